This is an optimization exercise on Yosys and OpenROAD, whose aim is small area, a short achievable clock period and few clock cycles, not a production implementation. RTL that was checked went through simulation tests only; none was proved equivalent to the original. The runs stand in the order in which they began. Some may have run side by side, so a run need not build on the results above it, and the first need not be the original design. Not every run is shown, and edits may drop behaviour that the tests do not exercise. Only the layout flow was run in runs 4, 5, 10 to 13, 26, 32, 33 and 36; the RTL was not checked for function there. Power figures rest on the tool's default switching activity, not on a simulated workload.

[flow/config.mk]
export PLATFORM = sky130hd
export DESIGN_NAME = fbp_framer_rx
export DESIGN_NICKNAME = fbp_framer_rx
export VERILOG_FILES = /design/flow/design.v
export SDC_FILE = /design/flow/constraint.sdc
export NUM_CORES = 4
export LEC_CHECK = 0
export CAP_MARGIN = 20
export CORE_MARGIN = 2
export CORE_UTILIZATION = 30
export PLACE_DENSITY = 0.45
export SLEW_MARGIN = 20
[flow/constraint.sdc]
create_clock -name core_clock -period 12.0 [get_ports {clk}]
set_input_delay 2.4000 -clock core_clock [delete_from_list [all_inputs] [get_ports {clk}]]
set_output_delay 2.4000 -clock core_clock [all_outputs]
set_load 0.01 [all_outputs]
[flow/design.v]
module fbp_framer_rx (
    input  wire        clk,
    input  wire        rst,
    input  wire        in_valid,
    input  wire [7:0]  in_data,
    output wire        in_ready,
    output reg         ev_valid,
    output reg  [1:0]  ev_kind,
    output reg  [4:0]  ev_type,
    output reg  [10:0] ev_id,
    output reg  [15:0] ev_meta,
    output reg  [7:0]  ev_len,
    output wire        pl_valid,
    output wire [7:0]  pl_data,
    output wire        pl_last,
    output wire        busy,
    output reg  [31:0] stat_ignored,
    output reg  [31:0] stat_resync
);
    localparam integer DEPTH = 272;      
    localparam [2:0] S_SOF1  = 3'd0,
                     S_SOF2  = 3'd1,
                     S_FTYPE = 3'd2,
                     S_DHDR  = 3'd3,
                     S_STORE = 3'd4;
    localparam [1:0] EV_DATA  = 2'd1,
                     EV_LINK  = 2'd2,
                     EV_ERROR = 2'd3;
    function [8:0] ptr_inc(input [8:0] x);
        ptr_inc = (x == DEPTH - 1) ? 9'd0 : x + 9'd1;
    endfunction
    function [8:0] ptr_add8(input [8:0] x);
        reg [9:0] s;
        begin
            s = {1'b0, x} + 10'd8;
            ptr_add8 = (s >= DEPTH) ? s - DEPTH : s[8:0];
        end
    endfunction
    function [7:0] lencrc(input [7:0] x);
        reg [7:0] c;
        integer i;
        begin
            c = x;
            for (i = 0; i < 8; i = i + 1)
                c = c[7] ? ((c << 1) ^ 8'hD7) : (c << 1);
            lencrc = c;
        end
    endfunction
    function [31:0] crc32_byte(input [31:0] c_in, input [7:0] d);
        reg [31:0] c;
        integer i;
        begin
            c = c_in ^ {24'd0, d};
            for (i = 0; i < 8; i = i + 1)
                c = c[0] ? ((c >> 1) ^ 32'hEDB88320) : (c >> 1);
            crc32_byte = c;
        end
    endfunction
    function is_link_type(input [4:0] t);
        is_link_type = (t == 5'h0F) || (t == 5'h17) || (t == 5'h1B) ||
                       (t == 5'h1D) || (t == 5'h1E);
    endfunction
    reg [7:0]  mem [0:DEPTH-1];
    reg [8:0]  wp;           
    reg [8:0]  rp;           
    reg [8:0]  sp;           
    reg [2:0]  state;
    reg [8:0]  n;            
    reg [8:0]  target;       
    reg        is_sync;
    reg [7:0]  h_tid;        
    reg [7:0]  h_idlo;       
    reg [7:0]  h_len;        
    reg [7:0]  h_md0;        
    reg [7:0]  h_md1;        
    reg [31:0] crc;
    reg        crc_ok;
    reg        draining;
    reg [8:0]  dp;
    reg [7:0]  dcnt;
    wire       replaying = (rp != wp);
    assign in_ready = !replaying && !draining;
    wire       take_in  = in_valid && in_ready;
    wire       step     = !draining && (replaying || in_valid);
    wire [7:0] rd_data  = mem[draining ? dp : rp];
    wire [7:0] b        = replaying ? rd_data : in_data;
    assign pl_valid = draining;
    assign pl_data  = rd_data;
    assign pl_last  = draining && (dcnt == 8'd0);
    assign busy     = replaying || draining;
    reg [2:0] nx_state;
    reg [8:0] nx_n;
    reg [8:0] nx_target;
    reg [8:0] nx_sp;
    reg       do_error;
    reg       do_ignore;
    reg       do_resync;
    reg       do_dispatch;
    wire [8:0] n_inc = n + 9'd1;
    always @* begin
        nx_state    = state;
        nx_n        = n;
        nx_target   = target;
        nx_sp       = sp;
        do_error    = 1'b0;
        do_ignore   = 1'b0;
        do_resync   = 1'b0;
        do_dispatch = 1'b0;
        case (state)
            S_SOF1: begin
                if (b == 8'h55) begin
                    nx_sp    = rp;
                    nx_n     = 9'd1;
                    nx_state = S_SOF2;
                end else begin
                    do_error  = 1'b1;
                    do_ignore = 1'b1;
                end
            end
            S_SOF2: begin
                if (b == 8'h00) begin
                    nx_n     = 9'd2;
                    nx_state = S_FTYPE;
                end else if (b == 8'h55) begin
                    do_ignore = 1'b1;
                    nx_sp     = rp;
                end else begin
                    do_resync = 1'b1;
                end
            end
            S_FTYPE: begin
                nx_n = 9'd3;
                if (b[7:3] == 5'h00) begin
                    nx_state = S_DHDR;
                end else if (is_link_type(b[7:3])) begin
                    nx_target = 9'd9;
                    nx_state  = S_STORE;
                end else begin
                    do_resync = 1'b1;
                end
            end
            S_DHDR: begin
                nx_n = n_inc;
                if (n == 9'd5) begin
                    if (b != lencrc(h_len)) begin
                        do_resync = 1'b1;
                    end else begin
                        nx_target = {1'b0, h_len} + 9'd14;
                        nx_state  = S_STORE;
                    end
                end
            end
            default: begin  
                nx_n = n_inc;
                if (n_inc == target) begin
                    if (b == 8'h55 && crc_ok)
                        do_dispatch = 1'b1;
                    else
                        do_resync = 1'b1;
                end
            end
        endcase
        if (do_resync) begin
            do_error  = 1'b1;
            do_ignore = 1'b1;    
            nx_state  = S_SOF1;
            nx_n      = 9'd0;
            nx_target = 9'd0;
        end
        if (do_dispatch) begin
            nx_sp     = rp;
            nx_n      = 9'd1;
            nx_target = 9'd0;
            nx_state  = S_SOF2;
        end
    end
    always @(posedge clk) begin
        if (take_in)
            mem[wp] <= in_data;
    end
    always @(posedge clk) begin
        if (rst) begin
            wp           <= 9'd0;
            rp           <= 9'd0;
            sp           <= 9'd0;
            state        <= S_SOF1;
            n            <= 9'd0;
            target       <= 9'd0;
            is_sync      <= 1'b1;
            h_tid        <= 8'd0;
            h_idlo       <= 8'd0;
            h_len        <= 8'd0;
            h_md0        <= 8'd0;
            h_md1        <= 8'd0;
            crc          <= 32'd0;
            crc_ok       <= 1'b0;
            draining     <= 1'b0;
            dp           <= 9'd0;
            dcnt         <= 8'd0;
            ev_valid     <= 1'b0;
            ev_kind      <= 2'd0;
            ev_type      <= 5'd0;
            ev_id        <= 11'd0;
            ev_meta      <= 16'd0;
            ev_len       <= 8'd0;
            stat_ignored <= 32'd0;
            stat_resync  <= 32'd0;
        end else begin
            ev_valid <= 1'b0;
            if (take_in)
                wp <= ptr_inc(wp);
            if (draining) begin
                dp   <= ptr_inc(dp);
                dcnt <= dcnt - 8'd1;
                if (dcnt == 8'd0)
                    draining <= 1'b0;
            end
            if (step) begin
                state  <= nx_state;
                n      <= nx_n;
                target <= nx_target;
                sp     <= nx_sp;
                rp     <= do_resync ? ptr_inc(sp) : ptr_inc(rp);
                if (state == S_FTYPE) begin
                    h_tid  <= b;
                    crc    <= crc32_byte(32'hFFFFFFFF, b);
                    crc_ok <= 1'b1;
                end else if (state == S_DHDR || state == S_STORE) begin
                    if (n == 9'd3) h_idlo <= b;
                    if (n == 9'd4) h_len  <= b;
                    if (n == 9'd6) h_md0  <= b;
                    if (n == 9'd7) h_md1  <= b;
                    if (state == S_DHDR || n_inc + 9'd5 <= target) begin
                        crc <= crc32_byte(crc, b);
                    end else begin
                        if (b != ~crc[7:0])
                            crc_ok <= 1'b0;
                        crc <= {8'd0, crc[31:8]};
                    end
                end
                if (do_ignore)
                    stat_ignored <= stat_ignored + 32'd1;
                if (do_error && is_sync) begin
                    is_sync     <= 1'b0;
                    stat_resync <= stat_resync + 32'd1;
                    ev_valid    <= 1'b1;
                    ev_kind     <= EV_ERROR;
                end
                if (do_dispatch) begin
                    is_sync  <= 1'b1;
                    ev_valid <= 1'b1;
                    ev_type  <= h_tid[7:3];
                    ev_id    <= {h_tid[2:0], h_idlo};
                    if (h_tid[7:3] == 5'h00) begin
                        ev_kind  <= EV_DATA;
                        ev_meta  <= {h_md1, h_md0};
                        ev_len   <= h_len;
                        draining <= 1'b1;
                        dp       <= ptr_add8(sp);
                        dcnt     <= h_len;
                    end else begin
                        ev_kind  <= EV_LINK;
                    end
                end
            end
        end
    end
endmodule
[flow/run.sh]
#!/bin/bash
# synth_recipe.tcl (not shown) runs the flow's synth.tcl, then flattens the netlist and writes it again
# the make line also repeats each setting of config.mk as NAME=value (left out here)
make -C /OpenROAD-flow-scripts/flow DESIGN_CONFIG=/design/flow/config.mk WORK_HOME=/design/flow/orfs CLKGATE_MAP_FILE= SYNTH_SCRIPT=/design/flow/synth_recipe.tcl finish
==> results of run 1 <==
## cell usage after synthesis (57+ instances only)
cell / instances
nand3_1: 227
xor2_1: 64
o211ai_1: 71
nand2b_1: 177
a221oi_1: 71
dfxtp_1: 247
a21boi_0: 140
and3_1: 61
a211oi_1: 513
buf_2: 412
and2_1: 57
o22ai_1: 152
inv_1: 111
nor2b_1: 149
a31oi_1: 150
buf_4: 134
nor3_1: 94
nand2_1: 1066
xnor2_1: 118
nand4_1: 73
nor2_1: 743
clkbuf_1: 262
a211o_1: 79
o221ai_1: 58
o21ai_0: 359
a21oi_1: 964
a22oi_1: 147
edfxtp_1: 2176
## cell type report
cell class,instances,area share
multi-input combinational,6587,0.310
sequential,2423,0.536
antenna,27,0.000515
timing repair buffer,449,0.0314
clock buffer,390,0.0611
inverter,122,0.00372
tap,5038,0.0481
clock inverter,120,0.00874
## through the flow
stage / hold WS (ns) / instance area, sq um / power [mW] / utilization / setup WS [ns]
after detailed placement: 0.447 / 122000 / 19.8 / 0.319 / 2.38
after global placement: 0.440 / 122000 / 19.8 / 0.318 / 2.15
after CTS: 0.453 / 131000 / 28.6 / 0.343 / 1.57
after global routing: 0.479 / 131000 / 29.6 / 0.343 / 1.40
after floorplan: 0.436 / 115000 / 15.7 / - / 6.76
final: 0.448 / 131000 / 28.8 / 0.343 / 1.11
## sequential cells by signal (all words and copies together), names as in the netlist, 9 cells and up
register,cells
mem,2176
crc,32
stat_ignored,32
stat_resync,32
ev_meta,16
ev_id,11
dp,9
n,9
rp,9
sp,9
target,9
wp,9
## worst register-to-register path, delay by kind of cell, from the launching register on
kind	cells	cell delay, ns
flip-flops	1	0.71
AND/OR/NAND/NOR	6	2.02
AO/OA/AOI/OAI	6	3.92
multiplexers	1	1.12
buffers and inverters	5	2.13
## cells in the final DEF (no fill, tap or decap), types with 140 or more instances in the layout
cell type  Yosys  final
nor2_1       743    711
a22oi_1      147    147
clkbuf_16      0    306
o21ai_0      359    358
a211oi_1     513    512
nand2_1     1066   1059
nor2b_1      149    147
nand2b_1     177    175
edfxtp_1    2176   2176
a31oi_1      150    150
a21oi_1      964    960
buf_4        134    288
a21boi_0     140    140
dfxtp_1      247    242
o22ai_1      152    151
nand3_1      227    215
## power by group through the flow
stage / combinational, mW / sequential (mW) / clock (mW)
CTS: 10.4 / 9.29 / 8.91
detailed placement: 10.4 / 9.47 / 0
finish: 10.7 / 9.30 / 8.83
global route: 11.1 / 9.30 / 9.21
floorplan: 6.27 / 9.43 / 0
global placement: 10.3 / 9.47 / 0
## metal layers
| metal | vias up | GRT usage |
|---|---|---|
| li1 | 38165 | - |
| met1 | 46785 | 0.349 |
| met2 | 5543 | 0.401 |
| met3 | 1112 | 0.0625 |
| met4 | 32 | 0.122 |
| met5 | - | 0 |
## cell families (layout without fill, tap and decap cells)
family | after synthesis | in the layout | share of synthesized area
flops | 2423 | 2423 | 0.611
other cells | 0 | 27 | 0
xor+xnor | 199 | 199 | 0.0168
buf+inv | 982 | 1081 | 0.0419
compound gates | 3376 | 3376 | 0.198
fa+ha+maj | 46 | 46 | 0.00500
mux | 129 | 129 | 0.0143
simple gates | 2837 | 2837 | 0.113
## worst paths after layout
path            start         end  cells past startpoint
min          ev_id[8]    ev_id[8]                      2
max          draining  pl_data[6]                     12
max reg2reg  draining       dp[1]                     18
min reg2reg  ev_id[8]    ev_id[8]                      2
==> run notes, run 1 <==
TritonRoute pass-1 iters 6; Max VDD drop 0.000212 V; post_cts resized 0; area leader, netlist edfxtp_1; FMAX between 90 and 100 MHz; Synth Flop Type edfxtp_1; final critical-path required period 10.89 ns; clk_skew between 0.04 and 0.05 ns; post-synth top area share 0.568; async set-reset flop share out of synthesis 0; syn_nets 10,049; number of port buffers around 130; period utilisation layout 0.908; dpl cells ~15,000; number of enable flip-flop cells after synthesis 2,176; TritonCTS clock tree done; layout cell share with drive strength beyond 1 0.100; core area 382,000 sq um; crit start category flip-flop; max-slew violations 0; Power Density 220 nW/um^2; Syn Inst Count ~10,000; vias in the first global route ~86,000; Wirelength per Cell ~35 um; Crit. End Element primary output; area of the multi-input gates ~41,000 sq um; DR top layer met5; GP Congestion 0.912; H-Tree Depth 5; width of the die around 620 um; crit path max fanout 103; Clock Pin Slew Worst Setup and Hold Paths around 0.06 ns; post-synthesis sequential area ratio 0.611; Clock power frac 0.307; P_int 17.6 mW; initial antenna violation count 48; clk sink count 2,423; Worst path max stage delay 0.98 ns; Hold/Removal Path Class reg2reg; initial DRC count around 12,000; setup TNS 0 ns; Routed met3 length ~53 mm; Crit Path Category reg2out; gr ovfl total 0; Synth Warn # 1; critical path's slowest cell mux2_2; CP arrival about 8.5 ns; flops & latches, synth between 2,000 and 2,500; die area 388,000 sq um; hold buffers post-CTS 0; Final Hold Vio Count 0; Sw Ratio 0.389; post-route non-filler standard cell count between 15,000 and 20,000; clock buffer count from CTS 293; register area approximately 70,000 sq um; Rows around 230; DRC viols 0; met1 wire length around 210 mm; post-synthesis cell type count around 120; FF-to-FF setup slack roughly 1.9 ns; I/O pins 130; Gate power share 0.370; Final nets between 9,000 and 10,000; placed wire-length estimate 323 mm; switching power 11.2 mW; initial core utilization 0.301; leakage power between 40 and 50 nW; CP bufs+invs 4; result of the run no timing/DRC/antenna violations; routed wire length between 500 and 600 mm; Setup Buffers After CTS 0; Vias/cell between 6 and 7; clk buf depth 4; synth top area cells edfxtp_1, dfxtp_1, a21oi_1; GRT Util Overall 0.262; worst path cell trace buf_12, buf_12, inv_8, mux2_2, nand2_1, or4_1, a311oi_1, o22ai_1, o221ai_1, o21ai_2, nand2_1, clkdlybuf4s50_1; Root Buffer clkbuf_16; Via Count roughly 90,000; relative slew slack 0.160; worst-margin pin slew about 1.3 ns; Crit path max-delay family compound AO/OA/AOI/OAI gates; Mapped Area 115,000 sq um; filler cell count 37,349; RSZ-0062 raised after global routing false; latest clock arrival within the worst-skew pair approximately 0.94 ns; Met2 Wirelength around 230 mm; first-pass GRT wire length about 720 mm; die height between 600 and 700 um; Reg power frac 0.323; pin count of the biggest net entering global routing ~140; Max-Cap Viols 0; Layout area overhead 14.0%; syn_area_per_cell approximately 12 sq um; final setup violation count 0; WP data required roughly 9.6 ns; remaining antenna violation count after routing 0
Testbench counts, summed over its fixed seeds: cycles 70,879.
==> run 2: changes to the inputs <==
==> flow/design.v (replaced) <==
module fbp_framer_rx (
    input  wire        clk,
    input  wire        rst,
    input  wire        in_valid,
    input  wire [7:0]  in_data,
    output wire        in_ready,
    output reg         ev_valid,
    output reg  [1:0]  ev_kind,
    output reg  [4:0]  ev_type,
    output reg  [10:0] ev_id,
    output reg  [15:0] ev_meta,
    output reg  [7:0]  ev_len,
    output reg         pl_valid,
    output reg  [7:0]  pl_data,
    output reg         pl_last,
    output reg         busy,
    output reg  [31:0] stat_ignored,
    output reg  [31:0] stat_resync
);
    localparam integer M  = 16;          
    localparam integer K  = 18;          
    localparam integer L  = M * K;       
    localparam integer QD = 4;           
    localparam [2:0] S_SOF1  = 3'd0,
                     S_SOF2  = 3'd1,
                     S_FTYPE = 3'd2,
                     S_DHDR  = 3'd3,
                     S_STORE = 3'd4;
    localparam [1:0] EV_DATA  = 2'd1,
                     EV_LINK  = 2'd2,
                     EV_ERROR = 2'd3;
    localparam [31:0] CRC_RESIDUE = 32'hDEBB20E3;
    function [8:0] padd(input [8:0] x, input [3:0] k);
        reg [9:0] s;
        begin
            s = {1'b0, x} + {6'd0, k};
            padd = (s >= L) ? s - L : s[8:0];
        end
    endfunction
    function [8:0] psub(input [8:0] a, input [8:0] b);
        reg [9:0] s;
        begin
            s = {1'b0, a} - {1'b0, b};
            psub = s[9] ? s + L : s[8:0];
        end
    endfunction
    function [4:0] tapidx(input [8:0] a, input [8:0] t);
        reg [5:0] d;
        begin
            d = {1'b0, a[8:4]} - {1'b0, t[8:4]};
            tapidx = d[5] ? d[4:0] + K : d[4:0];
        end
    endfunction
    function [7:0] lencrc(input [7:0] x);
        reg [7:0] c;
        integer i;
        begin
            c = x;
            for (i = 0; i < 8; i = i + 1)
                c = c[7] ? ((c << 1) ^ 8'hD7) : (c << 1);
            lencrc = c;
        end
    endfunction
    function [31:0] crc32_byte(input [31:0] c_in, input [7:0] d);
        reg [31:0] c;
        integer i;
        begin
            c = c_in ^ {24'd0, d};
            for (i = 0; i < 8; i = i + 1)
                c = c[0] ? ((c >> 1) ^ 32'hEDB88320) : (c >> 1);
            crc32_byte = c;
        end
    endfunction
    function is_link_type(input [4:0] t);
        is_link_type = (t == 5'h0F) || (t == 5'h17) || (t == 5'h1B) ||
                       (t == 5'h1D) || (t == 5'h1E);
    endfunction
    reg  [8*L-1:0] ring;
    reg  [8:0]     tau;
    reg  [7:0]     in_q;
    reg            vq;
    reg            rdy;
    reg  [8:0]     wp;
    assign in_ready = rdy;
    wire [4:0] wtap = tapidx(wp, tau);
    wire [8*L-1:0] ring_rot = {ring[7:0], ring[8*L-1:8]};
    integer j;
    reg [8*L-1:0] ring_nx;
    always @* begin
        ring_nx = ring_rot;
        for (j = 0; j < K; j = j + 1)
            if (vq && wtap == j)
                ring_nx[8*((j*M + L - 1) % L) +: 8] = in_q;
    end
    always @(posedge clk)
        ring <= ring_nx;
    function [7:0] tap_rd(input [4:0] t);
        integer k;
        begin
            tap_rd = 8'd0;
            for (k = 0; k < K; k = k + 1)
                if (t == k) tap_rd = ring[8*(k*M) +: 8];
        end
    endfunction
    reg [8:0]  fa;           
    reg [8:0]  rp;           
    reg [7:0]  rb;
    reg        rbv;
    reg [2:0]  state;
    reg [8:0]  sp;
    reg [3:0]  n;            
    reg [8:0]  rem;          
    reg        is_sync;
    reg [7:0]  h_tid, h_idlo, h_len, h_md0, h_md1, lc_exp;
    reg [31:0] crc;
    reg        d_act;
    reg [8:0]  d_a;
    reg [7:0]  d_cnt;
    reg [8:0]  q_s [0:QD-1];
    reg [7:0]  q_l [0:QD-1];
    reg [2:0]  q_n;
    wire b55 = (rb == 8'h55);
    wire b00 = (rb == 8'h00);
    wire [4:0] bt = rb[7:3];
    wire last = (rem == 9'd1);
    wire q_full = (q_n == QD);
    wire stall = rbv && state == S_STORE && last && h_tid[7:3] == 5'd0 && q_full;
    wire cons  = rbv && !stall;
    reg [2:0] nx_state;
    reg [8:0] nx_sp;
    reg       do_err, do_jump, do_disp;
    reg [1:0] ign;
    always @* begin
        nx_state = state;
        nx_sp    = sp;
        do_err   = 1'b0;
        do_jump  = 1'b0;
        do_disp  = 1'b0;
        ign      = 2'd0;
        case (state)
            S_SOF1: begin
                if (b55) begin
                    nx_sp = rp; nx_state = S_SOF2;
                end else begin
                    do_err = 1'b1; ign = 2'd1;
                end
            end
            S_SOF2: begin
                if (b00) nx_state = S_FTYPE;
                else if (b55) begin ign = 2'd1; nx_sp = rp; end
                else begin do_err = 1'b1; ign = 2'd2; nx_state = S_SOF1; end
            end
            S_FTYPE: begin
                if (bt == 5'd0) nx_state = S_DHDR;
                else if (is_link_type(bt)) nx_state = S_STORE;
                else begin
                    do_err = 1'b1;
                    if (b55) begin ign = 2'd2; nx_sp = rp; nx_state = S_SOF2; end
                    else begin ign = 2'd3; nx_state = S_SOF1; end
                end
            end
            S_DHDR: begin
                if (n == 4'd5) begin
                    if (rb != lc_exp) begin
                        do_err = 1'b1; ign = 2'd2; do_jump = 1'b1; nx_state = S_SOF1;
                    end else nx_state = S_STORE;
                end
            end
            default: begin
                if (last) begin
                    if (b55 && crc == CRC_RESIDUE) begin
                        do_disp = 1'b1; nx_sp = rp; nx_state = S_SOF2;
                    end else begin
                        do_err = 1'b1; ign = 2'd2; do_jump = 1'b1; nx_state = S_SOF1;
                    end
                end
            end
        endcase
    end
    wire [8:0] jump_to = padd(sp, 4'd2);
    wire       f_al    = (fa[3:0] == tau[3:0]);
    wire [7:0] f_tap   = tap_rd(tapidx(fa, tau));
    wire       f_byp   = (fa == wp);
    wire       f_ok    = f_byp ? vq : f_al;
    wire       f_take  = (!rbv || cons) && f_ok && !(cons && do_jump);
    wire       d_al    = (d_a[3:0] == tau[3:0]);
    wire [7:0] d_tap   = tap_rd(tapidx(d_a, tau));
    wire       d_rd    = d_act && d_al;
    wire       d_done  = d_rd && d_cnt == 8'd0;
    wire       d_free  = !d_act || d_done;
    wire       q_push  = cons && do_disp && h_tid[7:3] == 5'd0;
    wire       q_pop   = d_free && q_n != 3'd0;
    wire [8:0] cand_tail = (state == S_SOF1) ? rp : sp;
    wire [8:0] tail = d_act ? d_a : (q_n != 3'd0) ? q_s[0] : cand_tail;
    wire [8:0] used = psub(wp, tail);
    wire       space_ok = (used <= L - 5);
    wire       acc    = in_valid && rdy;
    wire [3:0] al_chk = wp[3:0] + {3'd0, vq} + {3'd0, acc} - tau[3:0] - 4'd2;
    wire [8:0] wp_nx  = vq ? padd(wp, 4'd1) : wp;
    wire       rbv_nx = f_take ? 1'b1 : (cons ? 1'b0 : rbv);
    wire [8:0] fa_nx  = (cons && do_jump) ? jump_to : f_take ? padd(fa, 4'd1) : fa;
    wire       d_act_nx = q_pop ? 1'b1 : (d_done ? 1'b0 : d_act);
    wire [2:0] q_n_nx = q_n + {2'b0, q_push} - {2'b0, q_pop};
    integer qi;
    always @(posedge clk) begin
        if (rst) begin
            tau          <= 9'd0;
            vq           <= 1'b0;
            rdy          <= 1'b0;
            wp           <= 9'd0;
            fa           <= 9'd0;
            rp           <= 9'd0;
            rbv          <= 1'b0;
            state        <= S_SOF1;
            sp           <= 9'd0;
            n            <= 4'd0;
            rem          <= 9'd0;
            is_sync      <= 1'b1;
            d_act        <= 1'b0;
            q_n          <= 2'd0;
            ev_valid     <= 1'b0;
            pl_valid     <= 1'b0;
            busy         <= 1'b0;
            stat_ignored <= 32'd0;
            stat_resync  <= 32'd0;
        end else begin
            tau <= padd(tau, 4'd1);
            in_q <= in_data;
            vq   <= acc;
            wp   <= wp_nx;
            rdy  <= (al_chk == 4'd0) && space_ok;
            rbv <= rbv_nx;
            fa  <= fa_nx;
            if (f_take) begin
                rb <= f_byp ? in_q : f_tap;
                rp <= fa;
            end else if (cons && do_jump) begin
                rp <= jump_to;
            end
            ev_valid <= 1'b0;
            if (cons) begin
                state <= nx_state;
                sp    <= nx_sp;
                n     <= (n == 4'd8) ? n : n + 4'd1;
                if (nx_state == S_SOF2 || nx_state == S_SOF1) n <= 4'd1;
                if (state == S_SOF2 && b00) n <= 4'd2;
                rem <= rem - 9'd1;
                if (state == S_FTYPE) begin
                    h_tid <= rb;
                    crc   <= crc32_byte(32'hFFFFFFFF, rb);
                    rem   <= 9'd6;
                end else begin
                    crc <= crc32_byte(crc, rb);
                end
                if (n == 4'd3) h_idlo <= rb;
                if (n == 4'd4 && state == S_DHDR) begin
                    h_len  <= rb;
                    lc_exp <= lencrc(rb);
                end
                if (n == 4'd5 && state == S_DHDR) rem <= {1'b0, h_len} + 9'd8;
                if (n == 4'd6) h_md0 <= rb;
                if (n == 4'd7) h_md1 <= rb;
                stat_ignored <= stat_ignored + {30'd0, ign};
                if (do_err && is_sync) begin
                    is_sync     <= 1'b0;
                    stat_resync <= stat_resync + 32'd1;
                    ev_valid    <= 1'b1;
                    ev_kind     <= EV_ERROR;
                end
                if (do_disp) begin
                    is_sync  <= 1'b1;
                    ev_valid <= 1'b1;
                    ev_type  <= h_tid[7:3];
                    ev_id    <= {h_tid[2:0], h_idlo};
                    if (h_tid[7:3] == 5'd0) begin
                        ev_kind <= EV_DATA;
                        ev_meta <= {h_md1, h_md0};
                        ev_len  <= h_len;
                    end else begin
                        ev_kind <= EV_LINK;
                    end
                end
            end
            pl_valid <= d_rd;
            if (d_rd) begin
                pl_data <= d_tap;
                pl_last <= (d_cnt == 8'd0);
                d_a     <= padd(d_a, 4'd1);
                d_cnt   <= d_cnt - 8'd1;
            end
            d_act <= d_act_nx;
            if (q_pop) begin
                d_a   <= q_s[0];
                d_cnt <= q_l[0];
            end
            q_n <= q_n_nx;
            if (q_pop) begin
                for (qi = 0; qi < QD - 1; qi = qi + 1) begin
                    q_s[qi] <= q_s[qi+1];
                    q_l[qi] <= q_l[qi+1];
                end
            end
            if (q_push) begin
                q_s[q_n - {2'b0, q_pop}] <= padd(sp, 4'd8);
                q_l[q_n - {2'b0, q_pop}] <= h_len;
            end
            busy <= acc || (fa_nx != wp_nx) || rbv_nx || d_act_nx || (q_n_nx != 3'd0);
        end
    end
endmodule
==> run 2 against run 1 <==
Critical path depth is 8 higher. Critical endpoint is now busy. Synthesized area is 38% lower. Register-to-register slack better by 4.9 ns. Highest routed layer is now met4. Largest power group is now registers. Utilization is 1.8 points higher. Combinational power is 76% lower. Non-clock buffer count is 272 lower. Final cell count is 43% lower. Critical path type is now reg2reg. Still clean.
==> run notes, run 2 <==
most numerous cell in the Yosys netlist dfxtp_1; max-slew violations 0 (unchanged); RSZ-0062 raised after global routing false; GRT Util Overall 0.124 (-0.137); CP arrival 5.90 ns (-2.59 ns); Post-DP Area 76,600 sq um (-37%); Power Density 238 nW/um^2 (+8.2%); filler cell count 22,540 (-40%); leakage power 32.5 nW (-20%); switching power 5.13 mW (-54%); GP Congestion 0.879 (-3.6%); first-pass GRT wire length 229 mm (-68%); remaining antenna violation count after routing 0 (unchanged); biggest regs ring (2304), q_s (36); WP data required 12.69 ns (+3.09 ns); routed wire length 152 mm (-71%); register area 55,800 sq um (-21%); Rows 179 (-21%); width of the die 493 um (-21%); P_int 15.2 mW (-13%); initial core utilization 0.302 (+0.000449); Reg power frac 0.462 (+0.139); max reg flops 2,304 (+5.9%); Hold/Removal Path Class reg2reg; post-layout util 0.361 (+0.0175); clk sink count 2,672 (+10%); I/O pins 130 (unchanged); Setup Buffers After CTS 0 (unchanged); relative slew slack 0.259 (+0.0998); Crit. End Element flip-flop; Crit Path Category reg2reg; area of the multi-input gates 14,800 sq um (-64%); latest clock arrival within the worst-skew pair 0.94 ns (about the same); H-Tree Depth 5 (unchanged); placed wire-length estimate 101 mm (-69%); crit start category flip-flop; Wirelength per Cell 17.7 um (-49%); Synth top cells by count dfxtp_1, nor2_1, edfxtp_1; highest-count cells in the layout ignoring fill and taps dfxtp_1, clkbuf_16, nor2_1, edfxtp_1, nand2_1; Synth Warn # 1 (unchanged); number of port buffers 129 (unchanged); Final nets 5,345 (-46%); Via Count 36,420 (-60%); initial DRC count 2,259 (-82%); DRC viols 0 (unchanged); Clock power frac 0.413 (+0.106); hold buffers post-CTS 0 (unchanged); setup TNS 0 ns (unchanged); post-synthesis sequential area ratio 0.779 (+0.168); TritonCTS clock tree done; Largest Register ring; pin count of the biggest net entering global routing 57 (-58%); post-synth top area share 0.682 (+0.114); post-synthesis cell type count 112 (-5.9%); Max VDD drop 0.000120 V (-44%); syn_area_per_cell 14.5 sq um (+26%); synth top area cells dfxtp_1, edfxtp_1, mux2_2; result of the run no timing/DRC/antenna violations; clk_skew 0.0929 ns (+0.0459 ns); Final Hold Vio Count 0 (unchanged); syn_nets 5,052 (-50%); FMAX 192 MHz (+110%); clk buf depth 4 (unchanged); initial antenna violation count 9 (-81%); number of enable flip-flop cells after synthesis 232 (-89%); Layout area overhead 19.6%; worst-margin pin slew 1.11 ns (-0.142 ns); leading cell type in the layout, fill and taps excluded dfxtp_1; Synth Flop Type dfxtp_1; die height 493 um (-21%); crit path max fanout 16 (-84%); Clock Pin Slew Worst Setup and Hold Paths 0.06 ns (about the same); Vias/cell 4.23 (-30%); Syn Inst Count 4,956 (-50%); Gate power share 0.125 (-0.245); flops & latches, synth 2,672 (+10%); post_cts resized 0 (unchanged); async set-reset flop share out of synthesis 0 (unchanged); final critical-path required period 5.21 ns (-5.69 ns); final hold slack 0.264 ns (-0.184 ns); Mapped Area 71,700 sq um (-38%); Root Buffer clkbuf_16; TritonRoute pass-1 iters 5 (-1); period utilisation layout 0.434 (-0.474); Sw Ratio 0.252 (-0.137); final setup violation count 0 (unchanged); gr ovfl total 0 (unchanged); clock buffer count from CTS 284 (-3.1%); layout cell share with drive strength beyond 1 0.139 (+0.0385); Layout Cell Area excl Fill 85,700 sq um (-35%); core area 238,000 sq um (-38%); Max-Cap Viols 0 (unchanged); vias in the first global route 35,804 (-59%); area leader, netlist dfxtp_1; die area 243,000 sq um (-37%)
## run 2: changes by cell type in the layout (fill, tap and decap cells not counted), moves of 133 or more
cell / previous run / this run
a211oi_1: 512 / 33
buf_4: 288 / 47
mux2_2: 38 / 199
dfxtp_1: 242 / 2440
nand2_1: 1059 / 203
edfxtp_1: 2176 / 232
a21oi_1: 960 / 126
a22oi_1: 147 / 13
nor2_1: 711 / 233
a21boi_0: 140 / 4
o22ai_1: 151 / 18
o21ai_0: 358 / 112
nand2b_1: 175 / 11
a31oi_1: 150 / 12
## run 2: area by class of cell
cell class	instances	share of cell area
tap	3167	0.0462
multi-input combinational	2023	0.173
antenna	5	0.000146
timing repair buffer	177	0.0192
sequential	2672	0.651
inverter	91	0.00399
clock inverter	93	0.0119
clock buffer	389	0.0942
## run 2: kinds of logic after synthesis
family / share of synthesized area
buf+inv: 0.0152
simple gates: 0.0588
fa+ha+maj: 0.0157
mux: 0.0431
xor+xnor: 0.0369
flops: 0.779
compound gates: 0.0513
## run 2: per-stage QoR
step,cells,worst slack (ns),power [mW]
2_1_floorplan,4956,5.94,11.3
5_1_grt,8612,6.25,21.2
3_5_place_dp,8130,6.64,12.1
3_3_place_gp,8128,6.60,12.1
6_report,8617,6.79,20.4
4_1_cts,8612,6.67,20.6
## run 2: worst max-delay path, stage by stage (launching register included)
cell	delay (ns)
edfxtp_1	0.73
inv_1	0.29
ha_1	0.20
nand4_1	0.27
nor4_1	0.53
and3_1	0.32
nand3_1	0.14
ha_1	0.29
inv_1	0.06
ha_1	0.14
inv_1	0.06
fa_1	0.37
xor2_1	0.16
xnor2_1	0.21
nand4b_1	0.14
nor2_1	0.15
o311ai_0	0.15
a311oi_1	0.26
o221ai_1	0.17
nor4_1	0.27
a41oi_1	0.13
## run 2: final timing paths
kind	end	slack (ns)	start	depth (start not counted)
worst max-delay path	busy	6.79	rb[7]	20
worst min-delay path	ring[184]	0.26	ring[192]	0
worst max register to register	busy	6.79	rb[7]	20
worst min register to register	ring[184]	0.26	ring[192]	0
## run 2: power groups by stage
stage	Clock [mW]	Sequential, mW	Combinational (mW)
3_3_place_gp	0	9.60	2.51
3_5_place_dp	0	9.60	2.51
2_1_floorplan	0	9.49	1.83
6_report	8.42	9.40	2.55
4_1_cts	8.70	9.40	2.53
5_1_grt	9.07	9.42	2.76
## run 2: per-layer routing
layer	GRT usage	part of all wire	vias up
li1	-	-	17487
met1	0.164	0.46	17491
met2	0.195	0.45	1050
met3	0.0260	0.053	392
met4	0.0574	0.042	0
met5	0	0	-
Testbench counts for the RTL of run 2, summed over its fixed seeds: cycles 42,382.
==> run 3: changes to the inputs <==
--- a/flow/design.v
+++ b/flow/design.v
@@ -77,12 +77,13 @@
     endfunction
     reg  [8*L-1:0] ring;
     reg  [8:0]     tau;
+    wire [8:0]     tau_nx = padd(tau, 4'd1);
     reg  [7:0]     in_q;
     reg            vq;
     reg            rdy;
     reg  [8:0]     wp;
+    reg  [4:0]     wtap;         
     assign in_ready = rdy;
-    wire [4:0] wtap = tapidx(wp, tau);
     wire [8*L-1:0] ring_rot = {ring[7:0], ring[8*L-1:8]};
     integer j;
     reg [8*L-1:0] ring_nx;
@@ -103,6 +104,8 @@
         end
     endfunction
     reg [8:0]  fa;           
+    reg        fal;          
+    reg [4:0]  ftap;         
     reg [8:0]  rp;           
     reg [7:0]  rb;
     reg        rbv;
@@ -110,10 +113,16 @@
     reg [8:0]  sp;
     reg [3:0]  n;            
     reg [8:0]  rem;          
+    reg        last;         
     reg        is_sync;
     reg [7:0]  h_tid, h_idlo, h_len, h_md0, h_md1, lc_exp;
     reg [31:0] crc;
+    reg        crc_ok;
+    reg [1:0]  ign_d;
+    reg        err_d;
     reg        d_act;
+    reg        dal;
+    reg [4:0]  dtap;
     reg [8:0]  d_a;
     reg [7:0]  d_cnt;
     reg [8:0]  q_s [0:QD-1];
@@ -122,7 +131,6 @@
     wire b55 = (rb == 8'h55);
     wire b00 = (rb == 8'h00);
     wire [4:0] bt = rb[7:3];
-    wire last = (rem == 9'd1);
     wire q_full = (q_n == QD);
     wire stall = rbv && state == S_STORE && last && h_tid[7:3] == 5'd0 && q_full;
     wire cons  = rbv && !stall;
@@ -168,7 +176,7 @@
             end
             default: begin
                 if (last) begin
-                    if (b55 && crc == CRC_RESIDUE) begin
+                    if (b55 && crc_ok) begin
                         do_disp = 1'b1; nx_sp = rp; nx_state = S_SOF2;
                     end else begin
                         do_err = 1'b1; ign = 2'd2; do_jump = 1'b1; nx_state = S_SOF1;
@@ -178,29 +186,27 @@
         endcase
     end
     wire [8:0] jump_to = padd(sp, 4'd2);
-    wire       f_al    = (fa[3:0] == tau[3:0]);
-    wire [7:0] f_tap   = tap_rd(tapidx(fa, tau));
+    wire [7:0] f_tap   = tap_rd(ftap);
     wire       f_byp   = (fa == wp);
-    wire       f_ok    = f_byp ? vq : f_al;
-    wire       f_take  = (!rbv || cons) && f_ok && !(cons && do_jump);
-    wire       d_al    = (d_a[3:0] == tau[3:0]);
-    wire [7:0] d_tap   = tap_rd(tapidx(d_a, tau));
-    wire       d_rd    = d_act && d_al;
+    wire       f_ok    = f_byp ? vq : fal;
+    wire       f_load  = (!rbv || cons) && f_ok;
+    wire       jump    = cons && do_jump;
+    wire       f_take  = f_load && !jump;
+    wire [7:0] d_tap   = tap_rd(dtap);
+    wire       d_rd    = d_act && dal;
     wire       d_done  = d_rd && d_cnt == 8'd0;
     wire       d_free  = !d_act || d_done;
     wire       q_push  = cons && do_disp && h_tid[7:3] == 5'd0;
     wire       q_pop   = d_free && q_n != 3'd0;
     wire [8:0] cand_tail = (state == S_SOF1) ? rp : sp;
     wire [8:0] tail = d_act ? d_a : (q_n != 3'd0) ? q_s[0] : cand_tail;
-    wire [8:0] used = psub(wp, tail);
-    wire       space_ok = (used <= L - 5);
+    reg        space_ok;
     wire       acc    = in_valid && rdy;
-    wire [3:0] al_chk = wp[3:0] + {3'd0, vq} + {3'd0, acc} - tau[3:0] - 4'd2;
-    wire [8:0] wp_nx  = vq ? padd(wp, 4'd1) : wp;
-    wire       rbv_nx = f_take ? 1'b1 : (cons ? 1'b0 : rbv);
-    wire [8:0] fa_nx  = (cons && do_jump) ? jump_to : f_take ? padd(fa, 4'd1) : fa;
-    wire       d_act_nx = q_pop ? 1'b1 : (d_done ? 1'b0 : d_act);
-    wire [2:0] q_n_nx = q_n + {2'b0, q_push} - {2'b0, q_pop};
+    wire [3:0] al0    = wp[3:0] + {3'd0, vq} - tau[3:0] - 4'd2;
+    wire [3:0] al1    = wp[3:0] + {3'd0, vq} - tau[3:0] - 4'd1;
+    wire [8:0] wp1    = padd(wp, 4'd1);
+    wire [8:0] wp_nx  = vq ? wp1 : wp;
+    wire [8:0] fa1    = padd(fa, 4'd1);
     integer qi;
     always @(posedge clk) begin
         if (rst) begin
@@ -209,34 +215,48 @@
             rdy          <= 1'b0;
             wp           <= 9'd0;
             fa           <= 9'd0;
+            fal          <= 1'b0;
             rp           <= 9'd0;
             rbv          <= 1'b0;
             state        <= S_SOF1;
             sp           <= 9'd0;
-            n            <= 4'd0;
-            rem          <= 9'd0;
             is_sync      <= 1'b1;
+            ign_d        <= 2'd0;
+            err_d        <= 1'b0;
             d_act        <= 1'b0;
-            q_n          <= 2'd0;
+            q_n          <= 3'd0;
+            space_ok     <= 1'b0;
             ev_valid     <= 1'b0;
             pl_valid     <= 1'b0;
             busy         <= 1'b0;
             stat_ignored <= 32'd0;
             stat_resync  <= 32'd0;
         end else begin
-            tau <= padd(tau, 4'd1);
+            tau  <= tau_nx;
             in_q <= in_data;
             vq   <= acc;
             wp   <= wp_nx;
-            rdy  <= (al_chk == 4'd0) && space_ok;
-            rbv <= rbv_nx;
-            fa  <= fa_nx;
-            if (f_take) begin
-                rb <= f_byp ? in_q : f_tap;
-                rp <= fa;
-            end else if (cons && do_jump) begin
-                rp <= jump_to;
-            end
+            wtap <= vq ? wtap : tapidx(wp, tau_nx);
+            rdy  <= space_ok && (acc ? (al1 == 4'd0) : (al0 == 4'd0));
+            space_ok <= (psub(wp, tail) <= L - 6);
+            if (f_load) rb <= f_byp ? in_q : f_tap;
+            rbv <= jump ? 1'b0 : f_take ? 1'b1 : cons ? 1'b0 : rbv;
+            if (jump) begin
+                fa   <= jump_to;
+                rp   <= jump_to;
+                fal  <= (jump_to[3:0] == tau_nx[3:0]);
+                ftap <= tapidx(jump_to, tau_nx);
+            end else if (f_take) begin
+                fa   <= fa1;
+                rp   <= fa;
+            end else begin
+                fal  <= (fa[3:0] == tau_nx[3:0]);
+                ftap <= tapidx(fa, tau_nx);
+            end
+            stat_ignored <= stat_ignored + {30'd0, ign_d};
+            stat_resync  <= stat_resync + {31'd0, err_d};
+            ign_d <= 2'd0;
+            err_d <= 1'b0;
             ev_valid <= 1'b0;
             if (cons) begin
                 state <= nx_state;
@@ -244,28 +264,34 @@
                 n     <= (n == 4'd8) ? n : n + 4'd1;
                 if (nx_state == S_SOF2 || nx_state == S_SOF1) n <= 4'd1;
                 if (state == S_SOF2 && b00) n <= 4'd2;
-                rem <= rem - 9'd1;
+                rem  <= rem - 9'd1;
+                last <= (rem == 9'd2);
                 if (state == S_FTYPE) begin
                     h_tid <= rb;
                     crc   <= crc32_byte(32'hFFFFFFFF, rb);
                     rem   <= 9'd6;
+                    last  <= 1'b0;
                 end else begin
                     crc <= crc32_byte(crc, rb);
                 end
+                crc_ok <= (crc32_byte(crc, rb) == CRC_RESIDUE);
                 if (n == 4'd3) h_idlo <= rb;
                 if (n == 4'd4 && state == S_DHDR) begin
                     h_len  <= rb;
                     lc_exp <= lencrc(rb);
                 end
-                if (n == 4'd5 && state == S_DHDR) rem <= {1'b0, h_len} + 9'd8;
+                if (n == 4'd5 && state == S_DHDR) begin
+                    rem  <= {1'b0, h_len} + 9'd8;
+                    last <= 1'b0;
+                end
                 if (n == 4'd6) h_md0 <= rb;
                 if (n == 4'd7) h_md1 <= rb;
-                stat_ignored <= stat_ignored + {30'd0, ign};
+                ign_d <= ign;
                 if (do_err && is_sync) begin
-                    is_sync     <= 1'b0;
-                    stat_resync <= stat_resync + 32'd1;
-                    ev_valid    <= 1'b1;
-                    ev_kind     <= EV_ERROR;
+                    is_sync  <= 1'b0;
+                    err_d    <= 1'b1;
+                    ev_valid <= 1'b1;
+                    ev_kind  <= EV_ERROR;
                 end
                 if (do_disp) begin
                     is_sync  <= 1'b1;
@@ -285,15 +311,24 @@
             if (d_rd) begin
                 pl_data <= d_tap;
                 pl_last <= (d_cnt == 8'd0);
-                d_a     <= padd(d_a, 4'd1);
-                d_cnt   <= d_cnt - 8'd1;
             end
-            d_act <= d_act_nx;
             if (q_pop) begin
+                d_act <= 1'b1;
                 d_a   <= q_s[0];
                 d_cnt <= q_l[0];
+                dal   <= (q_s[0][3:0] == tau_nx[3:0]);
+                dtap  <= tapidx(q_s[0], tau_nx);
+            end else begin
+                if (d_done) d_act <= 1'b0;
+                if (d_rd) begin
+                    d_a   <= padd(d_a, 4'd1);
+                    d_cnt <= d_cnt - 8'd1;
+                end else begin
+                    dal  <= (d_a[3:0] == tau_nx[3:0]);
+                    dtap <= tapidx(d_a, tau_nx);
+                end
             end
-            q_n <= q_n_nx;
+            q_n <= q_n + {2'd0, q_push} - {2'd0, q_pop};
             if (q_pop) begin
                 for (qi = 0; qi < QD - 1; qi = qi + 1) begin
                     q_s[qi] <= q_s[qi+1];
@@ -301,10 +336,11 @@
                 end
             end
             if (q_push) begin
-                q_s[q_n - {2'b0, q_pop}] <= padd(sp, 4'd8);
-                q_l[q_n - {2'b0, q_pop}] <= h_len;
+                q_s[q_n - {2'd0, q_pop}] <= padd(sp, 4'd8);
+                q_l[q_n - {2'd0, q_pop}] <= h_len;
             end
-            busy <= acc || (fa_nx != wp_nx) || rbv_nx || d_act_nx || (q_n_nx != 3'd0);
+            busy <= acc || rbv || f_ok || (fa != wp_nx) || (q_n != 3'd0) ||
+                    (d_act && !d_done);
         end
     end
 endmodule
==> run 3 against run 2 <==
Still clean on timing, DRC and antenna. Design area up 0.90%. Non-clock buffer count grew 10. Final cell count grew 0.75%. Combinational power shrank about 60%. Fmax grew 2.6%. Via count hardly changed. Clock-buffer cell count increased by 6. Critical path type unchanged. Critical endpoint is now q_s[0][8].
==> run notes, run 3 <==
result of the run no timing/DRC/antenna violations; FMAX 197 MHz (+2.6%); Max-Cap Viols 0 (unchanged); vias in the first global route 35,286 (-1.4%); Rows 180 (+0.56%); RSZ-0062 raised after global routing false; Via Count 36,398 (-0.060%); highest-count cells in the layout ignoring fill and taps dfxtp_1, clkbuf_16, edfxtp_1, nor2_1, nand2_1; width of the die 494 um (+0.33%); Synth Flop Type dfxtp_1; biggest regs ring (2304), q_s (36); Hold/Removal Path Class reg2reg; Final Hold Vio Count 0 (unchanged); Power Density 217 nW/um^2 (-8.5%); placed wire-length estimate 99.7 mm (-1.3%); TritonCTS clock tree done; worst-margin pin slew 1.15 ns (+0.0379 ns); flops & latches, synth 2,695 (+0.86%); initial antenna violation count 9 (unchanged); latest clock arrival within the worst-skew pair 0.90 ns (-0.04 ns); die height 494 um (+0.33%); pin count of the biggest net entering global routing 65 (+14%); Routed met3 length 7.35 mm (-8.9%); Crit Path Category reg2reg; DRC viols 0 (unchanged); post-synthesis cell type count 83 (-26%); max reg flops 2,304 (unchanged); Met2 Wirelength 64.5 mm (-5.1%); pre-CTS WS 5.42 ns (-1.22 ns); number of port buffers 129 (unchanged); leakage power 32.9 nW (+1.3%); layout cell share with drive strength beyond 1 0.130 (-0.00847); dpl cells 8,198 (+0.84%); setup ws final 6.93 ns (+0.132 ns); post-synthesis sequential area ratio 0.784 (+0.00556); period utilisation layout 0.423 (-0.0110); final critical-path required period 5.07 ns (-0.132 ns); max-slew violations 0 (unchanged); initial core utilization 0.301 (-0.000824); async set-reset flop share out of synthesis 0 (unchanged); clk buf depth 4 (unchanged); clk_skew 0.0812 ns (-0.0117 ns); first-pass GRT wire length 223 mm (-2.3%); clock buffer count from CTS 283 (-0.35%); Power Total 18.8 mW (-7.6%); Synth top cells by count dfxtp_1, edfxtp_1, nor2_1; area leader, netlist dfxtp_1; Critical Path Source d_cnt[0]; Layout Cell Area excl Fill 86,500 sq um (+0.90%); DR top layer met4; clk sink count 2,695 (+0.86%); Setup Buffers After CTS 0 (unchanged); crit path max fanout 26 (+10); Clock Pin Slew Worst Setup and Hold Paths 0.06 ns (about the same); Root Buffer clkbuf_16; Wirelength per Cell 17.2 um (-2.5%); initial DRC count 2,133 (-5.6%); routed wire length 150 mm (-1.8%); Mapped Area 72,100 sq um (+0.66%); Vias/cell 4.19 (-0.81%); hold buffers post-CTS 0 (unchanged); post_cts resized 0 (unchanged); Synth Warn # 1 (unchanged); most numerous cell in the Yosys netlist dfxtp_1; WP data required 12.56 ns (-0.13 ns); CP arrival 5.64 ns (-0.26 ns); Largest Register ring; number of enable flip-flop cells after synthesis 263 (+13%); post-synth top area share 0.675 (-0.00670); syn_area_per_cell 14.5 sq um (+0.38%); die area 244,000 sq um (+0.66%); Layout area overhead 19.9%; post-route non-filler standard cell count 8,682 (+0.75%); core area 240,000 sq um (+0.94%); H-Tree Depth 5 (unchanged); Final nets 5,413 (+1.3%); TritonRoute pass-1 iters 8 (+3); Post-DP Area 77,300 sq um (+0.95%); Crit. End Element flip-flop; syn_nets 5,084 (+0.63%); gr ovfl total 0 (unchanged); synth top area cells dfxtp_1, edfxtp_1, mux2_2; GP Congestion 0.867 (-1.3%); relative slew slack 0.229 (-0.0303); Max VDD drop 0.000124 V (+3.4%); hold_sp ring[64]; leading cell type in the layout, fill and taps excluded dfxtp_1; I/O pins 130 (unchanged); R2R Path Start d_cnt[0]; met1 wire length 73.0 mm (+4.4%); setup TNS 0 ns (unchanged); final setup violation count 0 (unchanged); FF-to-FF setup slack 6.93 ns (+0.13 ns); remaining antenna violation count after routing 0 (unchanged); GRT Util Overall 0.121 (-0.00341); crit start category flip-flop; Syn Inst Count 4,970 (+0.28%)
## run 3: changes by cell type after synthesis, sizes merged, moves of 13 or more
cell    previous run  this run
a211oi            36        19
a31oi             12        28
buf               72        19
clkbuf            98       124
edfxtp           232       263
ha                77        94
mux2i             49        68
nand2            204       223
nand3             96        77
nor2             238       225
nor2b             20        38
nor4              30        17
xnor2            187       217
## run 3: layout make-up
class	instances	area, sq um
Multi-Input combinational cell	2041	14700
Inverter	91	342
Timing Repair Buffer	187	1740
Antenna cell	5	12.5
Clock buffer	395	8210
Sequential cell	2695	56600
Clock inverter	83	921
Tap cell	3185	3990
Fill cell	22834	153000
## run 3: critical path, stage by stage, from the launching register on
cell	delay [ns]
edfxtp_1	0.42
inv_1	0.08
ha_1	0.17
nor3b_1	0.40
a41oi_1	0.20
or2_2	0.56
inv_1	0.64
ha_1	0.33
xnor2_1	0.18
nand3_1	0.69
o21ai_1	0.78
buf_4	0.31
## run 3: cells by family after synthesis
| family | share of synthesized area |
|---|---|
| AOI/OAI and AO/OA | 0.0464 |
| xor gates and xnor gates | 0.0400 |
| adders and majority gates | 0.0188 |
| buffers and inverters | 0.0128 |
| DFF | 0.784 |
| muxes | 0.0407 |
| and+or+nand+nor | 0.0568 |
## run 3: power breakdown
group	switching (mW)	total, mW	internal [mW]
Clock	3.31	8.44	5.13
Sequential	0.112	9.34	9.23
Combinational	0.646	1.03	0.388
Total	4.07	18.8	14.7
## run 3: worst paths after layout
check,depth (start not counted),end
setup reg to reg,11,q_s[0][8]
hold / removal,0,ring[56]
hold reg to reg,0,ring[56]
setup / recovery,11,q_s[0][8]
## run 3: metal layers
layer  up-vias  track usage
li1      17554            -
met1     17580        0.169
met2       922        0.182
met3       342       0.0256
met4         0       0.0464
met5         -            0
## run 3: through the flow
step | hold WS [ns] | utilization
after global routing | 0.276 | 0.361
after detailed placement | 0.312 | 0.322
final | 0.279 | 0.361
after global placement | 0.310 | 0.322
after CTS | 0.272 | 0.360
after floorplan | 0.310 | -
Testbench counts for the RTL of run 3, summed over its fixed seeds: cycles 42,383.
==> run 4: changes to the inputs <==
--- a/flow/design.v
+++ b/flow/design.v
@@ -18,7 +18,7 @@
     output reg  [31:0] stat_resync
 );
     localparam integer M  = 16;          
-    localparam integer K  = 18;          
+    localparam integer K  = 17;          
     localparam integer L  = M * K;       
     localparam integer QD = 4;           
     localparam [2:0] S_SOF1  = 3'd0,
@@ -115,7 +115,6 @@
     reg [8:0]  rem;          
     reg        last;         
     reg        is_sync;
-    reg [7:0]  h_tid, h_idlo, h_len, h_md0, h_md1, lc_exp;
     reg [31:0] crc;
     reg        crc_ok;
     reg [1:0]  ign_d;
@@ -132,7 +131,7 @@
     wire b00 = (rb == 8'h00);
     wire [4:0] bt = rb[7:3];
     wire q_full = (q_n == QD);
-    wire stall = rbv && state == S_STORE && last && h_tid[7:3] == 5'd0 && q_full;
+    wire stall = rbv && state == S_STORE && last && ev_type == 5'd0 && q_full;
     wire cons  = rbv && !stall;
     reg [2:0] nx_state;
     reg [8:0] nx_sp;
@@ -169,7 +168,7 @@
             end
             S_DHDR: begin
                 if (n == 4'd5) begin
-                    if (rb != lc_exp) begin
+                    if (rb != lencrc(ev_len)) begin
                         do_err = 1'b1; ign = 2'd2; do_jump = 1'b1; nx_state = S_SOF1;
                     end else nx_state = S_STORE;
                 end
@@ -196,9 +195,9 @@
     wire       d_rd    = d_act && dal;
     wire       d_done  = d_rd && d_cnt == 8'd0;
     wire       d_free  = !d_act || d_done;
-    wire       q_push  = cons && do_disp && h_tid[7:3] == 5'd0;
+    wire       q_push  = cons && do_disp && ev_type == 5'd0;
     wire       q_pop   = d_free && q_n != 3'd0;
-    wire [8:0] cand_tail = (state == S_SOF1) ? rp : sp;
+    wire [8:0] cand_tail = (state == S_DHDR || state == S_STORE) ? jump_to : rp;
     wire [8:0] tail = d_act ? d_a : (q_n != 3'd0) ? q_s[0] : cand_tail;
     reg        space_ok;
     wire       acc    = in_valid && rdy;
@@ -238,7 +237,7 @@
             wp   <= wp_nx;
             wtap <= vq ? wtap : tapidx(wp, tau_nx);
             rdy  <= space_ok && (acc ? (al1 == 4'd0) : (al0 == 4'd0));
-            space_ok <= (psub(wp, tail) <= L - 6);
+            space_ok <= (psub(wp, tail) <= L - 5);
             if (f_load) rb <= f_byp ? in_q : f_tap;
             rbv <= jump ? 1'b0 : f_take ? 1'b1 : cons ? 1'b0 : rbv;
             if (jump) begin
@@ -267,7 +266,8 @@
                 rem  <= rem - 9'd1;
                 last <= (rem == 9'd2);
                 if (state == S_FTYPE) begin
-                    h_tid <= rb;
+                    ev_type     <= rb[7:3];
+                    ev_id[10:8] <= rb[2:0];
                     crc   <= crc32_byte(32'hFFFFFFFF, rb);
                     rem   <= 9'd6;
                     last  <= 1'b0;
@@ -275,17 +275,14 @@
                     crc <= crc32_byte(crc, rb);
                 end
                 crc_ok <= (crc32_byte(crc, rb) == CRC_RESIDUE);
-                if (n == 4'd3) h_idlo <= rb;
-                if (n == 4'd4 && state == S_DHDR) begin
-                    h_len  <= rb;
-                    lc_exp <= lencrc(rb);
-                end
+                if (n == 4'd3) ev_id[7:0] <= rb;
+                if (n == 4'd4 && state == S_DHDR) ev_len <= rb;
                 if (n == 4'd5 && state == S_DHDR) begin
-                    rem  <= {1'b0, h_len} + 9'd8;
+                    rem  <= {1'b0, ev_len} + 9'd8;
                     last <= 1'b0;
                 end
-                if (n == 4'd6) h_md0 <= rb;
-                if (n == 4'd7) h_md1 <= rb;
+                if (n == 4'd6) ev_meta[7:0]  <= rb;
+                if (n == 4'd7) ev_meta[15:8] <= rb;
                 ign_d <= ign;
                 if (do_err && is_sync) begin
                     is_sync  <= 1'b0;
@@ -296,15 +293,7 @@
                 if (do_disp) begin
                     is_sync  <= 1'b1;
                     ev_valid <= 1'b1;
-                    ev_type  <= h_tid[7:3];
-                    ev_id    <= {h_tid[2:0], h_idlo};
-                    if (h_tid[7:3] == 5'd0) begin
-                        ev_kind <= EV_DATA;
-                        ev_meta <= {h_md1, h_md0};
-                        ev_len  <= h_len;
-                    end else begin
-                        ev_kind <= EV_LINK;
-                    end
+                    ev_kind  <= (ev_type == 5'd0) ? EV_DATA : EV_LINK;
                 end
             end
             pl_valid <= d_rd;
@@ -337,7 +326,7 @@
             end
             if (q_push) begin
                 q_s[q_n - {2'd0, q_pop}] <= padd(sp, 4'd8);
-                q_l[q_n - {2'd0, q_pop}] <= h_len;
+                q_l[q_n - {2'd0, q_pop}] <= ev_len;
             end
             busy <= acc || rbv || f_ok || (fa != wp_nx) || (q_n != 3'd0) ||
                     (d_act && !d_done);
--- a/flow/config.mk
+++ b/flow/config.mk
@@ -8,5 +8,8 @@
 export CAP_MARGIN = 20
 export CORE_MARGIN = 2
 export CORE_UTILIZATION = 30
+export CTS_BUF_LIST = sky130_fd_sc_hd__clkbuf_8 sky130_fd_sc_hd__clkbuf_16
+export CTS_CLUSTER_DIAMETER = 60
+export CTS_CLUSTER_SIZE = 30
 export PLACE_DENSITY = 0.45
 export SLEW_MARGIN = 20
==> run 4 against run 3 <==
First-iteration DRC count down 3.9%. Via count fell by 8.5%. Worst setup slack worse by 0.054 ns. Still clean. Sequential power fell by 6.5%. Clock skew down 0.026 ns. Largest power group unchanged. Utilization down 1.3 points. Register-to-register slack got worse by 0.05 ns. Design area down 9.4%. Fmax shrank 1.0%.
==> run notes, run 4 <==
result of the run no timing/DRC/antenna violations; Clock Pin Slew Worst Setup and Hold Paths 0.10 ns (+0.04 ns); Final Hold Vio Count 0 (unchanged); Layout area overhead 15.1%; GRT Util Overall 0.119 (-0.00151); post-synthesis cell type count 94 (+13%); I/O pins 130 (unchanged); crit start category flip-flop; latest clock arrival within the worst-skew pair 0.82 ns (-0.08 ns); Mapped Area 68,100 sq um (-5.6%); layout cell share with drive strength beyond 1 0.111 (-0.0194); leakage power 29.9 nW (-9.3%); pre-CTS WS 6.32 ns (+0.899 ns); die height 480 um (-2.8%); placed wire-length estimate 91.6 mm (-8.0%); number of enable flip-flop cells after synthesis 215 (-18%); Synth top cells by count dfxtp_1, nor2_1, nand2_1; hold-critical path depth 0 (unchanged); leading cell type in the layout, fill and taps excluded dfxtp_1; DRC viols 0 (unchanged); worst path cell trace ha_1, nand3_1, xor2_1, inv_1, ha_1, nand4_1, nand4b_1, a21oi_1, nor3_1, nand2_1, xnor2_1, ha_1, inv_1, o21ai_0, a21o_1, a21o_1, or3_1, a21oi_1, a21oi_1; post-synth top area share 0.677 (+0.00231); Via Count 33,322 (-8.5%); setup ws final 6.87 ns (-0.0535 ns); worst-margin pin slew 1.12 ns (-0.0296 ns); Crit Path Category reg2reg; clk_skew 0.0547 ns (-0.0265 ns); post-route non-filler standard cell count 8,097 (-6.7%); async set-reset flop share out of synthesis 0 (unchanged); Final nets 5,092 (-5.9%); gr ovfl total 0 (unchanged); Synth Warn # 1 (unchanged); register area 52,600 sq um (-7.1%); synth top area cells dfxtp_1, edfxtp_1, mux2_2; Setup Buffers After CTS 0 (unchanged); remaining antenna violation count after routing 0 (unchanged); H-Tree Depth 4 (-1); Synth Flop Type dfxtp_1; max reg flops 2,176 (-5.6%); highest-count cells in the layout ignoring fill and taps dfxtp_1, nor2_1, nand2_1, edfxtp_1, xnor2_1; R2R Path Start tau[0]; relative slew slack 0.251 (+0.0222); hold_sp ring[83]; syn_area_per_cell 14.2 sq um (-1.9%); post-synthesis sequential area ratio 0.772 (-0.0124); WP data required 12.53 ns (-0.03 ns); hold buffers post-CTS 0 (unchanged); filler cell count 21,797 (-4.5%); Worst Hold End ring[75]; final critical-path required period 5.13 ns (+0.0535 ns); initial antenna violation count 7 (-2); Max VDD drop 0.000118 V (-5.0%); routed wire length 138 mm (-7.5%); Max-Cap Viols 0 (unchanged); Crit path max-delay family simple AND/OR/NAND/NOR gates; FMAX 195 MHz (-1.0%); TritonCTS clock tree done; first-pass GRT wire length 209 mm (-6.6%); CP arrival 5.66 ns (+0.02 ns); TritonRoute pass-1 iters 7 (-1); Power Total 15.5 mW (-17%); Post-DP Area 73,000 sq um (-5.6%); FF-to-FF setup slack 6.87 ns (-0.05 ns); critical path's slowest cell xnor2_1; RSZ-0062 raised after global routing false; Syn Inst Count 4,781 (-3.8%); max-slew violations 0 (unchanged); period utilisation layout 0.427 (+0.00446); Hold/Removal Path Class reg2reg; area of the multi-input gates 14,500 sq um (-1.0%); setup TNS 0 ns (unchanged); vias in the first global route 32,634 (-7.5%); Power Density 198 nW/um^2 (-8.9%); Root Buffer clkbuf_16; Worst path max stage delay 0.75 ns (-0.03 ns); number of port buffers 129 (unchanged); Layout Cell Area excl Fill 78,400 sq um (-9.4%); final hold slack 0.283 ns (+0.00355 ns); Rows 174 (-3.3%); RR Endpoint ftap[2]; pin count of the biggest net entering global routing 70 (+7.7%); clk buf depth 3 (-1); most numerous cell in the Yosys netlist dfxtp_1; post_cts resized 0 (unchanged); biggest regs ring (2176), q_s (36); R2R cell count 19 (+8); syn_nets 4,897 (-3.7%); initial core utilization 0.302 (+0.00151); dpl cells 7,818 (-4.6%); GP Congestion 0.791 (-8.8%); initial DRC count 2,049 (-3.9%); clk sink count 2,519 (-6.5%); clock buffer count from CTS 148 (-48%); post-layout util 0.348 (-0.0128); area leader, netlist dfxtp_1; core area 225,000 sq um (-6.1%); crit path max fanout 8 (-69%); width of the die 480 um (-2.8%); CP bufs+invs 2 (-1); flops & latches, synth 2,519 (-6.5%); final setup violation count 0 (unchanged); Vias/cell 4.12 (-1.8%); Largest Register ring; die area 231,000 sq um (-5.5%); Crit. End Element flip-flop; Wirelength per Cell 17.1 um (-0.78%)
run 4: cell types whose count changed in the layout (fill, tap and decap cells not counted), sizes merged, moves of 15 or more:
| cell | delta |
|---|---|
| mux2 | -15 |
| edfxtp | -48 |
| o21ai | +32 |
| xnor2 | -18 |
| clkbuf | -237 |
| a21oi | +16 |
| inv | +81 |
| dfxtp | -128 |
| xor2 | +36 |
| nor2 | +18 |
| mux4 | +21 |
| nor2b | -16 |
run 4: cells by family (layout without fill, tap and decap cells):
logic type                 count (synthesis)  count (layout)  share of synthesized area
DFF                                     2519            2519                      0.772
and+or+nand+nor                          814             814                     0.0568
AOI/OAI and AO/OA                        480             480                     0.0435
xor gates and xnor gates                 337             337                     0.0446
muxes                                    271             271                     0.0473
buffers and inverters                    255             572                     0.0153
adders and majority gates                105             105                     0.0203
other                                      0               7                          0
run 4: power by group:
group	switching [mW]	internal, mW	leakage [nW]
Sequential	0.116	8.61	20.5
Combinational	0.678	0.403	6.70
Clock	3.08	2.64	2.63
Total	3.87	11.7	29.9
run 4: area by class of cell:
| cell class | instances | area share |
|---|---|---|
| Inverter | 115 | 0.00551 |
| Sequential cell | 2519 | 0.671 |
| Antenna cell | 7 | 0.000224 |
| Multi-Input combinational cell | 2007 | 0.185 |
| Tap cell | 2992 | 0.0478 |
| Timing Repair Buffer | 185 | 0.0218 |
| Clock inverter | 114 | 0.0190 |
| Clock buffer | 158 | 0.0493 |
run 4: worst max-delay path by stage:
stage	startpoint	endpoint	cells past startpoint
after floorplan	rst	q_l[3][0]	6
after global placement	rst	q_s[2][4]	6
after detailed placement	rst	q_s[2][4]	6
after CTS	d_cnt[0]	q_s[2][8]	12
after global routing	sp[1]	space_ok	19
final	tau[0]	ftap[2]	19
run 4: layer usage:
metal  wire, um  global-route usage
met4       2990              0.0333
met2      62100               0.189
met5          0                   0
met1      67400               0.164
met3       6050              0.0244
==> run 5: changes to the inputs <==
==> flow/config.mk (replaced) <==
export PLATFORM = sky130hd
export DESIGN_NAME = fbp_framer_rx
export DESIGN_NICKNAME = fbp_framer_rx
export VERILOG_FILES = /design/flow/design.v
export SDC_FILE = /design/flow/constraint.sdc
export NUM_CORES = 4
export LEC_CHECK = 0
export ABC_CLOCK_PERIOD_IN_PS = 3500
export CAP_MARGIN = 20
export CORE_MARGIN = 2
export CORE_UTILIZATION = 30
export CTS_BUF_LIST = sky130_fd_sc_hd__clkbuf_4 sky130_fd_sc_hd__clkbuf_8 sky130_fd_sc_hd__clkbuf_16
export CTS_CLUSTER_DIAMETER = 50
export CTS_CLUSTER_SIZE = 20
export PLACE_DENSITY = 0.45
export SLEW_MARGIN = 20
==> run 5 against run 4 <==
First-iteration DRC count is essentially flat. Design area grew 1.5%. Total power grew 5.2%. Largest power group unchanged. Highest routed layer unchanged.
==> run notes, run 5 <==
async set-reset flop share out of synthesis 0 (unchanged); post_cts resized 0 (unchanged); GP Congestion 0.791 (unchanged); relative slew slack 0.306 (+0.0547); most numerous cell in the Yosys netlist dfxtp_1; Largest Register ring; TritonRoute pass-1 iters 5 (-2); FMAX 196 MHz (+0.66%); post-route non-filler standard cell count 8,147 (+0.62%); Crit Path Category reg2reg; filler cell count 21,693 (-0.48%); Max-Cap Viols 0 (unchanged); leading cell type in the layout, fill and taps excluded dfxtp_1; Final Hold Vio Count 0 (unchanged); post-synth top area share 0.677 (unchanged); result of the run no timing/DRC/antenna violations; Final nets 5,136 (+0.86%); Reg power frac 0.534 (-0.028); synth top area cells dfxtp_1, edfxtp_1, mux2_2; Mapped Area 68,100 sq um (unchanged); worst-margin pin slew 1.03 ns (-0.0879 ns); DRC viols 0 (unchanged); Post-DP Area 73,000 sq um (unchanged); Synth Flop Type dfxtp_1; Hold/Removal Path Class reg2reg; CP arrival 5.65 ns (about the same); P_int 12.4 mW (+6.6%); pin count of the biggest net entering global routing 70 (unchanged); area leader, netlist dfxtp_1; die height 480 um (unchanged); biggest regs ring (2176), q_s (36); pre-CTS WS 6.32 ns (unchanged); crit start category flip-flop; core area 225,000 sq um (unchanged); leakage power 30.4 nW (+1.8%); gr ovfl total 0 (unchanged); vias in the first global route 33,014 (+1.2%); RSZ-0062 raised after global routing false; placed wire-length estimate 91.6 mm (unchanged); die area 231,000 sq um (unchanged); initial core utilization 0.302 (unchanged); first-pass GRT wire length 210 mm (+0.51%); TritonCTS clock tree done; final setup violation count 0 (unchanged); highest-count cells in the layout ignoring fill and taps dfxtp_1, nor2_1, nand2_1, edfxtp_1, xnor2_1; met1 wire length 67.4 mm (about the same); Synth Warn # 1 (unchanged); WP data required 12.56 ns (+0.03 ns); number of port buffers 129 (unchanged); dpl cells 7,818 (unchanged); syn_area_per_cell 14.2 sq um (unchanged); hold buffers post-CTS 0 (unchanged); crit path max fanout 8 (unchanged); final critical-path required period 5.09 ns (-0.0338 ns); setup TNS 0 ns (unchanged); initial DRC count 2,051 (+0.098%); Crit. End Element flip-flop; Power Total 16.3 mW (+5.2%); Rows 174 (unchanged); clock buffer count from CTS 192 (+30%); Setup Buffers After CTS 0 (unchanged); GRT Util Overall 0.120 (+0.000528); Max VDD drop 0.000120 V (+2.3%); latest clock arrival within the worst-skew pair 0.85 ns (+0.03 ns); post-synthesis sequential area ratio 0.772 (unchanged); Wirelength per Cell 17.1 um (about the same); I/O pins 130 (unchanged); DR top layer met4; Met2 Wirelength 62.1 mm (about the same); Sw Ratio 0.239 (-0.0104); clk buf depth 3 (unchanged); post-synthesis cell type count 94 (unchanged); syn_nets 4,897 (unchanged); clk_skew 0.0677 ns (+0.0130 ns); H-Tree Depth 4 (unchanged); setup ws final 6.91 ns (+0.0338 ns); width of the die 480 um (unchanged); Clock power frac 0.399 (+0.031); Gate power share 0.066 (-0.004); Layout area overhead 16.8%; Power Density 205 nW/um^2 (+3.6%); final hold slack 0.274 ns (-0.00872 ns); flops & latches, synth 2,519 (unchanged); clk sink count 2,519 (unchanged); Routed met3 length 6.52 mm (+7.8%); Syn Inst Count 4,781 (unchanged); number of enable flip-flop cells after synthesis 215 (unchanged); routed wire length 139 mm (+0.53%); Clock Pin Slew Worst Setup and Hold Paths 0.08 ns (-0.02 ns); post-layout util 0.353 (+0.00529); period utilisation layout 0.424 (-0.00281); max reg flops 2,176 (unchanged); Synth top cells by count dfxtp_1, nor2_1, nand2_1; Root Buffer clkbuf_16; remaining antenna violation count after routing 0 (unchanged); Layout Cell Area excl Fill 79,600 sq um (+1.5%); Vias/cell 4.12 (about the same); switching power 3.90 mW (+0.79%); max-slew violations 0 (unchanged); initial antenna violation count 7 (unchanged); layout cell share with drive strength beyond 1 0.121 (+0.0101); Via Count 33,560 (+0.71%)
-- run 5: changes by cell type in the layout (fill, tap and decap cells not counted), sizes merged --
| cell | delta |
|---|---|
| clkbuf | +60 |
| inv | -32 |
| bufinv | +8 |
| clkinv | +7 |
| clkinvlp | +3 |
| diode | +4 |
-- run 5: critical path: stages (launching register included) --
cell      delay, ns
dfxtp_1        0.51
ha_1           0.32
nand3_1        0.16
xor2_1         0.23
inv_1          0.09
ha_1           0.15
nand4_1        0.14
nand4b_1       0.15
a21oi_1        0.07
nor3_1         0.49
nand2_1        0.15
xnor2_1        0.76
ha_1           0.40
inv_1          0.07
o21ai_0        0.13
a21o_1         0.20
a21o_1         0.24
or3_1          0.37
a21oi_1        0.17
a21oi_1        0.06
-- run 5: path summary, 6_finish.rpt --
kind / from / slack, ns / end / cells after the start
hold / removal: ring[607] / 0.27 / ring[599] / 0
hold reg to reg: ring[607] / 0.27 / ring[599] / 0
setup / recovery: tau[0] / 6.91 / ftap[2] / 19
setup reg to reg: tau[0] / 6.91 / ftap[2] / 19
-- run 5: power groups by stage --
| stage | clock, mW | sequential [mW] | combinational, mW |
|---|---|---|---|
| finish | 6.52 | 8.72 | 1.08 |
| floorplan | 0 | 8.85 | 0.786 |
| global route | 7.07 | 8.74 | 1.21 |
| CTS | 6.75 | 8.73 | 1.09 |
| global placement | 0 | 8.93 | 1.08 |
| detailed placement | 0 | 8.92 | 1.08 |
-- run 5: kinds of logic after synthesis --
family	share of synthesized area
AO/OA/AOI/OAI	0.0435
XOR/XNOR	0.0446
adder cells (fa/ha/maj)	0.0203
buffers and inverters	0.0153
flip-flops	0.772
multiplexers	0.0473
AND/OR/NAND/NOR	0.0568
-- run 5: final cells by class --
| cell class | instances | area, sq um | share of cell area |
|---|---|---|---|
| Inverter | 115 | 432 | 0.00543 |
| Sequential cell | 2519 | 52600 | 0.661 |
| Clock inverter | 100 | 1460 | 0.0183 |
| Clock buffer | 218 | 5080 | 0.0638 |
| Antenna cell | 11 | 27.5 | 0.000346 |
| Timing Repair Buffer | 185 | 1710 | 0.0215 |
| Tap cell | 2992 | 3740 | 0.0471 |
| Multi-Input combinational cell | 2007 | 14500 | 0.183 |
-- run 5: routing by layer --
layer	GRT usage	vias up
met5	0	-
met4	0.0356	0
met3	0.0277	233
met2	0.189	646
met1	0.163	16149
li1	-	16532
==> run 6: changes to the inputs <==
--- a/flow/design.v
+++ b/flow/design.v
@@ -76,8 +76,7 @@
                        (t == 5'h1D) || (t == 5'h1E);
     endfunction
     reg  [8*L-1:0] ring;
-    reg  [8:0]     tau;
-    wire [8:0]     tau_nx = padd(tau, 4'd1);
+    reg  [8:0]     tn;           
     reg  [7:0]     in_q;
     reg            vq;
     reg            rdy;
@@ -106,11 +105,12 @@
     reg [8:0]  fa;           
     reg        fal;          
     reg [4:0]  ftap;         
+    reg        byp;          
     reg [8:0]  rp;           
     reg [7:0]  rb;
     reg        rbv;
     reg [2:0]  state;
-    reg [8:0]  sp;
+    reg [8:0]  sp2;          
     reg [3:0]  n;            
     reg [8:0]  rem;          
     reg        last;         
@@ -124,22 +124,26 @@
     reg [4:0]  dtap;
     reg [8:0]  d_a;
     reg [7:0]  d_cnt;
+    reg        dz;           
     reg [8:0]  q_s [0:QD-1];
     reg [7:0]  q_l [0:QD-1];
+    reg [1:0]  q_wr, q_rd;
     reg [2:0]  q_n;
+    reg [8:0]  tail_r;
+    reg        space_ok;
     wire b55 = (rb == 8'h55);
     wire b00 = (rb == 8'h00);
     wire [4:0] bt = rb[7:3];
-    wire q_full = (q_n == QD);
+    wire q_full = q_n[2];
     wire stall = rbv && state == S_STORE && last && ev_type == 5'd0 && q_full;
     wire cons  = rbv && !stall;
     reg [2:0] nx_state;
-    reg [8:0] nx_sp;
+    reg       nx_sp;             
     reg       do_err, do_jump, do_disp;
     reg [1:0] ign;
     always @* begin
         nx_state = state;
-        nx_sp    = sp;
+        nx_sp    = 1'b0;
         do_err   = 1'b0;
         do_jump  = 1'b0;
         do_disp  = 1'b0;
@@ -147,14 +151,14 @@
         case (state)
             S_SOF1: begin
                 if (b55) begin
-                    nx_sp = rp; nx_state = S_SOF2;
+                    nx_sp = 1'b1; nx_state = S_SOF2;
                 end else begin
                     do_err = 1'b1; ign = 2'd1;
                 end
             end
             S_SOF2: begin
                 if (b00) nx_state = S_FTYPE;
-                else if (b55) begin ign = 2'd1; nx_sp = rp; end
+                else if (b55) begin ign = 2'd1; nx_sp = 1'b1; end
                 else begin do_err = 1'b1; ign = 2'd2; nx_state = S_SOF1; end
             end
             S_FTYPE: begin
@@ -162,7 +166,7 @@
                 else if (is_link_type(bt)) nx_state = S_STORE;
                 else begin
                     do_err = 1'b1;
-                    if (b55) begin ign = 2'd2; nx_sp = rp; nx_state = S_SOF2; end
+                    if (b55) begin ign = 2'd2; nx_sp = 1'b1; nx_state = S_SOF2; end
                     else begin ign = 2'd3; nx_state = S_SOF1; end
                 end
             end
@@ -176,7 +180,7 @@
             default: begin
                 if (last) begin
                     if (b55 && crc_ok) begin
-                        do_disp = 1'b1; nx_sp = rp; nx_state = S_SOF2;
+                        do_disp = 1'b1; nx_sp = 1'b1; nx_state = S_SOF2;
                     end else begin
                         do_err = 1'b1; ign = 2'd2; do_jump = 1'b1; nx_state = S_SOF1;
                     end
@@ -184,73 +188,76 @@
             end
         endcase
     end
-    wire [8:0] jump_to = padd(sp, 4'd2);
     wire [7:0] f_tap   = tap_rd(ftap);
-    wire       f_byp   = (fa == wp);
-    wire       f_ok    = f_byp ? vq : fal;
+    wire       f_ok    = byp ? vq : fal;
     wire       f_load  = (!rbv || cons) && f_ok;
     wire       jump    = cons && do_jump;
     wire       f_take  = f_load && !jump;
+    wire [8:0] fa1     = padd(fa, 4'd1);
     wire [7:0] d_tap   = tap_rd(dtap);
     wire       d_rd    = d_act && dal;
-    wire       d_done  = d_rd && d_cnt == 8'd0;
+    wire       d_done  = d_rd && dz;
     wire       d_free  = !d_act || d_done;
     wire       q_push  = cons && do_disp && ev_type == 5'd0;
     wire       q_pop   = d_free && q_n != 3'd0;
-    wire [8:0] cand_tail = (state == S_DHDR || state == S_STORE) ? jump_to : rp;
-    wire [8:0] tail = d_act ? d_a : (q_n != 3'd0) ? q_s[0] : cand_tail;
-    reg        space_ok;
+    wire [8:0] q_head  = q_s[q_rd];
+    wire [8:0] cand_tail = (state == S_DHDR || state == S_STORE) ? sp2 : rp;
+    wire [8:0] tail = d_act ? d_a : (q_n != 3'd0) ? q_head : cand_tail;
     wire       acc    = in_valid && rdy;
-    wire [3:0] al0    = wp[3:0] + {3'd0, vq} - tau[3:0] - 4'd2;
-    wire [3:0] al1    = wp[3:0] + {3'd0, vq} - tau[3:0] - 4'd1;
+    wire [3:0] al0    = wp[3:0] + {3'd0, vq} - tn[3:0] - 4'd1;
+    wire [3:0] al1    = wp[3:0] + {3'd0, vq} - tn[3:0];
     wire [8:0] wp1    = padd(wp, 4'd1);
-    wire [8:0] wp_nx  = vq ? wp1 : wp;
-    wire [8:0] fa1    = padd(fa, 4'd1);
-    integer qi;
     always @(posedge clk) begin
         if (rst) begin
-            tau          <= 9'd0;
+            tn           <= 9'd1;
             vq           <= 1'b0;
             rdy          <= 1'b0;
             wp           <= 9'd0;
             fa           <= 9'd0;
             fal          <= 1'b0;
+            byp          <= 1'b1;
             rp           <= 9'd0;
             rbv          <= 1'b0;
             state        <= S_SOF1;
-            sp           <= 9'd0;
             is_sync      <= 1'b1;
             ign_d        <= 2'd0;
             err_d        <= 1'b0;
             d_act        <= 1'b0;
             q_n          <= 3'd0;
+            q_wr         <= 2'd0;
+            q_rd         <= 2'd0;
             space_ok     <= 1'b0;
+            tail_r       <= 9'd0;
             ev_valid     <= 1'b0;
             pl_valid     <= 1'b0;
             busy         <= 1'b0;
             stat_ignored <= 32'd0;
             stat_resync  <= 32'd0;
         end else begin
-            tau  <= tau_nx;
+            tn   <= padd(tn, 4'd1);
             in_q <= in_data;
             vq   <= acc;
-            wp   <= wp_nx;
-            wtap <= vq ? wtap : tapidx(wp, tau_nx);
+            if (vq) wp <= wp1;
+            if (!vq) wtap <= tapidx(wp, tn);
             rdy  <= space_ok && (acc ? (al1 == 4'd0) : (al0 == 4'd0));
-            space_ok <= (psub(wp, tail) <= L - 5);
-            if (f_load) rb <= f_byp ? in_q : f_tap;
+            tail_r   <= tail;
+            space_ok <= (psub(wp, tail_r) <= L - 6);
+            if (f_load) rb <= byp ? in_q : f_tap;
             rbv <= jump ? 1'b0 : f_take ? 1'b1 : cons ? 1'b0 : rbv;
             if (jump) begin
-                fa   <= jump_to;
-                rp   <= jump_to;
-                fal  <= (jump_to[3:0] == tau_nx[3:0]);
-                ftap <= tapidx(jump_to, tau_nx);
+                fa   <= sp2;
+                rp   <= sp2;
+                fal  <= (sp2[3:0] == tn[3:0]);
+                ftap <= tapidx(sp2, tn);
+                byp  <= 1'b0;
             end else if (f_take) begin
                 fa   <= fa1;
                 rp   <= fa;
+                byp  <= vq ? byp : (fa1 == wp);
             end else begin
-                fal  <= (fa[3:0] == tau_nx[3:0]);
-                ftap <= tapidx(fa, tau_nx);
+                fal  <= (fa[3:0] == tn[3:0]);
+                ftap <= tapidx(fa, tn);
+                byp  <= vq ? 1'b0 : byp;
             end
             stat_ignored <= stat_ignored + {30'd0, ign_d};
             stat_resync  <= stat_resync + {31'd0, err_d};
@@ -259,7 +266,7 @@
             ev_valid <= 1'b0;
             if (cons) begin
                 state <= nx_state;
-                sp    <= nx_sp;
+                if (nx_sp) sp2 <= padd(rp, 4'd2);
                 n     <= (n == 4'd8) ? n : n + 4'd1;
                 if (nx_state == S_SOF2 || nx_state == S_SOF1) n <= 4'd1;
                 if (state == S_SOF2 && b00) n <= 4'd2;
@@ -299,36 +306,34 @@
             pl_valid <= d_rd;
             if (d_rd) begin
                 pl_data <= d_tap;
-                pl_last <= (d_cnt == 8'd0);
+                pl_last <= dz;
             end
             if (q_pop) begin
                 d_act <= 1'b1;
-                d_a   <= q_s[0];
-                d_cnt <= q_l[0];
-                dal   <= (q_s[0][3:0] == tau_nx[3:0]);
-                dtap  <= tapidx(q_s[0], tau_nx);
+                d_a   <= q_head;
+                d_cnt <= q_l[q_rd];
+                dz    <= (q_l[q_rd] == 8'd0);
+                dal   <= (q_head[3:0] == tn[3:0]);
+                dtap  <= tapidx(q_head, tn);
+                q_rd  <= q_rd + 2'd1;
             end else begin
                 if (d_done) d_act <= 1'b0;
                 if (d_rd) begin
                     d_a   <= padd(d_a, 4'd1);
                     d_cnt <= d_cnt - 8'd1;
+                    dz    <= (d_cnt == 8'd1);
                 end else begin
-                    dal  <= (d_a[3:0] == tau_nx[3:0]);
-                    dtap <= tapidx(d_a, tau_nx);
+                    dal  <= (d_a[3:0] == tn[3:0]);
+                    dtap <= tapidx(d_a, tn);
                 end
             end
             q_n <= q_n + {2'd0, q_push} - {2'd0, q_pop};
-            if (q_pop) begin
-                for (qi = 0; qi < QD - 1; qi = qi + 1) begin
-                    q_s[qi] <= q_s[qi+1];
-                    q_l[qi] <= q_l[qi+1];
-                end
-            end
             if (q_push) begin
-                q_s[q_n - {2'd0, q_pop}] <= padd(sp, 4'd8);
-                q_l[q_n - {2'd0, q_pop}] <= ev_len;
+                q_s[q_wr] <= padd(sp2, 4'd6);
+                q_l[q_wr] <= ev_len;
+                q_wr      <= q_wr + 2'd1;
             end
-            busy <= acc || rbv || f_ok || (fa != wp_nx) || (q_n != 3'd0) ||
+            busy <= acc || rbv || f_ok || !byp || vq || (q_n != 3'd0) ||
                     (d_act && !d_done);
         end
     end
==> flow/config.mk (replaced) <==
export PLATFORM = sky130hd
export DESIGN_NAME = fbp_framer_rx
export DESIGN_NICKNAME = fbp_framer_rx
export VERILOG_FILES = /design/flow/design.v
export SDC_FILE = /design/flow/constraint.sdc
export NUM_CORES = 4
export LEC_CHECK = 0
export CAP_MARGIN = 20
export CORE_MARGIN = 2
export CORE_UTILIZATION = 30
export CTS_BUF_LIST = sky130_fd_sc_hd__clkbuf_8 sky130_fd_sc_hd__clkbuf_16
export CTS_CLUSTER_DIAMETER = 60
export CTS_CLUSTER_SIZE = 30
export PLACE_DENSITY = 0.45
export SLEW_MARGIN = 20
==> run 6 against run 5 <==
Still clean on timing, DRC and antenna. Register-to-register slack improved by 1.3 ns. Synthesized area is 0.39% higher. Non-clock buffer count down 11. Flip-flop and latch count grew 17. Final cell count fell by 0.93%. First-iteration DRC count increased by 11%. Critical path type is now reg2out. Largest cell class unchanged. Largest power group unchanged. Highest routed layer unchanged.
==> run notes, run 6 <==
synth top area cells dfxtp_1, edfxtp_1, xnor2_1; filler cell count 21,752 (+0.27%); post-synthesis sequential area ratio 0.776 (+0.00343); placed wire-length estimate 93.0 mm (+1.5%); final setup violation count 0 (unchanged); layout cell share with drive strength beyond 1 0.104 (-0.0170); critical path's slowest cell edfxtp_1; crit path max fanout 8 (unchanged); area leader, netlist dfxtp_1; flops & latches, synth 2,536 (+0.67%); Hold/Removal Path Class reg2reg; Power Density 199 nW/um^2 (-3.0%); hold buffers post-CTS 0 (unchanged); FF-to-FF setup slack 8.19 ns (+1.28 ns); number of port buffers 129 (unchanged); Mapped Area 68,400 sq um (+0.39%); hold_sp ring[661]; DR top layer met4; Synth Warn # 1 (unchanged); Largest Register ring; core area 227,000 sq um (+0.77%); crit start category flip-flop; syn_area_per_cell 14.4 sq um (+1.0%); R2R Path Start ev_len[7]; Worst path max stage delay 0.68 ns (-0.08 ns); WP data required 9.60 ns (-2.96 ns); width of the die 481 um (+0.19%); Layout area overhead 15.2%; register area 53,000 sq um (+0.84%); die height 481 um (+0.19%); Max-Cap Viols 0 (unchanged); initial DRC count 2,271 (+11%); Wirelength per Cell 17.2 um (+0.77%); post-synth top area share 0.677 (about the same); leakage power 29.7 nW (-2.2%); final critical-path required period 4.50 ns (-0.591 ns); pin count of the biggest net entering global routing 83 (+19%); number of enable flip-flop cells after synthesis 225 (+4.7%); post-synthesis cell type count 95 (+1.1%); max reg flops 2,176 (unchanged); gr ovfl total 0 (unchanged); Critical Path Source ev_len[1]; Rows 175 (+0.57%); async set-reset flop share out of synthesis 0 (unchanged); H-Tree Depth 4 (unchanged); DRC viols 0 (unchanged); CP bufs+invs 1 (-1); latest clock arrival within the worst-skew pair 0.84 ns (about the same); Final nets 5,053 (-1.6%); clock buffer count from CTS 151 (-21%); worst-margin pin slew 1.18 ns (+0.149 ns); area of the multi-input gates 14,400 sq um (-1.2%); FMAX 222 MHz (+13%); max-slew violations 0 (unchanged); highest-count cells in the layout ignoring fill and taps dfxtp_1, nor2_1, edfxtp_1, nand2_1, xnor2_1; post-layout util 0.347 (-0.00623); Crit path max-delay family flip-flops; Routed met3 length 6.04 mm (-7.4%); Crit. End Element primary output; Crit Path Category reg2out; setup TNS 0 ns (unchanged); biggest regs ring (2176), q_s (36); initial core utilization 0.301 (-0.00113); clk sink count 2,536 (+0.67%); Max VDD drop 0.000152 V (+27%); most numerous cell in the Yosys netlist dfxtp_1; relative slew slack 0.208 (-0.0984); clk buf depth 3 (unchanged); Power Total 15.7 mW (-4.0%); TritonRoute pass-1 iters 8 (+3); routed wire length 139 mm (-0.17%); Final Hold Vio Count 0 (unchanged); die area 232,000 sq um (+0.39%); TritonCTS clock tree done; Synth Flop Type dfxtp_1; Clock Pin Slew Worst Setup and Hold Paths 0.10 ns (+0.02 ns); initial antenna violation count 8 (+1); Post-DP Area 73,200 sq um (+0.25%); RSZ-0062 raised after global routing false; vias in the first global route 32,459 (-1.7%); Setup Buffers After CTS 0 (unchanged); first-pass GRT wire length 207 mm (-1.0%); leading cell type in the layout, fill and taps excluded dfxtp_1; result of the run no timing/DRC/antenna violations; met1 wire length 69.0 mm (+2.5%); Vias/cell 4.16 (+0.98%); GP Congestion 0.859 (+8.7%); Via Count 33,572 (+0.036%); final hold slack 0.293 ns (+0.0195 ns); Syn Inst Count 4,752 (-0.61%); I/O pins 130 (unchanged); Met2 Wirelength 58.9 mm (-5.2%); Synth top cells by count dfxtp_1, nor2_1, edfxtp_1; remaining antenna violation count after routing 0 (unchanged); clk_skew 0.0573 ns (-0.0104 ns); period utilisation layout 0.375 (-0.0492); worst path cell trace clkdlybuf4s50_1; CP arrival 2.10 ns (-3.55 ns); syn_nets 4,871 (-0.53%); Root Buffer clkbuf_16; Layout Cell Area excl Fill 78,800 sq um (-1.0%); post_cts resized 0 (unchanged); GRT Util Overall 0.119 (-0.000912)
[run 6: cell count changes in the layout (fill, tap and decap cells not counted), moves of 13 or more]
cell,delta
mux2_2,-39
or3_1,-15
clkbuf_16,-40
nand3_1,+19
clkbuf_4,-17
nand2_1,-22
o21ai_0,-20
buf_4,-13
a21oi_1,-24
[run 6: metal layers]
| layer | GRT usage | vias to the layer above |
|---|---|---|
| li1 | - | 16357 |
| met1 | 0.168 | 16272 |
| met2 | 0.178 | 680 |
| met3 | 0.0232 | 263 |
| met4 | 0.0476 | 0 |
| met5 | 0 | - |
[run 6: cell type report]
| cell class | instances | area share |
|---|---|---|
| antenna | 9 | 0.000286 |
| timing repair buffer | 174 | 0.0210 |
| tap | 3009 | 0.0478 |
| sequential | 2536 | 0.673 |
| clock inverter | 115 | 0.0206 |
| clock buffer | 157 | 0.0495 |
| inverter | 111 | 0.00529 |
| multi-input combinational | 1960 | 0.182 |
[run 6: cell families after synthesis]
kind of cell | after synthesis | share of synthesized area
flip-flops | 2536 | 0.776
AO/OA/AOI/OAI | 473 | 0.0449
buffers and inverters | 256 | 0.0148
XOR/XNOR | 341 | 0.0460
multiplexers | 230 | 0.0418
adder cells (fa/ha/maj) | 108 | 0.0208
AND/OR/NAND/NOR | 808 | 0.0563
[run 6: worst register-to-register path: stages (launching register included)]
cell	delay (ns)
edfxtp_1	0.58
ha_1	0.52
xor3_2	0.51
xnor3_1	0.37
nor2_2	0.11
o2bb2ai_2	0.15
o2111ai_4	0.21
a311oi_1	0.77
nor2_1	0.30
[run 6: power breakdown]
part           leakage [nW]  switching (mW)  internal [mW]
sequential             20.7           0.117           8.63
clock                  2.68            3.13           2.72
combinational          6.40           0.673          0.406
[run 6: through the flow]
step                instances  setup WS [ns]
global route             8063           7.38
global placement         7788           7.06
finish                   8071           7.50
floorplan                4752           7.84
detailed placement       7788           7.11
CTS                      8060           7.38
[run 6: path summary, 6_finish.rpt]
kind                    end  cells past startpoint
hold reg to reg   ring[653]                      0
setup reg to reg    ftap[1]                      8
hold / removal    ring[653]                      0
setup / recovery  ev_len[1]                      1
Testbench counts for the RTL of run 6, summed over its fixed seeds: cycles 42,447.
==> run 7: changes to the inputs <==
==> flow/flow/run.sh (new file) <==
#!/bin/bash
# Standard layout, with the setup repair aiming at a tighter slack than the clock needs.
set -euo pipefail
export SETUP_SLACK_MARGIN=7.8
bash standard.sh > standard_flow.log 2>&1
==> flow/standard.sh (new file) <==
#!/bin/bash
# synth_recipe.tcl (not shown) runs the flow's synth.tcl, then flattens the netlist and writes it again
# the make line also repeats each setting of config.mk as NAME=value (left out here)
make -C /OpenROAD-flow-scripts/flow DESIGN_CONFIG=/design/flow/config.mk WORK_HOME=/design/flow/orfs CLKGATE_MAP_FILE= SYNTH_SCRIPT=/design/flow/synth_recipe.tcl "${@:-finish}"
removed: flow/run.sh
==> run 7 against run 6 <==
Still clean. Design area hardly changed. Non-clock buffer count is 5 higher. Largest power group unchanged. Fmax is 9.8% higher. Register-to-register slack worse by 0.06 ns. Clock skew hardly changed. Sequential share of layout area is 0.067 points higher. Critical path depth stayed put. Final cell count hardly changed. Clock-buffer cell count stayed put. Global-route usage is 0.052 points higher. Worst setup slack better by 0.40 ns.
==> run notes, run 7 <==
result of the run no timing/DRC/antenna violations; relative slew slack 0.225 (+0.0173); Vias/cell 4.16 (about the same); Gate power share 0.069 (about the same); post-synth top area share 0.677 (unchanged); hold buffers post-CTS 0 (unchanged); Synth Flop Type dfxtp_1; crit start category flip-flop; worst path cell trace clkdlybuf4s50_1; Clock Pin Slew Worst Setup and Hold Paths 0.10 ns (about the same); Wirelength per Cell 17.2 um (+0.17%); number of enable flip-flop cells after synthesis 225 (unchanged); clock buffer count from CTS 151 (unchanged); async set-reset flop share out of synthesis 0 (unchanged); Compound-Gate Fraction of Synth Area 0.0449 (unchanged); core area 227,000 sq um (unchanged); initial antenna violation count 8 (unchanged); leakage power 30.1 nW (+1.3%); remaining antenna violation count after routing 0 (unchanged); Crit path max-delay family buffers and inverters; Crit. End Element primary output; placed wire-length estimate 93.0 mm (unchanged); Largest Register ring; Power Density 199 nW/um^2 (about the same); most numerous cell in the Yosys netlist dfxtp_1; Reg power frac 0.558 (about the same); GP Congestion 0.859 (unchanged); post-synthesis xor/xnor area fraction 0.0460 (unchanged); Worst path max stage delay 0.54 ns (-0.14 ns); die area 232,000 sq um (unchanged); Layout Cell Area excl Fill 78,700 sq um (about the same); filler cell count 21,803 (+0.23%); crit path max fanout 4 (-4); hold_sp ring[661]; FMAX 244 MHz (+9.8%); latest clock arrival within the worst-skew pair 0.84 ns (about the same); period utilisation layout 0.342 (-0.0336); Root Buffer clkbuf_16; Critical Path Source stat_resync[14]; clk buf depth 3 (unchanged); highest-count cells in the layout ignoring fill and taps dfxtp_1, nor2_1, edfxtp_1, nand2_1, xnor2_1; Rows 175 (unchanged); number of port buffers 129 (unchanged); die height 481 um (unchanged); Adder-Cell Fraction of Synth Area 0.0208 (unchanged); post-route non-filler standard cell count 8,079 (+0.099%); initial core utilization 0.301 (unchanged); final setup violation count 0 (unchanged); first-pass GRT wire length 208 mm (+0.35%); gr ovfl total 0 (unchanged); max-slew violations 0 (unchanged); clk sink count 2,536 (unchanged); GRT Util Overall 0.120 (+0.000524); initial DRC count 2,267 (-0.18%); post-synthesis cell type count 95 (unchanged); final critical-path required period 4.10 ns (-0.403 ns); CP arrival 1.70 ns (-0.40 ns); TritonRoute pass-1 iters 5 (-3); worst-margin pin slew 1.15 ns (-0.0257 ns); clk_skew 0.0569 ns (-0.000371 ns); Clock power frac 0.373 (about the same); setup TNS 0 ns (unchanged); critical path's slowest cell clkdlybuf4s50_1; Crit Path Category reg2out; post-synthesis sequential area ratio 0.776 (unchanged); Post-DP Area 73,200 sq um (unchanged); pin count of the biggest net entering global routing 83 (unchanged); WP data required 9.60 ns (about the same); synth top area cells dfxtp_1, edfxtp_1, xnor2_1; syn_nets 4,871 (unchanged); flops & latches, synth 2,536 (unchanged); main combinational cell family by area after synthesis simple AND/OR/NAND/NOR gates; I/O pins 130 (unchanged); post-synthesis mux area share 0.0418 (unchanged); Via Count 33,578 (+0.018%); max reg flops 2,176 (unchanged); H-Tree Depth 4 (unchanged); RSZ-0062 raised after global routing false; vias in the first global route 32,487 (+0.086%); Max-Cap Viols 0 (unchanged); setup ws final 7.90 ns (+0.403 ns); routed wire length 139 mm (+0.27%); DRC viols 0 (unchanged); syn_area_per_cell 14.4 sq um (unchanged); dpl cells 7,788 (unchanged); R2R Path Start ev_len[7]; Power Total 15.7 mW (about the same); area leader, netlist dfxtp_1; Synth top cells by count dfxtp_1, nor2_1, edfxtp_1; Final Hold Vio Count 0 (unchanged); Syn Inst Count 4,752 (unchanged); Mapped Area 68,400 sq um (unchanged); simple-gate portion of the synthesized area 0.0563 (unchanged); biggest regs ring (2176), q_s (36); P_int 11.8 mW (about the same); switching power 3.92 mW (about the same); pre-CTS WS 7.11 ns (unchanged); TritonCTS clock tree done; Hold/Removal Path Class reg2reg; width of the die 481 um (unchanged); layout cell share with drive strength beyond 1 0.107 (+0.00306); CP bufs+invs 1 (unchanged); Final nets 5,058 (+0.099%); Synth Warn # 1 (unchanged); leading cell type in the layout, fill and taps excluded dfxtp_1; Max VDD drop 0.000153 V (+0.15%); Layout area overhead 15.1% (about the same); Sw Ratio 0.250 (about the same)
run 7: metal layers:
layer,GRT usage,up-vias,routed length (um)
met4,0.0476,0,4980
li1,-,16362,-
met3,0.0231,256,6050
met2,0.179,691,59400
met1,0.169,16269,69000
met5,0,-,0
run 7: power groups by stage:
| stage | registers (mW) | clock network, mW | logic, mW |
|---|---|---|---|
| after floorplan | 8.86 | 0 | 0.783 |
| after global placement | 8.94 | 0 | 1.06 |
| after detailed placement | 8.94 | 0 | 1.06 |
| after CTS | 8.75 | 6.08 | 1.07 |
| after global routing | 8.76 | 6.39 | 1.18 |
| final | 8.74 | 5.85 | 1.08 |
run 7: timing repair:
item / 4_1_cts / 5_1_grt
gates resized for setup: 122 / 1
setup endpoints to repair: 108 / 1
setup buffers: 5 / 0
run 7: stage by stage:
step / hold slack [ns] / util
after floorplan: 0.310 / -
after global placement: 0.310 / 0.322
after detailed placement: 0.312 / 0.322
after CTS: 0.300 / 0.346
after global routing: 0.296 / 0.346
final: 0.294 / 0.347
run 7: final timing paths:
path / slack, ns / end / depth (start not counted)
setup / recovery: 7.90 / stat_resync[14] / 1
setup reg to reg: 8.13 / ftap[1] / 9
hold / removal: 0.29 / ring[653] / 0
hold reg to reg: 0.29 / ring[653] / 0
run 7: cells by family after synthesis:
group           Yosys count
simple gates            808
flops                  2536
buf+inv                 256
compound gates          473
mux                     230
xor+xnor                341
fa+ha+maj               108
run 7: area by class of cell:
cell class              instances  area, sq um  area share
flip-flops and latches       2536        53000       0.674
multi-input cells            1960        14400       0.183
clock buffers                 157         3890      0.0495
well taps                    3009         3760      0.0478
clock inverters               115         1620      0.0206
repair buffers                179         1580      0.0200
inverters                     111          417     0.00529
diodes                         12         30.0    0.000382
==> run 8: changes to the inputs <==
==> flow/flow/run.sh (replaced) <==
#!/bin/bash
# Standard layout, with the setup repair aiming at a tighter slack than the clock needs.
set -euo pipefail
export SETUP_SLACK_MARGIN=8.4
bash standard.sh > standard_flow.log 2>&1
==> run 8 against run 7 <==
Still clean. Register-to-register slack improved by 0.36 ns. Hold slack got worse by 0.0048 ns. Total power decreased by 0.48%. Clock skew decreased by 0.0056 ns. Global-route usage increased by 0.091 points. Combinational power about the same. Critical path depth unchanged. Via count increased by 0.62%. First-iteration DRC count increased by 2.0%. Largest power group unchanged.
==> run notes, run 8 <==
result of the run no timing/DRC/antenna violations; Hold/Removal Path Class reg2reg; width of the die 481 um (unchanged); die height 481 um (unchanged); crit path max fanout 2 (-2); critical path's slowest cell edfxtp_1; Mapped Area 68,400 sq um (unchanged); Max-Cap Viols 0 (unchanged); die area 232,000 sq um (unchanged); clk sink count 2,536 (unchanged); gr ovfl total 0 (unchanged); Worst path max stage delay 0.53 ns (about the same); remaining antenna violation count after routing 0 (unchanged); initial antenna violation count 10 (+2); GRT Util Overall 0.120 (+0.000911); CP arrival 1.54 ns (-0.16 ns); initial core utilization 0.301 (unchanged); GP Congestion 0.836 (-2.7%); routed wire length 140 mm (+0.74%); flops & latches, synth 2,536 (unchanged); initial DRC count 2,313 (+2.0%); leading cell type in the layout, fill and taps excluded dfxtp_1; Largest Register ring; I/O pins 130 (unchanged); Synth Warn # 1 (unchanged); clk_skew 0.0513 ns (-0.00560 ns); post-synth top area share 0.677 (unchanged); relative slew slack 0.270 (+0.0447); final setup violation count 0 (unchanged); Synth Flop Type dfxtp_1; layout cell share with drive strength beyond 1 0.160 (+0.0535); pin count of the biggest net entering global routing 76 (-8.4%); Max VDD drop 0.000149 V (-2.4%); vias in the first global route 32,757 (+0.83%); DRC viols 0 (unchanged); Final Hold Vio Count 0 (unchanged); Wirelength per Cell 17.2 um (-0.21%); hold buffers post-CTS 0 (unchanged); first-pass GRT wire length 209 mm (+0.47%); highest-count cells in the layout ignoring fill and taps dfxtp_1, nor2_1, edfxtp_1, nand2_1, xnor2_1; TritonRoute pass-1 iters 5 (unchanged); Synth top cells by count dfxtp_1, nor2_1, edfxtp_1; Final nets 5,145 (+1.7%); filler cell count 21,736 (-0.31%); Power Density 196 nW/um^2 (-1.8%); Crit Path Category reg2out; number of port buffers 129 (unchanged); leakage power 30.5 nW (+1.2%); synth top area cells dfxtp_1, edfxtp_1, xnor2_1; Vias/cell 4.14 (-0.33%); number of enable flip-flop cells after synthesis 225 (unchanged); Crit path max-delay family flip-flops; Rows 175 (unchanged); area leader, netlist dfxtp_1; Root Buffer clkbuf_16; H-Tree Depth 4 (unchanged); Clock Pin Slew Worst Setup and Hold Paths 0.10 ns (about the same); syn_area_per_cell 14.4 sq um (unchanged); setup TNS 0 ns (unchanged); worst path cell trace buf_2; latest clock arrival within the worst-skew pair 0.83 ns (about the same); TritonCTS clock tree done; final critical-path required period 3.94 ns (-0.159 ns); clk buf depth 3 (unchanged); clock buffer count from CTS 146 (-3.3%); WP data required 9.60 ns (about the same); Crit. End Element primary output; max reg flops 2,176 (unchanged); CP bufs+invs 1 (unchanged); post-route non-filler standard cell count 8,156 (+0.95%); post-synthesis sequential area ratio 0.776 (unchanged); dpl cells 7,784 (-0.051%); Via Count 33,787 (+0.62%); syn_nets 4,871 (unchanged); most numerous cell in the Yosys netlist dfxtp_1; async set-reset flop share out of synthesis 0 (unchanged); RSZ-0062 raised after global routing true; core area 227,000 sq um (unchanged); post-synthesis cell type count 95 (unchanged); R2R cell count 8 (-1); crit start category flip-flop; period utilisation layout 0.328 (-0.0133); placed wire-length estimate 92.2 mm (-0.83%); max-slew violations 0 (unchanged); Syn Inst Count 4,752 (unchanged); FMAX 254 MHz (+4.0%); worst-margin pin slew 1.09 ns (-0.0604 ns); Layout area overhead 16.6%; hold-critical path depth 0 (unchanged); cell count along the critical path 1 (unchanged); biggest regs ring (2176), q_s (36)
[run 8: cell families (layout without fill, tap and decap cells)]
logic type	after synthesis	in the layout	synth area share
flip-flops	2536	2536	0.776
buffers and inverters	256	643	0.0148
other	0	6	0
multiplexers	230	230	0.0418
adder cells (fa/ha/maj)	108	108	0.0208
XOR/XNOR	341	341	0.0460
AND/OR/NAND/NOR	808	808	0.0563
AO/OA/AOI/OAI	473	475	0.0449
[run 8: cell type report]
class	instances	area, sq um	share of cell area
Sequential cell	2536	53200	0.667
Multi-Input combinational cell	1962	14500	0.182
Clock buffer	157	3850	0.0483
Tap cell	3009	3760	0.0472
Timing Repair Buffer	268	2320	0.0291
Clock inverter	106	1630	0.0205
Inverter	111	438	0.00549
Antenna cell	6	15.0	0.000188
Timing Repair inverter	1	7.51	0.0000942
[run 8: power by group]
part           internal, mW  switching, mW
logic                 0.399          0.678
clock network          2.68           3.09
registers              8.62          0.119
[run 8: per-layer routing]
layer / share of wire / track usage / vias up
met5: 0 / 0 / -
met4: 0.034 / 0.0467 / 0
met3: 0.044 / 0.0227 / 235
met2: 0.44 / 0.184 / 626
met1: 0.49 / 0.168 / 16405
li1: - / - / 16521
[run 8: timing repair]
item	in CTS	in global routing
setup endpoints to repair	198	191
cloned	3	0
resized for setup	677	34
pin swaps	3	4
setup buffers	76	23
[run 8: through the flow]
stage	hold slack, ns	setup WS [ns]	total power, mW	utilization	area [sq um]
3_5_place_dp	0.312	7.33	10.0	0.322	73200
4_1_cts	0.287	7.95	15.8	0.350	79400
6_report	0.289	8.06	15.6	0.351	79700
5_1_grt	0.290	8.00	16.3	0.351	79700
3_3_place_gp	0.309	7.38	10.0	0.322	73200
2_1_floorplan	0.310	8.34	9.65	-	68400
[run 8: final timing paths]
| check | from | end | slack [ns] |
|---|---|---|---|
| setup / recovery | ev_len[0] | ev_len[0] | 8.06 |
| setup reg to reg | ftap[0] | rb[5] | 8.49 |
| hold / removal | ring[357] | ring[349] | 0.29 |
| hold reg to reg | ring[357] | ring[349] | 0.29 |
==> run 9: changes to the inputs <==
==> flow/flow/run.sh (replaced) <==
#!/bin/bash
# Standard layout, with the setup repair aiming at a tighter slack than the clock needs
# and a clock tree built from larger sink clusters without dummy loads.
set -euo pipefail
export SETUP_SLACK_MARGIN=9.0
export CTS_ARGS="-sink_clustering_enable -repair_clock_nets -sink_clustering_size 30 -sink_clustering_max_diameter 60 -buf_list {sky130_fd_sc_hd__clkbuf_8 sky130_fd_sc_hd__clkbuf_16} -dont_use_dummy_load"
bash standard.sh > standard_flow.log 2>&1
--- a/flow/config.mk
+++ b/flow/config.mk
@@ -8,8 +8,5 @@
 export CAP_MARGIN = 20
 export CORE_MARGIN = 2
 export CORE_UTILIZATION = 30
-export CTS_BUF_LIST = sky130_fd_sc_hd__clkbuf_8 sky130_fd_sc_hd__clkbuf_16
-export CTS_CLUSTER_DIAMETER = 60
-export CTS_CLUSTER_SIZE = 30
 export PLACE_DENSITY = 0.45
 export SLEW_MARGIN = 20
==> run 9 against run 8 <==
Sequential share of layout area fell by 0.16 points. Register-to-register slack improved by 0.10 ns. Highest routed layer unchanged. Fmax rose by 1.8%.
==> run notes, run 9 <==
result of the run no timing/DRC/antenna violations; M2 GR Usage 0.189 (+0.00566); leading cell type in the layout, fill and taps excluded dfxtp_1; Final nets 5,255 (+2.1%); crit start category flip-flop; critical path's slowest cell edfxtp_1; Clock Pin Slew Worst Setup and Hold Paths 0.10 ns (about the same); RSZ-0062 raised after global routing true; latest clock arrival within the worst-skew pair 0.83 ns (about the same); GRT Util Overall 0.122 (+0.00177); Synth Warn # 1 (unchanged); Layout Cell Area excl Fill 79,900 sq um (+0.26%); relative slew slack 0.231 (-0.0388); gr ovfl total 0 (unchanged); GP Congestion 0.840 (+0.54%); register area 53,200 sq um (about the same); synth top area cells dfxtp_1, edfxtp_1, xnor2_1; Wirelength per Cell 17.6 um (+2.3%); setup TNS 0 ns (unchanged); Synth top cells by count dfxtp_1, nor2_1, edfxtp_1; worst path cell trace buf_2; flops & latches, synth 2,536 (unchanged); met1 GRT Util 0.171 (+0.00257); syn_area_per_cell 14.4 sq um (unchanged); post-synth top area share 0.677 (unchanged); crit path max fanout 2 (unchanged); Max-Cap Viols 0 (unchanged); die height 481 um (unchanged); Power Density 184 nW/um^2 (-6.1%); H-Tree Depth 4 (unchanged); FMAX 258 MHz (+1.8%); Worst Hold End ring[978]; WP data required 9.60 ns (about the same); area of the multi-input gates 15,300 sq um (+5.4%); layout cell share with drive strength beyond 1 0.184 (+0.0240); Syn Inst Count 4,752 (unchanged); vias in the first global route 33,280 (+1.6%); Max VDD drop 0.000135 V (-9.2%); TritonCTS clock tree done; final critical-path required period 3.87 ns (-0.0687 ns); CP bufs+invs 1 (unchanged); TritonRoute pass-1 iters 5 (unchanged); initial DRC count 2,297 (-0.69%); period utilisation layout 0.323 (-0.00572); Post-DP Area 73,300 sq um (+0.12%); syn_nets 4,871 (unchanged); remaining antenna violation count after routing 0 (unchanged); die area 232,000 sq um (unchanged); clk buf depth 3 (unchanged); number of port buffers 129 (unchanged); max-slew violations 0 (unchanged); leakage power 30.5 nW (about the same); Root Buffer clkbuf_16; Layout area overhead 16.9%; R2R cell count 17 (+9); highest-count cells in the layout ignoring fill and taps dfxtp_1, edfxtp_1, nor2_1, nand2_1, buf_4; async set-reset flop share out of synthesis 0 (unchanged); hold_sp ring[986]; Vias/cell 4.19 (+1.1%); clk sink count 2,536 (unchanged); FF-to-FF setup slack 8.59 ns (+0.10 ns); met3 Use GR 0.0233 (+0.000668); clock buffer count from CTS 146 (unchanged); clk_skew 0.111 ns (+0.0593 ns); Synth Flop Type dfxtp_1; first-pass GRT wire length 213 mm (+1.7%); routed wire length 144 mm (+2.3%); Mapped Area 68,400 sq um (unchanged); CP arrival 1.47 ns (-0.07 ns); RR Endpoint fal; final hold slack 0.230 ns (-0.0596 ns); number of enable flip-flop cells after synthesis 225 (unchanged); Final Hold Vio Count 0 (unchanged); core area 227,000 sq um (unchanged); hold-critical path depth 0 (unchanged); Via Count 34,168 (+1.1%); I/O pins 130 (unchanged); most numerous cell in the Yosys netlist dfxtp_1; post-synthesis cell type count 95 (unchanged); width of the die 481 um (unchanged); Largest Register ring; placed wire-length estimate 92.2 mm (about the same); area leader, netlist dfxtp_1; max reg flops 2,176 (unchanged); Crit. End Element primary output; pin count of the biggest net entering global routing 77 (+1.3%); filler cell count 21,718 (-0.083%); GR peak layer met2; Rows 175 (unchanged); initial antenna violation count 10 (unchanged); DRC viols 0 (unchanged); initial core utilization 0.301 (unchanged); final setup violation count 0 (unchanged); Worst path max stage delay 0.51 ns (-0.02 ns); Crit path max-delay family flip-flops; Hold/Removal Path Class reg2reg; post-synthesis sequential area ratio 0.776 (unchanged); Crit Path Category reg2out; biggest regs ring (2176), q_s (36); worst-margin pin slew 1.15 ns (+0.0563 ns); R2R Path Start ev_len[7]
-- run 9: cell counts after synthesis --
Identical to the previous run, type by type.
-- run 9: routing by layer --
metal / vias to the layer above / wire length [um] / part of all wire
li1: 16631 / - / -
met3: 248 / 6430 / 0.045
met4: 0 / 4350 / 0.030
met5: - / 0 / 0
met1: 16609 / 69500 / 0.48
met2: 680 / 63300 / 0.44
-- run 9: worst max-delay path by stage --
stage          cells past startpoint  slack [ns]         end        from
6_report                           1        8.13   ev_len[1]   ev_len[1]
4_1_cts                            1        8.02  pl_data[5]  pl_data[5]
3_5_place_dp                       5        7.45       wp[7]         rst
2_1_floorplan                      4        8.34  ev_kind[0]         rst
3_3_place_gp                       5        7.44       wp[7]         rst
5_1_grt                            1        8.05  pl_data[5]  pl_data[5]
-- run 9: per-stage QoR --
stage / util / power [mW] / worst slack (ns) / std cells
final: 0.352 / 14.7 / 8.13 / 8155
after global routing: 0.352 / 15.3 / 8.05 / 8144
after CTS: 0.348 / 14.8 / 8.02 / 8097
after detailed placement: 0.323 / 10.0 / 7.45 / 7782
after global placement: 0.323 / 9.99 / 7.44 / 7781
after floorplan: - / 9.66 / 8.34 / 4752
-- run 9: layout make-up --
cell class                      instances  area share
Timing Repair Buffer                  378      0.0442
Timing Repair inverter                  1   0.0000939
Clock buffer                          146      0.0457
Sequential cell                      2536       0.665
Inverter                              111     0.00567
Multi-Input combinational cell       1962       0.192
Antenna cell                           12    0.000376
Tap cell                             3009      0.0471
-- run 9: what timing repair did --
action | CTS | global route
setup buffers | 165 | 44
resized for setup | 817 | 94
pin swaps | 43 | 30
hold buffers | 0 | 0
setup endpoints to repair | 430 | 288
gates cloned | 4 | 2
-- run 9: cells by family after synthesis --
group	share of synthesized area
DFF	0.776
and+or+nand+nor	0.0563
AOI/OAI and AO/OA	0.0449
xor gates and xnor gates	0.0460
buffers and inverters	0.0148
muxes	0.0418
adders and majority gates	0.0208
-- run 9: power breakdown --
part / leakage, nW / internal, mW / switching [mW]
logic: 7.99 / 0.532 / 0.779
registers: 20.7 / 8.62 / 0.0801
clock network: 1.80 / 2.16 / 2.50
total: 30.5 / 11.3 / 3.36
==> run 10: changes to the inputs <==
--- a/flow/design.v
+++ b/flow/design.v
@@ -131,11 +131,14 @@
     reg [2:0]  q_n;
     reg [8:0]  tail_r;
     reg        space_ok;
+    reg        rst_q;        
+    reg        is_data;      
+    reg [7:0]  lc_exp;       
     wire b55 = (rb == 8'h55);
     wire b00 = (rb == 8'h00);
     wire [4:0] bt = rb[7:3];
     wire q_full = q_n[2];
-    wire stall = rbv && state == S_STORE && last && ev_type == 5'd0 && q_full;
+    wire stall = rbv && state == S_STORE && last && is_data && q_full;
     wire cons  = rbv && !stall;
     reg [2:0] nx_state;
     reg       nx_sp;             
@@ -172,7 +175,7 @@
             end
             S_DHDR: begin
                 if (n == 4'd5) begin
-                    if (rb != lencrc(ev_len)) begin
+                    if (rb != lc_exp) begin
                         do_err = 1'b1; ign = 2'd2; do_jump = 1'b1; nx_state = S_SOF1;
                     end else nx_state = S_STORE;
                 end
@@ -198,7 +201,7 @@
     wire       d_rd    = d_act && dal;
     wire       d_done  = d_rd && dz;
     wire       d_free  = !d_act || d_done;
-    wire       q_push  = cons && do_disp && ev_type == 5'd0;
+    wire       q_push  = cons && do_disp && is_data;
     wire       q_pop   = d_free && q_n != 3'd0;
     wire [8:0] q_head  = q_s[q_rd];
     wire [8:0] cand_tail = (state == S_DHDR || state == S_STORE) ? sp2 : rp;
@@ -207,8 +210,10 @@
     wire [3:0] al0    = wp[3:0] + {3'd0, vq} - tn[3:0] - 4'd1;
     wire [3:0] al1    = wp[3:0] + {3'd0, vq} - tn[3:0];
     wire [8:0] wp1    = padd(wp, 4'd1);
+    always @(posedge clk)
+        rst_q <= rst;
     always @(posedge clk) begin
-        if (rst) begin
+        if (rst_q) begin
             tn           <= 9'd1;
             vq           <= 1'b0;
             rdy          <= 1'b0;
@@ -239,7 +244,7 @@
             vq   <= acc;
             if (vq) wp <= wp1;
             if (!vq) wtap <= tapidx(wp, tn);
-            rdy  <= space_ok && (acc ? (al1 == 4'd0) : (al0 == 4'd0));
+            rdy  <= !rst && space_ok && (acc ? (al1 == 4'd0) : (al0 == 4'd0));
             tail_r   <= tail;
             space_ok <= (psub(wp, tail_r) <= L - 6);
             if (f_load) rb <= byp ? in_q : f_tap;
@@ -264,6 +269,7 @@
             ign_d <= 2'd0;
             err_d <= 1'b0;
             ev_valid <= 1'b0;
+            ev_kind  <= (cons && do_err) ? EV_ERROR : is_data ? EV_DATA : EV_LINK;
             if (cons) begin
                 state <= nx_state;
                 if (nx_sp) sp2 <= padd(rp, 4'd2);
@@ -273,6 +279,7 @@
                 rem  <= rem - 9'd1;
                 last <= (rem == 9'd2);
                 if (state == S_FTYPE) begin
+                    is_data     <= (rb[7:3] == 5'd0);
                     ev_type     <= rb[7:3];
                     ev_id[10:8] <= rb[2:0];
                     crc   <= crc32_byte(32'hFFFFFFFF, rb);
@@ -283,10 +290,11 @@
                 end
                 crc_ok <= (crc32_byte(crc, rb) == CRC_RESIDUE);
                 if (n == 4'd3) ev_id[7:0] <= rb;
-                if (n == 4'd4 && state == S_DHDR) ev_len <= rb;
-                if (n == 4'd5 && state == S_DHDR) begin
-                    rem  <= {1'b0, ev_len} + 9'd8;
-                    last <= 1'b0;
+                if (n == 4'd4 && state == S_DHDR) begin
+                    ev_len <= rb;
+                    lc_exp <= lencrc(rb);
+                    rem    <= {1'b0, rb} + 9'd9;
+                    last   <= 1'b0;
                 end
                 if (n == 4'd6) ev_meta[7:0]  <= rb;
                 if (n == 4'd7) ev_meta[15:8] <= rb;
@@ -294,20 +302,16 @@
                 if (do_err && is_sync) begin
                     is_sync  <= 1'b0;
                     err_d    <= 1'b1;
-                    ev_valid <= 1'b1;
-                    ev_kind  <= EV_ERROR;
+                    ev_valid <= !rst;
                 end
                 if (do_disp) begin
                     is_sync  <= 1'b1;
-                    ev_valid <= 1'b1;
-                    ev_kind  <= (ev_type == 5'd0) ? EV_DATA : EV_LINK;
+                    ev_valid <= !rst;
                 end
             end
-            pl_valid <= d_rd;
-            if (d_rd) begin
-                pl_data <= d_tap;
-                pl_last <= dz;
-            end
+            pl_valid <= d_rd && !rst;
+            pl_data  <= d_tap;
+            pl_last  <= dz;
             if (q_pop) begin
                 d_act <= 1'b1;
                 d_a   <= q_head;
@@ -333,7 +337,7 @@
                 q_l[q_wr] <= ev_len;
                 q_wr      <= q_wr + 2'd1;
             end
-            busy <= acc || rbv || f_ok || !byp || vq || (q_n != 3'd0) ||
+            busy <= rst || acc || rbv || f_ok || !byp || vq || (q_n != 3'd0) ||
                     (d_act && !d_done);
         end
     end
==> flow/flow/run.sh (replaced) <==
#!/bin/bash
# Standard layout, with the setup repair aiming at a tighter slack than the clock needs.
set -euo pipefail
export SETUP_SLACK_MARGIN=8.6
bash standard.sh > standard_flow.log 2>&1
--- a/flow/config.mk
+++ b/flow/config.mk
@@ -8,5 +8,8 @@
 export CAP_MARGIN = 20
 export CORE_MARGIN = 2
 export CORE_UTILIZATION = 30
+export CTS_BUF_LIST = sky130_fd_sc_hd__clkbuf_8 sky130_fd_sc_hd__clkbuf_16
+export CTS_CLUSTER_DIAMETER = 60
+export CTS_CLUSTER_SIZE = 30
 export PLACE_DENSITY = 0.45
 export SLEW_MARGIN = 20
==> run 10 against run 9 <==
Critical endpoint is now pl_data[3]. Sequential power rose by 0.7%. Fmax fell by 2.3%. Register-to-register slack better by 0.16 ns. Non-clock buffer count down 106. Die area is 0.62% higher. Clock power rose by 25%. Clock-buffer cell count rose by 12.
==> run notes, run 10 <==
crit path max fanout 1 (-1); layout cell share with drive strength beyond 1 0.157 (-0.0277); period utilisation layout 0.330 (+0.00750); Vias/cell 4.19 (about the same); DRC viols 0 (unchanged); area of the multi-input gates 14,700 sq um (-4.0%); width of the die 483 um (+0.31%); flops & latches, synth 2,546 (+0.39%); relative slew slack 0.280 (+0.0489); FMAX 252 MHz (-2.3%); RSZ-0062 raised after global routing true; gr ovfl total 0 (unchanged); GP Congestion 0.826 (-1.7%); remaining antenna violation count after routing 0 (unchanged); clk_skew 0.0579 ns (-0.0527 ns); Wirelength per Cell 17.4 um (-1.2%); most numerous cell in the Yosys netlist dfxtp_1; worst-margin pin slew 1.08 ns (-0.0731 ns); post-layout util 0.352 (-0.000544); Synth Flop Type dfxtp_1; Final Hold Vio Count 0 (unchanged); clk buf depth 3 (unchanged); Gate power share 0.070 (-0.019); hold buffers post-CTS 0 (unchanged); P_int 11.8 mW (+4.1%); Final nets 5,227 (-0.53%); Worst path max stage delay 0.54 ns (+0.03 ns); WP data required 9.60 ns (about the same); synth top area cells dfxtp_1, edfxtp_1, xnor2_1; TritonCTS clock tree done; initial antenna violation count 9 (-1); first-pass GRT wire length 214 mm (+0.60%); Layout Cell Area excl Fill 80,000 sq um (+0.13%); core area 228,000 sq um (+0.29%); biggest regs ring (2176), q_s (36); Rows 175 (unchanged); Reg power frac 0.559 (-0.034); GRT Util Overall 0.122 (-0.000158); initial DRC count 2,160 (-6.0%); die height 483 um (+0.31%); Layout area overhead 16.4%; syn_nets 4,947 (+1.6%); I/O pins 130 (unchanged); max-slew violations 0 (unchanged); Synth Warn # 1 (unchanged); result of the run no timing/DRC/antenna violations; post-synthesis cell type count 89 (-6.3%); register area 53,400 sq um (+0.48%); number of enable flip-flop cells after synthesis 234 (+4.0%); Hold/Removal Path Class reg2reg; critical path's slowest cell edfxtp_1; initial core utilization 0.302 (+0.00102); final critical-path required period 3.96 ns (+0.0900 ns); Post-DP Area 73,700 sq um (+0.55%); CP arrival 1.56 ns (+0.09 ns); routed wire length 143 mm (-0.25%); post-synthesis sequential area ratio 0.775 (about the same); filler cell count 21,926 (+0.96%); final hold slack 0.306 ns (+0.0766 ns); Crit path max-delay family flip-flops; crit start category flip-flop; pin count of the biggest net entering global routing 71 (-7.8%); clk sink count 2,546 (+0.39%); Largest Register ring; setup TNS 0 ns (unchanged); switching power 3.89 mW (+16%); Power Density 196 nW/um^2 (+6.7%); area leader, netlist dfxtp_1; H-Tree Depth 4 (unchanged); post-synth top area share 0.673 (-0.00394); latest clock arrival within the worst-skew pair 0.83 ns (about the same); Max-Cap Viols 0 (unchanged); Via Count 34,524 (+1.0%); Crit. End Element primary output; Synth top cells by count dfxtp_1, nor2_1, edfxtp_1; Root Buffer clkbuf_16; Max VDD drop 0.000123 V (-8.7%); die area 233,000 sq um (+0.62%); CP bufs+invs 1 (unchanged); syn_area_per_cell 14.3 sq um (-0.89%); final setup violation count 0 (unchanged); Clock power frac 0.371 (+0.054); clock buffer count from CTS 151 (+3.4%); async set-reset flop share out of synthesis 0 (unchanged); worst path cell trace buf_2; Crit Path Category reg2out; TritonRoute pass-1 iters 5 (unchanged); leakage power 30.7 nW (+0.62%); number of port buffers 129 (unchanged); placed wire-length estimate 93.7 mm (+1.6%); highest-count cells in the layout ignoring fill and taps dfxtp_1, nor2_1, edfxtp_1, nand2_1, xnor2_1; Sw Ratio 0.249 (+0.0197); Clock Pin Slew Worst Setup and Hold Paths 0.10 ns (about the same); max reg flops 2,176 (unchanged); leading cell type in the layout, fill and taps excluded dfxtp_1; vias in the first global route 33,515 (+0.71%); Syn Inst Count 4,825 (+1.5%); Mapped Area 68,800 sq um (+0.63%)
-- run 10: changes by cell type in the layout (fill, tap and decap cells not counted), sizes merged, moves of 12 or more --
cell / change
buf: -103
a21oi: +50
inv: +54
a22oi: +15
nor3: -12
mux2: -16
nand2: +18
nand2b: +12
clkinv: +47
-- run 10: timing repair --
item,4_1_cts,5_1_grt
pin swaps,1,2
endpoints found under the setup margin,203,191
resized for setup,653,39
setup buffers,70,26
-- run 10: metrics by stage --
stage	setup WS (ns)	instances	power, mW
after floorplan	8.67	4825	9.68
after global placement	8.05	7862	10.0
after detailed placement	8.06	7864	10.1
after CTS	7.87	8206	15.9
after global routing	7.95	8233	16.4
final	8.04	8234	15.7
-- run 10: cell families (layout without fill, tap and decap cells) --
logic type | Yosys count | count (layout) | synth area share
AOI/OAI and AO/OA | 519 | 519 | 0.0468
adders and majority gates | 111 | 111 | 0.0212
and+or+nand+nor | 838 | 838 | 0.0593
xor gates and xnor gates | 342 | 342 | 0.0452
other | 0 | 1 | 0
muxes | 212 | 212 | 0.0381
buffers and inverters | 257 | 656 | 0.0145
DFF | 2546 | 2546 | 0.775
-- run 10: final cells by class --
type,count,share of cell area
clock inverter,114,0.0196
inverter,112,0.00535
antenna,1,0.0000313
clock buffer,158,0.0488
tap,3009,0.0470
sequential,2546,0.668
timing repair buffer,272,0.0279
multi-input combinational,2022,0.184
-- run 10: metal layers --
metal  vias up  GRT usage  wire length, um  share of wire
li1      16756          -                -              -
met4         0     0.0360             3510          0.024
met3       221     0.0248             7260          0.051
met1     16850      0.170            68800           0.48
met5         -          0                0              0
met2       697      0.191            63800           0.45
-- run 10: worst paths after layout --
| kind | depth (start not counted) | slack [ns] | to | from |
|---|---|---|---|---|
| min reg2reg | 0 | 0.31 | ring[282] | ring[290] |
| max | 1 | 8.04 | pl_data[3] | pl_data[3] |
| min | 0 | 0.31 | ring[282] | ring[290] |
| max reg2reg | 5 | 8.75 | rb[3] | ftap[1] |
-- run 10: power by group through the flow --
stage,logic (mW),clock network [mW],registers [mW]
floorplan,0.769,0,8.91
global placement,1.09,0,8.96
detailed placement,1.09,0,8.96
CTS,1.10,6.04,8.76
global route,1.22,6.36,8.77
finish,1.10,5.81,8.76
==> run 11: changes to the inputs <==
==> flow/flow/run.sh (replaced) <==
#!/bin/bash
# Standard layout, with the setup repair aiming at a tighter slack than the clock needs
# and a clock tree built from larger sink clusters without dummy loads.
set -euo pipefail
export SETUP_SLACK_MARGIN=8.6
export CTS_ARGS="-sink_clustering_enable -repair_clock_nets -sink_clustering_size 30 -sink_clustering_max_diameter 60 -buf_list {sky130_fd_sc_hd__clkbuf_8 sky130_fd_sc_hd__clkbuf_16} -dont_use_dummy_load"
bash standard.sh > standard_flow.log 2>&1
--- a/flow/config.mk
+++ b/flow/config.mk
@@ -8,8 +8,5 @@
 export CAP_MARGIN = 20
 export CORE_MARGIN = 2
 export CORE_UTILIZATION = 30
-export CTS_BUF_LIST = sky130_fd_sc_hd__clkbuf_8 sky130_fd_sc_hd__clkbuf_16
-export CTS_CLUSTER_DIAMETER = 60
-export CTS_CLUSTER_SIZE = 30
 export PLACE_DENSITY = 0.45
 export SLEW_MARGIN = 20
==> run 11 against run 10 <==
Still clean. Largest power group unchanged. Non-clock buffer count is 1 higher. Final cell count is 1.5% lower. Fmax is 1.8% higher. Clock power is 18% lower. Worst setup slack better by 0.068 ns. First-iteration DRC count is 0.88% higher.
==> run notes, run 11 <==
syn_nets 4,947 (unchanged); worst-margin pin slew 1.06 ns (-0.0137 ns); initial DRC count 2,179 (+0.88%); Via Count 34,399 (-0.36%); Largest Register ring; Vias/cell 4.24 (+1.1%); worst path cell trace buf_2; async set-reset flop share out of synthesis 0 (unchanged); number of port buffers 129 (unchanged); Syn Inst Count 4,825 (unchanged); gr ovfl total 0 (unchanged); area leader, netlist dfxtp_1; Post-DP Area 73,700 sq um (unchanged); latest clock arrival within the worst-skew pair 0.82 ns (about the same); number of enable flip-flop cells after synthesis 234 (unchanged); routed wire length 143 mm (-0.39%); post-synthesis mux area share 0.0381 (unchanged); Rows 175 (unchanged); highest-count cells in the layout ignoring fill and taps dfxtp_1, nor2_1, edfxtp_1, nand2_1, xnor2_1; max reg flops 2,176 (unchanged); remaining antenna violation count after routing 0 (unchanged); syn_area_per_cell 14.3 sq um (unchanged); flops & latches, synth 2,546 (unchanged); Adder-Cell Fraction of Synth Area 0.0212 (unchanged); die area 233,000 sq um (unchanged); Max VDD drop 0.000122 V (-0.81%); post-synth top area share 0.673 (unchanged); TritonCTS clock tree done; initial antenna violation count 9 (unchanged); setup ws final 8.11 ns (+0.0682 ns); biggest regs ring (2176), q_s (36); Synth Warn # 1 (unchanged); clk sink count 2,546 (unchanged); core area 228,000 sq um (unchanged); critical path's slowest cell edfxtp_1; CP bufs+invs 1 (unchanged); pre-CTS WS 8.06 ns (unchanged); TritonRoute pass-1 iters 6 (+1); width of the die 483 um (unchanged); post-synthesis cell type count 89 (unchanged); hold buffers post-CTS 0 (unchanged); Power Density 187 nW/um^2 (-4.6%); relative slew slack 0.290 (+0.0104); clk buf depth 3 (unchanged); Clock Pin Slew Worst Setup and Hold Paths 0.10 ns (about the same); Root Buffer clkbuf_16; clk_skew 0.0952 ns (+0.0372 ns); initial core utilization 0.302 (unchanged); GRT Util Overall 0.122 (-0.000479); Layout area overhead 13.8%; DRC viols 0 (unchanged); post-synthesis sequential area ratio 0.775 (unchanged); layout cell share with drive strength beyond 1 0.139 (-0.0179); I/O pins 130 (unchanged); RSZ-0062 raised after global routing true; post-synthesis xor/xnor area fraction 0.0452 (unchanged); final critical-path required period 3.89 ns (-0.0682 ns); leakage power 29.9 nW (-2.6%); pin count of the biggest net entering global routing 71 (unchanged); Crit. End Element primary output; H-Tree Depth 4 (unchanged); Mapped Area 68,800 sq um (unchanged); GP Congestion 0.826 (unchanged); Max-Cap Viols 0 (unchanged); crit path max fanout 1 (unchanged); Hold/Removal Path Class reg2reg; WP data required 9.60 ns (about the same); synth top area cells dfxtp_1, edfxtp_1, xnor2_1; vias in the first global route 33,335 (-0.54%); Wirelength per Cell 17.6 um (+1.1%); crit start category flip-flop; Final nets 5,228 (+0.019%); FMAX 257 MHz (+1.8%); clock buffer count from CTS 151 (unchanged); Compound-Gate Fraction of Synth Area 0.0468 (unchanged); period utilisation layout 0.324 (-0.00568); die height 483 um (unchanged); first-pass GRT wire length 213 mm (-0.47%); Crit path max-delay family flip-flops; placed wire-length estimate 93.7 mm (unchanged); setup TNS 0 ns (unchanged); CP arrival 1.49 ns (-0.07 ns); Crit Path Category reg2out; result of the run no timing/DRC/antenna violations; Layout Cell Area excl Fill 78,300 sq um (-2.2%); max-slew violations 0 (unchanged); filler cell count 22,030 (+0.47%); main combinational cell family by area after synthesis simple AND/OR/NAND/NOR gates; final setup violation count 0 (unchanged); Worst path max stage delay 0.53 ns (about the same); most numerous cell in the Yosys netlist dfxtp_1; Synth top cells by count dfxtp_1, nor2_1, edfxtp_1; Final Hold Vio Count 0 (unchanged); final hold slack 0.246 ns (-0.0599 ns); simple-gate portion of the synthesized area 0.0593 (unchanged); leading cell type in the layout, fill and taps excluded dfxtp_1; Synth Flop Type dfxtp_1
-- run 11: cell counts after synthesis --
Identical to the previous run, type by type.
-- run 11: layer usage --
metal | routed length, um | track usage | vias to the layer above
li1 | - | - | 16638
met1 | 68200 | 0.169 | 16825
met2 | 63600 | 0.190 | 719
met3 | 7420 | 0.0255 | 217
met4 | 3440 | 0.0340 | 0
met5 | 0 | 0 | -
-- run 11: power breakdown --
| group | internal [mW] | switching, mW |
|---|---|---|
| clock network | 2.23 | 2.53 |
| registers | 8.67 | 0.0958 |
| logic | 0.410 | 0.696 |
| total | 11.3 | 3.32 |
-- run 11: what timing repair did --
| item | CTS | global route |
|---|---|---|
| setup buffers | 70 | 28 |
| cloned | 0 | 0 |
| setup endpoints to repair | 201 | 184 |
| pin swaps | 1 | 2 |
| gates resized for setup | 653 | 32 |
-- run 11: layout make-up --
| type | count | area [sq um] | area share |
|---|---|---|---|
| flip-flops and latches | 2546 | 53400 | 0.682 |
| diodes | 1 | 2.50 | 0.0000320 |
| repair buffers | 273 | 2240 | 0.0286 |
| well taps | 3009 | 3760 | 0.0481 |
| multi-input cells | 2022 | 14700 | 0.187 |
| inverters | 112 | 424 | 0.00542 |
| clock buffers | 151 | 3780 | 0.0483 |
-- run 11: kinds of logic after synthesis --
group / Yosys count
xor+xnor: 342
buf+inv: 257
simple gates: 838
compound gates: 519
fa+ha+maj: 111
mux: 212
flops: 2546
-- run 11: through the flow --
stage	utilization	std cells	total power, mW
finish	0.344	8114	14.6
global route	0.344	8113	15.3
global placement	0.323	7862	10.0
detailed placement	0.324	7864	10.1
floorplan	-	4825	9.68
CTS	0.342	8085	14.8
-- run 11: path summary, 6_finish.rpt --
path	startpoint	endpoint	slack [ns]	depth (start not counted)
setup / recovery	pl_data[1]	pl_data[1]	8.11	1
hold / removal	ring[314]	ring[306]	0.25	0
setup reg to reg	ftap[1]	rb[3]	8.77	5
hold reg to reg	ring[314]	ring[306]	0.25	0
==> run 12: changes to the inputs <==
--- a/flow/design.v
+++ b/flow/design.v
@@ -213,32 +213,7 @@
     always @(posedge clk)
         rst_q <= rst;
     always @(posedge clk) begin
-        if (rst_q) begin
-            tn           <= 9'd1;
-            vq           <= 1'b0;
-            rdy          <= 1'b0;
-            wp           <= 9'd0;
-            fa           <= 9'd0;
-            fal          <= 1'b0;
-            byp          <= 1'b1;
-            rp           <= 9'd0;
-            rbv          <= 1'b0;
-            state        <= S_SOF1;
-            is_sync      <= 1'b1;
-            ign_d        <= 2'd0;
-            err_d        <= 1'b0;
-            d_act        <= 1'b0;
-            q_n          <= 3'd0;
-            q_wr         <= 2'd0;
-            q_rd         <= 2'd0;
-            space_ok     <= 1'b0;
-            tail_r       <= 9'd0;
-            ev_valid     <= 1'b0;
-            pl_valid     <= 1'b0;
-            busy         <= 1'b0;
-            stat_ignored <= 32'd0;
-            stat_resync  <= 32'd0;
-        end else begin
+        begin
             tn   <= padd(tn, 4'd1);
             in_q <= in_data;
             vq   <= acc;
@@ -340,5 +315,31 @@
             busy <= rst || acc || rbv || f_ok || !byp || vq || (q_n != 3'd0) ||
                     (d_act && !d_done);
         end
+        if (rst_q) begin
+            tn           <= 9'd1;
+            vq           <= 1'b0;
+            rdy          <= 1'b0;
+            wp           <= 9'd0;
+            fa           <= 9'd0;
+            fal          <= 1'b0;
+            byp          <= 1'b1;
+            rp           <= 9'd0;
+            rbv          <= 1'b0;
+            state        <= S_SOF1;
+            is_sync      <= 1'b1;
+            ign_d        <= 2'd0;
+            err_d        <= 1'b0;
+            d_act        <= 1'b0;
+            q_n          <= 3'd0;
+            q_wr         <= 2'd0;
+            q_rd         <= 2'd0;
+            space_ok     <= 1'b0;
+            tail_r       <= 9'd0;
+            ev_valid     <= 1'b0;
+            pl_valid     <= 1'b0;
+            busy         <= 1'b0;
+            stat_ignored <= 32'd0;
+            stat_resync  <= 32'd0;
+        end
     end
 endmodule
==> run 12 against run 11 <==
Sequential power is essentially flat. Utilization hardly changed. Flip-flop and latch count unchanged. Highest routed layer unchanged. Final cell count shrank 0.35%. Non-clock buffer count unchanged. Clock-buffer cell count decreased by 2. Design area decreased by 0.15%.
==> run notes, run 12 <==
syn_area_per_cell 14.3 sq um (+0.41%); post-layout util 0.344 (about the same); Via Count 33,754 (-1.9%); post-synthesis sequential area ratio 0.774 (-0.000949); worst-margin pin slew 1.07 ns (+0.0102 ns); Layout area overhead 13.9% (about the same); CP arrival 1.38 ns (-0.11 ns); Synth Warn # 1 (unchanged); Hold/Removal Path Class reg2reg; initial core utilization 0.302 (-0.000419); Wirelength per Cell 17.3 um (-1.7%); area leader, netlist dfxtp_1; core area 227,000 sq um (about the same); Clock Pin Slew Worst Setup and Hold Paths 0.09 ns (about the same); met3 Use GR 0.0232 (-0.00231); TritonCTS clock tree done; routed wire length 140 mm (-2.1%); setup TNS 0 ns (unchanged); clk sink count 2,546 (unchanged); I/O pins 130 (unchanged); Clock power frac 0.322 (-0.003); Mapped Area 68,600 sq um (-0.23%); layout cell share with drive strength beyond 1 0.143 (+0.00406); result of the run no timing/DRC/antenna violations; async set-reset flop share out of synthesis 0 (unchanged); TritonRoute pass-1 iters 5 (-1); WP data required 9.60 ns (about the same); Crit. End Element primary output; Rows 175 (unchanged); latest clock arrival within the worst-skew pair 0.83 ns (about the same); post-synthesis cell type count 87 (-2.2%); met1 GRT Util 0.167 (-0.00238); gr ovfl total 0 (unchanged); DRC viols 0 (unchanged); syn_nets 4,916 (-0.63%); max reg flops 2,176 (unchanged); CP bufs+invs 1 (unchanged); crit path max fanout 4 (+3); Max-Cap Viols 0 (unchanged); H-Tree Depth 4 (unchanged); GRT Util Overall 0.119 (-0.00272); first-pass GRT wire length 208 mm (-2.5%); clk_skew 0.0962 ns (+0.00110 ns); synth top area cells dfxtp_1, edfxtp_1, xnor2_1; number of port buffers 129 (unchanged); clock buffer count from CTS 149 (-1.3%); final critical-path required period 3.78 ns (-0.113 ns); period utilisation layout 0.315 (-0.00940); die area 233,000 sq um (-0.23%); M2 GR Usage 0.185 (-0.00542); Sw Ratio 0.227 (about the same); FMAX 265 MHz (+3.0%); pin count of the biggest net entering global routing 66 (-7.0%); leakage power 29.7 nW (-0.55%); leading cell type in the layout, fill and taps excluded dfxtp_1; biggest regs ring (2176), q_s (36); worst path cell trace buf_2; Syn Inst Count 4,794 (-0.64%); Power Density 188 nW/um^2 (+0.44%); max-slew violations 0 (unchanged); most numerous cell in the Yosys netlist dfxtp_1; crit start category flip-flop; Synth Flop Type dfxtp_1; Final nets 5,195 (-0.63%); clk buf depth 3 (unchanged); post-route non-filler standard cell count 8,086 (-0.35%); final setup violation count 0 (unchanged); relative slew slack 0.285 (-0.00533); Largest Register ring; highest-count cells in the layout ignoring fill and taps dfxtp_1, nand2_1, nor2_1, edfxtp_1, xnor2_1; Layout Cell Area excl Fill 78,200 sq um (-0.15%); Reg power frac 0.598 (about the same); initial antenna violation count 1 (-8); P_int 11.3 mW (+0.26%); flops & latches, synth 2,546 (unchanged); initial DRC count 2,446 (+12%); final hold slack 0.247 ns (+0.000866 ns); Synth top cells by count dfxtp_1, nand2_1, nor2_1; Post-DP Area 73,500 sq um (-0.18%); RSZ-0062 raised after global routing true; critical path's slowest cell edfxtp_1; Vias/cell 4.17 (-1.5%); post-synth top area share 0.680 (+0.00712); number of enable flip-flop cells after synthesis 215 (-8.1%); switching power 3.34 mW (+0.39%); die height 482 um (-0.12%); Root Buffer clkbuf_16; FF-to-FF setup slack 8.71 ns (-0.06 ns); Final Hold Vio Count 0 (unchanged); vias in the first global route 32,429 (-2.7%); remaining antenna violation count after routing 0 (unchanged); Gate power share 0.080 (+0.004); Max VDD drop 0.000114 V (-6.8%); Crit path max-delay family flip-flops; GR peak layer met2; GP Congestion 0.827 (+0.13%); Crit Path Category reg2out; Worst path max stage delay 0.43 ns (-0.10 ns); hold buffers post-CTS 0 (unchanged); placed wire-length estimate 92.8 mm (-0.88%); dpl cells 7,835 (-0.37%); width of the die 482 um (-0.12%)
[run 12: cell types whose count changed in the layout (fill, tap and decap cells not counted), sizes merged, moves of 11 or more]
cell and delta:
nand2 +20, nor2 -16, dfxtp +19, xnor2 +26, and2 -12, a22oi -18
a21oi -33, o21ai +11, edfxtp -19, xor2 -14
[run 12: per-stage QoR]
step                power, mW  worst slack (ns)
floorplan                9.76              8.68
global placement         10.1              7.96
detailed placement       10.2              7.90
CTS                      14.9              8.12
global route             15.3              8.13
finish                   14.7              8.22
[run 12: worst register-to-register path: stages (launching register included)]
cell,delay [ns]
dfxtp_2,0.41
inv_1,0.12
ha_1,0.17
inv_1,0.06
fa_1,0.40
a21o_1,0.20
a211o_1,0.31
a2111oi_0,0.39
or3_1,0.21
xnor2_1,0.12
o211ai_1,0.10
a2111o_1,0.38
a221oi_1,0.29
[run 12: path summary, 6_finish.rpt]
check | start | endpoint | cells after the start
worst max-delay path | ev_len[1] | ev_len[1] | 1
worst min-delay path | ring[171] | ring[163] | 0
worst max register to register | wp[0] | space_ok | 12
worst min register to register | ring[171] | ring[163] | 0
[run 12: routing by layer]
metal / vias to the layer above / share of wire
li1: 16496 / -
met1: 16373 / 0.49
met2: 666 / 0.44
met3: 219 / 0.043
met4: 0 / 0.025
met5: - / 0
[run 12: area by class of cell]
class,instances,area [sq um]
Inverter,111,429
Clock buffer,149,3730
Fill cell,21973,149000
Timing Repair Buffer,273,2300
Multi-Input combinational cell,1992,14700
Antenna cell,6,15.0
Tap cell,3009,3760
Sequential cell,2546,53300
[run 12: what timing repair did]
item | 4_1_cts | 5_1_grt
endpoints found under the setup margin | 208 | 141
gates resized for setup | 674 | 35
setup buffers | 78 | 18
cloned | 0 | 0
pin swaps | 5 | 3
[run 12: cells by family (layout without fill, tap and decap cells)]
family | Yosys count | count (layout) | share of synthesized area
flip-flops | 2546 | 2546 | 0.774
AND/OR/NAND/NOR | 823 | 823 | 0.0576
AO/OA/AOI/OAI | 488 | 488 | 0.0444
XOR/XNOR | 354 | 354 | 0.0479
buffers and inverters | 256 | 533 | 0.0146
multiplexers | 216 | 216 | 0.0403
adder cells (fa/ha/maj) | 111 | 111 | 0.0212
other | 0 | 6 | 0
[run 12: power by group through the flow]
stage	Clock, mW	Combinational, mW	Sequential [mW]
after floorplan	0	0.837	8.92
after global placement	0	1.18	8.97
after detailed placement	0	1.19	8.97
after CTS	4.94	1.18	8.78
after global routing	5.24	1.30	8.79
final	4.72	1.17	8.78
==> run 13: changes to the inputs <==
==> flow/flow/run.sh (replaced) <==
#!/bin/bash
# Standard layout, with the setup repair aiming at a tighter slack than the clock needs
# and a clock tree built from larger sink clusters without dummy loads.
set -euo pipefail
export SETUP_SLACK_MARGIN=8.6
export CTS_ARGS="-sink_clustering_enable -repair_clock_nets -sink_clustering_size 35 -sink_clustering_max_diameter 60 -buf_list {sky130_fd_sc_hd__clkbuf_8 sky130_fd_sc_hd__clkbuf_16} -dont_use_dummy_load"
bash standard.sh > standard_flow.log 2>&1
--- a/flow/config.mk
+++ b/flow/config.mk
@@ -7,6 +7,6 @@
 export LEC_CHECK = 0
 export CAP_MARGIN = 20
 export CORE_MARGIN = 2
-export CORE_UTILIZATION = 30
-export PLACE_DENSITY = 0.45
+export CORE_UTILIZATION = 50
+export PLACE_DENSITY = 0.65
 export SLEW_MARGIN = 20
==> run 13 against run 12 <==
Die area shrank 40%. Global-route usage is 5.6 points higher. Clock-buffer cell count shrank 18. Clock power shrank 7.8%. Utilization up 22 points. Clock skew is 0.011 ns higher. Sequential power about the same. Critical path depth unchanged. Flip-flop and latch count stayed put. Largest power group unchanged.
==> run notes, run 13 <==
result of the run no timing/DRC/antenna violations; area leader, netlist dfxtp_1; Synth Warn # 1 (unchanged); worst path cell trace buf_2; RR Endpoint q_n[2]; clk buf depth 3 (unchanged); relative slew slack 0.368 (+0.0832); met1 GRT Util 0.245 (+0.0778); DRC viols 0 (unchanged); Final Hold Vio Count 0 (unchanged); post-synthesis sequential area ratio 0.774 (unchanged); most numerous cell in the Yosys netlist dfxtp_1; die height 375 um (-22%); R2R Path Start rb[5]; final critical-path required period 3.74 ns (-0.0405 ns); Final nets 5,162 (-0.64%); max reg flops 2,176 (unchanged); CP arrival 1.34 ns (-0.04 ns); FF-to-FF setup slack 8.70 ns (about the same); Via Count 33,464 (-0.86%); biggest regs ring (2176), q_s (36); clock buffer count from CTS 131 (-12%); I/O pins 130 (unchanged); Crit path max-delay family flip-flops; async set-reset flop share out of synthesis 0 (unchanged); leading cell type in the layout, fill and taps excluded dfxtp_1; latest clock arrival within the worst-skew pair 0.79 ns (-0.04 ns); Sw Ratio 0.224 (-0.00347); P_int 11.1 mW (-2.1%); initial DRC count 2,319 (-5.2%); R2R cell count 16 (+4); die area 140,000 sq um (-40%); Synth top cells by count dfxtp_1, nand2_1, nor2_1; layout cell share with drive strength beyond 1 0.136 (-0.00740); Critical Path End ev_len[4]; CP bufs+invs 1 (unchanged); core area 136,000 sq um (-40%); Critical Path Source ev_len[4]; Clock Pin Slew Worst Setup and Hold Paths 0.11 ns (+0.02 ns); syn_area_per_cell 14.3 sq um (unchanged); M2 GR Usage 0.272 (+0.0875); critical path's slowest cell edfxtp_1; post-layout util 0.560 (+0.216); FMAX 267 MHz (+1.1%); placed wire-length estimate 82.6 mm (-11%); syn_nets 4,916 (unchanged); Worst path max stage delay 0.42 ns (about the same); GR peak layer met2; RSZ-0062 raised after global routing true; cell count along the critical path 1 (unchanged); leakage power 29.4 nW (-1.0%); TritonRoute pass-1 iters 6 (+1); number of port buffers 129 (unchanged); Crit. End Element primary output; crit start category flip-flop; vias in the first global route 32,207 (-0.68%); Wirelength per Cell 18.2 um (+5.3%); width of the die 375 um (-22%); Power Density 188 nW/um^2 (+0.22%); initial antenna violation count 1 (unchanged); crit path max fanout 2 (-2); synth top area cells dfxtp_1, edfxtp_1, xnor2_1; GRT Util Overall 0.175 (+0.0564); TritonCTS clock tree done; Root Buffer clkbuf_16; Max VDD drop 0.000140 V (+22%); initial core utilization 0.505 (+0.204); switching power 3.20 mW (-4.1%); final setup violation count 0 (unchanged); Rows 135 (-23%); met3 Use GR 0.0294 (+0.00618); clk sink count 2,546 (unchanged); Reg power frac 0.615 (+0.017); Gate power share 0.081 (about the same); post-synth top area share 0.680 (unchanged); flops & latches, synth 2,546 (unchanged); WP data required 9.60 ns (about the same); Largest Register ring; gr ovfl total 0 (unchanged); Max-Cap Viols 0 (unchanged); routed wire length 124 mm (-11%); clk_skew 0.107 ns (+0.0105 ns); Layout area overhead 10.7%; Crit Path Category reg2out; number of enable flip-flop cells after synthesis 215 (unchanged); remaining antenna violation count after routing 0 (unchanged); GP Congestion 0.888 (+7.4%); max-slew violations 0 (unchanged); Hold/Removal Path Class reg2reg; filler cell count 10,858 (-51%); setup TNS 0 ns (unchanged); Vias/cell 4.91 (+18%); H-Tree Depth 4 (unchanged); worst-margin pin slew 0.941 ns (-0.132 ns); hold buffers post-CTS 0 (unchanged); Synth Flop Type dfxtp_1; Syn Inst Count 4,794 (unchanged); hold-critical path depth 0 (unchanged); pin count of the biggest net entering global routing 76 (+15%); period utilisation layout 0.312 (-0.00338); Clock power frac 0.304 (-0.018); Mapped Area 68,600 sq um (unchanged); highest-count cells in the layout ignoring fill and taps dfxtp_1, nand2_1, nor2_1, edfxtp_1, xnor2_1; post-synthesis cell type count 87 (unchanged); first-pass GRT wire length 189 mm (-9.2%)
run 13: logic make-up (layout without fill, tap and decap cells):
family / after synthesis / count (layout) / synth area share
flops: 2546 / 2546 / 0.774
simple gates: 823 / 823 / 0.0576
compound gates: 488 / 488 / 0.0444
xor+xnor: 354 / 354 / 0.0479
buf+inv: 256 / 500 / 0.0146
mux: 216 / 216 / 0.0403
fa+ha+maj: 111 / 111 / 0.0212
other cells: 0 / 2 / 0
run 13: how the worst min path moves through the flow:
stage	end	startpoint	slack, ns
2_1_floorplan	ring[0]	ring[8]	0.31
4_1_cts	ring[2144]	ring[2152]	0.25
6_report	ring[1486]	ring[1494]	0.25
3_5_place_dp	ring[1488]	ring[1496]	0.31
3_3_place_gp	ring[1163]	ring[1171]	0.31
5_1_grt	ring[2144]	ring[2152]	0.24
run 13: cell type report:
| type | count | area, sq um | share of cell area |
|---|---|---|---|
| inverters | 111 | 418 | 0.00550 |
| diodes | 2 | 5.00 | 0.0000658 |
| flip-flops and latches | 2546 | 53200 | 0.701 |
| clock buffers | 131 | 3280 | 0.0431 |
| well taps | 1781 | 2230 | 0.0293 |
| multi-input cells | 1992 | 14700 | 0.193 |
| repair buffers | 258 | 2150 | 0.0283 |
run 13: per-layer routing:
metal	up-vias	share of wire
met4	2	0.034
met3	256	0.044
met5	-	0.000097
met1	16080	0.48
met2	713	0.44
li1	16413	-
run 13: through the flow:
stage | area (sq um) | total power [mW] | setup WS, ns | hold WS [ns] | cells
after floorplan | 68600 | 9.76 | 8.68 | 0.310 | 4794
after global placement | 72000 | 10.1 | 8.03 | 0.310 | 6600
after detailed placement | 72000 | 10.1 | 7.91 | 0.312 | 6600
after CTS | 75700 | 14.4 | 8.17 | 0.246 | 6799
after global routing | 76000 | 14.9 | 8.20 | 0.237 | 6819
final | 76000 | 14.3 | 8.26 | 0.248 | 6821
run 13: repair_timing:
action / in CTS / in global routing
pin swaps: 0 / 4
setup buffers: 68 / 20
gates resized for setup: 643 / 35
cloned: 0 / 0
setup endpoints to repair: 208 / 199
run 13: power groups by stage:
| stage | combinational [mW] | clock [mW] | sequential [mW] |
|---|---|---|---|
| floorplan | 0.837 | 0 | 8.92 |
| global route | 1.28 | 4.78 | 8.80 |
| finish | 1.16 | 4.35 | 8.78 |
| CTS | 1.14 | 4.49 | 8.78 |
| global placement | 1.13 | 0 | 8.97 |
| detailed placement | 1.14 | 0 | 8.97 |
==> run 14: changes to the inputs <==
--- a/flow/design.v
+++ b/flow/design.v
@@ -133,6 +133,10 @@
     reg        space_ok;
     reg        rst_q;        
     reg        is_data;      
+    reg [4:0]  h_type;       
+    reg [10:0] h_id;
+    reg [15:0] h_meta;
+    reg [7:0]  h_len;
     reg [7:0]  lc_exp;       
     wire b55 = (rb == 8'h55);
     wire b00 = (rb == 8'h00);
@@ -244,6 +248,10 @@
             ign_d <= 2'd0;
             err_d <= 1'b0;
             ev_valid <= 1'b0;
+            ev_type  <= h_type;
+            ev_id    <= h_id;
+            ev_meta  <= h_meta;
+            ev_len   <= h_len;
             ev_kind  <= (cons && do_err) ? EV_ERROR : is_data ? EV_DATA : EV_LINK;
             if (cons) begin
                 state <= nx_state;
@@ -255,8 +263,8 @@
                 last <= (rem == 9'd2);
                 if (state == S_FTYPE) begin
                     is_data     <= (rb[7:3] == 5'd0);
-                    ev_type     <= rb[7:3];
-                    ev_id[10:8] <= rb[2:0];
+                    h_type      <= rb[7:3];
+                    h_id[10:8]  <= rb[2:0];
                     crc   <= crc32_byte(32'hFFFFFFFF, rb);
                     rem   <= 9'd6;
                     last  <= 1'b0;
@@ -264,15 +272,15 @@
                     crc <= crc32_byte(crc, rb);
                 end
                 crc_ok <= (crc32_byte(crc, rb) == CRC_RESIDUE);
-                if (n == 4'd3) ev_id[7:0] <= rb;
+                if (n == 4'd3) h_id[7:0] <= rb;
                 if (n == 4'd4 && state == S_DHDR) begin
-                    ev_len <= rb;
+                    h_len  <= rb;
                     lc_exp <= lencrc(rb);
                     rem    <= {1'b0, rb} + 9'd9;
                     last   <= 1'b0;
                 end
-                if (n == 4'd6) ev_meta[7:0]  <= rb;
-                if (n == 4'd7) ev_meta[15:8] <= rb;
+                if (n == 4'd6) h_meta[7:0]  <= rb;
+                if (n == 4'd7) h_meta[15:8] <= rb;
                 ign_d <= ign;
                 if (do_err && is_sync) begin
                     is_sync  <= 1'b0;
@@ -309,7 +317,7 @@
             q_n <= q_n + {2'd0, q_push} - {2'd0, q_pop};
             if (q_push) begin
                 q_s[q_wr] <= padd(sp2, 4'd6);
-                q_l[q_wr] <= ev_len;
+                q_l[q_wr] <= h_len;
                 q_wr      <= q_wr + 2'd1;
             end
             busy <= rst || acc || rbv || f_ok || !byp || vq || (q_n != 3'd0) ||
==> flow/flow/run.sh (replaced) <==
#!/bin/bash
# Standard layout, with the setup repair aiming at a tighter slack than the clock needs
# and a clock tree built from larger sink clusters without dummy loads.
set -euo pipefail
export SETUP_SLACK_MARGIN=8.6
export CTS_ARGS="-sink_clustering_enable -repair_clock_nets -sink_clustering_size 30 -sink_clustering_max_diameter 60 -buf_list {sky130_fd_sc_hd__clkbuf_8 sky130_fd_sc_hd__clkbuf_16} -dont_use_dummy_load"
bash standard.sh > standard_flow.log 2>&1
--- a/flow/config.mk
+++ b/flow/config.mk
@@ -7,6 +7,6 @@
 export LEC_CHECK = 0
 export CAP_MARGIN = 20
 export CORE_MARGIN = 2
-export CORE_UTILIZATION = 50
-export PLACE_DENSITY = 0.65
+export CORE_UTILIZATION = 30
+export PLACE_DENSITY = 0.45
 export SLEW_MARGIN = 20
==> run 14 against run 13 <==
Largest power group unchanged. Synthesized area rose by 1.0%. Still clean. Non-clock buffer count up 17. Critical endpoint is now pl_data[6]. Fmax increased by 1.4%.
==> run notes, run 14 <==
pin count of the biggest net entering global routing 67 (-12%); Crit. End Element primary output; highest-count cells in the layout ignoring fill and taps dfxtp_1, nand2_1, nor2_1, edfxtp_1, xnor2_1; Hold/Removal Path Class reg2reg; final setup violation count 0 (unchanged); routed wire length 141 mm (+14%); Via Count 34,296 (+2.5%); GRT Util Overall 0.118 (-0.0573); CP bufs+invs 1 (unchanged); Rows 176 (+30%); die area 235,000 sq um (+68%); Largest Register ring; initial DRC count 1,977 (-15%); syn_area_per_cell 14.2 sq um (-0.64%); remaining antenna violation count after routing 0 (unchanged); setup TNS 0 ns (unchanged); number of enable flip-flop cells after synthesis 215 (unchanged); CP arrival 1.29 ns (-0.05 ns); Synth top cells by count dfxtp_1, nand2_1, nor2_1; leakage power 30.1 nW (+2.2%); most numerous cell in the Yosys netlist dfxtp_1; max-slew violations 0 (unchanged); Crit path max-delay family flip-flops; Crit Path Category reg2out; clk_skew 0.0884 ns (-0.0184 ns); Synth Warn # 1 (unchanged); Root Buffer clkbuf_16; WP data required 9.60 ns (about the same); H-Tree Depth 4 (unchanged); GP Congestion 0.866 (-2.5%); Max-Cap Viols 0 (unchanged); flops & latches, synth 2,586 (+1.6%); dpl cells 7,922 (+20%); async set-reset flop share out of synthesis 0 (unchanged); area of the multi-input gates 14,500 sq um (-1.3%); initial antenna violation count 12 (+11); Max VDD drop 0.000133 V (-4.6%); Clock Pin Slew Worst Setup and Hold Paths 0.10 ns (about the same); post-synth top area share 0.685 (+0.00470); DRC viols 0 (unchanged); critical path's slowest cell dfxtp_4; result of the run no timing/DRC/antenna violations; Vias/cell 4.19 (-15%); relative slew slack 0.298 (-0.0696); placed wire-length estimate 95.0 mm (+15%); Layout Cell Area excl Fill 79,200 sq um (+4.2%); leading cell type in the layout, fill and taps excluded dfxtp_1; post-synthesis sequential area ratio 0.778 (+0.00376); TritonCTS clock tree done; Synth Flop Type dfxtp_1; crit path max fanout 1 (-1); Final Hold Vio Count 0 (unchanged); width of the die 485 um (+29%); worst-margin pin slew 1.05 ns (+0.109 ns); layout cell share with drive strength beyond 1 0.142 (+0.00634); register area 54,100 sq um (+1.6%); filler cell count 22,380 (+110%); latest clock arrival within the worst-skew pair 0.80 ns (about the same); post-synthesis cell type count 85 (-2.3%); Mapped Area 69,300 sq um (+1.0%); Syn Inst Count 4,874 (+1.7%); period utilisation layout 0.307 (-0.00425); syn_nets 4,996 (+1.6%); worst path cell trace buf_6; FMAX 271 MHz (+1.4%); Post-DP Area 74,200 sq um (+3.1%); RSZ-0062 raised after global routing true; vias in the first global route 33,217 (+3.1%); max reg flops 2,176 (unchanged); clk buf depth 3 (unchanged); number of port buffers 129 (unchanged); initial core utilization 0.302 (-0.204); clk sink count 2,586 (+1.6%); area leader, netlist dfxtp_1; final critical-path required period 3.69 ns (-0.0510 ns); crit start category flip-flop; Layout area overhead 14.2%; biggest regs ring (2176), q_s (36); gr ovfl total 0 (unchanged); post-route non-filler standard cell count 8,180 (+20%); TritonRoute pass-1 iters 5 (-1); core area 230,000 sq um (+69%); synth top area cells dfxtp_1, edfxtp_1, xnor2_1; Final nets 5,275 (+2.2%); clock buffer count from CTS 153 (+17%); I/O pins 130 (unchanged); Worst path max stage delay 0.37 ns (-0.05 ns); Wirelength per Cell 17.2 um (-5.3%); first-pass GRT wire length 210 mm (+11%); Power Density 188 nW/um^2 (about the same); die height 485 um (+29%)
run 14: cell count changes after synthesis, moves of 16 or more:
cell / delta
nor2b_1: -16
nor2_1: +19
dfxtp_1: +40
mux2i_1: +20
o21ai_0: +26
a21oi_1: +17
run 14: area by class of cell:
class	count	area share
sequential	2586	0.684
multi-input combinational	2013	0.183
clock buffer	153	0.0484
tap	3026	0.0478
timing repair buffer	275	0.0312
inverter	124	0.00602
antenna	3	0.0000948
run 14: logic make-up (layout without fill, tap and decap cells):
kind of cell,Yosys count,in the layout,synth area share
flops,2586,2586,0.778
fa+ha+maj,111,111,0.0210
mux,218,218,0.0384
other cells,0,3,0
xor+xnor,338,338,0.0444
compound gates,539,539,0.0474
buf+inv,275,552,0.0158
simple gates,807,807,0.0552
run 14: through the flow:
stage | worst slack [ns] | power (mW) | hold WS, ns | util
finish | 8.31 | 14.9 | 0.261 | 0.344
global route | 8.22 | 15.6 | 0.250 | 0.344
CTS | 8.20 | 15.1 | 0.257 | 0.342
detailed placement | 8.22 | 10.3 | 0.312 | 0.323
global placement | 7.92 | 10.3 | 0.310 | 0.323
floorplan | 8.61 | 9.89 | 0.310 | -
run 14: path summary, 6_finish.rpt:
path / from / end / slack (ns) / depth (start not counted)
worst max register to register: fa[2] / byp / 8.73 / 13
worst min register to register: ring[1774] / ring[1766] / 0.26 / 0
worst max-delay path: pl_data[6] / pl_data[6] / 8.31 / 1
worst min-delay path: ring[1774] / ring[1766] / 0.26 / 0
run 14: repair_timing:
item	CTS	global route
pin swaps	3	3
hold buffers	0	0
setup buffers	73	29
endpoints found under the setup margin	199	148
resized for setup	702	59
run 14: where the power goes:
| part | leakage (nW) | switching (mW) | internal (mW) |
|---|---|---|---|
| Clock | 1.89 | 2.55 | 2.26 |
| Sequential | 21.2 | 0.106 | 8.80 |
| Combinational | 7.04 | 0.717 | 0.451 |
| Total | 30.1 | 3.38 | 11.5 |
run 14: layer usage:
layer / part of all wire / global-route usage / wire length (um) / vias up
li1: - / - / - / 16732
met1: 0.47 / 0.160 / 66800 / 16638
met2: 0.46 / 0.192 / 64800 / 694
met3: 0.043 / 0.0224 / 6120 / 232
met4: 0.023 / 0.0318 / 3310 / 0
met5: 0 / 0 / 0 / -
Testbench counts for the RTL of run 14, summed over its fixed seeds: cycles 42,455.
==> run 15: changes to the inputs <==
==> flow/flow/run.sh (replaced) <==
#!/bin/bash
# Standard layout, with the setup repair aiming at a tighter slack than the clock needs
# and a clock tree built from larger sink clusters without dummy loads.
set -euo pipefail
export SETUP_SLACK_MARGIN=8.6
export CTS_ARGS="-sink_clustering_enable -repair_clock_nets -sink_clustering_size 35 -sink_clustering_max_diameter 60 -buf_list {sky130_fd_sc_hd__clkbuf_8 sky130_fd_sc_hd__clkbuf_16} -dont_use_dummy_load"
bash standard.sh > standard_flow.log 2>&1
--- a/flow/config.mk
+++ b/flow/config.mk
@@ -7,6 +7,6 @@
 export LEC_CHECK = 0
 export CAP_MARGIN = 20
 export CORE_MARGIN = 2
-export CORE_UTILIZATION = 30
-export PLACE_DENSITY = 0.45
+export CORE_UTILIZATION = 50
+export PLACE_DENSITY = 0.65
 export SLEW_MARGIN = 20
==> run 15 against run 14 <==
Still clean. Design area decreased by 2.9%. Via count decreased by 0.40%. Sequential share of layout area rose by 2.0 points. Clock-buffer cell count is 23 lower. Total power decreased by 3.0%. Utilization grew 21 points. Fmax up 1.7%. Flip-flop and latch count unchanged. Critical path type unchanged. Largest power group unchanged.
==> run notes, run 15 <==
result of the run no timing/DRC/antenna violations; biggest regs ring (2176), q_s (36); Vias/cell 4.94 (+18%); switching power 3.25 mW (-3.9%); WP data required 9.60 ns (about the same); Post-DP Area 72,600 sq um (-2.2%); P_int 11.2 mW (-2.8%); crit start category flip-flop; R2R Path Start fa[1]; Layout area overhead 10.8%; area of the multi-input gates 14,500 sq um (-0.21%); Rows 136 (-23%); flops & latches, synth 2,586 (unchanged); Mapped Area 69,300 sq um (unchanged); Wirelength per Cell 18.8 um (+8.9%); Crit Path Category reg2out; number of enable flip-flop cells after synthesis 215 (unchanged); die height 376 um (-22%); Final nets 5,236 (-0.74%); clk_skew 0.101 ns (+0.0128 ns); Clock Pin Slew Worst Setup and Hold Paths 0.11 ns (about the same); filler cell count 11,103 (-50%); FF-to-FF setup slack 8.50 ns (-0.23 ns); synth top area cells dfxtp_1, edfxtp_1, xnor2_1; remaining antenna violation count after routing 0 (unchanged); number of port buffers 129 (unchanged); area leader, netlist dfxtp_1; Sw Ratio 0.225 (-0.00193); I/O pins 130 (unchanged); GP Congestion 0.924 (+6.7%); clock buffer count from CTS 130 (-15%); Largest Register ring; relative slew slack 0.275 (-0.0234); DRC viols 0 (unchanged); Syn Inst Count 4,874 (unchanged); pin count of the biggest net entering global routing 59 (-12%); final setup violation count 0 (unchanged); Synth top cells by count dfxtp_1, nand2_1, nor2_1; final critical-path required period 3.63 ns (-0.0613 ns); die area 142,000 sq um (-40%); syn_area_per_cell 14.2 sq um (unchanged); vias in the first global route 32,775 (-1.3%); clk buf depth 3 (unchanged); hold_sp ring[202]; initial antenna violation count 6 (-6); Clock power frac 0.301 (-0.022); latest clock arrival within the worst-skew pair 0.79 ns (about the same); critical path's slowest cell dfxtp_4; initial core utilization 0.504 (+0.203); GRT Util Overall 0.183 (+0.0645); Via Count 34,159 (-0.40%); post-synthesis sequential area ratio 0.778 (unchanged); Gate power share 0.081 (+0.002); syn_nets 4,996 (unchanged); first-pass GRT wire length 196 mm (-6.7%); register area 54,100 sq um (about the same); routed wire length 130 mm (-8.0%); leakage power 29.7 nW (-1.3%); post-synthesis cell type count 85 (unchanged); Final Hold Vio Count 0 (unchanged); Critical Path Source pl_data[1]; Worst Hold End ring[194]; Max VDD drop 0.000166 V (+25%); Crit. End Element primary output; CP arrival 1.23 ns (-0.06 ns); highest-count cells in the layout ignoring fill and taps dfxtp_1, nand2_1, nor2_1, edfxtp_1, xnor2_1; hold buffers post-CTS 0 (unchanged); RSZ-0062 raised after global routing true; crit path max fanout 1 (unchanged); Reg power frac 0.618 (+0.020); clk sink count 2,586 (unchanged); Power Density 188 nW/um^2 (-0.11%); Root Buffer clkbuf_16; layout cell share with drive strength beyond 1 0.133 (-0.00929); width of the die 376 um (-22%); Max-Cap Viols 0 (unchanged); Crit path max-delay family flip-flops; TritonRoute pass-1 iters 5 (unchanged); gr ovfl total 0 (unchanged); period utilisation layout 0.302 (-0.00511); leading cell type in the layout, fill and taps excluded dfxtp_1; Synth Warn # 1 (unchanged); post-synth top area share 0.685 (unchanged); most numerous cell in the Yosys netlist dfxtp_1; Synth Flop Type dfxtp_1; TritonCTS clock tree done; Layout Cell Area excl Fill 76,800 sq um (-2.9%); Worst path max stage delay 0.38 ns (about the same); initial DRC count 2,501 (+27%); hold-critical path depth 0 (unchanged); FMAX 276 MHz (+1.7%); placed wire-length estimate 86.3 mm (-9.1%); Hold/Removal Path Class reg2reg; worst-margin pin slew 1.07 ns (+0.0240 ns); worst path cell trace buf_6; max reg flops 2,176 (unchanged); H-Tree Depth 4 (unchanged); async set-reset flop share out of synthesis 0 (unchanged); R2R cell count 12 (-1); CP bufs+invs 1 (unchanged); core area 137,000 sq um (-40%); setup TNS 0 ns (unchanged); RR Endpoint byp; max-slew violations 0 (unchanged)
## run 15: worst max path at each step
| stage | endpoint | cells after the start |
|---|---|---|
| 2_1_floorplan | q_n[2] | 17 |
| 3_3_place_gp | rdy | 4 |
| 3_5_place_dp | q_n[2] | 15 |
| 4_1_cts | pl_data[4] | 1 |
| 5_1_grt | byp | 12 |
| 6_report | pl_data[1] | 1 |
## run 15: final cells by class
type                       instances  area share
sequential                      2586       0.704
antenna                            2   0.0000651
multi-input combinational       2013       0.188
timing repair buffer             259      0.0301
clock buffer                     130      0.0423
inverter                         124     0.00615
tap                             1794      0.0292
## run 15: logic make-up after synthesis
group	count (synthesis)	share of synthesized area
AOI/OAI and AO/OA	539	0.0474
DFF	2586	0.778
muxes	218	0.0384
xor gates and xnor gates	338	0.0444
and+or+nand+nor	807	0.0552
buffers and inverters	275	0.0158
adders and majority gates	111	0.0210
## run 15: per-stage QoR
step	power (mW)	worst slack [ns]	std cells	utilization	hold WS (ns)
finish	14.4	8.37	6908	0.559	0.221
CTS	14.6	8.30	6879	0.556	0.215
detailed placement	10.3	8.11	6683	0.528	0.312
global placement	10.3	8.14	6683	0.528	0.310
global route	15.0	8.24	6906	0.559	0.220
floorplan	9.89	8.61	4874	-	0.310
## run 15: repair_timing
item,CTS,global route
resized for setup,673,48
cloned,0,0
setup buffers,66,26
setup endpoints to repair,228,156
pin swaps,1,3
endpoints found under the hold margin,0,0
## run 15: metal layers
metal | vias up | track usage | share of wire | routed length, um
met3 | 257 | 0.0289 | 0.043 | 5620
met5 | - | 0 | 0 | 0
met2 | 786 | 0.290 | 0.45 | 58500
met1 | 16437 | 0.255 | 0.47 | 61300
li1 | 16679 | - | - | -
met4 | 0 | 0.0644 | 0.033 | 4300
## run 15: power groups by stage
stage                     logic, mW  registers (mW)  clock network, mW
after global placement         1.14            9.11                  0
after floorplan               0.836            9.05                  0
after detailed placement       1.15            9.11                  0
after global routing           1.28            8.93               4.79
after CTS                      1.15            8.91               4.49
final                          1.17            8.92               4.35
==> run 16: changes to the inputs <==
==> flow/flow/run.sh (replaced) <==
#!/bin/bash
# Standard layout, with the setup repair aiming at a tighter slack than the clock needs
# and a clock tree built from larger sink clusters without dummy loads.
set -euo pipefail
export SETUP_SLACK_MARGIN=8.6
export CTS_ARGS="-sink_clustering_enable -repair_clock_nets -sink_clustering_size 35 -sink_clustering_max_diameter 60 -buf_list {sky130_fd_sc_hd__clkbuf_8 sky130_fd_sc_hd__clkbuf_16} -root_buf sky130_fd_sc_hd__clkbuf_16 -balance_levels -dont_use_dummy_load"
bash standard.sh > standard_flow.log 2>&1
==> run 16 against run 15 <==
Still clean on timing, DRC and antenna. Clock-buffer cell count unchanged. Synthesized cell count unchanged. Flip-flop and latch count unchanged. Utilization unchanged. Register-to-register slack about the same. Clock skew unchanged. Die area unchanged. Critical path type unchanged. Largest cell class unchanged.
==> run notes, run 16 <==
final hold slack 0.221 ns (unchanged); Clock Pin Slew Worst Setup and Hold Paths 0.11 ns (about the same); Layout Cell Area excl Fill 76,800 sq um (unchanged); Sw Ratio 0.225 (unchanged); Via Count 34,159 (unchanged); leading cell type in the layout, fill and taps excluded dfxtp_1; async set-reset flop share out of synthesis 0 (unchanged); Synth top cells by count dfxtp_1, nand2_1, nor2_1; most numerous cell in the Yosys netlist dfxtp_1; Reg power frac 0.618 (about the same); Crit. End Element primary output; clk sink count 2,586 (unchanged); TritonRoute pass-1 iters 5 (unchanged); first-pass GRT wire length 196 mm (unchanged); switching power 3.25 mW (unchanged); Power Density 188 nW/um^2 (unchanged); cell count along the critical path 1 (unchanged); Mapped Area 69,300 sq um (unchanged); clk_skew 0.101 ns (unchanged); post-synthesis cell type count 85 (unchanged); initial core utilization 0.504 (unchanged); TritonCTS clock tree done; width of the die 376 um (unchanged); die area 142,000 sq um (unchanged); Gate power share 0.081 (about the same); worst-margin pin slew 1.07 ns (unchanged); post-synthesis sequential area ratio 0.778 (unchanged); max reg flops 2,176 (unchanged); routed wire length 130 mm (unchanged); Max VDD drop 0.000166 V (unchanged); result of the run no timing/DRC/antenna violations; syn_area_per_cell 14.2 sq um (unchanged); dpl cells 6,683 (unchanged); initial DRC count 2,501 (unchanged); WP data required 9.60 ns (about the same); Root Buffer clkbuf_16; GRT Util Overall 0.183 (unchanged); RSZ-0062 raised after global routing true; core area 137,000 sq um (unchanged); gr ovfl total 0 (unchanged); simple-gate portion of the synthesized area 0.0552 (unchanged); I/O pins 130 (unchanged); final critical-path required period 3.63 ns (unchanged); number of enable flip-flop cells after synthesis 215 (unchanged); post-synth top area share 0.685 (unchanged); layout cell share with drive strength beyond 1 0.133 (unchanged); Compound-Gate Fraction of Synth Area 0.0474 (unchanged); H-Tree Depth 4 (unchanged); crit path max fanout 1 (unchanged); placed wire-length estimate 86.3 mm (unchanged); setup TNS 0 ns (unchanged); Wirelength per Cell 18.8 um (unchanged); flops & latches, synth 2,586 (unchanged); Worst path max stage delay 0.38 ns (about the same); Rows 136 (unchanged); Adder-Cell Fraction of Synth Area 0.0210 (unchanged); Layout area overhead 10.8% (unchanged); clk buf depth 3 (unchanged); final setup violation count 0 (unchanged); CP bufs+invs 1 (unchanged); syn_nets 4,996 (unchanged); FMAX 276 MHz (unchanged); period utilisation layout 0.302 (unchanged); remaining antenna violation count after routing 0 (unchanged); post-synthesis mux area share 0.0384 (unchanged); max-slew violations 0 (unchanged); Clock power frac 0.301 (about the same); FF-to-FF setup slack 8.50 ns (about the same); crit start category flip-flop; area leader, netlist dfxtp_1; Synth Flop Type dfxtp_1; Final nets 5,236 (unchanged); latest clock arrival within the worst-skew pair 0.79 ns (about the same); Vias/cell 4.94 (unchanged); pin count of the biggest net entering global routing 59 (unchanged); CP arrival 1.23 ns (about the same); Crit Path Category reg2out; Largest Register ring; post-route non-filler standard cell count 6,908 (unchanged); Post-DP Area 72,600 sq um (unchanged); synth top area cells dfxtp_1, edfxtp_1, xnor2_1; vias in the first global route 32,775 (unchanged); Max-Cap Viols 0 (unchanged); highest-count cells in the layout ignoring fill and taps dfxtp_1, nand2_1, nor2_1, edfxtp_1, xnor2_1; Power Total 14.4 mW (unchanged); biggest regs ring (2176), q_s (36); Critical Path Source pl_data[1]; die height 376 um (unchanged); P_int 11.2 mW (unchanged); Final Hold Vio Count 0 (unchanged); post-synthesis xor/xnor area fraction 0.0444 (unchanged); Syn Inst Count 4,874 (unchanged); clock buffer count from CTS 130 (unchanged); DRC viols 0 (unchanged); Crit path max-delay family flip-flops; leakage power 29.7 nW (unchanged); Hold/Removal Path Class reg2reg; R2R cell count 12 (unchanged); main combinational cell family by area after synthesis simple AND/OR/NAND/NOR gates; R2R Path Start fa[1]; initial antenna violation count 6 (unchanged); number of port buffers 129 (unchanged); Synth Warn # 1 (unchanged); critical path's slowest cell dfxtp_4; Critical Path End pl_data[1]; relative slew slack 0.275 (unchanged); worst path cell trace buf_6; GP Congestion 0.924 (unchanged); RR Endpoint byp
## run 16: cell counts in the layout (fill, tap and decap cells not counted)
No cell type changed its count.
## run 16: through the flow
| step | utilization | setup WS (ns) |
|---|---|---|
| 2_1_floorplan | - | 8.61 |
| 3_3_place_gp | 0.528 | 8.14 |
| 3_5_place_dp | 0.528 | 8.11 |
| 4_1_cts | 0.556 | 8.30 |
| 5_1_grt | 0.559 | 8.24 |
| 6_report | 0.559 | 8.37 |
## run 16: power by group through the flow
stage               registers, mW  logic, mW  clock network [mW]
global placement             9.11       1.14                   0
floorplan                    9.05      0.836                   0
finish                       8.92       1.17                4.35
CTS                          8.91       1.15                4.49
detailed placement           9.11       1.15                   0
global route                 8.93       1.28                4.79
## run 16: kinds of logic (layout without fill, tap and decap cells)
logic type / Yosys count / after routing
other cells: 0 / 2
fa+ha+maj: 111 / 111
xor+xnor: 338 / 338
buf+inv: 275 / 513
compound gates: 539 / 539
flops: 2586 / 2586
mux: 218 / 218
simple gates: 807 / 807
## run 16: area by class of cell
type / instances / area [sq um]
Fill cell: 11103 / 60600
Timing Repair Buffer: 259 / 2310
Multi-Input combinational cell: 2013 / 14500
Tap cell: 1794 / 2240
Inverter: 124 / 473
Clock buffer: 130 / 3250
Antenna cell: 2 / 5.00
Sequential cell: 2586 / 54100
## run 16: metal layers
layer / share of wire / wire [um] / track usage
met5: 0 / 0 / 0
met4: 0.033 / 4300 / 0.0644
met3: 0.043 / 5620 / 0.0289
met2: 0.45 / 58500 / 0.290
met1: 0.47 / 61300 / 0.255
## run 16: how the worst min path moves through the flow
stage	startpoint	end	slack, ns	depth (start not counted)
floorplan	ring[8]	ring[0]	0.31	0
global placement	ring[101]	ring[93]	0.31	0
detailed placement	ring[1783]	ring[1775]	0.31	0
CTS	ring[202]	ring[194]	0.21	0
global route	ring[202]	ring[194]	0.22	0
finish	ring[202]	ring[194]	0.22	0
## run 16: repair_timing
item	CTS	global route
setup buffers	66	26
hold buffers	0	0
resized for setup	673	48
setup endpoints to repair	228	156
pin swaps	1	3
==> run 17: changes to the inputs <==
==> flow/flow/run.sh (replaced) <==
#!/bin/bash
# Standard layout, with the setup repair aiming at a tighter slack than the clock needs
# and a clock tree built from larger sink clusters without dummy loads.
set -euo pipefail
export SETUP_SLACK_MARGIN=8.6
export CTS_ARGS="-sink_clustering_enable -repair_clock_nets -sink_clustering_size 35 -sink_clustering_max_diameter 60 -buf_list {sky130_fd_sc_hd__clkbuf_8 sky130_fd_sc_hd__clkbuf_16} -dont_use_dummy_load"
bash standard.sh > standard_flow.log 2>&1
--- a/flow/config.mk
+++ b/flow/config.mk
@@ -5,6 +5,7 @@
 export SDC_FILE = /design/flow/constraint.sdc
 export NUM_CORES = 4
 export LEC_CHECK = 0
+export ABC_AREA = 1
 export CAP_MARGIN = 20
 export CORE_MARGIN = 2
 export CORE_UTILIZATION = 50
==> run 17 against run 16 <==
Clock power decreased by 5.1%. Design area down 1.2%. Synthesized area fell by 0.89%. Worst setup slack lost 0.013 ns. Clock-buffer cell count decreased by 12. Combinational power down 15%. Still clean. Die area fell by 0.88%. Flip-flop and latch count unchanged. Critical path depth is the same. Final cell count grew 8.9%. Register-to-register slack improved by 0.23 ns. Fmax down 0.37%.
==> run notes, run 17 <==
width of the die 375 um (-0.44%); TritonRoute pass-1 iters 6 (+1); Crit. End Element primary output; Post-DP Area 72,100 sq um (-0.66%); final critical-path required period 3.64 ns (+0.0134 ns); Hold/Removal Path Class reg2reg; post-synth top area share 0.691 (+0.00615); H-Tree Depth 3 (-1); worst path cell trace buf_6; remaining antenna violation count after routing 0 (unchanged); Layout Cell Area excl Fill 75,900 sq um (-1.2%); M2 GR Usage 0.265 (-0.0242); clk sink count 2,586 (unchanged); GR peak layer met2; Syn Inst Count 5,463 (+12%); TritonCTS clock tree done; area of the multi-input gates 13,000 sq um (-10%); hold buffers post-CTS 0 (unchanged); result of the run no timing/DRC/antenna violations; die height 375 um (-0.44%); pre-CTS WS 8.01 ns (-0.109 ns); final setup violation count 0 (unchanged); number of enable flip-flop cells after synthesis 215 (unchanged); clk_skew 0.125 ns (+0.0238 ns); worst-margin pin slew 0.997 ns (-0.0772 ns); Crit Path Category reg2out; placed wire-length estimate 84.7 mm (-1.9%); synth top area cells dfxtp_1, edfxtp_1, nand2_1; GP Congestion 0.867 (-6.2%); initial core utilization 0.502 (-0.00262); Max VDD drop 0.000166 V (about the same); clock buffer count from CTS 118 (-9.2%); biggest regs ring (2176), q_s (36); post-route non-filler standard cell count 7,526 (+8.9%); FMAX 275 MHz (-0.37%); post-synthesis sequential area ratio 0.785 (+0.00698); first-pass GRT wire length 192 mm (-2.2%); dpl cells 7,324 (+9.6%); RR Endpoint ring[1535]; Largest Register ring; initial DRC count 2,724 (+8.9%); Via Count 35,922 (+5.2%); die area 140,000 sq um (-0.88%); post-layout util 0.554 (-0.00453); initial antenna violation count 6 (unchanged); syn_area_per_cell 12.6 sq um (-12%); async set-reset flop share out of synthesis 0 (unchanged); Final Hold Vio Count 0 (unchanged); WP data required 9.60 ns (about the same); routed wire length 125 mm (-3.5%); flops & latches, synth 2,586 (unchanged); Worst path max stage delay 0.34 ns (-0.04 ns); met3 Use GR 0.0249 (-0.00394); pin count of the biggest net entering global routing 63 (+6.8%); most numerous cell in the Yosys netlist dfxtp_1; FF-to-FF setup slack 8.73 ns (+0.23 ns); Worst Hold End ring[1101]; relative slew slack 0.335 (+0.0598); CP arrival 1.24 ns (about the same); Synth Warn # 1 (unchanged); Root Buffer clkbuf_16; leakage power 30.1 nW (+1.2%); Synth Flop Type dfxtp_1; post-synthesis cell type count 57 (-33%); I/O pins 130 (unchanged); number of port buffers 129 (unchanged); highest-count cells in the layout ignoring fill and taps dfxtp_1, nand2_1, inv_1, o21ai_0, nor2_1; GRT Util Overall 0.176 (-0.00669); area leader, netlist dfxtp_1; met1 GRT Util 0.263 (+0.00818); Power Density 185 nW/um^2 (-1.6%); period utilisation layout 0.303 (+0.00112); syn_nets 5,585 (+12%); Synth top cells by count dfxtp_1, nand2_1, inv_1; DRC viols 0 (unchanged); Mapped Area 68,700 sq um (-0.89%); R2R Path Start vq; setup TNS 0 ns (unchanged); hold_sp ring[1109]; Max-Cap Viols 0 (unchanged); leading cell type in the layout, fill and taps excluded dfxtp_1; crit path max fanout 1 (unchanged); CP bufs+invs 1 (unchanged); hold-critical path depth 0 (unchanged); latest clock arrival within the worst-skew pair 0.79 ns (about the same); Wirelength per Cell 16.6 um (-11%); Layout area overhead 10.5%; register area 54,100 sq um (about the same); setup ws final 8.36 ns (-0.0134 ns); core area 137,000 sq um (-0.37%); clk buf depth 3 (unchanged); crit start category flip-flop; Clock Pin Slew Worst Setup and Hold Paths 0.12 ns (about the same); Crit path max-delay family flip-flops; final hold slack 0.242 ns (+0.0204 ns); Final nets 5,852 (+12%); max-slew violations 0 (unchanged); gr ovfl total 0 (unchanged); max reg flops 2,176 (unchanged); Rows 136 (unchanged); filler cell count 11,259 (+1.4%); Power Total 14.0 mW (-2.8%); critical path's slowest cell dfxtp_2; R2R cell count 7 (-5); RSZ-0062 raised after global routing true; vias in the first global route 33,542 (+2.3%); layout cell share with drive strength beyond 1 0.0866 (-0.0460); Vias/cell 4.77 (-3.5%)
run 17: cell count changes after synthesis, moves of 30 or more:
cell,before,now
nand2_1,242,840
inv_1,119,385
o21ai_0,169,314
xnor2_1,206,75
mux2_2,116,1
nand3_1,69,143
mux2i_1,75,4
nor2_1,240,305
nand4_1,22,83
clkbuf_1,105,74
and3_1,30,0
run 17: how the worst max path moves through the flow:
| stage | start | to | slack, ns | cells past startpoint |
|---|---|---|---|---|
| 4_1_cts | pl_data[6] | pl_data[6] | 8.29 | 1 |
| 3_3_place_gp | state[2] | q_n[2] | 8.01 | 14 |
| 6_report | pl_data[3] | pl_data[3] | 8.36 | 1 |
| 3_5_place_dp | state[2] | q_n[2] | 8.01 | 14 |
| 2_1_floorplan | state[2] | q_n[2] | 8.81 | 15 |
| 5_1_grt | pl_data[6] | pl_data[6] | 8.30 | 1 |
run 17: where the power goes:
part	internal, mW	leakage (nW)	total, mW	switching, mW
sequential	8.80	21.2	8.90	0.0938
combinational	0.336	7.45	1.00	0.668
clock	1.75	1.45	4.13	2.39
run 17: cell type report:
type	count	area share
well taps	1794	0.0296
repair inverters	4	0.000313
flip-flops and latches	2586	0.712
multi-input cells	2394	0.171
clock buffers	118	0.0389
diodes	4	0.000132
inverters	396	0.0200
repair buffers	230	0.0275
run 17: logic make-up (layout without fill, tap and decap cells):
group,Yosys count,count (layout),share of synthesized area
adder cells (fa/ha/maj),111,111,0.0212
AND/OR/NAND/NOR,1486,1486,0.0904
other,0,4,0
multiplexers,5,5,0.000747
XOR/XNOR,233,233,0.0320
flip-flops,2586,2586,0.785
AO/OA/AOI/OAI,559,559,0.0439
buffers and inverters,483,748,0.0271
run 17: routing by layer:
metal,part of all wire,wire [um]
met1,0.50,62300
met2,0.43,53200
met3,0.048,5970
met4,0.029,3650
met5,0,0
run 17: what timing repair did:
item / in CTS / in global routing
endpoints found under the setup margin: 162 / 142
setup buffers: 62 / 14
cloned: 3 / 1
resized for setup: 684 / 40
endpoints found under the hold margin: 0 / 0
==> run 18: changes to the inputs <==
==> flow/flow/run.sh (replaced) <==
#!/bin/bash
# Standard layout, with the setup repair aiming at a tighter slack than the clock needs
# and a clock tree built from larger sink clusters without dummy loads.
set -euo pipefail
export SETUP_SLACK_MARGIN=8.4
export CTS_ARGS="-sink_clustering_enable -repair_clock_nets -sink_clustering_size 35 -sink_clustering_max_diameter 60 -buf_list {sky130_fd_sc_hd__clkbuf_8 sky130_fd_sc_hd__clkbuf_16} -dont_use_dummy_load"
bash standard.sh > standard_flow.log 2>&1
--- a/flow/config.mk
+++ b/flow/config.mk
@@ -5,7 +5,6 @@
 export SDC_FILE = /design/flow/constraint.sdc
 export NUM_CORES = 4
 export LEC_CHECK = 0
-export ABC_AREA = 1
 export CAP_MARGIN = 20
 export CORE_MARGIN = 2
 export CORE_UTILIZATION = 50
==> run 18 against run 17 <==
Flip-flop and latch count stayed put. Non-clock buffer count is 20 higher. Final cell count is 8.4% lower. Global-route usage is 0.70 points higher. Largest cell class unchanged. Wire length is 4.8% higher. Worst setup slack worse by 0.011 ns. Critical path depth stayed put. Die area is 0.89% higher. Synthesized cell count is 11% lower. Largest power group unchanged. Clock-buffer cell count is 3 higher.
==> run notes, run 18 <==
number of enable flip-flop cells after synthesis 215 (unchanged); core area 137,000 sq um (+0.37%); vias in the first global route 32,118 (-4.2%); Max VDD drop 0.000169 V (+1.9%); leading cell type in the layout, fill and taps excluded dfxtp_1; biggest regs ring (2176), q_s (36); Clock Pin Slew Worst Setup and Hold Paths 0.10 ns (-0.02 ns); pre-CTS WS 8.16 ns (+0.159 ns); number of port buffers 129 (unchanged); crit start category flip-flop; Root Buffer clkbuf_16; die area 142,000 sq um (+0.89%); Synth Flop Type dfxtp_1; area leader, netlist dfxtp_1; clk sink count 2,586 (unchanged); gr ovfl total 0 (unchanged); die height 376 um (+0.44%); post-synthesis xor/xnor area fraction 0.0444 (+0.0124); WP data required 9.60 ns (about the same); Hold/Removal Path Class reg2reg; result of the run no timing/DRC/antenna violations; Compound-Gate Fraction of Synth Area 0.0474 (+0.00354); Final nets 5,218 (-11%); latest clock arrival within the worst-skew pair 0.78 ns (about the same); setup ws final 8.35 ns (-0.0111 ns); GRT Util Overall 0.183 (+0.00695); Wirelength per Cell 19.0 um (+14%); clock buffer count from CTS 121 (+2.5%); initial core utilization 0.504 (+0.00262); Worst Hold End ring[67]; FMAX 274 MHz (-0.31%); flops & latches, synth 2,586 (unchanged); Crit Path Category reg2out; DRC viols 0 (unchanged); Max-Cap Viols 0 (unchanged); critical path's slowest cell dfxtp_4; Power Total 14.3 mW (+1.6%); syn_nets 4,996 (-11%); simple-gate portion of the synthesized area 0.0552 (-0.0352); crit path max fanout 1 (unchanged); final setup violation count 0 (unchanged); initial DRC count 2,421 (-11%); Mapped Area 69,300 sq um (+0.90%); Final Hold Vio Count 0 (unchanged); first-pass GRT wire length 196 mm (+2.1%); hold-critical path depth 0 (unchanged); layout cell share with drive strength beyond 1 0.126 (+0.0396); Crit path max-delay family flip-flops; highest-count cells in the layout ignoring fill and taps dfxtp_1, nand2_1, nor2_1, edfxtp_1, xnor2_1; Adder-Cell Fraction of Synth Area 0.0210 (-0.000189); Layout Cell Area excl Fill 76,400 sq um (+0.66%); Synth Warn # 1 (unchanged); GP Congestion 0.941 (+8.6%); TritonCTS clock tree done; Layout area overhead 10.2%; M2 GR Usage 0.289 (+0.0236); R2R cell count 10 (+3); met1 GRT Util 0.255 (-0.00750); width of the die 376 um (+0.44%); async set-reset flop share out of synthesis 0 (unchanged); clk buf depth 3 (unchanged); clk_skew 0.118 ns (-0.00677 ns); Worst path max stage delay 0.39 ns (+0.05 ns); hold_sp ring[75]; Crit. End Element primary output; Power Density 187 nW/um^2 (+0.96%); Via Count 34,013 (-5.3%); filler cell count 11,013 (-2.2%); worst path cell trace buf_6; R2R Path Start sp2[1]; synth top area cells dfxtp_1, edfxtp_1, xnor2_1; worst-margin pin slew 1.06 ns (+0.0586 ns); I/O pins 130 (unchanged); Syn Inst Count 4,874 (-11%); RSZ-0062 raised after global routing true; syn_area_per_cell 14.2 sq um (+13%); met3 Use GR 0.0283 (+0.00339); H-Tree Depth 3 (unchanged); CP arrival 1.25 ns (about the same); pin count of the biggest net entering global routing 59 (-6.3%); RR Endpoint q_s[0][5]; routed wire length 131 mm (+4.8%); post-synth top area share 0.685 (-0.00615); TritonRoute pass-1 iters 6 (unchanged); leakage power 29.5 nW (-1.8%); GR peak layer met2; period utilisation layout 0.304 (+0.000928); Vias/cell 4.94 (+3.4%); max-slew violations 0 (unchanged); final critical-path required period 3.65 ns (+0.0111 ns); post-synthesis mux area share 0.0384 (+0.0377); main combinational cell family by area after synthesis simple AND/OR/NAND/NOR gates; Rows 136 (unchanged); CP bufs+invs 1 (unchanged); Synth top cells by count dfxtp_1, nand2_1, nor2_1; post-synthesis cell type count 85 (+49%); hold buffers post-CTS 0 (unchanged); initial antenna violation count 2 (-4); setup TNS 0 ns (unchanged); post-synthesis sequential area ratio 0.778 (-0.00698); FF-to-FF setup slack 8.63 ns (-0.10 ns); Largest Register ring; max reg flops 2,176 (unchanged); most numerous cell in the Yosys netlist dfxtp_1; placed wire-length estimate 87.3 mm (+3.1%); Post-DP Area 72,600 sq um (+0.73%); relative slew slack 0.295 (-0.0400); remaining antenna violation count after routing 0 (unchanged)
[run 18: changes by cell type in the layout (fill, tap and decap cells not counted), moves of 61 or more]
| cell | change |
|---|---|
| mux2i_1 | +69 |
| o21ai_0 | -147 |
| xnor2_1 | +128 |
| inv_1 | -266 |
| mux2_2 | +115 |
| nor2_1 | -65 |
| nand4_1 | -61 |
| nand3_1 | -73 |
| nand2_1 | -595 |
[run 18: final cells by class]
| cell class | instances | area, sq um | area share |
|---|---|---|---|
| flip-flops and latches | 2586 | 54100 | 0.708 |
| multi-input cells | 2013 | 14400 | 0.189 |
| clock buffers | 121 | 3030 | 0.0396 |
| well taps | 1794 | 2240 | 0.0294 |
| repair buffers | 250 | 2170 | 0.0284 |
| inverters | 124 | 473 | 0.00619 |
| diodes | 4 | 10.0 | 0.000131 |
[run 18: per-layer routing]
layer / vias to the layer above / routed length, um
met3: 252 / 5670
met2: 772 / 59200
met1: 16368 / 61600
met5: - / 0
met4: 0 / 4680
li1: 16621 / -
[run 18: how the worst max path moves through the flow]
stage | to | slack [ns] | from | cells after the start
3_3_place_gp | rdy | 8.17 | rst | 4
6_report | pl_data[6] | 8.35 | pl_data[6] | 1
4_1_cts | pl_data[6] | 8.27 | pl_data[6] | 1
2_1_floorplan | q_n[2] | 8.48 | state[1] | 17
5_1_grt | pl_data[6] | 8.27 | pl_data[6] | 1
3_5_place_dp | rdy | 8.16 | rst | 4
[run 18: where the power goes]
part	switching, mW	internal (mW)
clock network	2.40	1.79
registers	0.121	8.80
logic	0.710	0.446
[run 18: logic make-up after synthesis]
| logic type | count (synthesis) |
|---|---|
| DFF | 2586 |
| muxes | 218 |
| xor gates and xnor gates | 338 |
| adders and majority gates | 111 |
| and+or+nand+nor | 807 |
| AOI/OAI and AO/OA | 539 |
| buffers and inverters | 275 |
[run 18: per-stage QoR]
step / instances / hold slack, ns / util
global placement: 6687 / 0.310 / 0.528
CTS: 6874 / 0.251 / 0.554
detailed placement: 6688 / 0.312 / 0.528
global route: 6888 / 0.260 / 0.556
floorplan: 4874 / 0.310 / -
finish: 6892 / 0.251 / 0.556
[run 18: timing repair]
action | 4_1_cts | 5_1_grt
pin swaps | 0 | 2
setup endpoints to repair | 126 | 132
resized for setup | 657 | 39
setup buffers | 65 | 14
==> run 19: changes to the inputs <==
--- a/flow/design.v
+++ b/flow/design.v
@@ -106,7 +106,6 @@
     reg        fal;          
     reg [4:0]  ftap;         
     reg        byp;          
-    reg [8:0]  rp;           
     reg [7:0]  rb;
     reg        rbv;
     reg [2:0]  state;
@@ -125,8 +124,8 @@
     reg [8:0]  d_a;
     reg [7:0]  d_cnt;
     reg        dz;           
+    reg [2:0]  d_ph;         
     reg [8:0]  q_s [0:QD-1];
-    reg [7:0]  q_l [0:QD-1];
     reg [1:0]  q_wr, q_rd;
     reg [2:0]  q_n;
     reg [8:0]  tail_r;
@@ -202,13 +201,14 @@
     wire       f_take  = f_load && !jump;
     wire [8:0] fa1     = padd(fa, 4'd1);
     wire [7:0] d_tap   = tap_rd(dtap);
-    wire       d_rd    = d_act && dal;
-    wire       d_done  = d_rd && dz;
+    wire       d_rd    = d_act && dal;           
+    wire       d_out   = d_rd && d_ph == 3'd0;   
+    wire       d_done  = d_out && dz;
     wire       d_free  = !d_act || d_done;
     wire       q_push  = cons && do_disp && is_data;
     wire       q_pop   = d_free && q_n != 3'd0;
     wire [8:0] q_head  = q_s[q_rd];
-    wire [8:0] cand_tail = (state == S_DHDR || state == S_STORE) ? sp2 : rp;
+    wire [8:0] cand_tail = (state == S_SOF1 || state == S_SOF2) ? fa : sp2;
     wire [8:0] tail = d_act ? d_a : (q_n != 3'd0) ? q_head : cand_tail;
     wire       acc    = in_valid && rdy;
     wire [3:0] al0    = wp[3:0] + {3'd0, vq} - tn[3:0] - 4'd1;
@@ -230,13 +230,11 @@
             rbv <= jump ? 1'b0 : f_take ? 1'b1 : cons ? 1'b0 : rbv;
             if (jump) begin
                 fa   <= sp2;
-                rp   <= sp2;
                 fal  <= (sp2[3:0] == tn[3:0]);
                 ftap <= tapidx(sp2, tn);
                 byp  <= 1'b0;
             end else if (f_take) begin
                 fa   <= fa1;
-                rp   <= fa;
                 byp  <= vq ? byp : (fa1 == wp);
             end else begin
                 fal  <= (fa[3:0] == tn[3:0]);
@@ -255,7 +253,7 @@
             ev_kind  <= (cons && do_err) ? EV_ERROR : is_data ? EV_DATA : EV_LINK;
             if (cons) begin
                 state <= nx_state;
-                if (nx_sp) sp2 <= padd(rp, 4'd2);
+                if (nx_sp) sp2 <= fa1;
                 n     <= (n == 4'd8) ? n : n + 4'd1;
                 if (nx_state == S_SOF2 || nx_state == S_SOF1) n <= 4'd1;
                 if (state == S_SOF2 && b00) n <= 4'd2;
@@ -292,14 +290,13 @@
                     ev_valid <= !rst;
                 end
             end
-            pl_valid <= d_rd && !rst;
+            pl_valid <= d_out && !rst;
             pl_data  <= d_tap;
             pl_last  <= dz;
             if (q_pop) begin
                 d_act <= 1'b1;
                 d_a   <= q_head;
-                d_cnt <= q_l[q_rd];
-                dz    <= (q_l[q_rd] == 8'd0);
+                d_ph  <= 3'd4;
                 dal   <= (q_head[3:0] == tn[3:0]);
                 dtap  <= tapidx(q_head, tn);
                 q_rd  <= q_rd + 2'd1;
@@ -307,8 +304,15 @@
                 if (d_done) d_act <= 1'b0;
                 if (d_rd) begin
                     d_a   <= padd(d_a, 4'd1);
-                    d_cnt <= d_cnt - 8'd1;
-                    dz    <= (d_cnt == 8'd1);
+                    if (d_ph != 3'd0) d_ph <= d_ph - 3'd1;
+                    if (d_ph == 3'd4) begin
+                        d_cnt <= d_tap;
+                        dz    <= (d_tap == 8'd0);
+                    end
+                    if (d_out) begin
+                        d_cnt <= d_cnt - 8'd1;
+                        dz    <= (d_cnt == 8'd1);
+                    end
                 end else begin
                     dal  <= (d_a[3:0] == tn[3:0]);
                     dtap <= tapidx(d_a, tn);
@@ -316,8 +320,7 @@
             end
             q_n <= q_n + {2'd0, q_push} - {2'd0, q_pop};
             if (q_push) begin
-                q_s[q_wr] <= padd(sp2, 4'd6);
-                q_l[q_wr] <= h_len;
+                q_s[q_wr] <= padd(sp2, 4'd2);
                 q_wr      <= q_wr + 2'd1;
             end
             busy <= rst || acc || rbv || f_ok || !byp || vq || (q_n != 3'd0) ||
@@ -331,7 +334,6 @@
             fa           <= 9'd0;
             fal          <= 1'b0;
             byp          <= 1'b1;
-            rp           <= 9'd0;
             rbv          <= 1'b0;
             state        <= S_SOF1;
             is_sync      <= 1'b1;
==> flow/flow/run.sh (replaced) <==
#!/bin/bash
# Standard layout, with the setup repair aiming at a tighter slack than the clock needs
# and a clock tree built from larger sink clusters without dummy loads.
set -euo pipefail
export SETUP_SLACK_MARGIN=8.6
export CTS_ARGS="-sink_clustering_enable -repair_clock_nets -sink_clustering_size 40 -sink_clustering_max_diameter 50 -buf_list {sky130_fd_sc_hd__clkbuf_8 sky130_fd_sc_hd__clkbuf_16} -dont_use_dummy_load"
bash standard.sh > standard_flow.log 2>&1
--- a/flow/config.mk
+++ b/flow/config.mk
@@ -5,6 +5,7 @@
 export SDC_FILE = /design/flow/constraint.sdc
 export NUM_CORES = 4
 export LEC_CHECK = 0
+export ABC_AREA = 1
 export CAP_MARGIN = 20
 export CORE_MARGIN = 2
 export CORE_UTILIZATION = 50
==> run 19 against run 18 <==
Hold slack worse by 0.014 ns. Wire length decreased by 2.5%. Sequential power down 1%. Die area shrank 3.6%. Clock-buffer cell count grew 27. Final cell count is 5.8% higher. Utilization grew 0.69 points. Critical path type unchanged. Largest cell class unchanged. Largest power group unchanged.
==> run notes, run 19 <==
result of the run no timing/DRC/antenna violations; leading cell type in the layout, fill and taps excluded dfxtp_1; area of the multi-input gates 12,400 sq um (-14%); clk buf depth 3 (unchanged); TritonRoute pass-1 iters 5 (-1); async set-reset flop share out of synthesis 0 (unchanged); Sw Ratio 0.233 (+0.00669); Reg power frac 0.596 (-0.030); worst path cell trace buf_6; hold buffers post-CTS 0 (unchanged); highest-count cells in the layout ignoring fill and taps dfxtp_1, nand2_1, inv_1, o21ai_0, nor2_1; post-synth top area share 0.708 (+0.0238); GRT Util Overall 0.185 (+0.00253); crit path max fanout 4 (+3); syn_area_per_cell 12.9 sq um (-9.6%); layout cell share with drive strength beyond 1 0.104 (-0.0226); setup TNS 0 ns (unchanged); R2R Path Start ftap[0]; Power Density 197 nW/um^2 (+5.4%); die area 137,000 sq um (-3.6%); initial core utilization 0.502 (-0.00224); filler cell count 10,912 (-0.92%); number of port buffers 129 (unchanged); Wirelength per Cell 17.5 um (-7.8%); Layout area overhead 12.1%; register area 53,000 sq um (-2.0%); placed wire-length estimate 86.2 mm (-1.3%); area leader, netlist dfxtp_1; latest clock arrival within the worst-skew pair 0.82 ns (+0.04 ns); CP bufs+invs 1 (unchanged); Vias/cell 4.78 (-3.1%); core area 133,000 sq um (-3.2%); switching power 3.43 mW (+6.4%); RR Endpoint rb[3]; clock buffer count from CTS 148 (+22%); Synth top cells by count dfxtp_1, nand2_1, inv_1; first-pass GRT wire length 192 mm (-1.9%); post-route non-filler standard cell count 7,290 (+5.8%); FMAX 274 MHz (+0.22%); relative slew slack 0.213 (-0.0821); flops & latches, synth 2,548 (-1.5%); Final Hold Vio Count 0 (unchanged); CP arrival 1.24 ns (about the same); width of the die 370 um (-1.8%); post-layout util 0.563 (+0.00695); Final nets 5,644 (+8.2%); syn_nets 5,319 (+6.5%); RSZ-0062 raised after global routing true; routed wire length 128 mm (-2.5%); Syn Inst Count 5,197 (+6.6%); Hold/Removal Path Class reg2reg; critical path's slowest cell dfxtp_4; GP Congestion 0.891 (-5.4%); GR peak layer met2; hold-critical path depth 0 (unchanged); Rows 134 (-1.5%); crit start category flip-flop; DRC viols 0 (unchanged); met1 GRT Util 0.269 (+0.0138); Max-Cap Viols 0 (unchanged); setup ws final 8.36 ns (+0.00796 ns); Post-DP Area 70,200 sq um (-3.3%); worst-margin pin slew 1.18 ns (+0.124 ns); M2 GR Usage 0.285 (-0.00392); initial DRC count 2,539 (+4.9%); Layout Cell Area excl Fill 74,900 sq um (-2.0%); initial antenna violation count 9 (+7); met3 Use GR 0.0320 (+0.00362); post-synthesis sequential area ratio 0.791 (+0.0129); Gate power share 0.090 (+0.009); max-slew violations 0 (unchanged); final hold slack 0.237 ns (-0.0137 ns); final critical-path required period 3.64 ns (-0.00796 ns); max reg flops 2,176 (unchanged); clk sink count 2,548 (-1.5%); Crit. End Element primary output; FF-to-FF setup slack 8.74 ns (+0.11 ns); Root Buffer clkbuf_16; P_int 11.3 mW (+2.4%); vias in the first global route 32,676 (+1.7%); final setup violation count 0 (unchanged); pre-CTS WS 8.03 ns (-0.130 ns); die height 370 um (-1.8%); Mapped Area 66,800 sq um (-3.6%); Crit Path Category reg2out; Worst path max stage delay 0.36 ns (-0.03 ns); WP data required 9.60 ns (about the same); Worst Hold End ring[1722]; dpl cells 7,046 (+5.4%); Power Total 14.7 mW (+3.3%); R2R cell count 15 (+5); hold_sp ring[1730]; Max VDD drop 0.000135 V (-20%); period utilisation layout 0.304 (-0.000663); number of enable flip-flop cells after synthesis 183 (-15%); Largest Register ring; post-synthesis cell type count 64 (-25%); Clock Pin Slew Worst Setup and Hold Paths 0.12 ns (+0.02 ns); I/O pins 130 (unchanged); TritonCTS clock tree done; clk_skew 0.0923 ns (-0.0259 ns); Synth Warn # 1 (unchanged); biggest regs ring (2176), q_s (36); Clock power frac 0.314 (+0.021); most numerous cell in the Yosys netlist dfxtp_1; remaining antenna violation count after routing 0 (unchanged); Synth Flop Type dfxtp_1; Via Count 34,859 (+2.5%); gr ovfl total 0 (unchanged); Crit path max-delay family flip-flops; synth top area cells dfxtp_1, edfxtp_1, nand2_1; leakage power 29.8 nW (+0.84%); H-Tree Depth 4 (+1); pin count of the biggest net entering global routing 75 (+27%)
==> run 19: cell count changes in the layout (fill, tap and decap cells not counted), moves of 38 or more <==
cell,change
mux2i_1,-69
xor2_1,+38
xnor2_1,-135
o21ai_0,+134
nand3_1,+58
inv_1,+236
mux2_2,-115
nand2_1,+469
nand4_1,+52
==> run 19: final cells by class <==
type	count	share of cell area
diodes	2	0.0000668
clock buffers	148	0.0494
inverters	367	0.0187
flip-flops and latches	2548	0.707
repair buffers	247	0.0293
well taps	1768	0.0295
multi-input cells	2210	0.166
==> run 19: kinds of logic (layout without fill, tap and decap cells) <==
| logic type | after synthesis | count (layout) | share of synthesized area |
|---|---|---|---|
| compound gates | 538 | 538 | 0.0433 |
| xor+xnor | 243 | 243 | 0.0343 |
| fa+ha+maj | 111 | 111 | 0.0218 |
| buf+inv | 439 | 762 | 0.0254 |
| flops | 2548 | 2548 | 0.791 |
| mux | 5 | 5 | 0.000768 |
| other cells | 0 | 2 | 0 |
| simple gates | 1313 | 1313 | 0.0838 |
==> run 19: power by group through the flow <==
stage / logic (mW) / registers [mW] / clock network [mW]
3_5_place_dp: 1.27 / 8.99 / 0
3_3_place_gp: 1.25 / 8.99 / 0
2_1_floorplan: 0.904 / 8.94 / 0
5_1_grt: 1.46 / 8.80 / 5.06
4_1_cts: 1.29 / 8.79 / 4.75
6_report: 1.33 / 8.79 / 4.62
==> run 19: worst max path at each step <==
stage	start	to	slack, ns	depth (start not counted)
finish	stat_ignored[25]	stat_ignored[25]	8.36	1
global route	stat_ignored[25]	stat_ignored[25]	8.29	1
CTS	stat_ignored[25]	stat_ignored[25]	8.29	1
detailed placement	rb[5]	fal	8.03	15
global placement	d_ph[0]	q_n[2]	8.18	16
floorplan	last	q_n[2]	8.67	16
==> run 19: layer usage <==
layer  part of all wire  vias to the layer above
li1                   -                    17229
met1               0.49                    16564
met2               0.44                      866
met3              0.051                      198
met4              0.024                        2
met5            0.00010                        -
==> run 19: repair_timing <==
| item | CTS | global route |
|---|---|---|
| setup buffers | 70 | 24 |
| endpoints found under the setup margin | 220 | 160 |
| endpoints found under the hold margin | 0 | 0 |
| gates resized for setup | 687 | 55 |
| pin swaps | 2 | 2 |
Testbench counts for the RTL of run 19, summed over its fixed seeds: cycles 42,615.
==> run 20: changes to the inputs <==
==> flow/flow/run.sh (replaced) <==
#!/bin/bash
# Standard layout, with the setup repair aiming at a tighter slack than the clock needs
# and a clock tree built from larger sink clusters without dummy loads.
set -euo pipefail
export SETUP_SLACK_MARGIN=8.6
export CTS_ARGS="-sink_clustering_enable -repair_clock_nets -sink_clustering_size 35 -sink_clustering_max_diameter 60 -buf_list {sky130_fd_sc_hd__clkbuf_8 sky130_fd_sc_hd__clkbuf_16} -dont_use_dummy_load"
bash standard.sh > standard_flow.log 2>&1
==> run 20 against run 19 <==
Register-to-register slack is essentially flat. Synthesized area unchanged. Critical path depth unchanged. Final cell count is 0.41% lower. Total power decreased by 3.5%. Design area shrank 0.98%. Largest cell class unchanged. Highest routed layer unchanged.
==> run notes, run 20 <==
remaining antenna violation count after routing 0 (unchanged); Gate power share 0.093 (+0.003); Max VDD drop 0.000166 V (+23%); Clock Pin Slew Worst Setup and Hold Paths 0.11 ns (about the same); routed wire length 127 mm (-0.90%); most numerous cell in the Yosys netlist dfxtp_1; Power Total 14.2 mW (-3.5%); setup TNS 0 ns (unchanged); R2R Path Start ftap[0]; FMAX 278 MHz (+1.3%); P_int 10.9 mW (-3.7%); die area 137,000 sq um (unchanged); H-Tree Depth 3 (-1); clk buf depth 3 (unchanged); syn_nets 5,319 (unchanged); syn_area_per_cell 12.9 sq um (unchanged); initial antenna violation count 6 (-3); Power Density 192 nW/um^2 (-2.5%); core area 133,000 sq um (unchanged); synth top area cells dfxtp_1, edfxtp_1, nand2_1; GRT Util Overall 0.183 (-0.00266); layout cell share with drive strength beyond 1 0.0987 (-0.00493); Synth top cells by count dfxtp_1, nand2_1, inv_1; ant diodes 0 (-2); Synth Warn # 1 (unchanged); placed wire-length estimate 86.2 mm (unchanged); number of enable flip-flop cells after synthesis 183 (unchanged); leading cell type in the layout, fill and taps excluded dfxtp_1; Hold/Removal Path Class reg2reg; gr ovfl total 0 (unchanged); Sw Ratio 0.235 (+0.00189); max reg flops 2,176 (unchanged); crit start category flip-flop; Mapped Area 66,800 sq um (unchanged); Worst path max stage delay 0.39 ns (+0.03 ns); flops & latches, synth 2,548 (unchanged); clk_skew 0.101 ns (+0.00892 ns); critical path's slowest cell dfxtp_4; width of the die 370 um (unchanged); Crit. End Element primary output; final hold slack 0.240 ns (+0.00300 ns); hold_sp ring[534]; area leader, netlist dfxtp_1; CP bufs+invs 1 (unchanged); final critical-path required period 3.60 ns (-0.0475 ns); Reg power frac 0.618 (+0.022); worst path cell trace buf_6; Crit Path Category reg2out; RSZ-0062 raised after global routing true; max-slew violations 0 (unchanged); CP arrival 1.20 ns (-0.04 ns); relative slew slack 0.245 (+0.0323); number of port buffers 129 (unchanged); WP data required 9.60 ns (about the same); initial DRC count 2,454 (-3.3%); highest-count cells in the layout ignoring fill and taps dfxtp_1, nand2_1, inv_1, o21ai_0, nor2_1; initial core utilization 0.502 (unchanged); post-synthesis sequential area ratio 0.791 (unchanged); vias in the first global route 32,277 (-1.2%); Rows 134 (unchanged); Crit path max-delay family flip-flops; final setup violation count 0 (unchanged); Final Hold Vio Count 0 (unchanged); post-synth top area share 0.708 (unchanged); Clock power frac 0.288 (-0.026); crit path max fanout 1 (-3); Max-Cap Viols 0 (unchanged); Wirelength per Cell 17.5 um (-0.49%); Critical Path Source pl_data[4]; clock buffer count from CTS 119 (-20%); Final nets 5,616 (-0.50%); biggest regs ring (2176), q_s (36); pin count of the biggest net entering global routing 75 (unchanged); post-synthesis cell type count 64 (unchanged); switching power 3.34 mW (-2.7%); GP Congestion 0.891 (unchanged); clk sink count 2,548 (unchanged); leakage power 29.4 nW (-1.2%); first-pass GRT wire length 190 mm (-0.83%); Synth Flop Type dfxtp_1; async set-reset flop share out of synthesis 0 (unchanged); Vias/cell 4.79 (+0.10%); Syn Inst Count 5,197 (unchanged); I/O pins 130 (unchanged); hold buffers post-CTS 0 (unchanged); DRC viols 0 (unchanged); Root Buffer clkbuf_16; die height 370 um (unchanged); Via Count 34,751 (-0.31%); worst-margin pin slew 1.13 ns (-0.0483 ns); period utilisation layout 0.300 (-0.00396); TritonCTS clock tree done; Layout area overhead 11.0%; TritonRoute pass-1 iters 5 (unchanged); Largest Register ring; result of the run no timing/DRC/antenna violations; latest clock arrival within the worst-skew pair 0.77 ns (-0.05 ns)
## run 20: cell counts after synthesis
Identical to the previous run, type by type.
## run 20: path summary, 6_finish.rpt
path | cells after the start | to | slack (ns)
worst max-delay path | 1 | pl_data[4] | 8.40
worst min-delay path | 0 | ring[526] | 0.24
worst max register to register | 14 | rb[1] | 8.75
worst min register to register | 0 | ring[526] | 0.24
## run 20: layout make-up
class,count,area (sq um)
well taps,1768,2210
clock buffers,119,2980
fillers,10975,58900
repair buffers,248,2210
multi-input cells,2210,12400
flip-flops and latches,2548,53000
inverters,367,1390
## run 20: worst reg2reg max path, stage by stage, from the launching register on
cell	delay (ns)
edfxtp_1	0.47
nor2_1	0.08
nand2_1	0.37
nor2_1	0.25
nand2_1	0.11
nand3_1	0.10
a21oi_1	0.15
nand4_1	0.15
o31ai_1	0.20
nand4_1	0.16
nand3b_1	0.20
o21ai_0	0.23
nand4_1	0.15
nand2_1	0.10
nand2_1	0.21
## run 20: cell families (layout without fill, tap and decap cells)
family | Yosys count | in the layout | synth area share
AOI/OAI and AO/OA | 538 | 538 | 0.0433
xor gates and xnor gates | 243 | 243 | 0.0343
adders and majority gates | 111 | 111 | 0.0218
buffers and inverters | 439 | 734 | 0.0254
DFF | 2548 | 2548 | 0.791
muxes | 5 | 5 | 0.000768
and+or+nand+nor | 1313 | 1313 | 0.0838
## run 20: power groups by stage
stage / registers [mW] / clock network, mW / logic [mW]
global placement: 8.99 / 0 / 1.25
floorplan: 8.94 / 0 / 0.904
finish: 8.79 / 4.10 / 1.33
CTS: 8.79 / 4.24 / 1.29
detailed placement: 8.99 / 0 / 1.27
global route: 8.81 / 4.53 / 1.46
## run 20: metal layers
metal,vias up,part of all wire,GRT usage
met3,176,0.052,0.0268
met2,900,0.44,0.282
met5,-,0.00010,0
met1,16505,0.48,0.269
met4,2,0.022,0.0497
li1,17168,-,-
## run 20: per-stage QoR
step	utilization	setup slack, ns	cells	cell area [sq um]
5_1_grt	0.557	8.35	7260	74200
6_report	0.557	8.40	7260	74200
3_5_place_dp	0.527	8.03	7046	70200
4_1_cts	0.555	8.34	7236	73800
3_3_place_gp	0.527	8.18	7046	70200
2_1_floorplan	-	8.67	5197	66800
## run 20: timing repair
action                                 CTS  global route
endpoints found under the hold margin    0             0
setup buffers                           71            24
gates resized for setup                685            53
setup endpoints to repair              221           167
pin swaps                                2             1
==> run 21: changes to the inputs <==
--- a/flow/config.mk
+++ b/flow/config.mk
@@ -6,8 +6,8 @@
 export NUM_CORES = 4
 export LEC_CHECK = 0
 export ABC_AREA = 1
-export CAP_MARGIN = 20
+export CAP_MARGIN = 5
 export CORE_MARGIN = 2
 export CORE_UTILIZATION = 50
 export PLACE_DENSITY = 0.65
-export SLEW_MARGIN = 20
+export SLEW_MARGIN = 5
==> run 21 against run 20 <==
Still clean on timing, DRC and antenna. Sequential power hardly changed. Global-route usage stayed put. Sequential share of layout area hardly changed. Register-to-register slack hardly changed. Largest power group unchanged. Clock skew hardly changed. Combinational power hardly changed. Synthesized area stayed put. Clock-buffer cell count stayed put. Synthesized cell count stayed put. Die area stayed put. Critical path depth stayed put.
==> run notes, run 21 <==
Power Density 192 nW/um^2 (about the same); syn_area_per_cell 12.9 sq um (unchanged); async set-reset flop share out of synthesis 0 (unchanged); clock buffer count from CTS 119 (unchanged); area leader, netlist dfxtp_1; Layout Cell Area excl Fill 74,200 sq um (about the same); placed wire-length estimate 86.2 mm (unchanged); CP bufs+invs 1 (unchanged); leakage power 29.4 nW (about the same); core area 133,000 sq um (unchanged); die height 370 um (unchanged); Via Count 34,704 (-0.14%); Max VDD drop 0.000166 V (about the same); TritonCTS clock tree done; crit start category flip-flop; highest-count cells in the layout ignoring fill and taps dfxtp_1, nand2_1, inv_1, o21ai_0, nor2_1; Post-DP Area 70,200 sq um (unchanged); Synth Warn # 1 (unchanged); RSZ-0062 raised after global routing true; initial DRC count 2,460 (+0.24%); latest clock arrival within the worst-skew pair 0.77 ns (about the same); final critical-path required period 3.60 ns (-0.0000400 ns); Mapped Area 66,800 sq um (unchanged); critical path's slowest cell dfxtp_4; Crit path max-delay family flip-flops; GRT Util Overall 0.183 (unchanged); CP arrival 1.20 ns (about the same); Vias/cell 4.78 (-0.14%); Final nets 5,616 (unchanged); gr ovfl total 0 (unchanged); flops & latches, synth 2,548 (unchanged); biggest regs ring (2176), q_s (36); syn_nets 5,319 (unchanged); Synth top cells by count dfxtp_1, nand2_1, inv_1; Wirelength per Cell 17.5 um (about the same); Crit Path Category reg2out; max-slew violations 0 (unchanged); remaining antenna violation count after routing 0 (unchanged); setup TNS 0 ns (unchanged); Root Buffer clkbuf_16; Clock Pin Slew Worst Setup and Hold Paths 0.11 ns (about the same); clk sink count 2,548 (unchanged); filler cell count 10,977 (+0.018%); Layout area overhead 11.0% (about the same); H-Tree Depth 3 (unchanged); result of the run no timing/DRC/antenna violations; initial antenna violation count 6 (unchanged); relative slew slack 0.212 (-0.0327); Hold/Removal Path Class reg2reg; ant diodes 0 (unchanged); number of enable flip-flop cells after synthesis 183 (unchanged); clk_skew 0.101 ns (-0.000310 ns); Max-Cap Viols 0 (unchanged); worst path cell trace buf_6; GP Congestion 0.891 (unchanged); crit path max fanout 1 (unchanged); clk buf depth 3 (unchanged); period utilisation layout 0.300 (about the same); Synth Flop Type dfxtp_1; Worst path max stage delay 0.39 ns (about the same); most numerous cell in the Yosys netlist dfxtp_1; initial core utilization 0.502 (unchanged); WP data required 9.60 ns (about the same); synth top area cells dfxtp_1, edfxtp_1, nand2_1; Crit. End Element primary output; Rows 134 (unchanged); max reg flops 2,176 (unchanged); Largest Register ring; TritonRoute pass-1 iters 5 (unchanged); post-synth top area share 0.708 (unchanged); I/O pins 130 (unchanged); DRC viols 0 (unchanged); routed wire length 127 mm (about the same); leading cell type in the layout, fill and taps excluded dfxtp_1; first-pass GRT wire length 190 mm (unchanged); pin count of the biggest net entering global routing 75 (unchanged); layout cell share with drive strength beyond 1 0.0985 (-0.000182); post-synthesis cell type count 64 (unchanged); hold buffers post-CTS 0 (unchanged); final hold slack 0.240 ns (unchanged); width of the die 370 um (unchanged); Final Hold Vio Count 0 (unchanged); Power Total 14.2 mW (about the same); worst-margin pin slew 1.17 ns (+0.0405 ns); FMAX 278 MHz (about the same); Syn Inst Count 5,197 (unchanged); final setup violation count 0 (unchanged); die area 137,000 sq um (unchanged); post-synthesis sequential area ratio 0.791 (unchanged); vias in the first global route 32,277 (unchanged); number of port buffers 129 (unchanged)
## run 21: cell counts after synthesis
Identical to the previous run, type by type.
## run 21: area by class of cell
cell class	count	area (sq um)	share of cell area
Sequential cell	2548	53000	0.715
Inverter	367	1390	0.0188
Tap cell	1768	2210	0.0298
Multi-Input combinational cell	2210	12400	0.167
Clock buffer	119	2980	0.0401
Timing Repair Buffer	248	2210	0.0298
## run 21: what timing repair did
item | 4_1_cts | 5_1_grt
pin swaps | 2 | 1
gates resized for setup | 685 | 53
setup buffers | 71 | 24
endpoints found under the setup margin | 221 | 167
## run 21: power breakdown
group,leakage [nW],internal [mW],total [mW],switching (mW)
logic,7.13,0.435,1.33,0.891
clock network,1.47,1.76,4.10,2.35
registers,20.8,8.69,8.79,0.104
total,29.4,10.9,14.2,3.34
## run 21: worst paths after layout
check | start | end | slack (ns) | cells after the start
max | pl_data[4] | pl_data[4] | 8.40 | 1
min | ring[534] | ring[526] | 0.24 | 0
max reg2reg | ftap[0] | rb[1] | 8.74 | 14
min reg2reg | ring[534] | ring[526] | 0.24 | 0
## run 21: per-stage QoR
step	util	cells	setup slack, ns
after floorplan	-	5197	8.67
after global placement	0.527	7046	8.18
after detailed placement	0.527	7046	8.03
after CTS	0.555	7236	8.34
after global routing	0.557	7260	8.35
final	0.557	7260	8.40
## run 21: kinds of logic (layout without fill, tap and decap cells)
logic type | Yosys count | after routing | synth area share
AO/OA/AOI/OAI | 538 | 538 | 0.0433
XOR/XNOR | 243 | 243 | 0.0343
adder cells (fa/ha/maj) | 111 | 111 | 0.0218
buffers and inverters | 439 | 734 | 0.0254
flip-flops | 2548 | 2548 | 0.791
multiplexers | 5 | 5 | 0.000768
AND/OR/NAND/NOR | 1313 | 1313 | 0.0838
## run 21: per-layer routing
metal	part of all wire	wire [um]	vias to the layer above	track usage
met2	0.44	55900	883	0.282
met1	0.49	61600	16476	0.269
li1	-	-	17167	-
met4	0.022	2810	2	0.0497
met3	0.051	6470	176	0.0268
met5	0.00010	13	-	0
==> run 22: changes to the inputs <==
--- a/flow/config.mk
+++ b/flow/config.mk
@@ -6,8 +6,8 @@
 export NUM_CORES = 4
 export LEC_CHECK = 0
 export ABC_AREA = 1
-export CAP_MARGIN = 5
+export CAP_MARGIN = 20
 export CORE_MARGIN = 2
-export CORE_UTILIZATION = 50
-export PLACE_DENSITY = 0.65
-export SLEW_MARGIN = 5
+export CORE_UTILIZATION = 65
+export PLACE_DENSITY = 0.78
+export SLEW_MARGIN = 20
==> run 22 against run 21 <==
Largest cell class unchanged. Utilization up 16 points. Design area fell by 0.99%. Worst setup slack lost 0.030 ns.
==> run notes, run 22 <==
core area 102,000 sq um (-23%); leakage power 29.3 nW (-0.36%); routed wire length 133 mm (+4.9%); initial DRC count 3,388 (+38%); post-synthesis cell type count 64 (unchanged); critical path's slowest cell dfxtp_2; result of the run no timing/DRC/antenna violations; R2R cell count 18 (+4); Worst path max stage delay 0.37 ns (-0.02 ns); Synth Flop Type dfxtp_1; number of enable flip-flop cells after synthesis 183 (unchanged); Clock Pin Slew Worst Setup and Hold Paths 0.12 ns (about the same); Crit. End Element primary output; Layout area overhead 9.91%; RSZ-0062 raised after global routing true; hold-critical path depth 0 (unchanged); pin count of the biggest net entering global routing 76 (+1.3%); post-synth top area share 0.708 (unchanged); TritonRoute pass-1 iters 6 (+1); Final Hold Vio Count 0 (unchanged); final setup violation count 0 (unchanged); clk sink count 2,548 (unchanged); initial core utilization 0.656 (+0.154); Max-Cap Viols 0 (unchanged); highest-count cells in the layout ignoring fill and taps dfxtp_1, nand2_1, inv_1, o21ai_0, nor2_1; GRT Util Overall 0.249 (+0.0659); Syn Inst Count 5,197 (unchanged); gr ovfl total 0 (unchanged); GP Congestion 0.943 (+5.9%); async set-reset flop share out of synthesis 0 (unchanged); most numerous cell in the Yosys netlist dfxtp_1; Synth Warn # 1 (unchanged); final critical-path required period 3.63 ns (+0.0298 ns); vias in the first global route 34,631 (+7.3%); die height 325 um (-12%); Root Buffer clkbuf_16; synth top area cells dfxtp_1, edfxtp_1, nand2_1; Wirelength per Cell 19.4 um (+11%); Max VDD drop 0.000178 V (+7.0%); Crit path max-delay family flip-flops; leading cell type in the layout, fill and taps excluded dfxtp_1; Critical Path Source pl_data[2]; first-pass GRT wire length 201 mm (+5.4%); FF-to-FF setup slack 8.65 ns (-0.09 ns); max-slew violations 0 (unchanged); clk_skew 0.113 ns (+0.0117 ns); ant diodes 0 (unchanged); Rows 117 (-13%); layout cell share with drive strength beyond 1 0.0957 (-0.00280); clock buffer count from CTS 114 (-4.2%); remaining antenna violation count after routing 0 (unchanged); Mapped Area 66,800 sq um (unchanged); Synth top cells by count dfxtp_1, nand2_1, inv_1; Worst Hold End ring[2109]; WP data required 9.60 ns (about the same); width of the die 325 um (-12%); Power Density 193 nW/um^2 (+0.49%); max reg flops 2,176 (unchanged); Via Count 35,288 (+1.7%); Vias/cell 5.16 (+7.9%); CP bufs+invs 1 (unchanged); biggest regs ring (2176), q_s (36); syn_nets 5,319 (unchanged); crit path max fanout 1 (unchanged); post-route non-filler standard cell count 6,843 (-5.7%); Final nets 5,599 (-0.30%); worst-margin pin slew 1.15 ns (-0.0198 ns); flops & latches, synth 2,548 (unchanged); number of port buffers 129 (unchanged); hold_sp ring[2117]; initial antenna violation count 6 (unchanged); R2R Path Start rb[7]; Crit Path Category reg2out; clk buf depth 3 (unchanged); dpl cells 6,642 (-5.7%); syn_area_per_cell 12.9 sq um (unchanged); latest clock arrival within the worst-skew pair 0.75 ns (-0.02 ns); I/O pins 130 (unchanged); worst path cell trace buf_6; post-synthesis sequential area ratio 0.791 (unchanged); period utilisation layout 0.302 (+0.00248); CP arrival 1.23 ns (+0.03 ns); FMAX 276 MHz (-0.82%); placed wire-length estimate 87.0 mm (+0.99%); crit start category flip-flop; H-Tree Depth 3 (unchanged); setup TNS 0 ns (unchanged); RR Endpoint q_n[2]; area leader, netlist dfxtp_1; relative slew slack 0.231 (+0.0188); filler cell count 6,639 (-40%); Hold/Removal Path Class reg2reg; TritonCTS clock tree done; Largest Register ring; DRC viols 0 (unchanged); die area 105,000 sq um (-23%)
==> run 22: changes by cell type in the layout (fill, tap and decap cells not counted), moves of 2 or more <==
cell       delta
buf_4        -10
clkbuf_16     -5
buf_2         -3
buf_6         +3
dfxtp_2       +3
nor2_1        +3
nor2_4        -3
dfxtp_1       -2
nor3_1        -2
nor3_2        +2
==> run 22: routing by layer <==
layer / global-route usage / wire length (um) / vias up
met1: 0.346 / 59800 / 16874
li1: - / - / 17109
met2: 0.407 / 62300 / 1051
met3: 0.0311 / 6600 / 250
met5: 0 / 26 / -
met4: 0.0835 / 4220 / 4
==> run 22: per-stage QoR <==
| stage | total power [mW] | area (sq um) | hold slack, ns | util | setup slack, ns |
|---|---|---|---|---|---|
| after floorplan | 9.84 | 66800 | 0.310 | - | 8.67 |
| after global placement | 10.2 | 69700 | 0.309 | 0.684 | 8.24 |
| after detailed placement | 10.2 | 69700 | 0.312 | 0.684 | 8.06 |
| after CTS | 14.2 | 73200 | 0.246 | 0.718 | 8.32 |
| after global routing | 14.6 | 73500 | 0.252 | 0.721 | 8.33 |
| final | 14.2 | 73500 | 0.254 | 0.721 | 8.37 |
==> run 22: logic make-up (layout without fill, tap and decap cells) <==
family | after synthesis | count (layout) | synth area share
AND/OR/NAND/NOR | 1313 | 1313 | 0.0838
AO/OA/AOI/OAI | 538 | 538 | 0.0433
flip-flops | 2548 | 2548 | 0.791
adder cells (fa/ha/maj) | 111 | 111 | 0.0218
buffers and inverters | 439 | 717 | 0.0254
XOR/XNOR | 243 | 243 | 0.0343
multiplexers | 5 | 5 | 0.000768
==> run 22: cell type report <==
type	count	area, sq um	share of cell area
inverter	367	1390	0.0189
timing repair buffer	236	2120	0.0288
sequential	2548	53000	0.722
clock buffer	114	2850	0.0388
tap	1368	1710	0.0233
multi-input combinational	2210	12400	0.168
==> run 22: worst max path at each step <==
stage	slack [ns]	cells past startpoint	end
final	8.37	1	pl_data[2]
after global routing	8.33	17	q_n[2]
after CTS	8.32	1	pl_data[2]
after detailed placement	8.06	15	fal
after global placement	8.24	15	fal
after floorplan	8.67	16	q_n[2]
==> run 22: worst reg2reg max path: cells and delay by family, from the launching register on <==
| family | cells | cell delay (ns) |
|---|---|---|
| XOR/XNOR | 1 | 0.20 |
| AO/OA/AOI/OAI | 2 | 0.28 |
| buffers and inverters | 7 | 0.85 |
| flip-flops | 1 | 0.36 |
| AND/OR/NAND/NOR | 4 | 0.62 |
| adder cells (fa/ha/maj) | 4 | 0.96 |
==> run 22: repair_timing <==
action,CTS,global route
gates resized for setup,682,50
setup buffers,71,16
endpoints found under the setup margin,206,170
pin swaps,2,1
hold buffers,0,0
==> run 22: power by group <==
group	total, mW	switching, mW	internal, mW
logic	1.30	0.869	0.427
clock network	4.06	2.37	1.69
registers	8.79	0.105	8.69
total	14.2	3.34	10.8
==> run 23: changes to the inputs <==
--- a/flow/design.v
+++ b/flow/design.v
@@ -78,10 +78,12 @@
     reg  [8*L-1:0] ring;
     reg  [8:0]     tn;           
     reg  [7:0]     in_q;
-    reg            vq;
+    reg            vq;           
     reg            rdy;
     reg  [8:0]     wp;
+    reg            wal;          
     reg  [4:0]     wtap;         
+    wire           wr = vq && wal;
     assign in_ready = rdy;
     wire [8*L-1:0] ring_rot = {ring[7:0], ring[8*L-1:8]};
     integer j;
@@ -89,7 +91,7 @@
     always @* begin
         ring_nx = ring_rot;
         for (j = 0; j < K; j = j + 1)
-            if (vq && wtap == j)
+            if (wr && wtap == j)
                 ring_nx[8*((j*M + L - 1) % L) +: 8] = in_q;
     end
     always @(posedge clk)
@@ -195,7 +197,7 @@
         endcase
     end
     wire [7:0] f_tap   = tap_rd(ftap);
-    wire       f_ok    = byp ? vq : fal;
+    wire       f_ok    = byp ? wr : fal;
     wire       f_load  = (!rbv || cons) && f_ok;
     wire       jump    = cons && do_jump;
     wire       f_take  = f_load && !jump;
@@ -211,19 +213,20 @@
     wire [8:0] cand_tail = (state == S_SOF1 || state == S_SOF2) ? fa : sp2;
     wire [8:0] tail = d_act ? d_a : (q_n != 3'd0) ? q_head : cand_tail;
     wire       acc    = in_valid && rdy;
-    wire [3:0] al0    = wp[3:0] + {3'd0, vq} - tn[3:0] - 4'd1;
-    wire [3:0] al1    = wp[3:0] + {3'd0, vq} - tn[3:0];
+    wire       wal_nx = wr || (wp[3:0] == tn[3:0]);
+    wire       vq_hold = vq && !wr;
     wire [8:0] wp1    = padd(wp, 4'd1);
     always @(posedge clk)
         rst_q <= rst;
     always @(posedge clk) begin
         begin
             tn   <= padd(tn, 4'd1);
-            in_q <= in_data;
-            vq   <= acc;
-            if (vq) wp <= wp1;
-            if (!vq) wtap <= tapidx(wp, tn);
-            rdy  <= !rst && space_ok && (acc ? (al1 == 4'd0) : (al0 == 4'd0));
+            if (acc) in_q <= in_data;
+            vq   <= acc || vq_hold;
+            if (wr) wp <= wp1;
+            wal  <= wal_nx;
+            if (!wr) wtap <= tapidx(wp, tn);
+            rdy  <= !rst && space_ok && (acc ? wal_nx : (!vq_hold || wal_nx));
             tail_r   <= tail;
             space_ok <= (psub(wp, tail_r) <= L - 6);
             if (f_load) rb <= byp ? in_q : f_tap;
@@ -235,11 +238,11 @@
                 byp  <= 1'b0;
             end else if (f_take) begin
                 fa   <= fa1;
-                byp  <= vq ? byp : (fa1 == wp);
+                byp  <= wr ? byp : (fa1 == wp);
             end else begin
                 fal  <= (fa[3:0] == tn[3:0]);
                 ftap <= tapidx(fa, tn);
-                byp  <= vq ? 1'b0 : byp;
+                byp  <= wr ? 1'b0 : byp;
             end
             stat_ignored <= stat_ignored + {30'd0, ign_d};
             stat_resync  <= stat_resync + {31'd0, err_d};
--- a/flow/config.mk
+++ b/flow/config.mk
@@ -8,6 +8,6 @@
 export ABC_AREA = 1
 export CAP_MARGIN = 20
 export CORE_MARGIN = 2
-export CORE_UTILIZATION = 65
-export PLACE_DENSITY = 0.78
+export CORE_UTILIZATION = 50
+export PLACE_DENSITY = 0.65
 export SLEW_MARGIN = 20
==> run 23 against run 22 <==
Largest cell class unchanged. Sequential share of layout area down 0.57 points. Highest routed layer unchanged. Critical path depth unchanged. Wire length decreased by 4.8%. Combinational power rose by 28%. Flip-flop and latch count increased by 1. Fmax up 0.18%. Synthesized area barely moved. Die area grew 30%. Synthesized cell count up 0.94%.
==> run notes, run 23 <==
post-synthesis sequential area ratio 0.792 (+0.000890); max-slew violations 0 (unchanged); layout cell share with drive strength beyond 1 0.0939 (-0.00183); die area 137,000 sq um (+30%); Rows 134 (+15%); leakage power 29.6 nW (+1.1%); filler cell count 10,877 (+64%); syn_nets 5,361 (+0.79%); gr ovfl total 0 (unchanged); result of the run no timing/DRC/antenna violations; first-pass GRT wire length 190 mm (-5.3%); DRC viols 0 (unchanged); leading cell type in the layout, fill and taps excluded dfxtp_1; number of port buffers 129 (unchanged); TritonCTS clock tree done; RSZ-0062 raised after global routing true; initial DRC count 2,439 (-28%); Synth Flop Type dfxtp_1; Final Hold Vio Count 0 (unchanged); Crit path max-delay family flip-flops; initial antenna violation count 5 (-1); synth top area cells dfxtp_1, edfxtp_1, nand2_1; clk buf depth 3 (unchanged); biggest regs ring (2176), q_s (36); final setup violation count 0 (unchanged); Wirelength per Cell 17.4 um (-11%); crit start category flip-flop; Max-Cap Viols 0 (unchanged); worst path cell trace buf_6; Crit. End Element primary output; Hold/Removal Path Class reg2reg; core area 133,000 sq um (+31%); GRT Util Overall 0.182 (-0.0664); most numerous cell in the Yosys netlist dfxtp_1; FMAX 276 MHz (+0.18%); area leader, netlist dfxtp_1; Synth top cells by count dfxtp_1, nand2_1, inv_1; relative slew slack 0.274 (+0.0428); GP Congestion 0.920 (-2.5%); clk sink count 2,549 (+0.039%); Clock Pin Slew Worst Setup and Hold Paths 0.11 ns (about the same); flops & latches, synth 2,549 (+0.039%); crit path max fanout 1 (unchanged); placed wire-length estimate 87.0 mm (about the same); Final nets 5,635 (+0.64%); highest-count cells in the layout ignoring fill and taps dfxtp_1, nand2_1, inv_1, o21ai_0, nor2_1; post-synthesis cell type count 62 (-3.1%); Layout area overhead 10.9%; Vias/cell 4.74 (-8.1%); Mapped Area 66,900 sq um (about the same); vias in the first global route 32,699 (-5.6%); Max VDD drop 0.000171 V (-4.0%); Worst path max stage delay 0.35 ns (-0.02 ns); latest clock arrival within the worst-skew pair 0.76 ns (about the same); Syn Inst Count 5,246 (+0.94%); async set-reset flop share out of synthesis 0 (unchanged); hold buffers post-CTS 0 (unchanged); width of the die 370 um (+14%); CP bufs+invs 1 (unchanged); Power Total 14.7 mW (+3.9%); worst-margin pin slew 1.09 ns (-0.0641 ns); number of enable flip-flop cells after synthesis 191 (+4.4%); setup TNS 0 ns (unchanged); Via Count 34,527 (-2.2%); remaining antenna violation count after routing 0 (unchanged); clock buffer count from CTS 121 (+6.1%); syn_area_per_cell 12.7 sq um (-0.86%); max reg flops 2,176 (unchanged); H-Tree Depth 3 (unchanged); Synth Warn # 1 (unchanged); Largest Register ring; critical path's slowest cell dfxtp_2; clk_skew 0.0948 ns (-0.0178 ns); period utilisation layout 0.302 (-0.000539); pin count of the biggest net entering global routing 66 (-13%); final critical-path required period 3.62 ns (-0.00647 ns); CP arrival 1.22 ns (about the same); routed wire length 127 mm (-4.8%); Power Density 198 nW/um^2 (+2.9%); Crit Path Category reg2out; Root Buffer clkbuf_16; I/O pins 130 (unchanged); WP data required 9.60 ns (about the same); TritonRoute pass-1 iters 7 (+1); post-synth top area share 0.706 (-0.00264); initial core utilization 0.502 (-0.154); die height 370 um (+14%)
## run 23: cell count changes in the layout (fill, tap and decap cells not counted), moves of 6 or more
cell / change
ha_1: -6
xor2_1: -14
nor2_1: +18
edfxtp_1: +8
buf_4: -12
clkbuf_16: +7
nand2_1: +18
dfxtp_1: -8
nand3_1: +9
inv_1: +21
## run 23: stage by stage
step	instance area [sq um]	instances	util	hold slack, ns	setup slack (ns)
floorplan	66900	5246	-	0.310	8.64
global placement	70300	7089	0.528	0.309	8.27
detailed placement	70300	7089	0.528	0.312	8.22
CTS	73800	7268	0.555	0.253	8.31
global route	74200	7286	0.557	0.247	8.32
finish	74200	7287	0.557	0.250	8.38
## run 23: layout make-up
cell class,instances,area [sq um],share of cell area
Antenna cell,1,2.50,0.0000337
Clock buffer,121,3030,0.0408
Inverter,386,1460,0.0197
Multi-Input combinational cell,2235,12300,0.166
Sequential cell,2549,53100,0.716
Tap cell,1768,2210,0.0298
Timing Repair Buffer,226,2070,0.0280
Timing Repair inverter,1,5.00,0.0000675
## run 23: logic make-up after synthesis
| logic type | count (synthesis) | share of synthesized area |
|---|---|---|
| AO/OA/AOI/OAI | 541 | 0.0435 |
| AND/OR/NAND/NOR | 1364 | 0.0871 |
| XOR/XNOR | 221 | 0.0305 |
| buffers and inverters | 462 | 0.0263 |
| flip-flops | 2549 | 0.792 |
| adder cells (fa/ha/maj) | 104 | 0.0204 |
| multiplexers | 5 | 0.000767 |
## run 23: per-layer routing
layer | track usage | wire, um
met3 | 0.0297 | 5620
met5 | 0 | 49
met4 | 0.0637 | 4530
met1 | 0.255 | 59800
met2 | 0.288 | 56600
## run 23: timing repair
| item | in CTS | in global routing |
|---|---|---|
| endpoints found under the setup margin | 151 | 154 |
| gates cloned | 1 | 0 |
| setup buffers | 57 | 18 |
| resized for setup | 677 | 60 |
| pin swaps | 2 | 0 |
## run 23: report_power, final
group | internal (mW) | switching, mW
combinational | 0.565 | 1.10
sequential | 8.77 | 0.114
clock | 1.78 | 2.37
total | 11.1 | 3.58
## run 23: final timing paths
check        startpoint    endpoint  slack, ns  cells past startpoint
min reg2reg  ring[1116]  ring[1108]       0.25                      0
max          pl_data[6]  pl_data[6]       8.38                      1
min          ring[1116]  ring[1108]       0.25                      0
max reg2reg       rb[7]      q_n[2]       8.70                     18
Testbench counts for the RTL of run 23, summed over its fixed seeds: cycles 42,615.
==> run 24: changes to the inputs <==
==> flow/flow/run.sh (replaced) <==
#!/bin/bash
# Standard layout, with the setup repair aiming at a tighter slack than the clock needs
# and a clock tree built from larger sink clusters without dummy loads.
set -euo pipefail
export SETUP_SLACK_MARGIN=8.45
export CTS_ARGS="-sink_clustering_enable -repair_clock_nets -sink_clustering_size 35 -sink_clustering_max_diameter 60 -buf_list {sky130_fd_sc_hd__clkbuf_8 sky130_fd_sc_hd__clkbuf_16} -dont_use_dummy_load"
bash standard.sh > standard_flow.log 2>&1
==> run 24 against run 23 <==
Fmax about the same. Still clean. Combinational power about the same. Clock skew up 0.0042 ns. Worst setup slack about the same. Synthesized area unchanged.
==> run notes, run 24 <==
Clock Pin Slew Worst Setup and Hold Paths 0.11 ns (about the same); syn_area_per_cell 12.7 sq um (unchanged); placed wire-length estimate 85.3 mm (-1.9%); Critical Path End stat_resync[21]; Power Density 198 nW/um^2 (-0.27%); hold buffers post-CTS 0 (unchanged); post-synthesis sequential area ratio 0.792 (unchanged); TritonRoute pass-1 iters 7 (unchanged); vias in the first global route 32,713 (+0.043%); Crit path max-delay family flip-flops; cell count along the critical path 1 (unchanged); Vias/cell 4.76 (+0.55%); clk sink count 2,549 (unchanged); worst-margin pin slew 1.03 ns (-0.0590 ns); setup ws final 8.38 ns (+0.0000500 ns); met3 Use GR 0.0279 (-0.00185); most numerous cell in the Yosys netlist dfxtp_1; number of port buffers 129 (unchanged); post-route non-filler standard cell count 7,284 (-0.041%); final setup violation count 0 (unchanged); R2R cell count 11 (-7); syn_nets 5,361 (unchanged); pre-CTS WS 7.80 ns (-0.414 ns); Hold/Removal Path Class reg2reg; pin count of the biggest net entering global routing 66 (unchanged); result of the run no timing/DRC/antenna violations; Critical Path Source stat_resync[21]; Final Hold Vio Count 0 (unchanged); Synth Warn # 1 (unchanged); GP Congestion 0.962 (+4.6%); CP arrival 1.22 ns (about the same); Wirelength per Cell 17.1 um (-1.3%); post-layout util 0.556 (-0.00159); Syn Inst Count 5,246 (unchanged); gr ovfl total 0 (unchanged); routed wire length 125 mm (-1.3%); max reg flops 2,176 (unchanged); H-Tree Depth 3 (unchanged); dpl cells 7,091 (+0.028%); area leader, netlist dfxtp_1; Worst path max stage delay 0.37 ns (+0.02 ns); async set-reset flop share out of synthesis 0 (unchanged); Largest Register ring; RR Endpoint rb[0]; initial DRC count 2,550 (+4.6%); relative slew slack 0.313 (+0.0394); max-slew violations 0 (unchanged); WP data required 9.60 ns (about the same); initial antenna violation count 7 (+2); final critical-path required period 3.62 ns (-0.0000500 ns); layout cell share with drive strength beyond 1 0.0905 (-0.00339); Synth Flop Type dfxtp_1; remaining antenna violation count after routing 0 (unchanged); period utilisation layout 0.302 (about the same); R2R Path Start ftap[4]; post-synthesis cell type count 62 (unchanged); GR peak layer met2; GRT Util Overall 0.181 (-0.00169); Via Count 34,703 (+0.51%); highest-count cells in the layout ignoring fill and taps dfxtp_1, nand2_1, inv_1, o21ai_0, nor2_1; post-synth top area share 0.706 (unchanged); critical path's slowest cell dfxtp_4; CP bufs+invs 1 (unchanged); RSZ-0062 raised after global routing true; met1 GRT Util 0.256 (+0.000968); number of enable flip-flop cells after synthesis 191 (unchanged); flops & latches, synth 2,549 (unchanged); die area 137,000 sq um (unchanged); clock buffer count from CTS 117 (-3.3%); Root Buffer clkbuf_16; leakage power 29.6 nW (-0.26%); Crit Path Category reg2out; FF-to-FF setup slack 8.57 ns (-0.13 ns); worst path cell trace buf_6; TritonCTS clock tree done; crit path max fanout 5 (+4); clk_skew 0.0990 ns (+0.00424 ns); setup TNS 0 ns (unchanged); FMAX 276 MHz (about the same); clk buf depth 3 (unchanged); Power Total 14.6 mW (-0.56%); die height 370 um (unchanged); leading cell type in the layout, fill and taps excluded dfxtp_1; M2 GR Usage 0.280 (-0.00766); latest clock arrival within the worst-skew pair 0.77 ns (about the same); Synth top cells by count dfxtp_1, nand2_1, inv_1; first-pass GRT wire length 190 mm (-0.28%); I/O pins 130 (unchanged); Mapped Area 66,900 sq um (unchanged); crit start category flip-flop; core area 133,000 sq um (unchanged); biggest regs ring (2176), q_s (36); synth top area cells dfxtp_1, edfxtp_1, nand2_1; Layout area overhead 10.6%; Crit. End Element primary output; Rows 134 (unchanged); DRC viols 0 (unchanged); Final nets 5,632 (-0.053%); Max VDD drop 0.000193 V (+13%); Max-Cap Viols 0 (unchanged); width of the die 370 um (unchanged); initial core utilization 0.502 (unchanged)
==> run 24: changes by cell type in the layout (fill, tap and decap cells not counted), sizes merged <==
cell,change
buf,+1
clkbuf,-4
clkinv,+1
clkinvlp,-2
inv,+1
==> run 24: through the flow <==
step                area (sq um)  hold WS, ns
global route               74000        0.257
finish                     74000        0.254
CTS                        73800        0.255
global placement           70300        0.310
floorplan                  66900        0.310
detailed placement         70300        0.312
==> run 24: how the worst min path moves through the flow <==
stage	from	endpoint	cells after the start
4_1_cts	ring[1910]	ring[1902]	0
3_3_place_gp	ring[371]	ring[363]	0
2_1_floorplan	ring[8]	ring[0]	0
5_1_grt	ring[1891]	ring[1883]	0
6_report	ring[1910]	ring[1902]	0
3_5_place_dp	ring[127]	ring[119]	0
==> run 24: cell families (layout without fill, tap and decap cells) <==
logic type               after synthesis  after routing  synth area share
AO/OA/AOI/OAI                        541            541            0.0435
XOR/XNOR                             221            221            0.0305
adder cells (fa/ha/maj)              104            104            0.0204
buffers and inverters                462            731            0.0263
flip-flops                          2549           2549             0.792
multiplexers                           5              5          0.000767
other                                  0              1                 0
AND/OR/NAND/NOR                     1364           1364            0.0871
==> run 24: what timing repair did <==
action,in CTS,in global routing
pin swaps,1,0
endpoints found under the hold margin,0,0
gates resized for setup,682,25
setup endpoints to repair,153,194
cloned,0,1
setup buffers,63,11
==> run 24: power breakdown <==
group	switching [mW]	internal (mW)
combinational	1.08	0.555
clock	2.35	1.73
sequential	0.129	8.77
==> run 24: cell type report <==
type,instances,area (sq um)
diodes,1,2.50
inverters,386,1450
repair inverters,1,5.00
flip-flops and latches,2549,53100
well taps,1768,2210
fillers,10888,59200
clock buffers,117,2930
repair buffers,227,2030
multi-input cells,2235,12200
==> run 24: routing by layer <==
metal	part of all wire	up-vias
met5	0.00024	-
met1	0.48	16375
met3	0.045	251
li1	-	17254
met2	0.44	819
met4	0.035	4
==> run 25: changes to the inputs <==
==> flow/flow/run.sh (replaced) <==
#!/bin/bash
# Standard layout, with the setup repair aiming at a tighter slack than the clock needs
# and a clock tree built from larger sink clusters without dummy loads.
set -euo pipefail
export SETUP_SLACK_MARGIN=8.6
export CTS_ARGS="-sink_clustering_enable -repair_clock_nets -sink_clustering_size 25 -sink_clustering_max_diameter 50 -buf_list {sky130_fd_sc_hd__clkbuf_8 sky130_fd_sc_hd__clkbuf_16} -dont_use_dummy_load"
bash standard.sh > standard_flow.log 2>&1
==> run 25 against run 24 <==
Utilization rose by 0.88 points. Via count rose by 0.32%. Critical path type unchanged. Global-route usage rose by 0.45 points. Critical path depth did not move. Worst setup slack got worse by 0.00092 ns. Combinational power rose by 2%. Design area rose by 1.6%. First-iteration DRC count fell by 7.8%. Synthesized cell count did not move. Die area did not move. Clock power rose by 17%. Flip-flop and latch count did not move.
==> run notes, run 25 <==
post-synthesis sequential area ratio 0.792 (unchanged); Power Total 15.3 mW (+4.8%); Crit path max-delay family flip-flops; Post-DP Area 70,300 sq um (about the same); die height 370 um (unchanged); Synth Warn # 1 (unchanged); Gate power share 0.110 (-0.002); post-synthesis xor/xnor area fraction 0.0305 (unchanged); TritonCTS clock tree done; result of the run no timing/DRC/antenna violations; clock buffer count from CTS 156 (+33%); setup ws final 8.38 ns (-0.000920 ns); core area 133,000 sq um (unchanged); biggest regs ring (2176), q_s (36); worst path cell trace buf_6; number of enable flip-flop cells after synthesis 191 (unchanged); P_int 11.6 mW (+5.3%); Reg power frac 0.580 (-0.029); Max VDD drop 0.000173 V (-10%); Clock power frac 0.311 (+0.032); simple-gate portion of the synthesized area 0.0871 (unchanged); GP Congestion 0.920 (-4.4%); Layout area overhead 12.3%; FF-to-FF setup slack 8.78 ns (+0.21 ns); Vias/cell 4.75 (-0.35%); Synth Flop Type dfxtp_1; RSZ-0062 raised after global routing true; Clock Pin Slew Worst Setup and Hold Paths 0.09 ns (-0.02 ns); Wirelength per Cell 17.4 um (+1.6%); Crit Path Category reg2out; Via Count 34,814 (+0.32%); Synth top cells by count dfxtp_1, nand2_1, inv_1; async set-reset flop share out of synthesis 0 (unchanged); setup TNS 0 ns (unchanged); Rows 134 (unchanged); Compound-Gate Fraction of Synth Area 0.0435 (unchanged); Power Density 204 nW/um^2 (+3.2%); initial antenna violation count 8 (+1); Final nets 5,679 (+0.83%); post-synth top area share 0.706 (unchanged); R2R cell count 16 (+5); final critical-path required period 3.62 ns (+0.000920 ns); hold buffers post-CTS 0 (unchanged); first-pass GRT wire length 192 mm (+1.4%); dpl cells 7,089 (-0.028%); hold-critical path depth 0 (unchanged); max reg flops 2,176 (unchanged); R2R Path Start dtap[0]; syn_nets 5,361 (unchanged); post-route non-filler standard cell count 7,333 (+0.67%); Max-Cap Viols 0 (unchanged); Worst Hold End ring[987]; placed wire-length estimate 87.0 mm (+2.0%); routed wire length 128 mm (+2.3%); final setup violation count 0 (unchanged); latest clock arrival within the worst-skew pair 0.81 ns (+0.04 ns); worst-margin pin slew 1.15 ns (+0.120 ns); vias in the first global route 33,124 (+1.3%); remaining antenna violation count after routing 0 (unchanged); width of the die 370 um (unchanged); crit start category flip-flop; highest-count cells in the layout ignoring fill and taps dfxtp_1, nand2_1, inv_1, o21ai_0, nor2_1; post-synthesis mux area share 0.000767 (unchanged); Syn Inst Count 5,246 (unchanged); Adder-Cell Fraction of Synth Area 0.0204 (unchanged); initial DRC count 2,351 (-7.8%); synth top area cells dfxtp_1, edfxtp_1, nand2_1; leakage power 30.1 nW (+1.8%); Final Hold Vio Count 0 (unchanged); flops & latches, synth 2,549 (unchanged); hold_sp ring[995]; clk buf depth 3 (unchanged); die area 137,000 sq um (unchanged); Worst path max stage delay 0.34 ns (-0.03 ns); WP data required 9.60 ns (about the same); period utilisation layout 0.302 (about the same); max-slew violations 0 (unchanged); relative slew slack 0.228 (-0.0851); DRC viols 0 (unchanged); layout cell share with drive strength beyond 1 0.101 (+0.0109); Crit. End Element primary output; CP arrival 1.22 ns (about the same); switching power 3.68 mW (+3.4%); FMAX 276 MHz (about the same); syn_area_per_cell 12.7 sq um (unchanged); Root Buffer clkbuf_16; most numerous cell in the Yosys netlist dfxtp_1; clk_skew 0.119 ns (+0.0199 ns); Layout Cell Area excl Fill 75,100 sq um (+1.6%); GRT Util Overall 0.185 (+0.00450); main combinational cell family by area after synthesis simple AND/OR/NAND/NOR gates; number of port buffers 129 (unchanged); TritonRoute pass-1 iters 7 (unchanged); Hold/Removal Path Class reg2reg; gr ovfl total 0 (unchanged); Mapped Area 66,900 sq um (unchanged); H-Tree Depth 4 (+1); RR Endpoint dz; pre-CTS WS 8.22 ns (+0.414 ns); leading cell type in the layout, fill and taps excluded dfxtp_1; initial core utilization 0.502 (unchanged); CP bufs+invs 1 (unchanged); pin count of the biggest net entering global routing 66 (unchanged); crit path max fanout 1 (-4); Largest Register ring; I/O pins 130 (unchanged); Sw Ratio 0.240 (-0.00335); clk sink count 2,549 (unchanged); area leader, netlist dfxtp_1; post-synthesis cell type count 62 (unchanged); critical path's slowest cell dfxtp_2
==> run 25: changes by cell type in the layout (fill, tap and decap cells not counted), sizes merged <==
cell | before | now
clkbuf | 117 | 156
buf | 217 | 225
clkinvlp | 2 | 5
diode | 1 | 3
inv | 379 | 377
clkinv | 6 | 5
==> run 25: routing by layer <==
metal	share of wire	vias up	global-route usage
met1	0.47	16402	0.255
met2	0.45	796	0.292
li1	-	17346	-
met4	0.034	2	0.0684
met5	0.00010	-	0
met3	0.049	268	0.0353
==> run 25: power groups by stage <==
stage          combinational (mW)  clock [mW]  sequential (mW)
2_1_floorplan                1.17           0             9.03
3_3_place_gp                 1.62           0             9.08
3_5_place_dp                 1.63           0             9.08
4_1_cts                      1.64        4.90             8.88
5_1_grt                      1.88        5.19             8.90
6_report                     1.68        4.76             8.88
==> run 25: final cells by class <==
type	count	area, sq um
multi-input cells	2235	12300
inverters	386	1470
diodes	3	7.51
flip-flops and latches	2549	53100
well taps	1768	2210
clock buffers	156	3900
fillers	10766	58000
repair buffers	235	2140
repair inverters	1	5.00
==> run 25: worst max-delay path by stage <==
| stage | startpoint | end | cells past startpoint |
|---|---|---|---|
| 2_1_floorplan | state[2] | q_n[2] | 17 |
| 6_report | pl_data[6] | pl_data[6] | 1 |
| 3_3_place_gp | rb[7] | fal | 16 |
| 5_1_grt | pl_data[6] | pl_data[6] | 1 |
| 4_1_cts | pl_data[6] | pl_data[6] | 1 |
| 3_5_place_dp | rb[7] | fal | 16 |
==> run 25: kinds of logic after synthesis <==
group | after synthesis
flops | 2549
mux | 5
xor+xnor | 221
fa+ha+maj | 104
compound gates | 541
buf+inv | 462
simple gates | 1364
==> run 25: metrics by stage <==
| stage | hold slack, ns | utilization |
|---|---|---|
| after global placement | 0.309 | 0.528 |
| after floorplan | 0.310 | - |
| after CTS | 0.191 | 0.561 |
| after global routing | 0.185 | 0.564 |
| after detailed placement | 0.312 | 0.528 |
| final | 0.196 | 0.564 |
==> run 25: what timing repair did <==
item | 4_1_cts | 5_1_grt
gates resized for setup | 676 | 64
pin swaps | 2 | 0
cloned | 1 | 0
setup buffers | 57 | 27
endpoints found under the setup margin | 150 | 160
==> run 26: changes to the inputs <==
--- a/flow/design.v
+++ b/flow/design.v
@@ -138,7 +138,6 @@
     reg [10:0] h_id;
     reg [15:0] h_meta;
     reg [7:0]  h_len;
-    reg [7:0]  lc_exp;       
     wire b55 = (rb == 8'h55);
     wire b00 = (rb == 8'h00);
     wire [4:0] bt = rb[7:3];
@@ -180,7 +179,7 @@
             end
             S_DHDR: begin
                 if (n == 4'd5) begin
-                    if (rb != lc_exp) begin
+                    if (rb != lencrc(h_len)) begin
                         do_err = 1'b1; ign = 2'd2; do_jump = 1'b1; nx_state = S_SOF1;
                     end else nx_state = S_STORE;
                 end
@@ -276,7 +275,6 @@
                 if (n == 4'd3) h_id[7:0] <= rb;
                 if (n == 4'd4 && state == S_DHDR) begin
                     h_len  <= rb;
-                    lc_exp <= lencrc(rb);
                     rem    <= {1'b0, rb} + 9'd9;
                     last   <= 1'b0;
                 end
==> flow/flow/run.sh (replaced) <==
#!/bin/bash
# Standard layout, with the setup repair aiming at a tighter slack than the clock needs
# and a clock tree built from larger sink clusters without dummy loads.
set -euo pipefail
export SETUP_SLACK_MARGIN=8.6
export CTS_ARGS="-sink_clustering_enable -repair_clock_nets -sink_clustering_size 35 -sink_clustering_max_diameter 60 -buf_list {sky130_fd_sc_hd__clkbuf_8 sky130_fd_sc_hd__clkbuf_16} -dont_use_dummy_load"
bash standard.sh > standard_flow.log 2>&1
==> run 26 against run 25 <==
Utilization decreased by 0.25 points. Synthesized area decreased by 0.33%. Register-to-register slack got worse by 0.15 ns. Global-route usage increased by 0.13 points. Combinational power decreased by about 10%. Clock skew decreased by 0.025 ns. Hold slack improved by 0.050 ns. Die area decreased by 0.33%. Worst setup slack got worse by 0.057 ns.
==> run notes, run 26 <==
Synth top cells by count dfxtp_1, nand2_1, inv_1; max reg flops 2,176 (unchanged); worst path cell trace buf_6; vias in the first global route 32,574 (-1.7%); Largest Register ring; synth top area cells dfxtp_1, edfxtp_1, nand2_1; leakage power 29.7 nW (-1.4%); number of enable flip-flop cells after synthesis 183 (-4.2%); clock buffer count from CTS 130 (-17%); result of the run no timing/DRC/antenna violations; Vias/cell 4.83 (+1.7%); Wirelength per Cell 17.7 um (+1.4%); area leader, netlist dfxtp_1; Mapped Area 66,700 sq um (-0.33%); Final Hold Vio Count 0 (unchanged); Max-Cap Viols 0 (unchanged); Hold/Removal Path Class reg2reg; TritonCTS clock tree done; crit start category flip-flop; filler cell count 10,829 (+0.59%); relative slew slack 0.300 (+0.0722); GP Congestion 0.938 (+2.0%); Gate power share 0.103 (-0.007); Crit Path Category reg2out; Layout area overhead 11.2%; initial core utilization 0.505 (+0.00273); width of the die 369 um (-0.16%); clk sink count 2,541 (-0.31%); gr ovfl total 0 (unchanged); layout cell share with drive strength beyond 1 0.0977 (-0.00375); Final nets 5,654 (-0.44%); Via Count 35,237 (+1.2%); H-Tree Depth 4 (unchanged); Worst path max stage delay 0.38 ns (+0.04 ns); WP data required 9.60 ns (about the same); initial DRC count 3,017 (+28%); CP arrival 1.28 ns (+0.06 ns); die height 369 um (-0.16%); clk_skew 0.0940 ns (-0.0249 ns); post-synthesis sequential area ratio 0.791 (-0.000959); Rows 133 (-0.75%); core area 132,000 sq um (-0.87%); P_int 11.2 mW (-4.2%); Crit. End Element primary output; leading cell type in the layout, fill and taps excluded dfxtp_1; TritonRoute pass-1 iters 9 (+2); number of port buffers 129 (unchanged); highest-count cells in the layout ignoring fill and taps dfxtp_1, nand2_1, inv_1, o21ai_0, nor2_1; Clock power frac 0.295 (-0.016); Sw Ratio 0.241 (about the same); Reg power frac 0.603 (+0.023); first-pass GRT wire length 192 mm (about the same); crit path max fanout 1 (unchanged); biggest regs ring (2176), q_s (36); GRT Util Overall 0.186 (+0.00128); Synth Flop Type dfxtp_1; final critical-path required period 3.68 ns (+0.0565 ns); latest clock arrival within the worst-skew pair 0.79 ns (-0.02 ns); period utilisation layout 0.306 (+0.00471); FMAX 272 MHz (-1.5%); critical path's slowest cell dfxtp_4; max-slew violations 0 (unchanged); switching power 3.53 mW (-4.1%); final setup violation count 0 (unchanged); Syn Inst Count 5,253 (+0.13%); syn_area_per_cell 12.7 sq um (-0.47%); syn_nets 5,365 (+0.075%); CP bufs+invs 1 (unchanged); die area 136,000 sq um (-0.33%); worst-margin pin slew 1.05 ns (-0.103 ns); I/O pins 130 (unchanged); initial antenna violation count 9 (+1); placed wire-length estimate 89.1 mm (+2.4%); post-layout util 0.562 (-0.00252); Crit path max-delay family flip-flops; post-synth top area share 0.708 (+0.00236); remaining antenna violation count after routing 0 (unchanged); clk buf depth 3 (unchanged); flops & latches, synth 2,541 (-0.31%); Root Buffer clkbuf_16; most numerous cell in the Yosys netlist dfxtp_1; DRC viols 0 (unchanged); RSZ-0062 raised after global routing true; Power Density 198 nW/um^2 (-2.9%); Clock Pin Slew Worst Setup and Hold Paths 0.11 ns (+0.02 ns); post-synthesis cell type count 67 (+8.1%); async set-reset flop share out of synthesis 0 (unchanged); setup TNS 0 ns (unchanged); pin count of the biggest net entering global routing 57 (-14%); Max VDD drop 0.000151 V (-13%); routed wire length 129 mm (+0.98%); Synth Warn # 1 (unchanged)
==> run 26: changes by cell type after synthesis, sizes merged, moves of 7 or more <==
cell / delta
o21ai: +30
xor2: -14
edfxtp: -8
nor2: +16
o21a: -7
a211oi: +7
xnor2: -10
nand4: -10
or2: -8
inv: +8
==> run 26: layout make-up <==
type                            count  area, sq um  area share
Sequential cell                  2541        52900       0.713
Clock buffer                      130         3250      0.0439
Tap cell                         1755         2200      0.0296
Multi-Input combinational cell   2245        12200       0.165
Timing Repair Buffer              232         2100      0.0283
Inverter                          392         1490      0.0200
Antenna cell                        6         15.0    0.000203
==> run 26: per-layer routing <==
metal,vias to the layer above,wire [um],global-route usage
li1,17364,-,-
met1,16691,63900,0.278
met2,927,54600,0.277
met3,253,7080,0.0308
met4,2,3460,0.0581
met5,-,11,0
==> run 26: path summary, 6_finish.rpt <==
kind / from / slack [ns] / to / depth (start not counted)
worst max-delay path: pl_data[3] / 8.32 / pl_data[3] / 1
worst min-delay path: ring[547] / 0.25 / ring[539] / 0
worst max register to register: rb[3] / 8.63 / q_n[2] / 20
worst min register to register: ring[547] / 0.25 / ring[539] / 0
==> run 26: per-stage QoR <==
stage	total power [mW]	cells	area [sq um]	setup slack (ns)	hold WS (ns)
2_1_floorplan	10.0	5253	66700	8.77	0.310
3_3_place_gp	10.5	7088	70000	8.06	0.309
3_5_place_dp	10.5	7088	70000	8.05	0.312
4_1_cts	14.8	7275	73800	8.26	0.244
5_1_grt	15.3	7295	74100	8.27	0.246
6_report	14.7	7301	74100	8.32	0.246
==> run 26: power groups by stage <==
stage | Combinational (mW) | Sequential [mW] | Clock [mW]
after floorplan | 1.04 | 8.98 | 0
after global placement | 1.44 | 9.04 | 0
after detailed placement | 1.46 | 9.05 | 0
after global routing | 1.67 | 8.86 | 4.74
after CTS | 1.49 | 8.84 | 4.46
final | 1.51 | 8.85 | 4.33
==> run 26: cells by family after synthesis <==
family | Yosys count | synth area share
DFF | 2541 | 0.791
adders and majority gates | 101 | 0.0199
buffers and inverters | 467 | 0.0270
xor gates and xnor gates | 197 | 0.0271
and+or+nand+nor | 1362 | 0.0875
AOI/OAI and AO/OA | 582 | 0.0474
muxes | 3 | 0.000469
==> run 26: timing repair <==
action                     in CTS  in global routing
pin swaps                       1                  2
gates resized for setup       686                 35
setup endpoints to repair     212                159
hold buffers                    0                  0
setup buffers                  57                 19
==> run 27: changes to the inputs <==
--- a/flow/design.v
+++ b/flow/design.v
@@ -138,6 +138,7 @@
     reg [10:0] h_id;
     reg [15:0] h_meta;
     reg [7:0]  h_len;
+    reg [7:0]  lc_exp;       
     wire b55 = (rb == 8'h55);
     wire b00 = (rb == 8'h00);
     wire [4:0] bt = rb[7:3];
@@ -179,7 +180,7 @@
             end
             S_DHDR: begin
                 if (n == 4'd5) begin
-                    if (rb != lencrc(h_len)) begin
+                    if (rb != lc_exp) begin
                         do_err = 1'b1; ign = 2'd2; do_jump = 1'b1; nx_state = S_SOF1;
                     end else nx_state = S_STORE;
                 end
@@ -275,6 +276,7 @@
                 if (n == 4'd3) h_id[7:0] <= rb;
                 if (n == 4'd4 && state == S_DHDR) begin
                     h_len  <= rb;
+                    lc_exp <= lencrc(rb);
                     rem    <= {1'b0, rb} + 9'd9;
                     last   <= 1'b0;
                 end
--- a/flow/config.mk
+++ b/flow/config.mk
@@ -9,5 +9,7 @@
 export CAP_MARGIN = 20
 export CORE_MARGIN = 2
 export CORE_UTILIZATION = 50
+export GPL_ROUTABILITY_DRIVEN = 0
+export GPL_TIMING_DRIVEN = 1
 export PLACE_DENSITY = 0.65
 export SLEW_MARGIN = 20
==> run 27 against run 26 <==
Final cell count shrank 0.23%. Utilization shrank 0.62 points. Synthesized area is 0.33% higher. Design area is 0.23% lower. Still clean on timing, DRC and antenna. Non-clock buffer count shrank 5.
==> run notes, run 27 <==
core area 133,000 sq um (+0.88%); RSZ-0062 raised after global routing true; initial core utilization 0.502 (-0.00273); number of enable flip-flop cells after synthesis 191 (+4.4%); Max VDD drop 0.000157 V (+3.7%); syn_nets 5,361 (-0.075%); TritonCTS clock tree done; TritonRoute pass-1 iters 6 (-3); leading cell type in the layout, fill and taps excluded dfxtp_1; register area 53,100 sq um (+0.42%); Wirelength per Cell 16.7 um (-5.3%); FMAX 275 MHz (+1.2%); post-synthesis sequential area ratio 0.792 (+0.000959); layout cell share with drive strength beyond 1 0.0916 (-0.00605); post-synth top area share 0.706 (-0.00236); vias in the first global route 32,655 (+0.25%); I/O pins 130 (unchanged); result of the run no timing/DRC/antenna violations; Layout area overhead 10.6%; synth top area cells dfxtp_1, edfxtp_1, nand2_1; flops & latches, synth 2,549 (+0.31%); gr ovfl total 0 (unchanged); number of port buffers 129 (unchanged); Hold/Removal Path Class reg2reg; crit start category flip-flop; syn_area_per_cell 12.7 sq um (+0.47%); die height 370 um (+0.17%); Vias/cell 4.78 (-0.94%); DRC viols 0 (unchanged); Power Density 197 nW/um^2 (-0.43%); Crit. End Element primary output; leakage power 29.6 nW (-0.36%); Largest Register ring; placed wire-length estimate 82.7 mm (-7.2%); most numerous cell in the Yosys netlist dfxtp_1; clk buf depth 3 (unchanged); area leader, netlist dfxtp_1; Rows 134 (+0.75%); GRT Util Overall 0.174 (-0.0128); pin count of the biggest net entering global routing 66 (+16%); latest clock arrival within the worst-skew pair 0.78 ns (about the same); clk sink count 2,549 (+0.31%); CP arrival 1.23 ns (-0.05 ns); Synth Warn # 1 (unchanged); clk_skew 0.130 ns (+0.0361 ns); final critical-path required period 3.63 ns (-0.0447 ns); max reg flops 2,176 (unchanged); relative slew slack 0.319 (+0.0182); post-layout util 0.556 (-0.00616); post-synthesis cell type count 62 (-7.5%); setup TNS 0 ns (unchanged); Synth top cells by count dfxtp_1, nand2_1, inv_1; Synth Flop Type dfxtp_1; Mapped Area 66,900 sq um (+0.33%); worst-margin pin slew 1.02 ns (-0.0272 ns); Via Count 34,826 (-1.2%); critical path's slowest cell dfxtp_2; highest-count cells in the layout ignoring fill and taps dfxtp_1, nand2_1, inv_1, o21ai_0, nor2_1; Max-Cap Viols 0 (unchanged); biggest regs ring (2176), q_s (36); Syn Inst Count 5,246 (-0.13%); Worst path max stage delay 0.34 ns (-0.04 ns); clock buffer count from CTS 115 (-12%); area of the multi-input gates 12,300 sq um (+0.53%); routed wire length 122 mm (-5.5%); max-slew violations 0 (unchanged); Crit path max-delay family flip-flops; width of the die 370 um (+0.17%); Final nets 5,630 (-0.42%); crit path max fanout 1 (unchanged); filler cell count 10,985 (+1.4%); H-Tree Depth 3 (-1); die area 137,000 sq um (+0.33%); worst path cell trace buf_6; Crit Path Category reg2out; initial antenna violation count 9 (unchanged); initial DRC count 2,759 (-8.6%); WP data required 9.60 ns (about the same); Final Hold Vio Count 0 (unchanged); remaining antenna violation count after routing 0 (unchanged); final setup violation count 0 (unchanged); first-pass GRT wire length 183 mm (-4.5%); period utilisation layout 0.303 (-0.00372); Clock Pin Slew Worst Setup and Hold Paths 0.11 ns (about the same); async set-reset flop share out of synthesis 0 (unchanged); final hold slack 0.244 ns (-0.00222 ns); CP bufs+invs 1 (unchanged); Root Buffer clkbuf_16
[run 27: power breakdown]
part	total, mW	internal [mW]	switching [mW]	leakage, nW
combinational	1.65	0.555	1.09	7.31
clock	4.05	1.70	2.35	1.42
sequential	8.88	8.77	0.113	20.8
[run 27: path summary, 6_finish.rpt]
check             slack, ns       start  cells past startpoint          to
hold reg to reg        0.24  ring[1124]                      0  ring[1116]
setup reg to reg       8.62     ftap[1]                     12       rb[6]
setup / recovery       8.37  pl_data[3]                      1  pl_data[3]
hold / removal         0.24  ring[1124]                      0  ring[1116]
[run 27: layout make-up]
cell class,count,share of cell area
flip-flops and latches,2549,0.718
multi-input cells,2235,0.166
clock buffers,115,0.0389
well taps,1768,0.0299
repair buffers,227,0.0275
inverters,386,0.0198
diodes,3,0.000101
repair inverters,1,0.0000677
[run 27: routing by layer]
layer	track usage	part of all wire	vias up
li1	-	-	17244
met1	0.242	0.47	16422
met2	0.278	0.45	919
met3	0.0261	0.046	237
met4	0.0564	0.033	4
met5	0	0.00021	-
[run 27: timing repair]
item,CTS,global route
setup endpoints to repair,207,168
hold buffers,0,0
resized for setup,681,35
gates cloned,1,0
setup buffers,59,17
pin swaps,1,4
[run 27: logic make-up after synthesis]
group / synth area share
flops: 0.792
simple gates: 0.0871
compound gates: 0.0435
buf+inv: 0.0263
xor+xnor: 0.0305
fa+ha+maj: 0.0204
mux: 0.000767
[run 27: through the flow]
stage / cell area (sq um) / power (mW) / instances / setup WS [ns]
global route: 74000 / 15.2 / 7282 / 8.29
finish: 74000 / 14.6 / 7284 / 8.37
detailed placement: 70300 / 10.7 / 7089 / 7.88
CTS: 73700 / 14.7 / 7264 / 8.30
global placement: 70200 / 10.7 / 7088 / 8.00
floorplan: 66900 / 10.2 / 5246 / 8.64
Testbench counts for the RTL of run 27, summed over its fixed seeds: cycles 42,615.
==> run 28: changes to the inputs <==
--- a/flow/config.mk
+++ b/flow/config.mk
@@ -9,7 +9,6 @@
 export CAP_MARGIN = 20
 export CORE_MARGIN = 2
 export CORE_UTILIZATION = 50
-export GPL_ROUTABILITY_DRIVEN = 0
-export GPL_TIMING_DRIVEN = 1
+export GPL_TIMING_DRIVEN = 0
 export PLACE_DENSITY = 0.65
 export SLEW_MARGIN = 20
==> run 28 against run 27 <==
Still clean. Register-to-register slack hardly changed. Clock skew down 0.057 ns. Fmax down 0.47%. Final cell count increased by 1.0%. Hold slack improved by 0.0036 ns. Total power grew 0.74%. Worst setup slack lost 0.017 ns. Critical path depth unchanged. Synthesized area did not move. Critical path type unchanged. Largest cell class unchanged.
==> run notes, run 28 <==
Crit. End Element primary output; Clock power frac 0.278 (about the same); Synth Flop Type dfxtp_1; Hold/Removal Path Class reg2reg; async set-reset flop share out of synthesis 0 (unchanged); CP arrival 1.25 ns (+0.02 ns); synth top area cells dfxtp_1, edfxtp_1, nand2_1; Rows 134 (unchanged); area leader, netlist dfxtp_1; remaining antenna violation count after routing 0 (unchanged); initial antenna violation count 7 (-2); flops & latches, synth 2,549 (unchanged); Syn Inst Count 5,246 (unchanged); post-synth top area share 0.706 (unchanged); Max VDD drop 0.000170 V (+8.8%); routed wire length 125 mm (+2.3%); post-layout util 0.559 (+0.00338); Worst path max stage delay 0.37 ns (+0.03 ns); TritonCTS clock tree done; layout cell share with drive strength beyond 1 0.0961 (+0.00451); first-pass GRT wire length 188 mm (+2.7%); result of the run no timing/DRC/antenna violations; relative slew slack 0.263 (-0.0557); Wirelength per Cell 16.9 um (+1.3%); vias in the first global route 32,976 (+0.98%); Final Hold Vio Count 0 (unchanged); Vias/cell 4.73 (-1.1%); critical path's slowest cell dfxtp_4; die area 137,000 sq um (unchanged); Root Buffer clkbuf_16; die height 370 um (unchanged); Post-DP Area 70,500 sq um (+0.28%); switching power 3.61 mW (+1.4%); Sw Ratio 0.246 (+0.00169); WP data required 9.60 ns (about the same); GRT Util Overall 0.180 (+0.00638); Crit path max-delay family flip-flops; most numerous cell in the Yosys netlist dfxtp_1; Mapped Area 66,900 sq um (unchanged); Max-Cap Viols 0 (unchanged); Largest Register ring; Gate power share 0.118 (+0.005); I/O pins 130 (unchanged); leakage power 29.7 nW (+0.53%); setup TNS 0 ns (unchanged); Clock Pin Slew Worst Setup and Hold Paths 0.11 ns (about the same); highest-count cells in the layout ignoring fill and taps dfxtp_1, nand2_1, inv_1, o21ai_0, nor2_1; H-Tree Depth 3 (unchanged); crit start category flip-flop; Final nets 5,704 (+1.3%); biggest regs ring (2176), q_s (36); post-synthesis sequential area ratio 0.792 (unchanged); syn_area_per_cell 12.7 sq um (unchanged); Synth Warn # 1 (unchanged); Layout area overhead 11.3%; GP Congestion 0.944; clock buffer count from CTS 117 (+1.7%); final critical-path required period 3.65 ns (+0.0170 ns); Power Density 197 nW/um^2 (+0.13%); worst-margin pin slew 1.11 ns (+0.0874 ns); number of enable flip-flop cells after synthesis 191 (unchanged); Via Count 34,783 (-0.12%); pin count of the biggest net entering global routing 36 (-45%); Synth top cells by count dfxtp_1, nand2_1, inv_1; clk sink count 2,549 (unchanged); core area 133,000 sq um (unchanged); gr ovfl total 0 (unchanged); final setup violation count 0 (unchanged); pre-CTS WS 7.91 ns (+0.0354 ns); setup ws final 8.35 ns (-0.0170 ns); RSZ-0062 raised after global routing true; latest clock arrival within the worst-skew pair 0.74 ns (-0.04 ns); Reg power frac 0.604 (-0.005); TritonRoute pass-1 iters 7 (+1); initial DRC count 2,473 (-10%); FMAX 274 MHz (-0.47%); P_int 11.1 mW (+0.51%); DRC viols 0 (unchanged); crit path max fanout 2 (+1); number of port buffers 129 (unchanged); Layout Cell Area excl Fill 74,400 sq um (+0.61%); max-slew violations 0 (unchanged); clk buf depth 3 (unchanged); Crit Path Category reg2out; clk_skew 0.0731 ns (-0.0569 ns); syn_nets 5,361 (unchanged); period utilisation layout 0.304 (+0.00142); width of the die 370 um (unchanged); placed wire-length estimate 86.3 mm (+4.3%); initial core utilization 0.502 (unchanged); leading cell type in the layout, fill and taps excluded dfxtp_1; worst path cell trace buf_6; CP bufs+invs 1 (unchanged); post-synthesis cell type count 62 (unchanged); max reg flops 2,176 (unchanged)
run 28: cell types whose count changed in the layout (fill, tap and decap cells not counted), moves of 5 or more:
| cell | before | now |
|---|---|---|
| dfxtp_2 | 77 | 72 |
| clkbuf_1 | 0 | 57 |
| nand2_2 | 9 | 14 |
| nand2_1 | 729 | 724 |
| nor2_1 | 274 | 268 |
| buf_2 | 27 | 38 |
run 28: final timing paths:
path	start	end	slack, ns	depth (start not counted)
max	stat_ignored[12]	stat_ignored[12]	8.35	1
min	ring[838]	ring[830]	0.25	0
max reg2reg	ftap[4]	rb[3]	8.61	12
min reg2reg	ring[838]	ring[830]	0.25	0
run 28: layout make-up:
type / count / area (sq um)
Fill cell: 10996 / 58700
Sequential cell: 2549 / 53100
Multi-Input combinational cell: 2235 / 12400
Clock buffer: 117 / 2930
Tap cell: 1768 / 2210
Timing Repair Buffer: 224 / 2020
Inverter: 386 / 1460
Buffer: 76 / 334
Antenna cell: 3 / 7.51
run 28: through the flow:
stage | hold WS [ns] | std cells | total power, mW
floorplan | 0.310 | 5246 | 10.2
global placement | 0.310 | 7143 | 10.7
detailed placement | 0.312 | 7146 | 10.7
CTS | 0.249 | 7324 | 14.8
global route | 0.243 | 7355 | 15.3
finish | 0.247 | 7358 | 14.7
run 28: power groups by stage:
stage / clock (mW) / combinational [mW] / sequential [mW]
after global routing: 4.48 / 1.93 / 8.89
after floorplan: 0 / 1.17 / 9.03
after CTS: 4.20 / 1.69 / 8.87
final: 4.08 / 1.74 / 8.87
after global placement: 0 / 1.63 / 9.07
after detailed placement: 0 / 1.66 / 9.07
run 28: kinds of logic (layout without fill, tap and decap cells):
family	after synthesis	count (layout)	share of synthesized area
AO/OA/AOI/OAI	541	541	0.0435
XOR/XNOR	221	221	0.0305
adder cells (fa/ha/maj)	104	104	0.0204
buffers and inverters	462	803	0.0263
flip-flops	2549	2549	0.792
multiplexers	5	5	0.000767
other	0	3	0
AND/OR/NAND/NOR	1364	1364	0.0871
run 28: repair_timing:
| item | 4_1_cts | 5_1_grt |
|---|---|---|
| pin swaps | 2 | 4 |
| setup buffers | 61 | 31 |
| resized for setup | 708 | 54 |
| hold buffers | 0 | 0 |
| endpoints found under the setup margin | 227 | 164 |
run 28: routing by layer:
metal,GRT usage,wire length (um),vias to the layer above
met1,0.255,59700,16349
met3,0.0270,5590,241
met5,0,0,-
met2,0.282,55200,783
li1,-,-,17410
met4,0.0631,4180,0
==> run 29: changes to the inputs <==
--- a/flow/design.v
+++ b/flow/design.v
@@ -118,7 +118,10 @@
     reg        is_sync;
     reg [31:0] crc;
     reg        crc_ok;
-    reg [1:0]  ign_d;
+    reg [8:0]  ign_d;
+    reg        prev55;       
+    reg        found;        
+    reg [8:0]  pnext;        
     reg        err_d;
     reg        d_act;
     reg        dal;
@@ -147,15 +150,21 @@
     wire cons  = rbv && !stall;
     reg [2:0] nx_state;
     reg       nx_sp;             
-    reg       do_err, do_jump, do_disp;
+    reg       do_err, do_jump, do_disp, do_rej;
     reg [1:0] ign;
+    reg [1:0] sp_sel;            
+    reg [1:0] rej_k;             
+    wire      pair_now = (state == S_DHDR || state == S_STORE) && n >= 4'd4 && prev55 && b00;
     always @* begin
         nx_state = state;
         nx_sp    = 1'b0;
         do_err   = 1'b0;
         do_jump  = 1'b0;
         do_disp  = 1'b0;
+        do_rej   = 1'b0;
         ign      = 2'd0;
+        sp_sel   = 2'd0;
+        rej_k    = 2'd0;
         case (state)
             S_SOF1: begin
                 if (b55) begin
@@ -180,22 +189,33 @@
             end
             S_DHDR: begin
                 if (n == 4'd5) begin
-                    if (rb != lc_exp) begin
-                        do_err = 1'b1; ign = 2'd2; do_jump = 1'b1; nx_state = S_SOF1;
-                    end else nx_state = S_STORE;
+                    if (rb != lc_exp) do_rej = 1'b1;
+                    else nx_state = S_STORE;
                 end
             end
             default: begin
                 if (last) begin
                     if (b55 && crc_ok) begin
                         do_disp = 1'b1; nx_sp = 1'b1; nx_state = S_SOF2;
-                    end else begin
-                        do_err = 1'b1; ign = 2'd2; do_jump = 1'b1; nx_state = S_SOF1;
-                    end
+                    end else do_rej = 1'b1;
                 end
             end
         endcase
+        if (do_rej) begin
+            do_err = 1'b1;
+            if (found) begin
+                do_jump = 1'b1; nx_state = S_FTYPE; sp_sel = 2'd2;
+            end else if (pair_now) begin
+                nx_state = S_FTYPE; sp_sel = 2'd1;
+            end else if (b55) begin
+                nx_state = S_SOF2; nx_sp = 1'b1; rej_k = 2'd1;
+            end else begin
+                nx_state = S_SOF1; rej_k = 2'd2;
+            end
+        end
     end
+    wire [8:0] ign_pn = psub(pnext, sp2);
+    wire [8:0] ign_fa = psub(fa, sp2) + {7'd0, rej_k};
     wire [7:0] f_tap   = tap_rd(ftap);
     wire       f_ok    = byp ? wr : fal;
     wire       f_load  = (!rbv || cons) && f_ok;
@@ -232,9 +252,9 @@
             if (f_load) rb <= byp ? in_q : f_tap;
             rbv <= jump ? 1'b0 : f_take ? 1'b1 : cons ? 1'b0 : rbv;
             if (jump) begin
-                fa   <= sp2;
-                fal  <= (sp2[3:0] == tn[3:0]);
-                ftap <= tapidx(sp2, tn);
+                fa   <= pnext;
+                fal  <= (pnext[3:0] == tn[3:0]);
+                ftap <= tapidx(pnext, tn);
                 byp  <= 1'b0;
             end else if (f_take) begin
                 fa   <= fa1;
@@ -244,9 +264,9 @@
                 ftap <= tapidx(fa, tn);
                 byp  <= wr ? 1'b0 : byp;
             end
-            stat_ignored <= stat_ignored + {30'd0, ign_d};
+            stat_ignored <= stat_ignored + {23'd0, ign_d};
             stat_resync  <= stat_resync + {31'd0, err_d};
-            ign_d <= 2'd0;
+            ign_d <= 9'd0;
             err_d <= 1'b0;
             ev_valid <= 1'b0;
             ev_type  <= h_type;
@@ -257,9 +277,17 @@
             if (cons) begin
                 state <= nx_state;
                 if (nx_sp) sp2 <= fa1;
+                if (sp_sel == 2'd1) sp2 <= fa;
+                if (sp_sel == 2'd2) sp2 <= pnext;
+                prev55 <= b55;
+                if (pair_now && !found) begin
+                    found <= 1'b1;
+                    pnext <= fa;
+                end
+                if (nx_state == S_FTYPE) found <= 1'b0;
                 n     <= (n == 4'd8) ? n : n + 4'd1;
                 if (nx_state == S_SOF2 || nx_state == S_SOF1) n <= 4'd1;
-                if (state == S_SOF2 && b00) n <= 4'd2;
+                if (nx_state == S_FTYPE) n <= 4'd2;
                 rem  <= rem - 9'd1;
                 last <= (rem == 9'd2);
                 if (state == S_FTYPE) begin
@@ -282,7 +310,7 @@
                 end
                 if (n == 4'd6) h_meta[7:0]  <= rb;
                 if (n == 4'd7) h_meta[15:8] <= rb;
-                ign_d <= ign;
+                ign_d <= !do_rej ? {7'd0, ign} : found ? ign_pn : ign_fa;
                 if (do_err && is_sync) begin
                     is_sync  <= 1'b0;
                     err_d    <= 1'b1;
@@ -340,7 +368,7 @@
             rbv          <= 1'b0;
             state        <= S_SOF1;
             is_sync      <= 1'b1;
-            ign_d        <= 2'd0;
+            ign_d        <= 9'd0;
             err_d        <= 1'b0;
             d_act        <= 1'b0;
             q_n          <= 3'd0;
--- a/flow/config.mk
+++ b/flow/config.mk
@@ -9,6 +9,5 @@
 export CAP_MARGIN = 20
 export CORE_MARGIN = 2
 export CORE_UTILIZATION = 50
-export GPL_TIMING_DRIVEN = 0
 export PLACE_DENSITY = 0.65
 export SLEW_MARGIN = 20
==> run 29 against run 28 <==
Register-to-register slack lost 0.07 ns. Die area up 3.3%. Combinational power barely moved. Clock skew is 0.046 ns higher. Utilization about the same. Synthesized area grew 3.4%. Still clean. First-iteration DRC count increased by 10%. Clock power rose by 2%. Critical path depth is the same. Worst setup slack got worse by 0.11 ns. Fmax is 2.9% lower. Sequential power increased by 1%. Largest cell class unchanged.
==> run notes, run 29 <==
setup TNS 0 ns (unchanged); post-synthesis sequential area ratio 0.773 (-0.0190); Hold/Removal Path Class reg2reg; FMAX 266 MHz (-2.9%); CP bufs+invs 1 (unchanged); Worst path max stage delay 0.43 ns (+0.06 ns); switching power 3.67 mW (+1.6%); I/O pins 130 (unchanged); biggest regs ring (2176), q_s (36); placed wire-length estimate 91.2 mm (+5.7%); Clock power frac 0.279 (about the same); clock buffer count from CTS 119 (+1.7%); syn_nets 5,707 (+6.5%); pin count of the biggest net entering global routing 61 (+69%); GP Congestion 0.923 (-2.2%); Vias/cell 4.82 (+2.0%); crit start category flip-flop; Final Hold Vio Count 0 (unchanged); max reg flops 2,176 (unchanged); FF-to-FF setup slack 8.54 ns (-0.07 ns); Worst Hold End ring[985]; pre-CTS WS 7.87 ns (-0.0422 ns); GRT Util Overall 0.184 (+0.00365); hold-critical path depth 0 (unchanged); DRC viols 0 (unchanged); final setup violation count 0 (unchanged); clk buf depth 3 (unchanged); async set-reset flop share out of synthesis 0 (unchanged); Power Density 194 nW/um^2 (-2.0%); TritonRoute pass-1 iters 6 (-1); latest clock arrival within the worst-skew pair 0.80 ns (+0.06 ns); core area 137,000 sq um (+3.2%); remaining antenna violation count after routing 0 (unchanged); crit path max fanout 1 (-1); Post-DP Area 72,500 sq um (+2.9%); leading cell type in the layout, fill and taps excluded dfxtp_1; Via Count 36,920 (+6.1%); GR peak layer met2; hold_sp ring[993]; leakage power 30.8 nW (+3.8%); RR Endpoint ign_d[8]; post-synthesis cell type count 63 (+1.6%); R2R cell count 22 (+10); Reg power frac 0.603 (about the same); Layout area overhead 11.1%; period utilisation layout 0.313 (+0.00897); P_int 11.2 mW (+1.0%); die area 141,000 sq um (+3.3%); TritonCTS clock tree done; most numerous cell in the Yosys netlist dfxtp_1; Syn Inst Count 5,560 (+6.0%); gr ovfl total 0 (unchanged); area leader, netlist dfxtp_1; post-synth top area share 0.685 (-0.0210); Root Buffer clkbuf_16; number of port buffers 129 (unchanged); RSZ-0062 raised after global routing true; Max VDD drop 0.000162 V (-5.0%); WP data required 9.60 ns (about the same); relative slew slack 0.286 (+0.0230); flops & latches, synth 2,567 (+0.71%); Wirelength per Cell 17.3 um (+2.0%); Power Total 14.9 mW (+1.2%); Largest Register ring; worst path cell trace buf_6; initial core utilization 0.503 (+0.00105); Clock Pin Slew Worst Setup and Hold Paths 0.12 ns (about the same); max-slew violations 0 (unchanged); initial DRC count 2,722 (+10%); Mapped Area 69,100 sq um (+3.4%); result of the run no timing/DRC/antenna violations; final critical-path required period 3.76 ns (+0.108 ns); Synth top cells by count dfxtp_1, nand2_1, inv_1; routed wire length 132 mm (+6.1%); CP arrival 1.36 ns (+0.11 ns); layout cell share with drive strength beyond 1 0.0986 (+0.00247); met1 GRT Util 0.258 (+0.00326); worst-margin pin slew 1.06 ns (-0.0427 ns); Crit Path Category reg2out; synth top area cells dfxtp_1, edfxtp_1, nand2_1; highest-count cells in the layout ignoring fill and taps dfxtp_1, nand2_1, inv_1, o21ai_0, nor2_1; Crit path max-delay family flip-flops; Sw Ratio 0.247 (+0.00109); H-Tree Depth 3 (unchanged); M2 GR Usage 0.292 (+0.00952); vias in the first global route 34,524 (+4.7%); Rows 136 (+1.5%); Gate power share 0.118 (about the same); Synth Flop Type dfxtp_1; Crit. End Element primary output; syn_area_per_cell 12.4 sq um (-2.5%); width of the die 376 um (+1.7%); post-layout util 0.559 (about the same); critical path's slowest cell dfxtp_4; first-pass GRT wire length 199 mm (+5.6%); initial antenna violation count 2 (-5); clk_skew 0.119 ns (+0.0456 ns); die height 376 um (+1.7%); met3 Use GR 0.0293 (+0.00225); R2R Path Start rb[4]; Max-Cap Viols 0 (unchanged); clk sink count 2,567 (+0.71%); setup ws final 8.24 ns (-0.108 ns); Synth Warn # 1 (unchanged); Layout Cell Area excl Fill 76,800 sq um (+3.2%); Final nets 6,012 (+5.4%); number of enable flip-flop cells after synthesis 202 (+5.8%)
-- run 29: power groups by stage --
stage | sequential (mW) | combinational [mW] | clock, mW
2_1_floorplan | 9.10 | 1.21 | 0
3_3_place_gp | 9.15 | 1.66 | 0
3_5_place_dp | 9.16 | 1.67 | 0
4_1_cts | 8.96 | 1.71 | 4.26
5_1_grt | 8.98 | 1.95 | 4.55
6_report | 8.96 | 1.75 | 4.15
-- run 29: layer usage --
layer	vias to the layer above	wire length [um]
met2	893	58600
met4	2	3920
li1	18414	-
met3	228	6640
met5	-	8
met1	17383	63200
-- run 29: cell type report --
| class | count | area [sq um] |
|---|---|---|
| diodes | 3 | 7.51 |
| clock buffers | 119 | 2980 |
| fillers | 11262 | 60500 |
| inverters | 440 | 1690 |
| multi-input cells | 2475 | 13900 |
| flip-flops and latches | 2567 | 53600 |
| well taps | 1794 | 2240 |
| repair buffers | 261 | 2330 |
| repair inverters | 1 | 5.00 |
-- run 29: metrics by stage --
| stage | hold slack [ns] | std cells |
|---|---|---|
| 2_1_floorplan | 0.310 | 5560 |
| 3_3_place_gp | 0.309 | 7422 |
| 3_5_place_dp | 0.312 | 7422 |
| 4_1_cts | 0.192 | 7612 |
| 5_1_grt | 0.195 | 7657 |
| 6_report | 0.196 | 7660 |
-- run 29: what timing repair did --
item	CTS	global route
resized for setup	680	90
setup buffers	68	45
hold buffers	0	0
endpoints found under the setup margin	228	216
gates cloned	3	0
pin swaps	5	19
-- run 29: how the worst max path moves through the flow --
stage / from / end / slack, ns / cells after the start
finish: pl_data[5] / pl_data[5] / 8.24 / 1
floorplan: rb[3] / ign_d[8] / 8.61 / 22
detailed placement: d_ph[0] / dal / 7.87 / 13
global placement: d_ph[0] / dal / 7.91 / 13
CTS: pl_data[5] / pl_data[5] / 8.20 / 1
global route: pl_data[5] / pl_data[5] / 8.21 / 1
-- run 29: logic make-up (layout without fill, tap and decap cells) --
family,Yosys count,in the layout,share of synthesized area
AO/OA/AOI/OAI,661,661,0.0515
XOR/XNOR,238,238,0.0323
adder cells (fa/ha/maj),136,136,0.0258
buffers and inverters,519,821,0.0286
flip-flops,2567,2567,0.773
multiplexers,5,5,0.000742
other,0,3,0
AND/OR/NAND/NOR,1434,1435,0.0884
Testbench counts for the RTL of run 29, summed over its fixed seeds: cycles 41,697.
==> run 30: changes to the inputs <==
--- a/flow/design.v
+++ b/flow/design.v
@@ -121,7 +121,6 @@
     reg [8:0]  ign_d;
     reg        prev55;       
     reg        found;        
-    reg [8:0]  pnext;        
     reg        err_d;
     reg        d_act;
     reg        dal;
@@ -152,7 +151,7 @@
     reg       nx_sp;             
     reg       do_err, do_jump, do_disp, do_rej;
     reg [1:0] ign;
-    reg [1:0] sp_sel;            
+    reg       sp_fa;             
     reg [1:0] rej_k;             
     wire      pair_now = (state == S_DHDR || state == S_STORE) && n >= 4'd4 && prev55 && b00;
     always @* begin
@@ -163,7 +162,7 @@
         do_disp  = 1'b0;
         do_rej   = 1'b0;
         ign      = 2'd0;
-        sp_sel   = 2'd0;
+        sp_fa    = 1'b0;
         rej_k    = 2'd0;
         case (state)
             S_SOF1: begin
@@ -204,9 +203,9 @@
         if (do_rej) begin
             do_err = 1'b1;
             if (found) begin
-                do_jump = 1'b1; nx_state = S_FTYPE; sp_sel = 2'd2;
+                do_jump = 1'b1; nx_state = S_SOF1;
             end else if (pair_now) begin
-                nx_state = S_FTYPE; sp_sel = 2'd1;
+                nx_state = S_FTYPE; sp_fa = 1'b1;
             end else if (b55) begin
                 nx_state = S_SOF2; nx_sp = 1'b1; rej_k = 2'd1;
             end else begin
@@ -214,7 +213,6 @@
             end
         end
     end
-    wire [8:0] ign_pn = psub(pnext, sp2);
     wire [8:0] ign_fa = psub(fa, sp2) + {7'd0, rej_k};
     wire [7:0] f_tap   = tap_rd(ftap);
     wire       f_ok    = byp ? wr : fal;
@@ -252,9 +250,9 @@
             if (f_load) rb <= byp ? in_q : f_tap;
             rbv <= jump ? 1'b0 : f_take ? 1'b1 : cons ? 1'b0 : rbv;
             if (jump) begin
-                fa   <= pnext;
-                fal  <= (pnext[3:0] == tn[3:0]);
-                ftap <= tapidx(pnext, tn);
+                fa   <= sp2;
+                fal  <= (sp2[3:0] == tn[3:0]);
+                ftap <= tapidx(sp2, tn);
                 byp  <= 1'b0;
             end else if (f_take) begin
                 fa   <= fa1;
@@ -277,13 +275,9 @@
             if (cons) begin
                 state <= nx_state;
                 if (nx_sp) sp2 <= fa1;
-                if (sp_sel == 2'd1) sp2 <= fa;
-                if (sp_sel == 2'd2) sp2 <= pnext;
+                if (sp_fa) sp2 <= fa;
                 prev55 <= b55;
-                if (pair_now && !found) begin
-                    found <= 1'b1;
-                    pnext <= fa;
-                end
+                if (pair_now) found <= 1'b1;
                 if (nx_state == S_FTYPE) found <= 1'b0;
                 n     <= (n == 4'd8) ? n : n + 4'd1;
                 if (nx_state == S_SOF2 || nx_state == S_SOF1) n <= 4'd1;
@@ -310,7 +304,7 @@
                 end
                 if (n == 4'd6) h_meta[7:0]  <= rb;
                 if (n == 4'd7) h_meta[15:8] <= rb;
-                ign_d <= !do_rej ? {7'd0, ign} : found ? ign_pn : ign_fa;
+                ign_d <= !do_rej ? {7'd0, ign} : found ? 9'd2 : ign_fa;
                 if (do_err && is_sync) begin
                     is_sync  <= 1'b0;
                     err_d    <= 1'b1;
==> flow/flow/run.sh (replaced) <==
#!/bin/bash
# Standard layout, with the setup repair aiming at a tighter slack than the clock needs
# and a clock tree built from larger sink clusters without dummy loads.
set -euo pipefail
export SETUP_SLACK_MARGIN=8.6
export CTS_ARGS="-sink_clustering_enable -repair_clock_nets -sink_clustering_size 20 -sink_clustering_max_diameter 40 -buf_list {sky130_fd_sc_hd__clkbuf_8 sky130_fd_sc_hd__clkbuf_16} -dont_use_dummy_load"
bash standard.sh > standard_flow.log 2>&1
==> run 30 against run 29 <==
Synthesized area decreased by 1.8%. Register-to-register slack improved by 0.08 ns. Combinational power is 42% lower. Wire length down 0.79%. Design area up 1.2%. Clock skew is 0.0098 ns higher. Largest cell class unchanged. Highest routed layer unchanged. Final cell count fell by 1.4%. Die area fell by 1.7%. Synthesized cell count down 3.1%. Still clean. Via count shrank 1.6%. Flip-flop and latch count down 9.
==> run notes, run 30 <==
Synth Flop Type dfxtp_1; async set-reset flop share out of synthesis 0 (unchanged); Synth Warn # 1 (unchanged); worst-margin pin slew 1.08 ns (+0.0184 ns); Synth top cells by count dfxtp_1, nand2_1, inv_1; WP data required 9.60 ns (about the same); Power Total 15.5 mW (+4.2%); flops & latches, synth 2,558 (-0.35%); post-synthesis sequential area ratio 0.782 (+0.00987); Max-Cap Viols 0 (unchanged); clock buffer count from CTS 210 (+76%); post-synthesis cell type count 57 (-9.5%); TritonCTS clock tree done; switching power 3.39 mW (-7.6%); number of enable flip-flop cells after synthesis 193 (-4.5%); filler cell count 10,825 (-3.9%); vias in the first global route 34,553 (+0.084%); critical path's slowest cell dfxtp_4; Crit. End Element primary output; Crit path max-delay family flip-flops; gr ovfl total 0 (unchanged); pin count of the biggest net entering global routing 67 (+9.8%); clk_skew 0.128 ns (+0.00976 ns); core area 135,000 sq um (-1.6%); syn_nets 5,525 (-3.2%); GRT Util Overall 0.187 (+0.00385); initial DRC count 2,524 (-7.3%); Rows 135 (-0.74%); syn_area_per_cell 12.6 sq um (+1.4%); TritonRoute pass-1 iters 6 (unchanged); post-layout util 0.575 (+0.0158); GP Congestion 0.947 (+2.5%); P_int 12.1 mW (+8.0%); final hold slack 0.259 ns (+0.0635 ns); area leader, netlist dfxtp_1; latest clock arrival within the worst-skew pair 0.85 ns (+0.05 ns); Largest Register ring; post-route non-filler standard cell count 7,555 (-1.4%); Hold/Removal Path Class reg2reg; initial antenna violation count 4 (+2); RSZ-0062 raised after global routing true; CP bufs+invs 1 (unchanged); CP arrival 1.32 ns (-0.04 ns); crit path max fanout 1 (unchanged); width of the die 373 um (-0.88%); Wirelength per Cell 17.4 um (+0.59%); most numerous cell in the Yosys netlist dfxtp_1; final critical-path required period 3.72 ns (-0.0328 ns); highest-count cells in the layout ignoring fill and taps dfxtp_1, nand2_1, inv_1, o21ai_0, nor2_1; Final nets 5,910 (-1.7%); leakage power 31.3 nW (+1.5%); biggest regs ring (2176), q_s (36); area of the multi-input gates 13,100 sq um (-6.1%); Root Buffer clkbuf_16; synth top area cells dfxtp_1, edfxtp_1, nand2_1; setup TNS 0 ns (unchanged); Gate power share 0.065 (-0.053); Clock Pin Slew Worst Setup and Hold Paths 0.07 ns (-0.05 ns); remaining antenna violation count after routing 0 (unchanged); post-synth top area share 0.697 (+0.0123); worst path cell trace buf_6; register area 53,300 sq um (-0.52%); DRC viols 0 (unchanged); clk buf depth 3 (unchanged); placed wire-length estimate 88.9 mm (-2.6%); number of port buffers 129 (unchanged); die height 373 um (-0.88%); final setup violation count 0 (unchanged); crit start category flip-flop; Mapped Area 67,900 sq um (-1.8%); first-pass GRT wire length 197 mm (-0.75%); Via Count 36,346 (-1.6%); Sw Ratio 0.219 (-0.0278); period utilisation layout 0.310 (-0.00273); Clock power frac 0.366 (+0.087); Final Hold Vio Count 0 (unchanged); Reg power frac 0.569 (-0.034); H-Tree Depth 4 (+1); routed wire length 131 mm (-0.79%); FMAX 268 MHz (+0.88%); clk sink count 2,558 (-0.35%); Layout area overhead 14.4%; Power Density 199 nW/um^2 (+3.0%); result of the run no timing/DRC/antenna violations; relative slew slack 0.279 (-0.00683); hold buffers post-CTS 0 (unchanged); max reg flops 2,176 (unchanged); Syn Inst Count 5,389 (-3.1%); dpl cells 7,245 (-2.4%); Vias/cell 4.81 (-0.19%); Max VDD drop 0.000151 V (-6.5%); leading cell type in the layout, fill and taps excluded dfxtp_1; max-slew violations 0 (unchanged); layout cell share with drive strength beyond 1 0.111 (+0.0123); initial core utilization 0.503 (-0.000842); I/O pins 130 (unchanged); Worst path max stage delay 0.36 ns (-0.07 ns); die area 139,000 sq um (-1.7%); Crit Path Category reg2out
run 30: cell count changes after synthesis, moves of 6 or more:
cell	previous run	this run
edfxtp_1	202	193
nand4_1	89	64
xor2_1	153	147
inv_1	428	391
nor2_1	287	301
ha_1	125	115
nor3_1	64	57
or2_2	27	18
nor3b_1	5	12
nand3_1	148	138
nand2_1	769	716
run 30: metal layers:
metal | share of wire | track usage
met3 | 0.053 | 0.0338
met2 | 0.45 | 0.295
met4 | 0.033 | 0.0722
met5 | 0.000061 | 0
met1 | 0.47 | 0.258
run 30: kinds of logic after synthesis:
group           after synthesis  synth area share
flops                      2558             0.782
simple gates               1350            0.0842
compound gates              641            0.0504
buf+inv                     480            0.0270
xor+xnor                    232            0.0314
fa+ha+maj                   125            0.0241
mux                           3          0.000461
run 30: what timing repair did:
item | in CTS | in global routing
pin swaps | 2 | 4
cloned | 1 | 1
endpoints found under the hold margin | 0 | 0
setup buffers | 66 | 30
gates resized for setup | 679 | 61
setup endpoints to repair | 212 | 196
run 30: power groups by stage:
stage,clock network (mW),registers (mW),logic (mW)
2_1_floorplan,0,8.95,0.676
3_3_place_gp,0,9.00,0.928
3_5_place_dp,0,9.00,0.946
4_1_cts,5.82,8.81,0.959
5_1_grt,6.13,8.81,1.13
6_report,5.67,8.81,1.01
run 30: final timing paths:
kind,depth (start not counted),slack [ns],to,startpoint
hold / removal,0,0.26,ring[566],ring[574]
setup reg to reg,9,8.62,crc_ok,rb[7]
hold reg to reg,0,0.26,ring[566],ring[574]
setup / recovery,1,8.28,pl_data[1],pl_data[1]
run 30: metrics by stage:
step / instance area (sq um) / worst slack (ns)
detailed placement: 71300 / 7.86
finish: 77700 / 8.28
global route: 77700 / 8.22
CTS: 77200 / 8.21
floorplan: 67900 / 8.60
global placement: 71300 / 7.82
run 30: cell type report:
class	count	share of cell area
sequential	2558	0.686
multi-input combinational	2351	0.168
clock buffer	210	0.0676
timing repair buffer	250	0.0291
tap	1781	0.0287
inverter	402	0.0198
timing repair inverter	1	0.0000644
antenna	2	0.0000644
Testbench counts for the RTL of run 30, summed over its fixed seeds: cycles 41,777.
==> run 31: changes to the inputs <==
==> flow/flow/run.sh (replaced) <==
#!/bin/bash
# Standard layout, with the setup repair aiming at a tighter slack than the clock needs
# and a clock tree built from larger sink clusters without dummy loads.
set -euo pipefail
export SETUP_SLACK_MARGIN=8.6
export CTS_ARGS="-sink_clustering_enable -repair_clock_nets -sink_clustering_size 35 -sink_clustering_max_diameter 60 -buf_list {sky130_fd_sc_hd__clkbuf_8 sky130_fd_sc_hd__clkbuf_16} -dont_use_dummy_load"
bash standard.sh > standard_flow.log 2>&1
==> run 31 against run 30 <==
Synthesized cell count unchanged. Clock skew decreased by 0.028 ns. Hold slack improved by 0.0021 ns. Highest routed layer unchanged. Critical path type unchanged. Total power decreased by 10%. Sequential share of layout area increased by 2.2 points. Critical path depth unchanged.
==> run notes, run 31 <==
Crit Path Category reg2out; period utilisation layout 0.304 (-0.00622); GP Congestion 0.947 (unchanged); synth top area cells dfxtp_1, edfxtp_1, nand2_1; I/O pins 130 (unchanged); width of the die 373 um (unchanged); leakage power 30.1 nW (-3.7%); register area 53,300 sq um (about the same); layout cell share with drive strength beyond 1 0.0944 (-0.0164); filler cell count 11,078 (+2.3%); number of port buffers 129 (unchanged); number of enable flip-flop cells after synthesis 193 (unchanged); biggest regs ring (2176), q_s (36); Mapped Area 67,900 sq um (unchanged); DRC viols 0 (unchanged); worst-margin pin slew 1.09 ns (+0.0103 ns); GRT Util Overall 0.183 (-0.00450); Worst path max stage delay 0.37 ns (about the same); initial core utilization 0.503 (unchanged); Final nets 5,814 (-1.6%); setup ws final 8.35 ns (+0.0747 ns); Wirelength per Cell 17.3 um (-0.25%); Rows 135 (unchanged); syn_nets 5,525 (unchanged); flops & latches, synth 2,558 (unchanged); WP data required 9.60 ns (about the same); Reg power frac 0.634 (+0.065); die area 139,000 sq um (unchanged); P_int 10.8 mW (-11%); area leader, netlist dfxtp_1; Sw Ratio 0.225 (+0.00647); gr ovfl total 0 (unchanged); Crit. End Element primary output; setup TNS 0 ns (unchanged); first-pass GRT wire length 193 mm (-2.2%); clk buf depth 3 (unchanged); Power Density 184 nW/um^2 (-7.4%); relative slew slack 0.271 (-0.00767); switching power 3.13 mW (-7.6%); syn_area_per_cell 12.6 sq um (unchanged); Max VDD drop 0.000144 V (-4.8%); vias in the first global route 33,416 (-3.3%); FMAX 274 MHz (+2.0%); critical path's slowest cell dfxtp_4; TritonCTS clock tree done; post-synthesis cell type count 57 (unchanged); area of the multi-input gates 13,100 sq um (about the same); latest clock arrival within the worst-skew pair 0.78 ns (-0.07 ns); most numerous cell in the Yosys netlist dfxtp_1; final critical-path required period 3.65 ns (-0.0747 ns); clk_skew 0.100 ns (-0.0284 ns); pre-CTS WS 7.86 ns (unchanged); Via Count 35,683 (-1.8%); Syn Inst Count 5,389 (unchanged); async set-reset flop share out of synthesis 0 (unchanged); Largest Register ring; H-Tree Depth 3 (-1); max-slew violations 0 (unchanged); pin count of the biggest net entering global routing 67 (unchanged); max reg flops 2,176 (unchanged); Hold/Removal Path Class reg2reg; post-synthesis sequential area ratio 0.782 (unchanged); Synth Warn # 1 (unchanged); core area 135,000 sq um (unchanged); Clock Pin Slew Worst Setup and Hold Paths 0.10 ns (+0.03 ns); Root Buffer clkbuf_16; Gate power share 0.073 (+0.008); Clock power frac 0.293 (-0.073); Vias/cell 4.78 (-0.55%); Synth top cells by count dfxtp_1, nand2_1, inv_1; clk sink count 2,558 (unchanged); CP arrival 1.25 ns (-0.07 ns); Max-Cap Viols 0 (unchanged); crit start category flip-flop; Power Total 13.9 mW (-10%); placed wire-length estimate 88.9 mm (unchanged); final setup violation count 0 (unchanged); die height 373 um (unchanged); clock buffer count from CTS 116 (-45%); RSZ-0062 raised after global routing true; leading cell type in the layout, fill and taps excluded dfxtp_1; post-synth top area share 0.697 (unchanged); hold buffers post-CTS 0 (unchanged); crit path max fanout 1 (unchanged); CP bufs+invs 1 (unchanged); initial DRC count 2,618 (+3.7%); Synth Flop Type dfxtp_1; worst path cell trace buf_6; Layout area overhead 10.9%; highest-count cells in the layout ignoring fill and taps dfxtp_1, nand2_1, inv_1, o21ai_0, nor2_1; TritonRoute pass-1 iters 6 (unchanged); remaining antenna violation count after routing 0 (unchanged); routed wire length 129 mm (-1.5%); initial antenna violation count 4 (unchanged); result of the run no timing/DRC/antenna violations; Crit path max-delay family flip-flops; Final Hold Vio Count 0 (unchanged)
## run 31: path summary, 6_finish.rpt
| check | startpoint | to | slack, ns | cells after the start |
|---|---|---|---|---|
| max | pl_data[1] | pl_data[1] | 8.35 | 1 |
| min reg2reg | ring[1090] | ring[1082] | 0.26 | 0 |
| max reg2reg | rb[6] | ign_d[8] | 8.68 | 16 |
| min | ring[1090] | ring[1082] | 0.26 | 0 |
## run 31: per-stage QoR
stage / hold slack (ns) / cell area (sq um) / util / instances
2_1_floorplan: 0.310 / 67900 / - / 5389
3_3_place_gp: 0.309 / 71300 / 0.528 / 7245
4_1_cts: 0.262 / 74800 / 0.554 / 7427
6_report: 0.261 / 75300 / 0.557 / 7458
5_1_grt: 0.264 / 75300 / 0.557 / 7457
3_5_place_dp: 0.312 / 71300 / 0.528 / 7245
## run 31: area by class of cell
type | instances | area share
sequential | 2558 | 0.708
multi-input combinational | 2351 | 0.174
clock buffer | 116 | 0.0385
timing repair buffer | 248 | 0.0297
tap | 1781 | 0.0296
inverter | 402 | 0.0203
timing repair inverter | 1 | 0.0000665
antenna | 1 | 0.0000332
## run 31: per-layer routing
layer | share of wire | global-route usage
met3 | 0.054 | 0.0280
met4 | 0.029 | 0.0605
met5 | 0.000062 | 0
met1 | 0.47 | 0.257
met2 | 0.44 | 0.291
## run 31: repair_timing
action / 4_1_cts / 5_1_grt
resized for setup: 676 / 56
setup buffers: 65 / 29
cloned: 1 / 1
pin swaps: 2 / 4
setup endpoints to repair: 208 / 188
hold endpoints to repair: 0 / 0
## run 31: power groups by stage
stage	Combinational (mW)	Sequential, mW	Clock, mW
global route	1.13	8.82	4.49
CTS	0.959	8.80	4.20
global placement	0.928	9.00	0
detailed placement	0.946	9.00	0
finish	1.01	8.80	4.08
floorplan	0.676	8.95	0
## run 31: cell families after synthesis
family          synth area share
compound gates            0.0504
simple gates              0.0842
fa+ha+maj                 0.0241
xor+xnor                  0.0314
buf+inv                   0.0270
mux                     0.000461
flops                      0.782
==> run 32: changes to the inputs <==
--- a/flow/design.v
+++ b/flow/design.v
@@ -118,10 +118,8 @@
     reg        is_sync;
     reg [31:0] crc;
     reg        crc_ok;
-    reg [8:0]  ign_d;
     reg        prev55;       
     reg        found;        
-    reg        err_d;
     reg        d_act;
     reg        dal;
     reg [4:0]  dtap;
@@ -262,10 +260,6 @@
                 ftap <= tapidx(fa, tn);
                 byp  <= wr ? 1'b0 : byp;
             end
-            stat_ignored <= stat_ignored + {23'd0, ign_d};
-            stat_resync  <= stat_resync + {31'd0, err_d};
-            ign_d <= 9'd0;
-            err_d <= 1'b0;
             ev_valid <= 1'b0;
             ev_type  <= h_type;
             ev_id    <= h_id;
@@ -304,10 +298,10 @@
                 end
                 if (n == 4'd6) h_meta[7:0]  <= rb;
                 if (n == 4'd7) h_meta[15:8] <= rb;
-                ign_d <= !do_rej ? {7'd0, ign} : found ? 9'd2 : ign_fa;
+                stat_ignored <= stat_ignored + (!do_rej ? {30'd0, ign} : found ? 32'd2 : {23'd0, ign_fa});
                 if (do_err && is_sync) begin
                     is_sync  <= 1'b0;
-                    err_d    <= 1'b1;
+                    stat_resync <= stat_resync + 32'd1;
                     ev_valid <= !rst;
                 end
                 if (do_disp) begin
@@ -362,8 +356,6 @@
             rbv          <= 1'b0;
             state        <= S_SOF1;
             is_sync      <= 1'b1;
-            ign_d        <= 9'd0;
-            err_d        <= 1'b0;
             d_act        <= 1'b0;
             q_n          <= 3'd0;
             q_wr         <= 2'd0;
==> run 32 against run 31 <==
Wire length grew 1.5%. Highest routed layer unchanged. Largest power group unchanged. Utilization increased by 0.72 points. Total power grew 8.0%. Critical endpoint is now stat_ignored[19]. Global-route usage rose by 0.18 points.
==> run notes, run 32 <==
period utilisation layout 0.390 (+0.0862); crit start category flip-flop; Hold/Removal Path Class reg2reg; Synth top cells by count dfxtp_1, nand2_1, inv_1; Largest Register ring; leading cell type in the layout, fill and taps excluded dfxtp_1; most numerous cell in the Yosys netlist dfxtp_1; syn_nets 5,613 (+1.6%); FMAX 213 MHz (-22%); GRT Util Overall 0.185 (+0.00175); critical path's slowest cell fa_2; TritonRoute pass-1 iters 5 (-1); remaining antenna violation count after routing 0 (unchanged); initial core utilization 0.504 (+0.00129); CP most frequent cell inv_2; Final Hold Vio Count 0 (unchanged); vias in the first global route 34,268 (+2.5%); pin count of the biggest net entering global routing 67 (unchanged); final critical-path required period 4.68 ns (+1.03 ns); Wirelength per Cell 17.3 um (-0.15%); Root Buffer clkbuf_16; first-pass GRT wire length 198 mm (+2.7%); CP arrival 5.24 ns (+3.99 ns); layout cell share with drive strength beyond 1 0.117 (+0.0225); die height 373 um (+0.25%); Power Density 196 nW/um^2 (+6.4%); clk_skew 0.134 ns (+0.0343 ns); post-synthesis sequential area ratio 0.776 (-0.00688); Final nets 5,936 (+2.1%); Rows 135 (unchanged); placed wire-length estimate 90.3 mm (+1.6%); clk sink count 2,548 (-0.39%); Clock Pin Slew Worst Setup and Hold Paths 0.11 ns (about the same); initial antenna violation count 7 (+3); post-synth top area share 0.691 (-0.00645); GP Congestion 0.910 (-3.9%); Layout Cell Area excl Fill 76,500 sq um (+1.6%); Post-DP Area 71,700 sq um (+0.51%); highest-count cells in the layout ignoring fill and taps dfxtp_1, nand2_1, inv_1, o21ai_0, nor2_1; flops & latches, synth 2,548 (-0.39%); biggest regs ring (2176), q_s (36); Syn Inst Count 5,478 (+1.7%); RSZ-0062 raised after global routing true; I/O pins 130 (unchanged); Crit Path Category reg2reg; post-route non-filler standard cell count 7,581 (+1.6%); worst-margin pin slew 1.13 ns (+0.0390 ns); initial DRC count 2,577 (-1.6%); core area 135,000 sq um (+0.25%); number of port buffers 129 (unchanged); post-synthesis cell type count 60 (+5.3%); Worst path max stage delay 0.40 ns (+0.03 ns); Via Count 36,280 (+1.7%); width of the die 373 um (+0.25%); Max VDD drop 0.000151 V (+4.7%); Vias/cell 4.79 (about the same); routed wire length 131 mm (+1.5%); synth top area cells dfxtp_1, edfxtp_1, nand2_1; clk buf depth 3 (unchanged); result of the run no timing/DRC/antenna violations; Power Total 15.0 mW (+8.0%); H-Tree Depth 3 (unchanged); area leader, netlist dfxtp_1; Mapped Area 68,300 sq um (+0.51%); relative slew slack 0.245 (-0.0260); syn_area_per_cell 12.5 sq um (-1.1%); Crit. End Element flip-flop; setup ws final 7.32 ns (-1.03 ns); max reg flops 2,176 (unchanged); clock buffer count from CTS 118 (+1.7%); Synth Flop Type dfxtp_1; dpl cells 7,318 (+1.0%); crit path max fanout 5 (+4); max-slew violations 0 (unchanged); latest clock arrival within the worst-skew pair 0.79 ns (about the same); TritonCTS clock tree done; final setup violation count 0 (unchanged); post-layout util 0.564 (+0.00724); hold buffers post-CTS 0 (unchanged); leakage power 30.6 nW (+1.7%); pre-CTS WS 6.32 ns (-1.53 ns); number of enable flip-flop cells after synthesis 193 (unchanged); final hold slack 0.239 ns (-0.0222 ns); Max-Cap Viols 0 (unchanged); async set-reset flop share out of synthesis 0 (unchanged); Layout area overhead 12.0%; setup TNS 0 ns (unchanged); DRC viols 0 (unchanged); Synth Warn # 1 (unchanged); gr ovfl total 0 (unchanged); WP data required 12.55 ns (+2.95 ns); die area 139,000 sq um (+0.50%)
-- run 32: kinds of logic (layout without fill, tap and decap cells) --
| kind of cell | after synthesis | count (layout) | synth area share |
|---|---|---|---|
| adders and majority gates | 124 | 124 | 0.0238 |
| and+or+nand+nor | 1426 | 1426 | 0.0886 |
| muxes | 2 | 2 | 0.000312 |
| other | 0 | 1 | 0 |
| buffers and inverters | 504 | 825 | 0.0283 |
| AOI/OAI and AO/OA | 618 | 618 | 0.0483 |
| xor gates and xnor gates | 256 | 256 | 0.0350 |
| DFF | 2548 | 2548 | 0.776 |
-- run 32: worst paths after layout --
check | startpoint | to | slack (ns) | depth (start not counted)
worst max-delay path | rb[4] | stat_ignored[19] | 7.32 | 31
worst min-delay path | ring[673] | ring[665] | 0.24 | 0
worst max register to register | rb[4] | stat_ignored[19] | 7.32 | 31
worst min register to register | ring[673] | ring[665] | 0.24 | 0
-- run 32: final cells by class --
type	count	area (sq um)
multi-input combinational	2426	13900
sequential	2548	53100
clock buffer	118	2950
timing repair inverter	1	5.00
antenna	1	2.50
tap	1781	2230
inverter	417	1610
timing repair buffer	289	2620
fill	11280	59000
-- run 32: power breakdown --
part	total (mW)	switching [mW]	internal (mW)	leakage [nW]
sequential	8.92	0.128	8.79	20.8
clock	4.10	2.35	1.74	1.45
combinational	2.00	1.30	0.692	8.35
total	15.0	3.78	11.2	30.6
-- run 32: critical path, delay by kind of cell (launching register included) --
| family | cells | cell delay (ns) |
|---|---|---|
| AO/OA/AOI/OAI | 1 | 0.22 |
| buffers and inverters | 7 | 0.63 |
| flip-flops | 1 | 0.39 |
| XOR/XNOR | 1 | 0.16 |
| adder cells (fa/ha/maj) | 4 | 1.02 |
| AND/OR/NAND/NOR | 18 | 2.08 |
-- run 32: repair_timing --
| item | CTS | global route |
|---|---|---|
| pin swaps | 34 | 46 |
| endpoints found under the setup margin | 280 | 242 |
| gates resized for setup | 726 | 140 |
| setup buffers | 106 | 37 |
| gates cloned | 0 | 1 |
| endpoints found under the hold margin | 0 | 0 |
-- run 32: metal layers --
metal | global-route usage | wire length, um | vias up
met2 | 0.285 | 57500 | 796
met4 | 0.0569 | 3340 | 4
li1 | - | - | 18116
met5 | 0 | 27 | -
met3 | 0.0280 | 6390 | 207
met1 | 0.268 | 63900 | 17157
==> run 33: changes to the inputs <==
--- a/flow/design.v
+++ b/flow/design.v
@@ -91,7 +91,7 @@
     always @* begin
         ring_nx = ring_rot;
         for (j = 0; j < K; j = j + 1)
-            if (wr && wtap == j)
+            if (j % 2 == 0 && wr && wtap == j)
                 ring_nx[8*((j*M + L - 1) % L) +: 8] = in_q;
     end
     always @(posedge clk)
@@ -118,8 +118,10 @@
     reg        is_sync;
     reg [31:0] crc;
     reg        crc_ok;
+    reg [8:0]  ign_d;
     reg        prev55;       
     reg        found;        
+    reg        err_d;
     reg        d_act;
     reg        dal;
     reg [4:0]  dtap;
@@ -229,7 +231,8 @@
     wire [8:0] cand_tail = (state == S_SOF1 || state == S_SOF2) ? fa : sp2;
     wire [8:0] tail = d_act ? d_a : (q_n != 3'd0) ? q_head : cand_tail;
     wire       acc    = in_valid && rdy;
-    wire       wal_nx = wr || (wp[3:0] == tn[3:0]);
+    wire [4:0] wt_nx  = tapidx(wp, tn);
+    wire       wal_nx = wr || (wp[3:0] == tn[3:0] && !wt_nx[0]);
     wire       vq_hold = vq && !wr;
     wire [8:0] wp1    = padd(wp, 4'd1);
     always @(posedge clk)
@@ -241,7 +244,7 @@
             vq   <= acc || vq_hold;
             if (wr) wp <= wp1;
             wal  <= wal_nx;
-            if (!wr) wtap <= tapidx(wp, tn);
+            if (!wr) wtap <= wt_nx;
             rdy  <= !rst && space_ok && (acc ? wal_nx : (!vq_hold || wal_nx));
             tail_r   <= tail;
             space_ok <= (psub(wp, tail_r) <= L - 6);
@@ -260,6 +263,10 @@
                 ftap <= tapidx(fa, tn);
                 byp  <= wr ? 1'b0 : byp;
             end
+            stat_ignored <= stat_ignored + {23'd0, ign_d};
+            stat_resync  <= stat_resync + {31'd0, err_d};
+            ign_d <= 9'd0;
+            err_d <= 1'b0;
             ev_valid <= 1'b0;
             ev_type  <= h_type;
             ev_id    <= h_id;
@@ -298,10 +305,10 @@
                 end
                 if (n == 4'd6) h_meta[7:0]  <= rb;
                 if (n == 4'd7) h_meta[15:8] <= rb;
-                stat_ignored <= stat_ignored + (!do_rej ? {30'd0, ign} : found ? 32'd2 : {23'd0, ign_fa});
+                ign_d <= !do_rej ? {7'd0, ign} : found ? 9'd2 : ign_fa;
                 if (do_err && is_sync) begin
                     is_sync  <= 1'b0;
-                    stat_resync <= stat_resync + 32'd1;
+                    err_d    <= 1'b1;
                     ev_valid <= !rst;
                 end
                 if (do_disp) begin
@@ -356,6 +363,8 @@
             rbv          <= 1'b0;
             state        <= S_SOF1;
             is_sync      <= 1'b1;
+            ign_d        <= 9'd0;
+            err_d        <= 1'b0;
             d_act        <= 1'b0;
             q_n          <= 3'd0;
             q_wr         <= 2'd0;
==> run 33 against run 32 <==
Synthesized cell count down 3.3%. Final cell count is 2.6% lower. Fmax grew 26%. Flip-flop and latch count up 10. Largest cell class unchanged. Clock skew grew 0.0076 ns. Hold slack got worse by 0.013 ns. Clock-buffer cell count up 1. Worst setup slack better by 0.98 ns. Sequential share of layout area up 1.3 points. Still clean. Wire length decreased by 4.8%. Die area is 0.96% lower. Total power is 1.6% lower.
==> run notes, run 33 <==
R2R Path Start rb[4]; Post-DP Area 71,000 sq um (-0.97%); setup TNS 0 ns (unchanged); Synth Warn # 1 (unchanged); period utilisation layout 0.309 (-0.0818); DRC viols 0 (unchanged); hold-critical path depth 0 (unchanged); remaining antenna violation count after routing 0 (unchanged); vias in the first global route 33,182 (-3.2%); Via Count 35,043 (-3.4%); worst-margin pin slew 0.936 ns (-0.195 ns); initial core utilization 0.505 (+0.00132); area leader, netlist dfxtp_1; biggest regs ring (2176), q_s (36); I/O pins 130 (unchanged); hold_sp h_id[10]; Mapped Area 67,600 sq um (-0.98%); Worst Hold End ev_id[10]; placed wire-length estimate 86.2 mm (-4.5%); Max VDD drop 0.000148 V (-2.1%); Max-Cap Viols 0 (unchanged); result of the run no timing/DRC/antenna violations; width of the die 372 um (-0.48%); final critical-path required period 3.70 ns (-0.981 ns); TritonRoute pass-1 iters 6 (+1); H-Tree Depth 3 (unchanged); RSZ-0062 raised after global routing true; max reg flops 2,176 (unchanged); pin count of the biggest net entering global routing 64 (-4.5%); number of port buffers 129 (unchanged); post-layout util 0.563 (-0.00166); number of enable flip-flop cells after synthesis 193 (unchanged); Layout Cell Area excl Fill 75,300 sq um (-1.5%); synth top area cells dfxtp_1, edfxtp_1, nand2_1; highest-count cells in the layout ignoring fill and taps dfxtp_1, nand2_1, inv_1, nor2_1, o21ai_0; hold buffers post-CTS 0 (unchanged); GRT Util Overall 0.178 (-0.00689); Layout area overhead 11.4%; Syn Inst Count 5,297 (-3.3%); pre-CTS WS 7.99 ns (+1.67 ns); initial antenna violation count 8 (+1); post-synthesis cell type count 68 (+13%); WP data required 9.60 ns (-2.95 ns); FMAX 270 MHz (+26%); die height 372 um (-0.48%); Power Total 14.8 mW (-1.6%); setup ws final 8.30 ns (+0.981 ns); FF-to-FF setup slack 8.64 ns (+1.32 ns); Clock Pin Slew Worst Setup and Hold Paths 0.12 ns (about the same); critical path's slowest cell dfxtp_4; syn_nets 5,433 (-3.2%); Crit path max-delay family flip-flops; leakage power 30.2 nW (-1.4%); Largest Register ring; post-synth top area share 0.700 (+0.00978); GP Congestion 0.899 (-1.2%); Root Buffer clkbuf_16; worst path cell trace buf_6; Worst path max stage delay 0.38 ns (-0.02 ns); routed wire length 125 mm (-4.8%); Hold/Removal Path Class reg2reg; CP arrival 1.30 ns (-3.94 ns); final setup violation count 0 (unchanged); clk_skew 0.142 ns (+0.00759 ns); async set-reset flop share out of synthesis 0 (unchanged); Crit. End Element primary output; max-slew violations 0 (unchanged); R2R cell count 19 (-39%); post-synthesis sequential area ratio 0.786 (+0.0106); CP bufs+invs 1 (-6); most numerous cell in the Yosys netlist dfxtp_1; Power Density 196 nW/um^2 (about the same); Final Hold Vio Count 0 (unchanged); flops & latches, synth 2,558 (+0.39%); syn_area_per_cell 12.8 sq um (+2.4%); core area 134,000 sq um (-1.2%); first-pass GRT wire length 188 mm (-5.4%); Synth top cells by count dfxtp_1, nand2_1, inv_1; Final nets 5,749 (-3.2%); gr ovfl total 0 (unchanged); crit path max fanout 1 (-4); crit start category flip-flop; TritonCTS clock tree done; clk sink count 2,558 (+0.39%); layout cell share with drive strength beyond 1 0.102 (-0.0153); relative slew slack 0.371 (+0.126); Synth Flop Type dfxtp_1; Crit Path Category reg2out; clock buffer count from CTS 119 (+0.85%); leading cell type in the layout, fill and taps excluded dfxtp_1; Vias/cell 4.74 (-0.87%); initial DRC count 2,453 (-4.8%); clk buf depth 3 (unchanged); latest clock arrival within the worst-skew pair 0.81 ns (+0.02 ns); Wirelength per Cell 16.9 um (-2.3%); Rows 134 (-0.74%); die area 138,000 sq um (-0.96%); RR Endpoint ign_d[8]
-- run 33: cell count changes in the layout (fill, tap and decap cells not counted), moves of 11 or more --
cell,before,now
nand4_1,78,64
buf_6,116,101
xnor2_1,81,68
buf_4,137,115
nand2_2,26,5
nand2_1,756,705
inv_2,21,10
inv_1,384,408
nor3b_1,3,14
nor2_2,21,10
o21ai_1,23,5
o21ai_0,313,268
-- run 33: worst max-delay path by stage --
stage,start,endpoint,slack [ns],cells past startpoint
6_report,pl_data[6],pl_data[6],8.30,1
3_3_place_gp,rb[7],ign_d[8],7.95,18
4_1_cts,pl_data[6],pl_data[6],8.22,1
3_5_place_dp,rb[7],n[1],7.99,16
2_1_floorplan,state[2],q_n[2],8.60,20
5_1_grt,pl_data[6],pl_data[6],8.23,1
-- run 33: through the flow --
| step | hold slack [ns] | std cells |
|---|---|---|
| final | 0.226 | 7387 |
| after global routing | 0.237 | 7379 |
| after CTS | 0.229 | 7332 |
| after detailed placement | 0.312 | 7152 |
| after global placement | 0.309 | 7152 |
| after floorplan | 0.310 | 5297 |
-- run 33: per-layer routing --
metal | routed length (um) | share of wire | track usage | vias up
li1 | - | - | - | 17497
met1 | 58700 | 0.47 | 0.246 | 16445
met2 | 55600 | 0.45 | 0.282 | 861
met3 | 6430 | 0.052 | 0.0318 | 236
met4 | 4080 | 0.033 | 0.0619 | 4
met5 | 27 | 0.00022 | 0 | -
-- run 33: where the power goes --
group,total (mW),internal (mW),switching (mW)
logic,1.72,0.593,1.12
clock network,4.13,1.76,2.37
registers,8.92,8.80,0.125
total,14.8,11.1,3.62
-- run 33: final cells by class --
cell class	count	area, sq um
repair buffers	252	2330
clock buffers	119	2980
multi-input cells	2253	12800
diodes	8	20.0
repair inverters	1	5.00
inverters	428	1640
well taps	1768	2210
flip-flops and latches	2558	53300
fillers	11012	58500
-- run 33: cells by family after synthesis --
logic type / after synthesis / synth area share
adder cells (fa/ha/maj): 125 / 0.0242
AND/OR/NAND/NOR: 1336 / 0.0841
XOR/XNOR: 236 / 0.0326
multiplexers: 6 / 0.000907
flip-flops: 2558 / 0.786
AO/OA/AOI/OAI: 550 / 0.0445
buffers and inverters: 486 / 0.0276
-- run 33: repair_timing --
item | in CTS | in global routing
pin swaps | 4 | 10
resized for setup | 716 | 73
setup endpoints to repair | 242 | 228
endpoints found under the hold margin | 0 | 0
gates cloned | 0 | 2
setup buffers | 61 | 45
==> run 34: changes to the inputs <==
--- a/flow/design.v
+++ b/flow/design.v
@@ -71,6 +71,18 @@
             crc32_byte = c;
         end
     endfunction
+    function [8:0] inc8(input [7:0] x, input c);
+        reg t;
+        integer i;
+        begin
+            t = c;
+            for (i = 0; i < 8; i = i + 1) begin
+                inc8[i] = x[i] ^ t;
+                t = t & x[i];
+            end
+            inc8[8] = t;
+        end
+    endfunction
     function is_link_type(input [4:0] t);
         is_link_type = (t == 5'h0F) || (t == 5'h17) || (t == 5'h1B) ||
                        (t == 5'h1D) || (t == 5'h1E);
@@ -136,6 +148,8 @@
     reg        space_ok;
     reg        rst_q;        
     reg        is_data;      
+    reg [2:0]  ci_c;         
+    reg [2:0]  rs_c;         
     reg [4:0]  h_type;       
     reg [10:0] h_id;
     reg [15:0] h_meta;
@@ -220,6 +234,12 @@
     wire       jump    = cons && do_jump;
     wire       f_take  = f_load && !jump;
     wire [8:0] fa1     = padd(fa, 4'd1);
+    wire [10:0] ci_s   = {1'b0, stat_ignored[9:0]} + {2'd0, ign_d};
+    wire        c_pend = ci_s[10] || inc8(stat_ignored[17:10], ci_c[0]) >> 8 ||
+                         inc8(stat_ignored[25:18], ci_c[1]) >> 8 ||
+                         inc8(stat_resync[7:0], err_d) >> 8 ||
+                         inc8(stat_resync[15:8], rs_c[0]) >> 8 ||
+                         inc8(stat_resync[23:16], rs_c[1]) >> 8;
     wire [7:0] d_tap   = tap_rd(dtap);
     wire       d_rd    = d_act && dal;           
     wire       d_out   = d_rd && d_ph == 3'd0;   
@@ -263,8 +283,14 @@
                 ftap <= tapidx(fa, tn);
                 byp  <= wr ? 1'b0 : byp;
             end
-            stat_ignored <= stat_ignored + {23'd0, ign_d};
-            stat_resync  <= stat_resync + {31'd0, err_d};
+            {ci_c[0], stat_ignored[9:0]} <= {1'b0, stat_ignored[9:0]} + {2'd0, ign_d};
+            {ci_c[1], stat_ignored[17:10]} <= inc8(stat_ignored[17:10], ci_c[0]);
+            {ci_c[2], stat_ignored[25:18]} <= inc8(stat_ignored[25:18], ci_c[1]);
+            stat_ignored[31:26] <= inc8({2'd0, stat_ignored[31:26]}, ci_c[2]);
+            {rs_c[0], stat_resync[7:0]}   <= inc8(stat_resync[7:0], err_d);
+            {rs_c[1], stat_resync[15:8]}  <= inc8(stat_resync[15:8], rs_c[0]);
+            {rs_c[2], stat_resync[23:16]} <= inc8(stat_resync[23:16], rs_c[1]);
+            stat_resync[31:24] <= inc8(stat_resync[31:24], rs_c[2]);
             ign_d <= 9'd0;
             err_d <= 1'b0;
             ev_valid <= 1'b0;
@@ -349,7 +375,7 @@
                 q_s[q_wr] <= padd(sp2, 4'd2);
                 q_wr      <= q_wr + 2'd1;
             end
-            busy <= rst || acc || rbv || f_ok || !byp || vq || (q_n != 3'd0) ||
+            busy <= rst || acc || rbv || f_ok || !byp || vq || (q_n != 3'd0) || c_pend ||
                     (d_act && !d_done);
         end
         if (rst_q) begin
@@ -376,6 +402,8 @@
             busy         <= 1'b0;
             stat_ignored <= 32'd0;
             stat_resync  <= 32'd0;
+            ci_c         <= 3'd0;
+            rs_c         <= 3'd0;
         end
     end
 endmodule
==> run 34 against run 33 <==
Wire length shrank 3.1%. Clock power is essentially flat. Global-route usage shrank 0.30 points. Still clean.
==> run notes, run 34 <==
result of the run no timing/DRC/antenna violations; area leader, netlist dfxtp_1; CP arrival 1.21 ns (-0.09 ns); H-Tree Depth 3 (unchanged); most numerous cell in the Yosys netlist dfxtp_1; max reg flops 2,176 (unchanged); pre-CTS WS 7.89 ns (-0.107 ns); hold-critical path depth 0 (unchanged); routed wire length 121 mm (-3.1%); initial DRC count 2,498 (+1.8%); hold_sp ring[427]; I/O pins 130 (unchanged); crit start category flip-flop; GRT Util Overall 0.175 (-0.00304); Power Total 14.9 mW (+1.2%); post-route non-filler standard cell count 7,179 (-2.8%); RSZ-0062 raised after global routing true; R2R Path Start ftap[0]; GP Congestion 0.883 (-1.8%); Final nets 5,594 (-2.7%); highest-count cells in the layout ignoring fill and taps dfxtp_1, nand2_1, inv_1, nor2_1, o21ai_0; core area 134,000 sq um (-0.12%); dpl cells 6,975 (-2.5%); Max-Cap Viols 0 (unchanged); Synth Warn # 1 (unchanged); clk_skew 0.0961 ns (-0.0459 ns); Crit Path Category reg2out; crit path max fanout 1 (unchanged); Power Density 200 nW/um^2 (+2.0%); Vias/cell 4.71 (-0.73%); width of the die 371 um (-0.18%); worst path cell trace buf_6; Crit. End Element primary output; syn_nets 5,313 (-2.2%); CP bufs+invs 1 (unchanged); final hold slack 0.232 ns (+0.00626 ns); Max VDD drop 0.000113 V (-23%); pin count of the biggest net entering global routing 53 (-17%); vias in the first global route 31,962 (-3.7%); Root Buffer clkbuf_16; synth top area cells dfxtp_1, edfxtp_1, nand2_1; Worst path max stage delay 0.34 ns (-0.04 ns); Worst Hold End ring[419]; Synth top cells by count dfxtp_1, nand2_1, inv_1; Hold/Removal Path Class reg2reg; async set-reset flop share out of synthesis 0 (unchanged); initial core utilization 0.504 (-0.00120); layout cell share with drive strength beyond 1 0.101 (-0.000957); leakage power 30.3 nW (+0.22%); relative slew slack 0.316 (-0.0554); Layout Cell Area excl Fill 74,700 sq um (-0.79%); setup ws final 8.39 ns (+0.0950 ns); placed wire-length estimate 82.7 mm (-4.0%); Via Count 33,808 (-3.5%); Synth Flop Type dfxtp_1; Largest Register ring; critical path's slowest cell dfxtp_2; remaining antenna violation count after routing 0 (unchanged); final critical-path required period 3.61 ns (-0.0950 ns); Final Hold Vio Count 0 (unchanged); clock buffer count from CTS 119 (unchanged); first-pass GRT wire length 183 mm (-2.4%); setup TNS 0 ns (unchanged); biggest regs ring (2176), q_s (36); Rows 134 (unchanged); number of enable flip-flop cells after synthesis 193 (unchanged); TritonRoute pass-1 iters 6 (unchanged); hold buffers post-CTS 0 (unchanged); WP data required 9.60 ns (about the same); Mapped Area 67,400 sq um (-0.36%); die height 371 um (-0.18%); R2R cell count 12 (-7); syn_area_per_cell 13.1 sq um (+2.9%); gr ovfl total 0 (unchanged); period utilisation layout 0.301 (-0.00792); flops & latches, synth 2,564 (+0.23%); post-synth top area share 0.705 (+0.00433); post-layout util 0.559 (-0.00372); DRC viols 0 (unchanged); Post-DP Area 70,700 sq um (-0.44%); post-synthesis cell type count 69 (+1.5%); Layout area overhead 10.9%; latest clock arrival within the worst-skew pair 0.78 ns (-0.03 ns); Crit path max-delay family flip-flops; post-synthesis sequential area ratio 0.791 (+0.00465); die area 138,000 sq um (-0.36%); FF-to-FF setup slack 8.58 ns (-0.06 ns); final setup violation count 0 (unchanged); max-slew violations 0 (unchanged); Wirelength per Cell 16.9 um (-0.25%); clk buf depth 3 (unchanged); clk sink count 2,564 (+0.23%); leading cell type in the layout, fill and taps excluded dfxtp_1; TritonCTS clock tree done; FMAX 277 MHz (+2.6%); Syn Inst Count 5,127 (-3.2%); number of port buffers 129 (unchanged); worst-margin pin slew 1.02 ns (+0.0866 ns); RR Endpoint rb[5]; initial antenna violation count 7 (-1); Clock Pin Slew Worst Setup and Hold Paths 0.11 ns (about the same)
## run 34: worst max path at each step
stage	from	to	slack (ns)	cells past startpoint
2_1_floorplan	rb[1]	ign_d[8]	8.61	19
3_3_place_gp	rb[2]	q_n[2]	7.96	20
4_1_cts	ev_len[6]	ev_len[6]	8.32	1
3_5_place_dp	rb[1]	ign_d[8]	7.89	18
5_1_grt	ev_len[6]	ev_len[6]	8.32	1
6_report	ev_len[6]	ev_len[6]	8.39	1
## run 34: final cells by class
class                           instances  area, sq um
Clock buffer                          119         2980
Sequential cell                      2564        53400
Inverter                              403         1530
Fill cell                           10813        58900
Multi-Input combinational cell       2097        12400
Antenna cell                            5         12.5
Timing Repair Buffer                  223         2130
Tap cell                             1768         2210
## run 34: metal layers
metal	GRT usage	vias to the layer above	wire, um
li1	-	16850	-
met1	0.248	15819	57300
met2	0.267	896	52000
met3	0.0368	235	7630
met4	0.0585	8	4020
met5	0	-	52
## run 34: kinds of logic (layout without fill, tap and decap cells)
kind of cell,after synthesis,in the layout,share of synthesized area
AND/OR/NAND/NOR,1194,1195,0.0753
buffers and inverters,467,745,0.0271
multiplexers,4,4,0.000613
flip-flops,2564,2564,0.791
XOR/XNOR,226,226,0.0322
other,0,5,0
AO/OA/AOI/OAI,497,497,0.0404
adder cells (fa/ha/maj),175,175,0.0336
## run 34: repair_timing
action                     in CTS  in global routing
setup buffers                  39                 40
cloned                          1                  0
setup endpoints to repair     226                210
resized for setup             708                 59
pin swaps                       9                  7
## run 34: power breakdown
part | switching (mW) | internal [mW]
combinational | 1.21 | 0.639
sequential | 0.129 | 8.84
clock | 2.36 | 1.76
Testbench counts for the RTL of run 34, summed over its fixed seeds: cycles 41,873.
==> run 35: changes to the inputs <==
--- a/flow/design.v
+++ b/flow/design.v
@@ -116,6 +116,14 @@
                 if (t == k) tap_rd = ring[8*(k*M) +: 8];
         end
     endfunction
+    function [7:0] tap_rd_even(input [4:0] t);
+        integer k;
+        begin
+            tap_rd_even = 8'd0;
+            for (k = 0; k < K; k = k + 2)
+                if (t == k) tap_rd_even = ring[8*(k*M) +: 8];
+        end
+    endfunction
     reg [8:0]  fa;           
     reg        fal;          
     reg [4:0]  ftap;         
@@ -228,12 +236,14 @@
         end
     end
     wire [8:0] ign_fa = psub(fa, sp2) + {7'd0, rej_k};
-    wire [7:0] f_tap   = tap_rd(ftap);
+    wire [7:0] f_tap   = tap_rd_even(ftap);
     wire       f_ok    = byp ? wr : fal;
     wire       f_load  = (!rbv || cons) && f_ok;
     wire       jump    = cons && do_jump;
     wire       f_take  = f_load && !jump;
     wire [8:0] fa1     = padd(fa, 4'd1);
+    wire [4:0] ft_sp   = tapidx(sp2, tn);
+    wire [4:0] ft_fa   = tapidx(fa, tn);
     wire [10:0] ci_s   = {1'b0, stat_ignored[9:0]} + {2'd0, ign_d};
     wire        c_pend = ci_s[10] || inc8(stat_ignored[17:10], ci_c[0]) >> 8 ||
                          inc8(stat_ignored[25:18], ci_c[1]) >> 8 ||
@@ -272,15 +282,15 @@
             rbv <= jump ? 1'b0 : f_take ? 1'b1 : cons ? 1'b0 : rbv;
             if (jump) begin
                 fa   <= sp2;
-                fal  <= (sp2[3:0] == tn[3:0]);
-                ftap <= tapidx(sp2, tn);
+                fal  <= (sp2[3:0] == tn[3:0]) && !ft_sp[0];
+                ftap <= ft_sp;
                 byp  <= 1'b0;
             end else if (f_take) begin
                 fa   <= fa1;
                 byp  <= wr ? byp : (fa1 == wp);
             end else begin
-                fal  <= (fa[3:0] == tn[3:0]);
-                ftap <= tapidx(fa, tn);
+                fal  <= (fa[3:0] == tn[3:0]) && !ft_fa[0];
+                ftap <= ft_fa;
                 byp  <= wr ? 1'b0 : byp;
             end
             {ci_c[0], stat_ignored[9:0]} <= {1'b0, stat_ignored[9:0]} + {2'd0, ign_d};
==> run 35 against run 34 <==
Fmax shrank 0.55%. Clock power shrank 1%. Register-to-register slack gained 0.07 ns. Critical path type unchanged. Global-route usage shrank 0.47 points. Wire length shrank 3.0%. Worst setup slack lost 0.020 ns. Hold slack gained 0.0056 ns. Flip-flop and latch count is the same. Still clean. Sequential power is essentially flat.
==> run notes, run 35 <==
result of the run no timing/DRC/antenna violations; Vias/cell 4.67 (-0.75%); first-pass GRT wire length 179 mm (-2.4%); initial core utilization 0.503 (-0.000891); initial DRC count 2,341 (-6.3%); Via Count 32,882 (-2.7%); final critical-path required period 3.63 ns (+0.0200 ns); die area 137,000 sq um (-0.42%); TritonRoute pass-1 iters 6 (unchanged); I/O pins 130 (unchanged); latest clock arrival within the worst-skew pair 0.78 ns (about the same); Crit Path Category reg2out; FMAX 276 MHz (-0.55%); Layout area overhead 10.4%; pin count of the biggest net entering global routing 55 (+3.8%); synth top area cells dfxtp_1, edfxtp_1, ha_1; clk sink count 2,564 (unchanged); post-route non-filler standard cell count 7,035 (-2.0%); Hold/Removal Path Class reg2reg; R2R cell count 18 (+6); leakage power 30.0 nW (-0.96%); critical path's slowest cell dfxtp_2; relative slew slack 0.308 (-0.00822); max-slew violations 0 (unchanged); Crit path max-delay family flip-flops; clk_skew 0.110 ns (+0.0140 ns); Root Buffer clkbuf_16; Crit. End Element primary output; FF-to-FF setup slack 8.65 ns (+0.07 ns); Max VDD drop 0.000143 V (+26%); syn_nets 5,198 (-2.2%); max reg flops 2,176 (unchanged); width of the die 370 um (-0.21%); dpl cells 6,860 (-1.6%); Power Density 200 nW/um^2 (about the same); GRT Util Overall 0.170 (-0.00465); RR Endpoint ign_d[8]; Max-Cap Viols 0 (unchanged); Syn Inst Count 5,008 (-2.3%); Largest Register ring; most numerous cell in the Yosys netlist dfxtp_1; Synth Warn # 1 (unchanged); period utilisation layout 0.302 (+0.00167); Rows 134 (unchanged); vias in the first global route 30,937 (-3.2%); clock buffer count from CTS 116 (-2.5%); R2R Path Start rb[2]; hold-critical path depth 0 (unchanged); number of enable flip-flop cells after synthesis 193 (unchanged); Synth top cells by count dfxtp_1, nand2_1, inv_1; Worst Hold End ring[597]; DRC viols 0 (unchanged); post-synth top area share 0.708 (+0.00302); crit path max fanout 1 (unchanged); flops & latches, synth 2,564 (unchanged); gr ovfl total 0 (unchanged); area leader, netlist dfxtp_1; Clock Pin Slew Worst Setup and Hold Paths 0.11 ns (about the same); core area 133,000 sq um (-0.25%); initial antenna violation count 7 (unchanged); die height 370 um (-0.21%); biggest regs ring (2176), q_s (36); Final Hold Vio Count 0 (unchanged); syn_area_per_cell 13.4 sq um (+1.9%); RSZ-0062 raised after global routing true; hold_sp ring[605]; worst path cell trace buf_6; Synth Flop Type dfxtp_1; worst-margin pin slew 1.03 ns (+0.0123 ns); final setup violation count 0 (unchanged); TritonCTS clock tree done; clk buf depth 3 (unchanged); GP Congestion 0.887 (+0.43%); filler cell count 10,830 (+0.16%); WP data required 9.60 ns (about the same); placed wire-length estimate 80.3 mm (-2.9%); post-synthesis sequential area ratio 0.794 (+0.00339); async set-reset flop share out of synthesis 0 (unchanged); post-synthesis cell type count 69 (unchanged); H-Tree Depth 3 (unchanged); CP bufs+invs 1 (unchanged); CP arrival 1.23 ns (+0.02 ns); Wirelength per Cell 16.7 um (-1.0%); crit start category flip-flop; Mapped Area 67,100 sq um (-0.43%); highest-count cells in the layout ignoring fill and taps dfxtp_1, nand2_1, inv_1, nor2_1, o21ai_0; remaining antenna violation count after routing 0 (unchanged); setup TNS 0 ns (unchanged); Worst path max stage delay 0.34 ns (about the same); Final nets 5,455 (-2.5%); layout cell share with drive strength beyond 1 0.101 (+0.000644); leading cell type in the layout, fill and taps excluded dfxtp_1; number of port buffers 129 (unchanged); routed wire length 117 mm (-3.0%)
run 35: cell types whose count changed after synthesis, moves of 9 or more:
cell,before,now
nand4_1,68,57
o21ai_0,227,262
nand2_1,626,500
or2_2,6,15
a21oi_1,167,128
nor2_1,305,288
run 35: timing repair:
action                                  4_1_cts  5_1_grt
pin swaps                                     1        7
endpoints found under the setup margin      230      195
hold buffers                                  0        0
resized for setup                           664       56
gates cloned                                  0        0
setup buffers                                30       24
run 35: how the worst max path moves through the flow:
| stage | start | end | slack (ns) | cells after the start |
|---|---|---|---|---|
| final | pl_data[0] | pl_data[0] | 8.37 | 1 |
| after global routing | pl_data[0] | pl_data[0] | 8.30 | 1 |
| after CTS | pl_data[0] | pl_data[0] | 8.29 | 1 |
| after detailed placement | rb[5] | ign_d[8] | 7.93 | 18 |
| after global placement | rb[5] | ign_d[8] | 8.00 | 18 |
| after floorplan | state[2] | q_n[2] | 8.60 | 20 |
run 35: area by class of cell:
cell class / instances / area, sq um / area share
Tap cell: 1768 / 2210 / 0.0299
Inverter: 407 / 1550 / 0.0209
Sequential cell: 2564 / 53400 / 0.721
Clock buffer: 116 / 2900 / 0.0392
Timing Repair Buffer: 201 / 1900 / 0.0256
Multi-Input combinational cell: 1975 / 12100 / 0.163
Antenna cell: 4 / 10.0 / 0.000135
run 35: kinds of logic (layout without fill, tap and decap cells):
logic type,count (synthesis),count (layout),synth area share
buffers and inverters,469,724,0.0270
multiplexers,3,3,0.000466
XOR/XNOR,230,230,0.0328
other,0,4,0
AO/OA/AOI/OAI,500,500,0.0412
adder cells (fa/ha/maj),179,179,0.0345
flip-flops,2564,2564,0.794
AND/OR/NAND/NOR,1063,1063,0.0698
run 35: routing by layer:
layer,vias to the layer above,global-route usage,routed length (um)
met5,-,0,0
li1,16421,-,-
met1,15561,0.251,57900
met2,734,0.254,49900
met3,166,0.0321,6740
met4,0,0.0500,2760
run 35: power by group:
part | internal [mW] | total, mW | switching, mW | leakage, nW
logic | 0.595 | 1.77 | 1.17 | 7.61
registers | 8.84 | 8.97 | 0.131 | 21.0
clock network | 1.72 | 4.06 | 2.35 | 1.43
run 35: metrics by stage:
step	area (sq um)	setup slack (ns)	util	hold WS [ns]	total power, mW
floorplan	67100	8.60	-	0.310	10.3
global placement	70400	8.00	0.528	0.310	10.8
detailed placement	70400	7.93	0.528	0.312	10.9
CTS	73700	8.29	0.553	0.217	14.9
global route	74000	8.30	0.555	0.219	15.4
finish	74100	8.37	0.556	0.238	14.8
run 35: worst register-to-register path: cells and delay by family, from the launching register on:
family | cells | cell delay, ns
buffers and inverters | 5 | 0.60
adder cells (fa/ha/maj) | 3 | 0.76
flip-flops | 1 | 0.43
AO/OA/AOI/OAI | 2 | 0.23
AND/OR/NAND/NOR | 8 | 1.19
Testbench counts for the RTL of run 35, summed over its fixed seeds: cycles 41,969.
==> run 36: changes to the inputs <==
--- a/flow/design.v
+++ b/flow/design.v
@@ -51,6 +51,15 @@
             tapidx = d[5] ? d[4:0] + K : d[4:0];
         end
     endfunction
+    function [5:0] dtapidx(input [8:0] a, input [8:0] t);
+        reg [3:0] dl;
+        reg [5:0] d;
+        begin
+            dl = a[3:0] - t[3:0];
+            d  = {1'b0, a[8:4]} - {1'b0, t[8:4]} - {5'd0, a[3:0] < t[3:0]};
+            dtapidx = {(d[5] ? d[4:0] + K : d[4:0]), dl[3]};
+        end
+    endfunction
     function [7:0] lencrc(input [7:0] x);
         reg [7:0] c;
         integer i;
@@ -116,6 +125,14 @@
                 if (t == k) tap_rd = ring[8*(k*M) +: 8];
         end
     endfunction
+    function [7:0] dtap_rd(input [5:0] t);
+        integer k;
+        begin
+            dtap_rd = 8'd0;
+            for (k = 0; k < 2*K; k = k + 1)
+                if (t == k) dtap_rd = ring[8*(k*M/2) +: 8];
+        end
+    endfunction
     function [7:0] tap_rd_even(input [4:0] t);
         integer k;
         begin
@@ -144,7 +161,7 @@
     reg        err_d;
     reg        d_act;
     reg        dal;
-    reg [4:0]  dtap;
+    reg [5:0]  dtap;
     reg [8:0]  d_a;
     reg [7:0]  d_cnt;
     reg        dz;           
@@ -250,7 +267,7 @@
                          inc8(stat_resync[7:0], err_d) >> 8 ||
                          inc8(stat_resync[15:8], rs_c[0]) >> 8 ||
                          inc8(stat_resync[23:16], rs_c[1]) >> 8;
-    wire [7:0] d_tap   = tap_rd(dtap);
+    wire [7:0] d_tap   = dtap_rd(dtap);
     wire       d_rd    = d_act && dal;           
     wire       d_out   = d_rd && d_ph == 3'd0;   
     wire       d_done  = d_out && dz;
@@ -359,8 +376,8 @@
                 d_act <= 1'b1;
                 d_a   <= q_head;
                 d_ph  <= 3'd4;
-                dal   <= (q_head[3:0] == tn[3:0]);
-                dtap  <= tapidx(q_head, tn);
+                dal   <= (q_head[2:0] == tn[2:0]);
+                dtap  <= dtapidx(q_head, tn);
                 q_rd  <= q_rd + 2'd1;
             end else begin
                 if (d_done) d_act <= 1'b0;
@@ -376,8 +393,8 @@
                         dz    <= (d_cnt == 8'd1);
                     end
                 end else begin
-                    dal  <= (d_a[3:0] == tn[3:0]);
-                    dtap <= tapidx(d_a, tn);
+                    dal  <= (d_a[2:0] == tn[2:0]);
+                    dtap <= dtapidx(d_a, tn);
                 end
             end
             q_n <= q_n + {2'd0, q_push} - {2'd0, q_pop};
==> run 36 against run 35 <==
Clock-buffer cell count increased by 3. Non-clock buffer count increased by 100. Wire length rose by 15%. Total power up 3.9%. Die area increased by 1.6%. Combinational power is 27% higher. Design area is 3.5% higher. Utilization is 1.1 points higher. Synthesized area increased by 1.6%. Register-to-register slack got worse by 0.43 ns. Largest cell class unchanged. Critical endpoint is now dtap[4].
==> run notes, run 36 <==
result of the run no timing/DRC/antenna violations; number of port buffers 129 (unchanged); Layout area overhead 12.5%; TritonRoute pass-1 iters 6 (unchanged); worst-margin pin slew 1.03 ns (-0.00467 ns); CP most frequent cell o21ai_1; initial DRC count 2,571 (+9.8%); Final Hold Vio Count 0 (unchanged); hold_sp ring[2064]; syn_nets 5,507 (+5.9%); Gate power share 0.146 (+0.026); max reg flops 2,176 (unchanged); layout cell share with drive strength beyond 1 0.127 (+0.0259); biggest regs ring (2176), q_s (36); leading cell type in the layout, fill and taps excluded dfxtp_1; Power Total 15.4 mW (+3.9%); Sw Ratio 0.255 (+0.00879); placed wire-length estimate 94.4 mm (+17%); GRT Util Overall 0.190 (+0.0194); area leader, netlist dfxtp_1; crit start category flip-flop; crit path max fanout 6 (+5); period utilisation layout 0.315 (+0.0130); Layout Cell Area excl Fill 76,700 sq um (+3.5%); die area 139,000 sq um (+1.6%); initial antenna violation count 7 (unchanged); die height 373 um (+0.79%); I/O pins 130 (unchanged); most numerous cell in the Yosys netlist dfxtp_1; CP arrival 4.25 ns (+3.02 ns); leakage power 31.3 nW (+4.3%); Final nets 5,865 (+7.5%); pin count of the biggest net entering global routing 66 (+20%); Mapped Area 68,100 sq um (+1.6%); final critical-path required period 3.78 ns (+0.155 ns); clk buf depth 3 (unchanged); Reg power frac 0.584 (-0.022); relative slew slack 0.310 (+0.00192); Crit Path Category reg2reg; Synth top cells by count dfxtp_1, nand2_1, inv_1; vias in the first global route 33,437 (+8.1%); Clock Pin Slew Worst Setup and Hold Paths 0.11 ns (about the same); setup ws final 8.22 ns (-0.155 ns); max-slew violations 0 (unchanged); Hold/Removal Path Class reg2reg; Max-Cap Viols 0 (unchanged); post-synth top area share 0.697 (-0.0111); FMAX 264 MHz (-4.1%); Post-DP Area 71,800 sq um (+1.9%); synth top area cells dfxtp_1, edfxtp_1, nand2_1; Rows 135 (+0.75%); Clock power frac 0.270 (-0.004); H-Tree Depth 3 (unchanged); clk_skew 0.113 ns (+0.00337 ns); number of enable flip-flop cells after synthesis 194 (+0.52%); gr ovfl total 0 (unchanged); Max VDD drop 0.000137 V (-4.6%); remaining antenna violation count after routing 0 (unchanged); GP Congestion 0.906 (+2.1%); clock buffer count from CTS 119 (+2.6%); core area 135,000 sq um (+1.5%); WP data required 12.47 ns (+2.87 ns); Wirelength per Cell 18.1 um (+8.6%); P_int 11.5 mW (+2.7%); pre-CTS WS 7.36 ns (-0.568 ns); async set-reset flop share out of synthesis 0 (unchanged); latest clock arrival within the worst-skew pair 0.78 ns (about the same); Worst path max stage delay 0.40 ns (+0.06 ns); RSZ-0062 raised after global routing true; routed wire length 135 mm (+15%); TritonCTS clock tree done; final setup violation count 0 (unchanged); width of the die 373 um (+0.79%); Largest Register ring; Root Buffer clkbuf_16; switching power 3.93 mW (+7.6%); Vias/cell 4.79 (+2.4%); Synth Flop Type dfxtp_1; Power Density 201 nW/um^2 (+0.39%); initial core utilization 0.504 (about the same); post-synthesis sequential area ratio 0.782 (-0.0121); highest-count cells in the layout ignoring fill and taps dfxtp_1, nand2_1, inv_1, nor2_1, o21ai_0; syn_area_per_cell 12.8 sq um (-4.1%); Syn Inst Count 5,305 (+5.9%); flops & latches, synth 2,565 (+0.039%); first-pass GRT wire length 201 mm (+12%); Synth Warn # 1 (unchanged); hold buffers post-CTS 0 (unchanged); critical path's slowest cell dfxtp_4; clk sink count 2,565 (+0.039%); post-synthesis cell type count 58 (-16%); Via Count 35,634 (+8.4%); setup TNS 0 ns (unchanged); Crit. End Element flip-flop; DRC viols 0 (unchanged)
==> run 36: cell count changes in the layout (fill, tap and decap cells not counted), moves of 14 or more <==
cell     delta
nand2_1    +98
buf_4      +86
nand4_1    +42
o21ai_0    -39
inv_1      +37
buf_6      +24
nor2_2     +20
a21oi_1    +19
nor2_1     +19
dfxtp_1    -14
==> run 36: area by class of cell <==
cell class	count	area, sq um
multi-input cells	2220	13500
fillers	11099	58600
clock buffers	119	2980
diodes	1	2.50
flip-flops and latches	2565	53500
well taps	1781	2230
inverters	455	1760
repair buffers	301	2780
repair inverters	1	5.00
==> run 36: critical path: cells and delay by family, from the launching register on <==
family,cells,cell delay (ns)
AND/OR/NAND/NOR,11,1.07
adder cells (fa/ha/maj),3,0.95
AO/OA/AOI/OAI,7,0.75
flip-flops,1,0.40
buffers and inverters,4,0.33
==> run 36: cells by family (layout without fill, tap and decap cells) <==
family / count (synthesis) / count (layout) / synth area share
AOI/OAI and AO/OA: 510 / 510 / 0.0415
xor gates and xnor gates: 231 / 231 / 0.0299
adders and majority gates: 191 / 191 / 0.0364
buffers and inverters: 521 / 876 / 0.0289
DFF: 2565 / 2565 / 0.782
muxes: 3 / 3 / 0.000459
other: 0 / 1 / 0
and+or+nand+nor: 1284 / 1285 / 0.0808
==> run 36: routing by layer <==
metal,up-vias,share of wire,global-route usage
li1,17623,-,-
met1,16905,0.49,0.282
met2,892,0.43,0.286
met3,214,0.055,0.0332
met4,0,0.025,0.0491
met5,-,0,0
==> run 36: stage by stage <==
stage / hold slack [ns] / instances / utilization
after floorplan: 0.310 / 5305 / -
after global placement: 0.310 / 7181 / 0.530
after detailed placement: 0.312 / 7181 / 0.530
after CTS: 0.242 / 7376 / 0.560
after global routing: 0.255 / 7442 / 0.567
final: 0.252 / 7443 / 0.567
==> run 36: worst paths after layout <==
path | to | slack (ns) | cells past startpoint
min reg2reg | ring[2056] | 0.25 | 0
max | dtap[4] | 8.22 | 25
min | ring[2056] | 0.25 | 0
max reg2reg | dtap[4] | 8.22 | 25
==> run 36: power by group through the flow <==
stage | logic, mW | clock network (mW) | registers, mW
2_1_floorplan | 1.36 | 0 | 9.12
3_3_place_gp | 1.85 | 0 | 9.18
3_5_place_dp | 1.87 | 0 | 9.19
4_1_cts | 2.06 | 4.27 | 8.98
5_1_grt | 2.50 | 4.56 | 9.00
6_report | 2.25 | 4.15 | 8.98
==> run 36: repair_timing <==
item,CTS,global route
hold endpoints to repair,0,0
resized for setup,765,125
gates cloned,1,1
setup buffers,75,65
pin swaps,20,58
setup endpoints to repair,239,201
==> run 37: changes to the inputs <==
--- a/flow/design.v
+++ b/flow/design.v
@@ -51,15 +51,6 @@
             tapidx = d[5] ? d[4:0] + K : d[4:0];
         end
     endfunction
-    function [5:0] dtapidx(input [8:0] a, input [8:0] t);
-        reg [3:0] dl;
-        reg [5:0] d;
-        begin
-            dl = a[3:0] - t[3:0];
-            d  = {1'b0, a[8:4]} - {1'b0, t[8:4]} - {5'd0, a[3:0] < t[3:0]};
-            dtapidx = {(d[5] ? d[4:0] + K : d[4:0]), dl[3]};
-        end
-    endfunction
     function [7:0] lencrc(input [7:0] x);
         reg [7:0] c;
         integer i;
@@ -125,14 +116,6 @@
                 if (t == k) tap_rd = ring[8*(k*M) +: 8];
         end
     endfunction
-    function [7:0] dtap_rd(input [5:0] t);
-        integer k;
-        begin
-            dtap_rd = 8'd0;
-            for (k = 0; k < 2*K; k = k + 1)
-                if (t == k) dtap_rd = ring[8*(k*M/2) +: 8];
-        end
-    endfunction
     function [7:0] tap_rd_even(input [4:0] t);
         integer k;
         begin
@@ -161,7 +144,7 @@
     reg        err_d;
     reg        d_act;
     reg        dal;
-    reg [5:0]  dtap;
+    reg [4:0]  dtap;
     reg [8:0]  d_a;
     reg [7:0]  d_cnt;
     reg        dz;           
@@ -267,7 +250,7 @@
                          inc8(stat_resync[7:0], err_d) >> 8 ||
                          inc8(stat_resync[15:8], rs_c[0]) >> 8 ||
                          inc8(stat_resync[23:16], rs_c[1]) >> 8;
-    wire [7:0] d_tap   = dtap_rd(dtap);
+    wire [7:0] d_tap   = tap_rd(dtap);
     wire       d_rd    = d_act && dal;           
     wire       d_out   = d_rd && d_ph == 3'd0;   
     wire       d_done  = d_out && dz;
@@ -376,8 +359,8 @@
                 d_act <= 1'b1;
                 d_a   <= q_head;
                 d_ph  <= 3'd4;
-                dal   <= (q_head[2:0] == tn[2:0]);
-                dtap  <= dtapidx(q_head, tn);
+                dal   <= (q_head[3:0] == tn[3:0]);
+                dtap  <= tapidx(q_head, tn);
                 q_rd  <= q_rd + 2'd1;
             end else begin
                 if (d_done) d_act <= 1'b0;
@@ -393,8 +376,8 @@
                         dz    <= (d_cnt == 8'd1);
                     end
                 end else begin
-                    dal  <= (d_a[2:0] == tn[2:0]);
-                    dtap <= dtapidx(d_a, tn);
+                    dal  <= (d_a[3:0] == tn[3:0]);
+                    dtap <= tapidx(d_a, tn);
                 end
             end
             q_n <= q_n + {2'd0, q_push} - {2'd0, q_pop};
==> flow/flow/run.sh (replaced) <==
#!/bin/bash
# Standard layout, with the setup repair aiming at a tighter slack than the clock needs
# and a clock tree built from larger sink clusters without dummy loads.
set -euo pipefail
export SETUP_SLACK_MARGIN=8.5
export CTS_ARGS="-sink_clustering_enable -repair_clock_nets -sink_clustering_size 35 -sink_clustering_max_diameter 60 -buf_list {sky130_fd_sc_hd__clkbuf_8 sky130_fd_sc_hd__clkbuf_16} -dont_use_dummy_load"
bash standard.sh > standard_flow.log 2>&1
==> run 37 against run 36 <==
Register-to-register slack improved by 0.34 ns. Largest cell class unchanged. Critical path depth fell by 24. Utilization fell by 1.1 points. Critical endpoint is now pl_data[4]. Still clean on timing, DRC and antenna. Worst setup slack improved by 0.18 ns. Synthesized cell count fell by 5.6%.
==> run notes, run 37 <==
final hold slack 0.267 ns (+0.0151 ns); setup ws final 8.39 ns (+0.176 ns); Synth top cells by count dfxtp_1, nand2_1, inv_1; number of enable flip-flop cells after synthesis 193 (-0.52%); remaining antenna violation count after routing 0 (unchanged); post-synth top area share 0.708 (+0.0111); Vias/cell 4.68 (-2.2%); clk buf depth 3 (unchanged); Layout area overhead 10.4%; cell count along the critical path 1 (-96%); gr ovfl total 0 (unchanged); Hold/Removal Path Class reg2reg; core area 133,000 sq um (-1.5%); first-pass GRT wire length 180 mm (-10%); relative slew slack 0.312 (+0.00191); number of port buffers 129 (unchanged); H-Tree Depth 3 (unchanged); I/O pins 130 (unchanged); Gate power share 0.119 (-0.027); die height 370 um (-0.78%); placed wire-length estimate 80.1 mm (-15%); CP arrival 1.21 ns (-3.04 ns); hold buffers post-CTS 0 (unchanged); GP Congestion 0.861 (-5.0%); Synth Flop Type dfxtp_1; RSZ-0062 raised after global routing true; latest clock arrival within the worst-skew pair 0.76 ns (-0.02 ns); crit path max fanout 1 (-5); crit start category flip-flop; Wirelength per Cell 16.8 um (-7.2%); post-synthesis sequential area ratio 0.794 (+0.0121); TritonRoute pass-1 iters 8 (+2); Final nets 5,455 (-7.0%); biggest regs ring (2176), q_s (36); vias in the first global route 31,665 (-5.3%); syn_area_per_cell 13.4 sq um (+4.3%); Reg power frac 0.604 (+0.020); R2R cell count 19 (-24%); post-layout util 0.556 (-0.0109); max reg flops 2,176 (unchanged); DRC viols 0 (unchanged); pre-CTS WS 7.79 ns (+0.428 ns); clock buffer count from CTS 118 (-0.84%); die area 137,000 sq um (-1.6%); GRT Util Overall 0.171 (-0.0182); area leader, netlist dfxtp_1; Syn Inst Count 5,008 (-5.6%); FMAX 277 MHz (+4.9%); setup TNS 0 ns (unchanged); Crit. End Element primary output; leading cell type in the layout, fill and taps excluded dfxtp_1; final setup violation count 0 (unchanged); Final Hold Vio Count 0 (unchanged); Crit Path Category reg2out; Clock power frac 0.277 (+0.007); synth top area cells dfxtp_1, edfxtp_1, ha_1; switching power 3.69 mW (-6.1%); WP data required 9.60 ns (-2.87 ns); Worst path max stage delay 0.34 ns (-0.06 ns); period utilisation layout 0.301 (-0.0147); Synth Warn # 1 (unchanged); width of the die 370 um (-0.78%); max-slew violations 0 (unchanged); result of the run no timing/DRC/antenna violations; P_int 11.2 mW (-2.5%); most numerous cell in the Yosys netlist dfxtp_1; Via Count 32,961 (-7.5%); final critical-path required period 3.61 ns (-0.176 ns); Root Buffer clkbuf_16; initial antenna violation count 8 (+1); layout cell share with drive strength beyond 1 0.101 (-0.0263); CP bufs+invs 1 (-3); clk sink count 2,564 (-0.039%); syn_nets 5,198 (-5.6%); post-synthesis cell type count 69 (+19%); Power Total 14.9 mW (-3.4%); Post-DP Area 70,400 sq um (-1.9%); Largest Register ring; Max-Cap Viols 0 (unchanged); Max VDD drop 0.000138 V (+1.1%); Mapped Area 67,100 sq um (-1.6%); Power Density 201 nW/um^2 (about the same); Layout Cell Area excl Fill 74,100 sq um (-3.4%); critical path's slowest cell dfxtp_2; Crit path max-delay family flip-flops; clk_skew 0.0844 ns (-0.0291 ns); initial core utilization 0.503 (about the same); post-route non-filler standard cell count 7,036 (-5.5%); worst-margin pin slew 1.03 ns (-0.00106 ns); routed wire length 118 mm (-12%); Rows 134 (-0.74%); Clock Pin Slew Worst Setup and Hold Paths 0.12 ns (about the same); pin count of the biggest net entering global routing 84 (+27%); dpl cells 6,859 (-4.5%); hold-critical path depth 0 (unchanged); TritonCTS clock tree done; flops & latches, synth 2,564 (-0.039%); leakage power 30.0 nW (-4.2%); initial DRC count 2,389 (-7.1%); Sw Ratio 0.249 (-0.00692); highest-count cells in the layout ignoring fill and taps dfxtp_1, nand2_1, inv_1, nor2_1, o21ai_0; worst path cell trace buf_6; async set-reset flop share out of synthesis 0 (unchanged)
run 37: path summary, 6_finish.rpt:
kind | start | to | slack [ns]
max reg2reg | state[2] | q_n[2] | 8.56
min reg2reg | ring[356] | ring[348] | 0.27
max | pl_data[4] | pl_data[4] | 8.39
min | ring[356] | ring[348] | 0.27
run 37: cell families after synthesis:
| family | share of synthesized area |
|---|---|
| xor+xnor | 0.0328 |
| fa+ha+maj | 0.0345 |
| compound gates | 0.0412 |
| flops | 0.794 |
| simple gates | 0.0698 |
| mux | 0.000466 |
| buf+inv | 0.0270 |
run 37: what timing repair did:
action / in CTS / in global routing
setup buffers: 30 / 24
resized for setup: 654 / 54
pin swaps: 0 / 4
endpoints found under the setup margin: 221 / 189
run 37: final cells by class:
| class | count | area [sq um] |
|---|---|---|
| diodes | 5 | 12.5 |
| flip-flops and latches | 2564 | 53400 |
| inverters | 407 | 1550 |
| fillers | 10885 | 59200 |
| well taps | 1768 | 2210 |
| clock buffers | 118 | 2950 |
| multi-input cells | 1975 | 12100 |
| repair buffers | 199 | 1860 |
run 37: layer usage:
layer,GRT usage,up-vias,share of wire
met5,0,-,0
met4,0.0470,0,0.025
met3,0.0299,173,0.049
met1,0.258,15656,0.51
met2,0.254,699,0.42
li1,-,16433,-
run 37: power groups by stage:
stage / combinational [mW] / sequential [mW] / clock [mW]
CTS: 1.73 / 8.95 / 4.23
floorplan: 1.24 / 9.10 / 0
detailed placement: 1.71 / 9.15 / 0
finish: 1.77 / 8.96 / 4.12
global route: 1.97 / 8.98 / 4.53
global placement: 1.69 / 9.15 / 0
Testbench counts for the RTL of run 37, summed over its fixed seeds: cycles 41,969.
==> run 38: changes to the inputs <==
==> flow/flow/run.sh (replaced) <==
#!/bin/bash
# Standard layout, with the setup repair aiming at a tighter slack than the clock needs
# and a clock tree built from larger sink clusters without dummy loads.
set -euo pipefail
export SETUP_SLACK_MARGIN=8.5
export CTS_ARGS="-sink_clustering_enable -repair_clock_nets -sink_clustering_size 16 -sink_clustering_max_diameter 35 -sink_clustering_buffer sky130_fd_sc_hd__clkbuf_8 -buf_list {sky130_fd_sc_hd__clkbuf_8 sky130_fd_sc_hd__clkbuf_16} -dont_use_dummy_load"
bash standard.sh > standard_flow.log 2>&1
==> run 38 against run 37 <==
Total power rose by 8.3%. Hold slack worse by 0.019 ns. Die area unchanged. Worst setup slack worse by 0.096 ns. Clock skew up 0.0026 ns. Register-to-register slack improved by 0.10 ns. Flip-flop and latch count is the same. Clock power increased by about 30%. Design area grew 2.6%. Final cell count up 2.8%. Sequential power hardly changed. Still clean on timing, DRC and antenna. Combinational power about the same.
==> run notes, run 38 <==
Gate power share 0.110 (-0.009); die area 137,000 sq um (unchanged); TritonCTS clock tree done; flops & latches, synth 2,564 (unchanged); Vias/cell 4.72 (+0.69%); Hold/Removal Path Class reg2reg; syn_nets 5,198 (unchanged); first-pass GRT wire length 186 mm (+3.2%); Via Count 34,113 (+3.5%); vias in the first global route 33,694 (+6.4%); Reg power frac 0.557 (-0.047); pin count of the biggest net entering global routing 84 (unchanged); final critical-path required period 3.70 ns (+0.0955 ns); synth top area cells dfxtp_1, edfxtp_1, ha_1; Post-DP Area 70,400 sq um (unchanged); Clock power frac 0.333 (+0.056); post-synthesis sequential area ratio 0.794 (unchanged); I/O pins 130 (unchanged); TritonRoute pass-1 iters 9 (+1); max-slew violations 0 (unchanged); Syn Inst Count 5,008 (unchanged); period utilisation layout 0.309 (+0.00796); biggest regs ring (2176), q_s (36); Mapped Area 67,100 sq um (unchanged); Power Density 212 nW/um^2 (+5.6%); post-synth top area share 0.708 (unchanged); WP data required 9.60 ns (about the same); clk_skew 0.0869 ns (+0.00259 ns); Max VDD drop 0.000159 V (+15%); hold buffers post-CTS 0 (unchanged); Root Buffer clkbuf_16; initial core utilization 0.503 (unchanged); Final Hold Vio Count 0 (unchanged); Layout Cell Area excl Fill 76,000 sq um (+2.6%); most numerous cell in the Yosys netlist dfxtp_1; post-layout util 0.570 (+0.0146); Wirelength per Cell 16.7 um (-0.72%); Synth top cells by count dfxtp_1, nand2_1, inv_1; final hold slack 0.248 ns (-0.0187 ns); Final nets 5,652 (+3.6%); P_int 12.1 mW (+8.8%); hold_sp ring[2009]; Synth Warn # 1 (unchanged); clock buffer count from CTS 320 (+170%); crit start category flip-flop; Synth Flop Type dfxtp_1; crit path max fanout 1 (unchanged); worst path cell trace buf_2; Clock Pin Slew Worst Setup and Hold Paths 0.09 ns (-0.03 ns); relative slew slack 0.287 (-0.0241); post-route non-filler standard cell count 7,232 (+2.8%); Max-Cap Viols 0 (unchanged); core area 133,000 sq um (unchanged); FMAX 270 MHz (-2.6%); Crit. End Element primary output; worst-margin pin slew 1.06 ns (+0.0360 ns); routed wire length 121 mm (+2.0%); number of enable flip-flop cells after synthesis 193 (unchanged); Largest Register ring; CP arrival 1.30 ns (+0.09 ns); result of the run no timing/DRC/antenna violations; setup TNS 0 ns (unchanged); pre-CTS WS 7.79 ns (unchanged); DRC viols 0 (unchanged); RSZ-0062 raised after global routing true; syn_area_per_cell 13.4 sq um (unchanged); clk buf depth 4 (+1); Layout area overhead 13.3%; Worst path max stage delay 0.33 ns (about the same); CP bufs+invs 1 (unchanged); initial antenna violation count 10 (+2); area leader, netlist dfxtp_1; clk sink count 2,564 (unchanged); latest clock arrival within the worst-skew pair 0.86 ns (+0.10 ns); width of the die 370 um (unchanged); Crit path max-delay family flip-flops; GP Congestion 0.861 (unchanged); max reg flops 2,176 (unchanged); placed wire-length estimate 80.1 mm (unchanged); Rows 134 (unchanged); highest-count cells in the layout ignoring fill and taps dfxtp_1, nand2_1, inv_1, nor2_1, clkbuf_8; Power Total 16.1 mW (+8.3%); leading cell type in the layout, fill and taps excluded dfxtp_1; Sw Ratio 0.245 (-0.00319); H-Tree Depth 5 (+2); number of port buffers 129 (unchanged); switching power 3.95 mW (+6.9%); layout cell share with drive strength beyond 1 0.133 (+0.0321); GRT Util Overall 0.177 (+0.00584); Critical Path Source pl_data[0]; post-synthesis cell type count 69 (unchanged); die height 370 um (unchanged); async set-reset flop share out of synthesis 0 (unchanged); filler cell count 10,662 (-2.0%); remaining antenna violation count after routing 0 (unchanged); setup ws final 8.30 ns (-0.0955 ns); final setup violation count 0 (unchanged); leakage power 31.1 nW (+3.6%); R2R Path Start dtap[1]; gr ovfl total 0 (unchanged); initial DRC count 2,418 (+1.2%); dpl cells 6,859 (unchanged); Crit Path Category reg2out; critical path's slowest cell dfxtp_1
run 38: changes by cell type in the layout (fill, tap and decap cells not counted), sizes merged:
cell,delta
clkinv,-1
clkinvlp,-1
clkbuf,+202
inv,+2
buf,-5
diode,-1
run 38: final cells by class:
| cell class | count | area [sq um] | share of cell area |
|---|---|---|---|
| sequential | 2564 | 53400 | 0.702 |
| multi-input combinational | 1975 | 12100 | 0.159 |
| clock buffer | 320 | 4960 | 0.0652 |
| tap | 1768 | 2210 | 0.0291 |
| timing repair buffer | 194 | 1820 | 0.0240 |
| inverter | 407 | 1550 | 0.0204 |
| antenna | 4 | 10.0 | 0.000132 |
run 38: logic make-up (layout without fill, tap and decap cells):
family,count (synthesis),count (layout),synth area share
compound gates,500,500,0.0412
xor+xnor,230,230,0.0328
fa+ha+maj,179,179,0.0345
buf+inv,469,921,0.0270
flops,2564,2564,0.794
mux,3,3,0.000466
other cells,0,4,0
simple gates,1063,1063,0.0698
run 38: layer usage:
layer | vias to the layer above | global-route usage | wire (um)
met5 | - | 0 | 13
met4 | 2 | 0.0668 | 3410
met3 | 273 | 0.0405 | 7090
met2 | 967 | 0.260 | 51100
met1 | 16058 | 0.256 | 59100
li1 | 16813 | - | -
run 38: repair_timing:
action	in CTS	in global routing
setup endpoints to repair	222	158
cloned	0	0
pin swaps	2	3
resized for setup	649	62
setup buffers	30	19
run 38: worst paths after layout:
check / cells after the start / end / slack (ns)
worst max-delay path: 1 / pl_data[0] / 8.30
worst min-delay path: 0 / ring[2001] / 0.25
worst max register to register: 15 / d_cnt[6] / 8.66
worst min register to register: 0 / ring[2001] / 0.25
run 38: worst reg2reg max path, delay by kind of cell (launching register included):
family,cells,cell delay (ns)
AOI/OAI and AO/OA,2,0.26
and+or+nand+nor,11,2.05
DFF,1,0.53
buffers and inverters,2,0.23
run 38: power groups by stage:
| stage | Clock, mW | Combinational (mW) | Sequential, mW |
|---|---|---|---|
| after floorplan | 0 | 1.24 | 9.10 |
| after global placement | 0 | 1.69 | 9.15 |
| after detailed placement | 0 | 1.71 | 9.15 |
| after CTS | 5.55 | 1.73 | 8.96 |
| after global routing | 5.88 | 1.97 | 8.98 |
| final | 5.36 | 1.77 | 8.97 |
==> run 39: changes to the inputs <==
==> flow/flow/run.sh (replaced) <==
#!/bin/bash
# Standard layout, with the setup repair aiming at a tighter slack than the clock needs
# and a clock tree built from larger sink clusters without dummy loads.
set -euo pipefail
export SETUP_SLACK_MARGIN=8.5
export CTS_ARGS="-sink_clustering_enable -repair_clock_nets -sink_clustering_size 20 -sink_clustering_max_diameter 40 -sink_clustering_buffer sky130_fd_sc_hd__clkbuf_8 -buf_list {sky130_fd_sc_hd__clkbuf_8 sky130_fd_sc_hd__clkbuf_16} -dont_use_dummy_load"
bash standard.sh > standard_flow.log 2>&1
==> run 39 against run 38 <==
Global-route usage down 0.32 points. Critical path type unchanged. Worst setup slack better by 0.090 ns. Largest power group unchanged. Combinational power about the same. Still clean. Clock-buffer cell count down 104. Largest cell class unchanged.
==> run notes, run 39 <==
result of the run no timing/DRC/antenna violations; setup TNS 0 ns (unchanged); post-synthesis cell type count 69 (unchanged); syn_nets 5,198 (unchanged); Final Hold Vio Count 0 (unchanged); DRC viols 0 (unchanged); width of the die 370 um (unchanged); Power Density 200 nW/um^2 (-5.4%); hold_sp ring[107]; Clock Pin Slew Worst Setup and Hold Paths 0.10 ns (about the same); max-slew violations 0 (unchanged); Reg power frac 0.603 (+0.046); number of enable flip-flop cells after synthesis 193 (unchanged); Worst Hold End ring[99]; critical path's slowest cell dfxtp_2; post-route non-filler standard cell count 7,134 (-1.4%); GP Congestion 0.861 (unchanged); Crit. End Element primary output; final hold slack 0.234 ns (-0.0141 ns); Gate power share 0.119 (+0.009); latest clock arrival within the worst-skew pair 0.77 ns (-0.09 ns); Power Total 14.9 mW (-7.6%); switching power 3.73 mW (-5.5%); FMAX 277 MHz (+2.5%); GRT Util Overall 0.174 (-0.00320); clk_skew 0.0883 ns (+0.00132 ns); initial antenna violation count 7 (-3); Layout area overhead 10.8%; remaining antenna violation count after routing 0 (unchanged); area leader, netlist dfxtp_1; R2R Path Start rb[7]; die area 137,000 sq um (unchanged); RSZ-0062 raised after global routing true; cell count along the critical path 1 (unchanged); leakage power 30.2 nW (-2.9%); max reg flops 2,176 (unchanged); Rows 134 (unchanged); Max-Cap Viols 0 (unchanged); Synth Flop Type dfxtp_1; R2R cell count 22 (+7); vias in the first global route 32,568 (-3.3%); flops & latches, synth 2,564 (unchanged); crit start category flip-flop; Crit Path Category reg2out; setup ws final 8.39 ns (+0.0895 ns); initial core utilization 0.503 (unchanged); pre-CTS WS 7.79 ns (unchanged); Mapped Area 67,100 sq um (unchanged); Vias/cell 4.68 (-0.82%); gr ovfl total 0 (unchanged); CP arrival 1.21 ns (-0.09 ns); clk sink count 2,564 (unchanged); layout cell share with drive strength beyond 1 0.117 (-0.0156); routed wire length 119 mm (-1.7%); Layout Cell Area excl Fill 74,300 sq um (-2.3%); post-synth top area share 0.708 (unchanged); Synth top cells by count dfxtp_1, nand2_1, inv_1; WP data required 9.60 ns (about the same); final setup violation count 0 (unchanged); placed wire-length estimate 80.1 mm (unchanged); Wirelength per Cell 16.6 um (-0.37%); Post-DP Area 70,400 sq um (unchanged); I/O pins 130 (unchanged); Max VDD drop 0.000153 V (-4.0%); relative slew slack 0.301 (+0.0132); Synth Warn # 1 (unchanged); Clock power frac 0.279 (-0.054); Sw Ratio 0.251 (+0.00534); syn_area_per_cell 13.4 sq um (unchanged); TritonRoute pass-1 iters 6 (-3); CP bufs+invs 1 (unchanged); Hold/Removal Path Class reg2reg; Syn Inst Count 5,008 (unchanged); RR Endpoint q_n[2]; Root Buffer clkbuf_16; first-pass GRT wire length 182 mm (-2.0%); final critical-path required period 3.61 ns (-0.0895 ns); worst-margin pin slew 1.05 ns (-0.0197 ns); Crit path max-delay family flip-flops; clock buffer count from CTS 216 (-33%); Via Count 33,376 (-2.2%); hold buffers post-CTS 0 (unchanged); clk buf depth 3 (-1); period utilisation layout 0.301 (-0.00746); TritonCTS clock tree done; highest-count cells in the layout ignoring fill and taps dfxtp_1, nand2_1, inv_1, nor2_1, o21ai_0; pin count of the biggest net entering global routing 84 (unchanged); hold-critical path depth 0 (unchanged); leading cell type in the layout, fill and taps excluded dfxtp_1; biggest regs ring (2176), q_s (36); P_int 11.1 mW (-8.2%); Final nets 5,552 (-1.8%); post-layout util 0.557 (-0.0130); initial DRC count 2,388 (-1.2%); post-synthesis sequential area ratio 0.794 (unchanged); worst path cell trace buf_6; core area 133,000 sq um (unchanged); H-Tree Depth 4 (-1); most numerous cell in the Yosys netlist dfxtp_1; dpl cells 6,859 (unchanged); FF-to-FF setup slack 8.61 ns (-0.05 ns); crit path max fanout 1 (unchanged); die height 370 um (unchanged); Largest Register ring; synth top area cells dfxtp_1, edfxtp_1, ha_1; Worst path max stage delay 0.34 ns (about the same); async set-reset flop share out of synthesis 0 (unchanged); number of port buffers 129 (unchanged)
-- run 39: final cells by class --
class / count / area [sq um]
antenna: 6 / 15.0
clock buffer: 216 / 3160
fill: 10868 / 59000
inverter: 407 / 1550
multi-input combinational: 1975 / 12100
sequential: 2564 / 53400
tap: 1768 / 2210
timing repair buffer: 198 / 1850
-- run 39: cells by family after synthesis --
kind of cell,count (synthesis),share of synthesized area
AOI/OAI and AO/OA,500,0.0412
xor gates and xnor gates,230,0.0328
adders and majority gates,179,0.0345
buffers and inverters,469,0.0270
DFF,2564,0.794
muxes,3,0.000466
and+or+nand+nor,1063,0.0698
-- run 39: power groups by stage --
| stage | combinational [mW] | sequential, mW | clock [mW] |
|---|---|---|---|
| 2_1_floorplan | 1.24 | 9.10 | 0 |
| 3_3_place_gp | 1.69 | 9.15 | 0 |
| 3_5_place_dp | 1.71 | 9.15 | 0 |
| 4_1_cts | 1.73 | 8.95 | 4.30 |
| 5_1_grt | 1.97 | 8.98 | 4.62 |
| 6_report | 1.76 | 8.96 | 4.15 |
-- run 39: routing by layer --
layer / share of wire / global-route usage / vias up
met5: 0 / 0 / -
met4: 0.023 / 0.0589 / 0
met3: 0.056 / 0.0358 / 190
met2: 0.42 / 0.256 / 809
met1: 0.50 / 0.256 / 15771
li1: - / - / 16606
-- run 39: timing repair --
action / in CTS / in global routing
endpoints found under the setup margin: 220 / 174
pin swaps: 1 / 5
resized for setup: 651 / 61
hold endpoints to repair: 0 / 0
setup buffers: 30 / 23
cloned: 0 / 0
-- run 39: how the worst max path moves through the flow --
| stage | start | end | slack, ns |
|---|---|---|---|
| 5_1_grt | rb[7] | q_n[2] | 8.29 |
| 2_1_floorplan | state[2] | q_n[2] | 8.50 |
| 3_3_place_gp | rb[3] | q_n[2] | 7.83 |
| 6_report | pl_data[4] | pl_data[4] | 8.39 |
| 3_5_place_dp | rb[3] | q_n[2] | 7.79 |
| 4_1_cts | stat_ignored[31] | stat_ignored[31] | 8.31 |

## static timing again, ports no longer ideal
The flow's constraints put no driver on any port. The routed layouts listed below were extracted and timed again, unchanged, in two steps.
Step 1: set_driving_cell puts a clkbuf_16 on clk and a buf_2 on each other input, an assumption about the parent block.
Step 2 adds t to the input delays and takes it off the output delays; t is the mean of the earliest and latest rising clock arrival at the registers after step 1. Input paths then give back, and output paths get back, about the clock's delay inside the block.
a / b / c = ideal / step 1 / step 2; a / b = the first two.
run	t (ns)	setup slack, ns	clock arrival spread, ns	worst register clock-pin slew, ns	worst data-port slew with drivers (ns)
run 1	1.026	1.107 / 0.999 / 1.910	0.048 / 0.048	0.07 / 0.07	0.12
run 2	0.979	6.795 / 6.795 / 6.621	0.100 / 0.099	0.07 / 0.07	0.10
run 3	0.950	6.927 / 6.927 / 6.052	0.084 / 0.083	0.07 / 0.07	0.10
run 4	0.873	6.873 / 6.873 / 6.385	0.063 / 0.063	0.11 / 0.11	0.11
run 5	0.896	6.907 / 6.907 / 6.357	0.070 / 0.070	0.08 / 0.08	0.11
run 6	0.901	7.497 / 7.406 / 7.144	0.061 / 0.061	0.11 / 0.11	0.05
run 7	0.901	7.901 / 7.809 / 7.136	0.061 / 0.061	0.11 / 0.11	0.05
run 8	0.875	8.060 / 7.981 / 7.728	0.074 / 0.073	0.11 / 0.11	0.06
run 9	0.856	8.128 / 8.048 / 8.217	0.120 / 0.120	0.10 / 0.10	0.05
run 10	0.878	8.038 / 7.957 / 8.026	0.058 / 0.058	0.11 / 0.11	0.03
run 11	0.846	8.107 / 8.025 / 8.032	0.105 / 0.105	0.11 / 0.11	0.03
run 12	0.847	8.219 / 8.136 / 8.060	0.131 / 0.130	0.11 / 0.11	0.04
run 13	0.816	8.260 / 8.186 / 8.001	0.107 / 0.107	0.12 / 0.12	0.04
run 14	0.845	8.311 / 8.230 / 8.332	0.110 / 0.110	0.11 / 0.11	0.04
run 15	0.815	8.372 / 8.295 / 8.111	0.107 / 0.107	0.12 / 0.12	0.04
run 16	0.815	8.372 / 8.295 / 8.111	0.107 / 0.107	0.12 / 0.12	0.04
run 17	0.804	8.359 / 8.284 / 8.130	0.138 / 0.137	0.12 / 0.12	0.06
run 18	0.802	8.348 / 8.271 / 8.166	0.122 / 0.123	0.12 / 0.12	0.04
run 19	0.833	8.356 / 8.281 / 8.264	0.119 / 0.119	0.13 / 0.13	0.06
run 20	0.788	8.403 / 8.328 / 8.241	0.121 / 0.121	0.12 / 0.12	0.06
run 21	0.788	8.403 / 8.328 / 8.243	0.122 / 0.121	0.12 / 0.12	0.06
run 22	0.768	8.373 / 8.300 / 8.249	0.113 / 0.113	0.12 / 0.12	0.05
run 23	0.797	8.380 / 8.302 / 8.203	0.158 / 0.158	0.12 / 0.12	0.15
run 24	0.800	8.380 / 8.302 / 8.155	0.120 / 0.120	0.12 / 0.12	0.12
run 25	0.822	8.379 / 8.306 / 8.168	0.140 / 0.140	0.09 / 0.09	0.13
run 26	0.812	8.322 / 8.246 / 8.144	0.111 / 0.111	0.12 / 0.12	0.04
run 27	0.795	8.367 / 8.293 / 8.190	0.137 / 0.136	0.12 / 0.12	0.12
run 28	0.796	8.350 / 8.270 / 8.079	0.092 / 0.093	0.12 / 0.12	0.07
run 29	0.810	8.242 / 8.168 / 8.115	0.139 / 0.138	0.12 / 0.12	0.03
run 30	0.857	8.275 / 8.202 / 8.105	0.130 / 0.130	0.08 / 0.08	0.04
run 31	0.804	8.350 / 8.277 / 8.111	0.107 / 0.107	0.12 / 0.12	0.04
run 32	0.799	7.315 / 7.315 / 7.315	0.135 / 0.135	0.12 / 0.12	0.04
run 33	0.822	8.296 / 8.217 / 8.119	0.143 / 0.142	0.12 / 0.12	0.10
run 34	0.797	8.391 / 8.317 / 8.031	0.113 / 0.113	0.12 / 0.12	0.14
run 35	0.787	8.371 / 8.296 / 7.992	0.155 / 0.155	0.12 / 0.12	0.04
run 36	0.811	8.216 / 8.216 / 8.166	0.129 / 0.130	0.12 / 0.12	0.07
run 37	0.781	8.392 / 8.323 / 8.081	0.104 / 0.105	0.12 / 0.12	0.05
run 38	0.883	8.297 / 8.220 / 8.063	0.116 / 0.116	0.09 / 0.09	0.05
run 39	0.814	8.386 / 8.309 / 8.041	0.111 / 0.111	0.11 / 0.11	0.06
After both steps every run listed still meets setup and hold. For run 3, which loses most, drivers alone change the setup slack by 0.000 ns; drivers and shift together by -0.875 ns.
